From an optimization exercise on the open Yosys and OpenROAD flow, aimed at small area, a short achievable clock period and few clock cycles per item; shortcuts taken in it are not production practice.
Where RTL was checked, it was by simulation tests only, not by an equivalence proof against the original.
Order is by start time. A run may have started before the one above it ended, and the first run may already hold edits.
Not every run is shown, and edits may drop behaviour that the tests do not exercise.
No functional check of the RTL was part of run 1.
No activity file was given, so power comes from the tool's default toggle rates.

==> design/flow/design.v <==
module cq_quant #(
    parameter MAX_W = 16            
) (
    input  wire        clk,
    input  wire        rst,           
    input  wire        pal_we,
    input  wire [7:0]  pal_waddr,
    input  wire [23:0] pal_wdata,     
    input  wire        start,
    input  wire        cfg_dither,
    input  wire [8:0]  cfg_pal_size,  
    input  wire [3:0]  cfg_wr,        
    input  wire [3:0]  cfg_wg,
    input  wire [3:0]  cfg_wb,
    input  wire [4:0]  cfg_width,     
    input  wire [15:0] cfg_height,    
    output wire        busy,
    input  wire        pix_valid,
    input  wire [23:0] pix_data,      
    output wire        pix_ready,
    output reg         out_valid,
    input  wire        out_ready,
    output reg  [7:0]  out_index,
    output reg  [21:0] out_dist
);
    localparam S_IDLE = 3'd0;
    localparam S_WAIT = 3'd1;
    localparam S_SCAN = 3'd2;
    localparam S_DONE = 3'd3;
    localparam S_OUT  = 3'd4;
    reg [2:0] state;
    reg [23:0] pal [0:255];
    reg        dither;
    reg [8:0]  n;
    reg [3:0]  wr, wg, wb;
    reg [4:0]  width;
    reg [15:0] height;
    reg [4:0]  x;
    reg [15:0] y;
    reg signed [12:0] e0_r [0:MAX_W-1];
    reg signed [12:0] e0_g [0:MAX_W-1];
    reg signed [12:0] e0_b [0:MAX_W-1];
    reg signed [12:0] e1_r [0:MAX_W-1];
    reg signed [12:0] e1_g [0:MAX_W-1];
    reg signed [12:0] e1_b [0:MAX_W-1];
    reg [7:0]  v_r, v_g, v_b;
    reg [7:0]  i;
    reg [7:0]  best;
    reg [21:0] best_d;
    integer k;
    assign busy      = (state != S_IDLE);
    assign pix_ready = (state == S_WAIT);
    function [7:0] adjust;
        input [7:0]         p;
        input signed [12:0] a;
        reg signed [14:0]   s;
        reg signed [10:0]   q;
        begin
            s = $signed({3'b000, p, 4'b0000}) + a + 15'sd8;
            q = s >>> 4;
            if (q < 0)
                adjust = 8'd0;
            else if (q > 255)
                adjust = 8'd255;
            else
                adjust = q[7:0];
        end
    endfunction
    function [19:0] term;
        input [7:0] a;
        input [7:0] b;
        input [3:0] w;
        reg signed [8:0] d;
        reg [15:0] sq;
        begin
            d = $signed({1'b0, a}) - $signed({1'b0, b});
            sq = d * d;
            term = sq * w;
        end
    endfunction
    wire [23:0] cand   = pal[i];
    wire [21:0] cand_d = term(v_r, cand[7:0],   wr)
                       + term(v_g, cand[15:8],  wg)
                       + term(v_b, cand[23:16], wb);
    wire [23:0] chosen = pal[best];
    wire signed [12:0] err_r = $signed({5'b0, v_r}) - $signed({5'b0, chosen[7:0]});
    wire signed [12:0] err_g = $signed({5'b0, v_g}) - $signed({5'b0, chosen[15:8]});
    wire signed [12:0] err_b = $signed({5'b0, v_b}) - $signed({5'b0, chosen[23:16]});
    wire last_col = (x == width - 5'd1);
    wire last_row = (y == height - 16'd1);
    always @(posedge clk) begin
        if (pal_we && state == S_IDLE)
            pal[pal_waddr] <= pal_wdata;
    end
    always @(posedge clk) begin
        if (rst) begin
            state     <= S_IDLE;
            out_valid <= 1'b0;
        end else begin
            case (state)
            S_IDLE: begin
                if (start) begin
                    dither <= cfg_dither;
                    n      <= cfg_pal_size;
                    wr     <= cfg_wr;
                    wg     <= cfg_wg;
                    wb     <= cfg_wb;
                    width  <= cfg_width;
                    height <= cfg_height;
                    x      <= 5'd0;
                    y      <= 16'd0;
                    for (k = 0; k < MAX_W; k = k + 1) begin
                        e0_r[k] <= 13'sd0; e0_g[k] <= 13'sd0; e0_b[k] <= 13'sd0;
                        e1_r[k] <= 13'sd0; e1_g[k] <= 13'sd0; e1_b[k] <= 13'sd0;
                    end
                    state <= S_WAIT;
                end
            end
            S_WAIT: begin
                if (pix_valid) begin
                    if (dither) begin
                        v_r <= adjust(pix_data[7:0],   e0_r[x]);
                        v_g <= adjust(pix_data[15:8],  e0_g[x]);
                        v_b <= adjust(pix_data[23:16], e0_b[x]);
                    end else begin
                        v_r <= pix_data[7:0];
                        v_g <= pix_data[15:8];
                        v_b <= pix_data[23:16];
                    end
                    i     <= 8'd0;
                    state <= S_SCAN;
                end
            end
            S_SCAN: begin
                if (i == 8'd0 || cand_d < best_d) begin
                    best   <= i;
                    best_d <= cand_d;
                end
                if ({1'b0, i} == n - 9'd1)
                    state <= S_DONE;
                else
                    i <= i + 8'd1;
            end
            S_DONE: begin
                if (dither) begin
                    for (k = 0; k < MAX_W; k = k + 1) begin
                        if (last_col) begin
                            e0_r[k] <= e1_r[k]
                                     + ((!last_row && k + 1 == x)  ? 13'sd3 * err_r : 13'sd0)
                                     + ((!last_row && k == x)      ? 13'sd5 * err_r : 13'sd0);
                            e0_g[k] <= e1_g[k]
                                     + ((!last_row && k + 1 == x)  ? 13'sd3 * err_g : 13'sd0)
                                     + ((!last_row && k == x)      ? 13'sd5 * err_g : 13'sd0);
                            e0_b[k] <= e1_b[k]
                                     + ((!last_row && k + 1 == x)  ? 13'sd3 * err_b : 13'sd0)
                                     + ((!last_row && k == x)      ? 13'sd5 * err_b : 13'sd0);
                            e1_r[k] <= 13'sd0;
                            e1_g[k] <= 13'sd0;
                            e1_b[k] <= 13'sd0;
                        end else begin
                            if (k == x + 1) begin
                                e0_r[k] <= e0_r[k] + 13'sd7 * err_r;
                                e0_g[k] <= e0_g[k] + 13'sd7 * err_g;
                                e0_b[k] <= e0_b[k] + 13'sd7 * err_b;
                            end
                            if (!last_row) begin
                                if (k + 1 == x) begin
                                    e1_r[k] <= e1_r[k] + 13'sd3 * err_r;
                                    e1_g[k] <= e1_g[k] + 13'sd3 * err_g;
                                    e1_b[k] <= e1_b[k] + 13'sd3 * err_b;
                                end
                                if (k == x) begin
                                    e1_r[k] <= e1_r[k] + 13'sd5 * err_r;
                                    e1_g[k] <= e1_g[k] + 13'sd5 * err_g;
                                    e1_b[k] <= e1_b[k] + 13'sd5 * err_b;
                                end
                                if (k == x + 1) begin
                                    e1_r[k] <= e1_r[k] + err_r;
                                    e1_g[k] <= e1_g[k] + err_g;
                                    e1_b[k] <= e1_b[k] + err_b;
                                end
                            end
                        end
                    end
                end
                out_valid <= 1'b1;
                out_index <= best;
                out_dist  <= best_d;
                state     <= S_OUT;
            end
            S_OUT: begin
                if (out_ready) begin
                    out_valid <= 1'b0;
                    if (last_col) begin
                        x <= 5'd0;
                        y <= y + 16'd1;
                    end else begin
                        x <= x + 5'd1;
                    end
                    if (last_col && last_row)
                        state <= S_IDLE;
                    else
                        state <= S_WAIT;
                end
            end
            default: state <= S_IDLE;
            endcase
        end
    end
endmodule
==> design/flow/run.sh <==
#!/bin/bash
# synth_recipe.tcl (not shown) runs the flow's synth.tcl, then flattens the netlist and writes it again
# the make line also repeats each setting of config.mk as NAME=value (left out here)
make -C /OpenROAD-flow-scripts/flow DESIGN_CONFIG=/design/flow/config.mk WORK_HOME=/design/flow/orfs CLKGATE_MAP_FILE= SYNTH_SCRIPT=/design/flow/synth_recipe.tcl finish
==> design/flow/config.mk <==
export PLATFORM = sky130hd
export DESIGN_NAME = cq_quant
export DESIGN_NICKNAME = cq_quant
export VERILOG_FILES = /design/flow/design.v
export SDC_FILE = /design/flow/constraint.sdc
export NUM_CORES = 8
export LEC_CHECK = 0
export CAP_MARGIN = 20
export CELL_PAD_IN_SITES_DETAIL_PLACEMENT = 1
export CORE_MARGIN = 2
export CORE_UTILIZATION = 30
export PLACE_DENSITY = 0.45
export SLEW_MARGIN = 20
export SYNTH_MEMORY_MAX_BITS = 8192
==> design/flow/constraint.sdc <==
create_clock -name core_clock -period 20.0 [get_ports {clk}]
set_input_delay 4.0000 -clock core_clock [delete_from_list [all_inputs] [get_ports {clk}]]
set_output_delay 4.0000 -clock core_clock [all_outputs]
set_load 0.01 [all_outputs]
==> summary.txt, run 1 <==
Outcome
  • Status: complete, no violations

Logic synthesis
  • Asr flop ratio synth: 0%
  • Area contributors post-synth: edfxtp_1, mux4_2, ha_1, fa_1, nor2_1
  • Yosys cell types: 90
  • Ys flop type: edfxtp_1
  • Post-synthesis adder-cell area fraction: 10.3%
  • Number of synthesized flops with an enable pin: 7548
  • Syn Inst Count: 30800
  • Synth top cells by count: edfxtp_1, mux4_2, nor2_1
  • Avg Inst Size Synth: 14.7 sq um
  • Yosys reg bits: 7568
  • Simple-gate area share of the yosys netlist: 6.49%
  • Share of synthesized area spent on multiplexers: 20.4%
  • Post-synth top area cell: edfxtp_1
  • Sequential area share after synthesis: 50.1%
  • Area share of the largest cell type after synthesis: 50.0%
  • Synth Cell Area: 453000 sq um
  • Post-synthesis compound-gate area fraction: 6.55%
  • Largest family of logic cells by synthesized area: multiplexers
  • Yosys warns: 7
  • XOR/XNOR Fraction of Synth Area: 3.69%
  • Most frequently used cell type in the post-synthesis netlist: edfxtp_1

Timing
  • FMAX: 54.9 MHz
  • RSZ-0062 raised after global routing: no
  • Setup TNS: 0 ns
  • Final hold vios: 0
  • Final Skew: 0.159 ns
  • Worst-margin pin slew: 1.39 ns
  • Pins over their slew limit: 0
  • Fin crit share: 91.1%
  • Rel. slew slack: 7.45%
  • # setup viols final: 0
  • Min cycle time layout: 18.21 ns

Setup path
  • Levels on crit path: 56
  • CP max stage delay: 1.05 ns
  • Buf+Inv Stages, Crit Path: 11
  • Crit end category: flop
  • CP max stage cell: dfxtp_4
  • Crit Path Class: flop to flop
  • CP max FO: 30
  • R2R cell count: 56
  • Req. time, crit path: 20.88 ns
  • Startpoint types: flop
  • Family with the most delay on the worst path: adder cells
  • Critical path arrival: 19.09 ns
  • Top cell by count, worst path: fa_1

Placed design
  • Final Wtd Congestion: 0.911
  • DP Area: 486000 sq um
  • PortBufs: 137
  • DP HPWL: 1320000 um

Clock tree
  • CTS Root Cell: clkbuf_16
  • Clk buf depth: 5
  • H-tree depth: 6
  • Num CTS Buffers: 893
  • TritonCTS clock tree: done
  • Resize count post-CTS: 0
  • Clock transition at path regs: 0.06 ns
  • Hold_buf cts: 0
  • Worst-Skew Late Latency: 1.32 ns
  • Sink Count: 7568
  • Setup Fix Bufs, Post-CTS: 0

Drt
  • DR vias/cell: 5.85
  • Drt pass-1 iters: 6
  • WL/cell: 37.8 um
  • # DRC: 0
  • Vias: 307000
  • DR iter-0 viols: 38600
  • Final WL: 1980000 um
  • Post-route ant nets: 0

Floorplanning
  • Die Span X: 1230 um
  • Num rows: 451
  • Die height: 1230 um
  • Die ar.: 1520000 sq um
  • IO Count: 138
  • CORE AREA: 1510000 sq um
  • Initial Utilization: 30.1%

Finish
  • Share of cells above drive strength 1: 22.4%
  • Area added between synthesis and finish: 13.9%
  • Post-route design area: 516000 sq um
  • Fill count: 155000
  • Fin nets: 34300

Hold path
  • Hold depth: 0
  • HP Class: flop to flop

GRT
  • Overflow after GRT: 0
  • Antenna violations before repair: 265
  • GRT Overall Usage: 25.4%
  • Vias in the first global route: 315000
  • Largest net degree at the start of global routing: 171
  • First-pass GRT wire length: 2690000 um

Run
  • Max cap viols: 0
[per-layer routing]
| metal | vias up | GRT usage, % | share of wire (%) |
|---|---|---|---|
| li1 | 122000 | - | - |
| met1 | 167000 | 33.0 | 39 |
| met2 | 14700 | 40.7 | 47 |
| met3 | 3301 | 4.52 | 8.0 |
| met4 | 56 | 13.4 | 6.0 |
| met5 | - | 0 | 0.020 |
[final timing paths]
check / from / to / slack [ns]
setup / recovery: flop / best_d[9] / 1.79
hold / removal: best_d[2] / out_dist[2] / 0.46
setup reg to reg: flop / best_d[9] / 1.79
hold reg to reg: best_d[2] / out_dist[2] / 0.46
[area by class of cell]
cell class                      instances  area, sq um  area share, %
Inverter                             1044         3920          0.760
Antenna cell                          545         1360          0.264
Clock inverter                        568         5690           1.10
Multi-Input combinational cell      20300       219000           42.5
Sequential cell                      7568       227000           44.0
Timing Repair Buffer                 1205        10700           2.07
Tap cell                            20200        25200           4.89
Clock buffer                         1064        23100           4.47
[per-stage QoR]
step / hold slack, ns / std cells / setup WS, ns / utilization, %
final: 0.461 / 52500 / 1.79 / 34.3
after global routing: 0.472 / 52400 / 0.952 / 34.2
after CTS: 0.463 / 51900 / 1.71 / 34.2
after detailed placement: 0.450 / 50300 / 1.78 / 32.2
after global placement: 0.446 / 50300 / 1.47 / 32.2
after floorplan: 0.420 / 30800 / 4.73 / -
[cell usage in the layout, fill, tap and decap left out, types with 321 or more instances in the layout]
master / count
o21ai_0: 622
ha_1: 2033
mux4_2: 4080
inv_1: 1023
buf_4: 970
nand2_1: 1202
edfxtp_1: 7548
xnor2_1: 990
clkbuf_16: 898
a21o_1: 559
and3_1: 321
a21oi_1: 1452
fa_1: 1049
nor2_1: 3132
diode_2: 545
xor2_1: 778
nor2b_1: 372
nor3_1: 463
[flip-flops by register name (all words and copies together) (netlist names), 8 cells and up, named ones only]
register and cells:
height 16, best_d 22, e0_g 208, n 9
i 8, e0_b 208, v_g 8, out_index 8
pal 6144, out_dist 22, y 16, v_r 8
e1_g 208, v_b 8, e1_r 208, e1_b 208
best 8, e0_r 208
[kinds of logic after synthesis]
logic type / after synthesis
DFF: 7568
buffers and inverters: 2926
AOI/OAI and AO/OA: 4551
xor gates and xnor gates: 1881
and+or+nand+nor: 6688
muxes: 4125
adders and majority gates: 3098
[worst register-to-register path, delay by kind of cell, from the launching register on]
family	cells	cell delay (ns)
XOR/XNOR	2	0.41
buffers and inverters	11	2.24
AND/OR/NAND/NOR	7	1.20
AO/OA/AOI/OAI	18	4.14
flip-flops	1	1.05
multiplexers	4	2.44
adder cells (fa/ha/maj)	14	6.38
Power of run 1 is left out: the tool's default activity adds up to more than one toggle a clock period on the data nets, which glitch-free logic cannot reach.
==> run 2, diff against run 1 <==
==> design/flow/design.v (replaced) <==
module cq_quant #(
    parameter MAX_W = 16
) (
    input  wire        clk,
    input  wire        rst,
    input  wire        pal_we,
    input  wire [7:0]  pal_waddr,
    input  wire [23:0] pal_wdata,
    input  wire        start,
    input  wire        cfg_dither,
    input  wire [8:0]  cfg_pal_size,
    input  wire [3:0]  cfg_wr,
    input  wire [3:0]  cfg_wg,
    input  wire [3:0]  cfg_wb,
    input  wire [4:0]  cfg_width,
    input  wire [15:0] cfg_height,
    output wire        busy,
    input  wire        pix_valid,
    input  wire [23:0] pix_data,
    output wire        pix_ready,
    output wire        out_valid,
    input  wire        out_ready,
    output wire [7:0]  out_index,
    output wire [21:0] out_dist
);
    genvar gb, gs;
    integer k;
    reg [23:0] pal [0:255];
    reg        run;
    always @(posedge clk)
        if (pal_we && !run)
            pal[pal_waddr] <= pal_wdata;
    reg        dither;
    reg [7:0]  nm1;                  
    reg [11:0] wts;                  
    reg [4:0]  wm1;                  
    reg [15:0] hm1;                  
    wire [2:0] last_slot = nm1[7:5];
    reg [23:0] pbuf [0:15];
    reg [15:0] pbv;
    reg [4:0]  tx;
    reg [15:0] ty;
    reg        tdone;
    reg        pr;
    reg [1:0]          ract;         
    reg [4:0]          rx    [0:1];  
    reg [4:0]          rdone [0:1];  
    reg [1:0]          rfly;         
    reg [1:0]          rz;           
    reg [23:0]         vr    [0:1];  
    reg [26:0]         ep    [0:1];  
    reg [38:0]         rp0   [0:1];  
    reg [38:0]         rp1   [0:1];  
    reg                old;          
    reg [15:0]         yo;           
    reg [38:0] eb [0:15];
    reg [29:0] rb [0:15];
    reg [15:0] rbv;                  
    reg [15:0] rsv;                  
    reg [4:0]  ox;
    reg [15:0] oy;
    reg        ov, olast;
    reg [7:0]  oi;
    reg [21:0] od;
    reg        a_act;
    reg [2:0]  slot;
    reg [23:0] vs;
    reg        a_r;
    reg [4:0]  a_x;
    reg        b_v, b_first, b_last, b_r;
    reg [2:0]  b_slot;
    reg [4:0]  b_x;
    reg [47:0] b_sq [0:31];
    reg        c_v, c_first, c_last, c_r;
    reg [2:0]  c_slot;
    reg [4:0]  c_x;
    reg [21:0] c_d [0:31];
    reg        d_v, d_first, d_last, d_r;
    reg [2:0]  d_slot;
    reg [4:0]  d_x;
    reg [21:0] d_d [0:7];
    reg [1:0]  d_i [0:7];
    reg        m_v, m_first, m_last, m_r;
    reg [2:0]  m_slot;
    reg [4:0]  m_x;
    reg [21:0] m_d [0:1];
    reg [3:0]  m_i [0:1];
    reg [21:0] run_d;
    reg [7:0]  run_i;
    reg        e_v, e_r;
    reg [4:0]  e_x;
    reg [7:0]  e_idx;
    reg        f_v, f_r;
    reg [4:0]  f_x;
    reg [26:0] f_e;
    wire       rr = e_v;             
    wire [2:0] rslot = rr ? e_idx[7:5] : slot;
    wire [7:0] rsel = 8'd1 << rslot;
    wire [23:0] rd [0:31];
    generate
        for (gb = 0; gb < 32; gb = gb + 1) begin : g_rd
            wire [23:0] t [0:8];
            assign t[0] = 24'd0;
            for (gs = 0; gs < 8; gs = gs + 1) begin : g_s
                assign t[gs + 1] = t[gs] | ({24{rsel[gs]}} & pal[gs * 32 + gb]);
            end
            assign rd[gb] = t[8];
        end
    endgenerate
    wire [47:0] sq [0:31];
    generate
        for (gb = 0; gb < 32; gb = gb + 1) begin : g_sq
            cq_sq u_sq (.v(vs), .p(rd[gb]), .sq(sq[gb]));
        end
    endgenerate
    wire [21:0] dw [0:31];
    generate
        for (gb = 0; gb < 32; gb = gb + 1) begin : g_ws
            wire [21:0] t;
            cq_ws u_ws (.sq(b_sq[gb]), .w(wts), .d(t));
            wire ok = (b_slot != last_slot) || (gb <= nm1[4:0]);
            assign dw[gb] = t | {22{~ok}};
        end
    endgenerate
    wire [21:0] cw_d [0:7];
    wire [1:0]  cw_i [0:7];
    generate
        for (gb = 0; gb < 8; gb = gb + 1) begin : g_c
            cq_min4 u_m (.d0(c_d[4*gb]), .d1(c_d[4*gb+1]), .d2(c_d[4*gb+2]), .d3(c_d[4*gb+3]),
                         .d(cw_d[gb]), .i(cw_i[gb]));
        end
    endgenerate
    wire [21:0] dw_d [0:1];
    wire [3:0]  dw_i [0:1];
    generate
        for (gb = 0; gb < 2; gb = gb + 1) begin : g_d
            wire [1:0] j;
            cq_min4 u_m (.d0(d_d[4*gb]), .d1(d_d[4*gb+1]), .d2(d_d[4*gb+2]), .d3(d_d[4*gb+3]),
                         .d(dw_d[gb]), .i(j));
            assign dw_i[gb] = {j, d_i[4*gb + j]};
        end
    endgenerate
    wire lt_ba = m_d[1] < m_d[0];
    wire lt_ar = m_d[0] < run_d;
    wire lt_br = m_d[1] < run_d;
    wire win_r = !m_first && !lt_ar && !lt_br;
    wire win_b = (m_first || lt_br) && lt_ba;
    wire [21:0] mg_d = win_r ? run_d : win_b ? m_d[1] : m_d[0];
    wire [7:0]  mg_i = win_r ? run_i : win_b ? {m_slot, 1'b1, m_i[1]} : {m_slot, 1'b0, m_i[0]};
    wire        push = m_v && m_last;
    wire [23:0] cp = rd[e_idx[4:0]];
    wire [23:0] ev = vr[e_r];
    wire [8:0]  e_rn = {1'b0, ev[7:0]}   - {1'b0, cp[7:0]};
    wire [8:0]  e_gn = {1'b0, ev[15:8]}  - {1'b0, cp[15:8]};
    wire [8:0]  e_bn = {1'b0, ev[23:16]} - {1'b0, cp[23:16]};
    wire        f_end = (f_x == wm1);
    wire signed [8:0]  fe_r = f_e[8:0];
    wire signed [8:0]  fe_g = f_e[17:9];
    wire signed [8:0]  fe_b = f_e[26:18];
    wire [38:0] fp0 = rp0[f_r];
    wire [38:0] fp1 = rp1[f_r];
    wire signed [12:0] n0_r = $signed(fp0[12:0])  + 13'sd3 * fe_r;    
    wire signed [12:0] n0_g = $signed(fp0[25:13]) + 13'sd3 * fe_g;
    wire signed [12:0] n0_b = $signed(fp0[38:26]) + 13'sd3 * fe_b;
    wire signed [12:0] n1_r = $signed(fp1[12:0])  + 13'sd5 * fe_r;    
    wire signed [12:0] n1_g = $signed(fp1[25:13]) + 13'sd5 * fe_g;
    wire signed [12:0] n1_b = $signed(fp1[38:26]) + 13'sd5 * fe_b;
    wire signed [12:0] fx_r = fe_r;
    wire signed [12:0] fx_g = fe_g;
    wire signed [12:0] fx_b = fe_b;
    function [7:0] adjust;
        input [7:0]         p;
        input signed [12:0] a;
        reg signed [14:0]   s;
        reg signed [10:0]   q;
        begin
            s = $signed({3'b000, p, 4'b0000}) + a + 15'sd8;
            q = s >>> 4;
            if (q < 0)
                adjust = 8'd0;
            else if (q > 255)
                adjust = 8'd255;
            else
                adjust = q[7:0];
        end
    endfunction
    wire        a_free = !a_act || (slot == last_slot && !rr);
    wire [1:0]  rdy;
    wire [23:0] vn [0:1];
    generate
        for (gb = 0; gb < 2; gb = gb + 1) begin : g_row
            wire [4:0]  x    = rx[gb];
            wire        byp  = f_v && (f_r == gb);
            wire [26:0] pe   = byp ? f_e : ep[gb];
            wire [38:0] e0   = rz[gb] ? 39'd0 : eb[x[3:0]];
            wire signed [12:0] a_r = $signed(e0[12:0])  + 13'sd7 * $signed(pe[8:0]);
            wire signed [12:0] a_g = $signed(e0[25:13]) + 13'sd7 * $signed(pe[17:9]);
            wire signed [12:0] a_b = $signed(e0[38:26]) + 13'sd7 * $signed(pe[26:18]);
            wire [23:0] px   = pbuf[x[3:0]];
            assign vn[gb] = dither ? {adjust(px[23:16], a_b), adjust(px[15:8], a_g), adjust(px[7:0], a_r)}
                                   : px;
            wire isold = (old == gb);
            wire [5:0] need = {1'b0, x} + 6'd2;
            wire dep  = isold || (dither && ({1'b0, rdone[old]} >= need));
            wire fly  = !dither || !rfly[gb] || byp;
            assign rdy[gb] = run && ract[gb] && (x <= wm1) && pbv[x[3:0]] && !rsv[x[3:0]] &&
                             dep && fly && a_free;
        end
    endgenerate
    wire       iss_o = rdy[old];
    wire       issue = rdy[0] || rdy[1];
    wire       ir    = iss_o ? old : !old;
    wire [4:0] ix    = rx[ir];
    wire [23:0] v_is = vn[ir];
    wire retire = dither ? (f_v && f_end && f_r == old)
                         : (issue && ir == old && ix == wm1);
    wire [15:0] ynew = yo + 16'd2;
    wire        rnew = (ynew <= hm1) && (yo < 16'hfffe);
    wire        take = pix_valid && pr;
    wire        t_end = (tx == wm1);
    wire [4:0]  tx_n  = take ? (t_end ? 5'd0 : tx + 5'd1) : tx;
    wire        tdone_n = tdone || (take && t_end && ty == hm1);
    wire [15:0] pbv_n = (pbv | (take ? (16'd1 << tx[3:0]) : 16'd0)) &
                        ~(issue ? (16'd1 << ix[3:0]) : 16'd0);
    wire        ld = run && rbv[ox[3:0]] && (!ov || out_ready);
    wire        o_end = (ox == wm1);
    assign busy      = run;
    assign pix_ready = pr;
    assign out_valid = ov;
    assign out_index = oi;
    assign out_dist  = od;
    always @(posedge clk) begin
        for (k = 0; k < 32; k = k + 1) begin
            b_sq[k] <= sq[k];
            c_d[k]  <= dw[k];
        end
        for (k = 0; k < 8; k = k + 1) begin
            d_d[k] <= cw_d[k];
            d_i[k] <= cw_i[k];
        end
        m_d[0] <= dw_d[0]; m_i[0] <= dw_i[0];
        m_d[1] <= dw_d[1]; m_i[1] <= dw_i[1];
        b_first <= (slot == 3'd0); b_last <= (slot == last_slot); b_slot <= slot;
        b_r <= a_r; b_x <= a_x;
        c_first <= b_first; c_last <= b_last; c_slot <= b_slot; c_r <= b_r; c_x <= b_x;
        d_first <= c_first; d_last <= c_last; d_slot <= c_slot; d_r <= c_r; d_x <= c_x;
        m_first <= d_first; m_last <= d_last; m_slot <= d_slot; m_r <= d_r; m_x <= d_x;
        if (m_v) begin
            run_d <= mg_d;
            run_i <= mg_i;
        end
        if (push)
            rb[m_x[3:0]] <= {mg_i, mg_d};
        e_r <= m_r; e_x <= m_x; e_idx <= mg_i;
        f_r <= e_r; f_x <= e_x;
        f_e <= {e_bn, e_gn, e_rn};
        if (take)
            pbuf[tx[3:0]] <= pix_data;
        if (issue) begin
            vs  <= v_is;
            a_r <= ir;
            a_x <= ix;
            vr[ir] <= v_is;
        end
        if (ld) begin
            oi    <= rb[ox[3:0]][29:22];
            od    <= rb[ox[3:0]][21:0];
            olast <= o_end && (oy == hm1);
        end
        if (f_v) begin
            if (f_x != 5'd0)
                eb[f_x[3:0] - 4'd1] <= {n0_b, n0_g, n0_r};
            if (f_end)
                eb[wm1[3:0]] <= {n1_b, n1_g, n1_r};
            rp0[f_r] <= {n1_b, n1_g, n1_r};
            rp1[f_r] <= f_end ? 39'd0 : {fx_b, fx_g, fx_r};
            ep[f_r]  <= f_end ? 27'd0 : f_e;
        end
        if (rst) begin
            run   <= 1'b0;
            pr    <= 1'b0;
            pbv   <= 16'd0;
            rbv   <= 16'd0;
            rsv   <= 16'd0;
            ov    <= 1'b0;
            a_act <= 1'b0;
            b_v   <= 1'b0;
            c_v   <= 1'b0;
            d_v   <= 1'b0;
            m_v   <= 1'b0;
            e_v   <= 1'b0;
            f_v   <= 1'b0;
            ract  <= 2'b00;
            rfly  <= 2'b00;
        end else begin
            b_v <= a_act && !rr;
            c_v <= b_v;
            d_v <= c_v;
            m_v <= d_v;
            e_v <= push && dither;
            f_v <= e_v;
            if (a_act && !rr) begin
                if (slot == last_slot) begin
                    slot  <= 3'd0;
                    a_act <= issue;
                end else begin
                    slot <= slot + 3'd1;
                end
            end else if (!a_act && issue) begin
                a_act <= 1'b1;
                slot  <= 3'd0;
            end
            tx    <= tx_n;
            if (take && t_end)
                ty <= ty + 16'd1;
            tdone <= tdone_n;
            pbv   <= pbv_n;
            pr    <= run && !tdone_n && !pbv_n[tx_n[3:0]];
            if (f_v) begin
                rfly[f_r]  <= 1'b0;
                rdone[f_r] <= rdone[f_r] + 5'd1;
            end
            if (issue) begin
                rx[ir] <= ix + 5'd1;
                if (dither)
                    rfly[ir] <= 1'b1;
            end
            if (retire) begin
                old <= !old;
                yo  <= yo + 16'd1;
                ract[old]  <= rnew;
                rx[old]    <= 5'd0;
                rdone[old] <= 5'd0;
                rfly[old]  <= 1'b0;
                rz[old]    <= 1'b0;
            end
            if (issue)
                rsv[ix[3:0]] <= 1'b1;
            if (push)
                rbv[m_x[3:0]] <= 1'b1;
            if (ld) begin
                rbv[ox[3:0]] <= 1'b0;
                rsv[ox[3:0]] <= 1'b0;
                ox <= o_end ? 5'd0 : ox + 5'd1;
                if (o_end)
                    oy <= oy + 16'd1;
                ov <= 1'b1;
            end else if (out_ready) begin
                ov <= 1'b0;
            end
            if (ov && out_ready && olast)
                run <= 1'b0;
            if (!run && start) begin
                run    <= 1'b1;
                dither <= cfg_dither;
                nm1    <= cfg_pal_size[7:0] - 8'd1;
                wts    <= {cfg_wb, cfg_wg, cfg_wr};
                wm1    <= cfg_width - 5'd1;
                hm1    <= cfg_height - 16'd1;
                tx     <= 5'd0;
                ty     <= 16'd0;
                tdone  <= 1'b0;
                pbv    <= 16'd0;
                pr     <= 1'b1;
                rbv    <= 16'd0;
                rsv    <= 16'd0;
                ox     <= 5'd0;
                oy     <= 16'd0;
                old    <= 1'b0;
                yo     <= 16'd0;
                ract   <= {cfg_height != 16'd1, 1'b1};
                rfly   <= 2'b00;
                rz     <= 2'b01;
                rx[0] <= 5'd0; rx[1] <= 5'd0;
                rdone[0] <= 5'd0; rdone[1] <= 5'd0;
            end
        end
        if (!rst && ((!run && start) || retire)) begin
            if (!run && start) begin
                ep[0] <= 27'd0; ep[1] <= 27'd0;
                rp1[0] <= 39'd0; rp1[1] <= 39'd0;
            end else begin
                ep[old]  <= 27'd0;
                rp1[old] <= 39'd0;
            end
        end
    end
endmodule
module cq_min4 (
    input  wire [21:0] d0,
    input  wire [21:0] d1,
    input  wire [21:0] d2,
    input  wire [21:0] d3,
    output wire [21:0] d,
    output wire [1:0]  i
);
    wire c10 = d1 < d0;
    wire c20 = d2 < d0;
    wire c30 = d3 < d0;
    wire c21 = d2 < d1;
    wire c31 = d3 < d1;
    wire c32 = d3 < d2;
    wire w0 = !c10 && !c20 && !c30;
    wire w1 = c10 && !c21 && !c31;
    wire w2 = c20 && c21 && !c32;
    wire w3 = c30 && c31 && c32;
    assign d = ({22{w0}} & d0) | ({22{w1}} & d1) | ({22{w2}} & d2) | ({22{w3}} & d3);
    assign i = {w2 | w3, w1 | w3};
endmodule
module cq_sq (
    input  wire [23:0] v,
    input  wire [23:0] p,
    output wire [47:0] sq
);
    wire [8:0] s0 = {1'b0, v[7:0]} + {1'b0, ~p[7:0]};
    wire [7:0] x0 = s0[7:0] ^ {8{~s0[8]}};
    wire q0_1;
    wire q0_2;
    wire q0_3;
    wire q0_4;
    wire q0_5;
    wire q0_6;
    wire q0_7;
    wire q0_8;
    wire q0_9;
    wire q0_10;
    wire q0_11;
    wire q0_12;
    wire q0_13;
    wire q0_14;
    wire q0_15;
    wire q0_16;
    wire q0_17;
    wire q0_18;
    wire q0_19;
    wire q0_20;
    wire q0_21;
    wire q0_22;
    wire q0_23;
    wire q0_24;
    wire q0_25;
    wire q0_26;
    wire q0_27;
    wire q0_28;
    wire q0_29;
    wire q0_30;
    wire q0_31;
    wire q0_32;
    wire q0_33;
    wire q0_34;
    wire q0_35;
    wire q0_36;
    wire q0_37;
    wire q0_38;
    wire q0_39;
    wire q0_40;
    wire q0_41;
    wire q0_42;
    wire q0_43;
    wire q0_44;
    wire q0_45;
    wire q0_46;
    wire q0_47;
    wire q0_48;
    wire q0_49;
    wire q0_50;
    wire q0_51;
    wire q0_52;
    wire q0_53;
    wire q0_54;
    wire q0_55;
    wire q0_56;
    assign q0_1 = (x0[0] & x0[5]) ^ (x0[1] & x0[4]);
    assign q0_2 = (x0[0] & x0[5]) & (x0[1] & x0[4]);
    assign q0_3 = (x0[0] & x0[6]) ^ (x0[1] & x0[5]);
    assign q0_4 = (x0[0] & x0[6]) & (x0[1] & x0[5]);
    assign q0_5 = (x0[0] & x0[7]) ^ (x0[1] & x0[6]) ^ (x0[2] & x0[5]);
    assign q0_6 = ((x0[0] & x0[7]) & (x0[1] & x0[6])) | ((x0[0] & x0[7]) & (x0[2] & x0[5])) | ((x0[1] & x0[6]) & (x0[2] & x0[5]));
    assign q0_7 = (x0[3] & x0[4]) ^ x0[4];
    assign q0_8 = (x0[3] & x0[4]) & x0[4];
    assign q0_9 = (x0[1] & x0[7]) ^ (x0[2] & x0[6]);
    assign q0_10 = (x0[1] & x0[7]) & (x0[2] & x0[6]);
    assign q0_11 = (x0[2] & x0[7]) ^ (x0[3] & x0[6]);
    assign q0_12 = (x0[2] & x0[7]) & (x0[3] & x0[6]);
    assign q0_13 = (x0[0] & x0[3]) ^ (x0[1] & x0[2]);
    assign q0_14 = (x0[0] & x0[3]) & (x0[1] & x0[2]);
    assign q0_15 = (x0[0] & x0[4]) ^ (x0[1] & x0[3]);
    assign q0_16 = (x0[0] & x0[4]) & (x0[1] & x0[3]);
    assign q0_17 = (x0[2] & x0[3]) ^ x0[3] ^ (s0[8] & x0[5]);
    assign q0_18 = ((x0[2] & x0[3]) & x0[3]) | ((x0[2] & x0[3]) & (s0[8] & x0[5])) | (x0[3] & (s0[8] & x0[5]));
    assign q0_19 = (x0[2] & x0[4]) ^ (s0[8] & x0[6]) ^ q0_2;
    assign q0_20 = ((x0[2] & x0[4]) & (s0[8] & x0[6])) | ((x0[2] & x0[4]) & q0_2) | ((s0[8] & x0[6]) & q0_2);
    assign q0_21 = (s0[8] & x0[7]) ^ q0_4 ^ q0_5;
    assign q0_22 = ((s0[8] & x0[7]) & q0_4) | ((s0[8] & x0[7]) & q0_5) | (q0_4 & q0_5);
    assign q0_23 = (x0[3] & x0[5]) ^ q0_6 ^ q0_8;
    assign q0_24 = ((x0[3] & x0[5]) & q0_6) | ((x0[3] & x0[5]) & q0_8) | (q0_6 & q0_8);
    assign q0_25 = (x0[4] & x0[5]) ^ x0[5] ^ q0_10;
    assign q0_26 = ((x0[4] & x0[5]) & x0[5]) | ((x0[4] & x0[5]) & q0_10) | (x0[5] & q0_10);
    assign q0_27 = (x0[3] & x0[7]) ^ (x0[4] & x0[6]);
    assign q0_28 = (x0[3] & x0[7]) & (x0[4] & x0[6]);
    assign q0_29 = (x0[4] & x0[7]) ^ (x0[5] & x0[6]);
    assign q0_30 = (x0[4] & x0[7]) & (x0[5] & x0[6]);
    assign q0_31 = (x0[0] & x0[1]) ^ x0[1];
    assign q0_32 = (x0[0] & x0[1]) & x0[1];
    assign q0_33 = (x0[0] & x0[2]) ^ (s0[8] & x0[2]);
    assign q0_34 = (x0[0] & x0[2]) & (s0[8] & x0[2]);
    assign q0_35 = x0[2] ^ (s0[8] & x0[3]) ^ q0_13;
    assign q0_36 = (x0[2] & (s0[8] & x0[3])) | (x0[2] & q0_13) | ((s0[8] & x0[3]) & q0_13);
    assign q0_37 = (s0[8] & x0[4]) ^ q0_14 ^ q0_15;
    assign q0_38 = ((s0[8] & x0[4]) & q0_14) | ((s0[8] & x0[4]) & q0_15) | (q0_14 & q0_15);
    assign q0_39 = q0_1 ^ q0_16 ^ q0_17;
    assign q0_40 = (q0_1 & q0_16) | (q0_1 & q0_17) | (q0_16 & q0_17);
    assign q0_41 = q0_3 ^ q0_18 ^ q0_19;
    assign q0_42 = (q0_3 & q0_18) | (q0_3 & q0_19) | (q0_18 & q0_19);
    assign q0_43 = q0_7 ^ q0_20 ^ q0_21;
    assign q0_44 = (q0_7 & q0_20) | (q0_7 & q0_21) | (q0_20 & q0_21);
    assign q0_45 = q0_9 ^ q0_22 ^ q0_23;
    assign q0_46 = (q0_9 & q0_22) | (q0_9 & q0_23) | (q0_22 & q0_23);
    assign q0_47 = q0_11 ^ q0_24 ^ q0_25;
    assign q0_48 = (q0_11 & q0_24) | (q0_11 & q0_25) | (q0_24 & q0_25);
    assign q0_49 = q0_12 ^ q0_26 ^ q0_27;
    assign q0_50 = (q0_12 & q0_26) | (q0_12 & q0_27) | (q0_26 & q0_27);
    assign q0_51 = x0[6] ^ q0_28 ^ q0_29;
    assign q0_52 = (x0[6] & q0_28) | (x0[6] & q0_29) | (q0_28 & q0_29);
    assign q0_53 = (x0[5] & x0[7]) ^ q0_30;
    assign q0_54 = (x0[5] & x0[7]) & q0_30;
    assign q0_55 = (x0[6] & x0[7]) ^ x0[7];
    assign q0_56 = (x0[6] & x0[7]) & x0[7];
    assign sq[15:0] = {q0_56, q0_54, q0_52, q0_50, q0_48, q0_46, q0_44, q0_42, q0_40, q0_38, q0_36, q0_34, q0_32, (s0[8] & x0[1]), (s0[8] & x0[0]), x0[0]} + {1'b0, q0_55, q0_53, q0_51, q0_49, q0_47, q0_45, q0_43, q0_41, q0_39, q0_37, q0_35, q0_33, q0_31, 1'b0, s0[8]};
    wire [8:0] s1 = {1'b0, v[15:8]} + {1'b0, ~p[15:8]};
    wire [7:0] x1 = s1[7:0] ^ {8{~s1[8]}};
    wire q1_1;
    wire q1_2;
    wire q1_3;
    wire q1_4;
    wire q1_5;
    wire q1_6;
    wire q1_7;
    wire q1_8;
    wire q1_9;
    wire q1_10;
    wire q1_11;
    wire q1_12;
    wire q1_13;
    wire q1_14;
    wire q1_15;
    wire q1_16;
    wire q1_17;
    wire q1_18;
    wire q1_19;
    wire q1_20;
    wire q1_21;
    wire q1_22;
    wire q1_23;
    wire q1_24;
    wire q1_25;
    wire q1_26;
    wire q1_27;
    wire q1_28;
    wire q1_29;
    wire q1_30;
    wire q1_31;
    wire q1_32;
    wire q1_33;
    wire q1_34;
    wire q1_35;
    wire q1_36;
    wire q1_37;
    wire q1_38;
    wire q1_39;
    wire q1_40;
    wire q1_41;
    wire q1_42;
    wire q1_43;
    wire q1_44;
    wire q1_45;
    wire q1_46;
    wire q1_47;
    wire q1_48;
    wire q1_49;
    wire q1_50;
    wire q1_51;
    wire q1_52;
    wire q1_53;
    wire q1_54;
    wire q1_55;
    wire q1_56;
    assign q1_1 = (x1[0] & x1[5]) ^ (x1[1] & x1[4]);
    assign q1_2 = (x1[0] & x1[5]) & (x1[1] & x1[4]);
    assign q1_3 = (x1[0] & x1[6]) ^ (x1[1] & x1[5]);
    assign q1_4 = (x1[0] & x1[6]) & (x1[1] & x1[5]);
    assign q1_5 = (x1[0] & x1[7]) ^ (x1[1] & x1[6]) ^ (x1[2] & x1[5]);
    assign q1_6 = ((x1[0] & x1[7]) & (x1[1] & x1[6])) | ((x1[0] & x1[7]) & (x1[2] & x1[5])) | ((x1[1] & x1[6]) & (x1[2] & x1[5]));
    assign q1_7 = (x1[3] & x1[4]) ^ x1[4];
    assign q1_8 = (x1[3] & x1[4]) & x1[4];
    assign q1_9 = (x1[1] & x1[7]) ^ (x1[2] & x1[6]);
    assign q1_10 = (x1[1] & x1[7]) & (x1[2] & x1[6]);
    assign q1_11 = (x1[2] & x1[7]) ^ (x1[3] & x1[6]);
    assign q1_12 = (x1[2] & x1[7]) & (x1[3] & x1[6]);
    assign q1_13 = (x1[0] & x1[3]) ^ (x1[1] & x1[2]);
    assign q1_14 = (x1[0] & x1[3]) & (x1[1] & x1[2]);
    assign q1_15 = (x1[0] & x1[4]) ^ (x1[1] & x1[3]);
    assign q1_16 = (x1[0] & x1[4]) & (x1[1] & x1[3]);
    assign q1_17 = (x1[2] & x1[3]) ^ x1[3] ^ (s1[8] & x1[5]);
    assign q1_18 = ((x1[2] & x1[3]) & x1[3]) | ((x1[2] & x1[3]) & (s1[8] & x1[5])) | (x1[3] & (s1[8] & x1[5]));
    assign q1_19 = (x1[2] & x1[4]) ^ (s1[8] & x1[6]) ^ q1_2;
    assign q1_20 = ((x1[2] & x1[4]) & (s1[8] & x1[6])) | ((x1[2] & x1[4]) & q1_2) | ((s1[8] & x1[6]) & q1_2);
    assign q1_21 = (s1[8] & x1[7]) ^ q1_4 ^ q1_5;
    assign q1_22 = ((s1[8] & x1[7]) & q1_4) | ((s1[8] & x1[7]) & q1_5) | (q1_4 & q1_5);
    assign q1_23 = (x1[3] & x1[5]) ^ q1_6 ^ q1_8;
    assign q1_24 = ((x1[3] & x1[5]) & q1_6) | ((x1[3] & x1[5]) & q1_8) | (q1_6 & q1_8);
    assign q1_25 = (x1[4] & x1[5]) ^ x1[5] ^ q1_10;
    assign q1_26 = ((x1[4] & x1[5]) & x1[5]) | ((x1[4] & x1[5]) & q1_10) | (x1[5] & q1_10);
    assign q1_27 = (x1[3] & x1[7]) ^ (x1[4] & x1[6]);
    assign q1_28 = (x1[3] & x1[7]) & (x1[4] & x1[6]);
    assign q1_29 = (x1[4] & x1[7]) ^ (x1[5] & x1[6]);
    assign q1_30 = (x1[4] & x1[7]) & (x1[5] & x1[6]);
    assign q1_31 = (x1[0] & x1[1]) ^ x1[1];
    assign q1_32 = (x1[0] & x1[1]) & x1[1];
    assign q1_33 = (x1[0] & x1[2]) ^ (s1[8] & x1[2]);
    assign q1_34 = (x1[0] & x1[2]) & (s1[8] & x1[2]);
    assign q1_35 = x1[2] ^ (s1[8] & x1[3]) ^ q1_13;
    assign q1_36 = (x1[2] & (s1[8] & x1[3])) | (x1[2] & q1_13) | ((s1[8] & x1[3]) & q1_13);
    assign q1_37 = (s1[8] & x1[4]) ^ q1_14 ^ q1_15;
    assign q1_38 = ((s1[8] & x1[4]) & q1_14) | ((s1[8] & x1[4]) & q1_15) | (q1_14 & q1_15);
    assign q1_39 = q1_1 ^ q1_16 ^ q1_17;
    assign q1_40 = (q1_1 & q1_16) | (q1_1 & q1_17) | (q1_16 & q1_17);
    assign q1_41 = q1_3 ^ q1_18 ^ q1_19;
    assign q1_42 = (q1_3 & q1_18) | (q1_3 & q1_19) | (q1_18 & q1_19);
    assign q1_43 = q1_7 ^ q1_20 ^ q1_21;
    assign q1_44 = (q1_7 & q1_20) | (q1_7 & q1_21) | (q1_20 & q1_21);
    assign q1_45 = q1_9 ^ q1_22 ^ q1_23;
    assign q1_46 = (q1_9 & q1_22) | (q1_9 & q1_23) | (q1_22 & q1_23);
    assign q1_47 = q1_11 ^ q1_24 ^ q1_25;
    assign q1_48 = (q1_11 & q1_24) | (q1_11 & q1_25) | (q1_24 & q1_25);
    assign q1_49 = q1_12 ^ q1_26 ^ q1_27;
    assign q1_50 = (q1_12 & q1_26) | (q1_12 & q1_27) | (q1_26 & q1_27);
    assign q1_51 = x1[6] ^ q1_28 ^ q1_29;
    assign q1_52 = (x1[6] & q1_28) | (x1[6] & q1_29) | (q1_28 & q1_29);
    assign q1_53 = (x1[5] & x1[7]) ^ q1_30;
    assign q1_54 = (x1[5] & x1[7]) & q1_30;
    assign q1_55 = (x1[6] & x1[7]) ^ x1[7];
    assign q1_56 = (x1[6] & x1[7]) & x1[7];
    assign sq[31:16] = {q1_56, q1_54, q1_52, q1_50, q1_48, q1_46, q1_44, q1_42, q1_40, q1_38, q1_36, q1_34, q1_32, (s1[8] & x1[1]), (s1[8] & x1[0]), x1[0]} + {1'b0, q1_55, q1_53, q1_51, q1_49, q1_47, q1_45, q1_43, q1_41, q1_39, q1_37, q1_35, q1_33, q1_31, 1'b0, s1[8]};
    wire [8:0] s2 = {1'b0, v[23:16]} + {1'b0, ~p[23:16]};
    wire [7:0] x2 = s2[7:0] ^ {8{~s2[8]}};
    wire q2_1;
    wire q2_2;
    wire q2_3;
    wire q2_4;
    wire q2_5;
    wire q2_6;
    wire q2_7;
    wire q2_8;
    wire q2_9;
    wire q2_10;
    wire q2_11;
    wire q2_12;
    wire q2_13;
    wire q2_14;
    wire q2_15;
    wire q2_16;
    wire q2_17;
    wire q2_18;
    wire q2_19;
    wire q2_20;
    wire q2_21;
    wire q2_22;
    wire q2_23;
    wire q2_24;
    wire q2_25;
    wire q2_26;
    wire q2_27;
    wire q2_28;
    wire q2_29;
    wire q2_30;
    wire q2_31;
    wire q2_32;
    wire q2_33;
    wire q2_34;
    wire q2_35;
    wire q2_36;
    wire q2_37;
    wire q2_38;
    wire q2_39;
    wire q2_40;
    wire q2_41;
    wire q2_42;
    wire q2_43;
    wire q2_44;
    wire q2_45;
    wire q2_46;
    wire q2_47;
    wire q2_48;
    wire q2_49;
    wire q2_50;
    wire q2_51;
    wire q2_52;
    wire q2_53;
    wire q2_54;
    wire q2_55;
    wire q2_56;
    assign q2_1 = (x2[0] & x2[5]) ^ (x2[1] & x2[4]);
    assign q2_2 = (x2[0] & x2[5]) & (x2[1] & x2[4]);
    assign q2_3 = (x2[0] & x2[6]) ^ (x2[1] & x2[5]);
    assign q2_4 = (x2[0] & x2[6]) & (x2[1] & x2[5]);
    assign q2_5 = (x2[0] & x2[7]) ^ (x2[1] & x2[6]) ^ (x2[2] & x2[5]);
    assign q2_6 = ((x2[0] & x2[7]) & (x2[1] & x2[6])) | ((x2[0] & x2[7]) & (x2[2] & x2[5])) | ((x2[1] & x2[6]) & (x2[2] & x2[5]));
    assign q2_7 = (x2[3] & x2[4]) ^ x2[4];
    assign q2_8 = (x2[3] & x2[4]) & x2[4];
    assign q2_9 = (x2[1] & x2[7]) ^ (x2[2] & x2[6]);
    assign q2_10 = (x2[1] & x2[7]) & (x2[2] & x2[6]);
    assign q2_11 = (x2[2] & x2[7]) ^ (x2[3] & x2[6]);
    assign q2_12 = (x2[2] & x2[7]) & (x2[3] & x2[6]);
    assign q2_13 = (x2[0] & x2[3]) ^ (x2[1] & x2[2]);
    assign q2_14 = (x2[0] & x2[3]) & (x2[1] & x2[2]);
    assign q2_15 = (x2[0] & x2[4]) ^ (x2[1] & x2[3]);
    assign q2_16 = (x2[0] & x2[4]) & (x2[1] & x2[3]);
    assign q2_17 = (x2[2] & x2[3]) ^ x2[3] ^ (s2[8] & x2[5]);
    assign q2_18 = ((x2[2] & x2[3]) & x2[3]) | ((x2[2] & x2[3]) & (s2[8] & x2[5])) | (x2[3] & (s2[8] & x2[5]));
    assign q2_19 = (x2[2] & x2[4]) ^ (s2[8] & x2[6]) ^ q2_2;
    assign q2_20 = ((x2[2] & x2[4]) & (s2[8] & x2[6])) | ((x2[2] & x2[4]) & q2_2) | ((s2[8] & x2[6]) & q2_2);
    assign q2_21 = (s2[8] & x2[7]) ^ q2_4 ^ q2_5;
    assign q2_22 = ((s2[8] & x2[7]) & q2_4) | ((s2[8] & x2[7]) & q2_5) | (q2_4 & q2_5);
    assign q2_23 = (x2[3] & x2[5]) ^ q2_6 ^ q2_8;
    assign q2_24 = ((x2[3] & x2[5]) & q2_6) | ((x2[3] & x2[5]) & q2_8) | (q2_6 & q2_8);
    assign q2_25 = (x2[4] & x2[5]) ^ x2[5] ^ q2_10;
    assign q2_26 = ((x2[4] & x2[5]) & x2[5]) | ((x2[4] & x2[5]) & q2_10) | (x2[5] & q2_10);
    assign q2_27 = (x2[3] & x2[7]) ^ (x2[4] & x2[6]);
    assign q2_28 = (x2[3] & x2[7]) & (x2[4] & x2[6]);
    assign q2_29 = (x2[4] & x2[7]) ^ (x2[5] & x2[6]);
    assign q2_30 = (x2[4] & x2[7]) & (x2[5] & x2[6]);
    assign q2_31 = (x2[0] & x2[1]) ^ x2[1];
    assign q2_32 = (x2[0] & x2[1]) & x2[1];
    assign q2_33 = (x2[0] & x2[2]) ^ (s2[8] & x2[2]);
    assign q2_34 = (x2[0] & x2[2]) & (s2[8] & x2[2]);
    assign q2_35 = x2[2] ^ (s2[8] & x2[3]) ^ q2_13;
    assign q2_36 = (x2[2] & (s2[8] & x2[3])) | (x2[2] & q2_13) | ((s2[8] & x2[3]) & q2_13);
    assign q2_37 = (s2[8] & x2[4]) ^ q2_14 ^ q2_15;
    assign q2_38 = ((s2[8] & x2[4]) & q2_14) | ((s2[8] & x2[4]) & q2_15) | (q2_14 & q2_15);
    assign q2_39 = q2_1 ^ q2_16 ^ q2_17;
    assign q2_40 = (q2_1 & q2_16) | (q2_1 & q2_17) | (q2_16 & q2_17);
    assign q2_41 = q2_3 ^ q2_18 ^ q2_19;
    assign q2_42 = (q2_3 & q2_18) | (q2_3 & q2_19) | (q2_18 & q2_19);
    assign q2_43 = q2_7 ^ q2_20 ^ q2_21;
    assign q2_44 = (q2_7 & q2_20) | (q2_7 & q2_21) | (q2_20 & q2_21);
    assign q2_45 = q2_9 ^ q2_22 ^ q2_23;
    assign q2_46 = (q2_9 & q2_22) | (q2_9 & q2_23) | (q2_22 & q2_23);
    assign q2_47 = q2_11 ^ q2_24 ^ q2_25;
    assign q2_48 = (q2_11 & q2_24) | (q2_11 & q2_25) | (q2_24 & q2_25);
    assign q2_49 = q2_12 ^ q2_26 ^ q2_27;
    assign q2_50 = (q2_12 & q2_26) | (q2_12 & q2_27) | (q2_26 & q2_27);
    assign q2_51 = x2[6] ^ q2_28 ^ q2_29;
    assign q2_52 = (x2[6] & q2_28) | (x2[6] & q2_29) | (q2_28 & q2_29);
    assign q2_53 = (x2[5] & x2[7]) ^ q2_30;
    assign q2_54 = (x2[5] & x2[7]) & q2_30;
    assign q2_55 = (x2[6] & x2[7]) ^ x2[7];
    assign q2_56 = (x2[6] & x2[7]) & x2[7];
    assign sq[47:32] = {q2_56, q2_54, q2_52, q2_50, q2_48, q2_46, q2_44, q2_42, q2_40, q2_38, q2_36, q2_34, q2_32, (s2[8] & x2[1]), (s2[8] & x2[0]), x2[0]} + {1'b0, q2_55, q2_53, q2_51, q2_49, q2_47, q2_45, q2_43, q2_41, q2_39, q2_37, q2_35, q2_33, q2_31, 1'b0, s2[8]};
endmodule
module cq_ws (
    input  wire [47:0] sq,
    input  wire [11:0] w,
    output wire [21:0] d
);
    wire t_1;
    wire t_2;
    wire t_3;
    wire t_4;
    wire t_5;
    wire t_6;
    wire t_7;
    wire t_8;
    wire t_9;
    wire t_10;
    wire t_11;
    wire t_12;
    wire t_13;
    wire t_14;
    wire t_15;
    wire t_16;
    wire t_17;
    wire t_18;
    wire t_19;
    wire t_20;
    wire t_21;
    wire t_22;
    wire t_23;
    wire t_24;
    wire t_25;
    wire t_26;
    wire t_27;
    wire t_28;
    wire t_29;
    wire t_30;
    wire t_31;
    wire t_32;
    wire t_33;
    wire t_34;
    wire t_35;
    wire t_36;
    wire t_37;
    wire t_38;
    wire t_39;
    wire t_40;
    wire t_41;
    wire t_42;
    wire t_43;
    wire t_44;
    wire t_45;
    wire t_46;
    wire t_47;
    wire t_48;
    wire t_49;
    wire t_50;
    wire t_51;
    wire t_52;
    wire t_53;
    wire t_54;
    wire t_55;
    wire t_56;
    wire t_57;
    wire t_58;
    wire t_59;
    wire t_60;
    wire t_61;
    wire t_62;
    wire t_63;
    wire t_64;
    wire t_65;
    wire t_66;
    wire t_67;
    wire t_68;
    wire t_69;
    wire t_70;
    wire t_71;
    wire t_72;
    wire t_73;
    wire t_74;
    wire t_75;
    wire t_76;
    wire t_77;
    wire t_78;
    wire t_79;
    wire t_80;
    wire t_81;
    wire t_82;
    wire t_83;
    wire t_84;
    wire t_85;
    wire t_86;
    wire t_87;
    wire t_88;
    wire t_89;
    wire t_90;
    wire t_91;
    wire t_92;
    wire t_93;
    wire t_94;
    wire t_95;
    wire t_96;
    wire t_97;
    wire t_98;
    wire t_99;
    wire t_100;
    wire t_101;
    wire t_102;
    wire t_103;
    wire t_104;
    wire t_105;
    wire t_106;
    wire t_107;
    wire t_108;
    wire t_109;
    wire t_110;
    wire t_111;
    wire t_112;
    wire t_113;
    wire t_114;
    wire t_115;
    wire t_116;
    wire t_117;
    wire t_118;
    wire t_119;
    wire t_120;
    wire t_121;
    wire t_122;
    wire t_123;
    wire t_124;
    wire t_125;
    wire t_126;
    wire t_127;
    wire t_128;
    wire t_129;
    wire t_130;
    wire t_131;
    wire t_132;
    wire t_133;
    wire t_134;
    wire t_135;
    wire t_136;
    wire t_137;
    wire t_138;
    wire t_139;
    wire t_140;
    wire t_141;
    wire t_142;
    wire t_143;
    wire t_144;
    wire t_145;
    wire t_146;
    wire t_147;
    wire t_148;
    wire t_149;
    wire t_150;
    wire t_151;
    wire t_152;
    wire t_153;
    wire t_154;
    wire t_155;
    wire t_156;
    wire t_157;
    wire t_158;
    wire t_159;
    wire t_160;
    wire t_161;
    wire t_162;
    wire t_163;
    wire t_164;
    wire t_165;
    wire t_166;
    wire t_167;
    wire t_168;
    wire t_169;
    wire t_170;
    wire t_171;
    wire t_172;
    wire t_173;
    wire t_174;
    wire t_175;
    wire t_176;
    wire t_177;
    wire t_178;
    wire t_179;
    wire t_180;
    wire t_181;
    wire t_182;
    wire t_183;
    wire t_184;
    wire t_185;
    wire t_186;
    wire t_187;
    wire t_188;
    wire t_189;
    wire t_190;
    wire t_191;
    wire t_192;
    wire t_193;
    wire t_194;
    wire t_195;
    wire t_196;
    wire t_197;
    wire t_198;
    wire t_199;
    wire t_200;
    wire t_201;
    wire t_202;
    wire t_203;
    wire t_204;
    wire t_205;
    wire t_206;
    wire t_207;
    wire t_208;
    wire t_209;
    wire t_210;
    wire t_211;
    wire t_212;
    wire t_213;
    wire t_214;
    wire t_215;
    wire t_216;
    wire t_217;
    wire t_218;
    wire t_219;
    wire t_220;
    wire t_221;
    wire t_222;
    wire t_223;
    wire t_224;
    wire t_225;
    wire t_226;
    wire t_227;
    wire t_228;
    wire t_229;
    wire t_230;
    wire t_231;
    wire t_232;
    wire t_233;
    wire t_234;
    wire t_235;
    wire t_236;
    wire t_237;
    wire t_238;
    wire t_239;
    wire t_240;
    wire t_241;
    wire t_242;
    wire t_243;
    wire t_244;
    wire t_245;
    wire t_246;
    wire t_247;
    wire t_248;
    wire t_249;
    wire t_250;
    wire t_251;
    wire t_252;
    wire t_253;
    wire t_254;
    wire t_255;
    wire t_256;
    wire t_257;
    wire t_258;
    wire t_259;
    wire t_260;
    wire t_261;
    wire t_262;
    wire t_263;
    wire t_264;
    wire t_265;
    wire t_266;
    wire t_267;
    wire t_268;
    wire t_269;
    wire t_270;
    wire t_271;
    wire t_272;
    wire t_273;
    wire t_274;
    wire t_275;
    wire t_276;
    wire t_277;
    wire t_278;
    wire t_279;
    wire t_280;
    wire t_281;
    wire t_282;
    wire t_283;
    wire t_284;
    wire t_285;
    wire t_286;
    wire t_287;
    wire t_288;
    wire t_289;
    wire t_290;
    wire t_291;
    wire t_292;
    wire t_293;
    wire t_294;
    wire t_295;
    wire t_296;
    wire t_297;
    wire t_298;
    wire t_299;
    wire t_300;
    wire t_301;
    wire t_302;
    wire t_303;
    wire t_304;
    wire t_305;
    wire t_306;
    wire t_307;
    wire t_308;
    wire t_309;
    wire t_310;
    wire t_311;
    wire t_312;
    wire t_313;
    wire t_314;
    wire t_315;
    wire t_316;
    wire t_317;
    wire t_318;
    wire t_319;
    wire t_320;
    assign t_1 = (sq[3] & w[0]) ^ (sq[2] & w[1]) ^ (sq[1] & w[2]);
    assign t_2 = ((sq[3] & w[0]) & (sq[2] & w[1])) | ((sq[3] & w[0]) & (sq[1] & w[2])) | ((sq[2] & w[1]) & (sq[1] & w[2]));
    assign t_3 = (sq[0] & w[3]) ^ (sq[19] & w[4]);
    assign t_4 = (sq[0] & w[3]) & (sq[19] & w[4]);
    assign t_5 = (sq[4] & w[0]) ^ (sq[3] & w[1]) ^ (sq[2] & w[2]);
    assign t_6 = ((sq[4] & w[0]) & (sq[3] & w[1])) | ((sq[4] & w[0]) & (sq[2] & w[2])) | ((sq[3] & w[1]) & (sq[2] & w[2]));
    assign t_7 = (sq[1] & w[3]) ^ (sq[20] & w[4]) ^ (sq[19] & w[5]);
    assign t_8 = ((sq[1] & w[3]) & (sq[20] & w[4])) | ((sq[1] & w[3]) & (sq[19] & w[5])) | ((sq[20] & w[4]) & (sq[19] & w[5]));
    assign t_9 = (sq[18] & w[6]) ^ (sq[17] & w[7]);
    assign t_10 = (sq[18] & w[6]) & (sq[17] & w[7]);
    assign t_11 = (sq[5] & w[0]) ^ (sq[4] & w[1]) ^ (sq[3] & w[2]);
    assign t_12 = ((sq[5] & w[0]) & (sq[4] & w[1])) | ((sq[5] & w[0]) & (sq[3] & w[2])) | ((sq[4] & w[1]) & (sq[3] & w[2]));
    assign t_13 = (sq[2] & w[3]) ^ (sq[21] & w[4]) ^ (sq[20] & w[5]);
    assign t_14 = ((sq[2] & w[3]) & (sq[21] & w[4])) | ((sq[2] & w[3]) & (sq[20] & w[5])) | ((sq[21] & w[4]) & (sq[20] & w[5]));
    assign t_15 = (sq[19] & w[6]) ^ (sq[18] & w[7]) ^ (sq[37] & w[8]);
    assign t_16 = ((sq[19] & w[6]) & (sq[18] & w[7])) | ((sq[19] & w[6]) & (sq[37] & w[8])) | ((sq[18] & w[7]) & (sq[37] & w[8]));
    assign t_17 = (sq[6] & w[0]) ^ (sq[5] & w[1]) ^ (sq[4] & w[2]);
    assign t_18 = ((sq[6] & w[0]) & (sq[5] & w[1])) | ((sq[6] & w[0]) & (sq[4] & w[2])) | ((sq[5] & w[1]) & (sq[4] & w[2]));
    assign t_19 = (sq[3] & w[3]) ^ (sq[22] & w[4]) ^ (sq[21] & w[5]);
    assign t_20 = ((sq[3] & w[3]) & (sq[22] & w[4])) | ((sq[3] & w[3]) & (sq[21] & w[5])) | ((sq[22] & w[4]) & (sq[21] & w[5]));
    assign t_21 = (sq[20] & w[6]) ^ (sq[19] & w[7]) ^ (sq[38] & w[8]);
    assign t_22 = ((sq[20] & w[6]) & (sq[19] & w[7])) | ((sq[20] & w[6]) & (sq[38] & w[8])) | ((sq[19] & w[7]) & (sq[38] & w[8]));
    assign t_23 = (sq[7] & w[0]) ^ (sq[6] & w[1]) ^ (sq[5] & w[2]);
    assign t_24 = ((sq[7] & w[0]) & (sq[6] & w[1])) | ((sq[7] & w[0]) & (sq[5] & w[2])) | ((sq[6] & w[1]) & (sq[5] & w[2]));
    assign t_25 = (sq[4] & w[3]) ^ (sq[23] & w[4]) ^ (sq[22] & w[5]);
    assign t_26 = ((sq[4] & w[3]) & (sq[23] & w[4])) | ((sq[4] & w[3]) & (sq[22] & w[5])) | ((sq[23] & w[4]) & (sq[22] & w[5]));
    assign t_27 = (sq[21] & w[6]) ^ (sq[20] & w[7]) ^ (sq[39] & w[8]);
    assign t_28 = ((sq[21] & w[6]) & (sq[20] & w[7])) | ((sq[21] & w[6]) & (sq[39] & w[8])) | ((sq[20] & w[7]) & (sq[39] & w[8]));
    assign t_29 = (sq[8] & w[0]) ^ (sq[7] & w[1]) ^ (sq[6] & w[2]);
    assign t_30 = ((sq[8] & w[0]) & (sq[7] & w[1])) | ((sq[8] & w[0]) & (sq[6] & w[2])) | ((sq[7] & w[1]) & (sq[6] & w[2]));
    assign t_31 = (sq[5] & w[3]) ^ (sq[24] & w[4]) ^ (sq[23] & w[5]);
    assign t_32 = ((sq[5] & w[3]) & (sq[24] & w[4])) | ((sq[5] & w[3]) & (sq[23] & w[5])) | ((sq[24] & w[4]) & (sq[23] & w[5]));
    assign t_33 = (sq[22] & w[6]) ^ (sq[21] & w[7]) ^ (sq[40] & w[8]);
    assign t_34 = ((sq[22] & w[6]) & (sq[21] & w[7])) | ((sq[22] & w[6]) & (sq[40] & w[8])) | ((sq[21] & w[7]) & (sq[40] & w[8]));
    assign t_35 = (sq[9] & w[0]) ^ (sq[8] & w[1]) ^ (sq[7] & w[2]);
    assign t_36 = ((sq[9] & w[0]) & (sq[8] & w[1])) | ((sq[9] & w[0]) & (sq[7] & w[2])) | ((sq[8] & w[1]) & (sq[7] & w[2]));
    assign t_37 = (sq[6] & w[3]) ^ (sq[25] & w[4]) ^ (sq[24] & w[5]);
    assign t_38 = ((sq[6] & w[3]) & (sq[25] & w[4])) | ((sq[6] & w[3]) & (sq[24] & w[5])) | ((sq[25] & w[4]) & (sq[24] & w[5]));
    assign t_39 = (sq[23] & w[6]) ^ (sq[22] & w[7]) ^ (sq[41] & w[8]);
    assign t_40 = ((sq[23] & w[6]) & (sq[22] & w[7])) | ((sq[23] & w[6]) & (sq[41] & w[8])) | ((sq[22] & w[7]) & (sq[41] & w[8]));
    assign t_41 = (sq[10] & w[0]) ^ (sq[9] & w[1]) ^ (sq[8] & w[2]);
    assign t_42 = ((sq[10] & w[0]) & (sq[9] & w[1])) | ((sq[10] & w[0]) & (sq[8] & w[2])) | ((sq[9] & w[1]) & (sq[8] & w[2]));
    assign t_43 = (sq[7] & w[3]) ^ (sq[26] & w[4]) ^ (sq[25] & w[5]);
    assign t_44 = ((sq[7] & w[3]) & (sq[26] & w[4])) | ((sq[7] & w[3]) & (sq[25] & w[5])) | ((sq[26] & w[4]) & (sq[25] & w[5]));
    assign t_45 = (sq[24] & w[6]) ^ (sq[23] & w[7]) ^ (sq[42] & w[8]);
    assign t_46 = ((sq[24] & w[6]) & (sq[23] & w[7])) | ((sq[24] & w[6]) & (sq[42] & w[8])) | ((sq[23] & w[7]) & (sq[42] & w[8]));
    assign t_47 = (sq[11] & w[0]) ^ (sq[10] & w[1]) ^ (sq[9] & w[2]);
    assign t_48 = ((sq[11] & w[0]) & (sq[10] & w[1])) | ((sq[11] & w[0]) & (sq[9] & w[2])) | ((sq[10] & w[1]) & (sq[9] & w[2]));
    assign t_49 = (sq[8] & w[3]) ^ (sq[27] & w[4]) ^ (sq[26] & w[5]);
    assign t_50 = ((sq[8] & w[3]) & (sq[27] & w[4])) | ((sq[8] & w[3]) & (sq[26] & w[5])) | ((sq[27] & w[4]) & (sq[26] & w[5]));
    assign t_51 = (sq[25] & w[6]) ^ (sq[24] & w[7]) ^ (sq[43] & w[8]);
    assign t_52 = ((sq[25] & w[6]) & (sq[24] & w[7])) | ((sq[25] & w[6]) & (sq[43] & w[8])) | ((sq[24] & w[7]) & (sq[43] & w[8]));
    assign t_53 = (sq[12] & w[0]) ^ (sq[11] & w[1]) ^ (sq[10] & w[2]);
    assign t_54 = ((sq[12] & w[0]) & (sq[11] & w[1])) | ((sq[12] & w[0]) & (sq[10] & w[2])) | ((sq[11] & w[1]) & (sq[10] & w[2]));
    assign t_55 = (sq[9] & w[3]) ^ (sq[28] & w[4]) ^ (sq[27] & w[5]);
    assign t_56 = ((sq[9] & w[3]) & (sq[28] & w[4])) | ((sq[9] & w[3]) & (sq[27] & w[5])) | ((sq[28] & w[4]) & (sq[27] & w[5]));
    assign t_57 = (sq[26] & w[6]) ^ (sq[25] & w[7]) ^ (sq[44] & w[8]);
    assign t_58 = ((sq[26] & w[6]) & (sq[25] & w[7])) | ((sq[26] & w[6]) & (sq[44] & w[8])) | ((sq[25] & w[7]) & (sq[44] & w[8]));
    assign t_59 = (sq[13] & w[0]) ^ (sq[12] & w[1]) ^ (sq[11] & w[2]);
    assign t_60 = ((sq[13] & w[0]) & (sq[12] & w[1])) | ((sq[13] & w[0]) & (sq[11] & w[2])) | ((sq[12] & w[1]) & (sq[11] & w[2]));
    assign t_61 = (sq[10] & w[3]) ^ (sq[29] & w[4]) ^ (sq[28] & w[5]);
    assign t_62 = ((sq[10] & w[3]) & (sq[29] & w[4])) | ((sq[10] & w[3]) & (sq[28] & w[5])) | ((sq[29] & w[4]) & (sq[28] & w[5]));
    assign t_63 = (sq[27] & w[6]) ^ (sq[26] & w[7]) ^ (sq[45] & w[8]);
    assign t_64 = ((sq[27] & w[6]) & (sq[26] & w[7])) | ((sq[27] & w[6]) & (sq[45] & w[8])) | ((sq[26] & w[7]) & (sq[45] & w[8]));
    assign t_65 = (sq[14] & w[0]) ^ (sq[13] & w[1]) ^ (sq[12] & w[2]);
    assign t_66 = ((sq[14] & w[0]) & (sq[13] & w[1])) | ((sq[14] & w[0]) & (sq[12] & w[2])) | ((sq[13] & w[1]) & (sq[12] & w[2]));
    assign t_67 = (sq[11] & w[3]) ^ (sq[30] & w[4]) ^ (sq[29] & w[5]);
    assign t_68 = ((sq[11] & w[3]) & (sq[30] & w[4])) | ((sq[11] & w[3]) & (sq[29] & w[5])) | ((sq[30] & w[4]) & (sq[29] & w[5]));
    assign t_69 = (sq[28] & w[6]) ^ (sq[27] & w[7]) ^ (sq[46] & w[8]);
    assign t_70 = ((sq[28] & w[6]) & (sq[27] & w[7])) | ((sq[28] & w[6]) & (sq[46] & w[8])) | ((sq[27] & w[7]) & (sq[46] & w[8]));
    assign t_71 = (sq[15] & w[0]) ^ (sq[14] & w[1]) ^ (sq[13] & w[2]);
    assign t_72 = ((sq[15] & w[0]) & (sq[14] & w[1])) | ((sq[15] & w[0]) & (sq[13] & w[2])) | ((sq[14] & w[1]) & (sq[13] & w[2]));
    assign t_73 = (sq[12] & w[3]) ^ (sq[31] & w[4]) ^ (sq[30] & w[5]);
    assign t_74 = ((sq[12] & w[3]) & (sq[31] & w[4])) | ((sq[12] & w[3]) & (sq[30] & w[5])) | ((sq[31] & w[4]) & (sq[30] & w[5]));
    assign t_75 = (sq[29] & w[6]) ^ (sq[28] & w[7]) ^ (sq[47] & w[8]);
    assign t_76 = ((sq[29] & w[6]) & (sq[28] & w[7])) | ((sq[29] & w[6]) & (sq[47] & w[8])) | ((sq[28] & w[7]) & (sq[47] & w[8]));
    assign t_77 = (sq[15] & w[1]) ^ (sq[14] & w[2]) ^ (sq[13] & w[3]);
    assign t_78 = ((sq[15] & w[1]) & (sq[14] & w[2])) | ((sq[15] & w[1]) & (sq[13] & w[3])) | ((sq[14] & w[2]) & (sq[13] & w[3]));
    assign t_79 = (sq[31] & w[5]) ^ (sq[30] & w[6]);
    assign t_80 = (sq[31] & w[5]) & (sq[30] & w[6]);
    assign t_81 = (sq[2] & w[0]) ^ (sq[1] & w[1]) ^ (sq[0] & w[2]);
    assign t_82 = ((sq[2] & w[0]) & (sq[1] & w[1])) | ((sq[2] & w[0]) & (sq[0] & w[2])) | ((sq[1] & w[1]) & (sq[0] & w[2]));
    assign t_83 = (sq[18] & w[4]) ^ (sq[17] & w[5]);
    assign t_84 = (sq[18] & w[4]) & (sq[17] & w[5]);
    assign t_85 = (sq[18] & w[5]) ^ (sq[17] & w[6]) ^ (sq[16] & w[7]);
    assign t_86 = ((sq[18] & w[5]) & (sq[17] & w[6])) | ((sq[18] & w[5]) & (sq[16] & w[7])) | ((sq[17] & w[6]) & (sq[16] & w[7]));
    assign t_87 = (sq[35] & w[8]) ^ (sq[34] & w[9]) ^ (sq[33] & w[10]);
    assign t_88 = ((sq[35] & w[8]) & (sq[34] & w[9])) | ((sq[35] & w[8]) & (sq[33] & w[10])) | ((sq[34] & w[9]) & (sq[33] & w[10]));
    assign t_89 = (sq[32] & w[11]) ^ t_1;
    assign t_90 = (sq[32] & w[11]) & t_1;
    assign t_91 = (sq[36] & w[8]) ^ (sq[35] & w[9]) ^ (sq[34] & w[10]);
    assign t_92 = ((sq[36] & w[8]) & (sq[35] & w[9])) | ((sq[36] & w[8]) & (sq[34] & w[10])) | ((sq[35] & w[9]) & (sq[34] & w[10]));
    assign t_93 = (sq[33] & w[11]) ^ t_2 ^ t_4;
    assign t_94 = ((sq[33] & w[11]) & t_2) | ((sq[33] & w[11]) & t_4) | (t_2 & t_4);
    assign t_95 = t_5 ^ t_7 ^ t_9;
    assign t_96 = (t_5 & t_7) | (t_5 & t_9) | (t_7 & t_9);
    assign t_97 = (sq[36] & w[9]) ^ (sq[35] & w[10]) ^ (sq[34] & w[11]);
    assign t_98 = ((sq[36] & w[9]) & (sq[35] & w[10])) | ((sq[36] & w[9]) & (sq[34] & w[11])) | ((sq[35] & w[10]) & (sq[34] & w[11]));
    assign t_99 = t_6 ^ t_8 ^ t_10;
    assign t_100 = (t_6 & t_8) | (t_6 & t_10) | (t_8 & t_10);
    assign t_101 = t_11 ^ t_13 ^ t_15;
    assign t_102 = (t_11 & t_13) | (t_11 & t_15) | (t_13 & t_15);
    assign t_103 = (sq[37] & w[9]) ^ (sq[36] & w[10]) ^ (sq[35] & w[11]);
    assign t_104 = ((sq[37] & w[9]) & (sq[36] & w[10])) | ((sq[37] & w[9]) & (sq[35] & w[11])) | ((sq[36] & w[10]) & (sq[35] & w[11]));
    assign t_105 = t_12 ^ t_14 ^ t_16;
    assign t_106 = (t_12 & t_14) | (t_12 & t_16) | (t_14 & t_16);
    assign t_107 = t_17 ^ t_19 ^ t_21;
    assign t_108 = (t_17 & t_19) | (t_17 & t_21) | (t_19 & t_21);
    assign t_109 = (sq[38] & w[9]) ^ (sq[37] & w[10]) ^ (sq[36] & w[11]);
    assign t_110 = ((sq[38] & w[9]) & (sq[37] & w[10])) | ((sq[38] & w[9]) & (sq[36] & w[11])) | ((sq[37] & w[10]) & (sq[36] & w[11]));
    assign t_111 = t_18 ^ t_20 ^ t_22;
    assign t_112 = (t_18 & t_20) | (t_18 & t_22) | (t_20 & t_22);
    assign t_113 = t_23 ^ t_25 ^ t_27;
    assign t_114 = (t_23 & t_25) | (t_23 & t_27) | (t_25 & t_27);
    assign t_115 = (sq[39] & w[9]) ^ (sq[38] & w[10]) ^ (sq[37] & w[11]);
    assign t_116 = ((sq[39] & w[9]) & (sq[38] & w[10])) | ((sq[39] & w[9]) & (sq[37] & w[11])) | ((sq[38] & w[10]) & (sq[37] & w[11]));
    assign t_117 = t_24 ^ t_26 ^ t_28;
    assign t_118 = (t_24 & t_26) | (t_24 & t_28) | (t_26 & t_28);
    assign t_119 = t_29 ^ t_31 ^ t_33;
    assign t_120 = (t_29 & t_31) | (t_29 & t_33) | (t_31 & t_33);
    assign t_121 = (sq[40] & w[9]) ^ (sq[39] & w[10]) ^ (sq[38] & w[11]);
    assign t_122 = ((sq[40] & w[9]) & (sq[39] & w[10])) | ((sq[40] & w[9]) & (sq[38] & w[11])) | ((sq[39] & w[10]) & (sq[38] & w[11]));
    assign t_123 = t_30 ^ t_32 ^ t_34;
    assign t_124 = (t_30 & t_32) | (t_30 & t_34) | (t_32 & t_34);
    assign t_125 = t_35 ^ t_37 ^ t_39;
    assign t_126 = (t_35 & t_37) | (t_35 & t_39) | (t_37 & t_39);
    assign t_127 = (sq[41] & w[9]) ^ (sq[40] & w[10]) ^ (sq[39] & w[11]);
    assign t_128 = ((sq[41] & w[9]) & (sq[40] & w[10])) | ((sq[41] & w[9]) & (sq[39] & w[11])) | ((sq[40] & w[10]) & (sq[39] & w[11]));
    assign t_129 = t_36 ^ t_38 ^ t_40;
    assign t_130 = (t_36 & t_38) | (t_36 & t_40) | (t_38 & t_40);
    assign t_131 = t_41 ^ t_43 ^ t_45;
    assign t_132 = (t_41 & t_43) | (t_41 & t_45) | (t_43 & t_45);
    assign t_133 = (sq[42] & w[9]) ^ (sq[41] & w[10]) ^ (sq[40] & w[11]);
    assign t_134 = ((sq[42] & w[9]) & (sq[41] & w[10])) | ((sq[42] & w[9]) & (sq[40] & w[11])) | ((sq[41] & w[10]) & (sq[40] & w[11]));
    assign t_135 = t_42 ^ t_44 ^ t_46;
    assign t_136 = (t_42 & t_44) | (t_42 & t_46) | (t_44 & t_46);
    assign t_137 = t_47 ^ t_49 ^ t_51;
    assign t_138 = (t_47 & t_49) | (t_47 & t_51) | (t_49 & t_51);
    assign t_139 = (sq[43] & w[9]) ^ (sq[42] & w[10]) ^ (sq[41] & w[11]);
    assign t_140 = ((sq[43] & w[9]) & (sq[42] & w[10])) | ((sq[43] & w[9]) & (sq[41] & w[11])) | ((sq[42] & w[10]) & (sq[41] & w[11]));
    assign t_141 = t_48 ^ t_50 ^ t_52;
    assign t_142 = (t_48 & t_50) | (t_48 & t_52) | (t_50 & t_52);
    assign t_143 = t_53 ^ t_55 ^ t_57;
    assign t_144 = (t_53 & t_55) | (t_53 & t_57) | (t_55 & t_57);
    assign t_145 = (sq[44] & w[9]) ^ (sq[43] & w[10]) ^ (sq[42] & w[11]);
    assign t_146 = ((sq[44] & w[9]) & (sq[43] & w[10])) | ((sq[44] & w[9]) & (sq[42] & w[11])) | ((sq[43] & w[10]) & (sq[42] & w[11]));
    assign t_147 = t_54 ^ t_56 ^ t_58;
    assign t_148 = (t_54 & t_56) | (t_54 & t_58) | (t_56 & t_58);
    assign t_149 = t_59 ^ t_61 ^ t_63;
    assign t_150 = (t_59 & t_61) | (t_59 & t_63) | (t_61 & t_63);
    assign t_151 = (sq[45] & w[9]) ^ (sq[44] & w[10]) ^ (sq[43] & w[11]);
    assign t_152 = ((sq[45] & w[9]) & (sq[44] & w[10])) | ((sq[45] & w[9]) & (sq[43] & w[11])) | ((sq[44] & w[10]) & (sq[43] & w[11]));
    assign t_153 = t_60 ^ t_62 ^ t_64;
    assign t_154 = (t_60 & t_62) | (t_60 & t_64) | (t_62 & t_64);
    assign t_155 = t_65 ^ t_67 ^ t_69;
    assign t_156 = (t_65 & t_67) | (t_65 & t_69) | (t_67 & t_69);
    assign t_157 = (sq[46] & w[9]) ^ (sq[45] & w[10]) ^ (sq[44] & w[11]);
    assign t_158 = ((sq[46] & w[9]) & (sq[45] & w[10])) | ((sq[46] & w[9]) & (sq[44] & w[11])) | ((sq[45] & w[10]) & (sq[44] & w[11]));
    assign t_159 = t_66 ^ t_68 ^ t_70;
    assign t_160 = (t_66 & t_68) | (t_66 & t_70) | (t_68 & t_70);
    assign t_161 = t_71 ^ t_73 ^ t_75;
    assign t_162 = (t_71 & t_73) | (t_71 & t_75) | (t_73 & t_75);
    assign t_163 = (sq[29] & w[7]) ^ (sq[47] & w[9]) ^ (sq[46] & w[10]);
    assign t_164 = ((sq[29] & w[7]) & (sq[47] & w[9])) | ((sq[29] & w[7]) & (sq[46] & w[10])) | ((sq[47] & w[9]) & (sq[46] & w[10]));
    assign t_165 = (sq[45] & w[11]) ^ t_72 ^ t_74;
    assign t_166 = ((sq[45] & w[11]) & t_72) | ((sq[45] & w[11]) & t_74) | (t_72 & t_74);
    assign t_167 = t_76 ^ t_77 ^ t_79;
    assign t_168 = (t_76 & t_77) | (t_76 & t_79) | (t_77 & t_79);
    assign t_169 = (sq[15] & w[2]) ^ (sq[14] & w[3]) ^ (sq[31] & w[6]);
    assign t_170 = ((sq[15] & w[2]) & (sq[14] & w[3])) | ((sq[15] & w[2]) & (sq[31] & w[6])) | ((sq[14] & w[3]) & (sq[31] & w[6]));
    assign t_171 = (sq[30] & w[7]) ^ (sq[47] & w[10]) ^ (sq[46] & w[11]);
    assign t_172 = ((sq[30] & w[7]) & (sq[47] & w[10])) | ((sq[30] & w[7]) & (sq[46] & w[11])) | ((sq[47] & w[10]) & (sq[46] & w[11]));
    assign t_173 = t_78 ^ t_80;
    assign t_174 = t_78 & t_80;
    assign t_175 = (sq[1] & w[0]) ^ (sq[0] & w[1]) ^ (sq[17] & w[4]);
    assign t_176 = ((sq[1] & w[0]) & (sq[0] & w[1])) | ((sq[1] & w[0]) & (sq[17] & w[4])) | ((sq[0] & w[1]) & (sq[17] & w[4]));
    assign t_177 = (sq[16] & w[6]) ^ (sq[34] & w[8]) ^ (sq[33] & w[9]);
    assign t_178 = ((sq[16] & w[6]) & (sq[34] & w[8])) | ((sq[16] & w[6]) & (sq[33] & w[9])) | ((sq[34] & w[8]) & (sq[33] & w[9]));
    assign t_179 = (sq[32] & w[10]) ^ t_81;
    assign t_180 = (sq[32] & w[10]) & t_81;
    assign t_181 = t_3 ^ t_82 ^ t_84;
    assign t_182 = (t_3 & t_82) | (t_3 & t_84) | (t_82 & t_84);
    assign t_183 = t_85 ^ t_87 ^ t_89;
    assign t_184 = (t_85 & t_87) | (t_85 & t_89) | (t_87 & t_89);
    assign t_185 = t_86 ^ t_88 ^ t_90;
    assign t_186 = (t_86 & t_88) | (t_86 & t_90) | (t_88 & t_90);
    assign t_187 = t_91 ^ t_93 ^ t_95;
    assign t_188 = (t_91 & t_93) | (t_91 & t_95) | (t_93 & t_95);
    assign t_189 = t_92 ^ t_94 ^ t_96;
    assign t_190 = (t_92 & t_94) | (t_92 & t_96) | (t_94 & t_96);
    assign t_191 = t_97 ^ t_99 ^ t_101;
    assign t_192 = (t_97 & t_99) | (t_97 & t_101) | (t_99 & t_101);
    assign t_193 = t_98 ^ t_100 ^ t_102;
    assign t_194 = (t_98 & t_100) | (t_98 & t_102) | (t_100 & t_102);
    assign t_195 = t_103 ^ t_105 ^ t_107;
    assign t_196 = (t_103 & t_105) | (t_103 & t_107) | (t_105 & t_107);
    assign t_197 = t_104 ^ t_106 ^ t_108;
    assign t_198 = (t_104 & t_106) | (t_104 & t_108) | (t_106 & t_108);
    assign t_199 = t_109 ^ t_111 ^ t_113;
    assign t_200 = (t_109 & t_111) | (t_109 & t_113) | (t_111 & t_113);
    assign t_201 = t_110 ^ t_112 ^ t_114;
    assign t_202 = (t_110 & t_112) | (t_110 & t_114) | (t_112 & t_114);
    assign t_203 = t_115 ^ t_117 ^ t_119;
    assign t_204 = (t_115 & t_117) | (t_115 & t_119) | (t_117 & t_119);
    assign t_205 = t_116 ^ t_118 ^ t_120;
    assign t_206 = (t_116 & t_118) | (t_116 & t_120) | (t_118 & t_120);
    assign t_207 = t_121 ^ t_123 ^ t_125;
    assign t_208 = (t_121 & t_123) | (t_121 & t_125) | (t_123 & t_125);
    assign t_209 = t_122 ^ t_124 ^ t_126;
    assign t_210 = (t_122 & t_124) | (t_122 & t_126) | (t_124 & t_126);
    assign t_211 = t_127 ^ t_129 ^ t_131;
    assign t_212 = (t_127 & t_129) | (t_127 & t_131) | (t_129 & t_131);
    assign t_213 = t_128 ^ t_130 ^ t_132;
    assign t_214 = (t_128 & t_130) | (t_128 & t_132) | (t_130 & t_132);
    assign t_215 = t_133 ^ t_135 ^ t_137;
    assign t_216 = (t_133 & t_135) | (t_133 & t_137) | (t_135 & t_137);
    assign t_217 = t_134 ^ t_136 ^ t_138;
    assign t_218 = (t_134 & t_136) | (t_134 & t_138) | (t_136 & t_138);
    assign t_219 = t_139 ^ t_141 ^ t_143;
    assign t_220 = (t_139 & t_141) | (t_139 & t_143) | (t_141 & t_143);
    assign t_221 = t_140 ^ t_142 ^ t_144;
    assign t_222 = (t_140 & t_142) | (t_140 & t_144) | (t_142 & t_144);
    assign t_223 = t_145 ^ t_147 ^ t_149;
    assign t_224 = (t_145 & t_147) | (t_145 & t_149) | (t_147 & t_149);
    assign t_225 = t_146 ^ t_148 ^ t_150;
    assign t_226 = (t_146 & t_148) | (t_146 & t_150) | (t_148 & t_150);
    assign t_227 = t_151 ^ t_153 ^ t_155;
    assign t_228 = (t_151 & t_153) | (t_151 & t_155) | (t_153 & t_155);
    assign t_229 = t_152 ^ t_154 ^ t_156;
    assign t_230 = (t_152 & t_154) | (t_152 & t_156) | (t_154 & t_156);
    assign t_231 = t_157 ^ t_159 ^ t_161;
    assign t_232 = (t_157 & t_159) | (t_157 & t_161) | (t_159 & t_161);
    assign t_233 = t_158 ^ t_160 ^ t_162;
    assign t_234 = (t_158 & t_160) | (t_158 & t_162) | (t_160 & t_162);
    assign t_235 = t_163 ^ t_165 ^ t_167;
    assign t_236 = (t_163 & t_165) | (t_163 & t_167) | (t_165 & t_167);
    assign t_237 = t_164 ^ t_166 ^ t_168;
    assign t_238 = (t_164 & t_166) | (t_164 & t_168) | (t_166 & t_168);
    assign t_239 = t_169 ^ t_171 ^ t_173;
    assign t_240 = (t_169 & t_171) | (t_169 & t_173) | (t_171 & t_173);
    assign t_241 = (sq[15] & w[3]) ^ (sq[31] & w[7]) ^ (sq[47] & w[11]);
    assign t_242 = ((sq[15] & w[3]) & (sq[31] & w[7])) | ((sq[15] & w[3]) & (sq[47] & w[11])) | ((sq[31] & w[7]) & (sq[47] & w[11]));
    assign t_243 = t_170 ^ t_172 ^ t_174;
    assign t_244 = (t_170 & t_172) | (t_170 & t_174) | (t_172 & t_174);
    assign t_245 = (sq[16] & w[5]) ^ (sq[33] & w[8]);
    assign t_246 = (sq[16] & w[5]) & (sq[33] & w[8]);
    assign t_247 = t_83 ^ t_176 ^ t_177;
    assign t_248 = (t_83 & t_176) | (t_83 & t_177) | (t_176 & t_177);
    assign t_249 = t_178 ^ t_180 ^ t_181;
    assign t_250 = (t_178 & t_180) | (t_178 & t_181) | (t_180 & t_181);
    assign t_251 = t_182 ^ t_184 ^ t_185;
    assign t_252 = (t_182 & t_184) | (t_182 & t_185) | (t_184 & t_185);
    assign t_253 = t_186 ^ t_188 ^ t_189;
    assign t_254 = (t_186 & t_188) | (t_186 & t_189) | (t_188 & t_189);
    assign t_255 = t_190 ^ t_192 ^ t_193;
    assign t_256 = (t_190 & t_192) | (t_190 & t_193) | (t_192 & t_193);
    assign t_257 = t_194 ^ t_196 ^ t_197;
    assign t_258 = (t_194 & t_196) | (t_194 & t_197) | (t_196 & t_197);
    assign t_259 = t_198 ^ t_200 ^ t_201;
    assign t_260 = (t_198 & t_200) | (t_198 & t_201) | (t_200 & t_201);
    assign t_261 = t_202 ^ t_204 ^ t_205;
    assign t_262 = (t_202 & t_204) | (t_202 & t_205) | (t_204 & t_205);
    assign t_263 = t_206 ^ t_208 ^ t_209;
    assign t_264 = (t_206 & t_208) | (t_206 & t_209) | (t_208 & t_209);
    assign t_265 = t_210 ^ t_212 ^ t_213;
    assign t_266 = (t_210 & t_212) | (t_210 & t_213) | (t_212 & t_213);
    assign t_267 = t_214 ^ t_216 ^ t_217;
    assign t_268 = (t_214 & t_216) | (t_214 & t_217) | (t_216 & t_217);
    assign t_269 = t_218 ^ t_220 ^ t_221;
    assign t_270 = (t_218 & t_220) | (t_218 & t_221) | (t_220 & t_221);
    assign t_271 = t_222 ^ t_224 ^ t_225;
    assign t_272 = (t_222 & t_224) | (t_222 & t_225) | (t_224 & t_225);
    assign t_273 = t_226 ^ t_228 ^ t_229;
    assign t_274 = (t_226 & t_228) | (t_226 & t_229) | (t_228 & t_229);
    assign t_275 = t_230 ^ t_232 ^ t_233;
    assign t_276 = (t_230 & t_232) | (t_230 & t_233) | (t_232 & t_233);
    assign t_277 = t_234 ^ t_236 ^ t_237;
    assign t_278 = (t_234 & t_236) | (t_234 & t_237) | (t_236 & t_237);
    assign t_279 = t_238 ^ t_240 ^ t_241;
    assign t_280 = (t_238 & t_240) | (t_238 & t_241) | (t_240 & t_241);
    assign t_281 = (sq[0] & w[0]) ^ (sq[16] & w[4]);
    assign t_282 = (sq[0] & w[0]) & (sq[16] & w[4]);
    assign t_283 = (sq[32] & w[9]) ^ t_175 ^ t_245;
    assign t_284 = ((sq[32] & w[9]) & t_175) | ((sq[32] & w[9]) & t_245) | (t_175 & t_245);
    assign t_285 = t_179 ^ t_246 ^ t_247;
    assign t_286 = (t_179 & t_246) | (t_179 & t_247) | (t_246 & t_247);
    assign t_287 = t_183 ^ t_248 ^ t_249;
    assign t_288 = (t_183 & t_248) | (t_183 & t_249) | (t_248 & t_249);
    assign t_289 = t_187 ^ t_250 ^ t_251;
    assign t_290 = (t_187 & t_250) | (t_187 & t_251) | (t_250 & t_251);
    assign t_291 = t_191 ^ t_252 ^ t_253;
    assign t_292 = (t_191 & t_252) | (t_191 & t_253) | (t_252 & t_253);
    assign t_293 = t_195 ^ t_254 ^ t_255;
    assign t_294 = (t_195 & t_254) | (t_195 & t_255) | (t_254 & t_255);
    assign t_295 = t_199 ^ t_256 ^ t_257;
    assign t_296 = (t_199 & t_256) | (t_199 & t_257) | (t_256 & t_257);
    assign t_297 = t_203 ^ t_258 ^ t_259;
    assign t_298 = (t_203 & t_258) | (t_203 & t_259) | (t_258 & t_259);
    assign t_299 = t_207 ^ t_260 ^ t_261;
    assign t_300 = (t_207 & t_260) | (t_207 & t_261) | (t_260 & t_261);
    assign t_301 = t_211 ^ t_262 ^ t_263;
    assign t_302 = (t_211 & t_262) | (t_211 & t_263) | (t_262 & t_263);
    assign t_303 = t_215 ^ t_264 ^ t_265;
    assign t_304 = (t_215 & t_264) | (t_215 & t_265) | (t_264 & t_265);
    assign t_305 = t_219 ^ t_266 ^ t_267;
    assign t_306 = (t_219 & t_266) | (t_219 & t_267) | (t_266 & t_267);
    assign t_307 = t_223 ^ t_268 ^ t_269;
    assign t_308 = (t_223 & t_268) | (t_223 & t_269) | (t_268 & t_269);
    assign t_309 = t_227 ^ t_270 ^ t_271;
    assign t_310 = (t_227 & t_270) | (t_227 & t_271) | (t_270 & t_271);
    assign t_311 = t_231 ^ t_272 ^ t_273;
    assign t_312 = (t_231 & t_272) | (t_231 & t_273) | (t_272 & t_273);
    assign t_313 = t_235 ^ t_274 ^ t_275;
    assign t_314 = (t_235 & t_274) | (t_235 & t_275) | (t_274 & t_275);
    assign t_315 = t_239 ^ t_276 ^ t_277;
    assign t_316 = (t_239 & t_276) | (t_239 & t_277) | (t_276 & t_277);
    assign t_317 = t_243 ^ t_278 ^ t_279;
    assign t_318 = (t_243 & t_278) | (t_243 & t_279) | (t_278 & t_279);
    assign t_319 = t_242 ^ t_244 ^ t_280;
    assign t_320 = (t_242 & t_244) | (t_242 & t_280) | (t_244 & t_280);
    assign d = {1'b0, t_320, t_318, t_316, t_314, t_312, t_310, t_308, t_306, t_304, t_302, t_300, t_298, t_296, t_294, t_292, t_290, t_288, t_286, t_284, t_282, (sq[32] & w[8])} + {1'b0, 1'b0, t_319, t_317, t_315, t_313, t_311, t_309, t_307, t_305, t_303, t_301, t_299, t_297, t_295, t_293, t_291, t_289, t_287, t_285, t_283, t_281};
endmodule
==> run 2 against run 1 <==
  * Now fails the layout checks on slew limit
  * Clock skew is 0.027 ns higher
  * Area after synthesis grew 64%
  * Synthesized cell count is 120% higher
  * Critical path type unchanged
  * Highest routed layer unchanged
==> summary.txt, run 2 <==
Outcome
  • Layout violations: slew limit
  • Status: finished with violations

Timing
  • Final Skew: 0.186 ns (+0.0266 ns)
  • Min cycle time layout: 12.56 ns (-5.65 ns)
  • Fin crit share: 62.8% (-28 points)
  • Setup slack after layout: 7.44 ns (+5.65 ns)
  • FMAX: 79.6 MHz (+45%)
  • Min Hold Slack: 0.317 ns (-0.143 ns)
  • Rel. slew slack: -0.813% (-8.3 points)
  • RSZ-0062 raised after global routing: no
  • Setup TNS: 0 ns (unchanged)
  • Pins over their slew limit: 16 (+16)
  • Worst-margin pin slew: 1.51 ns (+0.124 ns)
  • # setup viols final: 0 (unchanged)
  • Final hold vios: 0 (unchanged)

Logic synthesis
  • Area share of the largest cell type after synthesis: 32.1% (-18 points)
  • Yosys warns: 13 (+6)
  • XOR/XNOR Fraction of Synth Area: 3.66% (-0.036 points)
  • Syn Inst Count: 66800 (+120%)
  • Most frequently used cell type in the post-synthesis netlist: inv_1
  • Post-synthesis adder-cell area fraction: 27.9% (+18 points)
  • Asr flop ratio synth: 0% (unchanged)
  • Avg Inst Size Synth: 11.1 sq um (-24%)
  • Ys flop type: edfxtp_1
  • Synth Cell Area: 744000 sq um (+64%)
  • Area contributors post-synth: edfxtp_1, fa_1, ha_1, dfxtp_1, inv_1
  • Yosys reg bits: 10600 (+40%)
  • Post-synthesis compound-gate area fraction: 10.7% (+4.1 points)
  • Largest family of logic cells by synthesized area: adder cells
  • Post-synth top area cell: edfxtp_1
  • Share of synthesized area spent on multiplexers: 2.52% (-18 points)
  • Simple-gate area share of the yosys netlist: 10.3% (+3.8 points)
  • Yosys cell types: 113 (+26%)
  • Number of synthesized flops with an enable pin: 7956 (+5.4%)
  • Synth top cells by count: inv_1, edfxtp_1, ha_1
  • Sequential area share after synthesis: 39.2% (-11 points)

Floorplanning
  • Initial Utilization: 30.1% (about the same)
  • Die Span X: 1580 um (+28%)
  • Num rows: 578 (+28%)
  • CORE AREA: 2470000 sq um (+64%)
  • Die ar.: 2490000 sq um (+64%)
  • IO Count: 138 (unchanged)
  • Die height: 1580 um (+28%)

Setup path
  • Critical path arrival: 13.97 ns (-5.12 ns)
  • CP max stage cell: nor2_4
  • Req. time, crit path: 21.41 ns (+0.53 ns)
  • CP max FO: 25 (-17%)
  • Crit Path Class: flop to flop
  • CP max stage delay: 0.91 ns (-0.14 ns)
  • Startpoint types: flop
  • Crit end category: flop

Finish
  • Share of cells above drive strength 1: 7.88% (-15 points)
  • Fin nets: 79800 (+130%)
  • Largest register FFs: 6144 (unchanged)
  • Largest reg by FF count: pal
  • Biggest regs: pal x6144, b_sq x1440, c_d x704
  • Commonest non-fill, non-tap cells in the layout: inv_1, edfxtp_1, ha_1
  • Area added between synthesis and finish: 12.6%
  • Most common cell after layout, fill and taps aside: inv_1

Drt
  • WL/cell: 31.2 um (-17%)
  • Final WL: 3200000 um (+61%)
  • Post-route ant nets: 0 (unchanged)
  • Vias: 536000 (+75%)
  • Drt pass-1 iters: 19 (+13)
  • # DRC: 0 (unchanged)
  • DR iter-0 viols: 51300 (+33%)
  • DR vias/cell: 5.22 (-11%)

Clock tree
  • TritonCTS clock tree: done
  • CTS Root Cell: clkbuf_16
  • Clock transition at path regs: 0.07 ns (about the same)
  • H-tree depth: 7 (+1)
  • Num CTS Buffers: 1267 (+42%)
  • Worst-Skew Late Latency: 1.61 ns (+0.29 ns)
  • Sink Count: 10600 (+40%)
  • Setup Fix Bufs, Post-CTS: 0 (unchanged)
  • Resize count post-CTS: 0 (unchanged)
  • Hold_buf cts: 0 (unchanged)
  • Clk buf depth: 6 (+1)

Placed design
  • Pre-CTS setup slack: 7.65 ns (+5.87 ns)
  • Final Wtd Congestion: 0.997 (+9.5%)
  • PortBufs: 136 (-0.73%)
  • DP HPWL: 2400000 um (+83%)

Run
  • Max cap viols: 0 (unchanged)

Pwr
  • P per Cell Area: 116 nW/um^2
  • VDD IR-drop max: 236 uV
  • Static Leak: 351 nW

GRT
  • Antenna violations before repair: 613 (+130%)
  • Largest net degree at the start of global routing: 144 (-16%)
  • Vias in the first global route: 552000 (+75%)
  • GRT Overall Usage: 25.0% (-0.40 points)
  • First-pass GRT wire length: 4400000 um (+64%)
  • Overflow after GRT: 0 (unchanged)

Hold path
  • HP Class: flop to flop
[run 2: path summary, 6_finish.rpt]
check / from / to / slack [ns] / depth (start not counted)
worst max-delay path: e_v / b_sq[19][47] / 7.44 / 33
worst max register to register: e_v / b_sq[19][47] / 7.44 / 33
worst min register to register: m_r / e_r / 0.32 / 0
worst min-delay path: m_r / e_r / 0.32 / 0
[run 2: report_power, final]
part	internal, mW	total [mW]	switching [mW]
registers	26.6	28.5	1.92
logic	15.0	44.9	30.0
clock network	13.4	23.7	10.3
total	55.0	97.2	42.2
[run 2: final cells by class]
class,count,area (sq um)
antenna,1566,3920
sequential,10600,291000
timing repair buffer,1884,15800
inverter,8278,31100
multi-input combinational,45000,413000
clock buffer,1603,34000
tap,33100,41400
clock inverter,688,7480
fill,272000,1640000
[run 2: critical path: cells and delay by family, from the launching register on]
kind                       cells  cell delay (ns)
buffers and inverters          7             2.88
AOI/OAI and AO/OA             13             3.07
adders and majority gates      6             2.95
xor gates and xnor gates       1             0.25
DFF                            1             0.49
and+or+nand+nor                6             2.39
[run 2: cell families (layout without fill, tap and decap cells)]
family,count (synthesis),in the layout
simple gates,16000,16000
fa+ha+maj,13000,13000
compound gates,11700,11700
buf+inv,11300,12500
flops,10600,10600
xor+xnor,3106,3106
mux,1066,1066
other cells,1,1630
[run 2: through the flow]
stage	total power, mW	cell area (sq um)	cells	utilization, %
after global placement	72.1	791000	98800	32.0
final	97.2	838000	103000	33.9
after global routing	103	837000	102000	33.8
after detailed placement	72.9	791000	98800	32.0
after CTS	96.9	833000	101000	33.7
after floorplan	53.6	744000	66900	-
[run 2: metal layers]
layer  vias to the layer above  routed length [um]  GRT usage, %
met5                         -                1300         0.339
met4                       118              182000          12.9
met3                      4454              269000          6.35
met2                     19200             1380000          37.7
met1                    281000             1370000          33.3
li1                     231000                   -             -
Testbench counts for the RTL of run 2, summed over its fixed seeds: cycles 13,664, items 2,144.
==> run 3, diff against run 2 <==
--- a/design/flow/design.v
+++ b/design/flow/design.v
@@ -28,7 +28,14 @@
     reg [23:0] pal [0:255];
     reg        run;
-    always @(posedge clk)
-        if (pal_we && !run)
-            pal[pal_waddr] <= pal_wdata;
+    reg        wq_v;
+    reg [7:0]  wq_a;
+    reg [23:0] wq_d;
+    always @(posedge clk) begin
+        wq_v <= pal_we && !run;
+        wq_a <= pal_waddr;
+        wq_d <= pal_wdata;
+        if (wq_v)
+            pal[wq_a] <= wq_d;
+    end
     reg        dither;
     reg [7:0]  nm1;                  
@@ -54,4 +61,9 @@
     reg                old;          
     reg [15:0]         yo;           
+    reg [23:0]         pbq   [0:1];  
+    reg [44:0]         bq    [0:1];  
+    reg [1:0]          pvq;          
+    reg [1:0]          rvq;          
+    reg [1:0]          sv;           
     reg [38:0] eb [0:15];
     reg [29:0] rb [0:15];
@@ -65,5 +77,7 @@
     reg        a_act;
     reg [2:0]  slot;
-    reg [23:0] vs;
+    reg [7:0]  rsq [0:31];           
+    reg [11:0] wq  [0:31];           
+    reg [23:0] vsg [0:3];            
     reg        a_r;
     reg [4:0]  a_x;
@@ -88,13 +102,19 @@
     reg [21:0] run_d;
     reg [7:0]  run_i;
-    reg        e_v, e_r;
+    reg        e_v, e_r, e_end;
     reg [4:0]  e_x;
     reg [7:0]  e_idx;
-    reg        f_v, f_r;
+    reg        f_v, f_r, f_end;
     reg [4:0]  f_x;
     reg [26:0] f_e;
+    wire [31:0] bused;
+    wire [31:0] blast;               
+    generate
+        for (gb = 0; gb < 32; gb = gb + 1) begin : g_bu
+            assign blast[gb] = (gb <= nm1[4:0]);
+            assign bused[gb] = (nm1[7:5] != 3'd0) || blast[gb];
+        end
+    endgenerate
     wire       rr = e_v;             
-    wire [2:0] rslot = rr ? e_idx[7:5] : slot;
-    wire [7:0] rsel = 8'd1 << rslot;
     wire [23:0] rd [0:31];
     generate
@@ -103,5 +123,5 @@
             assign t[0] = 24'd0;
             for (gs = 0; gs < 8; gs = gs + 1) begin : g_s
-                assign t[gs + 1] = t[gs] | ({24{rsel[gs]}} & pal[gs * 32 + gb]);
+                assign t[gs + 1] = t[gs] | ({24{rsq[gb][gs]}} & pal[gs * 32 + gb]);
             end
             assign rd[gb] = t[8];
@@ -111,5 +131,5 @@
     generate
         for (gb = 0; gb < 32; gb = gb + 1) begin : g_sq
-            cq_sq u_sq (.v(vs), .p(rd[gb]), .sq(sq[gb]));
+            cq_sq u_sq (.v(vsg[gb / 8]), .p(rd[gb]), .sq(sq[gb]));
         end
     endgenerate
@@ -118,5 +138,5 @@
         for (gb = 0; gb < 32; gb = gb + 1) begin : g_ws
             wire [21:0] t;
-            cq_ws u_ws (.sq(b_sq[gb]), .w(wts), .d(t));
+            cq_ws u_ws (.sq(b_sq[gb]), .w(wq[gb]), .d(t));
             wire ok = (b_slot != last_slot) || (gb <= nm1[4:0]);
             assign dw[gb] = t | {22{~ok}};
@@ -141,7 +161,8 @@
         end
     endgenerate
-    wire lt_ba = m_d[1] < m_d[0];
-    wire lt_ar = m_d[0] < run_d;
-    wire lt_br = m_d[1] < run_d;
+    wire lt_ba, lt_ar, lt_br;
+    cq_lt u_ba (.a(m_d[1]), .b(m_d[0]), .lt(lt_ba));
+    cq_lt u_ar (.a(m_d[0]), .b(run_d),  .lt(lt_ar));
+    cq_lt u_br (.a(m_d[1]), .b(run_d),  .lt(lt_br));
     wire win_r = !m_first && !lt_ar && !lt_br;
     wire win_b = (m_first || lt_br) && lt_ba;
@@ -149,10 +170,15 @@
     wire [7:0]  mg_i = win_r ? run_i : win_b ? {m_slot, 1'b1, m_i[1]} : {m_slot, 1'b0, m_i[0]};
     wire        push = m_v && m_last;
-    wire [23:0] cp = rd[e_idx[4:0]];
+    integer     kc;
+    reg  [23:0] cp;
+    always @* begin
+        cp = 24'd0;
+        for (kc = 0; kc < 32; kc = kc + 1)
+            cp = cp | rd[kc];
+    end
     wire [23:0] ev = vr[e_r];
     wire [8:0]  e_rn = {1'b0, ev[7:0]}   - {1'b0, cp[7:0]};
     wire [8:0]  e_gn = {1'b0, ev[15:8]}  - {1'b0, cp[15:8]};
     wire [8:0]  e_bn = {1'b0, ev[23:16]} - {1'b0, cp[23:16]};
-    wire        f_end = (f_x == wm1);
     wire signed [8:0]  fe_r = f_e[8:0];
     wire signed [8:0]  fe_g = f_e[17:9];
@@ -169,18 +195,18 @@
     wire signed [12:0] fx_g = fe_g;
     wire signed [12:0] fx_b = fe_b;
-    function [7:0] adjust;
-        input [7:0]         p;
-        input signed [12:0] a;
-        reg signed [14:0]   s;
-        reg signed [10:0]   q;
+    wire [38:0] n0 = {n0_b, n0_g, n0_r};
+    wire [38:0] n1 = {n1_b, n1_g, n1_r};
+    wire        w0 = f_v && (f_x != 5'd0);       
+    wire        w1 = f_v && f_end;               
+    wire [4:0]  w0a = f_x - 5'd1;
+    function [7:0] clampq;
+        input [14:0] s;
         begin
-            s = $signed({3'b000, p, 4'b0000}) + a + 15'sd8;
-            q = s >>> 4;
-            if (q < 0)
-                adjust = 8'd0;
-            else if (q > 255)
-                adjust = 8'd255;
+            if (s[14])
+                clampq = 8'd0;
+            else if (s[13:12] != 2'b00)
+                clampq = 8'd255;
             else
-                adjust = q[7:0];
+                clampq = s[11:4];
         end
     endfunction
@@ -192,17 +218,15 @@
             wire [4:0]  x    = rx[gb];
             wire        byp  = f_v && (f_r == gb);
-            wire [26:0] pe   = byp ? f_e : ep[gb];
-            wire [38:0] e0   = rz[gb] ? 39'd0 : eb[x[3:0]];
-            wire signed [12:0] a_r = $signed(e0[12:0])  + 13'sd7 * $signed(pe[8:0]);
-            wire signed [12:0] a_g = $signed(e0[25:13]) + 13'sd7 * $signed(pe[17:9]);
-            wire signed [12:0] a_b = $signed(e0[38:26]) + 13'sd7 * $signed(pe[26:18]);
-            wire [23:0] px   = pbuf[x[3:0]];
-            assign vn[gb] = dither ? {adjust(px[23:16], a_b), adjust(px[15:8], a_g), adjust(px[7:0], a_r)}
-                                   : px;
+            wire [26:0] pe   = ep[gb];
+            wire [44:0] b    = bq[gb];
+            wire [14:0] s_r = b[14:0]  + {{3{pe[8]}},  pe[8:0],   3'b000} - {{6{pe[8]}},  pe[8:0]};
+            wire [14:0] s_g = b[29:15] + {{3{pe[17]}}, pe[17:9],  3'b000} - {{6{pe[17]}}, pe[17:9]};
+            wire [14:0] s_b = b[44:30] + {{3{pe[26]}}, pe[26:18], 3'b000} - {{6{pe[26]}}, pe[26:18]};
+            assign vn[gb] = dither ? {clampq(s_b), clampq(s_g), clampq(s_r)} : pbq[gb];
             wire isold = (old == gb);
             wire [5:0] need = {1'b0, x} + 6'd2;
             wire dep  = isold || (dither && ({1'b0, rdone[old]} >= need));
             wire fly  = !dither || !rfly[gb] || byp;
-            assign rdy[gb] = run && ract[gb] && (x <= wm1) && pbv[x[3:0]] && !rsv[x[3:0]] &&
+            assign rdy[gb] = run && ract[gb] && sv[gb] && (x <= wm1) && pvq[gb] && !rvq[gb] &&
                              dep && fly && a_free;
         end
@@ -225,4 +249,44 @@
     wire        ld = run && rbv[ox[3:0]] && (!ov || out_ready);
     wire        o_end = (ox == wm1);
+    wire [15:0] rsv_n = (rsv | (issue ? (16'd1 << ix[3:0]) : 16'd0)) &
+                        ~(ld ? (16'd1 << ox[3:0]) : 16'd0);
+    wire [15:0] pbv_i = pbv & ~(issue ? (16'd1 << ix[3:0]) : 16'd0);
+    wire [15:0] rsv_i = rsv |  (issue ? (16'd1 << ix[3:0]) : 16'd0);
+    generate
+        for (gb = 0; gb < 2; gb = gb + 1) begin : g_stage
+            wire        isr = issue && (ir == gb);
+            wire [3:0]  a0 = rx[gb][3:0];
+            wire [3:0]  a1 = a0 + 4'd1;
+            wire [38:0] e  = (w0 && w0a[3:0] == a0) ? n0 :
+                             (w1 && wm1[3:0] == a0) ? n1 : eb[a0];
+            wire [38:0] em = rz[gb] ? 39'd0 : e;
+            wire [23:0] p  = pbuf[a0];
+            wire [14:0] q_r = {3'b000, p[7:0],   4'b1000} + {{2{em[12]}}, em[12:0]};
+            wire [14:0] q_g = {3'b000, p[15:8],  4'b1000} + {{2{em[25]}}, em[25:13]};
+            wire [14:0] q_b = {3'b000, p[23:16], 4'b1000} + {{2{em[38]}}, em[38:26]};
+            always @(posedge clk) begin
+                pbq[gb] <= isr ? pbuf[a1] : p;
+                bq[gb]  <= {q_b, q_g, q_r};
+                pvq[gb] <= isr ? pbv_i[a1] : pbv_i[a0];
+                rvq[gb] <= isr ? rsv_i[a1] : rsv_i[a0];
+            end
+        end
+    endgenerate
+    wire       e_v_n  = push && dither;
+    wire       a_go   = a_act && !rr;
+    wire [2:0] slot_n = a_go ? ((slot == last_slot) ? 3'd0 : slot + 3'd1) :
+                        (!a_act && issue) ? 3'd0 : slot;
+    wire       act_n  = a_go ? ((slot == last_slot) ? issue : 1'b1) : (a_act || issue);
+    wire       scan_n = act_n && !e_v_n;
+    wire       lst_n  = (slot_n == last_slot);
+    wire [7:0] soh_n  = 8'd1 << slot_n;
+    wire [7:0] eoh_n  = 8'd1 << mg_i[7:5];
+    wire [7:0] rsel_n [0:31];
+    generate
+        for (gb = 0; gb < 32; gb = gb + 1) begin : g_rs
+            assign rsel_n[gb] = e_v_n ? (eoh_n & {8{mg_i[4:0] == gb}}) :
+                                        (soh_n & {8{scan_n && (!lst_n || blast[gb])}});
+        end
+    endgenerate
     assign busy      = run;
     assign pix_ready = pr;
@@ -232,4 +296,6 @@
     always @(posedge clk) begin
         for (k = 0; k < 32; k = k + 1) begin
+            rsq[k]  <= rsel_n[k];
+            wq[k]   <= bused[k] ? wts : 12'd0;
             b_sq[k] <= sq[k];
             c_d[k]  <= dw[k];
@@ -252,11 +318,15 @@
         if (push)
             rb[m_x[3:0]] <= {mg_i, mg_d};
-        e_r <= m_r; e_x <= m_x; e_idx <= mg_i;
-        f_r <= e_r; f_x <= e_x;
+        e_r <= m_r; e_x <= m_x; e_idx <= mg_i; e_end <= (m_x == wm1);
+        f_r <= e_r; f_x <= e_x; f_end <= e_end;
         f_e <= {e_bn, e_gn, e_rn};
+        if (e_v)
+            ep[e_r] <= e_end ? 27'd0 : {e_bn, e_gn, e_rn};
         if (take)
             pbuf[tx[3:0]] <= pix_data;
+        for (k = 0; k < 4; k = k + 1)
+            if (issue && bused[8 * k])
+                vsg[k] <= v_is;
         if (issue) begin
-            vs  <= v_is;
             a_r <= ir;
             a_x <= ix;
@@ -268,12 +338,11 @@
             olast <= o_end && (oy == hm1);
         end
+        if (w0)
+            eb[w0a[3:0]] <= n0;
+        if (w1)
+            eb[wm1[3:0]] <= n1;
         if (f_v) begin
-            if (f_x != 5'd0)
-                eb[f_x[3:0] - 4'd1] <= {n0_b, n0_g, n0_r};
-            if (f_end)
-                eb[wm1[3:0]] <= {n1_b, n1_g, n1_r};
-            rp0[f_r] <= {n1_b, n1_g, n1_r};
+            rp0[f_r] <= n1;
             rp1[f_r] <= f_end ? 39'd0 : {fx_b, fx_g, fx_r};
-            ep[f_r]  <= f_end ? 27'd0 : f_e;
         end
         if (rst) begin
@@ -293,22 +362,15 @@
             ract  <= 2'b00;
             rfly  <= 2'b00;
+            sv    <= 2'b00;
         end else begin
+            sv <= 2'b11;
             b_v <= a_act && !rr;
             c_v <= b_v;
             d_v <= c_v;
             m_v <= d_v;
-            e_v <= push && dither;
+            e_v <= e_v_n;
             f_v <= e_v;
-            if (a_act && !rr) begin
-                if (slot == last_slot) begin
-                    slot  <= 3'd0;
-                    a_act <= issue;
-                end else begin
-                    slot <= slot + 3'd1;
-                end
-            end else if (!a_act && issue) begin
-                a_act <= 1'b1;
-                slot  <= 3'd0;
-            end
+            slot  <= slot_n;
+            a_act <= act_n;
             tx    <= tx_n;
             if (take && t_end)
@@ -327,4 +389,5 @@
             end
             if (retire) begin
+                sv[old] <= 1'b0;
                 old <= !old;
                 yo  <= yo + 16'd1;
@@ -335,11 +398,9 @@
                 rz[old]    <= 1'b0;
             end
-            if (issue)
-                rsv[ix[3:0]] <= 1'b1;
+            rsv <= rsv_n;
             if (push)
                 rbv[m_x[3:0]] <= 1'b1;
             if (ld) begin
                 rbv[ox[3:0]] <= 1'b0;
-                rsv[ox[3:0]] <= 1'b0;
                 ox <= o_end ? 5'd0 : ox + 5'd1;
                 if (o_end)
@@ -374,4 +435,5 @@
                 rx[0] <= 5'd0; rx[1] <= 5'd0;
                 rdone[0] <= 5'd0; rdone[1] <= 5'd0;
+                sv     <= 2'b00;
             end
         end
@@ -395,10 +457,11 @@
     output wire [1:0]  i
 );
-    wire c10 = d1 < d0;
-    wire c20 = d2 < d0;
-    wire c30 = d3 < d0;
-    wire c21 = d2 < d1;
-    wire c31 = d3 < d1;
-    wire c32 = d3 < d2;
+    wire c10, c20, c30, c21, c31, c32;
+    cq_lt u10 (.a(d1), .b(d0), .lt(c10));
+    cq_lt u20 (.a(d2), .b(d0), .lt(c20));
+    cq_lt u30 (.a(d3), .b(d0), .lt(c30));
+    cq_lt u21 (.a(d2), .b(d1), .lt(c21));
+    cq_lt u31 (.a(d3), .b(d1), .lt(c31));
+    cq_lt u32 (.a(d3), .b(d2), .lt(c32));
     wire w0 = !c10 && !c20 && !c30;
     wire w1 = c10 && !c21 && !c31;
@@ -408,4 +471,243 @@
     assign i = {w2 | w3, w1 | w3};
 endmodule
+module cq_lt (
+    input  wire [21:0] a,
+    input  wire [21:0] b,
+    output wire lt
+);
+    wire z1;
+    wire z2;
+    wire z3;
+    wire z4;
+    wire z5;
+    wire z6;
+    wire z7;
+    wire z8;
+    wire z9;
+    wire z10;
+    wire z11;
+    wire z12;
+    wire z13;
+    wire z14;
+    wire z15;
+    wire z16;
+    wire z17;
+    wire z18;
+    wire z19;
+    wire z20;
+    wire z21;
+    wire z22;
+    wire z23;
+    wire z24;
+    wire z25;
+    wire z26;
+    wire z27;
+    wire z28;
+    wire z29;
+    wire z30;
+    wire z31;
+    wire z32;
+    wire z33;
+    wire z34;
+    wire z35;
+    wire z36;
+    wire z37;
+    wire z38;
+    wire z39;
+    wire z40;
+    wire z41;
+    wire z42;
+    wire z43;
+    wire z44;
+    wire z45;
+    wire z46;
+    wire z47;
+    wire z48;
+    wire z49;
+    wire z50;
+    wire z51;
+    wire z52;
+    wire z53;
+    wire z54;
+    wire z55;
+    wire z56;
+    wire z57;
+    wire z58;
+    wire z59;
+    wire z60;
+    wire z61;
+    wire z62;
+    wire z63;
+    wire z64;
+    wire z65;
+    wire z66;
+    wire z67;
+    wire z68;
+    wire z69;
+    wire z70;
+    wire z71;
+    wire z72;
+    wire z73;
+    wire z74;
+    wire z75;
+    wire z76;
+    wire z77;
+    wire z78;
+    wire z79;
+    wire z80;
+    wire z81;
+    wire z82;
+    wire z83;
+    wire z84;
+    wire z85;
+    wire z86;
+    wire z87;
+    wire z88;
+    wire z89;
+    wire z90;
+    wire z91;
+    wire z92;
+    wire z93;
+    wire z94;
+    wire z95;
+    wire z96;
+    wire z97;
+    wire z98;
+    wire z99;
+    wire z100;
+    wire z101;
+    wire z102;
+    wire z103;
+    wire z104;
+    wire z105;
+    wire z106;
+    wire z107;
+    wire z108;
+    wire z109;
+    wire z110;
+    wire z111;
+    wire z112;
+    wire z113;
+    wire z114;
+    wire z115;
+    wire z116;
+    assign z1 = ~a[0] & b[0];
+    assign z2 = ~a[0] | b[0];
+    assign z3 = ~a[1] & b[1];
+    assign z4 = ~a[1] | b[1];
+    assign z5 = ~a[2] & b[2];
+    assign z6 = ~a[2] | b[2];
+    assign z7 = ~a[3] & b[3];
+    assign z8 = ~a[3] | b[3];
+    assign z9 = ~a[4] & b[4];
+    assign z10 = ~a[4] | b[4];
+    assign z11 = ~a[5] & b[5];
+    assign z12 = ~a[5] | b[5];
+    assign z13 = ~a[6] & b[6];
+    assign z14 = ~a[6] | b[6];
+    assign z15 = ~a[7] & b[7];
+    assign z16 = ~a[7] | b[7];
+    assign z17 = ~a[8] & b[8];
+    assign z18 = ~a[8] | b[8];
+    assign z19 = ~a[9] & b[9];
+    assign z20 = ~a[9] | b[9];
+    assign z21 = ~a[10] & b[10];
+    assign z22 = ~a[10] | b[10];
+    assign z23 = ~a[11] & b[11];
+    assign z24 = ~a[11] | b[11];
+    assign z25 = ~a[12] & b[12];
+    assign z26 = ~a[12] | b[12];
+    assign z27 = ~a[13] & b[13];
+    assign z28 = ~a[13] | b[13];
+    assign z29 = ~a[14] & b[14];
+    assign z30 = ~a[14] | b[14];
+    assign z31 = ~a[15] & b[15];
+    assign z32 = ~a[15] | b[15];
+    assign z33 = ~a[16] & b[16];
+    assign z34 = ~a[16] | b[16];
+    assign z35 = ~a[17] & b[17];
+    assign z36 = ~a[17] | b[17];
+    assign z37 = ~a[18] & b[18];
+    assign z38 = ~a[18] | b[18];
+    assign z39 = ~a[19] & b[19];
+    assign z40 = ~a[19] | b[19];
+    assign z41 = ~a[20] & b[20];
+    assign z42 = ~a[20] | b[20];
+    assign z43 = ~a[21] & b[21];
+    assign z44 = ~a[21] | b[21];
+    assign z45 = z3 | (z4 & z1);
+    assign z46 = z4 & z2;
+    assign z47 = z7 | (z8 & z5);
+    assign z48 = z8 & z6;
+    assign z49 = z11 | (z12 & z9);
+    assign z50 = z12 & z10;
+    assign z51 = z15 | (z16 & z13);
+    assign z52 = z16 & z14;
+    assign z53 = z19 | (z20 & z17);
+    assign z54 = z20 & z18;
+    assign z55 = z23 | (z24 & z21);
+    assign z56 = z24 & z22;
+    assign z57 = z27 | (z28 & z25);
+    assign z58 = z28 & z26;
+    assign z59 = z31 | (z32 & z29);
+    assign z60 = z32 & z30;
+    assign z61 = z35 | (z36 & z33);
+    assign z62 = z36 & z34;
+    assign z63 = z39 | (z40 & z37);
+    assign z64 = z40 & z38;
+    assign z65 = z43 | (z44 & z41);
+    assign z66 = z44 & z42;
+    assign z67 = z47 | (z48 & z45);
+    assign z68 = z48 & z46;
+    assign z69 = z51 | (z52 & z49);
+    assign z70 = z52 & z50;
+    assign z71 = z55 | (z56 & z53);
+    assign z72 = z56 & z54;
+    assign z73 = z59 | (z60 & z57);
+    assign z74 = z60 & z58;
+    assign z75 = z63 | (z64 & z61);
+    assign z76 = z64 & z62;
+    assign z77 = z69 | (z70 & z67);
+    assign z78 = z70 & z68;
+    assign z79 = z73 | (z74 & z71);
+    assign z80 = z74 & z72;
+    assign z81 = z79 | (z80 & z77);
+    assign z82 = z80 & z78;
+    assign z83 = z71 | (z72 & z77);
+    assign z84 = z72 & z78;
+    assign z85 = z75 | (z76 & z81);
+    assign z86 = z76 & z82;
+    assign z87 = z49 | (z50 & z67);
+    assign z88 = z50 & z68;
+    assign z89 = z53 | (z54 & z77);
+    assign z90 = z54 & z78;
+    assign z91 = z57 | (z58 & z83);
+    assign z92 = z58 & z84;
+    assign z93 = z61 | (z62 & z81);
+    assign z94 = z62 & z82;
+    assign z95 = z65 | (z66 & z85);
+    assign z96 = z66 & z86;
+    assign z97 = z5 | (z6 & z45);
+    assign z98 = z6 & z46;
+    assign z99 = z9 | (z10 & z67);
+    assign z100 = z10 & z68;
+    assign z101 = z13 | (z14 & z87);
+    assign z102 = z14 & z88;
+    assign z103 = z17 | (z18 & z77);
+    assign z104 = z18 & z78;
+    assign z105 = z21 | (z22 & z89);
+    assign z106 = z22 & z90;
+    assign z107 = z25 | (z26 & z83);
+    assign z108 = z26 & z84;
+    assign z109 = z29 | (z30 & z91);
+    assign z110 = z30 & z92;
+    assign z111 = z33 | (z34 & z81);
+    assign z112 = z34 & z82;
+    assign z113 = z37 | (z38 & z93);
+    assign z114 = z38 & z94;
+    assign z115 = z41 | (z42 & z85);
+    assign z116 = z42 & z86;
+    assign lt = z95;
+endmodule
 module cq_sq (
     input  wire [23:0] v,
@@ -413,5 +715,142 @@
     output wire [47:0] sq
 );
-    wire [8:0] s0 = {1'b0, v[7:0]} + {1'b0, ~p[7:0]};
+    wire [8:0] s0;
+    wire sa0_1;
+    wire sa0_2;
+    wire sa0_3;
+    wire sa0_4;
+    wire sa0_5;
+    wire sa0_6;
+    wire sa0_7;
+    wire sa0_8;
+    wire sa0_9;
+    wire sa0_10;
+    wire sa0_11;
+    wire sa0_12;
+    wire sa0_13;
+    wire sa0_14;
+    wire sa0_15;
+    wire sa0_16;
+    wire sa0_17;
+    wire sa0_18;
+    wire sa0_19;
+    wire sa0_20;
+    wire sa0_21;
+    wire sa0_22;
+    wire sa0_23;
+    wire sa0_24;
+    wire sa0_25;
+    wire sa0_26;
+    wire sa0_27;
+    wire sa0_28;
+    wire sa0_29;
+    wire sa0_30;
+    wire sa0_31;
+    wire sa0_32;
+    wire sa0_33;
+    wire sa0_34;
+    wire sa0_35;
+    wire sa0_36;
+    wire sa0_37;
+    wire sa0_38;
+    wire sa0_39;
+    wire sa0_40;
+    wire sa0_41;
+    wire sa0_42;
+    wire sa0_43;
+    wire sa0_44;
+    wire sa0_45;
+    wire sa0_46;
+    wire sa0_47;
+    wire sa0_48;
+    wire sa0_49;
+    wire sa0_50;
+    wire sa0_51;
+    wire sa0_52;
+    wire sa0_53;
+    wire sa0_54;
+    wire sa0_55;
+    wire sa0_56;
+    wire sa0_57;
+    wire sa0_58;
+    wire sa0_59;
+    wire sa0_60;
+    wire sa0_61;
+    wire sa0_62;
+    wire sa0_63;
+    wire sa0_64;
+    wire sa0_65;
+    wire sa0_66;
+    wire sa0_67;
+    wire sa0_68;
+    assign sa0_1 = v[0] & ~p[0];
+    assign sa0_2 = v[0] ^ ~p[0];
+    assign sa0_3 = v[1] & ~p[1];
+    assign sa0_4 = v[1] ^ ~p[1];
+    assign sa0_5 = v[2] & ~p[2];
+    assign sa0_6 = v[2] ^ ~p[2];
+    assign sa0_7 = v[3] & ~p[3];
+    assign sa0_8 = v[3] ^ ~p[3];
+    assign sa0_9 = v[4] & ~p[4];
+    assign sa0_10 = v[4] ^ ~p[4];
+    assign sa0_11 = v[5] & ~p[5];
+    assign sa0_12 = v[5] ^ ~p[5];
+    assign sa0_13 = v[6] & ~p[6];
+    assign sa0_14 = v[6] ^ ~p[6];
+    assign sa0_15 = v[7] & ~p[7];
+    assign sa0_16 = v[7] ^ ~p[7];
+    assign sa0_17 = 1'b0 & 1'b0;
+    assign sa0_18 = 1'b0 ^ 1'b0;
+    assign sa0_19 = sa0_3 | (sa0_4 & sa0_1);
+    assign sa0_20 = sa0_4 & sa0_2;
+    assign sa0_21 = sa0_5 | (sa0_6 & sa0_3);
+    assign sa0_22 = sa0_6 & sa0_4;
+    assign sa0_23 = sa0_7 | (sa0_8 & sa0_5);
+    assign sa0_24 = sa0_8 & sa0_6;
+    assign sa0_25 = sa0_9 | (sa0_10 & sa0_7);
+    assign sa0_26 = sa0_10 & sa0_8;
+    assign sa0_27 = sa0_11 | (sa0_12 & sa0_9);
+    assign sa0_28 = sa0_12 & sa0_10;
+    assign sa0_29 = sa0_13 | (sa0_14 & sa0_11);
+    assign sa0_30 = sa0_14 & sa0_12;
+    assign sa0_31 = sa0_15 | (sa0_16 & sa0_13);
+    assign sa0_32 = sa0_16 & sa0_14;
+    assign sa0_33 = sa0_17 | (sa0_18 & sa0_15);
+    assign sa0_34 = sa0_18 & sa0_16;
+    assign sa0_35 = sa0_21 | (sa0_22 & sa0_1);
+    assign sa0_36 = sa0_22 & sa0_2;
+    assign sa0_37 = sa0_23 | (sa0_24 & sa0_19);
+    assign sa0_38 = sa0_24 & sa0_20;
+    assign sa0_39 = sa0_25 | (sa0_26 & sa0_21);
+    assign sa0_40 = sa0_26 & sa0_22;
+    assign sa0_41 = sa0_27 | (sa0_28 & sa0_23);
+    assign sa0_42 = sa0_28 & sa0_24;
+    assign sa0_43 = sa0_29 | (sa0_30 & sa0_25);
+    assign sa0_44 = sa0_30 & sa0_26;
+    assign sa0_45 = sa0_31 | (sa0_32 & sa0_27);
+    assign sa0_46 = sa0_32 & sa0_28;
+    assign sa0_47 = sa0_33 | (sa0_34 & sa0_29);
+    assign sa0_48 = sa0_34 & sa0_30;
+    assign sa0_49 = sa0_39 | (sa0_40 & sa0_1);
+    assign sa0_50 = sa0_40 & sa0_2;
+    assign sa0_51 = sa0_41 | (sa0_42 & sa0_19);
+    assign sa0_52 = sa0_42 & sa0_20;
+    assign sa0_53 = sa0_43 | (sa0_44 & sa0_35);
+    assign sa0_54 = sa0_44 & sa0_36;
+    assign sa0_55 = sa0_45 | (sa0_46 & sa0_37);
+    assign sa0_56 = sa0_46 & sa0_38;
+    assign sa0_57 = sa0_47 | (sa0_48 & sa0_39);
+    assign sa0_58 = sa0_48 & sa0_40;
+    assign sa0_59 = sa0_57 | (sa0_58 & sa0_1);
+    assign sa0_60 = sa0_58 & sa0_2;
+    assign sa0_61 = sa0_4 ^ sa0_1;
+    assign sa0_62 = sa0_6 ^ sa0_19;
+    assign sa0_63 = sa0_8 ^ sa0_35;
+    assign sa0_64 = sa0_10 ^ sa0_37;
+    assign sa0_65 = sa0_12 ^ sa0_49;
+    assign sa0_66 = sa0_14 ^ sa0_51;
+    assign sa0_67 = sa0_16 ^ sa0_53;
+    assign sa0_68 = sa0_18 ^ sa0_55;
+    assign s0 = {sa0_68, sa0_67, sa0_66, sa0_65, sa0_64, sa0_63, sa0_62, sa0_61, sa0_2};
     wire [7:0] x0 = s0[7:0] ^ {8{~s0[8]}};
     wire q0_1;
@@ -527,6 +966,365 @@
     assign q0_55 = (x0[6] & x0[7]) ^ x0[7];
     assign q0_56 = (x0[6] & x0[7]) & x0[7];
-    assign sq[15:0] = {q0_56, q0_54, q0_52, q0_50, q0_48, q0_46, q0_44, q0_42, q0_40, q0_38, q0_36, q0_34, q0_32, (s0[8] & x0[1]), (s0[8] & x0[0]), x0[0]} + {1'b0, q0_55, q0_53, q0_51, q0_49, q0_47, q0_45, q0_43, q0_41, q0_39, q0_37, q0_35, q0_33, q0_31, 1'b0, s0[8]};
-    wire [8:0] s1 = {1'b0, v[15:8]} + {1'b0, ~p[15:8]};
+    wire qa0_1;
+    wire qa0_2;
+    wire qa0_3;
+    wire qa0_4;
+    wire qa0_5;
+    wire qa0_6;
+    wire qa0_7;
+    wire qa0_8;
+    wire qa0_9;
+    wire qa0_10;
+    wire qa0_11;
+    wire qa0_12;
+    wire qa0_13;
+    wire qa0_14;
+    wire qa0_15;
+    wire qa0_16;
+    wire qa0_17;
+    wire qa0_18;
+    wire qa0_19;
+    wire qa0_20;
+    wire qa0_21;
+    wire qa0_22;
+    wire qa0_23;
+    wire qa0_24;
+    wire qa0_25;
+    wire qa0_26;
+    wire qa0_27;
+    wire qa0_28;
+    wire qa0_29;
+    wire qa0_30;
+    wire qa0_31;
+    wire qa0_32;
+    wire qa0_33;
+    wire qa0_34;
+    wire qa0_35;
+    wire qa0_36;
+    wire qa0_37;
+    wire qa0_38;
+    wire qa0_39;
+    wire qa0_40;
+    wire qa0_41;
+    wire qa0_42;
+    wire qa0_43;
+    wire qa0_44;
+    wire qa0_45;
+    wire qa0_46;
+    wire qa0_47;
+    wire qa0_48;
+    wire qa0_49;
+    wire qa0_50;
+    wire qa0_51;
+    wire qa0_52;
+    wire qa0_53;
+    wire qa0_54;
+    wire qa0_55;
+    wire qa0_56;
+    wire qa0_57;
+    wire qa0_58;
+    wire qa0_59;
+    wire qa0_60;
+    wire qa0_61;
+    wire qa0_62;
+    wire qa0_63;
+    wire qa0_64;
+    wire qa0_65;
+    wire qa0_66;
+    wire qa0_67;
+    wire qa0_68;
+    wire qa0_69;
+    wire qa0_70;
+    wire qa0_71;
+    wire qa0_72;
+    wire qa0_73;
+    wire qa0_74;
+    wire qa0_75;
+    wire qa0_76;
+    wire qa0_77;
+    wire qa0_78;
+    wire qa0_79;
+    wire qa0_80;
+    wire qa0_81;
+    wire qa0_82;
+    wire qa0_83;
+    wire qa0_84;
+    wire qa0_85;
+    wire qa0_86;
+    wire qa0_87;
+    wire qa0_88;
+    wire qa0_89;
+    wire qa0_90;
+    wire qa0_91;
+    wire qa0_92;
+    wire qa0_93;
+    wire qa0_94;
+    wire qa0_95;
+    wire qa0_96;
+    wire qa0_97;
+    wire qa0_98;
+    wire qa0_99;
+    wire qa0_100;
+    wire qa0_101;
+    wire qa0_102;
+    wire qa0_103;
+    wire qa0_104;
+    wire qa0_105;
+    wire qa0_106;
+    wire qa0_107;
+    wire qa0_108;
+    wire qa0_109;
+    wire qa0_110;
+    wire qa0_111;
+    assign qa0_1 = x0[0] & s0[8];
+    assign qa0_2 = x0[0] ^ s0[8];
+    assign qa0_3 = (s0[8] & x0[0]) & 1'b0;
+    assign qa0_4 = (s0[8] & x0[0]) ^ 1'b0;
+    assign qa0_5 = (s0[8] & x0[1]) & q0_31;
+    assign qa0_6 = (s0[8] & x0[1]) ^ q0_31;
+    assign qa0_7 = q0_32 & q0_33;
+    assign qa0_8 = q0_32 ^ q0_33;
+    assign qa0_9 = q0_34 & q0_35;
+    assign qa0_10 = q0_34 ^ q0_35;
+    assign qa0_11 = q0_36 & q0_37;
+    assign qa0_12 = q0_36 ^ q0_37;
+    assign qa0_13 = q0_38 & q0_39;
+    assign qa0_14 = q0_38 ^ q0_39;
+    assign qa0_15 = q0_40 & q0_41;
+    assign qa0_16 = q0_40 ^ q0_41;
+    assign qa0_17 = q0_42 & q0_43;
+    assign qa0_18 = q0_42 ^ q0_43;
+    assign qa0_19 = q0_44 & q0_45;
+    assign qa0_20 = q0_44 ^ q0_45;
+    assign qa0_21 = q0_46 & q0_47;
+    assign qa0_22 = q0_46 ^ q0_47;
+    assign qa0_23 = q0_48 & q0_49;
+    assign qa0_24 = q0_48 ^ q0_49;
+    assign qa0_25 = q0_50 & q0_51;
+    assign qa0_26 = q0_50 ^ q0_51;
+    assign qa0_27 = q0_52 & q0_53;
+    assign qa0_28 = q0_52 ^ q0_53;
+    assign qa0_29 = q0_54 & q0_55;
+    assign qa0_30 = q0_54 ^ q0_55;
+    assign qa0_31 = q0_56 & 1'b0;
+    assign qa0_32 = q0_56 ^ 1'b0;
+    assign qa0_33 = qa0_3 | (qa0_4 & qa0_1);
+    assign qa0_34 = qa0_4 & qa0_2;
+    assign qa0_35 = qa0_7 | (qa0_8 & qa0_5);
+    assign qa0_36 = qa0_8 & qa0_6;
+    assign qa0_37 = qa0_11 | (qa0_12 & qa0_9);
+    assign qa0_38 = qa0_12 & qa0_10;
+    assign qa0_39 = qa0_15 | (qa0_16 & qa0_13);
+    assign qa0_40 = qa0_16 & qa0_14;
+    assign qa0_41 = qa0_19 | (qa0_20 & qa0_17);
+    assign qa0_42 = qa0_20 & qa0_18;
+    assign qa0_43 = qa0_23 | (qa0_24 & qa0_21);
+    assign qa0_44 = qa0_24 & qa0_22;
+    assign qa0_45 = qa0_27 | (qa0_28 & qa0_25);
+    assign qa0_46 = qa0_28 & qa0_26;
+    assign qa0_47 = qa0_31 | (qa0_32 & qa0_29);
+    assign qa0_48 = qa0_32 & qa0_30;
+    assign qa0_49 = qa0_5 | (qa0_6 & qa0_33);
+    assign qa0_50 = qa0_6 & qa0_34;
+    assign qa0_51 = qa0_35 | (qa0_36 & qa0_33);
+    assign qa0_52 = qa0_36 & qa0_34;
+    assign qa0_53 = qa0_13 | (qa0_14 & qa0_37);
+    assign qa0_54 = qa0_14 & qa0_38;
+    assign qa0_55 = qa0_39 | (qa0_40 & qa0_37);
+    assign qa0_56 = qa0_40 & qa0_38;
+    assign qa0_57 = qa0_21 | (qa0_22 & qa0_41);
+    assign qa0_58 = qa0_22 & qa0_42;
+    assign qa0_59 = qa0_43 | (qa0_44 & qa0_41);
+    assign qa0_60 = qa0_44 & qa0_42;
+    assign qa0_61 = qa0_29 | (qa0_30 & qa0_45);
+    assign qa0_62 = qa0_30 & qa0_46;
+    assign qa0_63 = qa0_47 | (qa0_48 & qa0_45);
+    assign qa0_64 = qa0_48 & qa0_46;
+    assign qa0_65 = qa0_9 | (qa0_10 & qa0_51);
+    assign qa0_66 = qa0_10 & qa0_52;
+    assign qa0_67 = qa0_37 | (qa0_38 & qa0_51);
+    assign qa0_68 = qa0_38 & qa0_52;
+    assign qa0_69 = qa0_53 | (qa0_54 & qa0_51);
+    assign qa0_70 = qa0_54 & qa0_52;
+    assign qa0_71 = qa0_55 | (qa0_56 & qa0_51);
+    assign qa0_72 = qa0_56 & qa0_52;
+    assign qa0_73 = qa0_25 | (qa0_26 & qa0_59);
+    assign qa0_74 = qa0_26 & qa0_60;
+    assign qa0_75 = qa0_45 | (qa0_46 & qa0_59);
+    assign qa0_76 = qa0_46 & qa0_60;
+    assign qa0_77 = qa0_61 | (qa0_62 & qa0_59);
+    assign qa0_78 = qa0_62 & qa0_60;
+    assign qa0_79 = qa0_63 | (qa0_64 & qa0_59);
+    assign qa0_80 = qa0_64 & qa0_60;
+    assign qa0_81 = qa0_17 | (qa0_18 & qa0_71);
+    assign qa0_82 = qa0_18 & qa0_72;
+    assign qa0_83 = qa0_41 | (qa0_42 & qa0_71);
+    assign qa0_84 = qa0_42 & qa0_72;
+    assign qa0_85 = qa0_57 | (qa0_58 & qa0_71);
+    assign qa0_86 = qa0_58 & qa0_72;
+    assign qa0_87 = qa0_59 | (qa0_60 & qa0_71);
+    assign qa0_88 = qa0_60 & qa0_72;
+    assign qa0_89 = qa0_73 | (qa0_74 & qa0_71);
+    assign qa0_90 = qa0_74 & qa0_72;
+    assign qa0_91 = qa0_75 | (qa0_76 & qa0_71);
+    assign qa0_92 = qa0_76 & qa0_72;
+    assign qa0_93 = qa0_77 | (qa0_78 & qa0_71);
+    assign qa0_94 = qa0_78 & qa0_72;
+    assign qa0_95 = qa0_79 | (qa0_80 & qa0_71);
+    assign qa0_96 = qa0_80 & qa0_72;
+    assign qa0_97 = qa0_4 ^ qa0_1;
+    assign qa0_98 = qa0_6 ^ qa0_33;
+    assign qa0_99 = qa0_8 ^ qa0_49;
+    assign qa0_100 = qa0_10 ^ qa0_51;
+    assign qa0_101 = qa0_12 ^ qa0_65;
+    assign qa0_102 = qa0_14 ^ qa0_67;
+    assign qa0_103 = qa0_16 ^ qa0_69;
+    assign qa0_104 = qa0_18 ^ qa0_71;
+    assign qa0_105 = qa0_20 ^ qa0_81;
+    assign qa0_106 = qa0_22 ^ qa0_83;
+    assign qa0_107 = qa0_24 ^ qa0_85;
+    assign qa0_108 = qa0_26 ^ qa0_87;
+    assign qa0_109 = qa0_28 ^ qa0_89;
+    assign qa0_110 = qa0_30 ^ qa0_91;
+    assign qa0_111 = qa0_32 ^ qa0_93;
+    assign sq[15:0] = {qa0_111, qa0_110, qa0_109, qa0_108, qa0_107, qa0_106, qa0_105, qa0_104, qa0_103, qa0_102, qa0_101, qa0_100, qa0_99, qa0_98, qa0_97, qa0_2};
+    wire [8:0] s1;
+    wire sa1_1;
+    wire sa1_2;
+    wire sa1_3;
+    wire sa1_4;
+    wire sa1_5;
+    wire sa1_6;
+    wire sa1_7;
+    wire sa1_8;
+    wire sa1_9;
+    wire sa1_10;
+    wire sa1_11;
+    wire sa1_12;
+    wire sa1_13;
+    wire sa1_14;
+    wire sa1_15;
+    wire sa1_16;
+    wire sa1_17;
+    wire sa1_18;
+    wire sa1_19;
+    wire sa1_20;
+    wire sa1_21;
+    wire sa1_22;
+    wire sa1_23;
+    wire sa1_24;
+    wire sa1_25;
+    wire sa1_26;
+    wire sa1_27;
+    wire sa1_28;
+    wire sa1_29;
+    wire sa1_30;
+    wire sa1_31;
+    wire sa1_32;
+    wire sa1_33;
+    wire sa1_34;
+    wire sa1_35;
+    wire sa1_36;
+    wire sa1_37;
+    wire sa1_38;
+    wire sa1_39;
+    wire sa1_40;
+    wire sa1_41;
+    wire sa1_42;
+    wire sa1_43;
+    wire sa1_44;
+    wire sa1_45;
+    wire sa1_46;
+    wire sa1_47;
+    wire sa1_48;
+    wire sa1_49;
+    wire sa1_50;
+    wire sa1_51;
+    wire sa1_52;
+    wire sa1_53;
+    wire sa1_54;
+    wire sa1_55;
+    wire sa1_56;
+    wire sa1_57;
+    wire sa1_58;
+    wire sa1_59;
+    wire sa1_60;
+    wire sa1_61;
+    wire sa1_62;
+    wire sa1_63;
+    wire sa1_64;
+    wire sa1_65;
+    wire sa1_66;
+    wire sa1_67;
+    wire sa1_68;
+    assign sa1_1 = v[8] & ~p[8];
+    assign sa1_2 = v[8] ^ ~p[8];
+    assign sa1_3 = v[9] & ~p[9];
+    assign sa1_4 = v[9] ^ ~p[9];
+    assign sa1_5 = v[10] & ~p[10];
+    assign sa1_6 = v[10] ^ ~p[10];
+    assign sa1_7 = v[11] & ~p[11];
+    assign sa1_8 = v[11] ^ ~p[11];
+    assign sa1_9 = v[12] & ~p[12];
+    assign sa1_10 = v[12] ^ ~p[12];
+    assign sa1_11 = v[13] & ~p[13];
+    assign sa1_12 = v[13] ^ ~p[13];
+    assign sa1_13 = v[14] & ~p[14];
+    assign sa1_14 = v[14] ^ ~p[14];
+    assign sa1_15 = v[15] & ~p[15];
+    assign sa1_16 = v[15] ^ ~p[15];
+    assign sa1_17 = 1'b0 & 1'b0;
+    assign sa1_18 = 1'b0 ^ 1'b0;
+    assign sa1_19 = sa1_3 | (sa1_4 & sa1_1);
+    assign sa1_20 = sa1_4 & sa1_2;
+    assign sa1_21 = sa1_5 | (sa1_6 & sa1_3);
+    assign sa1_22 = sa1_6 & sa1_4;
+    assign sa1_23 = sa1_7 | (sa1_8 & sa1_5);
+    assign sa1_24 = sa1_8 & sa1_6;
+    assign sa1_25 = sa1_9 | (sa1_10 & sa1_7);
+    assign sa1_26 = sa1_10 & sa1_8;
+    assign sa1_27 = sa1_11 | (sa1_12 & sa1_9);
+    assign sa1_28 = sa1_12 & sa1_10;
+    assign sa1_29 = sa1_13 | (sa1_14 & sa1_11);
+    assign sa1_30 = sa1_14 & sa1_12;
+    assign sa1_31 = sa1_15 | (sa1_16 & sa1_13);
+    assign sa1_32 = sa1_16 & sa1_14;
+    assign sa1_33 = sa1_17 | (sa1_18 & sa1_15);
+    assign sa1_34 = sa1_18 & sa1_16;
+    assign sa1_35 = sa1_21 | (sa1_22 & sa1_1);
+    assign sa1_36 = sa1_22 & sa1_2;
+    assign sa1_37 = sa1_23 | (sa1_24 & sa1_19);
+    assign sa1_38 = sa1_24 & sa1_20;
+    assign sa1_39 = sa1_25 | (sa1_26 & sa1_21);
+    assign sa1_40 = sa1_26 & sa1_22;
+    assign sa1_41 = sa1_27 | (sa1_28 & sa1_23);
+    assign sa1_42 = sa1_28 & sa1_24;
+    assign sa1_43 = sa1_29 | (sa1_30 & sa1_25);
+    assign sa1_44 = sa1_30 & sa1_26;
+    assign sa1_45 = sa1_31 | (sa1_32 & sa1_27);
+    assign sa1_46 = sa1_32 & sa1_28;
+    assign sa1_47 = sa1_33 | (sa1_34 & sa1_29);
+    assign sa1_48 = sa1_34 & sa1_30;
+    assign sa1_49 = sa1_39 | (sa1_40 & sa1_1);
+    assign sa1_50 = sa1_40 & sa1_2;
+    assign sa1_51 = sa1_41 | (sa1_42 & sa1_19);
+    assign sa1_52 = sa1_42 & sa1_20;
+    assign sa1_53 = sa1_43 | (sa1_44 & sa1_35);
+    assign sa1_54 = sa1_44 & sa1_36;
+    assign sa1_55 = sa1_45 | (sa1_46 & sa1_37);
+    assign sa1_56 = sa1_46 & sa1_38;
+    assign sa1_57 = sa1_47 | (sa1_48 & sa1_39);
+    assign sa1_58 = sa1_48 & sa1_40;
+    assign sa1_59 = sa1_57 | (sa1_58 & sa1_1);
+    assign sa1_60 = sa1_58 & sa1_2;
+    assign sa1_61 = sa1_4 ^ sa1_1;
+    assign sa1_62 = sa1_6 ^ sa1_19;
+    assign sa1_63 = sa1_8 ^ sa1_35;
+    assign sa1_64 = sa1_10 ^ sa1_37;
+    assign sa1_65 = sa1_12 ^ sa1_49;
+    assign sa1_66 = sa1_14 ^ sa1_51;
+    assign sa1_67 = sa1_16 ^ sa1_53;
+    assign sa1_68 = sa1_18 ^ sa1_55;
+    assign s1 = {sa1_68, sa1_67, sa1_66, sa1_65, sa1_64, sa1_63, sa1_62, sa1_61, sa1_2};
     wire [7:0] x1 = s1[7:0] ^ {8{~s1[8]}};
     wire q1_1;
@@ -642,6 +1440,365 @@
     assign q1_55 = (x1[6] & x1[7]) ^ x1[7];
     assign q1_56 = (x1[6] & x1[7]) & x1[7];
-    assign sq[31:16] = {q1_56, q1_54, q1_52, q1_50, q1_48, q1_46, q1_44, q1_42, q1_40, q1_38, q1_36, q1_34, q1_32, (s1[8] & x1[1]), (s1[8] & x1[0]), x1[0]} + {1'b0, q1_55, q1_53, q1_51, q1_49, q1_47, q1_45, q1_43, q1_41, q1_39, q1_37, q1_35, q1_33, q1_31, 1'b0, s1[8]};
-    wire [8:0] s2 = {1'b0, v[23:16]} + {1'b0, ~p[23:16]};
+    wire qa1_1;
+    wire qa1_2;
+    wire qa1_3;
+    wire qa1_4;
+    wire qa1_5;
+    wire qa1_6;
+    wire qa1_7;
+    wire qa1_8;
+    wire qa1_9;
+    wire qa1_10;
+    wire qa1_11;
+    wire qa1_12;
+    wire qa1_13;
+    wire qa1_14;
+    wire qa1_15;
+    wire qa1_16;
+    wire qa1_17;
+    wire qa1_18;
+    wire qa1_19;
+    wire qa1_20;
+    wire qa1_21;
+    wire qa1_22;
+    wire qa1_23;
+    wire qa1_24;
+    wire qa1_25;
+    wire qa1_26;
+    wire qa1_27;
+    wire qa1_28;
+    wire qa1_29;
+    wire qa1_30;
+    wire qa1_31;
+    wire qa1_32;
+    wire qa1_33;
+    wire qa1_34;
+    wire qa1_35;
+    wire qa1_36;
+    wire qa1_37;
+    wire qa1_38;
+    wire qa1_39;
+    wire qa1_40;
+    wire qa1_41;
+    wire qa1_42;
+    wire qa1_43;
+    wire qa1_44;
+    wire qa1_45;
+    wire qa1_46;
+    wire qa1_47;
+    wire qa1_48;
+    wire qa1_49;
+    wire qa1_50;
+    wire qa1_51;
+    wire qa1_52;
+    wire qa1_53;
+    wire qa1_54;
+    wire qa1_55;
+    wire qa1_56;
+    wire qa1_57;
+    wire qa1_58;
+    wire qa1_59;
+    wire qa1_60;
+    wire qa1_61;
+    wire qa1_62;
+    wire qa1_63;
+    wire qa1_64;
+    wire qa1_65;
+    wire qa1_66;
+    wire qa1_67;
+    wire qa1_68;
+    wire qa1_69;
+    wire qa1_70;
+    wire qa1_71;
+    wire qa1_72;
+    wire qa1_73;
+    wire qa1_74;
+    wire qa1_75;
+    wire qa1_76;
+    wire qa1_77;
+    wire qa1_78;
+    wire qa1_79;
+    wire qa1_80;
+    wire qa1_81;
+    wire qa1_82;
+    wire qa1_83;
+    wire qa1_84;
+    wire qa1_85;
+    wire qa1_86;
+    wire qa1_87;
+    wire qa1_88;
+    wire qa1_89;
+    wire qa1_90;
+    wire qa1_91;
+    wire qa1_92;
+    wire qa1_93;
+    wire qa1_94;
+    wire qa1_95;
+    wire qa1_96;
+    wire qa1_97;
+    wire qa1_98;
+    wire qa1_99;
+    wire qa1_100;
+    wire qa1_101;
+    wire qa1_102;
+    wire qa1_103;
+    wire qa1_104;
+    wire qa1_105;
+    wire qa1_106;
+    wire qa1_107;
+    wire qa1_108;
+    wire qa1_109;
+    wire qa1_110;
+    wire qa1_111;
+    assign qa1_1 = x1[0] & s1[8];
+    assign qa1_2 = x1[0] ^ s1[8];
+    assign qa1_3 = (s1[8] & x1[0]) & 1'b0;
+    assign qa1_4 = (s1[8] & x1[0]) ^ 1'b0;
+    assign qa1_5 = (s1[8] & x1[1]) & q1_31;
+    assign qa1_6 = (s1[8] & x1[1]) ^ q1_31;
+    assign qa1_7 = q1_32 & q1_33;
+    assign qa1_8 = q1_32 ^ q1_33;
+    assign qa1_9 = q1_34 & q1_35;
+    assign qa1_10 = q1_34 ^ q1_35;
+    assign qa1_11 = q1_36 & q1_37;
+    assign qa1_12 = q1_36 ^ q1_37;
+    assign qa1_13 = q1_38 & q1_39;
+    assign qa1_14 = q1_38 ^ q1_39;
+    assign qa1_15 = q1_40 & q1_41;
+    assign qa1_16 = q1_40 ^ q1_41;
+    assign qa1_17 = q1_42 & q1_43;
+    assign qa1_18 = q1_42 ^ q1_43;
+    assign qa1_19 = q1_44 & q1_45;
+    assign qa1_20 = q1_44 ^ q1_45;
+    assign qa1_21 = q1_46 & q1_47;
+    assign qa1_22 = q1_46 ^ q1_47;
+    assign qa1_23 = q1_48 & q1_49;
+    assign qa1_24 = q1_48 ^ q1_49;
+    assign qa1_25 = q1_50 & q1_51;
+    assign qa1_26 = q1_50 ^ q1_51;
+    assign qa1_27 = q1_52 & q1_53;
+    assign qa1_28 = q1_52 ^ q1_53;
+    assign qa1_29 = q1_54 & q1_55;
+    assign qa1_30 = q1_54 ^ q1_55;
+    assign qa1_31 = q1_56 & 1'b0;
+    assign qa1_32 = q1_56 ^ 1'b0;
+    assign qa1_33 = qa1_3 | (qa1_4 & qa1_1);
+    assign qa1_34 = qa1_4 & qa1_2;
+    assign qa1_35 = qa1_7 | (qa1_8 & qa1_5);
+    assign qa1_36 = qa1_8 & qa1_6;
+    assign qa1_37 = qa1_11 | (qa1_12 & qa1_9);
+    assign qa1_38 = qa1_12 & qa1_10;
+    assign qa1_39 = qa1_15 | (qa1_16 & qa1_13);
+    assign qa1_40 = qa1_16 & qa1_14;
+    assign qa1_41 = qa1_19 | (qa1_20 & qa1_17);
+    assign qa1_42 = qa1_20 & qa1_18;
+    assign qa1_43 = qa1_23 | (qa1_24 & qa1_21);
+    assign qa1_44 = qa1_24 & qa1_22;
+    assign qa1_45 = qa1_27 | (qa1_28 & qa1_25);
+    assign qa1_46 = qa1_28 & qa1_26;
+    assign qa1_47 = qa1_31 | (qa1_32 & qa1_29);
+    assign qa1_48 = qa1_32 & qa1_30;
+    assign qa1_49 = qa1_5 | (qa1_6 & qa1_33);
+    assign qa1_50 = qa1_6 & qa1_34;
+    assign qa1_51 = qa1_35 | (qa1_36 & qa1_33);
+    assign qa1_52 = qa1_36 & qa1_34;
+    assign qa1_53 = qa1_13 | (qa1_14 & qa1_37);
+    assign qa1_54 = qa1_14 & qa1_38;
+    assign qa1_55 = qa1_39 | (qa1_40 & qa1_37);
+    assign qa1_56 = qa1_40 & qa1_38;
+    assign qa1_57 = qa1_21 | (qa1_22 & qa1_41);
+    assign qa1_58 = qa1_22 & qa1_42;
+    assign qa1_59 = qa1_43 | (qa1_44 & qa1_41);
+    assign qa1_60 = qa1_44 & qa1_42;
+    assign qa1_61 = qa1_29 | (qa1_30 & qa1_45);
+    assign qa1_62 = qa1_30 & qa1_46;
+    assign qa1_63 = qa1_47 | (qa1_48 & qa1_45);
+    assign qa1_64 = qa1_48 & qa1_46;
+    assign qa1_65 = qa1_9 | (qa1_10 & qa1_51);
+    assign qa1_66 = qa1_10 & qa1_52;
+    assign qa1_67 = qa1_37 | (qa1_38 & qa1_51);
+    assign qa1_68 = qa1_38 & qa1_52;
+    assign qa1_69 = qa1_53 | (qa1_54 & qa1_51);
+    assign qa1_70 = qa1_54 & qa1_52;
+    assign qa1_71 = qa1_55 | (qa1_56 & qa1_51);
+    assign qa1_72 = qa1_56 & qa1_52;
+    assign qa1_73 = qa1_25 | (qa1_26 & qa1_59);
+    assign qa1_74 = qa1_26 & qa1_60;
+    assign qa1_75 = qa1_45 | (qa1_46 & qa1_59);
+    assign qa1_76 = qa1_46 & qa1_60;
+    assign qa1_77 = qa1_61 | (qa1_62 & qa1_59);
+    assign qa1_78 = qa1_62 & qa1_60;
+    assign qa1_79 = qa1_63 | (qa1_64 & qa1_59);
+    assign qa1_80 = qa1_64 & qa1_60;
+    assign qa1_81 = qa1_17 | (qa1_18 & qa1_71);
+    assign qa1_82 = qa1_18 & qa1_72;
+    assign qa1_83 = qa1_41 | (qa1_42 & qa1_71);
+    assign qa1_84 = qa1_42 & qa1_72;
+    assign qa1_85 = qa1_57 | (qa1_58 & qa1_71);
+    assign qa1_86 = qa1_58 & qa1_72;
+    assign qa1_87 = qa1_59 | (qa1_60 & qa1_71);
+    assign qa1_88 = qa1_60 & qa1_72;
+    assign qa1_89 = qa1_73 | (qa1_74 & qa1_71);
+    assign qa1_90 = qa1_74 & qa1_72;
+    assign qa1_91 = qa1_75 | (qa1_76 & qa1_71);
+    assign qa1_92 = qa1_76 & qa1_72;
+    assign qa1_93 = qa1_77 | (qa1_78 & qa1_71);
+    assign qa1_94 = qa1_78 & qa1_72;
+    assign qa1_95 = qa1_79 | (qa1_80 & qa1_71);
+    assign qa1_96 = qa1_80 & qa1_72;
+    assign qa1_97 = qa1_4 ^ qa1_1;
+    assign qa1_98 = qa1_6 ^ qa1_33;
+    assign qa1_99 = qa1_8 ^ qa1_49;
+    assign qa1_100 = qa1_10 ^ qa1_51;
+    assign qa1_101 = qa1_12 ^ qa1_65;
+    assign qa1_102 = qa1_14 ^ qa1_67;
+    assign qa1_103 = qa1_16 ^ qa1_69;
+    assign qa1_104 = qa1_18 ^ qa1_71;
+    assign qa1_105 = qa1_20 ^ qa1_81;
+    assign qa1_106 = qa1_22 ^ qa1_83;
+    assign qa1_107 = qa1_24 ^ qa1_85;
+    assign qa1_108 = qa1_26 ^ qa1_87;
+    assign qa1_109 = qa1_28 ^ qa1_89;
+    assign qa1_110 = qa1_30 ^ qa1_91;
+    assign qa1_111 = qa1_32 ^ qa1_93;
+    assign sq[31:16] = {qa1_111, qa1_110, qa1_109, qa1_108, qa1_107, qa1_106, qa1_105, qa1_104, qa1_103, qa1_102, qa1_101, qa1_100, qa1_99, qa1_98, qa1_97, qa1_2};
+    wire [8:0] s2;
+    wire sa2_1;
+    wire sa2_2;
+    wire sa2_3;
+    wire sa2_4;
+    wire sa2_5;
+    wire sa2_6;
+    wire sa2_7;
+    wire sa2_8;
+    wire sa2_9;
+    wire sa2_10;
+    wire sa2_11;
+    wire sa2_12;
+    wire sa2_13;
+    wire sa2_14;
+    wire sa2_15;
+    wire sa2_16;
+    wire sa2_17;
+    wire sa2_18;
+    wire sa2_19;
+    wire sa2_20;
+    wire sa2_21;
+    wire sa2_22;
+    wire sa2_23;
+    wire sa2_24;
+    wire sa2_25;
+    wire sa2_26;
+    wire sa2_27;
+    wire sa2_28;
+    wire sa2_29;
+    wire sa2_30;
+    wire sa2_31;
+    wire sa2_32;
+    wire sa2_33;
+    wire sa2_34;
+    wire sa2_35;
+    wire sa2_36;
+    wire sa2_37;
+    wire sa2_38;
+    wire sa2_39;
+    wire sa2_40;
+    wire sa2_41;
+    wire sa2_42;
+    wire sa2_43;
+    wire sa2_44;
+    wire sa2_45;
+    wire sa2_46;
+    wire sa2_47;
+    wire sa2_48;
+    wire sa2_49;
+    wire sa2_50;
+    wire sa2_51;
+    wire sa2_52;
+    wire sa2_53;
+    wire sa2_54;
+    wire sa2_55;
+    wire sa2_56;
+    wire sa2_57;
+    wire sa2_58;
+    wire sa2_59;
+    wire sa2_60;
+    wire sa2_61;
+    wire sa2_62;
+    wire sa2_63;
+    wire sa2_64;
+    wire sa2_65;
+    wire sa2_66;
+    wire sa2_67;
+    wire sa2_68;
+    assign sa2_1 = v[16] & ~p[16];
+    assign sa2_2 = v[16] ^ ~p[16];
+    assign sa2_3 = v[17] & ~p[17];
+    assign sa2_4 = v[17] ^ ~p[17];
+    assign sa2_5 = v[18] & ~p[18];
+    assign sa2_6 = v[18] ^ ~p[18];
+    assign sa2_7 = v[19] & ~p[19];
+    assign sa2_8 = v[19] ^ ~p[19];
+    assign sa2_9 = v[20] & ~p[20];
+    assign sa2_10 = v[20] ^ ~p[20];
+    assign sa2_11 = v[21] & ~p[21];
+    assign sa2_12 = v[21] ^ ~p[21];
+    assign sa2_13 = v[22] & ~p[22];
+    assign sa2_14 = v[22] ^ ~p[22];
+    assign sa2_15 = v[23] & ~p[23];
+    assign sa2_16 = v[23] ^ ~p[23];
+    assign sa2_17 = 1'b0 & 1'b0;
+    assign sa2_18 = 1'b0 ^ 1'b0;
+    assign sa2_19 = sa2_3 | (sa2_4 & sa2_1);
+    assign sa2_20 = sa2_4 & sa2_2;
+    assign sa2_21 = sa2_5 | (sa2_6 & sa2_3);
+    assign sa2_22 = sa2_6 & sa2_4;
+    assign sa2_23 = sa2_7 | (sa2_8 & sa2_5);
+    assign sa2_24 = sa2_8 & sa2_6;
+    assign sa2_25 = sa2_9 | (sa2_10 & sa2_7);
+    assign sa2_26 = sa2_10 & sa2_8;
+    assign sa2_27 = sa2_11 | (sa2_12 & sa2_9);
+    assign sa2_28 = sa2_12 & sa2_10;
+    assign sa2_29 = sa2_13 | (sa2_14 & sa2_11);
+    assign sa2_30 = sa2_14 & sa2_12;
+    assign sa2_31 = sa2_15 | (sa2_16 & sa2_13);
+    assign sa2_32 = sa2_16 & sa2_14;
+    assign sa2_33 = sa2_17 | (sa2_18 & sa2_15);
+    assign sa2_34 = sa2_18 & sa2_16;
+    assign sa2_35 = sa2_21 | (sa2_22 & sa2_1);
+    assign sa2_36 = sa2_22 & sa2_2;
+    assign sa2_37 = sa2_23 | (sa2_24 & sa2_19);
+    assign sa2_38 = sa2_24 & sa2_20;
+    assign sa2_39 = sa2_25 | (sa2_26 & sa2_21);
+    assign sa2_40 = sa2_26 & sa2_22;
+    assign sa2_41 = sa2_27 | (sa2_28 & sa2_23);
+    assign sa2_42 = sa2_28 & sa2_24;
+    assign sa2_43 = sa2_29 | (sa2_30 & sa2_25);
+    assign sa2_44 = sa2_30 & sa2_26;
+    assign sa2_45 = sa2_31 | (sa2_32 & sa2_27);
+    assign sa2_46 = sa2_32 & sa2_28;
+    assign sa2_47 = sa2_33 | (sa2_34 & sa2_29);
+    assign sa2_48 = sa2_34 & sa2_30;
+    assign sa2_49 = sa2_39 | (sa2_40 & sa2_1);
+    assign sa2_50 = sa2_40 & sa2_2;
+    assign sa2_51 = sa2_41 | (sa2_42 & sa2_19);
+    assign sa2_52 = sa2_42 & sa2_20;
+    assign sa2_53 = sa2_43 | (sa2_44 & sa2_35);
+    assign sa2_54 = sa2_44 & sa2_36;
+    assign sa2_55 = sa2_45 | (sa2_46 & sa2_37);
+    assign sa2_56 = sa2_46 & sa2_38;
+    assign sa2_57 = sa2_47 | (sa2_48 & sa2_39);
+    assign sa2_58 = sa2_48 & sa2_40;
+    assign sa2_59 = sa2_57 | (sa2_58 & sa2_1);
+    assign sa2_60 = sa2_58 & sa2_2;
+    assign sa2_61 = sa2_4 ^ sa2_1;
+    assign sa2_62 = sa2_6 ^ sa2_19;
+    assign sa2_63 = sa2_8 ^ sa2_35;
+    assign sa2_64 = sa2_10 ^ sa2_37;
+    assign sa2_65 = sa2_12 ^ sa2_49;
+    assign sa2_66 = sa2_14 ^ sa2_51;
+    assign sa2_67 = sa2_16 ^ sa2_53;
+    assign sa2_68 = sa2_18 ^ sa2_55;
+    assign s2 = {sa2_68, sa2_67, sa2_66, sa2_65, sa2_64, sa2_63, sa2_62, sa2_61, sa2_2};
     wire [7:0] x2 = s2[7:0] ^ {8{~s2[8]}};
     wire q2_1;
@@ -757,5 +1914,227 @@
     assign q2_55 = (x2[6] & x2[7]) ^ x2[7];
     assign q2_56 = (x2[6] & x2[7]) & x2[7];
-    assign sq[47:32] = {q2_56, q2_54, q2_52, q2_50, q2_48, q2_46, q2_44, q2_42, q2_40, q2_38, q2_36, q2_34, q2_32, (s2[8] & x2[1]), (s2[8] & x2[0]), x2[0]} + {1'b0, q2_55, q2_53, q2_51, q2_49, q2_47, q2_45, q2_43, q2_41, q2_39, q2_37, q2_35, q2_33, q2_31, 1'b0, s2[8]};
+    wire qa2_1;
+    wire qa2_2;
+    wire qa2_3;
+    wire qa2_4;
+    wire qa2_5;
+    wire qa2_6;
+    wire qa2_7;
+    wire qa2_8;
+    wire qa2_9;
+    wire qa2_10;
+    wire qa2_11;
+    wire qa2_12;
+    wire qa2_13;
+    wire qa2_14;
+    wire qa2_15;
+    wire qa2_16;
+    wire qa2_17;
+    wire qa2_18;
+    wire qa2_19;
+    wire qa2_20;
+    wire qa2_21;
+    wire qa2_22;
+    wire qa2_23;
+    wire qa2_24;
+    wire qa2_25;
+    wire qa2_26;
+    wire qa2_27;
+    wire qa2_28;
+    wire qa2_29;
+    wire qa2_30;
+    wire qa2_31;
+    wire qa2_32;
+    wire qa2_33;
+    wire qa2_34;
+    wire qa2_35;
+    wire qa2_36;
+    wire qa2_37;
+    wire qa2_38;
+    wire qa2_39;
+    wire qa2_40;
+    wire qa2_41;
+    wire qa2_42;
+    wire qa2_43;
+    wire qa2_44;
+    wire qa2_45;
+    wire qa2_46;
+    wire qa2_47;
+    wire qa2_48;
+    wire qa2_49;
+    wire qa2_50;
+    wire qa2_51;
+    wire qa2_52;
+    wire qa2_53;
+    wire qa2_54;
+    wire qa2_55;
+    wire qa2_56;
+    wire qa2_57;
+    wire qa2_58;
+    wire qa2_59;
+    wire qa2_60;
+    wire qa2_61;
+    wire qa2_62;
+    wire qa2_63;
+    wire qa2_64;
+    wire qa2_65;
+    wire qa2_66;
+    wire qa2_67;
+    wire qa2_68;
+    wire qa2_69;
+    wire qa2_70;
+    wire qa2_71;
+    wire qa2_72;
+    wire qa2_73;
+    wire qa2_74;
+    wire qa2_75;
+    wire qa2_76;
+    wire qa2_77;
+    wire qa2_78;
+    wire qa2_79;
+    wire qa2_80;
+    wire qa2_81;
+    wire qa2_82;
+    wire qa2_83;
+    wire qa2_84;
+    wire qa2_85;
+    wire qa2_86;
+    wire qa2_87;
+    wire qa2_88;
+    wire qa2_89;
+    wire qa2_90;
+    wire qa2_91;
+    wire qa2_92;
+    wire qa2_93;
+    wire qa2_94;
+    wire qa2_95;
+    wire qa2_96;
+    wire qa2_97;
+    wire qa2_98;
+    wire qa2_99;
+    wire qa2_100;
+    wire qa2_101;
+    wire qa2_102;
+    wire qa2_103;
+    wire qa2_104;
+    wire qa2_105;
+    wire qa2_106;
+    wire qa2_107;
+    wire qa2_108;
+    wire qa2_109;
+    wire qa2_110;
+    wire qa2_111;
+    assign qa2_1 = x2[0] & s2[8];
+    assign qa2_2 = x2[0] ^ s2[8];
+    assign qa2_3 = (s2[8] & x2[0]) & 1'b0;
+    assign qa2_4 = (s2[8] & x2[0]) ^ 1'b0;
+    assign qa2_5 = (s2[8] & x2[1]) & q2_31;
+    assign qa2_6 = (s2[8] & x2[1]) ^ q2_31;
+    assign qa2_7 = q2_32 & q2_33;
+    assign qa2_8 = q2_32 ^ q2_33;
+    assign qa2_9 = q2_34 & q2_35;
+    assign qa2_10 = q2_34 ^ q2_35;
+    assign qa2_11 = q2_36 & q2_37;
+    assign qa2_12 = q2_36 ^ q2_37;
+    assign qa2_13 = q2_38 & q2_39;
+    assign qa2_14 = q2_38 ^ q2_39;
+    assign qa2_15 = q2_40 & q2_41;
+    assign qa2_16 = q2_40 ^ q2_41;
+    assign qa2_17 = q2_42 & q2_43;
+    assign qa2_18 = q2_42 ^ q2_43;
+    assign qa2_19 = q2_44 & q2_45;
+    assign qa2_20 = q2_44 ^ q2_45;
+    assign qa2_21 = q2_46 & q2_47;
+    assign qa2_22 = q2_46 ^ q2_47;
+    assign qa2_23 = q2_48 & q2_49;
+    assign qa2_24 = q2_48 ^ q2_49;
+    assign qa2_25 = q2_50 & q2_51;
+    assign qa2_26 = q2_50 ^ q2_51;
+    assign qa2_27 = q2_52 & q2_53;
+    assign qa2_28 = q2_52 ^ q2_53;
+    assign qa2_29 = q2_54 & q2_55;
+    assign qa2_30 = q2_54 ^ q2_55;
+    assign qa2_31 = q2_56 & 1'b0;
+    assign qa2_32 = q2_56 ^ 1'b0;
+    assign qa2_33 = qa2_3 | (qa2_4 & qa2_1);
+    assign qa2_34 = qa2_4 & qa2_2;
+    assign qa2_35 = qa2_7 | (qa2_8 & qa2_5);
+    assign qa2_36 = qa2_8 & qa2_6;
+    assign qa2_37 = qa2_11 | (qa2_12 & qa2_9);
+    assign qa2_38 = qa2_12 & qa2_10;
+    assign qa2_39 = qa2_15 | (qa2_16 & qa2_13);
+    assign qa2_40 = qa2_16 & qa2_14;
+    assign qa2_41 = qa2_19 | (qa2_20 & qa2_17);
+    assign qa2_42 = qa2_20 & qa2_18;
+    assign qa2_43 = qa2_23 | (qa2_24 & qa2_21);
+    assign qa2_44 = qa2_24 & qa2_22;
+    assign qa2_45 = qa2_27 | (qa2_28 & qa2_25);
+    assign qa2_46 = qa2_28 & qa2_26;
+    assign qa2_47 = qa2_31 | (qa2_32 & qa2_29);
+    assign qa2_48 = qa2_32 & qa2_30;
+    assign qa2_49 = qa2_5 | (qa2_6 & qa2_33);
+    assign qa2_50 = qa2_6 & qa2_34;
+    assign qa2_51 = qa2_35 | (qa2_36 & qa2_33);
+    assign qa2_52 = qa2_36 & qa2_34;
+    assign qa2_53 = qa2_13 | (qa2_14 & qa2_37);
+    assign qa2_54 = qa2_14 & qa2_38;
+    assign qa2_55 = qa2_39 | (qa2_40 & qa2_37);
+    assign qa2_56 = qa2_40 & qa2_38;
+    assign qa2_57 = qa2_21 | (qa2_22 & qa2_41);
+    assign qa2_58 = qa2_22 & qa2_42;
+    assign qa2_59 = qa2_43 | (qa2_44 & qa2_41);
+    assign qa2_60 = qa2_44 & qa2_42;
+    assign qa2_61 = qa2_29 | (qa2_30 & qa2_45);
+    assign qa2_62 = qa2_30 & qa2_46;
+    assign qa2_63 = qa2_47 | (qa2_48 & qa2_45);
+    assign qa2_64 = qa2_48 & qa2_46;
+    assign qa2_65 = qa2_9 | (qa2_10 & qa2_51);
+    assign qa2_66 = qa2_10 & qa2_52;
+    assign qa2_67 = qa2_37 | (qa2_38 & qa2_51);
+    assign qa2_68 = qa2_38 & qa2_52;
+    assign qa2_69 = qa2_53 | (qa2_54 & qa2_51);
+    assign qa2_70 = qa2_54 & qa2_52;
+    assign qa2_71 = qa2_55 | (qa2_56 & qa2_51);
+    assign qa2_72 = qa2_56 & qa2_52;
+    assign qa2_73 = qa2_25 | (qa2_26 & qa2_59);
+    assign qa2_74 = qa2_26 & qa2_60;
+    assign qa2_75 = qa2_45 | (qa2_46 & qa2_59);
+    assign qa2_76 = qa2_46 & qa2_60;
+    assign qa2_77 = qa2_61 | (qa2_62 & qa2_59);
+    assign qa2_78 = qa2_62 & qa2_60;
+    assign qa2_79 = qa2_63 | (qa2_64 & qa2_59);
+    assign qa2_80 = qa2_64 & qa2_60;
+    assign qa2_81 = qa2_17 | (qa2_18 & qa2_71);
+    assign qa2_82 = qa2_18 & qa2_72;
+    assign qa2_83 = qa2_41 | (qa2_42 & qa2_71);
+    assign qa2_84 = qa2_42 & qa2_72;
+    assign qa2_85 = qa2_57 | (qa2_58 & qa2_71);
+    assign qa2_86 = qa2_58 & qa2_72;
+    assign qa2_87 = qa2_59 | (qa2_60 & qa2_71);
+    assign qa2_88 = qa2_60 & qa2_72;
+    assign qa2_89 = qa2_73 | (qa2_74 & qa2_71);
+    assign qa2_90 = qa2_74 & qa2_72;
+    assign qa2_91 = qa2_75 | (qa2_76 & qa2_71);
+    assign qa2_92 = qa2_76 & qa2_72;
+    assign qa2_93 = qa2_77 | (qa2_78 & qa2_71);
+    assign qa2_94 = qa2_78 & qa2_72;
+    assign qa2_95 = qa2_79 | (qa2_80 & qa2_71);
+    assign qa2_96 = qa2_80 & qa2_72;
+    assign qa2_97 = qa2_4 ^ qa2_1;
+    assign qa2_98 = qa2_6 ^ qa2_33;
+    assign qa2_99 = qa2_8 ^ qa2_49;
+    assign qa2_100 = qa2_10 ^ qa2_51;
+    assign qa2_101 = qa2_12 ^ qa2_65;
+    assign qa2_102 = qa2_14 ^ qa2_67;
+    assign qa2_103 = qa2_16 ^ qa2_69;
+    assign qa2_104 = qa2_18 ^ qa2_71;
+    assign qa2_105 = qa2_20 ^ qa2_81;
+    assign qa2_106 = qa2_22 ^ qa2_83;
+    assign qa2_107 = qa2_24 ^ qa2_85;
+    assign qa2_108 = qa2_26 ^ qa2_87;
+    assign qa2_109 = qa2_28 ^ qa2_89;
+    assign qa2_110 = qa2_30 ^ qa2_91;
+    assign qa2_111 = qa2_32 ^ qa2_93;
+    assign sq[47:32] = {qa2_111, qa2_110, qa2_109, qa2_108, qa2_107, qa2_106, qa2_105, qa2_104, qa2_103, qa2_102, qa2_101, qa2_100, qa2_99, qa2_98, qa2_97, qa2_2};
 endmodule
 module cq_ws (
@@ -1404,4 +2783,278 @@
     assign t_319 = t_242 ^ t_244 ^ t_280;
     assign t_320 = (t_242 & t_244) | (t_242 & t_280) | (t_244 & t_280);
-    assign d = {1'b0, t_320, t_318, t_316, t_314, t_312, t_310, t_308, t_306, t_304, t_302, t_300, t_298, t_296, t_294, t_292, t_290, t_288, t_286, t_284, t_282, (sq[32] & w[8])} + {1'b0, 1'b0, t_319, t_317, t_315, t_313, t_311, t_309, t_307, t_305, t_303, t_301, t_299, t_297, t_295, t_293, t_291, t_289, t_287, t_285, t_283, t_281};
+    wire da_1;
+    wire da_2;
+    wire da_3;
+    wire da_4;
+    wire da_5;
+    wire da_6;
+    wire da_7;
+    wire da_8;
+    wire da_9;
+    wire da_10;
+    wire da_11;
+    wire da_12;
+    wire da_13;
+    wire da_14;
+    wire da_15;
+    wire da_16;
+    wire da_17;
+    wire da_18;
+    wire da_19;
+    wire da_20;
+    wire da_21;
+    wire da_22;
+    wire da_23;
+    wire da_24;
+    wire da_25;
+    wire da_26;
+    wire da_27;
+    wire da_28;
+    wire da_29;
+    wire da_30;
+    wire da_31;
+    wire da_32;
+    wire da_33;
+    wire da_34;
+    wire da_35;
+    wire da_36;
+    wire da_37;
+    wire da_38;
+    wire da_39;
+    wire da_40;
+    wire da_41;
+    wire da_42;
+    wire da_43;
+    wire da_44;
+    wire da_45;
+    wire da_46;
+    wire da_47;
+    wire da_48;
+    wire da_49;
+    wire da_50;
+    wire da_51;
+    wire da_52;
+    wire da_53;
+    wire da_54;
+    wire da_55;
+    wire da_56;
+    wire da_57;
+    wire da_58;
+    wire da_59;
+    wire da_60;
+    wire da_61;
+    wire da_62;
+    wire da_63;
+    wire da_64;
+    wire da_65;
+    wire da_66;
+    wire da_67;
+    wire da_68;
+    wire da_69;
+    wire da_70;
+    wire da_71;
+    wire da_72;
+    wire da_73;
+    wire da_74;
+    wire da_75;
+    wire da_76;
+    wire da_77;
+    wire da_78;
+    wire da_79;
+    wire da_80;
+    wire da_81;
+    wire da_82;
+    wire da_83;
+    wire da_84;
+    wire da_85;
+    wire da_86;
+    wire da_87;
+    wire da_88;
+    wire da_89;
+    wire da_90;
+    wire da_91;
+    wire da_92;
+    wire da_93;
+    wire da_94;
+    wire da_95;
+    wire da_96;
+    wire da_97;
+    wire da_98;
+    wire da_99;
+    wire da_100;
+    wire da_101;
+    wire da_102;
+    wire da_103;
+    wire da_104;
+    wire da_105;
+    wire da_106;
+    wire da_107;
+    wire da_108;
+    wire da_109;
+    wire da_110;
+    wire da_111;
+    wire da_112;
+    wire da_113;
+    wire da_114;
+    wire da_115;
+    wire da_116;
+    wire da_117;
+    wire da_118;
+    wire da_119;
+    wire da_120;
+    wire da_121;
+    wire da_122;
+    wire da_123;
+    wire da_124;
+    wire da_125;
+    wire da_126;
+    wire da_127;
+    wire da_128;
+    wire da_129;
+    wire da_130;
+    wire da_131;
+    wire da_132;
+    wire da_133;
+    wire da_134;
+    wire da_135;
+    wire da_136;
+    wire da_137;
+    assign da_1 = (sq[32] & w[8]) & t_281;
+    assign da_2 = (sq[32] & w[8]) ^ t_281;
+    assign da_3 = t_282 & t_283;
+    assign da_4 = t_282 ^ t_283;
+    assign da_5 = t_284 & t_285;
+    assign da_6 = t_284 ^ t_285;
+    assign da_7 = t_286 & t_287;
+    assign da_8 = t_286 ^ t_287;
+    assign da_9 = t_288 & t_289;
+    assign da_10 = t_288 ^ t_289;
+    assign da_11 = t_290 & t_291;
+    assign da_12 = t_290 ^ t_291;
+    assign da_13 = t_292 & t_293;
+    assign da_14 = t_292 ^ t_293;
+    assign da_15 = t_294 & t_295;
+    assign da_16 = t_294 ^ t_295;
+    assign da_17 = t_296 & t_297;
+    assign da_18 = t_296 ^ t_297;
+    assign da_19 = t_298 & t_299;
+    assign da_20 = t_298 ^ t_299;
+    assign da_21 = t_300 & t_301;
+    assign da_22 = t_300 ^ t_301;
+    assign da_23 = t_302 & t_303;
+    assign da_24 = t_302 ^ t_303;
+    assign da_25 = t_304 & t_305;
+    assign da_26 = t_304 ^ t_305;
+    assign da_27 = t_306 & t_307;
+    assign da_28 = t_306 ^ t_307;
+    assign da_29 = t_308 & t_309;
+    assign da_30 = t_308 ^ t_309;
+    assign da_31 = t_310 & t_311;
+    assign da_32 = t_310 ^ t_311;
+    assign da_33 = t_312 & t_313;
+    assign da_34 = t_312 ^ t_313;
+    assign da_35 = t_314 & t_315;
+    assign da_36 = t_314 ^ t_315;
+    assign da_37 = t_316 & t_317;
+    assign da_38 = t_316 ^ t_317;
+    assign da_39 = t_318 & t_319;
+    assign da_40 = t_318 ^ t_319;
+    assign da_41 = t_320 & 1'b0;
+    assign da_42 = t_320 ^ 1'b0;
+    assign da_43 = 1'b0 & 1'b0;
+    assign da_44 = 1'b0 ^ 1'b0;
+    assign da_45 = da_3 | (da_4 & da_1);
+    assign da_46 = da_4 & da_2;
+    assign da_47 = da_7 | (da_8 & da_5);
+    assign da_48 = da_8 & da_6;
+    assign da_49 = da_11 | (da_12 & da_9);
+    assign da_50 = da_12 & da_10;
+    assign da_51 = da_15 | (da_16 & da_13);
+    assign da_52 = da_16 & da_14;
+    assign da_53 = da_19 | (da_20 & da_17);
+    assign da_54 = da_20 & da_18;
+    assign da_55 = da_23 | (da_24 & da_21);
+    assign da_56 = da_24 & da_22;
+    assign da_57 = da_27 | (da_28 & da_25);
+    assign da_58 = da_28 & da_26;
+    assign da_59 = da_31 | (da_32 & da_29);
+    assign da_60 = da_32 & da_30;
+    assign da_61 = da_35 | (da_36 & da_33);
+    assign da_62 = da_36 & da_34;
+    assign da_63 = da_39 | (da_40 & da_37);
+    assign da_64 = da_40 & da_38;
+    assign da_65 = da_43 | (da_44 & da_41);
+    assign da_66 = da_44 & da_42;
+    assign da_67 = da_47 | (da_48 & da_45);
+    assign da_68 = da_48 & da_46;
+    assign da_69 = da_51 | (da_52 & da_49);
+    assign da_70 = da_52 & da_50;
+    assign da_71 = da_55 | (da_56 & da_53);
+    assign da_72 = da_56 & da_54;
+    assign da_73 = da_59 | (da_60 & da_57);
+    assign da_74 = da_60 & da_58;
+    assign da_75 = da_63 | (da_64 & da_61);
+    assign da_76 = da_64 & da_62;
+    assign da_77 = da_69 | (da_70 & da_67);
+    assign da_78 = da_70 & da_68;
+    assign da_79 = da_73 | (da_74 & da_71);
+    assign da_80 = da_74 & da_72;
+    assign da_81 = da_79 | (da_80 & da_77);
+    assign da_82 = da_80 & da_78;
+    assign da_83 = da_71 | (da_72 & da_77);
+    assign da_84 = da_72 & da_78;
+    assign da_85 = da_75 | (da_76 & da_81);
+    assign da_86 = da_76 & da_82;
+    assign da_87 = da_49 | (da_50 & da_67);
+    assign da_88 = da_50 & da_68;
+    assign da_89 = da_53 | (da_54 & da_77);
+    assign da_90 = da_54 & da_78;
+    assign da_91 = da_57 | (da_58 & da_83);
+    assign da_92 = da_58 & da_84;
+    assign da_93 = da_61 | (da_62 & da_81);
+    assign da_94 = da_62 & da_82;
+    assign da_95 = da_65 | (da_66 & da_85);
+    assign da_96 = da_66 & da_86;
+    assign da_97 = da_5 | (da_6 & da_45);
+    assign da_98 = da_6 & da_46;
+    assign da_99 = da_9 | (da_10 & da_67);
+    assign da_100 = da_10 & da_68;
+    assign da_101 = da_13 | (da_14 & da_87);
+    assign da_102 = da_14 & da_88;
+    assign da_103 = da_17 | (da_18 & da_77);
+    assign da_104 = da_18 & da_78;
+    assign da_105 = da_21 | (da_22 & da_89);
+    assign da_106 = da_22 & da_90;
+    assign da_107 = da_25 | (da_26 & da_83);
+    assign da_108 = da_26 & da_84;
+    assign da_109 = da_29 | (da_30 & da_91);
+    assign da_110 = da_30 & da_92;
+    assign da_111 = da_33 | (da_34 & da_81);
+    assign da_112 = da_34 & da_82;
+    assign da_113 = da_37 | (da_38 & da_93);
+    assign da_114 = da_38 & da_94;
+    assign da_115 = da_41 | (da_42 & da_85);
+    assign da_116 = da_42 & da_86;
+    assign da_117 = da_4 ^ da_1;
+    assign da_118 = da_6 ^ da_45;
+    assign da_119 = da_8 ^ da_97;
+    assign da_120 = da_10 ^ da_67;
+    assign da_121 = da_12 ^ da_99;
+    assign da_122 = da_14 ^ da_87;
+    assign da_123 = da_16 ^ da_101;
+    assign da_124 = da_18 ^ da_77;
+    assign da_125 = da_20 ^ da_103;
+    assign da_126 = da_22 ^ da_89;
+    assign da_127 = da_24 ^ da_105;
+    assign da_128 = da_26 ^ da_83;
+    assign da_129 = da_28 ^ da_107;
+    assign da_130 = da_30 ^ da_91;
+    assign da_131 = da_32 ^ da_109;
+    assign da_132 = da_34 ^ da_81;
+    assign da_133 = da_36 ^ da_111;
+    assign da_134 = da_38 ^ da_93;
+    assign da_135 = da_40 ^ da_113;
+    assign da_136 = da_42 ^ da_85;
+    assign da_137 = da_44 ^ da_115;
+    assign d = {da_137, da_136, da_135, da_134, da_133, da_132, da_131, da_130, da_129, da_128, da_127, da_126, da_125, da_124, da_123, da_122, da_121, da_120, da_119, da_118, da_117, da_2};
 endmodule
==> design/flow/config.mk (replaced) <==
export PLATFORM = sky130hd
export DESIGN_NAME = cq_quant
export DESIGN_NICKNAME = cq_quant
export VERILOG_FILES = /design/flow/design.v
export SDC_FILE = /design/flow/constraint.sdc
export NUM_CORES = 8
export LEC_CHECK = 0
export CAP_MARGIN = 30
export CELL_PAD_IN_SITES_DETAIL_PLACEMENT = 1
export CORE_MARGIN = 2
export CORE_UTILIZATION = 50
export PLACE_DENSITY = 0.6
export SLEW_MARGIN = 40
export SYNTH_MEMORY_MAX_BITS = 8192
==> run 3 against run 2 <==
  * The layout fails its checks (antenna rules)
  * Combinational power decreased by 47%
  * Sequential share of layout area up 2.6 points
  * Worst hold slack gained 0.0065 ns
  * Critical endpoint is now b_sq[0][47]
  * Largest power group is now registers
==> summary.txt, run 3 <==
Timing
  • Final hold vios: 0 (unchanged)
  • Setup TNS: 0 ns (unchanged)
  • Rel. slew slack: 23.2% (+24 points)
  • RSZ-0062 raised after global routing: no
  • Fin crit share: 42.0% (-21 points)
  • Worst-margin pin slew: 1.15 ns (-0.361 ns)
  • Setup slack after layout: 11.60 ns (+4.16 ns)
  • Pins over their slew limit: 0 (-16)
  • Final Skew: 0.200 ns (+0.0143 ns)
  • Min cycle time layout: 8.40 ns (-4.16 ns)
  • # setup viols final: 0 (unchanged)
  • FMAX: 119 MHz (+50%)

Logic synthesis
  • Most frequently used cell type in the post-synthesis netlist: inv_1
  • Synth top cells by count: inv_1, edfxtp_1, fa_1
  • Ys flop type: edfxtp_1
  • Yosys warns: 23 (+10)
  • Area share of the largest cell type after synthesis: 32.1% (-0.053 points)
  • Avg Inst Size Synth: 11.4 sq um (+2.8%)
  • Yosys reg bits: 11500 (+8.8%)
  • Post-synth top area cell: edfxtp_1
  • Asr flop ratio synth: 0% (unchanged)
  • Yosys cell types: 112 (-0.88%)
  • Number of synthesized flops with an enable pin: 8028 (+0.90%)
  • Area contributors post-synth: edfxtp_1, fa_1, dfxtp_1, ha_1, inv_1
  • Synth Cell Area: 752000 sq um (+1.1%)
  • Sequential area share after synthesis: 41.3% (+2.2 points)
  • Syn Inst Count: 65700 (-1.7%)

Floorplanning
  • CORE AREA: 1500000 sq um (-39%)
  • Die Span X: 1230 um (-22%)
  • IO Count: 138 (unchanged)
  • Die ar.: 1510000 sq um (-39%)
  • Initial Utilization: 50.1% (+20 points)
  • Num rows: 450 (-22%)
  • Die height: 1230 um (-22%)

Drt
  • # DRC: 0 (unchanged)
  • DR vias/cell: 6.18 (+18%)
  • Post-route ant nets: 1 (+1)
  • Vias: 547000 (+2.0%)
  • WL/cell: 32.9 um (+5.5%)
  • Final WL: 2910000 um (-9.1%)
  • DR iter-0 viols: 66300 (+29%)
  • Drt pass-1 iters: 14 (-5)

Finish
  • Post-route design area: 832000 sq um (-0.73%)
  • Final cell count without fillers: 88500 (-14%)
  • Area added between synthesis and finish: 10.6%
  • Core Util, Final: 55.4% (+22 points)
  • Commonest non-fill, non-tap cells in the layout: inv_1, edfxtp_1, fa_1
  • Most common cell after layout, fill and taps aside: inv_1
  • Multi-input gate area: 399000 sq um (-3.3%)
  • Fin nets: 78000 (-2.3%)
  • Largest reg by FF count: pal
  • Largest register FFs: 6144 (unchanged)
  • Share of cells above drive strength 1: 8.63% (+0.74 points)
  • Fill count: 155000 (-43%)
  • Seq. cell area: 311000 sq um (+6.7%)
  • Biggest regs: pal x6144, b_sq x1440, c_d x704

GRT
  • Antenna violations before repair: 577 (-5.9%)
  • Overflow after GRT: 0 (unchanged)
  • GRT Overall Usage: 37.5% (+12 points)
  • Vias in the first global route: 567000 (+2.8%)
  • Largest net degree at the start of global routing: 163 (+13%)
  • First-pass GRT wire length: 4080000 um (-7.4%)

Placed design
  • Inst Count DP: 84500 (-14%)
  • Final Wtd Congestion: 0.968 (-3.0%)
  • DP HPWL: 2160000 um (-10%)
  • PortBufs: 136 (unchanged)
  • Pre-CTS setup slack: 11.78 ns (+4.14 ns)
  • DP Area: 784000 sq um (-0.88%)

Clock tree
  • Hold_buf cts: 0 (unchanged)
  • H-tree depth: 7 (unchanged)
  • Clk buf depth: 6 (unchanged)
  • CTS Root Cell: clkbuf_16
  • TritonCTS clock tree: done
  • Num CTS Buffers: 1332 (+5.1%)
  • Setup Fix Bufs, Post-CTS: 0 (unchanged)
  • Clock transition at path regs: 0.07 ns (about the same)
  • Worst-Skew Late Latency: 1.49 ns (-0.12 ns)
  • Resize count post-CTS: 0 (unchanged)
  • Sink Count: 11500 (+8.8%)

Setup path
  • Crit end category: flop
  • CP max stage cell: ha_1
  • Top cell by count, worst path: fa_1
  • Crit Path Class: flop to flop
  • Buf+Inv Stages, Crit Path: 3 (-4)
  • Req. time, crit path: 21.24 ns (-0.17 ns)
  • CP max FO: 24 (-4.0%)
  • CP max stage delay: 0.70 ns (-0.21 ns)
  • Startpoint types: flop
  • Family with the most delay on the worst path: adder cells
  • Critical path arrival: 9.64 ns (-4.33 ns)

Pwr
  • Static Leak: 340 nW (-3.3%)
  • VDD IR-drop max: 248 uV (+5.0%)
  • P per Cell Area: 92.8 nW/um^2 (-20%)

Run
  • Max cap viols: 0 (unchanged)

Hold path
  • HP Class: flop to flop

Outcome
  • Layout violations: antenna rules
  • Status: finished with violations
[run 3: metal layers]
metal  part of all wire (%)  routed length [um]  track usage, %  vias to the layer above
met5                  0.080                2340           0.593                        -
li1                       -                   -               -                   226000
met1                     36             1040000            45.5                   281000
met2                     43             1260000            55.9                    32200
met4                    8.5              247000            27.5                      182
met3                     12              361000            12.7                     8115
[run 3: kinds of logic after synthesis]
logic type	after synthesis	share of synthesized area [%]
adder cells (fa/ha/maj)	12200	26.7
flip-flops	11500	41.3
AO/OA/AOI/OAI	9591	8.87
multiplexers	1428	3.30
buffers and inverters	12300	6.15
XOR/XNOR	2437	2.84
AND/OR/NAND/NOR	16300	10.9
[run 3: area by class of cell]
cell class	count	share of cell area, %
diodes	1582	0.476
clock buffers	1774	4.44
clock inverters	570	0.682
inverters	9721	4.39
multi-input cells	41900	48.0
flip-flops and latches	11500	37.4
well taps	19900	2.99
repair buffers	1544	1.62
[run 3: worst paths after layout]
check / cells past startpoint / slack, ns / startpoint / to
setup reg to reg: 27 / 11.60 / rsq[0][4] / b_sq[0][47]
hold / removal: 0 / 0.32 / d_last / m_last
setup / recovery: 27 / 11.60 / rsq[0][4] / b_sq[0][47]
hold reg to reg: 0 / 0.32 / d_last / m_last
[run 3: report_power, final]
part,switching (mW),internal (mW),total (mW)
logic,15.4,8.31,23.8
clock network,10.5,14.1,24.6
registers,2.08,26.8,28.9
[run 3: metrics by stage]
step | power (mW) | hold WS, ns
2_1_floorplan | 41.7 | 0.310
6_report | 77.2 | 0.324
3_3_place_gp | 51.1 | 0.310
3_5_place_dp | 51.8 | 0.313
5_1_grt | 79.8 | 0.333
4_1_cts | 76.2 | 0.327
Testbench counts for the RTL of run 3, summed over its fixed seeds: cycles 13,720, items 2,144.
==> run 4: too many edits to list; what changed since run 3 <==
design/flow/design.v: 3060 -> 3308 lines; modules unchanged: 2
  cq_quant: edited, 450 -> 472 lines
  cq_sq: edited, 1428 -> 1482 lines, shown in part
  cq_ws: edited, 921 -> 1093 lines
==> module cq_quant, changes in run 4 <==
@@ -66,4 +66,7 @@
     reg [1:0]          rvq;          
     reg [1:0]          sv;           
+    reg [1:0]          xin;          
+    reg [1:0]          lastc;        
+    reg [5:0]          rx2   [0:1];  
     reg [38:0] eb [0:15];
     reg [29:0] rb [0:15];
@@ -77,5 +80,7 @@
     reg        a_act;
     reg [2:0]  slot;
+    reg        sl_q;                 
     reg [7:0]  rsq [0:31];           
+    reg [7:0]  rsq2 [0:31];          
     reg [11:0] wq  [0:31];           
     reg [23:0] vsg [0:3];            
@@ -108,4 +113,5 @@
     reg [4:0]  f_x;
     reg [26:0] f_e;
+    reg [38:0] fp0, fp1;             
     wire [31:0] bused;
     wire [31:0] blast;               
@@ -116,14 +122,19 @@
         end
     endgenerate
-    wire       rr = e_v;             
+    wire       rr = 1'b0;            
     wire [23:0] rd [0:31];
+    wire [23:0] rd2 [0:31];
     generate
         for (gb = 0; gb < 32; gb = gb + 1) begin : g_rd
             wire [23:0] t [0:8];
+            wire [23:0] u [0:8];
             assign t[0] = 24'd0;
+            assign u[0] = 24'd0;
             for (gs = 0; gs < 8; gs = gs + 1) begin : g_s
                 assign t[gs + 1] = t[gs] | ({24{rsq[gb][gs]}} & pal[gs * 32 + gb]);
+                assign u[gs + 1] = u[gs] | ({24{rsq2[gb][gs]}} & pal[gs * 32 + gb]);
             end
-            assign rd[gb] = t[8];
+            assign rd[gb]  = t[8];
+            assign rd2[gb] = u[8];
         end
     endgenerate
@@ -175,5 +186,5 @@
         cp = 24'd0;
         for (kc = 0; kc < 32; kc = kc + 1)
-            cp = cp | rd[kc];
+            cp = cp | rd2[kc];
     end
     wire [23:0] ev = vr[e_r];
@@ -184,6 +195,4 @@
     wire signed [8:0]  fe_g = f_e[17:9];
     wire signed [8:0]  fe_b = f_e[26:18];
-    wire [38:0] fp0 = rp0[f_r];
-    wire [38:0] fp1 = rp1[f_r];
     wire signed [12:0] n0_r = $signed(fp0[12:0])  + 13'sd3 * fe_r;    
     wire signed [12:0] n0_g = $signed(fp0[25:13]) + 13'sd3 * fe_g;
@@ -211,5 +220,5 @@
         end
     endfunction
-    wire        a_free = !a_act || (slot == last_slot && !rr);
+    wire        a_free = !a_act || (sl_q && !rr);
     wire [1:0]  rdy;
     wire [23:0] vn [0:1];
@@ -225,8 +234,7 @@
             assign vn[gb] = dither ? {clampq(s_b), clampq(s_g), clampq(s_r)} : pbq[gb];
             wire isold = (old == gb);
-            wire [5:0] need = {1'b0, x} + 6'd2;
-            wire dep  = isold || (dither && ({1'b0, rdone[old]} >= need));
+            wire dep  = isold || (dither && ({1'b0, rdone[old]} >= rx2[gb]));
             wire fly  = !dither || !rfly[gb] || byp;
-            assign rdy[gb] = run && ract[gb] && sv[gb] && (x <= wm1) && pvq[gb] && !rvq[gb] &&
+            assign rdy[gb] = run && ract[gb] && sv[gb] && xin[gb] && pvq[gb] && !rvq[gb] &&
                              dep && fly && a_free;
         end
@@ -238,5 +246,5 @@
     wire [23:0] v_is = vn[ir];
     wire retire = dither ? (f_v && f_end && f_r == old)
-                         : (issue && ir == old && ix == wm1);
+                         : (rdy[old] && lastc[old]);
     wire [15:0] ynew = yo + 16'd2;
     wire        rnew = (ynew <= hm1) && (yo < 16'hfffe);
@@ -275,16 +283,17 @@
     wire       e_v_n  = push && dither;
     wire       a_go   = a_act && !rr;
-    wire [2:0] slot_n = a_go ? ((slot == last_slot) ? 3'd0 : slot + 3'd1) :
+    wire [2:0] slot_n = a_go ? (sl_q ? 3'd0 : slot + 3'd1) :
                         (!a_act && issue) ? 3'd0 : slot;
-    wire       act_n  = a_go ? ((slot == last_slot) ? issue : 1'b1) : (a_act || issue);
-    wire       scan_n = act_n && !e_v_n;
+    wire       act_n  = a_go ? (sl_q ? issue : 1'b1) : (a_act || issue);
+    wire       scan_n = act_n;
     wire       lst_n  = (slot_n == last_slot);
     wire [7:0] soh_n  = 8'd1 << slot_n;
     wire [7:0] eoh_n  = 8'd1 << mg_i[7:5];
     wire [7:0] rsel_n [0:31];
+    wire [7:0] rsel2_n [0:31];
     generate
         for (gb = 0; gb < 32; gb = gb + 1) begin : g_rs
-            assign rsel_n[gb] = e_v_n ? (eoh_n & {8{mg_i[4:0] == gb}}) :
-                                        (soh_n & {8{scan_n && (!lst_n || blast[gb])}});
+            assign rsel_n[gb]  = soh_n & {8{scan_n && (!lst_n || blast[gb])}};
+            assign rsel2_n[gb] = eoh_n & {8{e_v_n && (mg_i[4:0] == gb)}};
         end
     endgenerate
@@ -297,4 +306,5 @@
         for (k = 0; k < 32; k = k + 1) begin
             rsq[k]  <= rsel_n[k];
+            rsq2[k] <= rsel2_n[k];
             wq[k]   <= bused[k] ? wts : 12'd0;
             b_sq[k] <= sq[k];
@@ -321,4 +331,6 @@
         f_r <= e_r; f_x <= e_x; f_end <= e_end;
         f_e <= {e_bn, e_gn, e_rn};
+        fp0 <= rp0[e_r];
+        fp1 <= rp1[e_r];
         if (e_v)
             ep[e_r] <= e_end ? 27'd0 : {e_bn, e_gn, e_rn};
@@ -372,4 +384,5 @@
             f_v <= e_v;
             slot  <= slot_n;
+            sl_q  <= lst_n;
             a_act <= act_n;
             tx    <= tx_n;
@@ -384,5 +397,8 @@
             end
             if (issue) begin
-                rx[ir] <= ix + 5'd1;
+                rx[ir]  <= ix + 5'd1;
+                rx2[ir] <= rx2[ir] + 6'd1;
+                xin[ir] <= (ix < wm1);
+                lastc[ir] <= (ix + 5'd1 == wm1);
                 if (dither)
                     rfly[ir] <= 1'b1;
@@ -394,4 +410,7 @@
                 ract[old]  <= rnew;
                 rx[old]    <= 5'd0;
+                rx2[old]   <= 6'd2;
+                xin[old]   <= 1'b1;
+                lastc[old] <= (wm1 == 5'd0);
                 rdone[old] <= 5'd0;
                 rfly[old]  <= 1'b0;
@@ -434,4 +453,7 @@
                 rz     <= 2'b01;
                 rx[0] <= 5'd0; rx[1] <= 5'd0;
+                rx2[0] <= 6'd2; rx2[1] <= 6'd2;
+                xin    <= 2'b11;
+                lastc  <= {2{cfg_width == 5'd1}};
                 rdone[0] <= 5'd0; rdone[1] <= 5'd0;
                 sv     <= 2'b00;
==> module cq_sq as of run 4, first 106 of 1482 lines <==
module cq_sq (
    input  wire [23:0] v,
    input  wire [23:0] p,
    output wire [47:0] sq
);
    wire [7:0] n0 = v[7:0] ^ p[7:0];
    wire q0_1;
    wire q0_2;
    wire q0_3;
    wire q0_4;
    wire q0_5;
    wire q0_6;
    wire q0_7;
    wire q0_8;
    wire q0_9;
    wire q0_10;
    wire q0_11;
    wire q0_12;
    wire q0_13;
    wire q0_14;
    wire q0_15;
    wire q0_16;
    wire q0_17;
    wire q0_18;
    wire q0_19;
    wire q0_20;
    wire q0_21;
    wire q0_22;
    wire q0_23;
    wire q0_24;
    wire q0_25;
    wire q0_26;
    wire q0_27;
    wire q0_28;
    wire q0_29;
    wire q0_30;
    wire q0_31;
    wire q0_32;
    wire q0_33;
    wire q0_34;
    wire q0_35;
    wire q0_36;
    wire q0_37;
    wire q0_38;
    wire q0_39;
    wire q0_40;
    wire q0_41;
    wire q0_42;
    wire q0_43;
    wire q0_44;
    wire q0_45;
    wire q0_46;
    wire q0_47;
    wire q0_48;
    wire q0_49;
    wire q0_50;
    wire q0_51;
    wire q0_52;
    wire q0_53;
    wire q0_54;
    wire q0_55;
    wire q0_56;
    wire q0_57;
    wire q0_58;
    wire q0_59;
    wire q0_60;
    wire q0_61;
    wire q0_62;
    wire q0_63;
    wire q0_64;
    wire q0_65;
    wire q0_66;
    wire q0_67;
    wire q0_68;
    wire q0_69;
    wire q0_70;
    wire q0_71;
    wire q0_72;
    wire q0_73;
    wire q0_74;
    wire q0_75;
    wire q0_76;
    wire q0_77;
    wire q0_78;
    wire q0_79;
    wire q0_80;
    wire q0_81;
    wire q0_82;
    wire q0_83;
    wire q0_84;
    wire q0_85;
    wire q0_86;
    wire q0_87;
    wire q0_88;
    wire q0_89;
    wire q0_90;
    wire q0_91;
    wire q0_92;
    wire q0_93;
    wire q0_94;
    wire q0_95;
    wire q0_96;
    wire q0_97;
    wire q0_98;
    wire q0_99;
    wire q0_100;
==> module cq_ws, changes in run 4 <==
@@ -781,4 +781,90 @@
     wire da_136;
     wire da_137;
+    wire da_138;
+    wire da_139;
+    wire da_140;
+    wire da_141;
+    wire da_142;
+    wire da_143;
+    wire da_144;
+    wire da_145;
+    wire da_146;
+    wire da_147;
+    wire da_148;
+    wire da_149;
+    wire da_150;
+    wire da_151;
+    wire da_152;
+    wire da_153;
+    wire da_154;
+    wire da_155;
+    wire da_156;
+    wire da_157;
+    wire da_158;
+    wire da_159;
+    wire da_160;
+    wire da_161;
+    wire da_162;
+    wire da_163;
+    wire da_164;
+    wire da_165;
+    wire da_166;
+    wire da_167;
+    wire da_168;
+    wire da_169;
+    wire da_170;
+    wire da_171;
+    wire da_172;
+    wire da_173;
+    wire da_174;
+    wire da_175;
+    wire da_176;
+    wire da_177;
+    wire da_178;
+    wire da_179;
+    wire da_180;
+    wire da_181;
+    wire da_182;
+    wire da_183;
+    wire da_184;
+    wire da_185;
+    wire da_186;
+    wire da_187;
+    wire da_188;
+    wire da_189;
+    wire da_190;
+    wire da_191;
+    wire da_192;
+    wire da_193;
+    wire da_194;
+    wire da_195;
+    wire da_196;
+    wire da_197;
+    wire da_198;
+    wire da_199;
+    wire da_200;
+    wire da_201;
+    wire da_202;
+    wire da_203;
+    wire da_204;
+    wire da_205;
+    wire da_206;
+    wire da_207;
+    wire da_208;
+    wire da_209;
+    wire da_210;
+    wire da_211;
+    wire da_212;
+    wire da_213;
+    wire da_214;
+    wire da_215;
+    wire da_216;
+    wire da_217;
+    wire da_218;
+    wire da_219;
+    wire da_220;
+    wire da_221;
+    wire da_222;
+    wire da_223;
     assign da_1 = (sq[32] & w[8]) & t_281;
     assign da_2 = (sq[32] & w[8]) ^ t_281;
@@ -827,95 +913,181 @@
     assign da_45 = da_3 | (da_4 & da_1);
     assign da_46 = da_4 & da_2;
-    assign da_47 = da_7 | (da_8 & da_5);
-    assign da_48 = da_8 & da_6;
-    assign da_49 = da_11 | (da_12 & da_9);
-    assign da_50 = da_12 & da_10;
-    assign da_51 = da_15 | (da_16 & da_13);
-    assign da_52 = da_16 & da_14;
-    assign da_53 = da_19 | (da_20 & da_17);
-    assign da_54 = da_20 & da_18;
-    assign da_55 = da_23 | (da_24 & da_21);
-    assign da_56 = da_24 & da_22;
-    assign da_57 = da_27 | (da_28 & da_25);
-    assign da_58 = da_28 & da_26;
-    assign da_59 = da_31 | (da_32 & da_29);
-    assign da_60 = da_32 & da_30;
-    assign da_61 = da_35 | (da_36 & da_33);
-    assign da_62 = da_36 & da_34;
-    assign da_63 = da_39 | (da_40 & da_37);
-    assign da_64 = da_40 & da_38;
-    assign da_65 = da_43 | (da_44 & da_41);
-    assign da_66 = da_44 & da_42;
-    assign da_67 = da_47 | (da_48 & da_45);
-    assign da_68 = da_48 & da_46;
-    assign da_69 = da_51 | (da_52 & da_49);
-    assign da_70 = da_52 & da_50;
-    assign da_71 = da_55 | (da_56 & da_53);
-    assign da_72 = da_56 & da_54;
-    assign da_73 = da_59 | (da_60 & da_57);
-    assign da_74 = da_60 & da_58;
-    assign da_75 = da_63 | (da_64 & da_61);
-    assign da_76 = da_64 & da_62;
-    assign da_77 = da_69 | (da_70 & da_67);
-    assign da_78 = da_70 & da_68;
-    assign da_79 = da_73 | (da_74 & da_71);
-    assign da_80 = da_74 & da_72;
-    assign da_81 = da_79 | (da_80 & da_77);
-    assign da_82 = da_80 & da_78;
-    assign da_83 = da_71 | (da_72 & da_77);
-    assign da_84 = da_72 & da_78;
-    assign da_85 = da_75 | (da_76 & da_81);
-    assign da_86 = da_76 & da_82;
-    assign da_87 = da_49 | (da_50 & da_67);
-    assign da_88 = da_50 & da_68;
-    assign da_89 = da_53 | (da_54 & da_77);
-    assign da_90 = da_54 & da_78;
-    assign da_91 = da_57 | (da_58 & da_83);
-    assign da_92 = da_58 & da_84;
-    assign da_93 = da_61 | (da_62 & da_81);
-    assign da_94 = da_62 & da_82;
-    assign da_95 = da_65 | (da_66 & da_85);
-    assign da_96 = da_66 & da_86;
-    assign da_97 = da_5 | (da_6 & da_45);
-    assign da_98 = da_6 & da_46;
-    assign da_99 = da_9 | (da_10 & da_67);
-    assign da_100 = da_10 & da_68;
-    assign da_101 = da_13 | (da_14 & da_87);
-    assign da_102 = da_14 & da_88;
-    assign da_103 = da_17 | (da_18 & da_77);
-    assign da_104 = da_18 & da_78;
-    assign da_105 = da_21 | (da_22 & da_89);
-    assign da_106 = da_22 & da_90;
-    assign da_107 = da_25 | (da_26 & da_83);
-    assign da_108 = da_26 & da_84;
-    assign da_109 = da_29 | (da_30 & da_91);
-    assign da_110 = da_30 & da_92;
-    assign da_111 = da_33 | (da_34 & da_81);
-    assign da_112 = da_34 & da_82;
-    assign da_113 = da_37 | (da_38 & da_93);
-    assign da_114 = da_38 & da_94;
-    assign da_115 = da_41 | (da_42 & da_85);
-    assign da_116 = da_42 & da_86;
-    assign da_117 = da_4 ^ da_1;
-    assign da_118 = da_6 ^ da_45;
-    assign da_119 = da_8 ^ da_97;
-    assign da_120 = da_10 ^ da_67;
-    assign da_121 = da_12 ^ da_99;
-    assign da_122 = da_14 ^ da_87;
-    assign da_123 = da_16 ^ da_101;
-    assign da_124 = da_18 ^ da_77;
-    assign da_125 = da_20 ^ da_103;
-    assign da_126 = da_22 ^ da_89;
-    assign da_127 = da_24 ^ da_105;
-    assign da_128 = da_26 ^ da_83;
-    assign da_129 = da_28 ^ da_107;
-    assign da_130 = da_30 ^ da_91;
-    assign da_131 = da_32 ^ da_109;
-    assign da_132 = da_34 ^ da_81;
-    assign da_133 = da_36 ^ da_111;
-    assign da_134 = da_38 ^ da_93;
-    assign da_135 = da_40 ^ da_113;
-    assign da_136 = da_42 ^ da_85;
-    assign da_137 = da_44 ^ da_115;
-    assign d = {da_137, da_136, da_135, da_134, da_133, da_132, da_131, da_130, da_129, da_128, da_127, da_126, da_125, da_124, da_123, da_122, da_121, da_120, da_119, da_118, da_117, da_2};
+    assign da_47 = da_5 | (da_6 & da_3);
+    assign da_48 = da_6 & da_4;
+    assign da_49 = da_7 | (da_8 & da_5);
+    assign da_50 = da_8 & da_6;
+    assign da_51 = da_9 | (da_10 & da_7);
+    assign da_52 = da_10 & da_8;
+    assign da_53 = da_11 | (da_12 & da_9);
+    assign da_54 = da_12 & da_10;
+    assign da_55 = da_13 | (da_14 & da_11);
+    assign da_56 = da_14 & da_12;
+    assign da_57 = da_15 | (da_16 & da_13);
+    assign da_58 = da_16 & da_14;
+    assign da_59 = da_17 | (da_18 & da_15);
+    assign da_60 = da_18 & da_16;
+    assign da_61 = da_19 | (da_20 & da_17);
+    assign da_62 = da_20 & da_18;
+    assign da_63 = da_21 | (da_22 & da_19);
+    assign da_64 = da_22 & da_20;
+    assign da_65 = da_23 | (da_24 & da_21);
+    assign da_66 = da_24 & da_22;
+    assign da_67 = da_25 | (da_26 & da_23);
+    assign da_68 = da_26 & da_24;
+    assign da_69 = da_27 | (da_28 & da_25);
+    assign da_70 = da_28 & da_26;
+    assign da_71 = da_29 | (da_30 & da_27);
+    assign da_72 = da_30 & da_28;
+    assign da_73 = da_31 | (da_32 & da_29);
+    assign da_74 = da_32 & da_30;
+    assign da_75 = da_33 | (da_34 & da_31);
+    assign da_76 = da_34 & da_32;
+    assign da_77 = da_35 | (da_36 & da_33);
+    assign da_78 = da_36 & da_34;
+    assign da_79 = da_37 | (da_38 & da_35);
+    assign da_80 = da_38 & da_36;
+    assign da_81 = da_39 | (da_40 & da_37);
+    assign da_82 = da_40 & da_38;
+    assign da_83 = da_41 | (da_42 & da_39);
+    assign da_84 = da_42 & da_40;
+    assign da_85 = da_43 | (da_44 & da_41);
+    assign da_86 = da_44 & da_42;
+    assign da_87 = da_47 | (da_48 & da_1);
+    assign da_88 = da_48 & da_2;
+    assign da_89 = da_49 | (da_50 & da_45);
+    assign da_90 = da_50 & da_46;
+    assign da_91 = da_51 | (da_52 & da_47);
+    assign da_92 = da_52 & da_48;
+    assign da_93 = da_53 | (da_54 & da_49);
+    assign da_94 = da_54 & da_50;
+    assign da_95 = da_55 | (da_56 & da_51);
+    assign da_96 = da_56 & da_52;
+    assign da_97 = da_57 | (da_58 & da_53);
+    assign da_98 = da_58 & da_54;
+    assign da_99 = da_59 | (da_60 & da_55);
+    assign da_100 = da_60 & da_56;
+    assign da_101 = da_61 | (da_62 & da_57);
+    assign da_102 = da_62 & da_58;
+    assign da_103 = da_63 | (da_64 & da_59);
+    assign da_104 = da_64 & da_60;
+    assign da_105 = da_65 | (da_66 & da_61);
+    assign da_106 = da_66 & da_62;
+    assign da_107 = da_67 | (da_68 & da_63);
+    assign da_108 = da_68 & da_64;
+    assign da_109 = da_69 | (da_70 & da_65);
+    assign da_110 = da_70 & da_66;
+    assign da_111 = da_71 | (da_72 & da_67);
+    assign da_112 = da_72 & da_68;
+    assign da_113 = da_73 | (da_74 & da_69);
+    assign da_114 = da_74 & da_70;
+    assign da_115 = da_75 | (da_76 & da_71);
+    assign da_116 = da_76 & da_72;
+    assign da_117 = da_77 | (da_78 & da_73);
+    assign da_118 = da_78 & da_74;
+    assign da_119 = da_79 | (da_80 & da_75);
+    assign da_120 = da_80 & da_76;
+    assign da_121 = da_81 | (da_82 & da_77);
+    assign da_122 = da_82 & da_78;
+    assign da_123 = da_83 | (da_84 & da_79);
+    assign da_124 = da_84 & da_80;
+    assign da_125 = da_85 | (da_86 & da_81);
+    assign da_126 = da_86 & da_82;
+    assign da_127 = da_91 | (da_92 & da_1);
+    assign da_128 = da_92 & da_2;
+    assign da_129 = da_93 | (da_94 & da_45);
+    assign da_130 = da_94 & da_46;
+    assign da_131 = da_95 | (da_96 & da_87);
+    assign da_132 = da_96 & da_88;
+    assign da_133 = da_97 | (da_98 & da_89);
+    assign da_134 = da_98 & da_90;
+    assign da_135 = da_99 | (da_100 & da_91);
+    assign da_136 = da_100 & da_92;
+    assign da_137 = da_101 | (da_102 & da_93);
+    assign da_138 = da_102 & da_94;
+    assign da_139 = da_103 | (da_104 & da_95);
+    assign da_140 = da_104 & da_96;
+    assign da_141 = da_105 | (da_106 & da_97);
+    assign da_142 = da_106 & da_98;
+    assign da_143 = da_107 | (da_108 & da_99);
+    assign da_144 = da_108 & da_100;
+    assign da_145 = da_109 | (da_110 & da_101);
+    assign da_146 = da_110 & da_102;
+    assign da_147 = da_111 | (da_112 & da_103);
+    assign da_148 = da_112 & da_104;
+    assign da_149 = da_113 | (da_114 & da_105);
+    assign da_150 = da_114 & da_106;
+    assign da_151 = da_115 | (da_116 & da_107);
+    assign da_152 = da_116 & da_108;
+    assign da_153 = da_117 | (da_118 & da_109);
+    assign da_154 = da_118 & da_110;
+    assign da_155 = da_119 | (da_120 & da_111);
+    assign da_156 = da_120 & da_112;
+    assign da_157 = da_121 | (da_122 & da_113);
+    assign da_158 = da_122 & da_114;
+    assign da_159 = da_123 | (da_124 & da_115);
+    assign da_160 = da_124 & da_116;
+    assign da_161 = da_125 | (da_126 & da_117);
+    assign da_162 = da_126 & da_118;
+    assign da_163 = da_135 | (da_136 & da_1);
+    assign da_164 = da_136 & da_2;
+    assign da_165 = da_137 | (da_138 & da_45);
+    assign da_166 = da_138 & da_46;
+    assign da_167 = da_139 | (da_140 & da_87);
+    assign da_168 = da_140 & da_88;
+    assign da_169 = da_141 | (da_142 & da_89);
+    assign da_170 = da_142 & da_90;
+    assign da_171 = da_143 | (da_144 & da_127);
+    assign da_172 = da_144 & da_128;
+    assign da_173 = da_145 | (da_146 & da_129);
+    assign da_174 = da_146 & da_130;
+    assign da_175 = da_147 | (da_148 & da_131);
+    assign da_176 = da_148 & da_132;
+    assign da_177 = da_149 | (da_150 & da_133);
+    assign da_178 = da_150 & da_134;
+    assign da_179 = da_151 | (da_152 & da_135);
+    assign da_180 = da_152 & da_136;
+    assign da_181 = da_153 | (da_154 & da_137);
+    assign da_182 = da_154 & da_138;
+    assign da_183 = da_155 | (da_156 & da_139);
+    assign da_184 = da_156 & da_140;
+    assign da_185 = da_157 | (da_158 & da_141);
+    assign da_186 = da_158 & da_142;
+    assign da_187 = da_159 | (da_160 & da_143);
+    assign da_188 = da_160 & da_144;
+    assign da_189 = da_161 | (da_162 & da_145);
+    assign da_190 = da_162 & da_146;
+    assign da_191 = da_179 | (da_180 & da_1);
+    assign da_192 = da_180 & da_2;
+    assign da_193 = da_181 | (da_182 & da_45);
+    assign da_194 = da_182 & da_46;
+    assign da_195 = da_183 | (da_184 & da_87);
+    assign da_196 = da_184 & da_88;
+    assign da_197 = da_185 | (da_186 & da_89);
+    assign da_198 = da_186 & da_90;
+    assign da_199 = da_187 | (da_188 & da_127);
+    assign da_200 = da_188 & da_128;
+    assign da_201 = da_189 | (da_190 & da_129);
+    assign da_202 = da_190 & da_130;
+    assign da_203 = da_4 ^ da_1;
+    assign da_204 = da_6 ^ da_45;
+    assign da_205 = da_8 ^ da_87;
+    assign da_206 = da_10 ^ da_89;
+    assign da_207 = da_12 ^ da_127;
+    assign da_208 = da_14 ^ da_129;
+    assign da_209 = da_16 ^ da_131;
+    assign da_210 = da_18 ^ da_133;
+    assign da_211 = da_20 ^ da_163;
+    assign da_212 = da_22 ^ da_165;
+    assign da_213 = da_24 ^ da_167;
+    assign da_214 = da_26 ^ da_169;
+    assign da_215 = da_28 ^ da_171;
+    assign da_216 = da_30 ^ da_173;
+    assign da_217 = da_32 ^ da_175;
+    assign da_218 = da_34 ^ da_177;
+    assign da_219 = da_36 ^ da_191;
+    assign da_220 = da_38 ^ da_193;
+    assign da_221 = da_40 ^ da_195;
+    assign da_222 = da_42 ^ da_197;
+    assign da_223 = da_44 ^ da_199;
+    assign d = {da_223, da_222, da_221, da_220, da_219, da_218, da_217, da_216, da_215, da_214, da_213, da_212, da_211, da_210, da_209, da_208, da_207, da_206, da_205, da_204, da_203, da_2};
 endmodule
removed: design/flow/run.sh
==> design/flow/flow/run.sh (new file) <==
#!/bin/bash
# Layout flow: the standard flow (standard.sh, ORFS synthesis to final
# layout, unchanged), with the port buffers that placement inserts taken as
# sky130_fd_sc_hd__buf_4 instead of the cell buffer_ports picks by itself.
# Every input and output port still gets its buffer. make's full output is
# kept in flow_make.log in this folder; ORFS's per-step logs are under orfs/logs.
set -euo pipefail
export BUFFER_PORTS_ARGS="-buffer_cell sky130_fd_sc_hd__buf_4"
bash standard.sh > flow_make.log 2>&1
==> design/flow/standard.sh (new file) <==
#!/bin/bash
# synth_recipe.tcl (not shown) runs the flow's synth.tcl, then flattens the netlist and writes it again
# the make line also repeats each setting of config.mk as NAME=value (left out here)
make -C /OpenROAD-flow-scripts/flow DESIGN_CONFIG=/design/flow/config.mk WORK_HOME=/design/flow/orfs CLKGATE_MAP_FILE= SYNTH_SCRIPT=/design/flow/synth_recipe.tcl "${@:-finish}"
==> run 4 against run 3 <==
  * The run now fails in 5_1_grt
  * Area after synthesis is 7.4% higher
  * Synthesized cell count is 14% higher
==> summary.txt, run 4 <==
Clock tree
  • Resize count post-CTS: 0 (unchanged)
  • Clk buf depth: 6 (unchanged)
  • Num CTS Buffers: 1445 (+8.5%)
  • Hold_buf cts: 0 (unchanged)
  • H-tree depth: 7 (unchanged)
  • Setup Fix Bufs, Post-CTS: 0 (unchanged)
  • Sink Count: 11800 (+2.9%)
  • CTS Root Cell: clkbuf_16

Logic synthesis
  • Most frequently used cell type in the post-synthesis netlist: inv_1
  • Avg Inst Size Synth: 10.8 sq um (-5.7%)
  • Yosys cell types: 108 (-3.6%)
  • Area contributors post-synth: edfxtp_1, fa_1, dfxtp_1, ha_1, inv_1
  • Sequential area share after synthesis: 39.3% (-2.0 points)
  • Yosys reg bits: 11800 (+2.9%)
  • Ys flop type: edfxtp_1
  • Synth top cells by count: inv_1, nand2_1, edfxtp_1
  • Asr flop ratio synth: 0% (unchanged)
  • Syn Inst Count: 74800 (+14%)
  • Yosys warns: 25 (+8.7%)
  • Number of synthesized flops with an enable pin: 8033 (+0.062%)
  • Post-synth top area cell: edfxtp_1
  • Area share of the largest cell type after synthesis: 29.9% (-2.2 points)
  • Synth Cell Area: 808000 sq um (+7.4%)

Outcome
  • Stop err: [ERROR GRT-0116] Global routing finished with congestion. Check the congestion regions in the DRC Viewer.
  • Status: stopped before the end
  • Stopped at: 5_1_grt

Floorplanning
  • IO Count: 138 (unchanged)
  • Die height: 1280 um (+3.6%)
  • Num rows: 467 (+3.8%)
  • Initial Utilization: 50.1% (-0.054 points)
  • Die Span X: 1280 um (+3.6%)

Placed design
  • PortBufs: 136 (unchanged)
  • DP Area: 876000 sq um (+12%)
  • DP HPWL: 5700000 um (+160%)
  • Final Wtd Congestion: 1.58 (+64%)
  • Inst Count DP: 98200 (+16%)

GRT
  • Largest net degree at the start of global routing: 208
-- run 4: cell types whose count changed after synthesis, sizes merged, moves of 512 or more --
cell / delta
a22oi: +938
nand2: +3858
nand3: +512
nand4: +918
xor2: +1791
and4: -657
nor2: -671
a22o: +1121
a221oi: +1069
o21ai: +1440
ha: -1847
-- run 4: kinds of logic after synthesis --
| group | share of synthesized area [%] |
|---|---|
| AND/OR/NAND/NOR | 12.0 |
| AO/OA/AOI/OAI | 11.9 |
| buffers and inverters | 5.67 |
| flip-flops | 39.3 |
| adder cells (fa/ha/maj) | 22.4 |
| XOR/XNOR | 4.73 |
| multiplexers | 4.03 |
-- run 4: worst max path at each step --
| stage | start | to | slack [ns] | cells past startpoint |
|---|---|---|---|---|
| after floorplan | start | ty[0] | 12.97 | 4 |
| after detailed placement | rsq[30][7] | b_sq[30][15] | 11.47 | 22 |
| after global placement | rsq[30][5] | b_sq[30][15] | 11.76 | 23 |
| after CTS | rsq[11][3] | b_sq[11][47] | 11.16 | 23 |
-- run 4: through the flow --
step | hold WS, ns | util (%) | setup slack (ns)
floorplan | 0.310 | - | 12.97
CTS | 0.326 | 57.2 | 11.16
detailed placement | 0.313 | 54.3 | 11.47
global placement | 0.310 | 53.5 | 11.76
Testbench counts for the RTL of run 4, summed over its fixed seeds: cycles 12,952, items 2,144.
==> run 5, diff against run 4 <==
--- a/design/flow/design.v
+++ b/design/flow/design.v
@@ -83,6 +83,9 @@
     reg [7:0]  rsq [0:31];           
     reg [7:0]  rsq2 [0:31];          
+    reg [23:0] m_gp [0:7];           
+    reg [23:0] run_p;                
     reg [11:0] wq  [0:31];           
     reg [23:0] vsg [0:3];            
+    reg [83:0] vxg [0:3];            
     reg        a_r;
     reg [4:0]  a_x;
@@ -107,7 +110,4 @@
     reg [21:0] run_d;
     reg [7:0]  run_i;
-    reg        e_v, e_r, e_end;
-    reg [4:0]  e_x;
-    reg [7:0]  e_idx;
     reg        f_v, f_r, f_end;
     reg [4:0]  f_x;
@@ -142,5 +142,5 @@
     generate
         for (gb = 0; gb < 32; gb = gb + 1) begin : g_sq
-            cq_sq u_sq (.v(vsg[gb / 8]), .p(rd[gb]), .sq(sq[gb]));
+            cq_sq u_sq (.v(vsg[gb / 8]), .vx(vxg[gb / 8]), .p(rd[gb]), .sq(sq[gb]));
         end
     endgenerate
@@ -181,12 +181,14 @@
     wire [7:0]  mg_i = win_r ? run_i : win_b ? {m_slot, 1'b1, m_i[1]} : {m_slot, 1'b0, m_i[0]};
     wire        push = m_v && m_last;
-    integer     kc;
-    reg  [23:0] cp;
-    always @* begin
-        cp = 24'd0;
-        for (kc = 0; kc < 32; kc = kc + 1)
-            cp = cp | rd2[kc];
-    end
-    wire [23:0] ev = vr[e_r];
+    wire [23:0] gp [0:7];
+    generate
+        for (gb = 0; gb < 8; gb = gb + 1) begin : g_gp
+            assign gp[gb] = rd2[4*gb] | rd2[4*gb+1] | rd2[4*gb+2] | rd2[4*gb+3];
+        end
+    endgenerate
+    wire [23:0] cpa = m_gp[{1'b0, m_i[0][3:2]}];
+    wire [23:0] cpb = m_gp[{1'b1, m_i[1][3:2]}];
+    wire [23:0] cp = win_r ? run_p : win_b ? cpb : cpa;
+    wire [23:0] ev = vr[m_r];
     wire [8:0]  e_rn = {1'b0, ev[7:0]}   - {1'b0, cp[7:0]};
     wire [8:0]  e_gn = {1'b0, ev[15:8]}  - {1'b0, cp[15:8]};
@@ -245,4 +247,16 @@
     wire [4:0] ix    = rx[ir];
     wire [23:0] v_is = vn[ir];
+    wire [83:0] vx_is;
+    generate
+        genvar gc, gi, gj;
+        for (gc = 0; gc < 3; gc = gc + 1) begin : g_vxc
+            for (gi = 0; gi < 8; gi = gi + 1) begin : g_vxi
+                for (gj = gi + 1; gj < 8; gj = gj + 1) begin : g_vxj
+                    assign vx_is[28 * gc + gi * 7 - gi * (gi - 1) / 2 + gj - gi - 1] =
+                        v_is[8 * gc + gi] ^ v_is[8 * gc + gj];
+                end
+            end
+        end
+    endgenerate
     wire retire = dither ? (f_v && f_end && f_r == old)
                          : (rdy[old] && lastc[old]);
@@ -281,5 +295,5 @@
         end
     endgenerate
-    wire       e_v_n  = push && dither;
+    wire       f_v_n  = push && dither;
     wire       a_go   = a_act && !rr;
     wire [2:0] slot_n = a_go ? (sl_q ? 3'd0 : slot + 3'd1) :
@@ -289,5 +303,5 @@
     wire       lst_n  = (slot_n == last_slot);
     wire [7:0] soh_n  = 8'd1 << slot_n;
-    wire [7:0] eoh_n  = 8'd1 << mg_i[7:5];
+    wire [7:0] coh    = 8'd1 << c_slot;
     wire [7:0] rsel_n [0:31];
     wire [7:0] rsel2_n [0:31];
@@ -295,5 +309,5 @@
         for (gb = 0; gb < 32; gb = gb + 1) begin : g_rs
             assign rsel_n[gb]  = soh_n & {8{scan_n && (!lst_n || blast[gb])}};
-            assign rsel2_n[gb] = eoh_n & {8{e_v_n && (mg_i[4:0] == gb)}};
+            assign rsel2_n[gb] = coh & {8{dither && c_v && (cw_i[gb / 4] == gb % 4)}};
         end
     endgenerate
@@ -315,4 +329,6 @@
             d_i[k] <= cw_i[k];
         end
+        for (k = 0; k < 8; k = k + 1)
+            m_gp[k] <= gp[k];
         m_d[0] <= dw_d[0]; m_i[0] <= dw_i[0];
         m_d[1] <= dw_d[1]; m_i[1] <= dw_i[1];
@@ -328,16 +344,19 @@
         if (push)
             rb[m_x[3:0]] <= {mg_i, mg_d};
-        e_r <= m_r; e_x <= m_x; e_idx <= mg_i; e_end <= (m_x == wm1);
-        f_r <= e_r; f_x <= e_x; f_end <= e_end;
+        if (m_v)
+            run_p <= cp;
+        f_r <= m_r; f_x <= m_x; f_end <= (m_x == wm1);
         f_e <= {e_bn, e_gn, e_rn};
-        fp0 <= rp0[e_r];
-        fp1 <= rp1[e_r];
-        if (e_v)
-            ep[e_r] <= e_end ? 27'd0 : {e_bn, e_gn, e_rn};
+        fp0 <= rp0[m_r];
+        fp1 <= rp1[m_r];
+        if (f_v_n)
+            ep[m_r] <= (m_x == wm1) ? 27'd0 : {e_bn, e_gn, e_rn};
         if (take)
             pbuf[tx[3:0]] <= pix_data;
         for (k = 0; k < 4; k = k + 1)
-            if (issue && bused[8 * k])
+            if (issue && bused[8 * k]) begin
                 vsg[k] <= v_is;
+                vxg[k] <= vx_is;
+            end
         if (issue) begin
             a_r <= ir;
@@ -370,5 +389,4 @@
             d_v   <= 1'b0;
             m_v   <= 1'b0;
-            e_v   <= 1'b0;
             f_v   <= 1'b0;
             ract  <= 2'b00;
@@ -381,6 +399,5 @@
             d_v <= c_v;
             m_v <= d_v;
-            e_v <= e_v_n;
-            f_v <= e_v;
+            f_v <= f_v_n;
             slot  <= slot_n;
             sl_q  <= lst_n;
@@ -734,4 +751,5 @@
 module cq_sq (
     input  wire [23:0] v,
+    input  wire [83:0] vx,
     input  wire [23:0] p,
     output wire [47:0] sq
@@ -838,34 +856,34 @@
     wire q0_99;
     wire q0_100;
-    assign q0_1 = (n0[0] & n0[7] & ~(v[0] ^ v[7])) ^ ~(n0[0] & n0[7] & (v[0] ^ v[7]));
-    assign q0_2 = (n0[0] & n0[7] & ~(v[0] ^ v[7])) & ~(n0[0] & n0[7] & (v[0] ^ v[7]));
-    assign q0_3 = (n0[0] & n0[5] & ~(v[0] ^ v[5])) ^ ~(n0[0] & n0[5] & (v[0] ^ v[5])) ^ (n0[1] & n0[4] & ~(v[1] ^ v[4]));
-    assign q0_4 = ((n0[0] & n0[5] & ~(v[0] ^ v[5])) & ~(n0[0] & n0[5] & (v[0] ^ v[5]))) | ((n0[0] & n0[5] & ~(v[0] ^ v[5])) & (n0[1] & n0[4] & ~(v[1] ^ v[4]))) | (~(n0[0] & n0[5] & (v[0] ^ v[5])) & (n0[1] & n0[4] & ~(v[1] ^ v[4])));
-    assign q0_5 = (n0[0] & n0[6] & ~(v[0] ^ v[6])) ^ ~(n0[0] & n0[6] & (v[0] ^ v[6]));
-    assign q0_6 = (n0[0] & n0[6] & ~(v[0] ^ v[6])) & ~(n0[0] & n0[6] & (v[0] ^ v[6]));
-    assign q0_7 = (n0[1] & n0[6] & ~(v[1] ^ v[6])) ^ ~(n0[1] & n0[6] & (v[1] ^ v[6])) ^ (n0[2] & n0[5] & ~(v[2] ^ v[5]));
-    assign q0_8 = ((n0[1] & n0[6] & ~(v[1] ^ v[6])) & ~(n0[1] & n0[6] & (v[1] ^ v[6]))) | ((n0[1] & n0[6] & ~(v[1] ^ v[6])) & (n0[2] & n0[5] & ~(v[2] ^ v[5]))) | (~(n0[1] & n0[6] & (v[1] ^ v[6])) & (n0[2] & n0[5] & ~(v[2] ^ v[5])));
-    assign q0_9 = ~(n0[2] & n0[5] & (v[2] ^ v[5])) ^ (n0[3] & n0[4] & ~(v[3] ^ v[4])) ^ ~(n0[3] & n0[4] & (v[3] ^ v[4]));
-    assign q0_10 = (~(n0[2] & n0[5] & (v[2] ^ v[5])) & (n0[3] & n0[4] & ~(v[3] ^ v[4]))) | (~(n0[2] & n0[5] & (v[2] ^ v[5])) & ~(n0[3] & n0[4] & (v[3] ^ v[4]))) | ((n0[3] & n0[4] & ~(v[3] ^ v[4])) & ~(n0[3] & n0[4] & (v[3] ^ v[4])));
-    assign q0_11 = (n0[1] & n0[7] & ~(v[1] ^ v[7])) ^ ~(n0[1] & n0[7] & (v[1] ^ v[7])) ^ (n0[2] & n0[6] & ~(v[2] ^ v[6]));
-    assign q0_12 = ((n0[1] & n0[7] & ~(v[1] ^ v[7])) & ~(n0[1] & n0[7] & (v[1] ^ v[7]))) | ((n0[1] & n0[7] & ~(v[1] ^ v[7])) & (n0[2] & n0[6] & ~(v[2] ^ v[6]))) | (~(n0[1] & n0[7] & (v[1] ^ v[7])) & (n0[2] & n0[6] & ~(v[2] ^ v[6])));
-    assign q0_13 = ~(n0[2] & n0[6] & (v[2] ^ v[6])) ^ (n0[3] & n0[5] & ~(v[3] ^ v[5])) ^ ~(n0[3] & n0[5] & (v[3] ^ v[5]));
-    assign q0_14 = (~(n0[2] & n0[6] & (v[2] ^ v[6])) & (n0[3] & n0[5] & ~(v[3] ^ v[5]))) | (~(n0[2] & n0[6] & (v[2] ^ v[6])) & ~(n0[3] & n0[5] & (v[3] ^ v[5]))) | ((n0[3] & n0[5] & ~(v[3] ^ v[5])) & ~(n0[3] & n0[5] & (v[3] ^ v[5])));
-    assign q0_15 = (n0[2] & n0[7] & ~(v[2] ^ v[7])) ^ ~(n0[2] & n0[7] & (v[2] ^ v[7])) ^ (n0[3] & n0[6] & ~(v[3] ^ v[6]));
-    assign q0_16 = ((n0[2] & n0[7] & ~(v[2] ^ v[7])) & ~(n0[2] & n0[7] & (v[2] ^ v[7]))) | ((n0[2] & n0[7] & ~(v[2] ^ v[7])) & (n0[3] & n0[6] & ~(v[3] ^ v[6]))) | (~(n0[2] & n0[7] & (v[2] ^ v[7])) & (n0[3] & n0[6] & ~(v[3] ^ v[6])));
-    assign q0_17 = ~(n0[3] & n0[6] & (v[3] ^ v[6])) ^ (n0[4] & n0[5] & ~(v[4] ^ v[5])) ^ ~(n0[4] & n0[5] & (v[4] ^ v[5]));
-    assign q0_18 = (~(n0[3] & n0[6] & (v[3] ^ v[6])) & (n0[4] & n0[5] & ~(v[4] ^ v[5]))) | (~(n0[3] & n0[6] & (v[3] ^ v[6])) & ~(n0[4] & n0[5] & (v[4] ^ v[5]))) | ((n0[4] & n0[5] & ~(v[4] ^ v[5])) & ~(n0[4] & n0[5] & (v[4] ^ v[5])));
-    assign q0_19 = (n0[0] & n0[3] & ~(v[0] ^ v[3])) ^ ~(n0[0] & n0[3] & (v[0] ^ v[3])) ^ (n0[1] & n0[2] & ~(v[1] ^ v[2]));
-    assign q0_20 = ((n0[0] & n0[3] & ~(v[0] ^ v[3])) & ~(n0[0] & n0[3] & (v[0] ^ v[3]))) | ((n0[0] & n0[3] & ~(v[0] ^ v[3])) & (n0[1] & n0[2] & ~(v[1] ^ v[2]))) | (~(n0[0] & n0[3] & (v[0] ^ v[3])) & (n0[1] & n0[2] & ~(v[1] ^ v[2])));
-    assign q0_21 = (n0[0] & n0[4] & ~(v[0] ^ v[4])) ^ ~(n0[0] & n0[4] & (v[0] ^ v[4]));
-    assign q0_22 = (n0[0] & n0[4] & ~(v[0] ^ v[4])) & ~(n0[0] & n0[4] & (v[0] ^ v[4]));
-    assign q0_23 = ~(n0[1] & n0[4] & (v[1] ^ v[4])) ^ (n0[2] & n0[3] & ~(v[2] ^ v[3])) ^ ~(n0[2] & n0[3] & (v[2] ^ v[3]));
-    assign q0_24 = (~(n0[1] & n0[4] & (v[1] ^ v[4])) & (n0[2] & n0[3] & ~(v[2] ^ v[3]))) | (~(n0[1] & n0[4] & (v[1] ^ v[4])) & ~(n0[2] & n0[3] & (v[2] ^ v[3]))) | ((n0[2] & n0[3] & ~(v[2] ^ v[3])) & ~(n0[2] & n0[3] & (v[2] ^ v[3])));
+    assign q0_1 = (n0[0] & n0[7] & ~vx[6]) ^ ~(n0[0] & n0[7] & vx[6]);
+    assign q0_2 = (n0[0] & n0[7] & ~vx[6]) & ~(n0[0] & n0[7] & vx[6]);
+    assign q0_3 = (n0[0] & n0[5] & ~vx[4]) ^ ~(n0[0] & n0[5] & vx[4]) ^ (n0[1] & n0[4] & ~vx[9]);
+    assign q0_4 = ((n0[0] & n0[5] & ~vx[4]) & ~(n0[0] & n0[5] & vx[4])) | ((n0[0] & n0[5] & ~vx[4]) & (n0[1] & n0[4] & ~vx[9])) | (~(n0[0] & n0[5] & vx[4]) & (n0[1] & n0[4] & ~vx[9]));
+    assign q0_5 = (n0[0] & n0[6] & ~vx[5]) ^ ~(n0[0] & n0[6] & vx[5]);
+    assign q0_6 = (n0[0] & n0[6] & ~vx[5]) & ~(n0[0] & n0[6] & vx[5]);
+    assign q0_7 = (n0[1] & n0[6] & ~vx[11]) ^ ~(n0[1] & n0[6] & vx[11]) ^ (n0[2] & n0[5] & ~vx[15]);
+    assign q0_8 = ((n0[1] & n0[6] & ~vx[11]) & ~(n0[1] & n0[6] & vx[11])) | ((n0[1] & n0[6] & ~vx[11]) & (n0[2] & n0[5] & ~vx[15])) | (~(n0[1] & n0[6] & vx[11]) & (n0[2] & n0[5] & ~vx[15]));
+    assign q0_9 = ~(n0[2] & n0[5] & vx[15]) ^ (n0[3] & n0[4] & ~vx[18]) ^ ~(n0[3] & n0[4] & vx[18]);
+    assign q0_10 = (~(n0[2] & n0[5] & vx[15]) & (n0[3] & n0[4] & ~vx[18])) | (~(n0[2] & n0[5] & vx[15]) & ~(n0[3] & n0[4] & vx[18])) | ((n0[3] & n0[4] & ~vx[18]) & ~(n0[3] & n0[4] & vx[18]));
+    assign q0_11 = (n0[1] & n0[7] & ~vx[12]) ^ ~(n0[1] & n0[7] & vx[12]) ^ (n0[2] & n0[6] & ~vx[16]);
+    assign q0_12 = ((n0[1] & n0[7] & ~vx[12]) & ~(n0[1] & n0[7] & vx[12])) | ((n0[1] & n0[7] & ~vx[12]) & (n0[2] & n0[6] & ~vx[16])) | (~(n0[1] & n0[7] & vx[12]) & (n0[2] & n0[6] & ~vx[16]));
+    assign q0_13 = ~(n0[2] & n0[6] & vx[16]) ^ (n0[3] & n0[5] & ~vx[19]) ^ ~(n0[3] & n0[5] & vx[19]);
+    assign q0_14 = (~(n0[2] & n0[6] & vx[16]) & (n0[3] & n0[5] & ~vx[19])) | (~(n0[2] & n0[6] & vx[16]) & ~(n0[3] & n0[5] & vx[19])) | ((n0[3] & n0[5] & ~vx[19]) & ~(n0[3] & n0[5] & vx[19]));
+    assign q0_15 = (n0[2] & n0[7] & ~vx[17]) ^ ~(n0[2] & n0[7] & vx[17]) ^ (n0[3] & n0[6] & ~vx[20]);
+    assign q0_16 = ((n0[2] & n0[7] & ~vx[17]) & ~(n0[2] & n0[7] & vx[17])) | ((n0[2] & n0[7] & ~vx[17]) & (n0[3] & n0[6] & ~vx[20])) | (~(n0[2] & n0[7] & vx[17]) & (n0[3] & n0[6] & ~vx[20]));
+    assign q0_17 = ~(n0[3] & n0[6] & vx[20]) ^ (n0[4] & n0[5] & ~vx[22]) ^ ~(n0[4] & n0[5] & vx[22]);
+    assign q0_18 = (~(n0[3] & n0[6] & vx[20]) & (n0[4] & n0[5] & ~vx[22])) | (~(n0[3] & n0[6] & vx[20]) & ~(n0[4] & n0[5] & vx[22])) | ((n0[4] & n0[5] & ~vx[22]) & ~(n0[4] & n0[5] & vx[22]));
+    assign q0_19 = (n0[0] & n0[3] & ~vx[2]) ^ ~(n0[0] & n0[3] & vx[2]) ^ (n0[1] & n0[2] & ~vx[7]);
+    assign q0_20 = ((n0[0] & n0[3] & ~vx[2]) & ~(n0[0] & n0[3] & vx[2])) | ((n0[0] & n0[3] & ~vx[2]) & (n0[1] & n0[2] & ~vx[7])) | (~(n0[0] & n0[3] & vx[2]) & (n0[1] & n0[2] & ~vx[7]));
+    assign q0_21 = (n0[0] & n0[4] & ~vx[3]) ^ ~(n0[0] & n0[4] & vx[3]);
+    assign q0_22 = (n0[0] & n0[4] & ~vx[3]) & ~(n0[0] & n0[4] & vx[3]);
+    assign q0_23 = ~(n0[1] & n0[4] & vx[9]) ^ (n0[2] & n0[3] & ~vx[13]) ^ ~(n0[2] & n0[3] & vx[13]);
+    assign q0_24 = (~(n0[1] & n0[4] & vx[9]) & (n0[2] & n0[3] & ~vx[13])) | (~(n0[1] & n0[4] & vx[9]) & ~(n0[2] & n0[3] & vx[13])) | ((n0[2] & n0[3] & ~vx[13]) & ~(n0[2] & n0[3] & vx[13]));
     assign q0_25 = n0[3] ^ 1'b1;
     assign q0_26 = n0[3] & 1'b1;
-    assign q0_27 = (n0[1] & n0[5] & ~(v[1] ^ v[5])) ^ ~(n0[1] & n0[5] & (v[1] ^ v[5])) ^ (n0[2] & n0[4] & ~(v[2] ^ v[4]));
-    assign q0_28 = ((n0[1] & n0[5] & ~(v[1] ^ v[5])) & ~(n0[1] & n0[5] & (v[1] ^ v[5]))) | ((n0[1] & n0[5] & ~(v[1] ^ v[5])) & (n0[2] & n0[4] & ~(v[2] ^ v[4]))) | (~(n0[1] & n0[5] & (v[1] ^ v[5])) & (n0[2] & n0[4] & ~(v[2] ^ v[4])));
-    assign q0_29 = ~(n0[2] & n0[4] & (v[2] ^ v[4])) ^ q0_4 ^ q0_5;
-    assign q0_30 = (~(n0[2] & n0[4] & (v[2] ^ v[4])) & q0_4) | (~(n0[2] & n0[4] & (v[2] ^ v[4])) & q0_5) | (q0_4 & q0_5);
+    assign q0_27 = (n0[1] & n0[5] & ~vx[10]) ^ ~(n0[1] & n0[5] & vx[10]) ^ (n0[2] & n0[4] & ~vx[14]);
+    assign q0_28 = ((n0[1] & n0[5] & ~vx[10]) & ~(n0[1] & n0[5] & vx[10])) | ((n0[1] & n0[5] & ~vx[10]) & (n0[2] & n0[4] & ~vx[14])) | (~(n0[1] & n0[5] & vx[10]) & (n0[2] & n0[4] & ~vx[14]));
+    assign q0_29 = ~(n0[2] & n0[4] & vx[14]) ^ q0_4 ^ q0_5;
+    assign q0_30 = (~(n0[2] & n0[4] & vx[14]) & q0_4) | (~(n0[2] & n0[4] & vx[14]) & q0_5) | (q0_4 & q0_5);
     assign q0_31 = n0[4] ^ 1'b1 ^ q0_1;
     assign q0_32 = (n0[4] & 1'b1) | (n0[4] & q0_1) | (1'b1 & q0_1);
@@ -880,18 +898,18 @@
     assign q0_41 = q0_14 ^ q0_15 ^ q0_17;
     assign q0_42 = (q0_14 & q0_15) | (q0_14 & q0_17) | (q0_15 & q0_17);
-    assign q0_43 = (n0[3] & n0[7] & ~(v[3] ^ v[7])) ^ ~(n0[3] & n0[7] & (v[3] ^ v[7])) ^ (n0[4] & n0[6] & ~(v[4] ^ v[6]));
-    assign q0_44 = ((n0[3] & n0[7] & ~(v[3] ^ v[7])) & ~(n0[3] & n0[7] & (v[3] ^ v[7]))) | ((n0[3] & n0[7] & ~(v[3] ^ v[7])) & (n0[4] & n0[6] & ~(v[4] ^ v[6]))) | (~(n0[3] & n0[7] & (v[3] ^ v[7])) & (n0[4] & n0[6] & ~(v[4] ^ v[6])));
-    assign q0_45 = ~(n0[4] & n0[6] & (v[4] ^ v[6])) ^ q0_16 ^ q0_18;
-    assign q0_46 = (~(n0[4] & n0[6] & (v[4] ^ v[6])) & q0_16) | (~(n0[4] & n0[6] & (v[4] ^ v[6])) & q0_18) | (q0_16 & q0_18);
-    assign q0_47 = (n0[4] & n0[7] & ~(v[4] ^ v[7])) ^ ~(n0[4] & n0[7] & (v[4] ^ v[7])) ^ (n0[5] & n0[6] & ~(v[5] ^ v[6]));
-    assign q0_48 = ((n0[4] & n0[7] & ~(v[4] ^ v[7])) & ~(n0[4] & n0[7] & (v[4] ^ v[7]))) | ((n0[4] & n0[7] & ~(v[4] ^ v[7])) & (n0[5] & n0[6] & ~(v[5] ^ v[6]))) | (~(n0[4] & n0[7] & (v[4] ^ v[7])) & (n0[5] & n0[6] & ~(v[5] ^ v[6])));
-    assign q0_49 = ~(n0[5] & n0[6] & (v[5] ^ v[6])) ^ n0[6] ^ 1'b1;
-    assign q0_50 = (~(n0[5] & n0[6] & (v[5] ^ v[6])) & n0[6]) | (~(n0[5] & n0[6] & (v[5] ^ v[6])) & 1'b1) | (n0[6] & 1'b1);
-    assign q0_51 = (n0[0] & n0[1] & ~(v[0] ^ v[1])) ^ ~(n0[0] & n0[1] & (v[0] ^ v[1]));
-    assign q0_52 = (n0[0] & n0[1] & ~(v[0] ^ v[1])) & ~(n0[0] & n0[1] & (v[0] ^ v[1]));
-    assign q0_53 = ~(n0[1] & n0[2] & (v[1] ^ v[2])) ^ n0[2];
-    assign q0_54 = ~(n0[1] & n0[2] & (v[1] ^ v[2])) & n0[2];
-    assign q0_55 = (n0[1] & n0[3] & ~(v[1] ^ v[3])) ^ ~(n0[1] & n0[3] & (v[1] ^ v[3])) ^ q0_20;
-    assign q0_56 = ((n0[1] & n0[3] & ~(v[1] ^ v[3])) & ~(n0[1] & n0[3] & (v[1] ^ v[3]))) | ((n0[1] & n0[3] & ~(v[1] ^ v[3])) & q0_20) | (~(n0[1] & n0[3] & (v[1] ^ v[3])) & q0_20);
+    assign q0_43 = (n0[3] & n0[7] & ~vx[21]) ^ ~(n0[3] & n0[7] & vx[21]) ^ (n0[4] & n0[6] & ~vx[23]);
+    assign q0_44 = ((n0[3] & n0[7] & ~vx[21]) & ~(n0[3] & n0[7] & vx[21])) | ((n0[3] & n0[7] & ~vx[21]) & (n0[4] & n0[6] & ~vx[23])) | (~(n0[3] & n0[7] & vx[21]) & (n0[4] & n0[6] & ~vx[23]));
+    assign q0_45 = ~(n0[4] & n0[6] & vx[23]) ^ q0_16 ^ q0_18;
+    assign q0_46 = (~(n0[4] & n0[6] & vx[23]) & q0_16) | (~(n0[4] & n0[6] & vx[23]) & q0_18) | (q0_16 & q0_18);
+    assign q0_47 = (n0[4] & n0[7] & ~vx[24]) ^ ~(n0[4] & n0[7] & vx[24]) ^ (n0[5] & n0[6] & ~vx[25]);
+    assign q0_48 = ((n0[4] & n0[7] & ~vx[24]) & ~(n0[4] & n0[7] & vx[24])) | ((n0[4] & n0[7] & ~vx[24]) & (n0[5] & n0[6] & ~vx[25])) | (~(n0[4] & n0[7] & vx[24]) & (n0[5] & n0[6] & ~vx[25]));
+    assign q0_49 = ~(n0[5] & n0[6] & vx[25]) ^ n0[6] ^ 1'b1;
+    assign q0_50 = (~(n0[5] & n0[6] & vx[25]) & n0[6]) | (~(n0[5] & n0[6] & vx[25]) & 1'b1) | (n0[6] & 1'b1);
+    assign q0_51 = (n0[0] & n0[1] & ~vx[0]) ^ ~(n0[0] & n0[1] & vx[0]);
+    assign q0_52 = (n0[0] & n0[1] & ~vx[0]) & ~(n0[0] & n0[1] & vx[0]);
+    assign q0_53 = ~(n0[1] & n0[2] & vx[7]) ^ n0[2];
+    assign q0_54 = ~(n0[1] & n0[2] & vx[7]) & n0[2];
+    assign q0_55 = (n0[1] & n0[3] & ~vx[8]) ^ ~(n0[1] & n0[3] & vx[8]) ^ q0_20;
+    assign q0_56 = ((n0[1] & n0[3] & ~vx[8]) & ~(n0[1] & n0[3] & vx[8])) | ((n0[1] & n0[3] & ~vx[8]) & q0_20) | (~(n0[1] & n0[3] & vx[8]) & q0_20);
     assign q0_57 = q0_3 ^ q0_22 ^ q0_23;
     assign q0_58 = (q0_3 & q0_22) | (q0_3 & q0_23) | (q0_22 & q0_23);
@@ -908,12 +926,12 @@
     assign q0_69 = q0_44 ^ q0_46 ^ q0_47;
     assign q0_70 = (q0_44 & q0_46) | (q0_44 & q0_47) | (q0_46 & q0_47);
-    assign q0_71 = (n0[5] & n0[7] & ~(v[5] ^ v[7])) ^ ~(n0[5] & n0[7] & (v[5] ^ v[7])) ^ q0_48;
-    assign q0_72 = ((n0[5] & n0[7] & ~(v[5] ^ v[7])) & ~(n0[5] & n0[7] & (v[5] ^ v[7]))) | ((n0[5] & n0[7] & ~(v[5] ^ v[7])) & q0_48) | (~(n0[5] & n0[7] & (v[5] ^ v[7])) & q0_48);
-    assign q0_73 = (n0[6] & n0[7] & ~(v[6] ^ v[7])) ^ ~(n0[6] & n0[7] & (v[6] ^ v[7])) ^ n0[7];
-    assign q0_74 = ((n0[6] & n0[7] & ~(v[6] ^ v[7])) & ~(n0[6] & n0[7] & (v[6] ^ v[7]))) | ((n0[6] & n0[7] & ~(v[6] ^ v[7])) & n0[7]) | (~(n0[6] & n0[7] & (v[6] ^ v[7])) & n0[7]);
+    assign q0_71 = (n0[5] & n0[7] & ~vx[26]) ^ ~(n0[5] & n0[7] & vx[26]) ^ q0_48;
+    assign q0_72 = ((n0[5] & n0[7] & ~vx[26]) & ~(n0[5] & n0[7] & vx[26])) | ((n0[5] & n0[7] & ~vx[26]) & q0_48) | (~(n0[5] & n0[7] & vx[26]) & q0_48);
+    assign q0_73 = (n0[6] & n0[7] & ~vx[27]) ^ ~(n0[6] & n0[7] & vx[27]) ^ n0[7];
+    assign q0_74 = ((n0[6] & n0[7] & ~vx[27]) & ~(n0[6] & n0[7] & vx[27])) | ((n0[6] & n0[7] & ~vx[27]) & n0[7]) | (~(n0[6] & n0[7] & vx[27]) & n0[7]);
     assign q0_75 = n0[1] ^ 1'b1;
     assign q0_76 = n0[1] & 1'b1;
-    assign q0_77 = (n0[0] & n0[2] & ~(v[0] ^ v[2])) ^ ~(n0[0] & n0[2] & (v[0] ^ v[2])) ^ q0_52;
-    assign q0_78 = ((n0[0] & n0[2] & ~(v[0] ^ v[2])) & ~(n0[0] & n0[2] & (v[0] ^ v[2]))) | ((n0[0] & n0[2] & ~(v[0] ^ v[2])) & q0_52) | (~(n0[0] & n0[2] & (v[0] ^ v[2])) & q0_52);
+    assign q0_77 = (n0[0] & n0[2] & ~vx[1]) ^ ~(n0[0] & n0[2] & vx[1]) ^ q0_52;
+    assign q0_78 = ((n0[0] & n0[2] & ~vx[1]) & ~(n0[0] & n0[2] & vx[1])) | ((n0[0] & n0[2] & ~vx[1]) & q0_52) | (~(n0[0] & n0[2] & vx[1]) & q0_52);
     assign q0_79 = 1'b1 ^ q0_19 ^ q0_53;
     assign q0_80 = (1'b1 & q0_19) | (1'b1 & q0_53) | (q0_19 & q0_53);
@@ -1330,34 +1348,34 @@
     wire q1_99;
     wire q1_100;
-    assign q1_1 = (n1[0] & n1[7] & ~(v[8] ^ v[15])) ^ ~(n1[0] & n1[7] & (v[8] ^ v[15]));
-    assign q1_2 = (n1[0] & n1[7] & ~(v[8] ^ v[15])) & ~(n1[0] & n1[7] & (v[8] ^ v[15]));
-    assign q1_3 = (n1[0] & n1[5] & ~(v[8] ^ v[13])) ^ ~(n1[0] & n1[5] & (v[8] ^ v[13])) ^ (n1[1] & n1[4] & ~(v[9] ^ v[12]));
-    assign q1_4 = ((n1[0] & n1[5] & ~(v[8] ^ v[13])) & ~(n1[0] & n1[5] & (v[8] ^ v[13]))) | ((n1[0] & n1[5] & ~(v[8] ^ v[13])) & (n1[1] & n1[4] & ~(v[9] ^ v[12]))) | (~(n1[0] & n1[5] & (v[8] ^ v[13])) & (n1[1] & n1[4] & ~(v[9] ^ v[12])));
-    assign q1_5 = (n1[0] & n1[6] & ~(v[8] ^ v[14])) ^ ~(n1[0] & n1[6] & (v[8] ^ v[14]));
-    assign q1_6 = (n1[0] & n1[6] & ~(v[8] ^ v[14])) & ~(n1[0] & n1[6] & (v[8] ^ v[14]));
-    assign q1_7 = (n1[1] & n1[6] & ~(v[9] ^ v[14])) ^ ~(n1[1] & n1[6] & (v[9] ^ v[14])) ^ (n1[2] & n1[5] & ~(v[10] ^ v[13]));
-    assign q1_8 = ((n1[1] & n1[6] & ~(v[9] ^ v[14])) & ~(n1[1] & n1[6] & (v[9] ^ v[14]))) | ((n1[1] & n1[6] & ~(v[9] ^ v[14])) & (n1[2] & n1[5] & ~(v[10] ^ v[13]))) | (~(n1[1] & n1[6] & (v[9] ^ v[14])) & (n1[2] & n1[5] & ~(v[10] ^ v[13])));
-    assign q1_9 = ~(n1[2] & n1[5] & (v[10] ^ v[13])) ^ (n1[3] & n1[4] & ~(v[11] ^ v[12])) ^ ~(n1[3] & n1[4] & (v[11] ^ v[12]));
-    assign q1_10 = (~(n1[2] & n1[5] & (v[10] ^ v[13])) & (n1[3] & n1[4] & ~(v[11] ^ v[12]))) | (~(n1[2] & n1[5] & (v[10] ^ v[13])) & ~(n1[3] & n1[4] & (v[11] ^ v[12]))) | ((n1[3] & n1[4] & ~(v[11] ^ v[12])) & ~(n1[3] & n1[4] & (v[11] ^ v[12])));
-    assign q1_11 = (n1[1] & n1[7] & ~(v[9] ^ v[15])) ^ ~(n1[1] & n1[7] & (v[9] ^ v[15])) ^ (n1[2] & n1[6] & ~(v[10] ^ v[14]));
-    assign q1_12 = ((n1[1] & n1[7] & ~(v[9] ^ v[15])) & ~(n1[1] & n1[7] & (v[9] ^ v[15]))) | ((n1[1] & n1[7] & ~(v[9] ^ v[15])) & (n1[2] & n1[6] & ~(v[10] ^ v[14]))) | (~(n1[1] & n1[7] & (v[9] ^ v[15])) & (n1[2] & n1[6] & ~(v[10] ^ v[14])));
-    assign q1_13 = ~(n1[2] & n1[6] & (v[10] ^ v[14])) ^ (n1[3] & n1[5] & ~(v[11] ^ v[13])) ^ ~(n1[3] & n1[5] & (v[11] ^ v[13]));
-    assign q1_14 = (~(n1[2] & n1[6] & (v[10] ^ v[14])) & (n1[3] & n1[5] & ~(v[11] ^ v[13]))) | (~(n1[2] & n1[6] & (v[10] ^ v[14])) & ~(n1[3] & n1[5] & (v[11] ^ v[13]))) | ((n1[3] & n1[5] & ~(v[11] ^ v[13])) & ~(n1[3] & n1[5] & (v[11] ^ v[13])));
-    assign q1_15 = (n1[2] & n1[7] & ~(v[10] ^ v[15])) ^ ~(n1[2] & n1[7] & (v[10] ^ v[15])) ^ (n1[3] & n1[6] & ~(v[11] ^ v[14]));
-    assign q1_16 = ((n1[2] & n1[7] & ~(v[10] ^ v[15])) & ~(n1[2] & n1[7] & (v[10] ^ v[15]))) | ((n1[2] & n1[7] & ~(v[10] ^ v[15])) & (n1[3] & n1[6] & ~(v[11] ^ v[14]))) | (~(n1[2] & n1[7] & (v[10] ^ v[15])) & (n1[3] & n1[6] & ~(v[11] ^ v[14])));
-    assign q1_17 = ~(n1[3] & n1[6] & (v[11] ^ v[14])) ^ (n1[4] & n1[5] & ~(v[12] ^ v[13])) ^ ~(n1[4] & n1[5] & (v[12] ^ v[13]));
-    assign q1_18 = (~(n1[3] & n1[6] & (v[11] ^ v[14])) & (n1[4] & n1[5] & ~(v[12] ^ v[13]))) | (~(n1[3] & n1[6] & (v[11] ^ v[14])) & ~(n1[4] & n1[5] & (v[12] ^ v[13]))) | ((n1[4] & n1[5] & ~(v[12] ^ v[13])) & ~(n1[4] & n1[5] & (v[12] ^ v[13])));
-    assign q1_19 = (n1[0] & n1[3] & ~(v[8] ^ v[11])) ^ ~(n1[0] & n1[3] & (v[8] ^ v[11])) ^ (n1[1] & n1[2] & ~(v[9] ^ v[10]));
-    assign q1_20 = ((n1[0] & n1[3] & ~(v[8] ^ v[11])) & ~(n1[0] & n1[3] & (v[8] ^ v[11]))) | ((n1[0] & n1[3] & ~(v[8] ^ v[11])) & (n1[1] & n1[2] & ~(v[9] ^ v[10]))) | (~(n1[0] & n1[3] & (v[8] ^ v[11])) & (n1[1] & n1[2] & ~(v[9] ^ v[10])));
-    assign q1_21 = (n1[0] & n1[4] & ~(v[8] ^ v[12])) ^ ~(n1[0] & n1[4] & (v[8] ^ v[12]));
-    assign q1_22 = (n1[0] & n1[4] & ~(v[8] ^ v[12])) & ~(n1[0] & n1[4] & (v[8] ^ v[12]));
-    assign q1_23 = ~(n1[1] & n1[4] & (v[9] ^ v[12])) ^ (n1[2] & n1[3] & ~(v[10] ^ v[11])) ^ ~(n1[2] & n1[3] & (v[10] ^ v[11]));
-    assign q1_24 = (~(n1[1] & n1[4] & (v[9] ^ v[12])) & (n1[2] & n1[3] & ~(v[10] ^ v[11]))) | (~(n1[1] & n1[4] & (v[9] ^ v[12])) & ~(n1[2] & n1[3] & (v[10] ^ v[11]))) | ((n1[2] & n1[3] & ~(v[10] ^ v[11])) & ~(n1[2] & n1[3] & (v[10] ^ v[11])));
+    assign q1_1 = (n1[0] & n1[7] & ~vx[34]) ^ ~(n1[0] & n1[7] & vx[34]);
+    assign q1_2 = (n1[0] & n1[7] & ~vx[34]) & ~(n1[0] & n1[7] & vx[34]);
+    assign q1_3 = (n1[0] & n1[5] & ~vx[32]) ^ ~(n1[0] & n1[5] & vx[32]) ^ (n1[1] & n1[4] & ~vx[37]);
+    assign q1_4 = ((n1[0] & n1[5] & ~vx[32]) & ~(n1[0] & n1[5] & vx[32])) | ((n1[0] & n1[5] & ~vx[32]) & (n1[1] & n1[4] & ~vx[37])) | (~(n1[0] & n1[5] & vx[32]) & (n1[1] & n1[4] & ~vx[37]));
+    assign q1_5 = (n1[0] & n1[6] & ~vx[33]) ^ ~(n1[0] & n1[6] & vx[33]);
+    assign q1_6 = (n1[0] & n1[6] & ~vx[33]) & ~(n1[0] & n1[6] & vx[33]);
+    assign q1_7 = (n1[1] & n1[6] & ~vx[39]) ^ ~(n1[1] & n1[6] & vx[39]) ^ (n1[2] & n1[5] & ~vx[43]);
+    assign q1_8 = ((n1[1] & n1[6] & ~vx[39]) & ~(n1[1] & n1[6] & vx[39])) | ((n1[1] & n1[6] & ~vx[39]) & (n1[2] & n1[5] & ~vx[43])) | (~(n1[1] & n1[6] & vx[39]) & (n1[2] & n1[5] & ~vx[43]));
+    assign q1_9 = ~(n1[2] & n1[5] & vx[43]) ^ (n1[3] & n1[4] & ~vx[46]) ^ ~(n1[3] & n1[4] & vx[46]);
+    assign q1_10 = (~(n1[2] & n1[5] & vx[43]) & (n1[3] & n1[4] & ~vx[46])) | (~(n1[2] & n1[5] & vx[43]) & ~(n1[3] & n1[4] & vx[46])) | ((n1[3] & n1[4] & ~vx[46]) & ~(n1[3] & n1[4] & vx[46]));
+    assign q1_11 = (n1[1] & n1[7] & ~vx[40]) ^ ~(n1[1] & n1[7] & vx[40]) ^ (n1[2] & n1[6] & ~vx[44]);
+    assign q1_12 = ((n1[1] & n1[7] & ~vx[40]) & ~(n1[1] & n1[7] & vx[40])) | ((n1[1] & n1[7] & ~vx[40]) & (n1[2] & n1[6] & ~vx[44])) | (~(n1[1] & n1[7] & vx[40]) & (n1[2] & n1[6] & ~vx[44]));
+    assign q1_13 = ~(n1[2] & n1[6] & vx[44]) ^ (n1[3] & n1[5] & ~vx[47]) ^ ~(n1[3] & n1[5] & vx[47]);
+    assign q1_14 = (~(n1[2] & n1[6] & vx[44]) & (n1[3] & n1[5] & ~vx[47])) | (~(n1[2] & n1[6] & vx[44]) & ~(n1[3] & n1[5] & vx[47])) | ((n1[3] & n1[5] & ~vx[47]) & ~(n1[3] & n1[5] & vx[47]));
+    assign q1_15 = (n1[2] & n1[7] & ~vx[45]) ^ ~(n1[2] & n1[7] & vx[45]) ^ (n1[3] & n1[6] & ~vx[48]);
+    assign q1_16 = ((n1[2] & n1[7] & ~vx[45]) & ~(n1[2] & n1[7] & vx[45])) | ((n1[2] & n1[7] & ~vx[45]) & (n1[3] & n1[6] & ~vx[48])) | (~(n1[2] & n1[7] & vx[45]) & (n1[3] & n1[6] & ~vx[48]));
+    assign q1_17 = ~(n1[3] & n1[6] & vx[48]) ^ (n1[4] & n1[5] & ~vx[50]) ^ ~(n1[4] & n1[5] & vx[50]);
+    assign q1_18 = (~(n1[3] & n1[6] & vx[48]) & (n1[4] & n1[5] & ~vx[50])) | (~(n1[3] & n1[6] & vx[48]) & ~(n1[4] & n1[5] & vx[50])) | ((n1[4] & n1[5] & ~vx[50]) & ~(n1[4] & n1[5] & vx[50]));
+    assign q1_19 = (n1[0] & n1[3] & ~vx[30]) ^ ~(n1[0] & n1[3] & vx[30]) ^ (n1[1] & n1[2] & ~vx[35]);
+    assign q1_20 = ((n1[0] & n1[3] & ~vx[30]) & ~(n1[0] & n1[3] & vx[30])) | ((n1[0] & n1[3] & ~vx[30]) & (n1[1] & n1[2] & ~vx[35])) | (~(n1[0] & n1[3] & vx[30]) & (n1[1] & n1[2] & ~vx[35]));
+    assign q1_21 = (n1[0] & n1[4] & ~vx[31]) ^ ~(n1[0] & n1[4] & vx[31]);
+    assign q1_22 = (n1[0] & n1[4] & ~vx[31]) & ~(n1[0] & n1[4] & vx[31]);
+    assign q1_23 = ~(n1[1] & n1[4] & vx[37]) ^ (n1[2] & n1[3] & ~vx[41]) ^ ~(n1[2] & n1[3] & vx[41]);
+    assign q1_24 = (~(n1[1] & n1[4] & vx[37]) & (n1[2] & n1[3] & ~vx[41])) | (~(n1[1] & n1[4] & vx[37]) & ~(n1[2] & n1[3] & vx[41])) | ((n1[2] & n1[3] & ~vx[41]) & ~(n1[2] & n1[3] & vx[41]));
     assign q1_25 = n1[3] ^ 1'b1;
     assign q1_26 = n1[3] & 1'b1;
-    assign q1_27 = (n1[1] & n1[5] & ~(v[9] ^ v[13])) ^ ~(n1[1] & n1[5] & (v[9] ^ v[13])) ^ (n1[2] & n1[4] & ~(v[10] ^ v[12]));
-    assign q1_28 = ((n1[1] & n1[5] & ~(v[9] ^ v[13])) & ~(n1[1] & n1[5] & (v[9] ^ v[13]))) | ((n1[1] & n1[5] & ~(v[9] ^ v[13])) & (n1[2] & n1[4] & ~(v[10] ^ v[12]))) | (~(n1[1] & n1[5] & (v[9] ^ v[13])) & (n1[2] & n1[4] & ~(v[10] ^ v[12])));
-    assign q1_29 = ~(n1[2] & n1[4] & (v[10] ^ v[12])) ^ q1_4 ^ q1_5;
-    assign q1_30 = (~(n1[2] & n1[4] & (v[10] ^ v[12])) & q1_4) | (~(n1[2] & n1[4] & (v[10] ^ v[12])) & q1_5) | (q1_4 & q1_5);
+    assign q1_27 = (n1[1] & n1[5] & ~vx[38]) ^ ~(n1[1] & n1[5] & vx[38]) ^ (n1[2] & n1[4] & ~vx[42]);
+    assign q1_28 = ((n1[1] & n1[5] & ~vx[38]) & ~(n1[1] & n1[5] & vx[38])) | ((n1[1] & n1[5] & ~vx[38]) & (n1[2] & n1[4] & ~vx[42])) | (~(n1[1] & n1[5] & vx[38]) & (n1[2] & n1[4] & ~vx[42]));
+    assign q1_29 = ~(n1[2] & n1[4] & vx[42]) ^ q1_4 ^ q1_5;
+    assign q1_30 = (~(n1[2] & n1[4] & vx[42]) & q1_4) | (~(n1[2] & n1[4] & vx[42]) & q1_5) | (q1_4 & q1_5);
     assign q1_31 = n1[4] ^ 1'b1 ^ q1_1;
     assign q1_32 = (n1[4] & 1'b1) | (n1[4] & q1_1) | (1'b1 & q1_1);
@@ -1372,18 +1390,18 @@
     assign q1_41 = q1_14 ^ q1_15 ^ q1_17;
     assign q1_42 = (q1_14 & q1_15) | (q1_14 & q1_17) | (q1_15 & q1_17);
-    assign q1_43 = (n1[3] & n1[7] & ~(v[11] ^ v[15])) ^ ~(n1[3] & n1[7] & (v[11] ^ v[15])) ^ (n1[4] & n1[6] & ~(v[12] ^ v[14]));
-    assign q1_44 = ((n1[3] & n1[7] & ~(v[11] ^ v[15])) & ~(n1[3] & n1[7] & (v[11] ^ v[15]))) | ((n1[3] & n1[7] & ~(v[11] ^ v[15])) & (n1[4] & n1[6] & ~(v[12] ^ v[14]))) | (~(n1[3] & n1[7] & (v[11] ^ v[15])) & (n1[4] & n1[6] & ~(v[12] ^ v[14])));
-    assign q1_45 = ~(n1[4] & n1[6] & (v[12] ^ v[14])) ^ q1_16 ^ q1_18;
-    assign q1_46 = (~(n1[4] & n1[6] & (v[12] ^ v[14])) & q1_16) | (~(n1[4] & n1[6] & (v[12] ^ v[14])) & q1_18) | (q1_16 & q1_18);
-    assign q1_47 = (n1[4] & n1[7] & ~(v[12] ^ v[15])) ^ ~(n1[4] & n1[7] & (v[12] ^ v[15])) ^ (n1[5] & n1[6] & ~(v[13] ^ v[14]));
-    assign q1_48 = ((n1[4] & n1[7] & ~(v[12] ^ v[15])) & ~(n1[4] & n1[7] & (v[12] ^ v[15]))) | ((n1[4] & n1[7] & ~(v[12] ^ v[15])) & (n1[5] & n1[6] & ~(v[13] ^ v[14]))) | (~(n1[4] & n1[7] & (v[12] ^ v[15])) & (n1[5] & n1[6] & ~(v[13] ^ v[14])));
-    assign q1_49 = ~(n1[5] & n1[6] & (v[13] ^ v[14])) ^ n1[6] ^ 1'b1;
-    assign q1_50 = (~(n1[5] & n1[6] & (v[13] ^ v[14])) & n1[6]) | (~(n1[5] & n1[6] & (v[13] ^ v[14])) & 1'b1) | (n1[6] & 1'b1);
-    assign q1_51 = (n1[0] & n1[1] & ~(v[8] ^ v[9])) ^ ~(n1[0] & n1[1] & (v[8] ^ v[9]));
-    assign q1_52 = (n1[0] & n1[1] & ~(v[8] ^ v[9])) & ~(n1[0] & n1[1] & (v[8] ^ v[9]));
-    assign q1_53 = ~(n1[1] & n1[2] & (v[9] ^ v[10])) ^ n1[2];
-    assign q1_54 = ~(n1[1] & n1[2] & (v[9] ^ v[10])) & n1[2];
-    assign q1_55 = (n1[1] & n1[3] & ~(v[9] ^ v[11])) ^ ~(n1[1] & n1[3] & (v[9] ^ v[11])) ^ q1_20;
-    assign q1_56 = ((n1[1] & n1[3] & ~(v[9] ^ v[11])) & ~(n1[1] & n1[3] & (v[9] ^ v[11]))) | ((n1[1] & n1[3] & ~(v[9] ^ v[11])) & q1_20) | (~(n1[1] & n1[3] & (v[9] ^ v[11])) & q1_20);
+    assign q1_43 = (n1[3] & n1[7] & ~vx[49]) ^ ~(n1[3] & n1[7] & vx[49]) ^ (n1[4] & n1[6] & ~vx[51]);
+    assign q1_44 = ((n1[3] & n1[7] & ~vx[49]) & ~(n1[3] & n1[7] & vx[49])) | ((n1[3] & n1[7] & ~vx[49]) & (n1[4] & n1[6] & ~vx[51])) | (~(n1[3] & n1[7] & vx[49]) & (n1[4] & n1[6] & ~vx[51]));
+    assign q1_45 = ~(n1[4] & n1[6] & vx[51]) ^ q1_16 ^ q1_18;
+    assign q1_46 = (~(n1[4] & n1[6] & vx[51]) & q1_16) | (~(n1[4] & n1[6] & vx[51]) & q1_18) | (q1_16 & q1_18);
+    assign q1_47 = (n1[4] & n1[7] & ~vx[52]) ^ ~(n1[4] & n1[7] & vx[52]) ^ (n1[5] & n1[6] & ~vx[53]);
+    assign q1_48 = ((n1[4] & n1[7] & ~vx[52]) & ~(n1[4] & n1[7] & vx[52])) | ((n1[4] & n1[7] & ~vx[52]) & (n1[5] & n1[6] & ~vx[53])) | (~(n1[4] & n1[7] & vx[52]) & (n1[5] & n1[6] & ~vx[53]));
+    assign q1_49 = ~(n1[5] & n1[6] & vx[53]) ^ n1[6] ^ 1'b1;
+    assign q1_50 = (~(n1[5] & n1[6] & vx[53]) & n1[6]) | (~(n1[5] & n1[6] & vx[53]) & 1'b1) | (n1[6] & 1'b1);
+    assign q1_51 = (n1[0] & n1[1] & ~vx[28]) ^ ~(n1[0] & n1[1] & vx[28]);
+    assign q1_52 = (n1[0] & n1[1] & ~vx[28]) & ~(n1[0] & n1[1] & vx[28]);
+    assign q1_53 = ~(n1[1] & n1[2] & vx[35]) ^ n1[2];
+    assign q1_54 = ~(n1[1] & n1[2] & vx[35]) & n1[2];
+    assign q1_55 = (n1[1] & n1[3] & ~vx[36]) ^ ~(n1[1] & n1[3] & vx[36]) ^ q1_20;
+    assign q1_56 = ((n1[1] & n1[3] & ~vx[36]) & ~(n1[1] & n1[3] & vx[36])) | ((n1[1] & n1[3] & ~vx[36]) & q1_20) | (~(n1[1] & n1[3] & vx[36]) & q1_20);
     assign q1_57 = q1_3 ^ q1_22 ^ q1_23;
     assign q1_58 = (q1_3 & q1_22) | (q1_3 & q1_23) | (q1_22 & q1_23);
@@ -1400,12 +1418,12 @@
     assign q1_69 = q1_44 ^ q1_46 ^ q1_47;
     assign q1_70 = (q1_44 & q1_46) | (q1_44 & q1_47) | (q1_46 & q1_47);
-    assign q1_71 = (n1[5] & n1[7] & ~(v[13] ^ v[15])) ^ ~(n1[5] & n1[7] & (v[13] ^ v[15])) ^ q1_48;
-    assign q1_72 = ((n1[5] & n1[7] & ~(v[13] ^ v[15])) & ~(n1[5] & n1[7] & (v[13] ^ v[15]))) | ((n1[5] & n1[7] & ~(v[13] ^ v[15])) & q1_48) | (~(n1[5] & n1[7] & (v[13] ^ v[15])) & q1_48);
-    assign q1_73 = (n1[6] & n1[7] & ~(v[14] ^ v[15])) ^ ~(n1[6] & n1[7] & (v[14] ^ v[15])) ^ n1[7];
-    assign q1_74 = ((n1[6] & n1[7] & ~(v[14] ^ v[15])) & ~(n1[6] & n1[7] & (v[14] ^ v[15]))) | ((n1[6] & n1[7] & ~(v[14] ^ v[15])) & n1[7]) | (~(n1[6] & n1[7] & (v[14] ^ v[15])) & n1[7]);
+    assign q1_71 = (n1[5] & n1[7] & ~vx[54]) ^ ~(n1[5] & n1[7] & vx[54]) ^ q1_48;
+    assign q1_72 = ((n1[5] & n1[7] & ~vx[54]) & ~(n1[5] & n1[7] & vx[54])) | ((n1[5] & n1[7] & ~vx[54]) & q1_48) | (~(n1[5] & n1[7] & vx[54]) & q1_48);
+    assign q1_73 = (n1[6] & n1[7] & ~vx[55]) ^ ~(n1[6] & n1[7] & vx[55]) ^ n1[7];
+    assign q1_74 = ((n1[6] & n1[7] & ~vx[55]) & ~(n1[6] & n1[7] & vx[55])) | ((n1[6] & n1[7] & ~vx[55]) & n1[7]) | (~(n1[6] & n1[7] & vx[55]) & n1[7]);
     assign q1_75 = n1[1] ^ 1'b1;
     assign q1_76 = n1[1] & 1'b1;
-    assign q1_77 = (n1[0] & n1[2] & ~(v[8] ^ v[10])) ^ ~(n1[0] & n1[2] & (v[8] ^ v[10])) ^ q1_52;
-    assign q1_78 = ((n1[0] & n1[2] & ~(v[8] ^ v[10])) & ~(n1[0] & n1[2] & (v[8] ^ v[10]))) | ((n1[0] & n1[2] & ~(v[8] ^ v[10])) & q1_52) | (~(n1[0] & n1[2] & (v[8] ^ v[10])) & q1_52);
+    assign q1_77 = (n1[0] & n1[2] & ~vx[29]) ^ ~(n1[0] & n1[2] & vx[29]) ^ q1_52;
+    assign q1_78 = ((n1[0] & n1[2] & ~vx[29]) & ~(n1[0] & n1[2] & vx[29])) | ((n1[0] & n1[2] & ~vx[29]) & q1_52) | (~(n1[0] & n1[2] & vx[29]) & q1_52);
     assign q1_79 = 1'b1 ^ q1_19 ^ q1_53;
     assign q1_80 = (1'b1 & q1_19) | (1'b1 & q1_53) | (q1_19 & q1_53);
@@ -1822,34 +1840,34 @@
     wire q2_99;
     wire q2_100;
-    assign q2_1 = (n2[0] & n2[7] & ~(v[16] ^ v[23])) ^ ~(n2[0] & n2[7] & (v[16] ^ v[23]));
-    assign q2_2 = (n2[0] & n2[7] & ~(v[16] ^ v[23])) & ~(n2[0] & n2[7] & (v[16] ^ v[23]));
-    assign q2_3 = (n2[0] & n2[5] & ~(v[16] ^ v[21])) ^ ~(n2[0] & n2[5] & (v[16] ^ v[21])) ^ (n2[1] & n2[4] & ~(v[17] ^ v[20]));
-    assign q2_4 = ((n2[0] & n2[5] & ~(v[16] ^ v[21])) & ~(n2[0] & n2[5] & (v[16] ^ v[21]))) | ((n2[0] & n2[5] & ~(v[16] ^ v[21])) & (n2[1] & n2[4] & ~(v[17] ^ v[20]))) | (~(n2[0] & n2[5] & (v[16] ^ v[21])) & (n2[1] & n2[4] & ~(v[17] ^ v[20])));
-    assign q2_5 = (n2[0] & n2[6] & ~(v[16] ^ v[22])) ^ ~(n2[0] & n2[6] & (v[16] ^ v[22]));
-    assign q2_6 = (n2[0] & n2[6] & ~(v[16] ^ v[22])) & ~(n2[0] & n2[6] & (v[16] ^ v[22]));
-    assign q2_7 = (n2[1] & n2[6] & ~(v[17] ^ v[22])) ^ ~(n2[1] & n2[6] & (v[17] ^ v[22])) ^ (n2[2] & n2[5] & ~(v[18] ^ v[21]));
-    assign q2_8 = ((n2[1] & n2[6] & ~(v[17] ^ v[22])) & ~(n2[1] & n2[6] & (v[17] ^ v[22]))) | ((n2[1] & n2[6] & ~(v[17] ^ v[22])) & (n2[2] & n2[5] & ~(v[18] ^ v[21]))) | (~(n2[1] & n2[6] & (v[17] ^ v[22])) & (n2[2] & n2[5] & ~(v[18] ^ v[21])));
-    assign q2_9 = ~(n2[2] & n2[5] & (v[18] ^ v[21])) ^ (n2[3] & n2[4] & ~(v[19] ^ v[20])) ^ ~(n2[3] & n2[4] & (v[19] ^ v[20]));
-    assign q2_10 = (~(n2[2] & n2[5] & (v[18] ^ v[21])) & (n2[3] & n2[4] & ~(v[19] ^ v[20]))) | (~(n2[2] & n2[5] & (v[18] ^ v[21])) & ~(n2[3] & n2[4] & (v[19] ^ v[20]))) | ((n2[3] & n2[4] & ~(v[19] ^ v[20])) & ~(n2[3] & n2[4] & (v[19] ^ v[20])));
-    assign q2_11 = (n2[1] & n2[7] & ~(v[17] ^ v[23])) ^ ~(n2[1] & n2[7] & (v[17] ^ v[23])) ^ (n2[2] & n2[6] & ~(v[18] ^ v[22]));
-    assign q2_12 = ((n2[1] & n2[7] & ~(v[17] ^ v[23])) & ~(n2[1] & n2[7] & (v[17] ^ v[23]))) | ((n2[1] & n2[7] & ~(v[17] ^ v[23])) & (n2[2] & n2[6] & ~(v[18] ^ v[22]))) | (~(n2[1] & n2[7] & (v[17] ^ v[23])) & (n2[2] & n2[6] & ~(v[18] ^ v[22])));
-    assign q2_13 = ~(n2[2] & n2[6] & (v[18] ^ v[22])) ^ (n2[3] & n2[5] & ~(v[19] ^ v[21])) ^ ~(n2[3] & n2[5] & (v[19] ^ v[21]));
-    assign q2_14 = (~(n2[2] & n2[6] & (v[18] ^ v[22])) & (n2[3] & n2[5] & ~(v[19] ^ v[21]))) | (~(n2[2] & n2[6] & (v[18] ^ v[22])) & ~(n2[3] & n2[5] & (v[19] ^ v[21]))) | ((n2[3] & n2[5] & ~(v[19] ^ v[21])) & ~(n2[3] & n2[5] & (v[19] ^ v[21])));
-    assign q2_15 = (n2[2] & n2[7] & ~(v[18] ^ v[23])) ^ ~(n2[2] & n2[7] & (v[18] ^ v[23])) ^ (n2[3] & n2[6] & ~(v[19] ^ v[22]));
-    assign q2_16 = ((n2[2] & n2[7] & ~(v[18] ^ v[23])) & ~(n2[2] & n2[7] & (v[18] ^ v[23]))) | ((n2[2] & n2[7] & ~(v[18] ^ v[23])) & (n2[3] & n2[6] & ~(v[19] ^ v[22]))) | (~(n2[2] & n2[7] & (v[18] ^ v[23])) & (n2[3] & n2[6] & ~(v[19] ^ v[22])));
-    assign q2_17 = ~(n2[3] & n2[6] & (v[19] ^ v[22])) ^ (n2[4] & n2[5] & ~(v[20] ^ v[21])) ^ ~(n2[4] & n2[5] & (v[20] ^ v[21]));
-    assign q2_18 = (~(n2[3] & n2[6] & (v[19] ^ v[22])) & (n2[4] & n2[5] & ~(v[20] ^ v[21]))) | (~(n2[3] & n2[6] & (v[19] ^ v[22])) & ~(n2[4] & n2[5] & (v[20] ^ v[21]))) | ((n2[4] & n2[5] & ~(v[20] ^ v[21])) & ~(n2[4] & n2[5] & (v[20] ^ v[21])));
-    assign q2_19 = (n2[0] & n2[3] & ~(v[16] ^ v[19])) ^ ~(n2[0] & n2[3] & (v[16] ^ v[19])) ^ (n2[1] & n2[2] & ~(v[17] ^ v[18]));
-    assign q2_20 = ((n2[0] & n2[3] & ~(v[16] ^ v[19])) & ~(n2[0] & n2[3] & (v[16] ^ v[19]))) | ((n2[0] & n2[3] & ~(v[16] ^ v[19])) & (n2[1] & n2[2] & ~(v[17] ^ v[18]))) | (~(n2[0] & n2[3] & (v[16] ^ v[19])) & (n2[1] & n2[2] & ~(v[17] ^ v[18])));
-    assign q2_21 = (n2[0] & n2[4] & ~(v[16] ^ v[20])) ^ ~(n2[0] & n2[4] & (v[16] ^ v[20]));
-    assign q2_22 = (n2[0] & n2[4] & ~(v[16] ^ v[20])) & ~(n2[0] & n2[4] & (v[16] ^ v[20]));
-    assign q2_23 = ~(n2[1] & n2[4] & (v[17] ^ v[20])) ^ (n2[2] & n2[3] & ~(v[18] ^ v[19])) ^ ~(n2[2] & n2[3] & (v[18] ^ v[19]));
-    assign q2_24 = (~(n2[1] & n2[4] & (v[17] ^ v[20])) & (n2[2] & n2[3] & ~(v[18] ^ v[19]))) | (~(n2[1] & n2[4] & (v[17] ^ v[20])) & ~(n2[2] & n2[3] & (v[18] ^ v[19]))) | ((n2[2] & n2[3] & ~(v[18] ^ v[19])) & ~(n2[2] & n2[3] & (v[18] ^ v[19])));
+    assign q2_1 = (n2[0] & n2[7] & ~vx[62]) ^ ~(n2[0] & n2[7] & vx[62]);
+    assign q2_2 = (n2[0] & n2[7] & ~vx[62]) & ~(n2[0] & n2[7] & vx[62]);
+    assign q2_3 = (n2[0] & n2[5] & ~vx[60]) ^ ~(n2[0] & n2[5] & vx[60]) ^ (n2[1] & n2[4] & ~vx[65]);
+    assign q2_4 = ((n2[0] & n2[5] & ~vx[60]) & ~(n2[0] & n2[5] & vx[60])) | ((n2[0] & n2[5] & ~vx[60]) & (n2[1] & n2[4] & ~vx[65])) | (~(n2[0] & n2[5] & vx[60]) & (n2[1] & n2[4] & ~vx[65]));
+    assign q2_5 = (n2[0] & n2[6] & ~vx[61]) ^ ~(n2[0] & n2[6] & vx[61]);
+    assign q2_6 = (n2[0] & n2[6] & ~vx[61]) & ~(n2[0] & n2[6] & vx[61]);
+    assign q2_7 = (n2[1] & n2[6] & ~vx[67]) ^ ~(n2[1] & n2[6] & vx[67]) ^ (n2[2] & n2[5] & ~vx[71]);
+    assign q2_8 = ((n2[1] & n2[6] & ~vx[67]) & ~(n2[1] & n2[6] & vx[67])) | ((n2[1] & n2[6] & ~vx[67]) & (n2[2] & n2[5] & ~vx[71])) | (~(n2[1] & n2[6] & vx[67]) & (n2[2] & n2[5] & ~vx[71]));
+    assign q2_9 = ~(n2[2] & n2[5] & vx[71]) ^ (n2[3] & n2[4] & ~vx[74]) ^ ~(n2[3] & n2[4] & vx[74]);
+    assign q2_10 = (~(n2[2] & n2[5] & vx[71]) & (n2[3] & n2[4] & ~vx[74])) | (~(n2[2] & n2[5] & vx[71]) & ~(n2[3] & n2[4] & vx[74])) | ((n2[3] & n2[4] & ~vx[74]) & ~(n2[3] & n2[4] & vx[74]));
+    assign q2_11 = (n2[1] & n2[7] & ~vx[68]) ^ ~(n2[1] & n2[7] & vx[68]) ^ (n2[2] & n2[6] & ~vx[72]);
+    assign q2_12 = ((n2[1] & n2[7] & ~vx[68]) & ~(n2[1] & n2[7] & vx[68])) | ((n2[1] & n2[7] & ~vx[68]) & (n2[2] & n2[6] & ~vx[72])) | (~(n2[1] & n2[7] & vx[68]) & (n2[2] & n2[6] & ~vx[72]));
+    assign q2_13 = ~(n2[2] & n2[6] & vx[72]) ^ (n2[3] & n2[5] & ~vx[75]) ^ ~(n2[3] & n2[5] & vx[75]);
+    assign q2_14 = (~(n2[2] & n2[6] & vx[72]) & (n2[3] & n2[5] & ~vx[75])) | (~(n2[2] & n2[6] & vx[72]) & ~(n2[3] & n2[5] & vx[75])) | ((n2[3] & n2[5] & ~vx[75]) & ~(n2[3] & n2[5] & vx[75]));
+    assign q2_15 = (n2[2] & n2[7] & ~vx[73]) ^ ~(n2[2] & n2[7] & vx[73]) ^ (n2[3] & n2[6] & ~vx[76]);
+    assign q2_16 = ((n2[2] & n2[7] & ~vx[73]) & ~(n2[2] & n2[7] & vx[73])) | ((n2[2] & n2[7] & ~vx[73]) & (n2[3] & n2[6] & ~vx[76])) | (~(n2[2] & n2[7] & vx[73]) & (n2[3] & n2[6] & ~vx[76]));
+    assign q2_17 = ~(n2[3] & n2[6] & vx[76]) ^ (n2[4] & n2[5] & ~vx[78]) ^ ~(n2[4] & n2[5] & vx[78]);
+    assign q2_18 = (~(n2[3] & n2[6] & vx[76]) & (n2[4] & n2[5] & ~vx[78])) | (~(n2[3] & n2[6] & vx[76]) & ~(n2[4] & n2[5] & vx[78])) | ((n2[4] & n2[5] & ~vx[78]) & ~(n2[4] & n2[5] & vx[78]));
+    assign q2_19 = (n2[0] & n2[3] & ~vx[58]) ^ ~(n2[0] & n2[3] & vx[58]) ^ (n2[1] & n2[2] & ~vx[63]);
+    assign q2_20 = ((n2[0] & n2[3] & ~vx[58]) & ~(n2[0] & n2[3] & vx[58])) | ((n2[0] & n2[3] & ~vx[58]) & (n2[1] & n2[2] & ~vx[63])) | (~(n2[0] & n2[3] & vx[58]) & (n2[1] & n2[2] & ~vx[63]));
+    assign q2_21 = (n2[0] & n2[4] & ~vx[59]) ^ ~(n2[0] & n2[4] & vx[59]);
+    assign q2_22 = (n2[0] & n2[4] & ~vx[59]) & ~(n2[0] & n2[4] & vx[59]);
+    assign q2_23 = ~(n2[1] & n2[4] & vx[65]) ^ (n2[2] & n2[3] & ~vx[69]) ^ ~(n2[2] & n2[3] & vx[69]);
+    assign q2_24 = (~(n2[1] & n2[4] & vx[65]) & (n2[2] & n2[3] & ~vx[69])) | (~(n2[1] & n2[4] & vx[65]) & ~(n2[2] & n2[3] & vx[69])) | ((n2[2] & n2[3] & ~vx[69]) & ~(n2[2] & n2[3] & vx[69]));
     assign q2_25 = n2[3] ^ 1'b1;
     assign q2_26 = n2[3] & 1'b1;
-    assign q2_27 = (n2[1] & n2[5] & ~(v[17] ^ v[21])) ^ ~(n2[1] & n2[5] & (v[17] ^ v[21])) ^ (n2[2] & n2[4] & ~(v[18] ^ v[20]));
-    assign q2_28 = ((n2[1] & n2[5] & ~(v[17] ^ v[21])) & ~(n2[1] & n2[5] & (v[17] ^ v[21]))) | ((n2[1] & n2[5] & ~(v[17] ^ v[21])) & (n2[2] & n2[4] & ~(v[18] ^ v[20]))) | (~(n2[1] & n2[5] & (v[17] ^ v[21])) & (n2[2] & n2[4] & ~(v[18] ^ v[20])));
-    assign q2_29 = ~(n2[2] & n2[4] & (v[18] ^ v[20])) ^ q2_4 ^ q2_5;
-    assign q2_30 = (~(n2[2] & n2[4] & (v[18] ^ v[20])) & q2_4) | (~(n2[2] & n2[4] & (v[18] ^ v[20])) & q2_5) | (q2_4 & q2_5);
+    assign q2_27 = (n2[1] & n2[5] & ~vx[66]) ^ ~(n2[1] & n2[5] & vx[66]) ^ (n2[2] & n2[4] & ~vx[70]);
+    assign q2_28 = ((n2[1] & n2[5] & ~vx[66]) & ~(n2[1] & n2[5] & vx[66])) | ((n2[1] & n2[5] & ~vx[66]) & (n2[2] & n2[4] & ~vx[70])) | (~(n2[1] & n2[5] & vx[66]) & (n2[2] & n2[4] & ~vx[70]));
+    assign q2_29 = ~(n2[2] & n2[4] & vx[70]) ^ q2_4 ^ q2_5;
+    assign q2_30 = (~(n2[2] & n2[4] & vx[70]) & q2_4) | (~(n2[2] & n2[4] & vx[70]) & q2_5) | (q2_4 & q2_5);
     assign q2_31 = n2[4] ^ 1'b1 ^ q2_1;
     assign q2_32 = (n2[4] & 1'b1) | (n2[4] & q2_1) | (1'b1 & q2_1);
@@ -1864,18 +1882,18 @@
     assign q2_41 = q2_14 ^ q2_15 ^ q2_17;
     assign q2_42 = (q2_14 & q2_15) | (q2_14 & q2_17) | (q2_15 & q2_17);
-    assign q2_43 = (n2[3] & n2[7] & ~(v[19] ^ v[23])) ^ ~(n2[3] & n2[7] & (v[19] ^ v[23])) ^ (n2[4] & n2[6] & ~(v[20] ^ v[22]));
-    assign q2_44 = ((n2[3] & n2[7] & ~(v[19] ^ v[23])) & ~(n2[3] & n2[7] & (v[19] ^ v[23]))) | ((n2[3] & n2[7] & ~(v[19] ^ v[23])) & (n2[4] & n2[6] & ~(v[20] ^ v[22]))) | (~(n2[3] & n2[7] & (v[19] ^ v[23])) & (n2[4] & n2[6] & ~(v[20] ^ v[22])));
-    assign q2_45 = ~(n2[4] & n2[6] & (v[20] ^ v[22])) ^ q2_16 ^ q2_18;
-    assign q2_46 = (~(n2[4] & n2[6] & (v[20] ^ v[22])) & q2_16) | (~(n2[4] & n2[6] & (v[20] ^ v[22])) & q2_18) | (q2_16 & q2_18);
-    assign q2_47 = (n2[4] & n2[7] & ~(v[20] ^ v[23])) ^ ~(n2[4] & n2[7] & (v[20] ^ v[23])) ^ (n2[5] & n2[6] & ~(v[21] ^ v[22]));
-    assign q2_48 = ((n2[4] & n2[7] & ~(v[20] ^ v[23])) & ~(n2[4] & n2[7] & (v[20] ^ v[23]))) | ((n2[4] & n2[7] & ~(v[20] ^ v[23])) & (n2[5] & n2[6] & ~(v[21] ^ v[22]))) | (~(n2[4] & n2[7] & (v[20] ^ v[23])) & (n2[5] & n2[6] & ~(v[21] ^ v[22])));
-    assign q2_49 = ~(n2[5] & n2[6] & (v[21] ^ v[22])) ^ n2[6] ^ 1'b1;
-    assign q2_50 = (~(n2[5] & n2[6] & (v[21] ^ v[22])) & n2[6]) | (~(n2[5] & n2[6] & (v[21] ^ v[22])) & 1'b1) | (n2[6] & 1'b1);
-    assign q2_51 = (n2[0] & n2[1] & ~(v[16] ^ v[17])) ^ ~(n2[0] & n2[1] & (v[16] ^ v[17]));
-    assign q2_52 = (n2[0] & n2[1] & ~(v[16] ^ v[17])) & ~(n2[0] & n2[1] & (v[16] ^ v[17]));
-    assign q2_53 = ~(n2[1] & n2[2] & (v[17] ^ v[18])) ^ n2[2];
-    assign q2_54 = ~(n2[1] & n2[2] & (v[17] ^ v[18])) & n2[2];
-    assign q2_55 = (n2[1] & n2[3] & ~(v[17] ^ v[19])) ^ ~(n2[1] & n2[3] & (v[17] ^ v[19])) ^ q2_20;
-    assign q2_56 = ((n2[1] & n2[3] & ~(v[17] ^ v[19])) & ~(n2[1] & n2[3] & (v[17] ^ v[19]))) | ((n2[1] & n2[3] & ~(v[17] ^ v[19])) & q2_20) | (~(n2[1] & n2[3] & (v[17] ^ v[19])) & q2_20);
+    assign q2_43 = (n2[3] & n2[7] & ~vx[77]) ^ ~(n2[3] & n2[7] & vx[77]) ^ (n2[4] & n2[6] & ~vx[79]);
+    assign q2_44 = ((n2[3] & n2[7] & ~vx[77]) & ~(n2[3] & n2[7] & vx[77])) | ((n2[3] & n2[7] & ~vx[77]) & (n2[4] & n2[6] & ~vx[79])) | (~(n2[3] & n2[7] & vx[77]) & (n2[4] & n2[6] & ~vx[79]));
+    assign q2_45 = ~(n2[4] & n2[6] & vx[79]) ^ q2_16 ^ q2_18;
+    assign q2_46 = (~(n2[4] & n2[6] & vx[79]) & q2_16) | (~(n2[4] & n2[6] & vx[79]) & q2_18) | (q2_16 & q2_18);
+    assign q2_47 = (n2[4] & n2[7] & ~vx[80]) ^ ~(n2[4] & n2[7] & vx[80]) ^ (n2[5] & n2[6] & ~vx[81]);
+    assign q2_48 = ((n2[4] & n2[7] & ~vx[80]) & ~(n2[4] & n2[7] & vx[80])) | ((n2[4] & n2[7] & ~vx[80]) & (n2[5] & n2[6] & ~vx[81])) | (~(n2[4] & n2[7] & vx[80]) & (n2[5] & n2[6] & ~vx[81]));
+    assign q2_49 = ~(n2[5] & n2[6] & vx[81]) ^ n2[6] ^ 1'b1;
+    assign q2_50 = (~(n2[5] & n2[6] & vx[81]) & n2[6]) | (~(n2[5] & n2[6] & vx[81]) & 1'b1) | (n2[6] & 1'b1);
+    assign q2_51 = (n2[0] & n2[1] & ~vx[56]) ^ ~(n2[0] & n2[1] & vx[56]);
+    assign q2_52 = (n2[0] & n2[1] & ~vx[56]) & ~(n2[0] & n2[1] & vx[56]);
+    assign q2_53 = ~(n2[1] & n2[2] & vx[63]) ^ n2[2];
+    assign q2_54 = ~(n2[1] & n2[2] & vx[63]) & n2[2];
+    assign q2_55 = (n2[1] & n2[3] & ~vx[64]) ^ ~(n2[1] & n2[3] & vx[64]) ^ q2_20;
+    assign q2_56 = ((n2[1] & n2[3] & ~vx[64]) & ~(n2[1] & n2[3] & vx[64])) | ((n2[1] & n2[3] & ~vx[64]) & q2_20) | (~(n2[1] & n2[3] & vx[64]) & q2_20);
     assign q2_57 = q2_3 ^ q2_22 ^ q2_23;
     assign q2_58 = (q2_3 & q2_22) | (q2_3 & q2_23) | (q2_22 & q2_23);
@@ -1892,12 +1910,12 @@
     assign q2_69 = q2_44 ^ q2_46 ^ q2_47;
     assign q2_70 = (q2_44 & q2_46) | (q2_44 & q2_47) | (q2_46 & q2_47);
-    assign q2_71 = (n2[5] & n2[7] & ~(v[21] ^ v[23])) ^ ~(n2[5] & n2[7] & (v[21] ^ v[23])) ^ q2_48;
-    assign q2_72 = ((n2[5] & n2[7] & ~(v[21] ^ v[23])) & ~(n2[5] & n2[7] & (v[21] ^ v[23]))) | ((n2[5] & n2[7] & ~(v[21] ^ v[23])) & q2_48) | (~(n2[5] & n2[7] & (v[21] ^ v[23])) & q2_48);
-    assign q2_73 = (n2[6] & n2[7] & ~(v[22] ^ v[23])) ^ ~(n2[6] & n2[7] & (v[22] ^ v[23])) ^ n2[7];
-    assign q2_74 = ((n2[6] & n2[7] & ~(v[22] ^ v[23])) & ~(n2[6] & n2[7] & (v[22] ^ v[23]))) | ((n2[6] & n2[7] & ~(v[22] ^ v[23])) & n2[7]) | (~(n2[6] & n2[7] & (v[22] ^ v[23])) & n2[7]);
+    assign q2_71 = (n2[5] & n2[7] & ~vx[82]) ^ ~(n2[5] & n2[7] & vx[82]) ^ q2_48;
+    assign q2_72 = ((n2[5] & n2[7] & ~vx[82]) & ~(n2[5] & n2[7] & vx[82])) | ((n2[5] & n2[7] & ~vx[82]) & q2_48) | (~(n2[5] & n2[7] & vx[82]) & q2_48);
+    assign q2_73 = (n2[6] & n2[7] & ~vx[83]) ^ ~(n2[6] & n2[7] & vx[83]) ^ n2[7];
+    assign q2_74 = ((n2[6] & n2[7] & ~vx[83]) & ~(n2[6] & n2[7] & vx[83])) | ((n2[6] & n2[7] & ~vx[83]) & n2[7]) | (~(n2[6] & n2[7] & vx[83]) & n2[7]);
     assign q2_75 = n2[1] ^ 1'b1;
     assign q2_76 = n2[1] & 1'b1;
-    assign q2_77 = (n2[0] & n2[2] & ~(v[16] ^ v[18])) ^ ~(n2[0] & n2[2] & (v[16] ^ v[18])) ^ q2_52;
-    assign q2_78 = ((n2[0] & n2[2] & ~(v[16] ^ v[18])) & ~(n2[0] & n2[2] & (v[16] ^ v[18]))) | ((n2[0] & n2[2] & ~(v[16] ^ v[18])) & q2_52) | (~(n2[0] & n2[2] & (v[16] ^ v[18])) & q2_52);
+    assign q2_77 = (n2[0] & n2[2] & ~vx[57]) ^ ~(n2[0] & n2[2] & vx[57]) ^ q2_52;
+    assign q2_78 = ((n2[0] & n2[2] & ~vx[57]) & ~(n2[0] & n2[2] & vx[57])) | ((n2[0] & n2[2] & ~vx[57]) & q2_52) | (~(n2[0] & n2[2] & vx[57]) & q2_52);
     assign q2_79 = 1'b1 ^ q2_19 ^ q2_53;
     assign q2_80 = (1'b1 & q2_19) | (1'b1 & q2_53) | (q2_19 & q2_53);
==> design/flow/run.sh (new file) <==
#!/bin/bash
# synth_recipe.tcl (not shown) runs the flow's synth.tcl, then flattens the netlist and writes it again
# the make line also repeats each setting of config.mk as NAME=value (left out here)
make -C /OpenROAD-flow-scripts/flow DESIGN_CONFIG=/design/flow/config.mk WORK_HOME=/design/flow/orfs CLKGATE_MAP_FILE= SYNTH_SCRIPT=/design/flow/synth_recipe.tcl finish
--- a/design/flow/config.mk
+++ b/design/flow/config.mk
@@ -9,6 +9,8 @@
 export CELL_PAD_IN_SITES_DETAIL_PLACEMENT = 1
 export CORE_MARGIN = 2
-export CORE_UTILIZATION = 50
-export PLACE_DENSITY = 0.6
+export CORE_UTILIZATION = 45
+export CTS_CLUSTER_DIAMETER = 100
+export CTS_CLUSTER_SIZE = 20
+export PLACE_DENSITY = 0.55
 export SLEW_MARGIN = 40
 export SYNTH_MEMORY_MAX_BITS = 8192
removed: design/flow/flow/run.sh
removed: design/flow/standard.sh
==> run 5 against run 4 <==
  * Area after synthesis is 0.69% higher
  * Now fails the layout checks on antenna rules
  * Synthesized cell count is 1.2% lower
==> summary.txt, run 5 <==
Logic synthesis
  • Most frequently used cell type in the post-synthesis netlist: inv_1
  • Yosys reg bits: 12400 (+4.6%)
  • Sequential area share after synthesis: 40.8% (+1.5 points)
  • Synth Cell Area: 813000 sq um (+0.69%)
  • Synth top cells by count: inv_1, edfxtp_1, nand2_1
  • Post-synth top area cell: edfxtp_1
  • Yosys cell types: 86 (-20%)
  • Yosys warns: 29 (+16%)
  • Area share of the largest cell type after synthesis: 31.0% (+1.1 points)
  • Asr flop ratio synth: 0% (unchanged)
  • Area contributors post-synth: edfxtp_1, fa_1, dfxtp_1, ha_1, a22oi_1
  • Syn Inst Count: 73900 (-1.2%)
  • Number of synthesized flops with an enable pin: 8393 (+4.5%)
  • Ys flop type: edfxtp_1
  • Avg Inst Size Synth: 11.0 sq um (+1.9%)

Hold path
  • Hold depth: 0
  • Hold Path End: m_x[3]
  • HP Class: flop to flop
  • HP Start: d_x[3]

Setup path
  • Critical path arrival: 9.95 ns
  • Crit Path Class: flop to flop
  • Startpoint types: flop
  • Top cell by count, worst path: maj3_2
  • CP max stage delay: 0.79 ns
  • Req. time, crit path: 21.28 ns
  • R2r setup slk: 11.34 ns
  • Worst R2R End: ep[0][15]
  • CP max FO: 27
  • Worst r2r src: m_d[1][0]
  • Crit end category: flop
  • CP max stage cell: mux2i_2
  • R2R cell count: 31

Placed design
  • PortBufs: 136 (unchanged)
  • DP HPWL: 2790000 um (-51%)
  • Final Wtd Congestion: 1.02 (-36%)

Clock tree
  • H-tree depth: 6 (-1)
  • Sink Count: 12400 (+4.6%)
  • Num CTS Buffers: 772 (-47%)
  • CTS Root Cell: clkbuf_16
  • Worst-Skew Late Latency: 1.43 ns
  • Clk buf depth: 5 (-1)
  • Setup Fix Bufs, Post-CTS: 0 (unchanged)
  • Clock transition at path regs: 0.09 ns
  • TritonCTS clock tree: done
  • Resize count post-CTS: 0 (unchanged)
  • Hold_buf cts: 0 (unchanged)

GRT
  • Vias in the first global route: 652000
  • Antenna violations before repair: 707
  • Overflow after GRT: 0
  • First-pass GRT wire length: 5330000 um
  • GRT Overall Usage: 42.3%
  • Largest net degree at the start of global routing: 148

Timing
  • Final hold vios: 0
  • Worst-margin pin slew: 1.28 ns
  • Setup TNS: 0 ns
  • Min cycle time layout: 8.66 ns
  • RSZ-0062 raised after global routing: no
  • Fin crit share: 43.3%
  • Final Skew: 0.144 ns
  • Min Hold Slack: 0.316 ns
  • Pins over their slew limit: 0
  • FMAX: 115 MHz
  • # setup viols final: 0
  • Rel. slew slack: 14.6%

Drt
  • WL/cell: 39.0 um
  • Drt pass-1 iters: 11
  • Vias: 660000
  • Post-route ant nets: 1
  • DR iter-0 viols: 101000
  • # DRC: 0
  • DR vias/cell: 6.48
  • Final WL: 3970000 um

Floorplanning
  • IO Count: 138 (unchanged)
  • Num rows: 494 (+5.8%)
  • CORE AREA: 1810000 sq um
  • Initial Utilization: 45.0% (-5.0 points)
  • Die ar.: 1820000 sq um
  • Die Span X: 1350 um (+5.8%)
  • Die height: 1350 um (+5.8%)

Finish
  • Fill count: 193000
  • Biggest regs: pal x6144, b_sq x1440, c_d x704
  • Most common cell after layout, fill and taps aside: inv_1
  • Fin nets: 84800
  • Largest register FFs: 6144
  • Largest reg by FF count: pal
  • Commonest non-fill, non-tap cells in the layout: inv_1, edfxtp_1, nand2_1
  • Area added between synthesis and finish: 9.88%
  • Share of cells above drive strength 1: 8.72%

Pwr
  • P per Cell Area: 85.6 nW/um^2
  • Static Leak: 355 nW
  • Overall Power: 76.6 mW
  • VDD IR-drop max: 197 uV

Run
  • Max cap viols: 0

Outcome
  • Status: finished with violations
  • Layout violations: antenna rules
## run 5: critical path, delay by kind of cell, from the launching register on
kind,cells,cell delay (ns)
multiplexers,1,0.79
AO/OA/AOI/OAI,10,1.66
AND/OR/NAND/NOR,6,0.84
buffers and inverters,1,0.31
flip-flops,1,0.34
adder cells (fa/ha/maj),12,3.85
XOR/XNOR,1,0.54
## run 5: area by class of cell
class / instances / area, sq um / area share, %
Multi-Input combinational cell: 49000 / 442000 / 49.5
Sequential cell: 12400 / 332000 / 37.2
Inverter: 9623 / 36100 / 4.04
Tap cell: 24100 / 30100 / 3.37
Timing Repair Buffer: 2700 / 22500 / 2.52
Clock buffer: 1194 / 21300 / 2.38
Antenna cell: 2643 / 6610 / 0.740
Clock inverter: 188 / 2960 / 0.331
## run 5: logic make-up after synthesis
| family | count (synthesis) | share of synthesized area [%] |
|---|---|---|
| and+or+nand+nor | 18700 | 11.1 |
| AOI/OAI and AO/OA | 13200 | 10.9 |
| buffers and inverters | 12600 | 5.81 |
| DFF | 12400 | 40.8 |
| adders and majority gates | 10600 | 22.3 |
| xor gates and xnor gates | 4342 | 4.68 |
| muxes | 2094 | 4.35 |
## run 5: stage by stage
step / area, sq um / util, % / cells / setup WS (ns)
after global routing: 892000 / 49.4 / 101000 / 11.20
after global placement: 857000 / 47.5 / 97600 / 11.44
final: 894000 / 49.5 / 102000 / 11.34
after floorplan: 813000 / - / 73900 / 12.41
after CTS: 885000 / 49.0 / 99000 / 11.59
after detailed placement: 861000 / 47.7 / 97700 / 11.64
## run 5: metal layers
layer  track usage [%]  vias to the layer above  routed length (um)
li1                  -                   259000                   -
met1              50.7                   337000             1400000
met2              59.3                    50300             1620000
met3              17.6                    13400              568000
met4              34.2                      261              382000
met5              3.15                        -                5390
## run 5: worst max-delay path by stage
stage / from / end / slack [ns] / cells after the start
floorplan: flop / vsg[1][0] / 12.41 / 13
global placement: m_d[1][0] / ep[0][15] / 11.44 / 31
detailed placement: m_d[1][0] / ep[0][15] / 11.64 / 31
CTS: m_d[1][0] / ep[0][15] / 11.59 / 31
global route: m_d[1][0] / ep[0][15] / 11.20 / 31
finish: m_d[1][0] / ep[0][15] / 11.34 / 31
## run 5: power breakdown
group          switching, mW  internal (mW)  total, mW
clock                   10.0           7.70       17.7
sequential              2.34           28.8       31.1
combinational           19.1           8.61       27.7
total                   31.5           45.1       76.6
Testbench counts for the RTL of run 5, summed over its fixed seeds: cycles 12,520, items 2,144.
==> run 6, diff against run 5 <==
--- a/design/flow/config.mk
+++ b/design/flow/config.mk
@@ -9,8 +9,8 @@
 export CELL_PAD_IN_SITES_DETAIL_PLACEMENT = 1
 export CORE_MARGIN = 2
-export CORE_UTILIZATION = 45
+export CORE_UTILIZATION = 40
 export CTS_CLUSTER_DIAMETER = 100
 export CTS_CLUSTER_SIZE = 20
-export PLACE_DENSITY = 0.55
+export PLACE_DENSITY = 0.5
 export SLEW_MARGIN = 40
 export SYNTH_MEMORY_MAX_BITS = 8192
==> run 6 against run 5 <==
  * Still fails the layout checks on antenna rules
  * Power rose by 0.22%
  * Cell count grew 3.0%
  * First-iteration DRC count decreased by 1.2%
  * Clock-buffer cell count increased by 23
  * Sequential power about the same
  * Combinational power about the same
  * Wire length grew 1.8%
  * Clock skew increased by 0.044 ns
  * Core utilization is 5.2 points lower
  * Area after synthesis unchanged
  * Sequential cell count is the same
  * Critical endpoint is now ep[1][15]
  * Largest power group unchanged
==> summary.txt, run 6 <==
Finish
  • Fill count: 219000 (+13%)
  • Post-route design area: 899000 sq um (+0.59%)
  • Largest reg by FF count: pal
  • Commonest non-fill, non-tap cells in the layout: inv_1, edfxtp_1, nand2_1
  • Most common cell after layout, fill and taps aside: inv_1
  • Biggest regs: pal x6144, b_sq x1440, c_d x704
  • Area added between synthesis and finish: 10.5%
  • Largest register FFs: 6144 (unchanged)
  • Share of cells above drive strength 1: 8.87% (+0.16 points)
  • Fin nets: 84800 (+0.050%)

Drt
  • Post-route ant nets: 4 (+3)
  • DR vias/cell: 6.26 (-3.4%)
  • DR iter-0 viols: 100000 (-1.2%)
  • WL/cell: 38.5 um (-1.2%)
  • Drt pass-1 iters: 10 (-1)
  • # DRC: 0 (unchanged)
  • Final WL: 4040000 um (+1.8%)
  • Vias: 657000 (-0.47%)

Clock tree
  • Worst-Skew Late Latency: 1.68 ns (+0.25 ns)
  • Hold_buf cts: 0 (unchanged)
  • Clock transition at path regs: 0.09 ns (about the same)
  • Setup Fix Bufs, Post-CTS: 0 (unchanged)
  • TritonCTS clock tree: done
  • Clk buf depth: 6 (+1)
  • H-tree depth: 6 (unchanged)
  • Resize count post-CTS: 0 (unchanged)
  • Sink Count: 12400 (unchanged)
  • Num CTS Buffers: 802 (+3.9%)
  • CTS Root Cell: clkbuf_16

Logic synthesis
  • Most frequently used cell type in the post-synthesis netlist: inv_1
  • Asr flop ratio synth: 0% (unchanged)
  • Area share of the largest cell type after synthesis: 31.0% (unchanged)
  • Synth top cells by count: inv_1, edfxtp_1, nand2_1
  • Yosys warns: 29 (unchanged)
  • Post-synth top area cell: edfxtp_1
  • Yosys reg bits: 12400 (unchanged)
  • Area contributors post-synth: edfxtp_1, fa_1, dfxtp_1, ha_1, a22oi_1
  • Yosys cell types: 86 (unchanged)
  • Avg Inst Size Synth: 11.0 sq um (unchanged)
  • Syn Inst Count: 73900 (unchanged)
  • Ys flop type: edfxtp_1
  • Synth Cell Area: 813000 sq um (unchanged)
  • Sequential area share after synthesis: 40.8% (unchanged)
  • Number of synthesized flops with an enable pin: 8393 (unchanged)

Setup path
  • Buf+Inv Stages, Crit Path: 2 (+1)
  • Crit end category: flop
  • R2R cell count: 31 (unchanged)
  • CP max stage cell: mux2_1
  • Worst r2r src: m_d[1][0]
  • CP max stage delay: 0.70 ns (-0.09 ns)
  • Worst R2R End: ep[1][15]
  • Startpoint types: flop
  • CP max FO: 39 (+44%)
  • Critical path arrival: 10.00 ns (+0.05 ns)
  • R2r setup slk: 11.54 ns (+0.21 ns)
  • Family with the most delay on the worst path: adder cells
  • Crit Path Class: flop to flop
  • Worst setup endpoint: ep[1][15]
  • Req. time, crit path: 21.54 ns (+0.26 ns)
  • Levels on crit path: 31 (unchanged)
  • Top cell by count, worst path: maj3_2
  • Worst setup startpoint: m_d[1][0]

Timing
  • RSZ-0062 raised after global routing: no
  • Worst-margin pin slew: 1.21 ns (-0.0683 ns)
  • Fin crit share: 42.3% (-1.0 points)
  • # setup viols final: 0 (unchanged)
  • Final Skew: 0.188 ns (+0.0437 ns)
  • FMAX: 118 MHz (+2.4%)
  • Min Hold Slack: 0.321 ns (+0.00548 ns)
  • Setup TNS: 0 ns (unchanged)
  • Rel. slew slack: 19.2% (+4.6 points)
  • Final hold vios: 0 (unchanged)
  • Pins over their slew limit: 0 (unchanged)
  • Min cycle time layout: 8.46 ns (-0.206 ns)

Placed design
  • DP Area: 866000 sq um (+0.54%)
  • DP HPWL: 2820000 um (+1.1%)
  • PortBufs: 136 (unchanged)
  • Final Wtd Congestion: 0.979 (-3.7%)

Pwr
  • Static Leak: 356 nW (+0.20%)
  • NetSw: 31.3 mW (-0.50%)
  • Logic gate share of total power: 35.7% (-0.5 points)
  • Sequential cell fraction of total power: 40.3% (-0.4 points)
  • P per Cell Area: 85.3 nW/um^2 (-0.36%)
  • Switching Share: 40.8% (-0.30 points)
  • VDD IR-drop max: 187 uV (-4.9%)
  • Clock power frac: 24.0% (+0.9 points)
  • Pint: 45.4 mW (+0.73%)

Floorplanning
  • Initial Utilization: 40.0% (-5.0 points)
  • Die height: 1430 um (+6.0%)
  • CORE AREA: 2030000 sq um (+12%)
  • IO Count: 138 (unchanged)
  • Die Span X: 1430 um (+6.0%)
  • Die ar.: 2040000 sq um (+12%)
  • Num rows: 524 (+6.1%)

Hold path
  • HP Class: flop to flop

Outcome
  • Layout violations: antenna rules
  • Status: finished with violations

GRT
  • Antenna violations before repair: 827 (+17%)
  • First-pass GRT wire length: 5390000 um (+1.3%)
  • Overflow after GRT: 0 (unchanged)
  • GRT Overall Usage: 38.2% (-4.1 points)
  • Vias in the first global route: 644000 (-1.2%)
  • Largest net degree at the start of global routing: 130 (-12%)

Run
  • Max cap viols: 0 (unchanged)
## run 6: cell counts after synthesis
No cell type changed its count.
## run 6: metrics by stage
stage          utilization [%]  std cells  total power [mW]  setup WS [ns]
2_1_floorplan                -      73900              44.8          12.41
6_report                  44.3     105000              76.7          11.54
4_1_cts                   43.9     102000              75.7          11.55
5_1_grt                   44.1     104000              79.4          10.87
3_3_place_gp              42.4     101000              57.1          10.74
3_5_place_dp              42.6     101000              57.7          11.54
## run 6: cell families after synthesis
family	synth area share, %
simple gates	11.1
compound gates	10.9
buf+inv	5.81
flops	40.8
fa+ha+maj	22.3
xor+xnor	4.68
mux	4.35
## run 6: how the worst min path moves through the flow
| stage | startpoint | end | slack, ns | cells past startpoint |
|---|---|---|---|---|
| detailed placement | d_x[2] | m_x[2] | 0.31 | 0 |
| global placement | b_x[2] | c_x[2] | 0.31 | 0 |
| CTS | d_r | m_r | 0.33 | 0 |
| global route | d_x[3] | m_x[3] | 0.33 | 0 |
| finish | d_r | m_r | 0.32 | 0 |
| floorplan | b_first | c_first | 0.31 | 0 |
## run 6: worst register-to-register path: cells and delay by family, from the launching register on
family | cells | cell delay, ns
buf+inv | 2 | 0.48
flops | 1 | 0.32
mux | 2 | 1.28
fa+ha+maj | 11 | 3.61
xor+xnor | 1 | 0.35
simple gates | 6 | 0.71
compound gates | 9 | 1.68
## run 6: layer usage
metal	share of wire, %	routed length [um]	GRT usage, %
met1	37	1480000	47.6
met2	41	1660000	54.0
met3	14	561000	14.9
met4	8.2	333000	27.2
met5	0.081	3260	0.700
## run 6: final cells by class
cell class                      instances  area (sq um)  area share, %
Inverter                             9623         36100           4.02
Tap cell                            27100         33900           3.77
Timing Repair Buffer                 2712         22600           2.51
Multi-Input combinational cell      49000        442000           49.2
Antenna cell                         2587          6470          0.720
Clock inverter                        230          3550          0.395
Clock buffer                         1217         21900           2.44
Sequential cell                     12400        332000           36.9
## run 6: power groups by stage
stage / clock network (mW) / registers, mW / logic, mW
after CTS: 18.4 / 30.8 / 26.4
after floorplan: 0 / 30.2 / 14.5
after detailed placement: 0 / 31.4 / 26.3
final: 18.4 / 30.9 / 27.4
after global routing: 19.2 / 31.0 / 29.2
after global placement: 0 / 31.4 / 25.7
==> run 7, diff against run 6 <==
--- a/design/flow/design.v
+++ b/design/flow/design.v
@@ -87,5 +87,4 @@
     reg [11:0] wq  [0:31];           
     reg [23:0] vsg [0:3];            
-    reg [83:0] vxg [0:3];            
     reg        a_r;
     reg [4:0]  a_x;
@@ -139,4 +138,18 @@
         end
     endgenerate
+    wire [83:0] vxg [0:3];
+    generate
+        genvar gg, gc, gi, gj;
+        for (gg = 0; gg < 4; gg = gg + 1) begin : g_vxg
+            for (gc = 0; gc < 3; gc = gc + 1) begin : g_vxc
+                for (gi = 0; gi < 8; gi = gi + 1) begin : g_vxi
+                    for (gj = gi + 1; gj < 8; gj = gj + 1) begin : g_vxj
+                        assign vxg[gg][28 * gc + gi * 7 - gi * (gi - 1) / 2 + gj - gi - 1] =
+                            vsg[gg][8 * gc + gi] ^ vsg[gg][8 * gc + gj];
+                    end
+                end
+            end
+        end
+    endgenerate
     wire [47:0] sq [0:31];
     generate
@@ -173,7 +186,7 @@
     endgenerate
     wire lt_ba, lt_ar, lt_br;
-    cq_lt u_ba (.a(m_d[1]), .b(m_d[0]), .lt(lt_ba));
-    cq_lt u_ar (.a(m_d[0]), .b(run_d),  .lt(lt_ar));
-    cq_lt u_br (.a(m_d[1]), .b(run_d),  .lt(lt_br));
+    cq_ltf u_ba (.a(m_d[1]), .b(m_d[0]), .lt(lt_ba));
+    cq_ltf u_ar (.a(m_d[0]), .b(run_d),  .lt(lt_ar));
+    cq_ltf u_br (.a(m_d[1]), .b(run_d),  .lt(lt_br));
     wire win_r = !m_first && !lt_ar && !lt_br;
     wire win_b = (m_first || lt_br) && lt_ba;
@@ -191,7 +204,20 @@
     wire [23:0] cp = win_r ? run_p : win_b ? cpb : cpa;
     wire [23:0] ev = vr[m_r];
-    wire [8:0]  e_rn = {1'b0, ev[7:0]}   - {1'b0, cp[7:0]};
-    wire [8:0]  e_gn = {1'b0, ev[15:8]}  - {1'b0, cp[15:8]};
-    wire [8:0]  e_bn = {1'b0, ev[23:16]} - {1'b0, cp[23:16]};
+    function [26:0] verr;            
+        input [23:0] v;
+        input [23:0] p;
+        begin
+            verr = {{1'b0, v[23:16]} - {1'b0, p[23:16]},
+                    {1'b0, v[15:8]}  - {1'b0, p[15:8]},
+                    {1'b0, v[7:0]}   - {1'b0, p[7:0]}};
+        end
+    endfunction
+    wire [26:0] e_a = verr(ev, cpa);
+    wire [26:0] e_b = verr(ev, cpb);
+    wire [26:0] e_q = verr(ev, run_p);
+    wire [26:0] e_m = win_r ? e_q : win_b ? e_b : e_a;
+    wire [8:0]  e_rn = e_m[8:0];
+    wire [8:0]  e_gn = e_m[17:9];
+    wire [8:0]  e_bn = e_m[26:18];
     wire signed [8:0]  fe_r = f_e[8:0];
     wire signed [8:0]  fe_g = f_e[17:9];
@@ -247,16 +273,4 @@
     wire [4:0] ix    = rx[ir];
     wire [23:0] v_is = vn[ir];
-    wire [83:0] vx_is;
-    generate
-        genvar gc, gi, gj;
-        for (gc = 0; gc < 3; gc = gc + 1) begin : g_vxc
-            for (gi = 0; gi < 8; gi = gi + 1) begin : g_vxi
-                for (gj = gi + 1; gj < 8; gj = gj + 1) begin : g_vxj
-                    assign vx_is[28 * gc + gi * 7 - gi * (gi - 1) / 2 + gj - gi - 1] =
-                        v_is[8 * gc + gi] ^ v_is[8 * gc + gj];
-                end
-            end
-        end
-    endgenerate
     wire retire = dither ? (f_v && f_end && f_r == old)
                          : (rdy[old] && lastc[old]);
@@ -355,8 +369,6 @@
             pbuf[tx[3:0]] <= pix_data;
         for (k = 0; k < 4; k = k + 1)
-            if (issue && bused[8 * k]) begin
+            if (issue && bused[8 * k])
                 vsg[k] <= v_is;
-                vxg[k] <= vx_is;
-            end
         if (issue) begin
             a_r <= ir;
@@ -510,4 +522,14 @@
     assign i = {w2 | w3, w1 | w3};
 endmodule
+module cq_ltf (
+    input  wire [21:0] a,
+    input  wire [21:0] b,
+    output wire lt
+);
+    wire hlt = a[21:11] < b[21:11];
+    wire heq = a[21:11] == b[21:11];
+    wire llt = a[10:0] < b[10:0];
+    assign lt = hlt || (heq && llt);
+endmodule
 module cq_lt (
     input  wire [21:0] a,
@@ -2877,450 +2899,7 @@
     assign t_319 = t_242 ^ t_244 ^ t_280;
     assign t_320 = (t_242 & t_244) | (t_242 & t_280) | (t_244 & t_280);
-    wire da_1;
-    wire da_2;
-    wire da_3;
-    wire da_4;
-    wire da_5;
-    wire da_6;
-    wire da_7;
-    wire da_8;
-    wire da_9;
-    wire da_10;
-    wire da_11;
-    wire da_12;
-    wire da_13;
-    wire da_14;
-    wire da_15;
-    wire da_16;
-    wire da_17;
-    wire da_18;
-    wire da_19;
-    wire da_20;
-    wire da_21;
-    wire da_22;
-    wire da_23;
-    wire da_24;
-    wire da_25;
-    wire da_26;
-    wire da_27;
-    wire da_28;
-    wire da_29;
-    wire da_30;
-    wire da_31;
-    wire da_32;
-    wire da_33;
-    wire da_34;
-    wire da_35;
-    wire da_36;
-    wire da_37;
-    wire da_38;
-    wire da_39;
-    wire da_40;
-    wire da_41;
-    wire da_42;
-    wire da_43;
-    wire da_44;
-    wire da_45;
-    wire da_46;
-    wire da_47;
-    wire da_48;
-    wire da_49;
-    wire da_50;
-    wire da_51;
-    wire da_52;
-    wire da_53;
-    wire da_54;
-    wire da_55;
-    wire da_56;
-    wire da_57;
-    wire da_58;
-    wire da_59;
-    wire da_60;
-    wire da_61;
-    wire da_62;
-    wire da_63;
-    wire da_64;
-    wire da_65;
-    wire da_66;
-    wire da_67;
-    wire da_68;
-    wire da_69;
-    wire da_70;
-    wire da_71;
-    wire da_72;
-    wire da_73;
-    wire da_74;
-    wire da_75;
-    wire da_76;
-    wire da_77;
-    wire da_78;
-    wire da_79;
-    wire da_80;
-    wire da_81;
-    wire da_82;
-    wire da_83;
-    wire da_84;
-    wire da_85;
-    wire da_86;
-    wire da_87;
-    wire da_88;
-    wire da_89;
-    wire da_90;
-    wire da_91;
-    wire da_92;
-    wire da_93;
-    wire da_94;
-    wire da_95;
-    wire da_96;
-    wire da_97;
-    wire da_98;
-    wire da_99;
-    wire da_100;
-    wire da_101;
-    wire da_102;
-    wire da_103;
-    wire da_104;
-    wire da_105;
-    wire da_106;
-    wire da_107;
-    wire da_108;
-    wire da_109;
-    wire da_110;
-    wire da_111;
-    wire da_112;
-    wire da_113;
-    wire da_114;
-    wire da_115;
-    wire da_116;
-    wire da_117;
-    wire da_118;
-    wire da_119;
-    wire da_120;
-    wire da_121;
-    wire da_122;
-    wire da_123;
-    wire da_124;
-    wire da_125;
-    wire da_126;
-    wire da_127;
-    wire da_128;
-    wire da_129;
-    wire da_130;
-    wire da_131;
-    wire da_132;
-    wire da_133;
-    wire da_134;
-    wire da_135;
-    wire da_136;
-    wire da_137;
-    wire da_138;
-    wire da_139;
-    wire da_140;
-    wire da_141;
-    wire da_142;
-    wire da_143;
-    wire da_144;
-    wire da_145;
-    wire da_146;
-    wire da_147;
-    wire da_148;
-    wire da_149;
-    wire da_150;
-    wire da_151;
-    wire da_152;
-    wire da_153;
-    wire da_154;
-    wire da_155;
-    wire da_156;
-    wire da_157;
-    wire da_158;
-    wire da_159;
-    wire da_160;
-    wire da_161;
-    wire da_162;
-    wire da_163;
-    wire da_164;
-    wire da_165;
-    wire da_166;
-    wire da_167;
-    wire da_168;
-    wire da_169;
-    wire da_170;
-    wire da_171;
-    wire da_172;
-    wire da_173;
-    wire da_174;
-    wire da_175;
-    wire da_176;
-    wire da_177;
-    wire da_178;
-    wire da_179;
-    wire da_180;
-    wire da_181;
-    wire da_182;
-    wire da_183;
-    wire da_184;
-    wire da_185;
-    wire da_186;
-    wire da_187;
-    wire da_188;
-    wire da_189;
-    wire da_190;
-    wire da_191;
-    wire da_192;
-    wire da_193;
-    wire da_194;
-    wire da_195;
-    wire da_196;
-    wire da_197;
-    wire da_198;
-    wire da_199;
-    wire da_200;
-    wire da_201;
-    wire da_202;
-    wire da_203;
-    wire da_204;
-    wire da_205;
-    wire da_206;
-    wire da_207;
-    wire da_208;
-    wire da_209;
-    wire da_210;
-    wire da_211;
-    wire da_212;
-    wire da_213;
-    wire da_214;
-    wire da_215;
-    wire da_216;
-    wire da_217;
-    wire da_218;
-    wire da_219;
-    wire da_220;
-    wire da_221;
-    wire da_222;
-    wire da_223;
-    assign da_1 = (sq[32] & w[8]) & t_281;
-    assign da_2 = (sq[32] & w[8]) ^ t_281;
-    assign da_3 = t_282 & t_283;
-    assign da_4 = t_282 ^ t_283;
-    assign da_5 = t_284 & t_285;
-    assign da_6 = t_284 ^ t_285;
-    assign da_7 = t_286 & t_287;
-    assign da_8 = t_286 ^ t_287;
-    assign da_9 = t_288 & t_289;
-    assign da_10 = t_288 ^ t_289;
-    assign da_11 = t_290 & t_291;
-    assign da_12 = t_290 ^ t_291;
-    assign da_13 = t_292 & t_293;
-    assign da_14 = t_292 ^ t_293;
-    assign da_15 = t_294 & t_295;
-    assign da_16 = t_294 ^ t_295;
-    assign da_17 = t_296 & t_297;
-    assign da_18 = t_296 ^ t_297;
-    assign da_19 = t_298 & t_299;
-    assign da_20 = t_298 ^ t_299;
-    assign da_21 = t_300 & t_301;
-    assign da_22 = t_300 ^ t_301;
-    assign da_23 = t_302 & t_303;
-    assign da_24 = t_302 ^ t_303;
-    assign da_25 = t_304 & t_305;
-    assign da_26 = t_304 ^ t_305;
-    assign da_27 = t_306 & t_307;
-    assign da_28 = t_306 ^ t_307;
-    assign da_29 = t_308 & t_309;
-    assign da_30 = t_308 ^ t_309;
-    assign da_31 = t_310 & t_311;
-    assign da_32 = t_310 ^ t_311;
-    assign da_33 = t_312 & t_313;
-    assign da_34 = t_312 ^ t_313;
-    assign da_35 = t_314 & t_315;
-    assign da_36 = t_314 ^ t_315;
-    assign da_37 = t_316 & t_317;
-    assign da_38 = t_316 ^ t_317;
-    assign da_39 = t_318 & t_319;
-    assign da_40 = t_318 ^ t_319;
-    assign da_41 = t_320 & 1'b0;
-    assign da_42 = t_320 ^ 1'b0;
-    assign da_43 = 1'b0 & 1'b0;
-    assign da_44 = 1'b0 ^ 1'b0;
-    assign da_45 = da_3 | (da_4 & da_1);
-    assign da_46 = da_4 & da_2;
-    assign da_47 = da_5 | (da_6 & da_3);
-    assign da_48 = da_6 & da_4;
-    assign da_49 = da_7 | (da_8 & da_5);
-    assign da_50 = da_8 & da_6;
-    assign da_51 = da_9 | (da_10 & da_7);
-    assign da_52 = da_10 & da_8;
-    assign da_53 = da_11 | (da_12 & da_9);
-    assign da_54 = da_12 & da_10;
-    assign da_55 = da_13 | (da_14 & da_11);
-    assign da_56 = da_14 & da_12;
-    assign da_57 = da_15 | (da_16 & da_13);
-    assign da_58 = da_16 & da_14;
-    assign da_59 = da_17 | (da_18 & da_15);
-    assign da_60 = da_18 & da_16;
-    assign da_61 = da_19 | (da_20 & da_17);
-    assign da_62 = da_20 & da_18;
-    assign da_63 = da_21 | (da_22 & da_19);
-    assign da_64 = da_22 & da_20;
-    assign da_65 = da_23 | (da_24 & da_21);
-    assign da_66 = da_24 & da_22;
-    assign da_67 = da_25 | (da_26 & da_23);
-    assign da_68 = da_26 & da_24;
-    assign da_69 = da_27 | (da_28 & da_25);
-    assign da_70 = da_28 & da_26;
-    assign da_71 = da_29 | (da_30 & da_27);
-    assign da_72 = da_30 & da_28;
-    assign da_73 = da_31 | (da_32 & da_29);
-    assign da_74 = da_32 & da_30;
-    assign da_75 = da_33 | (da_34 & da_31);
-    assign da_76 = da_34 & da_32;
-    assign da_77 = da_35 | (da_36 & da_33);
-    assign da_78 = da_36 & da_34;
-    assign da_79 = da_37 | (da_38 & da_35);
-    assign da_80 = da_38 & da_36;
-    assign da_81 = da_39 | (da_40 & da_37);
-    assign da_82 = da_40 & da_38;
-    assign da_83 = da_41 | (da_42 & da_39);
-    assign da_84 = da_42 & da_40;
-    assign da_85 = da_43 | (da_44 & da_41);
-    assign da_86 = da_44 & da_42;
-    assign da_87 = da_47 | (da_48 & da_1);
-    assign da_88 = da_48 & da_2;
-    assign da_89 = da_49 | (da_50 & da_45);
-    assign da_90 = da_50 & da_46;
-    assign da_91 = da_51 | (da_52 & da_47);
-    assign da_92 = da_52 & da_48;
-    assign da_93 = da_53 | (da_54 & da_49);
-    assign da_94 = da_54 & da_50;
-    assign da_95 = da_55 | (da_56 & da_51);
-    assign da_96 = da_56 & da_52;
-    assign da_97 = da_57 | (da_58 & da_53);
-    assign da_98 = da_58 & da_54;
-    assign da_99 = da_59 | (da_60 & da_55);
-    assign da_100 = da_60 & da_56;
-    assign da_101 = da_61 | (da_62 & da_57);
-    assign da_102 = da_62 & da_58;
-    assign da_103 = da_63 | (da_64 & da_59);
-    assign da_104 = da_64 & da_60;
-    assign da_105 = da_65 | (da_66 & da_61);
-    assign da_106 = da_66 & da_62;
-    assign da_107 = da_67 | (da_68 & da_63);
-    assign da_108 = da_68 & da_64;
-    assign da_109 = da_69 | (da_70 & da_65);
-    assign da_110 = da_70 & da_66;
-    assign da_111 = da_71 | (da_72 & da_67);
-    assign da_112 = da_72 & da_68;
-    assign da_113 = da_73 | (da_74 & da_69);
-    assign da_114 = da_74 & da_70;
-    assign da_115 = da_75 | (da_76 & da_71);
-    assign da_116 = da_76 & da_72;
-    assign da_117 = da_77 | (da_78 & da_73);
-    assign da_118 = da_78 & da_74;
-    assign da_119 = da_79 | (da_80 & da_75);
-    assign da_120 = da_80 & da_76;
-    assign da_121 = da_81 | (da_82 & da_77);
-    assign da_122 = da_82 & da_78;
-    assign da_123 = da_83 | (da_84 & da_79);
-    assign da_124 = da_84 & da_80;
-    assign da_125 = da_85 | (da_86 & da_81);
-    assign da_126 = da_86 & da_82;
-    assign da_127 = da_91 | (da_92 & da_1);
-    assign da_128 = da_92 & da_2;
-    assign da_129 = da_93 | (da_94 & da_45);
-    assign da_130 = da_94 & da_46;
-    assign da_131 = da_95 | (da_96 & da_87);
-    assign da_132 = da_96 & da_88;
-    assign da_133 = da_97 | (da_98 & da_89);
-    assign da_134 = da_98 & da_90;
-    assign da_135 = da_99 | (da_100 & da_91);
-    assign da_136 = da_100 & da_92;
-    assign da_137 = da_101 | (da_102 & da_93);
-    assign da_138 = da_102 & da_94;
-    assign da_139 = da_103 | (da_104 & da_95);
-    assign da_140 = da_104 & da_96;
-    assign da_141 = da_105 | (da_106 & da_97);
-    assign da_142 = da_106 & da_98;
-    assign da_143 = da_107 | (da_108 & da_99);
-    assign da_144 = da_108 & da_100;
-    assign da_145 = da_109 | (da_110 & da_101);
-    assign da_146 = da_110 & da_102;
-    assign da_147 = da_111 | (da_112 & da_103);
-    assign da_148 = da_112 & da_104;
-    assign da_149 = da_113 | (da_114 & da_105);
-    assign da_150 = da_114 & da_106;
-    assign da_151 = da_115 | (da_116 & da_107);
-    assign da_152 = da_116 & da_108;
-    assign da_153 = da_117 | (da_118 & da_109);
-    assign da_154 = da_118 & da_110;
-    assign da_155 = da_119 | (da_120 & da_111);
-    assign da_156 = da_120 & da_112;
-    assign da_157 = da_121 | (da_122 & da_113);
-    assign da_158 = da_122 & da_114;
-    assign da_159 = da_123 | (da_124 & da_115);
-    assign da_160 = da_124 & da_116;
-    assign da_161 = da_125 | (da_126 & da_117);
-    assign da_162 = da_126 & da_118;
-    assign da_163 = da_135 | (da_136 & da_1);
-    assign da_164 = da_136 & da_2;
-    assign da_165 = da_137 | (da_138 & da_45);
-    assign da_166 = da_138 & da_46;
-    assign da_167 = da_139 | (da_140 & da_87);
-    assign da_168 = da_140 & da_88;
-    assign da_169 = da_141 | (da_142 & da_89);
-    assign da_170 = da_142 & da_90;
-    assign da_171 = da_143 | (da_144 & da_127);
-    assign da_172 = da_144 & da_128;
-    assign da_173 = da_145 | (da_146 & da_129);
-    assign da_174 = da_146 & da_130;
-    assign da_175 = da_147 | (da_148 & da_131);
-    assign da_176 = da_148 & da_132;
-    assign da_177 = da_149 | (da_150 & da_133);
-    assign da_178 = da_150 & da_134;
-    assign da_179 = da_151 | (da_152 & da_135);
-    assign da_180 = da_152 & da_136;
-    assign da_181 = da_153 | (da_154 & da_137);
-    assign da_182 = da_154 & da_138;
-    assign da_183 = da_155 | (da_156 & da_139);
-    assign da_184 = da_156 & da_140;
-    assign da_185 = da_157 | (da_158 & da_141);
-    assign da_186 = da_158 & da_142;
-    assign da_187 = da_159 | (da_160 & da_143);
-    assign da_188 = da_160 & da_144;
-    assign da_189 = da_161 | (da_162 & da_145);
-    assign da_190 = da_162 & da_146;
-    assign da_191 = da_179 | (da_180 & da_1);
-    assign da_192 = da_180 & da_2;
-    assign da_193 = da_181 | (da_182 & da_45);
-    assign da_194 = da_182 & da_46;
-    assign da_195 = da_183 | (da_184 & da_87);
-    assign da_196 = da_184 & da_88;
-    assign da_197 = da_185 | (da_186 & da_89);
-    assign da_198 = da_186 & da_90;
-    assign da_199 = da_187 | (da_188 & da_127);
-    assign da_200 = da_188 & da_128;
-    assign da_201 = da_189 | (da_190 & da_129);
-    assign da_202 = da_190 & da_130;
-    assign da_203 = da_4 ^ da_1;
-    assign da_204 = da_6 ^ da_45;
-    assign da_205 = da_8 ^ da_87;
-    assign da_206 = da_10 ^ da_89;
-    assign da_207 = da_12 ^ da_127;
-    assign da_208 = da_14 ^ da_129;
-    assign da_209 = da_16 ^ da_131;
-    assign da_210 = da_18 ^ da_133;
-    assign da_211 = da_20 ^ da_163;
-    assign da_212 = da_22 ^ da_165;
-    assign da_213 = da_24 ^ da_167;
-    assign da_214 = da_26 ^ da_169;
-    assign da_215 = da_28 ^ da_171;
-    assign da_216 = da_30 ^ da_173;
-    assign da_217 = da_32 ^ da_175;
-    assign da_218 = da_34 ^ da_177;
-    assign da_219 = da_36 ^ da_191;
-    assign da_220 = da_38 ^ da_193;
-    assign da_221 = da_40 ^ da_195;
-    assign da_222 = da_42 ^ da_197;
-    assign da_223 = da_44 ^ da_199;
-    assign d = {da_223, da_222, da_221, da_220, da_219, da_218, da_217, da_216, da_215, da_214, da_213, da_212, da_211, da_210, da_209, da_208, da_207, da_206, da_205, da_204, da_203, da_2};
+    wire [11:0] da_lo = {1'b0, {t_300, t_298, t_296, t_294, t_292, t_290, t_288, t_286, t_284, t_282, (sq[32] & w[8])}} + {1'b0, {t_301, t_299, t_297, t_295, t_293, t_291, t_289, t_287, t_285, t_283, t_281}};
+    wire [10:0] da_h0 = {1'b0, t_320, t_318, t_316, t_314, t_312, t_310, t_308, t_306, t_304, t_302} + {1'b0, 1'b0, t_319, t_317, t_315, t_313, t_311, t_309, t_307, t_305, t_303};
+    wire [10:0] da_h1 = {1'b0, t_320, t_318, t_316, t_314, t_312, t_310, t_308, t_306, t_304, t_302} + {1'b0, 1'b0, t_319, t_317, t_315, t_313, t_311, t_309, t_307, t_305, t_303} + 1'b1;
+    assign d = {da_lo[11] ? da_h1 : da_h0, da_lo[10:0]};
 endmodule
--- a/design/flow/config.mk
+++ b/design/flow/config.mk
@@ -9,8 +9,8 @@
 export CELL_PAD_IN_SITES_DETAIL_PLACEMENT = 1
 export CORE_MARGIN = 2
-export CORE_UTILIZATION = 40
+export CORE_UTILIZATION = 30
 export CTS_CLUSTER_DIAMETER = 100
 export CTS_CLUSTER_SIZE = 20
-export PLACE_DENSITY = 0.5
+export PLACE_DENSITY = 0.45
 export SLEW_MARGIN = 40
 export SYNTH_MEMORY_MAX_BITS = 8192
==> run 7 against run 6 <==
  * Register-to-register slack gained 1.0 ns
  * Clock skew grew 0.0099 ns
  * Setup slack gained 1.0 ns
  * Synthesized cell count grew 3.2%
  * Area after synthesis grew 0.60%
  * Via count shrank 1.2%
  * Wire length shrank 0.87%
  * Worst hold slack lost 0.015 ns
  * Global-route usage shrank 10 points
  * The run now finishes clean
  * Combinational power grew 15%
  * Non-clock buffer count shrank 79
  * Critical path depth shrank 13
==> summary.txt, run 7 <==
Outcome
  • Status: complete, no violations

Timing
  • Rel. slew slack: 23.2% (+4.0 points)
  • RSZ-0062 raised after global routing: no
  • Worst-margin pin slew: 1.15 ns (-0.0605 ns)
  • FMAX: 134 MHz (+14%)
  • Min cycle time layout: 7.44 ns (-1.02 ns)
  • Final hold vios: 0 (unchanged)
  • Pins over their slew limit: 0 (unchanged)
  • Final Skew: 0.198 ns (+0.00988 ns)
  • Fin crit share: 37.2% (-5.1 points)
  • Setup TNS: 0 ns (unchanged)
  • # setup viols final: 0 (unchanged)

Finish
  • Biggest regs: pal x6144, b_sq x1440, c_d x704
  • Fill count: 302000 (+38%)
  • Share of cells above drive strength 1: 8.29% (-0.58 points)
  • Most common cell after layout, fill and taps aside: inv_1
  • Largest register FFs: 6144 (unchanged)
  • Largest reg by FF count: pal
  • Area added between synthesis and finish: 12.0%
  • Fin nets: 87400 (+3.1%)
  • Commonest non-fill, non-tap cells in the layout: inv_1, nand2_1, edfxtp_1

Logic synthesis
  • Asr flop ratio synth: 0% (unchanged)
  • Most frequently used cell type in the post-synthesis netlist: inv_1
  • Sequential area share after synthesis: 39.3% (-1.5 points)
  • Synth top cells by count: inv_1, nand2_1, edfxtp_1
  • Yosys warns: 27 (-6.9%)
  • Syn Inst Count: 76300 (+3.2%)
  • Area share of the largest cell type after synthesis: 29.6% (-1.4 points)
  • Yosys reg bits: 12100 (-2.7%)
  • Number of synthesized flops with an enable pin: 8057 (-4.0%)
  • Ys flop type: edfxtp_1
  • Yosys cell types: 112 (+30%)
  • Synth Cell Area: 818000 sq um (+0.60%)
  • Avg Inst Size Synth: 10.7 sq um (-2.5%)
  • Post-synth top area cell: edfxtp_1
  • Area contributors post-synth: edfxtp_1, fa_1, dfxtp_1, ha_1, a22oi_1

Pwr
  • VDD IR-drop max: 187 uV (-0.13%)
  • Static Leak: 365 nW (+2.5%)
  • P per Cell Area: 87.2 nW/um^2 (+2.1%)
  • Overall Power: 79.9 mW (+4.1%)

GRT
  • First-pass GRT wire length: 5420000 um (+0.47%)
  • Vias in the first global route: 652000 (+1.2%)
  • Overflow after GRT: 0 (unchanged)
  • Antenna violations before repair: 654 (-21%)
  • GRT Overall Usage: 28.2% (-10 points)
  • Largest net degree at the start of global routing: 97 (-25%)

Floorplanning
  • Die height: 1660 um (+16%)
  • CORE AREA: 2720000 sq um (+34%)
  • IO Count: 138 (unchanged)
  • Die ar.: 2740000 sq um (+34%)
  • Initial Utilization: 30.1% (-10 points)
  • Num rows: 606 (+16%)
  • Die Span X: 1660 um (+16%)

Placed design
  • DP HPWL: 2840000 um (+0.80%)
  • PortBufs: 136 (unchanged)
  • Final Wtd Congestion: 0.942 (-3.8%)

Clock tree
  • CTS Root Cell: clkbuf_16
  • Setup Fix Bufs, Post-CTS: 0 (unchanged)
  • Resize count post-CTS: 0 (unchanged)
  • Worst-Skew Late Latency: 1.67 ns (about the same)
  • Hold_buf cts: 0 (unchanged)
  • H-tree depth: 6 (unchanged)
  • Clock transition at path regs: 0.09 ns (about the same)
  • Num CTS Buffers: 793 (-1.1%)
  • Clk buf depth: 6 (unchanged)
  • TritonCTS clock tree: done
  • Sink Count: 12100 (-2.7%)

Drt
  • Post-route ant nets: 0 (-4)
  • WL/cell: 34.4 um (-11%)
  • DR vias/cell: 5.57 (-11%)
  • Final WL: 4010000 um (-0.87%)
  • # DRC: 0 (unchanged)
  • Vias: 648000 (-1.2%)
  • DR iter-0 viols: 83400 (-17%)
  • Drt pass-1 iters: 10 (unchanged)

Hold path
  • HP Class: flop to flop

Setup path
  • CP max FO: 15 (-62%)
  • Crit Path Class: flop to flop
  • Crit end category: flop
  • Startpoint types: flop
  • Req. time, crit path: 21.38 ns (-0.16 ns)
  • Critical path arrival: 8.82 ns (-1.18 ns)

Run
  • Max cap viols: 0 (unchanged)
-- run 7: cell types whose count changed after synthesis, sizes merged, moves of 147 or more --
cell,before,now
and3,337,175
nand2,7315,8995
a21o,334,488
a21oi,2593,1623
nor2,2630,3440
mux2i,230,777
inv,9621,9975
edfxtp,8393,8057
a21boi,7,236
nor3,649,399
mux2,790,308
xnor2,2270,2417
-- run 7: critical path, stage by stage, from the launching register on --
cell	delay, ns
dfxtp_1	0.93
buf_4	0.60
a22oi_1	0.18
nand4_1	0.56
xor2_1	0.69
nand2_1	0.23
nand2_1	0.09
o21ai_0	0.10
fa_1	0.43
fa_1	0.51
inv_1	0.05
fa_1	0.47
inv_1	0.04
ha_1	0.31
a21oi_1	0.30
o21ai_0	0.23
o41ai_1	0.60
o21ai_0	0.29
xnor2_2	0.61
-- run 7: metal layers --
layer | wire length, um | vias up | global-route usage, %
met3 | 423000 | 8891 | 7.88
met5 | 2290 | - | 0.0865
li1 | - | 266000 | -
met1 | 1580000 | 337000 | 36.1
met4 | 284000 | 220 | 17.2
met2 | 1720000 | 36300 | 42.4
-- run 7: worst paths after layout --
| path | from | to | slack [ns] | cells past startpoint |
|---|---|---|---|---|
| setup / recovery | rsq[11][4] | b_sq[11][15] | 12.56 | 18 |
| setup reg to reg | rsq[11][4] | b_sq[11][15] | 12.56 | 18 |
| hold reg to reg | d_first | m_first | 0.31 | 0 |
| hold / removal | d_first | m_first | 0.31 | 0 |
-- run 7: stage by stage --
step	hold slack [ns]	util [%]	cells	setup WS [ns]	instance area (sq um)
CTS	0.294	33.4	114000	12.56	908000
global route	0.305	33.6	116000	12.52	915000
floorplan	0.310	-	76300	13.02	818000
global placement	0.310	32.3	112000	12.66	878000
finish	0.306	33.7	116000	12.56	916000
detailed placement	0.313	32.5	112000	12.63	883000
-- run 7: cells by family after synthesis --
kind of cell | count (synthesis) | synth area share, %
simple gates | 20900 | 12.1
compound gates | 13200 | 11.2
buf+inv | 12700 | 5.85
flops | 12100 | 39.3
fa+ha+maj | 10600 | 22.3
xor+xnor | 4598 | 4.93
mux | 2157 | 4.32
-- run 7: final cells by class --
cell class	count	area [sq um]	area share, %
Multi-Input combinational cell	51500	458000	50.0
Inverter	9979	37500	4.09
Clock inverter	228	3440	0.375
Clock buffer	1144	21500	2.35
Tap cell	36200	45300	4.94
Sequential cell	12100	322000	35.1
Antenna cell	2662	6660	0.727
Timing Repair Buffer	2633	21800	2.38
-- run 7: power by group --
part / total (mW) / internal (mW) / switching [mW]
Combinational: 31.5 / 10.2 / 21.3
Sequential: 30.3 / 28.1 / 2.14
Clock: 18.1 / 7.88 / 10.2
Testbench counts for the RTL of run 7, summed over its fixed seeds: cycles 12,520, items 2,144.

==> static timing again, ports no longer ideal <==
In the flow no input, the clock included, has a driving cell. The finished layouts below were timed again as built, in two steps.
Step 1 assumes that a clkbuf_16 drives the clock port and a buf_2 every other input.
Step 2, shift: input delay + t, output delay - t, t = (earliest + latest rising clock arrival at the registers) / 2. This alone moves slack from input paths to output paths.
Three values: ideal, step 1, step 2; two values: the first two.
run | t (ns) | setup slack, ns | worst hold slack (ns)
run 1 | 1.429 | 1.789 / 1.789 / 1.789 | 0.461 / 0.461 / 0.461
run 2 | 1.740 | 7.435 / 7.435 / 7.435 | 0.317 / 0.317 / 0.317
run 3 | 1.572 | 11.596 / 11.596 / 11.596 | 0.324 / 0.324 / 0.324
run 5 | 1.558 | 11.336 / 11.336 / 11.336 | 0.316 / 0.316 / 0.316
run 6 | 1.793 | 11.542 / 11.542 / 11.542 | 0.321 / 0.321 / 0.321
run 7 | 1.817 | 12.560 / 12.475 / 12.289 | 0.306 / 0.306 / 0.306
The setup slack of run 7, which loses most, moves by -0.085 ns with the drivers and by -0.271 ns with both steps.
